Source: an optimization exercise on an open RTL-to-GDS flow (aim: small area and a short achievable clock period). Production flows keep margins and buffers that such runs may drop.
At most, simulation tests tie the RTL to the original design; equivalence was not proved.
The runs stand in the order in which they began. Some may have run side by side, so a run need not build on the results above it, and the first need not be the original design.
The series may have gaps, and a smaller design here may also do less where the tests do not look.
The RTL of runs 2 to 8, 10, 12 and 13 was laid out without a check of its function.
Power figures rest on the tool's default switching activity, not on a simulated workload.

$ cat config.mk
export PLATFORM = sky130hd
export DESIGN_NAME = wlfc_fx
export DESIGN_NICKNAME = wlfc_fx
export VERILOG_FILES = /design/flow/design.v
export SDC_FILE = /design/flow/constraint.sdc
export NUM_CORES = 4
export LEC_CHECK = 0
export CAP_MARGIN = 20
export CORE_MARGIN = 2
export CORE_UTILIZATION = 40
export SLEW_MARGIN = 20
$ cat constraint.sdc
create_clock -name core_clock -period 5.5 [get_ports {clk}]
set_input_delay 1.1000 -clock core_clock [delete_from_list [all_inputs] [get_ports {clk}]]
set_output_delay 1.1000 -clock core_clock [all_outputs]
set_load 0.01 [all_outputs]
$ cat design.v
module wlfc_fx (
    input  wire        clk,
    input  wire        rst,         
    input  wire        in_valid,
    input  wire [2:0]  in_op,       
    input  wire [63:0] in_a,
    output reg         out_valid,
    output reg  [63:0] out_data
);
    localparam OP_FROMINT   = 3'd0;
    localparam OP_FROMFLOAT = 3'd1;
    localparam OP_INTEGER   = 3'd2;
    localparam OP_FRACTION  = 3'd3;
    localparam OP_FLOAT     = 3'd4;
    reg        s1_valid;
    reg [2:0]  s1_op;
    reg [63:0] s1_a;
    always @(posedge clk) begin
        if (rst) begin
            s1_valid <= 1'b0;
        end else begin
            s1_valid <= in_valid;
        end
        s1_op <= in_op;
        s1_a  <= in_a;
    end
    wire [31:0] w = s1_a[31:0];
    wire [31:0] fromint_res = {w[23:0], 8'h00};
    wire [31:0] integer_res = {{8{w[31]}}, w[31:8]};
    wire [31:0] fraction_res = {24'h000000, w[7:0]};
    wire        ff_sign = s1_a[63];
    wire [10:0] ff_exp  = s1_a[62:52];
    wire [52:0] ff_mant = {1'b1, s1_a[51:0]};
    wire        ff_tiny   = (ff_exp < 11'd1014);               
    wire        ff_big    = (ff_exp > 11'd1054);               
    wire [11:0] ff_rsh    = 12'd1066 - {1'b0, ff_exp};
    wire [52:0] ff_fixed  = ff_mant >> ff_rsh[5:0];            
    wire [31:0] ff_imag   = ff_fixed[40:9];
    wire [8:0]  ff_frac9  = ff_fixed[8:0];
    wire [8:0]  ff_round  = {1'b0, ff_frac9[8:1]} + {8'h00, ff_frac9[0]};
    wire        ff_inrange = ff_sign ? (ff_imag <= 32'h80000000)
                                     : (ff_imag <= 32'h7FFFFFFF);
    wire        ff_valid   = (ff_exp != 11'h7FF) && !ff_big && ff_inrange;
    wire [31:0] ff_int    = ff_sign ? (32'd0 - ff_imag) : ff_imag;
    wire [31:0] ff_packed = {ff_int[23:0], 8'h00} | {23'd0, ff_round};
    reg  [31:0] fromfloat_res;
    always @(*) begin
        if (ff_tiny)
            fromfloat_res = 32'h00000000;
        else if (!ff_valid)
            fromfloat_res = 32'h00000000;
        else
            fromfloat_res = ff_packed;
    end
    wire        fl_sign = w[31];
    wire [31:0] fl_mag  = fl_sign ? (32'd0 - w) : w;
    reg  [4:0]  fl_lz;
    integer     k;
    always @(*) begin
        fl_lz = 5'd0;
        for (k = 0; k < 32; k = k + 1)
            if (fl_mag[k])
                fl_lz = 5'd31 - k[4:0];
    end
    wire [31:0] fl_norm = fl_mag << fl_lz;
    wire [10:0] fl_exp  = 11'd1046 - {6'd0, fl_lz};
    wire [63:0] float_res = (w == 32'd0) ? 64'd0
                          : {fl_sign, fl_exp, fl_norm[30:0], 21'd0};
    reg [63:0] result;
    always @(*) begin
        case (s1_op)
            OP_FROMINT:   result = {32'd0, fromint_res};
            OP_FROMFLOAT: result = {32'd0, fromfloat_res};
            OP_INTEGER:   result = {32'd0, integer_res};
            OP_FRACTION:  result = {32'd0, fraction_res};
            OP_FLOAT:     result = float_res;
            default:      result = 64'd0;
        endcase
    end
    always @(posedge clk) begin
        if (rst) begin
            out_valid <= 1'b0;
        end else begin
            out_valid <= s1_valid;
        end
        out_data <= result;
    end
endmodule
$ cat run.sh
#!/bin/bash
# synth_recipe.tcl (not shown) runs the flow's synth.tcl, then flattens the netlist and writes it again
# the make line also repeats each setting of config.mk as NAME=value (left out here)
make -C /OpenROAD-flow-scripts/flow DESIGN_CONFIG=/design/flow/config.mk WORK_HOME=/design/flow/orfs CLKGATE_MAP_FILE= SYNTH_SCRIPT=/design/flow/synth_recipe.tcl finish
==> flow_metrics.py, run 1 <==
metrics = {
    "outcome": {
        "outcome": "finished clean",
    },
    "setup_path": {
        "cp_cell_sequence": "inv_1 > ha_1 > or3b_1 > o21ai_0 > o22ai_1 > or3_1 > o221ai_1 > a21oi_1 > a221oi_4 > buf_4 > buf_4 > mux2_1 > o221a_1 > o211ai_2 > a21oi_1 > a211o_1",
        "required_ps": 5810,
        "path_buf_inv": 3,
        "worst_path_largest_cell_delay_ps": 520,
        "r2r_cells": 16,
        "crit_fanout": 12,
        "startpoint_type": "flop",
        "cp_top_family": "compound AO/OA/AOI/OAI gates",
        "critPathArrivalTime_ps": 5500,
        "regToRegStartpoint": "s1_a[0]",
        "path_class": "reg2reg",
        "startpoint": "s1_a[0]",
        "slowest_stage": "or3b_1",
        "r2r_slack_ps": 310,
        "cp_num_cells": 16,
        "endpoint": "out_data[50]",
        "crit_path_end_kind": "flop",
        "reg2reg_to": "out_data[50]",
    },
    "sta": {
        "fin_crit_ps": 5190,
        "worst_slew_pin_slew_ps": 875,
        "max-slew-margin-rel_pct": 41.1,
        "finalHoldViolCount": 0,
        "setup_viol": 0,
        "setup_slack_ps": 309,
        "max_freq_ghz": 0.193,
        "period_share_pct": 94.4,
        "slew_viol_final": 0,
        "tns_ps": 0,
        "fin_skew_ps": 9.72,
        "rsz0062_at_grt": "false",
    },
    "finish": {
        "layout-drive-gt1-share_pct": 14.9,
        "syn2layout_area_growth_pct": 22.4,
        "final_nets": 1493,
        "num_antenna_cells": 0,
    },
    "global_route": {
        "grt_pass1_wl_um": 61600,
        "grt_pass1_vias": 10200,
        "grt.total_usage_pct": 27.9,
        "grt.overflow.total": 0,
        "grt_max_degree": 42,
        "antenna_found_initial": 0,
    },
    "route": {
        "first_iter_violations": 1390,
        "drc": 0,
        "vias": 11100,
        "vias_per_cell": 6.18,
        "postRouteWirelength_um": 40900,
        "dr.pass1.iters": 6,
        "ant_nets": 0,
        "drt-wirelength-per-cell_um": 22.7,
    },
    "floorplanning": {
        "die_w_um": 171,
        "start_util_pct": 40.9,
        "core-area_um2": 27100,
        "dieHeight_um": 171,
        "fp.dieArea_um2": 29100,
        "ios": 135,
        "fp-row-count": 60,
    },
    "yosys": {
        "synth_top_area_cell": "dfxtp_1",
        "synth-seq-cells": 132,
        "synthTopCellsByArea": "dfxtp_1 24%, mux2i_1 12%, mux4_2 9.1%, nand2_1 3.9%, nor2_1 3.7%",
        "synth_nets": 1395,
        "synth_edf_count": 0,
        "ys.flop_type": "dfxtp_1",
        "async_flop_share_pct": 0,
        "syn_avg_cell_area_um2": 8.43,
        "ys_types": 95,
        "synth_top_area_share_pct": 23.8,
        "synth_warnings": 1,
        "synth_cells": 1315,
        "syn_area_um2": 11100,
        "yosysSeqAreaShare_pct": 23.8,
    },
    "clock_network": {
        "cts_tree": "done",
        "clock_sinks": 132,
        "htree_levels": 4,
        "cts-root-buf": "clkbuf_16",
        "postCtsSetupBuffers": 0,
        "clk_pin_slew_ps": 60,
        "hold_buffers": 0,
        "clk_path_buf_depth": 2,
        "clkLatencyLatePin_ps": 440,
        "cts_buffers": 17,
        "cts-resized-gates": 0,
    },
    "power": {
        "p_leak_nw": 5.31,
        "p_per_area_nw_per_um2": 268,
        "ir_worst_vdd_v": 0.000201,
    },
    "place": {
        "gp_congestion": 0.992,
        "dp.final_hpwl_um": 31300,
        "io_buffer_count": 134,
        "place_ws_ps": 420,
    },
    "run": {
        "drv_cap": 0,
    },
    "hold_path": {
        "hp-class": "reg2reg",
    },
}
==> report_power, final <==
part           switching [mW]  internal [mW]
clock                   0.508          0.695
sequential             0.0788           1.01
combinational           0.784          0.569
total                    1.37           2.27
==> sequential cells by signal (all words and copies together) (netlist names) <==
register / count
out_data: 63
s1_op: 3
s1_valid: 1
out_valid: 1
s1_a: 64
==> routing by layer <==
metal | global-route usage, % | share of wire (%) | wire [um] | vias up
li1 | - | - | - | 5126
met1 | 40.8 | 45 | 18600 | 5255
met2 | 39.4 | 41 | 16700 | 659
met3 | 7.33 | 11 | 4440 | 72
met4 | 9.51 | 2.8 | 1130 | 0
met5 | 0 | 0 | 0 | -
==> layout by cell type (no fill, tap or decap), drive strengths merged, types with 16 or more instances in the layout <==
cell type	netlist	routed
a211oi	17	17
nand3	28	28
xnor2	35	35
o31ai	18	18
xor2	36	36
mux4	45	45
inv	29	35
nand2	115	115
nor2	110	110
clkbuf	69	18
o22ai	16	16
a22oi	32	32
o21ai	89	89
clkdlybuf4s50	0	134
a21oi	71	71
mux2	31	31
buf	48	62
nor3	33	33
mux2i	141	141
dfxtp	132	132
==> synthesized netlist by cell type, types with 11 or more instances <==
cell type and count:
o211ai_1 11, nor2_1 110, a211oi_1 17, a21oi_1 69
xnor2_1 35, o21ai_0 80, mux2_2 28, clkbuf_1 69
nand4_1 13, or4_1 13, nand3_1 28, nor3_1 32
dfxtp_1 132, xor2_1 36, o31ai_1 17, o22ai_1 16
a22oi_1 32, nor4_1 11, mux2i_1 138, nand2_1 115
inv_1 26, buf_2 20, buf_1 15, mux4_2 45
a31oi_1 15
==> how the worst min path moves through the flow <==
stage             start   endpoint  slack (ps)  cells after the start
4_1_cts        s1_valid  out_valid         450                      1
5_1_grt        s1_valid  out_valid         470                      1
6_report       s1_valid  out_valid         450                      1
3_5_place_dp   s1_valid  out_valid         430                      1
3_3_place_gp   s1_valid  out_valid         420                      1
2_1_floorplan  s1_valid  out_valid         410                      1
==> per-stage QoR <==
step / instances / total power, mW / utilization, % / cell area [um2] / hold WS (ps)
after floorplan: 1315 / 1.98 / - / 11100 / 414
after global placement: 1766 / 2.41 / 47.7 / 12900 / 423
after detailed placement: 1766 / 2.41 / 47.7 / 12900 / 428
after CTS: 1798 / 3.62 / 50.0 / 13500 / 454
after global routing: 1798 / 3.79 / 50.1 / 13600 / 474
final: 1798 / 3.64 / 50.1 / 13600 / 449
==> cell families (layout without fill, tap and decap cells) <==
logic type                 count (synthesis)  count (layout)  share of synthesized area [%]
and+or+nand+nor                          386             386                           17.0
xor gates and xnor gates                  71              71                           5.61
DFF                                      132             132                           23.8
muxes                                    217             217                           25.2
buffers and inverters                    147             258                           6.00
adders and majority gates                 10              10                           1.13
AOI/OAI and AO/OA                        352             352                           21.2
==> cell type report <==
cell class / instances / area (um2)
Clock buffer: 18 / 439
Tap cell: 372 / 465
Inverter: 30 / 115
Fill cell: 2592 / 13500
Multi-Input combinational cell: 1036 / 7910
Timing Repair Buffer: 196 / 1830
Sequential cell: 132 / 2650
Clock inverter: 14 / 168
==> run 2: changes to the inputs <==
==> design.v (replaced) <==
module wlfc_fx (
    input  wire        clk,
    input  wire        rst,         
    input  wire        in_valid,
    input  wire [2:0]  in_op,       
    input  wire [63:0] in_a,
    output reg         out_valid,
    output reg  [63:0] out_data
);
    wire [31:0] w = in_a[31:0];
    wire        ff_s   = in_a[63];
    wire [10:0] ff_e   = in_a[62:52];
    wire [41:0] ff_a   = {1'b1, in_a[51:11]};
    wire        ff_hi  = ff_e[10];
    wire        ff_lo  = ~ff_e[10] & (&ff_e[9:5]);
    wire [41:0] ff_a1  = ff_hi ? ff_a : (ff_lo ? {32'd0, ff_a[41:32]} : 42'd0);
    wire [41:0] ff_b   = ff_a1 >> (~ff_e[4:0]);
    wire [23:0] ff_i   = ff_b[32:9];
    wire [8:0]  ff_f9  = ff_b[8:0];
    wire [8:0]  ff_r   = {1'b0, ff_f9[8:1]} + {8'd0, ff_f9[0]};
    wire [23:0] ff_in  = ff_s ? (24'd0 - ff_i) : ff_i;
    wire [31:0] ff_res = {ff_in, 8'd0} | {23'd0, ff_r};
    wire [31:0] fl_mag = w[31] ? (32'd0 - w) : w;
    reg [31:0] d;
    always @(*) begin
        if (in_op[2])
            d = fl_mag;
        else case (in_op[1:0])
            2'd0: d = {w[23:0], 8'h00};
            2'd1: d = ff_res;
            2'd2: d = {{8{w[31]}}, w[31:8]};
            default: d = {24'h000000, w[7:0]};
        endcase
    end
    reg        q_f;       
    reg        q_s;       
    reg [31:0] q_d;
    always @(posedge clk) begin
        if (rst)
            out_valid <= 1'b0;
        else
            out_valid <= in_valid;
        q_f <= in_op[2];
        q_s <= w[31];
        q_d <= d;
    end
    wire        z16 = ~|q_d[31:16];
    wire [31:0] n16 = z16 ? {q_d[15:0], 16'd0} : q_d;
    wire        z8  = ~|n16[31:24];
    wire [31:0] n8  = z8 ? {n16[23:0], 8'd0} : n16;
    wire        z4  = ~|n8[31:28];
    wire [31:0] n4  = z4 ? {n8[27:0], 4'd0} : n8;
    wire        z2  = ~|n4[31:30];
    wire [31:0] n2  = z2 ? {n4[29:0], 2'd0} : n4;
    wire        z1  = ~n2[31];
    wire [30:0] fl_m = z1 ? n2[29:0] << 1 : n2[30:0];
    wire [4:0]  fl_lz = {z16, z8, z4, z2, z1};
    wire        fl_zero = z16 & ~|q_d[15:0];
    wire [10:0] fl_exp = fl_zero ? 11'd0 : (11'd1046 - {6'd0, fl_lz});
    always @(*) begin
        if (q_f)
            out_data = {q_s, fl_exp, fl_m, 21'd0};
        else
            out_data = {32'd0, q_d};
    end
endmodule
==> run 2 against run 1 <==
Non-clock buffer count rose by 8. Sequential power fell by 68%. Cell count fell by 17%. Clock-buffer cell count fell by 13. Maximum frequency fell by 1.2%. Synthesized cell count fell by 15%. Largest cell class unchanged.
==> flow_metrics.py, run 2 <==
metrics = {
    "hold_path": {
        "hp-start": "rst",
        "hold_depth": 2,
        "whs_endpoint": "out_valid",
        "hp-class": "in2reg",
    },
    "floorplanning": {
        "dieHeight_um": 145,
        "fp-row-count": 51,
        "fp.dieArea_um2": 21100,
        "die_w_um": 145,
        "start_util_pct": 40.8,
        "core-area_um2": 19500,
        "ios": 135,
    },
    "power": {
        "p_leak_nw": 3.63,
        "total_power_mw": 1.91,
        "ir_worst_vdd_v": 0.000120,
        "p_per_area_nw_per_um2": 192,
    },
    "route": {
        "first_iter_violations": 1445,
        "drt-wirelength-per-cell_um": 24.2,
        "routed-wl-met3_um": 3710,
        "dr.pass1.iters": 6,
        "route.met2.wl_um": 15600,
        "top_layer": "met4",
        "wl_met1_um": 14900,
        "ant_nets": 0,
        "postRouteWirelength_um": 36100,
        "vias_per_cell": 6.63,
        "vias": 9873,
        "drc": 0,
    },
    "clock_network": {
        "cts_tree": "done",
        "htree_levels": 2,
        "clock_sinks": 35,
        "hold_buffers": 0,
        "clk_path_buf_depth": 2,
        "cts_buffers": 5,
        "cts-root-buf": "clkbuf_16",
        "clk_pin_slew_ps": 60,
    },
    "yosys": {
        "synth_edf_count": 0,
        "syn_area_um2": 7970,
        "synth_commonest_cells": "118 x nand2_1, 91 x nor2_1, 78 x mux2i_1",
        "ys.flop_type": "dfxtp_1",
        "async_flop_share_pct": 0,
        "yosysMostFrequentCell": "nand2_1",
        "synth-seq-cells": 35,
        "synth_nets": 1187,
        "synth_top_area_share_pct": 9.80,
        "syn_avg_cell_area_um2": 7.16,
        "synth_top_area_cell": "mux2i_1",
        "synth_cells": 1112,
        "synth_warnings": 1,
        "ys_types": 92,
        "synthTopCellsByArea": "mux2i_1 9.8%, dfxtp_1 8.8%, nand2_1 5.6%, mux4_2 5.4%, o21ai_0 4.7%",
        "yosysSeqAreaShare_pct": 8.80,
    },
    "finish": {
        "layout-drive-gt1-share_pct": 12.2,
        "num-fill-cells": 1963,
        "syn2layout_area_growth_pct": 24.6,
        "mostFrequentLayoutCell": "clkdlybuf4s50_1",
        "largest_reg_flops": 32,
        "final_nets": 1299,
        "fin_area_um2": 9920,
        "largest_register": "q_d",
        "num_antenna_cells": 0,
        "final_cell_mix": "133 x clkdlybuf4s50_1, 118 x nand2_1, 91 x nor2_1, 78 x mux2i_1, 75 x o21ai_0",
    },
    "setup_path": {
        "critPathArrivalTime_ps": 4150,
        "cp_top_family": "simple AND/OR/NAND/NOR gates",
        "path_class": "reg2out",
        "slowest_stage": "or4_1",
        "worst_path_most_repeated_cell": "nand2_1",
        "worst_path_largest_cell_delay_ps": 710,
        "crit_fanout": 10,
        "required_ps": 4400,
        "startpoint_type": "flop",
        "path_buf_inv": 2,
        "cp_cell_sequence": "or4_1 > o41a_1 > o31ai_2 > buf_4 > mux4_2 > nand2_1 > nand2_1 > o21ai_0 > nand2_1 > and3_1 > clkdlybuf4s50_1",
        "crit_path_end_kind": "output pin",
    },
    "sta": {
        "rsz0062_at_grt": "false",
        "hold_slack_ps": 1360,
        "period_share_pct": 95.5,
        "max-slew-margin-rel_pct": 32.7,
        "fin_crit_ps": 5250,
        "slew_viol_final": 0,
        "tns_ps": 0,
        "setup_viol": 0,
        "setup_slack_ps": 246,
        "worst_slew_pin_slew_ps": 1010,
        "max_freq_ghz": 0.190,
        "finalHoldViolCount": 0,
    },
    "global_route": {
        "antenna_found_initial": 0,
        "grt_max_degree": 52,
        "grt_pass1_wl_um": 55200,
        "grt.total_usage_pct": 32.8,
        "grt_pass1_vias": 9141,
        "grt.overflow.total": 0,
    },
    "place": {
        "place_ws_ps": 346,
        "io_buffer_count": 134,
        "gp_congestion": 0.997,
        "dp.final_hpwl_um": 28900,
        "placedInstanceArea_um2": 9730,
    },
    "run": {
        "drv_cap": 0,
    },
    "outcome": {
        "outcome": "finished clean",
    },
}
-- run 2: changes by cell type in the layout (fill, tap and decap cells not counted), moves of 12 or more --
cell / change
o22a_1: +12
nor2_1: -19
o221ai_1: +22
a22oi_1: -16
clkbuf_16: -12
o22ai_1: +22
a21oi_1: -13
nor3_1: -13
xor2_1: -12
mux4_2: -26
mux2i_1: -59
nor2b_1: +35
dfxtp_1: -96
-- run 2: routing by layer --
metal	vias up	GRT usage, %
met3	129	6.13
met1	4550	44.4
met5	-	0
li1	4501	-
met2	693	50.7
met4	0	14.5
-- run 2: where the power goes --
part | leakage (nW) | total [mW] | switching, mW | internal (mW)
clock | 0.0838 | 0.322 | 0.109 | 0.214
combinational | 3.25 | 1.23 | 0.696 | 0.537
sequential | 0.295 | 0.353 | 0.0684 | 0.285
total | 3.63 | 1.91 | 0.873 | 1.04
-- run 2: how the worst max path moves through the flow --
stage | start | to | slack [ps] | cells past startpoint
after floorplan | q_d[20] | out_data[48] | 1110 | 11
after global placement | q_d[30] | out_data[24] | 290 | 9
after detailed placement | q_d[30] | out_data[24] | 350 | 9
after CTS | q_d[30] | out_data[24] | 60 | 9
after global routing | q_d[16] | out_data[49] | 70 | 12
final | q_d[30] | out_data[39] | 250 | 11
-- run 2: cell type report --
| cell class | count | area [um2] | share of cell area [%] |
|---|---|---|---|
| clock buffers | 5 | 125 | 1.26 |
| clock inverters | 3 | 43.8 | 0.441 |
| inverters | 29 | 109 | 1.10 |
| multi-input cells | 949 | 6710 | 67.6 |
| flip-flops and latches | 35 | 702 | 7.07 |
| well taps | 265 | 332 | 3.34 |
| repair buffers | 204 | 1900 | 19.1 |
-- run 2: cell families after synthesis --
| kind of cell | share of synthesized area, % |
|---|---|
| compound gates | 33.9 |
| mux | 19.3 |
| buf+inv | 7.13 |
| fa+ha+maj | 0.785 |
| xor+xnor | 5.17 |
| flops | 8.80 |
| simple gates | 25.0 |
-- run 2: stage by stage --
stage / instances / util, %
2_1_floorplan: 1112 / -
3_3_place_gp: 1481 / 49.8
3_5_place_dp: 1481 / 49.8
4_1_cts: 1489 / 50.7
5_1_grt: 1490 / 50.8
6_report: 1490 / 50.8
-- run 2: what timing repair did --
item                                    CTS  global route
endpoints found under the setup margin    0            38
resized for setup                         0             3
setup buffers                             0             1
==> run 3: changes to the inputs <==
--- a/config.mk
+++ b/config.mk
@@ -8,4 +8,5 @@
 export CAP_MARGIN = 20
 export CORE_MARGIN = 2
 export CORE_UTILIZATION = 40
+export SETUP_SLACK_MARGIN = 1.5
 export SLEW_MARGIN = 20
==> run 3 against run 2 <==
Largest cell class unchanged. Sequential share of layout area shrank 1.2 points. Clock-buffer cell count did not move. First-iteration DRC count decreased by 10%. Die area unchanged. Worst hold slack got worse by 42 ps. Sequential power increased by 5%. Wire length up 11%. Final area up 26%. Non-clock buffer count rose by 120.
==> flow_metrics.py, run 3 <==
metrics = {
    "yosys": {
        "synth_commonest_cells": "118 x nand2_1, 91 x nor2_1, 78 x mux2i_1",
        "synthTopCellsByArea": "mux2i_1 9.8%, dfxtp_1 8.8%, nand2_1 5.6%, mux4_2 5.4%, o21ai_0 4.7%",
        "synth_edf_count": 0,
        "synth_top_area_share_pct": 9.80,
        "synth_nets": 1187,
        "syn_area_um2": 7970,
        "async_flop_share_pct": 0,
        "synth_top_area_cell": "mux2i_1",
        "yosysMostFrequentCell": "nand2_1",
        "yosysSeqAreaShare_pct": 8.80,
        "synth_warnings": 1,
        "ys.flop_type": "dfxtp_1",
        "ys_types": 92,
        "synth-seq-cells": 35,
        "synth_cells": 1112,
        "syn_avg_cell_area_um2": 7.16,
    },
    "finish": {
        "syn2layout_area_growth_pct": 57.3,
        "final_nets": 1421,
        "mostFrequentLayoutCell": "buf_4",
        "num-fill-cells": 1709,
        "final_cell_mix": "140 x buf_4, 108 x nand2_1, 74 x nor2_1, 55 x o21ai_0, 46 x clkdlybuf4s50_1",
        "layout-drive-gt1-share_pct": 37.8,
        "largest_reg_flops": 32,
        "largest_register": "q_d",
        "num_antenna_cells": 0,
        "finalNonFillerCells": 1612,
    },
    "global_route": {
        "grt_max_degree": 61,
        "antenna_found_initial": 0,
        "grt.total_usage_pct": 34.6,
        "grt.overflow.total": 0,
        "grt_pass1_wl_um": 58300,
        "grt_pass1_vias": 9957,
    },
    "route": {
        "postRouteWirelength_um": 39900,
        "vias_per_cell": 6.77,
        "first_iter_violations": 1300,
        "drc": 0,
        "drt-wirelength-per-cell_um": 24.7,
        "ant_nets": 0,
        "dr.pass1.iters": 6,
        "vias": 10900,
    },
    "power": {
        "p_leak_nw": 4.93,
        "p_per_area_nw_per_um2": 192,
        "ir_worst_vdd_v": 0.000119,
    },
    "sta": {
        "rsz0062_at_grt": "true",
        "max_freq_ghz": 0.228,
        "slew_viol_final": 0,
        "worst_slew_pin_slew_ps": 1160,
        "hold_slack_ps": 1320,
        "tns_ps": 0,
        "period_share_pct": 79.8,
        "max-slew-margin-rel_pct": 22.1,
        "fin_crit_ps": 4390,
        "setup_viol": 0,
        "finalHoldViolCount": 0,
    },
    "clock_network": {
        "clock_sinks": 35,
        "clk_path_buf_depth": 2,
        "cts_buffers": 5,
        "cts_tree": "done",
        "hold_buffers": 0,
        "htree_levels": 2,
        "cts-root-buf": "clkbuf_16",
        "clk_pin_slew_ps": 60,
    },
    "outcome": {
        "outcome": "finished clean",
    },
    "setup_path": {
        "required_ps": 4400,
        "cp_top_family": "simple AND/OR/NAND/NOR gates",
        "crit_path_end_kind": "output pin",
        "slowest_stage": "or4_4",
        "crit_fanout": 6,
        "startpoint": "q_d[23]",
        "worst_path_largest_cell_delay_ps": 580,
        "critPathArrivalTime_ps": 3290,
        "worst_path_most_repeated_cell": "buf_6",
        "cp_cell_sequence": "or4_4 > a2111oi_4 > buf_4 > o31ai_4 > buf_6 > buf_6 > mux2i_4 > mux2_4 > or3_1 > o221ai_1 > buf_2",
        "startpoint_type": "flop",
        "path_class": "reg2out",
        "path_buf_inv": 4,
    },
    "hold_path": {
        "hp-class": "in2reg",
        "hp-start": "in_a[31]",
    },
    "run": {
        "drv_cap": 0,
    },
    "place": {
        "gp_congestion": 1.02,
        "io_buffer_count": 134,
        "dp_cells": 1469,
        "dp.final_hpwl_um": 27600,
    },
    "floorplanning": {
        "fp-row-count": 51,
        "core-area_um2": 19500,
        "dieHeight_um": 145,
        "start_util_pct": 40.8,
        "ios": 135,
        "fp.dieArea_um2": 21100,
        "die_w_um": 145,
    },
}
==> run 3: cell types whose count changed in the layout (fill, tap and decap cells not counted), sizes merged, moves of 7 or more <==
cell           change
buf              +158
clkdlybuf4s50     -87
dlymetal6s2s      +26
dlygate4sd2       +14
clkbuf             +7
==> run 3: what timing repair did <==
item | in CTS | in global routing
endpoints found under the setup margin | 74 | 67
pin swaps | 66 | 70
setup buffers | 84 | 40
gates cloned | 7 | 4
resized for setup | 404 | 178
==> run 3: layer usage <==
layer | track usage (%) | vias to the layer above | share of wire, %
li1 | - | 4763 | -
met1 | 45.7 | 5184 | 40
met2 | 53.9 | 755 | 45
met3 | 5.79 | 213 | 9.3
met4 | 18.8 | 0 | 6.4
met5 | 0 | - | 0
==> run 3: final cells by class <==
class,count,area (um2),share of cell area (%)
Multi-Input combinational cell,951,8150,65.0
Timing Repair Buffer,324,3030,24.2
Sequential cell,35,732,5.84
Tap cell,265,332,2.65
Clock buffer,5,125,0.999
Inverter,29,124,0.989
Clock inverter,3,43.8,0.350
==> run 3: path summary, 6_finish.rpt <==
path	endpoint	slack (ps)	cells after the start
worst max-delay path	out_data[27]	1110	11
worst min-delay path	q_s	1320	1
==> run 3: metrics by stage <==
stage          power, mW  area [um2]  setup slack (ps)  utilization (%)
5_1_grt             2.49       12500               989             64.2
3_3_place_gp        1.56        9710               427             49.7
3_5_place_dp        1.55        9710               443             49.7
4_1_cts             2.15       11500              1190             59.0
2_1_floorplan       1.07        8070              1500                -
6_report            2.40       12500              1110             64.2
==> run 3: cell families (layout without fill, tap and decap cells) <==
group | after synthesis | after routing | share of synthesized area (%)
AO/OA/AOI/OAI | 380 | 380 | 33.9
XOR/XNOR | 47 | 47 | 5.17
adder cells (fa/ha/maj) | 5 | 5 | 0.785
buffers and inverters | 128 | 361 | 7.13
flip-flops | 35 | 35 | 8.80
multiplexers | 125 | 125 | 19.3
AND/OR/NAND/NOR | 392 | 394 | 25.0
==> run 3: report_power, final <==
| group | internal, mW | total (mW) | switching [mW] |
|---|---|---|---|
| clock network | 0.214 | 0.331 | 0.117 |
| logic | 0.782 | 1.70 | 0.915 |
| registers | 0.287 | 0.372 | 0.0842 |
| total | 1.28 | 2.40 | 1.12 |
==> run 4: changes to the inputs <==
--- a/config.mk
+++ b/config.mk
@@ -5,6 +5,7 @@
 export SDC_FILE = /design/flow/constraint.sdc
 export NUM_CORES = 4
 export LEC_CHECK = 0
+export ABC_CLOCK_PERIOD_IN_PS = 3500
 export CAP_MARGIN = 20
 export CORE_MARGIN = 2
 export CORE_UTILIZATION = 40
==> run 4 against run 3 <==
Non-clock buffer count is the same. Clock-buffer cell count stayed put. Via count did not move.
==> flow_metrics.py, run 4 <==
metrics = {
    "setup_path": {
        "crit_path_end_kind": "output pin",
        "worst_path_largest_cell_delay_ps": 580,
        "startpoint_type": "flop",
        "path_buf_inv": 4,
        "slowest_stage": "or4_4",
        "worst_path_most_repeated_cell": "buf_6",
        "cp_top_family": "simple AND/OR/NAND/NOR gates",
        "required_ps": 4400,
        "cp_cell_sequence": "or4_4 > a2111oi_4 > buf_4 > o31ai_4 > buf_6 > buf_6 > mux2i_4 > mux2_4 > or3_1 > o221ai_1 > buf_2",
        "critPathArrivalTime_ps": 3290,
        "path_class": "reg2out",
        "crit_fanout": 6,
    },
    "power": {
        "ir_worst_vdd_v": 0.000119,
        "p_sw_mw": 1.12,
        "clkPwrFrac_pct": 13.8,
        "comb_power_share_pct": 70.7,
        "switching_share_pct": 46.5,
        "p_leak_nw": 4.93,
        "p_per_area_nw_per_um2": 192,
        "intPower_mw": 1.28,
        "power_frac_seq_pct": 15.5,
    },
    "yosys": {
        "synth_cells": 1112,
        "async_flop_share_pct": 0,
        "syn_area_um2": 7970,
        "synth_top_area_cell": "mux2i_1",
        "syn_avg_cell_area_um2": 7.16,
        "synth_nets": 1187,
        "synth_warnings": 1,
        "ys_types": 92,
        "synth-seq-cells": 35,
        "synth_top_area_share_pct": 9.80,
        "synth_edf_count": 0,
        "yosysMostFrequentCell": "nand2_1",
        "ys.flop_type": "dfxtp_1",
        "synth_commonest_cells": "118 x nand2_1, 91 x nor2_1, 78 x mux2i_1",
        "synthTopCellsByArea": "mux2i_1 9.8%, dfxtp_1 8.8%, nand2_1 5.6%, mux4_2 5.4%, o21ai_0 4.7%",
        "yosysSeqAreaShare_pct": 8.80,
    },
    "global_route": {
        "grt.overflow.total": 0,
        "antenna_found_initial": 0,
        "grt_pass1_wl_um": 58300,
        "grt_pass1_vias": 9957,
        "grt.total_usage_pct": 34.6,
        "grt_max_degree": 61,
    },
    "clock_network": {
        "clk_pin_slew_ps": 60,
        "htree_levels": 2,
        "cts_tree": "done",
        "hold_buffers": 0,
        "clock_sinks": 35,
        "cts-root-buf": "clkbuf_16",
        "cts_buffers": 5,
        "clk_path_buf_depth": 2,
    },
    "sta": {
        "setup_viol": 0,
        "finalHoldViolCount": 0,
        "max-slew-margin-rel_pct": 22.1,
        "slew_viol_final": 0,
        "period_share_pct": 79.8,
        "max_freq_ghz": 0.228,
        "worst_slew_pin_slew_ps": 1160,
        "fin_crit_ps": 4390,
        "setup_slack_ps": 1110,
        "rsz0062_at_grt": "true",
        "tns_ps": 0,
    },
    "route": {
        "first_iter_violations": 1300,
        "dr.pass1.iters": 6,
        "drc": 0,
        "vias_per_cell": 6.77,
        "drt-wirelength-per-cell_um": 24.7,
        "vias": 10900,
        "postRouteWirelength_um": 39900,
        "ant_nets": 0,
    },
    "finish": {
        "num-fill-cells": 1709,
        "layout-drive-gt1-share_pct": 37.8,
        "finalNonFillerCells": 1612,
        "syn2layout_area_growth_pct": 57.3,
        "final_cell_mix": "140 x buf_4, 108 x nand2_1, 74 x nor2_1, 55 x o21ai_0, 46 x clkdlybuf4s50_1",
        "mostFrequentLayoutCell": "buf_4",
        "largest_register": "q_d",
        "multi_input_area_um2": 8150,
        "seq_area_um2": 732,
        "largest_reg_flops": 32,
        "final_nets": 1421,
        "num_antenna_cells": 0,
    },
    "place": {
        "gp_congestion": 1.02,
        "place_ws_ps": 443,
        "dp_cells": 1469,
        "dp.final_hpwl_um": 27600,
        "io_buffer_count": 134,
    },
    "floorplanning": {
        "dieHeight_um": 145,
        "start_util_pct": 40.8,
        "die_w_um": 145,
        "fp.dieArea_um2": 21100,
        "core-area_um2": 19500,
        "ios": 135,
        "fp-row-count": 51,
    },
    "outcome": {
        "outcome": "finished clean",
    },
    "hold_path": {
        "hp-class": "in2reg",
    },
    "run": {
        "drv_cap": 0,
    },
}
==> run 4: cell counts after synthesis <==
Identical to the previous run, type by type.
==> run 4: kinds of logic after synthesis <==
kind of cell             synth area share (%)
AO/OA/AOI/OAI                            33.9
XOR/XNOR                                 5.17
adder cells (fa/ha/maj)                 0.785
buffers and inverters                    7.13
flip-flops                               8.80
multiplexers                             19.3
AND/OR/NAND/NOR                          25.0
==> run 4: repair_timing <==
action                                  CTS  global route
resized for setup                       404           178
setup buffers                            84            40
cloned                                    7             4
pin swaps                                66            70
endpoints found under the setup margin   74            67
==> run 4: through the flow <==
stage               cell area (um2)  power [mW]  hold slack, ps  utilization (%)
floorplan                      8070        1.07            1130                -
global placement               9710        1.56            1630             49.7
detailed placement             9710        1.55            1640             49.7
CTS                           11500        2.15            1290             59.0
global route                  12500        2.49            1290             64.2
finish                        12500        2.40            1320             64.2
==> run 4: path summary, 6_finish.rpt <==
kind	startpoint	to	slack, ps	cells after the start
max	q_d[23]	out_data[27]	1110	11
min	in_a[31]	q_s	1320	1
==> run 4: power groups by stage <==
stage	sequential [mW]	clock, mW	combinational (mW)
5_1_grt	0.371	0.343	1.77
3_3_place_gp	0.363	0	1.20
6_report	0.372	0.331	1.70
4_1_cts	0.360	0.333	1.46
2_1_floorplan	0.323	0	0.750
3_5_place_dp	0.359	0	1.19
==> run 4: layout make-up <==
type                       count  share of cell area, %
clock inverter                 3                  0.350
sequential                    35                   5.84
tap                          265                   2.65
inverter                      29                  0.989
timing repair buffer         324                   24.2
clock buffer                   5                  0.999
multi-input combinational    951                   65.0
==> run 4: layer usage <==
metal / vias to the layer above / part of all wire (%) / GRT usage (%)
met2: 755 / 45 / 53.9
met4: 0 / 6.4 / 18.8
met3: 213 / 9.3 / 5.79
li1: 4763 / - / -
met1: 5184 / 40 / 45.7
met5: - / 0 / 0
==> run 5: changes to the inputs <==
==> design.v (replaced) <==
module wlfc_fx (
    input  wire        clk,
    input  wire        rst,         
    input  wire        in_valid,
    input  wire [2:0]  in_op,       
    input  wire [63:0] in_a,
    output reg         out_valid,
    output reg  [63:0] out_data
);
    wire [31:0] w = in_a[31:0];
    wire        op_fl = in_op[2];                         
    wire        op_ff = ~in_op[2] & (in_op[1:0] == 2'd1);
    wire        op_in = ~in_op[2] & (in_op[1:0] == 2'd2);
    wire        op_fr = ~in_op[2] & (in_op[1:0] == 2'd3);
    wire [10:0] ff_e  = in_a[62:52];
    wire [41:0] ff_m  = {1'b1, in_a[51:11]};
    wire        ff_hi = ff_e[10];
    wire        ff_lo = ~ff_e[10] & (&ff_e[9:5]);
    wire [41:0] ff_a  = ff_hi ? ff_m : (ff_lo ? {32'd0, ff_m[41:32]} : 42'd0);
    wire [31:0] fl_x = {1'b0, w[30:0] ^ {31{w[31]}}};
    wire [15:0] v1;  wire [15:0] p1;
    wire [7:0]  v2;  wire [15:0] p2;
    wire [3:0]  v3;  wire [11:0] p3;
    wire [1:0]  v4;  wire [7:0]  p4;
    genvar g;
    generate
        for (g = 0; g < 16; g = g + 1) begin : l1
            assign v1[g] = fl_x[2*g+1] | fl_x[2*g];
            assign p1[g] = fl_x[2*g+1];
        end
        for (g = 0; g < 8; g = g + 1) begin : l2
            assign v2[g] = v1[2*g+1] | v1[2*g];
            assign p2[2*g+1 -: 2] = v1[2*g+1] ? {1'b1, p1[2*g+1]} : {1'b0, p1[2*g]};
        end
        for (g = 0; g < 4; g = g + 1) begin : l3
            assign v3[g] = v2[2*g+1] | v2[2*g];
            assign p3[3*g+2 -: 3] = v2[2*g+1] ? {1'b1, p2[4*g+3 -: 2]} : {1'b0, p2[4*g+1 -: 2]};
        end
        for (g = 0; g < 2; g = g + 1) begin : l4
            assign v4[g] = v3[2*g+1] | v3[2*g];
            assign p4[4*g+3 -: 4] = v3[2*g+1] ? {1'b1, p3[6*g+5 -: 3]} : {1'b0, p3[6*g+2 -: 3]};
        end
    endgenerate
    wire [4:0]  fl_q  = v4[1] ? {1'b1, p4[7:4]} : {1'b0, p4[3:0]};
    wire        fl_xz = ~(v4[1] | v4[0]);
    reg [63:0] sa;
    reg [4:0]  ss;
    always @(*) begin
        if (op_fl) begin
            sa = {w[30:0], 33'd0};
            ss = fl_q;
        end else if (op_ff) begin
            sa = {22'd0, ff_a};
            ss = ~ff_e[4:0];
        end else begin
            sa = {{15{w[31]}}, {8{w[31] & ~op_fr}}, w[31:8] & {24{~op_fr}},
                  w[7] & ~op_in, w[6:0], 9'd0};
            ss = {op_in, op_fr, 3'd0};
        end
    end
    wire [63:0] sh = sa >> ss;
    reg        q_fl;      
    reg        q_ng;      
    reg [4:0]  q_q;
    reg        q_xz;
    reg [32:0] q_sh;
    always @(posedge clk) begin
        if (rst)
            out_valid <= 1'b0;
        else
            out_valid <= in_valid;
        q_fl <= op_fl;
        q_ng <= op_fl ? w[31] : (op_ff & in_a[63]);
        q_q  <= fl_q;
        q_xz <= fl_xz;
        q_sh <= sh[32:0];
    end
    wire [30:0] n_in  = {q_sh[32:9], q_sh[8:2] & {7{q_fl}}};
    wire [30:0] n_out = q_ng ? (31'd0 - n_in) : n_in;
    wire [8:0]  rnd   = {1'b0, q_sh[8:1]} + {8'd0, q_sh[0]};
    wire [31:0] res   = {n_out[30:7], 8'h00} | {23'd0, rnd};
    wire        fl_p2 = q_ng & ~q_xz & ~|q_sh[32:2];     
    wire        fl_z  = q_xz & ~q_ng;                    
    wire [10:0] fl_e  = fl_z ? 11'd0 : (11'd1015 + {6'd0, q_q} + {10'd0, fl_p2});
    always @(*) begin
        if (q_fl)
            out_data = {q_ng, fl_e, n_out, 21'd0};
        else
            out_data = {32'd0, res};
    end
endmodule
--- a/config.mk
+++ b/config.mk
@@ -5,9 +5,7 @@
 export SDC_FILE = /design/flow/constraint.sdc
 export NUM_CORES = 4
 export LEC_CHECK = 0
-export ABC_CLOCK_PERIOD_IN_PS = 3500
 export CAP_MARGIN = 20
 export CORE_MARGIN = 2
 export CORE_UTILIZATION = 40
-export SETUP_SLACK_MARGIN = 1.5
 export SLEW_MARGIN = 20
==> run 5 against run 4 <==
Still clean. Wire length shrank 31%. Global-route usage fell by 4.3 points. Final area decreased by 33%. Die area decreased by 15%. Cell count decreased by 17%.
==> flow_metrics.py, run 5 <==
metrics = {
    "outcome": {
        "outcome": "finished clean",
    },
    "route": {
        "wl_met1_um": 11700,
        "route.met2.wl_um": 12000,
        "first_iter_violations": 1245,
        "ant_nets": 0,
        "postRouteWirelength_um": 27700,
        "routed-wl-met3_um": 3010,
        "drc": 0,
        "dr.pass1.iters": 6,
        "vias_per_cell": 6.32,
        "drt-wirelength-per-cell_um": 20.7,
        "vias": 8457,
        "top_layer": "met4",
    },
    "clock_network": {
        "cts_tree": "done",
        "clk_pin_slew_ps": 60,
        "postCtsSetupBuffers": 0,
        "clock_sinks": 42,
        "cts-root-buf": "clkbuf_16",
        "hold_buffers": 0,
        "cts_buffers": 5,
        "htree_levels": 2,
        "clk_path_buf_depth": 2,
        "cts-resized-gates": 0,
    },
    "power": {
        "p_leak_nw": 3.21,
        "clkPwrFrac_pct": 17.3,
        "p_sw_uw": 790,
        "comb_power_share_pct": 58.3,
        "power_frac_seq_pct": 24.4,
        "ir_worst_vdd_v": 0.000192,
        "p_per_area_nw_per_um2": 211,
        "intPower_uw": 989,
        "switching_share_pct": 44.4,
    },
    "finish": {
        "top_regs": "q_sh x33, q_q x5",
        "syn2layout_area_growth_pct": 25.6,
        "layout-drive-gt1-share_pct": 7.69,
        "final_util_pct": 51.2,
        "final_nets": 1194,
        "seq_area_um2": 841,
        "largest_register": "q_sh",
        "multi_input_area_um2": 5370,
        "final_cell_mix": "148 x nor2_1, 133 x clkdlybuf4s50_1, 113 x nand2_1, 67 x o21ai_0, 60 x a21oi_1",
        "num_antenna_cells": 0,
        "mostFrequentLayoutCell": "nor2_1",
        "num-fill-cells": 1697,
        "largest_reg_flops": 33,
    },
    "floorplanning": {
        "fp-row-count": 47,
        "start_util_pct": 40.7,
        "die_w_um": 133,
        "dieHeight_um": 133,
        "fp.dieArea_um2": 17800,
        "ios": 135,
        "core-area_um2": 16500,
    },
    "global_route": {
        "grt.total_usage_pct": 30.3,
        "antenna_found_initial": 0,
        "grt_max_degree": 50,
        "grt_pass1_wl_um": 42600,
        "grt_pass1_vias": 7560,
        "grt.overflow.total": 0,
    },
    "hold_path": {
        "hold_depth": 2,
        "hp-class": "in2reg",
        "whs_endpoint": "q_fl",
        "hp-start": "in_op[2]",
    },
    "sta": {
        "max-slew-margin-rel_pct": 29.0,
        "max_freq_ghz": 0.202,
        "rsz0062_at_grt": "false",
        "finalHoldViolCount": 0,
        "worst_slew_pin_slew_ps": 1060,
        "slew_viol_final": 0,
        "fin_crit_ps": 4950,
        "period_share_pct": 90.1,
        "setup_viol": 0,
        "setup_slack_ps": 547,
        "tns_ps": 0,
    },
    "yosys": {
        "synth_compound_area_share_pct": 36.2,
        "ys.flop_type": "dfxtp_1",
        "yosysSeqAreaShare_pct": 12.5,
        "synth_commonest_cells": "148 x nor2_1, 113 x nand2_1, 68 x o21ai_0",
        "synth_top_area_cell": "dfxtp_1",
        "synth_comb_area_leader": "compound AO/OA/AOI/OAI gates",
        "synth_cells": 1029,
        "ys_types": 81,
        "yosysMostFrequentCell": "nor2_1",
        "synthMuxAreaShare_pct": 10.1,
        "synth_top_area_share_pct": 12.5,
        "async_flop_share_pct": 0,
        "synthTopCellsByArea": "dfxtp_1 13%, mux2i_1 8.8%, nor2_1 8.3%, nand2_1 6.3%, o21ai_0 5.1%",
        "synth_nets": 1105,
        "synthAdderAreaFrac_pct": 1.12,
        "synth_simple_gate_area_share_pct": 27.0,
        "syn_area_um2": 6710,
        "synthXorXnorAreaFrac_pct": 5.09,
        "synth_edf_count": 0,
        "synth_warnings": 1,
        "synth-seq-cells": 42,
        "syn_avg_cell_area_um2": 6.52,
    },
    "setup_path": {
        "crit_path_end_kind": "flop",
        "cp_cell_sequence": "clkdlybuf4s50_1 > or4_1 > o22ai_1 > and2_2 > a21oi_1 > o22a_1 > nand2_1 > mux2i_1 > o22ai_1 > a221oi_1 > mux2i_1 > mux2i_1",
        "worst_path_largest_cell_delay_ps": 620,
        "required_ps": 5700,
        "crit_fanout": 14,
        "path_class": "in2reg",
        "worst_path_most_repeated_cell": "mux2i_1",
        "slowest_stage": "clkdlybuf4s50_1",
        "critPathArrivalTime_ps": 5160,
        "startpoint_type": "input pin",
    },
    "place": {
        "place_ws_ps": 422,
        "io_buffer_count": 134,
        "dp.final_hpwl_um": 21900,
        "gp_congestion": 0.975,
    },
    "run": {
        "drv_cap": 0,
    },
}
run 5: power groups by stage:
stage	clock, mW	sequential (mW)	combinational, mW
final	0.308	0.434	1.04
after global placement	0	0.439	1.02
after CTS	0.310	0.432	1.02
after floorplan	0	0.406	0.624
after global routing	0.324	0.442	1.12
after detailed placement	0	0.439	1.02
run 5: kinds of logic after synthesis:
family          count (synthesis)
simple gates                  400
compound gates                357
buf+inv                       118
mux                            67
flops                          42
xor+xnor                       39
fa+ha+maj                       6
run 5: cell type report:
type | instances | area share, %
repair buffers | 181 | 20.4
inverters | 19 | 0.847
flip-flops and latches | 42 | 9.98
multi-input cells | 869 | 63.7
well taps | 220 | 3.27
clock inverters | 3 | 0.342
clock buffers | 5 | 1.49
run 5: metrics by stage:
| step | power [mW] | std cells | hold slack (ps) | instance area (um2) |
|---|---|---|---|---|
| finish | 1.78 | 1339 | 1310 | 8420 |
| global route | 1.88 | 1339 | 1320 | 8420 |
| CTS | 1.76 | 1339 | 1290 | 8420 |
| detailed placement | 1.45 | 1331 | 1590 | 8270 |
| global placement | 1.46 | 1331 | 1590 | 8270 |
| floorplan | 1.03 | 1029 | 1130 | 6710 |
run 5: routing by layer:
metal,vias up,global-route usage [%]
met5,-,0
met3,72,4.72
met4,0,9.81
li1,3975,-
met1,3883,42.8
met2,527,47.2
run 5: worst max-delay path, delay by kind of cell:
kind / cells / cell delay (ps)
AOI/OAI and AO/OA: 5 / 1300
buffers and inverters: 1 / 620
muxes: 3 / 760
and+or+nand+nor: 3 / 1360
run 5: worst max path at each step:
stage | from | endpoint | slack, ps | cells after the start
3_3_place_gp | in_a[31] | q_sh[7] | 410 | 14
2_1_floorplan | q_fl | out_data[23] | 1270 | 13
5_1_grt | in_a[31] | q_sh[14] | 350 | 13
4_1_cts | q_fl | out_data[25] | 650 | 11
3_5_place_dp | in_a[31] | q_sh[17] | 420 | 13
6_report | in_a[13] | q_sh[22] | 550 | 12
==> run 6: changes to the inputs <==
--- a/config.mk
+++ b/config.mk
@@ -5,6 +5,7 @@
 export SDC_FILE = /design/flow/constraint.sdc
 export NUM_CORES = 4
 export LEC_CHECK = 0
+export ABC_AREA = 1
 export CAP_MARGIN = 20
 export CORE_MARGIN = 2
 export CORE_UTILIZATION = 40
==> run 6 against run 5 <==
Clock-buffer cell count did not move. Final area grew 0.62%. Synthesized cell count up 28%. Utilization shrank 2.2 points. Wire length increased by 11%. Critical endpoint is now out_data[30]. Largest power group unchanged. Global-route usage up 2.3 points. Largest cell class unchanged. Sequential share of layout area shrank 0.062 points. Setup slack improved by 280 ps. Die area is 5.5% higher. Synthesized area grew 5.7%. Total power increased by 5.6%. Via count up 10%.
==> flow_metrics.py, run 6 <==
metrics = {
    "outcome": {
        "outcome": "finished clean",
    },
    "floorplanning": {
        "die_w_um": 137,
        "ios": 135,
        "start_util_pct": 41.0,
        "core-area_um2": 17300,
        "dieHeight_um": 137,
        "fp.dieArea_um2": 18800,
        "fp-row-count": 48,
    },
    "finish": {
        "top_regs": "q_sh x33, q_q x5",
        "final_util_pct": 49.0,
        "num_antenna_cells": 0,
        "final_cell_mix": "356 x nand2_1, 348 x nand3_1, 134 x clkdlybuf4s50_1, 105 x nor2_1, 94 x inv_1",
        "mostFrequentLayoutCell": "nand2_1",
        "syn2layout_area_growth_pct": 19.6,
        "final_nets": 1464,
        "layout-drive-gt1-share_pct": 4.46,
        "finalNonFillerCells": 1614,
        "num-fill-cells": 1944,
        "largest_register": "q_sh",
        "multi_input_area_um2": 5340,
        "seq_area_um2": 841,
        "largest_reg_flops": 33,
    },
    "yosys": {
        "synth_top_area_share_pct": 24.6,
        "syn_avg_cell_area_um2": 5.37,
        "yosysSeqAreaShare_pct": 11.9,
        "synth_edf_count": 0,
        "synth-seq-cells": 42,
        "syn_area_um2": 7090,
        "synth_nets": 1395,
        "ys_types": 48,
        "synth_commonest_cells": "356 x nand2_1, 348 x nand3_1, 105 x nor2_1",
        "yosysMostFrequentCell": "nand2_1",
        "async_flop_share_pct": 0,
        "synthTopCellsByArea": "nand3_1 25%, nand2_1 19%, dfxtp_1 12%, nor2_1 5.6%, inv_1 5.0%",
        "ys.flop_type": "dfxtp_1",
        "synth_top_area_cell": "nand3_1",
        "synth_warnings": 1,
        "synth_cells": 1319,
    },
    "sta": {
        "hold_slack_ps": 1310,
        "setup_viol": 0,
        "max-slew-margin-rel_pct": 30.8,
        "slew_viol_final": 0,
        "finalHoldViolCount": 0,
        "max_freq_ghz": 0.214,
        "period_share_pct": 85.0,
        "worst_slew_pin_slew_ps": 1030,
        "fin_crit_ps": 4680,
        "rsz0062_at_grt": "false",
        "tns_ps": 0,
    },
    "clock_network": {
        "clk_pin_slew_ps": 70,
        "cts_buffers": 5,
        "htree_levels": 2,
        "hold_buffers": 0,
        "clock_sinks": 42,
        "clk_path_buf_depth": 2,
        "postCtsSetupBuffers": 0,
        "cts-root-buf": "clkbuf_16",
        "cts-resized-gates": 0,
        "cts_tree": "done",
    },
    "power": {
        "p_per_area_nw_per_um2": 222,
        "ir_worst_vdd_v": 0.000123,
        "total_power_mw": 1.88,
        "p_leak_nw": 3.88,
    },
    "route": {
        "drc": 0,
        "ant_nets": 0,
        "postRouteWirelength_um": 30700,
        "vias": 9308,
        "drt-wirelength-per-cell_um": 19.0,
        "vias_per_cell": 5.77,
        "dr.pass1.iters": 5,
        "first_iter_violations": 925,
    },
    "setup_path": {
        "path_class": "reg2out",
        "slowest_stage": "clkdlybuf4s50_1",
        "cp_cell_sequence": "buf_4 > nand2_1 > nand3_1 > nor2_1 > nand4_1 > nor2_1 > nand4_1 > nand2_1 > o21ai_0 > nor2_1 > o21ai_0 > xor2_1 > nand2_1 > o21ai_0 > clkdlybuf4s50_1",
        "worst_path_largest_cell_delay_ps": 560,
        "crit_path_end_kind": "output pin",
        "critPathArrivalTime_ps": 3580,
        "startpoint_type": "flop",
        "path_buf_inv": 2,
        "required_ps": 4400,
        "crit_fanout": 35,
        "cp_top_family": "simple AND/OR/NAND/NOR gates",
    },
    "global_route": {
        "grt_pass1_wl_um": 46900,
        "grt.total_usage_pct": 32.6,
        "antenna_found_initial": 0,
        "grt_max_degree": 60,
        "grt_pass1_vias": 8218,
        "grt.overflow.total": 0,
    },
    "place": {
        "gp_congestion": 0.943,
        "dp_cells": 1606,
        "io_buffer_count": 134,
        "dp.final_hpwl_um": 24300,
    },
    "run": {
        "drv_cap": 0,
    },
    "hold_path": {
        "hp-class": "in2reg",
    },
}
## run 6: cell count changes in the layout (fill, tap and decap cells not counted), moves of 21 or more
cell / delta
mux2i_1: -58
inv_1: +77
nand3_1: +314
nand2_1: +243
a21oi_1: -21
nor2_1: -43
buf_4: -32
## run 6: layer usage
| metal | up-vias | global-route usage [%] | share of wire (%) |
|---|---|---|---|
| met5 | - | 0 | 0 |
| met4 | 0 | 8.88 | 3.1 |
| met3 | 52 | 6.04 | 8.2 |
| met2 | 418 | 50.8 | 44 |
| met1 | 4268 | 45.7 | 45 |
| li1 | 4570 | - | - |
## run 6: kinds of logic (layout without fill, tap and decap cells)
family,after synthesis,in the layout,share of synthesized area [%]
mux,1,1,0.141
xor+xnor,33,33,4.08
buf+inv,191,261,12.9
compound gates,188,188,15.9
fa+ha+maj,6,6,1.06
simple gates,858,858,54.1
flops,42,42,11.9
## run 6: area by class of cell
cell class                 instances  share of cell area, %
clock buffer                       5                   1.48
sequential                        42                   9.92
multi-input combinational       1086                   63.0
clock inverter                     3                  0.340
inverter                         105                   4.71
tap                              225                   3.32
timing repair buffer             148                   17.2
## run 6: where the power goes
| group | total (mW) | internal, mW | switching (mW) |
|---|---|---|---|
| registers | 0.434 | 0.360 | 0.0739 |
| clock network | 0.317 | 0.174 | 0.143 |
| logic | 1.13 | 0.442 | 0.686 |
## run 6: per-stage QoR
| step | worst slack (ps) | instance area [um2] |
|---|---|---|
| after floorplan | 1970 | 7090 |
| after global placement | 931 | 8320 |
| after detailed placement | 896 | 8320 |
| after CTS | 857 | 8480 |
| after global routing | 456 | 8480 |
| final | 823 | 8480 |
## run 6: worst paths after layout
path      from            to  slack, ps  depth (start not counted)
max       q_fl  out_data[30]        820                         15
min   in_valid     out_valid       1310                          3
==> run 7: changes to the inputs <==
==> flow/run.sh (new file) <==
#!/bin/bash
# The standard layout (standard.sh, ORFS synth to finish), except
# that the port buffers ORFS inserts on every input and output use the
# smallest buffer cell, sky130_fd_sc_hd__buf_1, instead of its default.
set -euo pipefail
cd "$(dirname "${BASH_SOURCE[0]}")/.."
bash standard.sh finish "BUFFER_PORTS_ARGS=-buffer_cell sky130_fd_sc_hd__buf_1" > standard_finish.log 2>&1
==> standard.sh (new file) <==
#!/bin/bash
# synth_recipe.tcl (not shown) runs the flow's synth.tcl, then flattens the netlist and writes it again
# the make line also repeats each setting of config.mk as NAME=value (left out here)
make -C /OpenROAD-flow-scripts/flow DESIGN_CONFIG=/design/flow/config.mk WORK_HOME=/design/flow/orfs CLKGATE_MAP_FILE= SYNTH_SCRIPT=/design/flow/synth_recipe.tcl "${@:-finish}"
--- a/config.mk
+++ b/config.mk
@@ -5,7 +5,6 @@
 export SDC_FILE = /design/flow/constraint.sdc
 export NUM_CORES = 4
 export LEC_CHECK = 0
-export ABC_AREA = 1
 export CAP_MARGIN = 20
 export CORE_MARGIN = 2
 export CORE_UTILIZATION = 40
removed: run.sh
==> run 7 against run 6 <==
Die area down 5.2%. Sequential power about the same. Combinational power is about 20% lower. Sequential share of layout area up 1.2 points. Final area fell by 11%. Clock power down 9.1%. Total power down 13%. Synthesized cell count is 22% lower. Largest power group unchanged.
==> flow_metrics.py, run 7 <==
metrics = {
    "place": {
        "dp_cells": 1323,
        "gp_congestion": 1.00,
        "place_ws_ps": 720,
        "dp.final_hpwl_um": 21500,
        "io_buffer_count": 134,
    },
    "yosys": {
        "async_flop_share_pct": 0,
        "synth_commonest_cells": "148 x nor2_1, 113 x nand2_1, 68 x o21ai_0",
        "synth_nets": 1105,
        "synth-seq-cells": 42,
        "yosysSeqAreaShare_pct": 12.5,
        "ys_types": 81,
        "syn_area_um2": 6710,
        "synthTopCellsByArea": "dfxtp_1 13%, mux2i_1 8.8%, nor2_1 8.3%, nand2_1 6.3%, o21ai_0 5.1%",
        "synth_top_area_cell": "dfxtp_1",
        "yosysMostFrequentCell": "nor2_1",
        "ys.flop_type": "dfxtp_1",
        "synth_edf_count": 0,
        "synth_top_area_share_pct": 12.5,
        "synth_cells": 1029,
        "syn_avg_cell_area_um2": 6.52,
        "synth_warnings": 1,
    },
    "route": {
        "vias_per_cell": 6.30,
        "dr.pass1.iters": 6,
        "drc": 0,
        "postRouteWirelength_um": 27300,
        "vias": 8398,
        "drt-wirelength-per-cell_um": 20.5,
        "first_iter_violations": 1014,
        "ant_nets": 0,
    },
    "clock_network": {
        "clock_sinks": 42,
        "clk_pin_slew_ps": 70,
        "cts_buffers": 5,
        "cts_tree": "done",
        "clk_path_buf_depth": 2,
        "cts-root-buf": "clkbuf_16",
        "postCtsSetupBuffers": 0,
        "cts-resized-gates": 0,
        "htree_levels": 2,
        "hold_buffers": 0,
    },
    "finish": {
        "layout-drive-gt1-share_pct": 7.28,
        "final_nets": 1187,
        "final_cell_mix": "148 x nor2_1, 132 x buf_1, 113 x nand2_1, 67 x o21ai_0, 60 x a21oi_1",
        "largest_register": "q_sh",
        "largest_reg_flops": 33,
        "syn2layout_area_growth_pct": 12.3,
        "mostFrequentLayoutCell": "nor2_1",
        "top_regs": "q_sh x33, q_q x5",
        "finalNonFillerCells": 1332,
        "num-fill-cells": 1809,
        "num_antenna_cells": 0,
    },
    "power": {
        "ir_worst_vdd_v": 0.000134,
        "p_per_area_nw_per_um2": 216,
        "p_leak_nw": 2.82,
        "total_power_mw": 1.63,
    },
    "floorplanning": {
        "dieHeight_um": 133,
        "fp-row-count": 47,
        "ios": 135,
        "core-area_um2": 16500,
        "die_w_um": 133,
        "fp.dieArea_um2": 17800,
        "start_util_pct": 40.7,
    },
    "sta": {
        "period_share_pct": 83.2,
        "setup_viol": 0,
        "finalHoldViolCount": 0,
        "worst_slew_pin_slew_ps": 1020,
        "rsz0062_at_grt": "false",
        "fin_crit_ps": 4580,
        "max_freq_ghz": 0.218,
        "tns_ps": 0,
        "slew_viol_final": 0,
        "max-slew-margin-rel_pct": 31.9,
        "setup_slack_ps": 923,
    },
    "hold_path": {
        "whs_endpoint": "out_valid",
        "hold_depth": 2,
        "hp-class": "in2reg",
        "hp-start": "rst",
    },
    "outcome": {
        "outcome": "finished clean",
    },
    "setup_path": {
        "crit_fanout": 19,
        "critPathArrivalTime_ps": 4730,
        "crit_path_end_kind": "flop",
        "path_class": "in2reg",
        "startpoint_type": "input pin",
        "required_ps": 5650,
    },
    "global_route": {
        "grt_max_degree": 46,
        "antenna_found_initial": 0,
        "grt_pass1_vias": 7482,
        "grt_pass1_wl_um": 42400,
        "grt.total_usage_pct": 30.0,
        "grt.overflow.total": 0,
    },
    "run": {
        "drv_cap": 0,
    },
}
-- run 7: changes by cell type in the layout (fill, tap and decap cells not counted), moves of 18 or more --
cell             before  now
nand3_1             348   34
nand2_1             356  113
clkdlybuf4s50_1     134    0
buf_1                 0  132
inv_1                94   17
mux2i_1               1   59
nor2_1              105  148
buf_4                13   38
a21oi_1              39   60
nor3_1                7   27
o22ai_1              14   32
-- run 7: cell type report --
| cell class | count | area [um2] | share of cell area, % |
|---|---|---|---|
| Clock inverter | 3 | 21.3 | 0.282 |
| Sequential cell | 42 | 841 | 11.2 |
| Tap cell | 220 | 275 | 3.65 |
| Clock buffer | 5 | 125 | 1.66 |
| Multi-Input combinational cell | 869 | 5370 | 71.3 |
| Inverter | 19 | 71.3 | 0.947 |
| Timing Repair Buffer | 174 | 826 | 11.0 |
-- run 7: worst max path at each step --
stage	start	to	slack [ps]	depth (start not counted)
2_1_floorplan	q_fl	out_data[23]	1270	13
3_3_place_gp	in_a[22]	q_sh[16]	820	11
3_5_place_dp	in_a[22]	q_sh[16]	720	11
4_1_cts	in_a[22]	q_sh[16]	1010	11
5_1_grt	in_a[22]	q_sh[16]	660	11
6_report	in_a[22]	q_sh[16]	920	11
-- run 7: kinds of logic (layout without fill, tap and decap cells) --
kind of cell,Yosys count,count (layout),synth area share (%)
AOI/OAI and AO/OA,357,357,36.2
xor gates and xnor gates,39,39,5.09
adders and majority gates,6,6,1.12
buffers and inverters,118,201,7.82
DFF,42,42,12.5
muxes,67,67,10.1
and+or+nand+nor,400,400,27.0
-- run 7: critical path: stages --
cell and delay, ps:
buf_1 300, or4_4 590, o22ai_2 160, a32oi_1 130, nor3_1 490, a211o_1 620
buf_4 370, mux2i_1 390, a21oi_1 120, a22oi_1 320, mux2i_1 120
-- run 7: routing by layer --
layer  share of wire, %  global-route usage [%]
met1                 43                    42.0
met2                 43                    45.9
met4                3.0                    9.63
met5                  0                       0
met3                 11                    6.39
-- run 7: stage by stage --
| step | cell area [um2] | utilization, % | hold slack, ps |
|---|---|---|---|
| global route | 7530 | 45.7 | 971 |
| finish | 7530 | 45.7 | 959 |
| detailed placement | 7370 | 44.7 | 1270 |
| floorplan | 6710 | - | 1130 |
| global placement | 7370 | 44.7 | 1250 |
| CTS | 7510 | 45.6 | 962 |
-- run 7: where the power goes --
group	internal, mW	leakage [nW]	switching (mW)
logic	0.328	2.40	0.578
clock network	0.168	0.0698	0.120
registers	0.360	0.352	0.0724
==> run 8: changes to the inputs <==
--- a/design.v
+++ b/design.v
@@ -76,7 +76,19 @@
         q_sh <= sh[32:0];
     end
     wire [30:0] n_in  = {q_sh[32:9], q_sh[8:2] & {7{q_fl}}};
-    wire [30:0] n_out = q_ng ? (31'd0 - n_in) : n_in;
+    wire [30:0] po0 = n_in;
+    wire [30:0] po1, po2, po3, po4, po5;
+    genvar b;
+    generate
+        for (b = 0; b < 31; b = b + 1) begin : pfx
+            assign po1[b] = (b % 2  >= 1)  ? po0[b] | po0[b - (b % 2)  + 0] : po0[b];
+            assign po2[b] = (b % 4  >= 2)  ? po1[b] | po1[b - (b % 4)  + 1] : po1[b];
+            assign po3[b] = (b % 8  >= 4)  ? po2[b] | po2[b - (b % 8)  + 3] : po2[b];
+            assign po4[b] = (b % 16 >= 8)  ? po3[b] | po3[b - (b % 16) + 7] : po3[b];
+            assign po5[b] = (b % 32 >= 16) ? po4[b] | po4[b - (b % 32) + 15] : po4[b];
+        end
+    endgenerate
+    wire [30:0] n_out = n_in ^ ({po5[29:0], 1'b0} & {31{q_ng}});
     wire [8:0]  rnd   = {1'b0, q_sh[8:1]} + {8'd0, q_sh[0]};
     wire [31:0] res   = {n_out[30:7], 8'h00} | {23'd0, rnd};
     wire        fl_p2 = q_ng & ~q_xz & ~|q_sh[32:2];     
--- a/config.mk
+++ b/config.mk
@@ -5,6 +5,7 @@
 export SDC_FILE = /design/flow/constraint.sdc
 export NUM_CORES = 4
 export LEC_CHECK = 0
+export ABC_AREA = 1
 export CAP_MARGIN = 20
 export CORE_MARGIN = 2
 export CORE_UTILIZATION = 40
==> run 8 against run 7 <==
Maximum frequency up 5.2%. Setup slack better by 230 ps. Cell count up 18%. Via count up 7.2%. Sequential cell count unchanged. Sequential power down 3%. Combinational power about the same. Utilization down 1.3 points. Final area down 1.8%.
==> flow_metrics.py, run 8 <==
metrics = {
    "outcome": {
        "outcome": "finished clean",
    },
    "global_route": {
        "antenna_found_initial": 0,
        "grt_most_used_layer": "met2",
        "grt.total_usage_pct": 28.1,
        "met2_usage_pct": 45.7,
        "met3_usage_pct": 4.84,
        "grt.overflow.total": 0,
        "grt_pass1_vias": 7867,
        "grt_pass1_wl_um": 40800,
        "grt_max_degree": 67,
        "use_met1_pct": 38.1,
    },
    "clock_network": {
        "cts_tree": "done",
        "clock_sinks": 42,
        "cts-resized-gates": 0,
        "clk_path_buf_depth": 2,
        "hold_buffers": 0,
        "cts-root-buf": "clkbuf_16",
        "htree_levels": 2,
        "cts_buffers": 5,
        "postCtsSetupBuffers": 0,
        "clk_pin_slew_ps": 70,
    },
    "finish": {
        "num-fill-cells": 1897,
        "multi_input_area_um2": 5170,
        "mostFrequentLayoutCell": "nand3_1",
        "layout-drive-gt1-share_pct": 4.23,
        "final_util_pct": 44.5,
        "top_regs": "q_sh x33, q_q x5",
        "largest_reg_flops": 33,
        "final_cell_mix": "358 x nand3_1, 340 x nand2_1, 134 x buf_1, 96 x nor2_1, 87 x inv_1",
        "seq_area_um2": 841,
        "final_nets": 1422,
        "largest_register": "q_sh",
        "num_antenna_cells": 0,
        "syn2layout_area_growth_pct": 8.48,
    },
    "place": {
        "dp.final_hpwl_um": 20200,
        "io_buffer_count": 134,
        "gp_congestion": 1.04,
        "place_ws_ps": 1270,
    },
    "yosys": {
        "synth_comb_area_leader": "simple AND/OR/NAND/NOR gates",
        "synth_cells": 1276,
        "synth_edf_count": 0,
        "synth_simple_gate_area_share_pct": 54.4,
        "synth_warnings": 1,
        "synth_commonest_cells": "358 x nand3_1, 340 x nand2_1, 96 x nor2_1",
        "ys_types": 41,
        "async_flop_share_pct": 0,
        "synth_nets": 1351,
        "synth_top_area_share_pct": 26.3,
        "synth_compound_area_share_pct": 14.9,
        "synth_top_area_cell": "nand3_1",
        "synthTopCellsByArea": "nand3_1 26%, nand2_1 19%, dfxtp_1 12%, nor2_1 5.3%, inv_1 4.8%",
        "yosysSeqAreaShare_pct": 12.3,
        "syn_avg_cell_area_um2": 5.35,
        "synthAdderAreaFrac_pct": 0.917,
        "yosysMostFrequentCell": "nand3_1",
        "synthXorXnorAreaFrac_pct": 4.75,
        "synth-seq-cells": 42,
        "syn_area_um2": 6820,
        "synthMuxAreaShare_pct": 0.734,
        "ys.flop_type": "dfxtp_1",
    },
    "floorplanning": {
        "ios": 135,
        "start_util_pct": 41.0,
        "core-area_um2": 16600,
        "die_w_um": 135,
        "fp.dieArea_um2": 18100,
        "fp-row-count": 47,
        "dieHeight_um": 135,
    },
    "setup_path": {
        "path_class": "reg2out",
        "startpoint_type": "flop",
        "crit_fanout": 4,
        "crit_path_end_kind": "output pin",
        "required_ps": 4400,
        "critPathArrivalTime_ps": 3250,
    },
    "sta": {
        "fin_crit_ps": 4350,
        "slew_viol_final": 0,
        "tns_ps": 0,
        "period_share_pct": 79.1,
        "worst_slew_pin_slew_ps": 1070,
        "max-slew-margin-rel_pct": 28.5,
        "rsz0062_at_grt": "false",
        "setup_viol": 0,
        "setup_slack_ps": 1150,
        "finalHoldViolCount": 0,
        "max_freq_ghz": 0.230,
    },
    "hold_path": {
        "hp-class": "in2reg",
        "hp-start": "rst",
        "hold_depth": 2,
        "whs_endpoint": "out_valid",
    },
    "route": {
        "dr.pass1.iters": 8,
        "vias_per_cell": 5.74,
        "drt-wirelength-per-cell_um": 16.6,
        "ant_nets": 0,
        "vias": 9006,
        "postRouteWirelength_um": 26000,
        "drc": 0,
        "first_iter_violations": 1201,
    },
    "power": {
        "ir_worst_vdd_v": 0.000111,
        "p_per_area_nw_per_um2": 218,
        "p_leak_nw": 3.42,
        "total_power_mw": 1.62,
    },
    "run": {
        "drv_cap": 0,
    },
}
==> run 8: worst max-delay path by stage <==
stage	from	endpoint	cells past startpoint
after floorplan	q_sh[23]	out_data[56]	12
after global placement	in_op[0]	q_sh[23]	16
after detailed placement	in_op[0]	q_sh[16]	16
after CTS	q_sh[23]	out_data[56]	13
after global routing	q_sh[10]	out_data[56]	15
final	q_sh[22]	out_data[56]	13
==> run 8: metrics by stage <==
step                      instances  hold slack [ps]  cell area, um2
after floorplan                1276             1130            6820
after global placement         1560             1250            7250
after detailed placement       1560             1250            7250
after CTS                      1568              946            7400
after global routing           1568              972            7400
final                          1568              948            7400
==> run 8: area by class of cell <==
type                            instances  share of cell area, %
Timing Repair Buffer                  146                   8.02
Multi-Input combinational cell       1053                   69.9
Clock inverter                          3                  0.288
Clock buffer                            5                   1.69
Sequential cell                        42                   11.4
Tap cell                              220                   3.72
Inverter                               99                   5.02
==> run 8: kinds of logic after synthesis <==
group                      count (synthesis)
AOI/OAI and AO/OA                        175
DFF                                       42
and+or+nand+nor                          831
muxes                                      5
adders and majority gates                  5
buffers and inverters                    181
xor gates and xnor gates                  37
==> run 8: layer usage <==
layer	vias up	wire (um)
li1	4434	-
met1	4027	11200
met2	483	11700
met3	62	2320
met4	0	754
met5	-	0
==> run 8: power breakdown <==
| group | internal (mW) | switching, mW | total, mW | leakage, nW |
|---|---|---|---|---|
| clock | 0.168 | 0.125 | 0.293 | 0.0698 |
| combinational | 0.289 | 0.615 | 0.904 | 3.00 |
| sequential | 0.360 | 0.0586 | 0.418 | 0.352 |
| total | 0.816 | 0.799 | 1.62 | 3.42 |
==> run 8: worst max-delay path, stage by stage (launching register included) <==
cell and delay (ps):
dfxtp_1 340, or2_2 290, nor4_1 530, nand3_1 150
nor4_1 360, nand2_1 120, ha_1 220, ha_1 170
inv_1 60, or2_2 110, nand2_1 80, ha_1 280
nor2_1 100, buf_1 160
==> run 9: changes to the inputs <==
--- a/design.v
+++ b/design.v
@@ -58,7 +58,11 @@
             ss = {op_in, op_fr, 3'd0};
         end
     end
-    wire [63:0] sh = sa >> ss;
+    wire [47:0] sh16 = ss[4] ? sa[63:16] : sa[47:0];
+    wire [39:0] sh8  = ss[3] ? sh16[47:8] : sh16[39:0];
+    wire [35:0] sh4  = ss[2] ? sh8[39:4]  : sh8[35:0];
+    wire [33:0] sh2  = ss[1] ? sh4[35:2]  : sh4[33:0];
+    wire [32:0] sh   = ss[0] ? sh2[33:1]  : sh2[32:0];
     reg        q_fl;      
     reg        q_ng;      
     reg [4:0]  q_q;
--- a/config.mk
+++ b/config.mk
@@ -8,5 +8,5 @@
 export ABC_AREA = 1
 export CAP_MARGIN = 20
 export CORE_MARGIN = 2
-export CORE_UTILIZATION = 40
+export CORE_UTILIZATION = 60
 export SLEW_MARGIN = 20
==> run 9 against run 8 <==
Maximum frequency rose by 2.0%. Combinational power fell by 11%. Total power fell by 9.0%. Die area fell by 39%. Wire length fell by 17%. Largest power group unchanged.
==> flow_metrics.py, run 9 <==
metrics = {
    "outcome": {
        "outcome": "finished clean",
    },
    "global_route": {
        "grt_max_degree": 38,
        "grt.overflow.total": 0,
        "grt_pass1_wl_um": 34300,
        "grt.total_usage_pct": 38.4,
        "grt_pass1_vias": 7070,
        "antenna_found_initial": 0,
    },
    "hold_path": {
        "hold_depth": 2,
        "hp-class": "in2reg",
        "hp-start": "rst",
    },
    "setup_path": {
        "path_class": "reg2out",
        "startpoint": "q_ng",
        "startpoint_type": "flop",
        "endpoint": "out_data[56]",
        "required_ps": 4400,
        "critPathArrivalTime_ps": 3170,
        "crit_path_end_kind": "output pin",
        "crit_fanout": 20,
    },
    "yosys": {
        "synth_top_area_cell": "nand3_1",
        "synth_commonest_cells": "357 x nand2_1, 273 x nand3_1, 97 x nor2_1",
        "yosysSeqAreaShare_pct": 13.8,
        "yosysMostFrequentCell": "nand2_1",
        "syn_area_um2": 6110,
        "synth_top_area_share_pct": 22.4,
        "ys.flop_type": "dfxtp_1",
        "synth_warnings": 1,
        "ys_types": 43,
        "synth-seq-cells": 42,
        "synth_nets": 1217,
        "async_flop_share_pct": 0,
        "synth_cells": 1142,
        "syn_avg_cell_area_um2": 5.35,
        "synth_edf_count": 0,
        "synthTopCellsByArea": "nand3_1 22%, nand2_1 22%, dfxtp_1 14%, nor2_1 6.0%, o21ai_0 4.9%",
    },
    "clock_network": {
        "clock_sinks": 42,
        "cts_buffers": 5,
        "clk_path_buf_depth": 2,
        "postCtsSetupBuffers": 0,
        "hold_buffers": 0,
        "cts-root-buf": "clkbuf_8",
        "clk_pin_slew_ps": 80,
        "htree_levels": 2,
        "cts_tree": "done",
        "cts-resized-gates": 0,
    },
    "route": {
        "drt-wirelength-per-cell_um": 15.8,
        "ant_nets": 0,
        "vias": 8140,
        "postRouteWirelength_um": 21500,
        "drc": 0,
        "dr.pass1.iters": 6,
        "first_iter_violations": 1098,
        "vias_per_cell": 5.97,
    },
    "floorplanning": {
        "core-area_um2": 9820,
        "start_util_pct": 62.2,
        "dieHeight_um": 105,
        "die_w_um": 105,
        "fp-row-count": 36,
        "fp.dieArea_um2": 11000,
        "ios": 135,
    },
    "sta": {
        "max_freq_ghz": 0.234,
        "fin_crit_ps": 4270,
        "finalHoldViolCount": 0,
        "worst_slew_pin_slew_ps": 1030,
        "tns_ps": 0,
        "slew_viol_final": 0,
        "max-slew-margin-rel_pct": 30.9,
        "period_share_pct": 77.5,
        "rsz0062_at_grt": "false",
        "setup_viol": 0,
    },
    "place": {
        "placedInstanceArea_um2": 6470,
        "gp_congestion": 1.04,
        "io_buffer_count": 134,
        "dp.final_hpwl_um": 17100,
    },
    "power": {
        "p_per_area_nw_per_um2": 223,
        "p_leak_nw": 3.07,
        "ir_worst_vdd_v": 0.000176,
        "total_power_mw": 1.47,
    },
    "finish": {
        "mostFrequentLayoutCell": "nand2_1",
        "layout-drive-gt1-share_pct": 4.71,
        "largest_register": "q_sh",
        "multi_input_area_um2": 4600,
        "num-fill-cells": 1009,
        "seq_area_um2": 841,
        "num_antenna_cells": 0,
        "syn2layout_area_growth_pct": 7.77,
        "fin_area_um2": 6580,
        "top_regs": "q_sh x33, q_q x5",
        "largest_reg_flops": 33,
        "final_cell_mix": "357 x nand2_1, 273 x nand3_1, 133 x buf_1, 97 x nor2_1, 69 x inv_1",
        "final_nets": 1305,
    },
    "run": {
        "drv_cap": 0,
    },
}
==> run 9: cell count changes in the layout (fill, tap and decap cells not counted), sizes merged, moves of 7 or more <==
cell | before | now
nand3 | 359 | 274
a22oi | 21 | 14
inv | 96 | 76
o211ai | 10 | 2
o22ai | 14 | 4
nand2 | 348 | 367
==> run 9: kinds of logic (layout without fill, tap and decap cells) <==
family,count (synthesis),count (layout),share of synthesized area (%)
buffers and inverters,139,228,10.9
adders and majority gates,5,5,1.02
AOI/OAI and AO/OA,157,157,14.9
DFF,42,42,13.8
muxes,2,2,0.328
xor gates and xnor gates,26,26,3.73
and+or+nand+nor,771,771,55.4
==> run 9: critical path, stage by stage (launching register included) <==
cell	delay, ps
dfxtp_1	730
inv_1	380
nor2_1	190
nand3_1	90
nor2_1	100
nand4_1	140
ha_1	260
ha_1	190
inv_1	60
or2_2	110
nand2_1	80
ha_1	280
nor2_1	100
buf_1	150
==> run 9: area by class of cell <==
cell class	count	area share (%)
sequential	42	12.8
tap	133	2.53
clock buffer	6	1.10
timing repair buffer	143	8.69
inverter	77	4.43
clock inverter	2	0.570
multi-input combinational	961	69.9
==> run 9: through the flow <==
stage	util, %	std cells	setup WS (ps)	hold slack [ps]
2_1_floorplan	-	1142	2200	1130
5_1_grt	67.0	1364	969	933
4_1_cts	67.0	1364	1280	939
3_3_place_gp	65.9	1356	1540	1250
3_5_place_dp	65.9	1356	1420	1250
6_report	67.0	1364	1230	943
==> run 9: how the worst min path moves through the flow <==
stage | end | slack (ps)
after floorplan | q_fl | 1130
after global placement | out_valid | 1250
after detailed placement | out_valid | 1250
after CTS | out_valid | 940
after global routing | out_valid | 930
final | out_valid | 940
==> run 9: routing by layer <==
layer	up-vias	routed length, um	global-route usage (%)
li1	3971	-	-
met1	3617	8910	51.6
met2	478	9350	60.7
met3	74	2570	9.73
met4	0	664	10.8
met5	-	0	0
==> run 9: where the power goes <==
| part | total (mW) | internal (mW) | leakage [nW] | switching (mW) |
|---|---|---|---|---|
| logic | 0.802 | 0.257 | 2.67 | 0.545 |
| clock network | 0.235 | 0.135 | 0.0514 | 0.0998 |
| registers | 0.433 | 0.369 | 0.352 | 0.0642 |
| total | 1.47 | 0.761 | 3.07 | 0.709 |
==> run 10: changes to the inputs <==
--- a/design.v
+++ b/design.v
@@ -97,7 +97,9 @@
     wire [31:0] res   = {n_out[30:7], 8'h00} | {23'd0, rnd};
     wire        fl_p2 = q_ng & ~q_xz & ~|q_sh[32:2];     
     wire        fl_z  = q_xz & ~q_ng;                    
-    wire [10:0] fl_e  = fl_z ? 11'd0 : (11'd1015 + {6'd0, q_q} + {10'd0, fl_p2});
+    wire [10:0] fl_e0 = 11'd1015 + {6'd0, q_q};
+    wire [10:0] fl_e1 = 11'd1016 + {6'd0, q_q};
+    wire [10:0] fl_e  = fl_z ? 11'd0 : (fl_p2 ? fl_e1 : fl_e0);
     always @(*) begin
         if (q_fl)
             out_data = {q_ng, fl_e, n_out, 21'd0};
--- a/config.mk
+++ b/config.mk
@@ -8,5 +8,5 @@
 export ABC_AREA = 1
 export CAP_MARGIN = 20
 export CORE_MARGIN = 2
-export CORE_UTILIZATION = 60
+export CORE_UTILIZATION = 40
 export SLEW_MARGIN = 20
==> run 10 against run 9 <==
Final area rose by 3.7%. Sequential power rose by 1%. Cell count rose by 5.1%. Utilization fell by 22 points. Highest routed layer unchanged. Setup slack improved by 300 ps. Synthesized cell count rose by 1.4%. First-iteration DRC count fell by 22%. Clock-buffer cell count did not move. Still clean on timing, DRC and antenna. Largest power group unchanged. Combinational power rose by 0.9%.
==> flow_metrics.py, run 10 <==
metrics = {
    "yosys": {
        "yosysMostFrequentCell": "nand2_1",
        "syn_avg_cell_area_um2": 5.38,
        "synthTopCellsByArea": "nand3_1 21%, nand2_1 21%, dfxtp_1 14%, nor2_1 5.7%, o21ai_0 5.3%",
        "synth_commonest_cells": "353 x nand2_1, 265 x nand3_1, 95 x nor2_1",
        "synth_top_area_share_pct": 21.3,
        "yosysSeqAreaShare_pct": 13.5,
        "async_flop_share_pct": 0,
        "synth_warnings": 1,
        "synth_cells": 1158,
        "ys_types": 44,
        "ys.flop_type": "dfxtp_1",
        "synth-seq-cells": 42,
        "syn_area_um2": 6220,
        "synth_edf_count": 0,
        "synth_top_area_cell": "nand3_1",
        "synth_nets": 1234,
    },
    "floorplanning": {
        "dieHeight_um": 129,
        "ios": 135,
        "fp.dieArea_um2": 16600,
        "start_util_pct": 40.9,
        "die_w_um": 129,
        "core-area_um2": 15200,
        "fp-row-count": 45,
    },
    "sta": {
        "period_share_pct": 72.0,
        "max_freq_ghz": 0.252,
        "setup_viol": 0,
        "slew_viol_final": 0,
        "finalHoldViolCount": 0,
        "worst_slew_pin_slew_ps": 1080,
        "rsz0062_at_grt": "false",
        "tns_ps": 0,
        "fin_crit_ps": 3960,
        "max-slew-margin-rel_pct": 28.1,
    },
    "route": {
        "vias_per_cell": 5.55,
        "drt-wirelength-per-cell_um": 15.5,
        "postRouteWirelength_um": 22200,
        "ant_nets": 0,
        "first_iter_violations": 855,
        "drc": 0,
        "vias": 7949,
        "dr.pass1.iters": 7,
    },
    "clock_network": {
        "clock_sinks": 42,
        "clk_pin_slew_ps": 60,
        "postCtsSetupBuffers": 0,
        "htree_levels": 2,
        "cts-root-buf": "clkbuf_16",
        "hold_buffers": 0,
        "cts_tree": "done",
        "cts-resized-gates": 0,
        "clk_path_buf_depth": 2,
        "cts_buffers": 5,
    },
    "place": {
        "dp_cells": 1425,
        "io_buffer_count": 134,
        "gp_congestion": 1.02,
        "dp.final_hpwl_um": 18300,
    },
    "finish": {
        "final_nets": 1320,
        "largest_reg_flops": 33,
        "num_antenna_cells": 0,
        "top_regs": "q_sh x33, q_q x5",
        "syn2layout_area_growth_pct": 9.57,
        "largest_register": "q_sh",
        "mostFrequentLayoutCell": "nand2_1",
        "seq_area_um2": 841,
        "layout-drive-gt1-share_pct": 4.98,
        "final_cell_mix": "352 x nand2_1, 265 x nand3_1, 133 x buf_1, 95 x nor2_1, 80 x inv_1",
        "finalNonFillerCells": 1433,
        "multi_input_area_um2": 4700,
        "num-fill-cells": 1778,
    },
    "global_route": {
        "grt_pass1_wl_um": 35400,
        "antenna_found_initial": 0,
        "grt_pass1_vias": 7025,
        "grt_max_degree": 46,
        "grt.overflow.total": 0,
        "grt.total_usage_pct": 26.6,
    },
    "power": {
        "comb_power_share_pct": 52.3,
        "clkPwrFrac_pct": 19.3,
        "switching_share_pct": 47.5,
        "intPower_uw": 812,
        "p_per_area_nw_per_um2": 227,
        "p_sw_uw": 734,
        "power_frac_seq_pct": 28.4,
        "p_leak_nw": 3.15,
        "ir_worst_vdd_v": 0.000107,
    },
    "setup_path": {
        "crit_path_end_kind": "output pin",
        "crit_fanout": 9,
        "path_class": "reg2out",
        "critPathArrivalTime_ps": 2860,
        "startpoint_type": "flop",
        "required_ps": 4400,
    },
    "hold_path": {
        "hold_depth": 2,
        "hp-class": "in2reg",
    },
    "run": {
        "drv_cap": 0,
    },
    "outcome": {
        "outcome": "finished clean",
    },
}
run 10: cell types whose count changed in the layout (fill, tap and decap cells not counted), moves of 5 or more:
cell	delta
nand3_1	-8
nand3_2	+9
clkbuf_16	+5
o21ai_1	-5
o21ai_0	+6
nand2_1	-5
inv_1	+11
run 10: worst max-delay path, cell delays in order, from the launching register on:
cell     delay (ps)
dfxtp_1         400
nor3_2          250
nand2_1          70
nand2_1         150
nand4_2         220
nor2_1          490
inv_1           190
o21ai_2         200
o21ai_0         130
xnor2_1         170
o21ai_1         130
buf_1           170
run 10: per-layer routing:
layer | GRT usage [%] | vias up | wire length (um)
li1 | - | 4024 | -
met1 | 36.5 | 3534 | 10100
met2 | 42.2 | 346 | 9710
met3 | 4.16 | 45 | 1700
met4 | 9.72 | 0 | 730
met5 | 0 | - | 0
run 10: final timing paths:
kind	end	slack [ps]	start
max	out_data[23]	1540	q_sh[2]
min	out_valid	960	rst
run 10: cell type report:
class | count | share of cell area (%)
clock buffer | 6 | 2.04
clock inverter | 2 | 0.183
inverter | 84 | 4.66
multi-input combinational | 968 | 69.0
sequential | 42 | 12.3
tap | 188 | 3.45
timing repair buffer | 143 | 8.38
run 10: through the flow:
stage | hold slack [ps] | setup WS (ps) | power (mW) | utilization (%) | area (um2)
2_1_floorplan | 1130 | 2380 | 1.02 | - | 6220
3_3_place_gp | 1250 | 1280 | 1.24 | 43.9 | 6670
3_5_place_dp | 1250 | 1310 | 1.25 | 43.9 | 6670
4_1_cts | 953 | 1590 | 1.55 | 44.8 | 6820
5_1_grt | 985 | 1250 | 1.68 | 44.9 | 6820
6_report | 956 | 1540 | 1.55 | 44.9 | 6820
run 10: power groups by stage:
| stage | logic [mW] | registers, mW | clock network, mW |
|---|---|---|---|
| floorplan | 0.601 | 0.417 | 0 |
| global placement | 0.801 | 0.444 | 0 |
| detailed placement | 0.801 | 0.444 | 0 |
| CTS | 0.804 | 0.437 | 0.305 |
| global route | 0.916 | 0.446 | 0.314 |
| finish | 0.809 | 0.439 | 0.298 |
run 10: cells by family (layout without fill, tap and decap cells):
family          after synthesis  in the layout  share of synthesized area (%)
buf+inv                     148            235                           11.0
mux                           3              3                          0.482
compound gates              163            163                           15.1
xor+xnor                     32             32                           4.50
fa+ha+maj                     6              6                           1.21
simple gates                764            764                           54.2
flops                        42             42                           13.5
==> run 11: changes to the inputs <==
--- a/design.v
+++ b/design.v
@@ -97,9 +97,7 @@
     wire [31:0] res   = {n_out[30:7], 8'h00} | {23'd0, rnd};
     wire        fl_p2 = q_ng & ~q_xz & ~|q_sh[32:2];     
     wire        fl_z  = q_xz & ~q_ng;                    
-    wire [10:0] fl_e0 = 11'd1015 + {6'd0, q_q};
-    wire [10:0] fl_e1 = 11'd1016 + {6'd0, q_q};
-    wire [10:0] fl_e  = fl_z ? 11'd0 : (fl_p2 ? fl_e1 : fl_e0);
+    wire [10:0] fl_e  = fl_z ? 11'd0 : (11'd1015 + {6'd0, q_q} + {10'd0, fl_p2});
     always @(*) begin
         if (q_fl)
             out_data = {q_ng, fl_e, n_out, 21'd0};
==> run 11 against run 10 <==
Still clean. Sequential share of layout area up 0.25 points. Critical path depth grew 5. Combinational power down 0.5%. Global-route usage up 0.55 points. Final area fell by 2.0%. Synthesized cell count down 1.4%. Critical path type unchanged.
==> flow_metrics.py, run 11 <==
metrics = {
    "outcome": {
        "outcome": "finished clean",
    },
    "yosys": {
        "yosysSeqAreaShare_pct": 13.8,
        "synth_top_area_cell": "nand3_1",
        "async_flop_share_pct": 0,
        "synth_top_area_share_pct": 22.4,
        "yosysMostFrequentCell": "nand2_1",
        "synthTopCellsByArea": "nand3_1 22%, nand2_1 22%, dfxtp_1 14%, nor2_1 6.0%, o21ai_0 4.9%",
        "synth_commonest_cells": "357 x nand2_1, 273 x nand3_1, 97 x nor2_1",
        "synth_cells": 1142,
        "synth_warnings": 1,
        "ys_types": 43,
        "syn_avg_cell_area_um2": 5.35,
        "synth_edf_count": 0,
        "syn_area_um2": 6110,
        "synth_nets": 1217,
        "synth-seq-cells": 42,
        "ys.flop_type": "dfxtp_1",
    },
    "sta": {
        "period_share_pct": 72.8,
        "max_freq_ghz": 0.250,
        "setup_viol": 0,
        "max-slew-margin-rel_pct": 37.5,
        "finalHoldViolCount": 0,
        "fin_crit_ps": 4010,
        "worst_slew_pin_slew_ps": 934,
        "slew_viol_final": 0,
        "rsz0062_at_grt": "false",
        "tns_ps": 0,
    },
    "global_route": {
        "antenna_found_initial": 0,
        "grt.overflow.total": 0,
        "grt_max_degree": 38,
        "grt.total_usage_pct": 27.2,
        "grt_pass1_wl_um": 35200,
        "grt_pass1_vias": 6791,
    },
    "clock_network": {
        "cts-resized-gates": 0,
        "cts_tree": "done",
        "hold_buffers": 0,
        "postCtsSetupBuffers": 0,
        "clk_path_buf_depth": 2,
        "clock_sinks": 42,
        "cts_buffers": 5,
        "htree_levels": 2,
        "clk_pin_slew_ps": 50,
        "cts-root-buf": "clkbuf_16",
    },
    "route": {
        "dr.pass1.iters": 6,
        "postRouteWirelength_um": 22300,
        "ant_nets": 0,
        "vias_per_cell": 5.52,
        "drc": 0,
        "vias": 7828,
        "first_iter_violations": 745,
        "drt-wirelength-per-cell_um": 15.7,
    },
    "floorplanning": {
        "dieHeight_um": 128,
        "ios": 135,
        "core-area_um2": 15000,
        "die_w_um": 128,
        "fp-row-count": 45,
        "start_util_pct": 40.6,
        "fp.dieArea_um2": 16300,
    },
    "place": {
        "placedInstanceArea_um2": 6530,
        "dp.final_hpwl_um": 18200,
        "gp_congestion": 0.961,
        "dp_cells": 1410,
        "io_buffer_count": 134,
    },
    "hold_path": {
        "hp-start": "rst",
        "hp-class": "in2reg",
    },
    "setup_path": {
        "path_class": "reg2out",
        "startpoint_type": "flop",
        "cp_cell_sequence": "inv_1 > nand2_1 > nor2_1 > nand2_1 > nor3_1 > nand2_1 > nor2_1 > nand4_1 > ha_1 > ha_1 > inv_1 > or2_2 > nand2_1 > ha_1 > nor2_1 > buf_1",
        "slowest_stage": "dfxtp_1",
        "crit_path_end_kind": "output pin",
        "worst_path_most_repeated_cell": "nand2_1",
        "startpoint": "q_sh[18]",
        "cp_top_family": "simple AND/OR/NAND/NOR gates",
        "required_ps": 4400,
        "critPathArrivalTime_ps": 2910,
        "crit_fanout": 3,
        "path_buf_inv": 3,
        "worst_path_largest_cell_delay_ps": 290,
    },
    "finish": {
        "fin_area_um2": 6680,
        "top_regs": "q_sh x33, q_q x5",
        "finalNonFillerCells": 1418,
        "mostFrequentLayoutCell": "nand2_1",
        "syn2layout_area_growth_pct": 9.45,
        "final_util_pct": 44.5,
        "final_nets": 1304,
        "layout-drive-gt1-share_pct": 4.72,
        "final_cell_mix": "357 x nand2_1, 273 x nand3_1, 133 x buf_1, 97 x nor2_1, 69 x inv_1",
        "num-fill-cells": 1709,
        "largest_register": "q_sh",
        "largest_reg_flops": 33,
        "num_antenna_cells": 0,
    },
    "power": {
        "total_power_mw": 1.52,
        "p_per_area_nw_per_um2": 228,
        "ir_worst_vdd_v": 0.000124,
        "p_leak_nw": 3.09,
    },
    "run": {
        "drv_cap": 0,
    },
}
[run 11: changes by cell type after synthesis, sizes merged, moves of 3 or more]
| cell | delta |
|---|---|
| a31oi | -3 |
| inv | -8 |
| nand2 | +5 |
| nor2 | +8 |
| nor3 | -4 |
| o21ai | -3 |
| xor2 | -4 |
[run 11: worst paths after layout]
path / end / slack (ps) / cells past startpoint
worst max-delay path: out_data[56] / 1490 / 16
worst min-delay path: out_valid / 960 / 2
[run 11: routing by layer]
layer,share of wire (%),vias up,GRT usage [%]
met5,0,-,0
li1,-,3959,-
met2,44,388,44.4
met1,45,3441,37.6
met4,3.1,0,8.99
met3,7.3,40,2.43
[run 11: report_power, final]
group	switching, mW	internal, mW	total [mW]
clock network	0.106	0.179	0.285
registers	0.0616	0.370	0.431
logic	0.548	0.257	0.805
total	0.715	0.805	1.52
[run 11: cell families after synthesis]
| family | Yosys count | synth area share, % |
|---|---|---|
| muxes | 2 | 0.328 |
| buffers and inverters | 139 | 10.9 |
| AOI/OAI and AO/OA | 157 | 14.9 |
| and+or+nand+nor | 771 | 55.4 |
| DFF | 42 | 13.8 |
| adders and majority gates | 5 | 1.02 |
| xor gates and xnor gates | 26 | 3.73 |
[run 11: metrics by stage]
| step | worst slack [ps] | hold WS [ps] |
|---|---|---|
| 6_report | 1490 | 959 |
| 5_1_grt | 1160 | 977 |
| 4_1_cts | 1480 | 957 |
| 3_5_place_dp | 1330 | 1250 |
| 3_3_place_gp | 1380 | 1250 |
| 2_1_floorplan | 2200 | 1130 |
[run 11: layout make-up]
cell class	instances	area (um2)	area share (%)
Clock buffer	6	139	2.08
Clock inverter	2	12.5	0.187
Inverter	77	292	4.36
Multi-Input combinational cell	961	4600	68.8
Sequential cell	42	841	12.6
Tap cell	188	235	3.52
Timing Repair Buffer	142	564	8.44
==> run 12: changes to the inputs <==
--- a/design.v
+++ b/design.v
@@ -53,33 +53,36 @@
             sa = {22'd0, ff_a};
             ss = ~ff_e[4:0];
         end else begin
-            sa = {{15{w[31]}}, {8{w[31] & ~op_fr}}, w[31:8] & {24{~op_fr}},
+            sa = {w[30:16], {8{w[31] & ~op_fr}}, w[31:8] & {24{~op_fr}},
                   w[7] & ~op_in, w[6:0], 9'd0};
             ss = {op_in, op_fr, 3'd0};
         end
     end
-    wire [47:0] sh16 = ss[4] ? sa[63:16] : sa[47:0];
+    wire [47:0] sh16 = ss[4] ? sa[63:16]  : sa[47:0];
     wire [39:0] sh8  = ss[3] ? sh16[47:8] : sh16[39:0];
     wire [35:0] sh4  = ss[2] ? sh8[39:4]  : sh8[35:0];
-    wire [33:0] sh2  = ss[1] ? sh4[35:2]  : sh4[33:0];
-    wire [32:0] sh   = ss[0] ? sh2[33:1]  : sh2[32:0];
-    reg        q_fl;      
-    reg        q_ng;      
-    reg [4:0]  q_q;
-    reg        q_xz;
-    reg [32:0] q_sh;
+    reg        r1_v;
+    reg        r1_fl;     
+    reg        r1_ng;     
+    reg [4:0]  r1_q;
+    reg        r1_xz;
+    reg [1:0]  r1_s;
+    reg [35:0] r1_d;
     always @(posedge clk) begin
         if (rst)
-            out_valid <= 1'b0;
+            r1_v <= 1'b0;
         else
-            out_valid <= in_valid;
-        q_fl <= op_fl;
-        q_ng <= op_fl ? w[31] : (op_ff & in_a[63]);
-        q_q  <= fl_q;
-        q_xz <= fl_xz;
-        q_sh <= sh[32:0];
+            r1_v <= in_valid;
+        r1_fl <= op_fl;
+        r1_ng <= op_fl ? w[31] : (op_ff & in_a[63]);
+        r1_q  <= fl_q;
+        r1_xz <= fl_xz;
+        r1_s  <= ss[1:0];
+        r1_d  <= sh4;
     end
-    wire [30:0] n_in  = {q_sh[32:9], q_sh[8:2] & {7{q_fl}}};
+    wire [33:0] sh2 = r1_s[1] ? r1_d[35:2] : r1_d[33:0];
+    wire [32:0] sh  = r1_s[0] ? sh2[33:1]  : sh2[32:0];
+    wire [30:0] n_in = {sh[32:9], sh[8:2] & {7{r1_fl}}};
     wire [30:0] po0 = n_in;
     wire [30:0] po1, po2, po3, po4, po5;
     genvar b;
@@ -92,16 +95,31 @@
             assign po5[b] = (b % 32 >= 16) ? po4[b] | po4[b - (b % 32) + 15] : po4[b];
         end
     endgenerate
-    wire [30:0] n_out = n_in ^ ({po5[29:0], 1'b0} & {31{q_ng}});
-    wire [8:0]  rnd   = {1'b0, q_sh[8:1]} + {8'd0, q_sh[0]};
-    wire [31:0] res   = {n_out[30:7], 8'h00} | {23'd0, rnd};
-    wire        fl_p2 = q_ng & ~q_xz & ~|q_sh[32:2];     
-    wire        fl_z  = q_xz & ~q_ng;                    
-    wire [10:0] fl_e  = fl_z ? 11'd0 : (11'd1015 + {6'd0, q_q} + {10'd0, fl_p2});
+    wire [30:0] n_out = n_in ^ ({po5[29:0], 1'b0} & {31{r1_ng}});
+    wire [8:0]  rnd   = {1'b0, sh[8:1]} + {8'd0, sh[0]};
+    wire        fl_p2 = r1_ng & ~r1_xz & ~|sh[32:2];     
+    wire        fl_z  = r1_xz & ~r1_ng;                  
+    wire [10:0] fl_e0 = 11'd1015 + {6'd0, r1_q};
+    wire [10:0] fl_e1 = 11'd1016 + {6'd0, r1_q};
+    wire [10:0] fl_e  = fl_z ? 11'd0 : (fl_p2 ? fl_e1 : fl_e0);
+    reg        r2_fl;
+    reg        r2_ng;
+    reg [30:0] r2_n;      
+    reg [10:0] r2_x;      
+    always @(posedge clk) begin
+        if (rst)
+            out_valid <= 1'b0;
+        else
+            out_valid <= r1_v;
+        r2_fl <= r1_fl;
+        r2_ng <= r1_ng;
+        r2_n  <= n_out;
+        r2_x  <= r1_fl ? fl_e : {2'd0, rnd};
+    end
     always @(*) begin
-        if (q_fl)
-            out_data = {q_ng, fl_e, n_out, 21'd0};
+        if (r2_fl)
+            out_data = {r2_ng, r2_x, r2_n, 21'd0};
         else
-            out_data = {32'd0, res};
+            out_data = {32'd0, r2_n[30:7], 8'h00} | {55'd0, r2_x[8:0]};
     end
 endmodule
--- a/config.mk
+++ b/config.mk
@@ -5,7 +5,6 @@
 export SDC_FILE = /design/flow/constraint.sdc
 export NUM_CORES = 4
 export LEC_CHECK = 0
-export ABC_AREA = 1
 export CAP_MARGIN = 20
 export CORE_MARGIN = 2
 export CORE_UTILIZATION = 40
==> run 12 against run 11 <==
Still clean. Wire length is 3.5% lower. Sequential cell count is 50 higher. Utilization rose by 1.2 points. Die area grew 18%. Critical path depth down 8. First-iteration DRC count is 32% lower. Cell count down 18%. Clock-buffer cell count grew 6. Synthesized cell count is 27% lower. Worst hold slack lost 520 ps. Via count shrank 16%. Non-clock buffer count increased by 7. Critical endpoint is now r1_d[19]. Largest power group is now sequential cells.
==> flow_metrics.py, run 12 <==
metrics = {
    "outcome": {
        "outcome": "finished clean",
    },
    "clock_network": {
        "cts-root-buf": "clkbuf_16",
        "clock_sinks": 92,
        "hold_buffers": 0,
        "clkLatencyLatePin_ps": 340,
        "postCtsSetupBuffers": 0,
        "cts_buffers": 9,
        "clk_pin_slew_ps": 60,
        "htree_levels": 3,
        "clk_path_buf_depth": 2,
        "cts_tree": "done",
        "cts-resized-gates": 0,
    },
    "floorplanning": {
        "die_w_um": 139,
        "fp.dieArea_um2": 19200,
        "dieHeight_um": 139,
        "ios": 135,
        "core-area_um2": 17900,
        "start_util_pct": 40.5,
        "fp-row-count": 49,
    },
    "finish": {
        "final_cell_mix": "133 x buf_1, 90 x dfxtp_1, 69 x nand2_1, 59 x mux2i_1",
        "num-fill-cells": 1766,
        "layout-drive-gt1-share_pct": 13.6,
        "largest_reg_flops": 36,
        "final_nets": 999,
        "num_antenna_cells": 0,
        "finalNonFillerCells": 1156,
        "syn2layout_area_growth_pct": 12.6,
        "largest_register": "r1_d",
        "mostFrequentLayoutCell": "buf_1",
        "top_regs": "r1_d x36, r2_n x31, r2_x x11",
    },
    "sta": {
        "fin_skew_ps": 8.20,
        "max-slew-margin-rel_pct": 30.1,
        "finalHoldViolCount": 0,
        "max_freq_ghz": 0.238,
        "slew_viol_final": 0,
        "worst_slew_pin_slew_ps": 1020,
        "rsz0062_at_grt": "false",
        "setup_viol": 0,
        "fin_crit_ps": 4200,
        "tns_ps": 0,
        "period_share_pct": 76.5,
    },
    "yosys": {
        "syn_area_um2": 7250,
        "synth_cells": 830,
        "synthAdderAreaFrac_pct": 1.04,
        "syn_avg_cell_area_um2": 8.74,
        "synth_nets": 906,
        "synth_simple_gate_area_share_pct": 19.7,
        "synth_top_area_share_pct": 25.4,
        "synth-seq-cells": 92,
        "async_flop_share_pct": 0,
        "yosysMostFrequentCell": "dfxtp_1",
        "synth_edf_count": 0,
        "synth_top_area_cell": "dfxtp_1",
        "synthMuxAreaShare_pct": 25.5,
        "yosysSeqAreaShare_pct": 25.4,
        "synth_warnings": 1,
        "synth_comb_area_leader": "multiplexers",
        "synth_compound_area_share_pct": 18.4,
        "ys_types": 68,
        "synth_commonest_cells": "92 x dfxtp_1, 69 x nand2_1, 59 x mux2i_1",
        "synthXorXnorAreaFrac_pct": 4.59,
        "synthTopCellsByArea": "dfxtp_1 25%, mux4_2 9.6%, mux2i_1 8.1%, mux2_2 7.1%, xnor2_1 3.7%",
        "ys.flop_type": "dfxtp_1",
    },
    "global_route": {
        "grt.overflow.total": 0,
        "antenna_found_initial": 0,
        "grt.total_usage_pct": 21.9,
        "grt_max_degree": 65,
        "grt_pass1_vias": 6023,
        "grt_pass1_wl_um": 33700,
    },
    "route": {
        "drc": 0,
        "vias": 6605,
        "vias_per_cell": 5.71,
        "ant_nets": 0,
        "postRouteWirelength_um": 21500,
        "drt-wirelength-per-cell_um": 18.6,
        "first_iter_violations": 506,
        "dr.pass1.iters": 5,
    },
    "setup_path": {
        "slowest_stage": "a221o_2",
        "required_ps": 5760,
        "crit_fanout": 25,
        "worst_path_largest_cell_delay_ps": 650,
        "critPathArrivalTime_ps": 4470,
        "crit_path_end_kind": "flop",
        "cp_cell_sequence": "buf_1 > or4_1 > o22a_2 > nor4_4 > a221o_2 > buf_4 > mux2_2 > mux2i_1",
        "path_class": "in2reg",
        "startpoint_type": "input pin",
    },
    "power": {
        "p_leak_nw": 3.05,
        "ir_worst_vdd_v": 0.000198,
        "p_per_area_nw_per_um2": 293,
    },
    "hold_path": {
        "hp-class": "reg2reg",
    },
    "place": {
        "io_buffer_count": 134,
        "dp_cells": 1141,
        "gp_congestion": 0.982,
        "dp.final_hpwl_um": 16500,
    },
    "run": {
        "drv_cap": 0,
    },
}
run 12: cell types whose count changed after synthesis, moves of 33 or more:
cell / before / now
mux2_2: 0 / 46
mux2i_1: 2 / 59
nand3_1: 273 / 11
dfxtp_1: 42 / 92
nor2_1: 97 / 46
nand2_1: 357 / 69
nor2b_1: 0 / 33
and2_1: 1 / 43
inv_1: 69 / 22
run 12: cells by family (layout without fill, tap and decap cells):
logic type,Yosys count,in the layout
muxes,138,138
and+or+nand+nor,270,270
DFF,92,92
buffers and inverters,89,186
AOI/OAI and AO/OA,197,197
xor gates and xnor gates,38,38
adders and majority gates,6,6
run 12: through the flow:
step           hold slack (ps)  cell area [um2]  setup WS, ps  util [%]  total power [mW]
2_1_floorplan              329             7250          1860         -              1.52
3_3_place_gp               420             7860          1110      43.9              1.77
3_5_place_dp               427             7860          1000      43.9              1.78
4_1_cts                    442             8170          1340      45.6              2.40
5_1_grt                    474             8170          1120      45.6              2.52
6_report                   436             8170          1300      45.6              2.39
run 12: worst max-delay path: cells and delay by family:
family          cells  cell delay (ps)
compound gates      2              910
simple gates        2             1170
buf+inv             2              730
mux                 2              540
run 12: worst paths after layout:
path	start	endpoint	slack [ps]	cells past startpoint
setup / recovery	in_a[31]	r1_d[19]	1300	8
hold / removal	r1_v	out_valid	440	1
hold reg to reg	r1_v	out_valid	440	1
setup reg to reg	r1_s[0]	r2_x[4]	2060	8
run 12: power breakdown:
part           switching (mW)  total (mW)  internal (mW)
logic                   0.445       0.847          0.403
registers               0.114       0.924          0.810
clock network           0.245       0.620          0.375
total                   0.804        2.39           1.59
run 12: cell type report:
class	instances	area (um2)	area share (%)
clock buffer	12	256	3.14
timing repair buffer	149	629	7.71
tap	229	287	3.51
inverter	22	82.6	1.01
multi-input combinational	649	5020	61.5
clock inverter	3	46.3	0.567
sequential	92	1840	22.6
run 12: per-layer routing:
| layer | track usage, % | share of wire [%] | vias to the layer above |
|---|---|---|---|
| met1 | 30.2 | 45 | 3018 |
| met3 | 3.59 | 8.1 | 47 |
| met2 | 34.7 | 44 | 316 |
| met4 | 7.92 | 2.8 | 0 |
| li1 | - | - | 3224 |
| met5 | 0 | 0 | - |
==> run 13: changes to the inputs <==
--- a/config.mk
+++ b/config.mk
@@ -5,6 +5,7 @@
 export SDC_FILE = /design/flow/constraint.sdc
 export NUM_CORES = 4
 export LEC_CHECK = 0
+export ABC_AREA = 1
 export CAP_MARGIN = 20
 export CORE_MARGIN = 2
 export CORE_UTILIZATION = 40
==> run 13 against run 12 <==
Final area grew 9.0%. Global-route usage increased by 2.0 points. Worst hold slack got worse by 32 ps. Sequential power down 7.5%. Total power fell by 3.8%. Sequential share of layout area fell by 1.9 points. Highest routed layer unchanged.
==> flow_metrics.py, run 13 <==
metrics = {
    "yosys": {
        "yosysMostFrequentCell": "nand2_1",
        "synth_cells": 1479,
        "synth-seq-cells": 92,
        "ys.flop_type": "dfxtp_1",
        "synth_top_area_cell": "nand2_1",
        "syn_area_um2": 8180,
        "synth_nets": 1555,
        "async_flop_share_pct": 0,
        "syn_avg_cell_area_um2": 5.53,
        "synth_commonest_cells": "678 x nand2_1, 184 x nand3_1, 135 x inv_1",
        "synth_top_area_share_pct": 31.1,
        "synth_edf_count": 0,
        "synthTopCellsByArea": "nand2_1 31%, dfxtp_1 23%, nand3_1 11%, inv_1 6.2%, o21ai_0 3.9%",
        "ys_types": 47,
        "synth_warnings": 1,
        "yosysSeqAreaShare_pct": 22.5,
    },
    "floorplanning": {
        "dieHeight_um": 147,
        "fp.dieArea_um2": 21600,
        "fp-row-count": 52,
        "core-area_um2": 20200,
        "start_util_pct": 40.6,
        "die_w_um": 147,
        "ios": 135,
    },
    "power": {
        "comb_power_share_pct": 38.6,
        "intPower_mw": 1.38,
        "switching_share_pct": 39.9,
        "power_frac_seq_pct": 37.2,
        "total_power_mw": 2.30,
        "clkPwrFrac_pct": 24.2,
        "p_leak_nw": 4.75,
        "p_sw_uw": 919,
        "p_per_area_nw_per_um2": 258,
        "ir_worst_vdd_v": 0.000154,
    },
    "finish": {
        "final_cell_mix": "678 x nand2_1, 184 x nand3_1, 135 x inv_1, 133 x buf_1, 91 x dfxtp_1",
        "largest_register": "r1_d",
        "num-fill-cells": 2320,
        "num_antenna_cells": 0,
        "largest_reg_flops": 36,
        "top_regs": "r1_d x36, r2_n x31, r2_x x11",
        "final_nets": 1635,
        "layout-drive-gt1-share_pct": 5.37,
        "syn2layout_area_growth_pct": 8.84,
        "mostFrequentLayoutCell": "nand2_1",
    },
    "route": {
        "vias": 9173,
        "drt-wirelength-per-cell_um": 14.2,
        "route.met2.wl_um": 12200,
        "ant_nets": 0,
        "dr.pass1.iters": 5,
        "postRouteWirelength_um": 26100,
        "top_layer": "met4",
        "first_iter_violations": 789,
        "drc": 0,
        "wl_met1_um": 11700,
        "vias_per_cell": 5.00,
        "routed-wl-met3_um": 1350,
    },
    "setup_path": {
        "startpoint_type": "input pin",
        "path_class": "in2reg",
        "startpoint": "in_op[0]",
        "required_ps": 5720,
        "r2r_cells": 12,
        "crit_fanout": 43,
        "regToRegStartpoint": "r1_s[0]",
        "r2r_slack_ps": 2840,
        "critPathArrivalTime_ps": 4010,
        "crit_path_end_kind": "flop",
        "reg2reg_to": "r2_n[23]",
        "endpoint": "r1_d[8]",
    },
    "global_route": {
        "grt_pass1_vias": 8043,
        "grt_pass1_wl_um": 41400,
        "grt.overflow.total": 0,
        "grt.total_usage_pct": 23.8,
        "antenna_found_initial": 0,
        "grt_max_degree": 68,
    },
    "clock_network": {
        "clock_sinks": 92,
        "htree_levels": 3,
        "clk_pin_slew_ps": 70,
        "cts_tree": "done",
        "clk_path_buf_depth": 2,
        "cts-root-buf": "clkbuf_16",
        "cts-resized-gates": 0,
        "clkLatencyLatePin_ps": 340,
        "cts_buffers": 9,
        "postCtsSetupBuffers": 0,
        "hold_buffers": 0,
    },
    "sta": {
        "worst_slew_pin_slew_ps": 948,
        "slew_viol_final": 0,
        "max-slew-margin-rel_pct": 36.7,
        "fin_skew_ps": 11.5,
        "tns_ps": 0,
        "rsz0062_at_grt": "false",
        "setup_viol": 0,
        "period_share_pct": 68.9,
        "fin_crit_ps": 3790,
        "finalHoldViolCount": 0,
        "hold_slack_ps": 404,
        "max_freq_ghz": 0.264,
    },
    "run": {
        "drv_cap": 0,
    },
    "place": {
        "io_buffer_count": 134,
        "gp_congestion": 0.972,
        "dp.final_hpwl_um": 20600,
    },
    "hold_path": {
        "hp-class": "reg2reg",
    },
    "outcome": {
        "outcome": "finished clean",
    },
}
==> run 13: routing by layer <==
layer / up-vias / GRT usage, %
met1: 4002 / 30.7
met4: 0 / 8.56
met5: - / 0
met2: 318 / 41.4
li1: 4801 / -
met3: 52 / 2.52
==> run 13: cell families after synthesis <==
logic type	Yosys count	synth area share [%]
adder cells (fa/ha/maj)	6	0.918
buffers and inverters	221	12.4
XOR/XNOR	19	2.03
flip-flops	92	22.5
AND/OR/NAND/NOR	1006	51.8
multiplexers	9	1.22
AO/OA/AOI/OAI	126	9.18
==> run 13: area by class of cell <==
cell class / count / area, um2 / share of cell area [%]
well taps: 270 / 338 / 3.79
repair buffers: 143 / 572 / 6.42
flip-flops and latches: 92 / 1840 / 20.7
clock inverters: 5 / 38.8 / 0.436
clock buffers: 11 / 233 / 2.61
inverters: 147 / 552 / 6.20
multi-input cells: 1166 / 5330 / 59.8
==> run 13: power groups by stage <==
stage                     Combinational, mW  Clock, mW  Sequential, mW
after floorplan                       0.681          0           0.842
after global placement                0.880          0           0.871
after detailed placement              0.884          0           0.872
after CTS                             0.887      0.569           0.857
after global routing                   1.01      0.590           0.871
final                                 0.889      0.557           0.855
==> run 13: worst max-delay path, stage by stage <==
cell and delay (ps):
buf_1 530, nand2_2 260, o21ai_2 660, nor2_1 110
inv_2 540, nand2_4 320, nand2_1 140, nand2_1 70
nand2_1 60, nand2_1 70, nand2_1 70, nand2_1 50
==> run 13: how the worst min path moves through the flow <==
stage | cells past startpoint | start | slack, ps | endpoint
2_1_floorplan | 0 | r1_ng | 330 | r2_ng
3_3_place_gp | 2 | r1_v | 390 | out_valid
3_5_place_dp | 2 | r1_v | 400 | out_valid
4_1_cts | 2 | r1_v | 410 | out_valid
5_1_grt | 2 | r1_v | 440 | out_valid
6_report | 2 | r1_v | 400 | out_valid
==> run 13: metrics by stage <==
stage / utilization, % / setup WS (ps) / area [um2] / std cells
floorplan: - / 2930 / 8180 / 1479
global placement: 42.8 / 1500 / 8630 / 1818
detailed placement: 42.8 / 1470 / 8630 / 1818
CTS: 44.1 / 1830 / 8900 / 1834
global route: 44.1 / 1480 / 8900 / 1834
finish: 44.1 / 1710 / 8900 / 1834
==> run 14: changes to the inputs <==
==> design.v: back to that of run 9 <==
--- a/config.mk
+++ b/config.mk
@@ -9,4 +9,5 @@
 export CAP_MARGIN = 20
 export CORE_MARGIN = 2
 export CORE_UTILIZATION = 40
+export SETUP_SLACK_MARGIN = 2.0
 export SLEW_MARGIN = 20
==> run 14 against run 13 <==
Clock power down 49%. Sequential cell count shrank 50. Synthesized area decreased by 25%. Utilization is 4.8 points higher. Maximum frequency grew 7.2%. Global-route usage grew 4.5 points. Setup slack gained 260 ps. Die area fell by 25%. Via count is 11% lower. Non-clock buffer count up 27. Wire length decreased by 5.6%.
==> flow_metrics.py, run 14 <==
metrics = {
    "global_route": {
        "use_met1_pct": 37.7,
        "met3_usage_pct": 3.60,
        "antenna_found_initial": 0,
        "grt.total_usage_pct": 28.3,
        "grt.overflow.total": 0,
        "grt_pass1_wl_um": 36500,
        "grt_most_used_layer": "met2",
        "grt_max_degree": 38,
        "grt_pass1_vias": 7027,
        "met2_usage_pct": 46.5,
    },
    "yosys": {
        "ys_types": 43,
        "synthTopCellsByArea": "nand3_1 22%, nand2_1 22%, dfxtp_1 14%, nor2_1 6.0%, o21ai_0 4.9%",
        "ys.flop_type": "dfxtp_1",
        "async_flop_share_pct": 0,
        "synth_warnings": 1,
        "synth_nets": 1217,
        "syn_area_um2": 6110,
        "synth_top_area_cell": "nand3_1",
        "synth-seq-cells": 42,
        "yosysMostFrequentCell": "nand2_1",
        "synth_top_area_share_pct": 22.4,
        "synth_edf_count": 0,
        "synth_cells": 1142,
        "synth_commonest_cells": "357 x nand2_1, 273 x nand3_1, 97 x nor2_1",
        "yosysSeqAreaShare_pct": 13.8,
        "syn_avg_cell_area_um2": 5.35,
    },
    "power": {
        "clkPwrFrac_pct": 17.2,
        "p_leak_nw": 3.35,
        "switching_share_pct": 47.1,
        "ir_worst_vdd_v": 0.000127,
        "power_frac_seq_pct": 27.2,
        "p_sw_uw": 779,
        "intPower_uw": 874,
        "comb_power_share_pct": 55.6,
        "total_power_mw": 1.65,
        "p_per_area_nw_per_um2": 225,
    },
    "clock_network": {
        "cts_buffers": 5,
        "cts-root-buf": "clkbuf_16",
        "htree_levels": 2,
        "clock_sinks": 42,
        "hold_buffers": 0,
        "clk_pin_slew_ps": 60,
        "cts_tree": "done",
        "clk_path_buf_depth": 2,
    },
    "finish": {
        "layout-drive-gt1-share_pct": 12.0,
        "num_antenna_cells": 0,
        "final_cell_mix": "345 x nand2_1, 271 x nand3_1, 121 x buf_1, 89 x nor2_1, 64 x inv_1",
        "fin_area_um2": 7350,
        "largest_reg_flops": 33,
        "final_util_pct": 48.9,
        "top_regs": "q_sh x33, q_q x5",
        "mostFrequentLayoutCell": "nand2_1",
        "syn2layout_area_growth_pct": 20.4,
        "final_nets": 1339,
        "largest_register": "q_sh",
    },
    "setup_path": {
        "worst_path_largest_cell_delay_ps": 380,
        "cp_cell_sequence": "nor4_1 > nand4_1 > nor2_1 > nand4_1 > ha_2 > ha_4 > inv_2 > or2_4 > nand2_4 > ha_4 > nor2_1 > buf_2",
        "cp_num_cells": 12,
        "crit_path_end_kind": "output pin",
        "path_class": "reg2out",
        "required_ps": 4400,
        "critPathArrivalTime_ps": 2430,
        "startpoint_type": "flop",
        "path_buf_inv": 2,
        "cp_top_family": "simple AND/OR/NAND/NOR gates",
        "slowest_stage": "dfxtp_1",
        "crit_fanout": 3,
    },
    "place": {
        "io_buffer_count": 134,
        "dp.final_hpwl_um": 18200,
        "placedInstanceArea_um2": 6530,
        "gp_congestion": 0.961,
    },
    "route": {
        "vias_per_cell": 5.61,
        "vias": 8155,
        "drt-wirelength-per-cell_um": 16.9,
        "ant_nets": 0,
        "postRouteWirelength_um": 24600,
        "first_iter_violations": 805,
        "dr.pass1.iters": 6,
        "drc": 0,
    },
    "sta": {
        "worst_slew_pin_slew_ps": 884,
        "max-slew-margin-rel_pct": 41.1,
        "rsz0062_at_grt": "true",
        "setup_viol": 0,
        "slew_viol_final": 0,
        "period_share_pct": 64.3,
        "tns_ps": 0,
        "max_freq_ghz": 0.283,
        "fin_crit_ps": 3530,
        "finalHoldViolCount": 0,
    },
    "floorplanning": {
        "fp-row-count": 45,
        "dieHeight_um": 128,
        "core-area_um2": 15000,
        "fp.dieArea_um2": 16300,
        "die_w_um": 128,
        "start_util_pct": 40.6,
        "ios": 135,
    },
    "hold_path": {
        "hold_depth": 2,
        "hp-class": "in2reg",
    },
    "run": {
        "drv_cap": 0,
    },
    "outcome": {
        "outcome": "finished clean",
    },
}
## run 14: final timing paths
kind     from           end  slack (ps)
max   q_sh[9]  out_data[56]        1970
min       rst     out_valid         960
## run 14: layer usage
metal	routed length, um	vias to the layer above
li1	-	4057
met1	10400	3587
met2	11100	440
met3	2070	71
met4	1090	0
met5	0	-
## run 14: repair_timing
item / 4_1_cts / 5_1_grt
endpoints found under the hold margin: 0 / 0
setup buffers: 12 / 15
pin swaps: 18 / 27
setup endpoints to repair: 63 / 61
gates resized for setup: 51 / 63
cloned: 2 / 6
## run 14: area by class of cell
| class | count | area (um2) |
|---|---|---|
| Fill cell | 1648 | 7680 |
| Multi-Input combinational cell | 968 | 4910 |
| Timing Repair Buffer | 170 | 886 |
| Sequential cell | 42 | 862 |
| Inverter | 77 | 303 |
| Tap cell | 188 | 235 |
| Clock buffer | 6 | 139 |
| Clock inverter | 2 | 12.5 |
## run 14: cell families after synthesis
family	after synthesis	synth area share, %
and+or+nand+nor	771	55.4
AOI/OAI and AO/OA	157	14.9
buffers and inverters	139	10.9
DFF	42	13.8
xor gates and xnor gates	26	3.73
adders and majority gates	5	1.02
muxes	2	0.328
## run 14: stage by stage
stage | instances | hold slack, ps | setup WS, ps
after floorplan | 1142 | 1130 | 2200
after global placement | 1410 | 1250 | 1380
after detailed placement | 1410 | 1250 | 1330
after CTS | 1432 | 957 | 1860
after global routing | 1453 | 979 | 1840
final | 1453 | 961 | 1970
## run 14: power groups by stage
stage / sequential (mW) / combinational (mW) / clock (mW)
detailed placement: 0.438 / 0.794 / 0
global route: 0.458 / 1.02 / 0.305
finish: 0.450 / 0.919 / 0.284
global placement: 0.437 / 0.794 / 0
CTS: 0.440 / 0.840 / 0.290
floorplan: 0.415 / 0.591 / 0
==> run 15: changes to the inputs <==
--- a/design.v
+++ b/design.v
@@ -53,33 +53,36 @@
             sa = {22'd0, ff_a};
             ss = ~ff_e[4:0];
         end else begin
-            sa = {{15{w[31]}}, {8{w[31] & ~op_fr}}, w[31:8] & {24{~op_fr}},
+            sa = {w[30:16], {8{w[31] & ~op_fr}}, w[31:8] & {24{~op_fr}},
                   w[7] & ~op_in, w[6:0], 9'd0};
             ss = {op_in, op_fr, 3'd0};
         end
     end
-    wire [47:0] sh16 = ss[4] ? sa[63:16] : sa[47:0];
+    wire [47:0] sh16 = ss[4] ? sa[63:16]  : sa[47:0];
     wire [39:0] sh8  = ss[3] ? sh16[47:8] : sh16[39:0];
-    wire [35:0] sh4  = ss[2] ? sh8[39:4]  : sh8[35:0];
-    wire [33:0] sh2  = ss[1] ? sh4[35:2]  : sh4[33:0];
-    wire [32:0] sh   = ss[0] ? sh2[33:1]  : sh2[32:0];
-    reg        q_fl;      
-    reg        q_ng;      
-    reg [4:0]  q_q;
-    reg        q_xz;
-    reg [32:0] q_sh;
+    reg        r1_v;
+    reg        r1_fl;     
+    reg        r1_ng;     
+    reg [4:0]  r1_q;
+    reg        r1_xz;
+    reg [2:0]  r1_s;
+    reg [39:0] r1_d;
     always @(posedge clk) begin
         if (rst)
-            out_valid <= 1'b0;
+            r1_v <= 1'b0;
         else
-            out_valid <= in_valid;
-        q_fl <= op_fl;
-        q_ng <= op_fl ? w[31] : (op_ff & in_a[63]);
-        q_q  <= fl_q;
-        q_xz <= fl_xz;
-        q_sh <= sh[32:0];
+            r1_v <= in_valid;
+        r1_fl <= op_fl;
+        r1_ng <= op_fl ? w[31] : (op_ff & in_a[63]);
+        r1_q  <= fl_q;
+        r1_xz <= fl_xz;
+        r1_s  <= ss[2:0];
+        r1_d  <= sh8;
     end
-    wire [30:0] n_in  = {q_sh[32:9], q_sh[8:2] & {7{q_fl}}};
+    wire [35:0] sh4 = r1_s[2] ? r1_d[39:4] : r1_d[35:0];
+    wire [33:0] sh2 = r1_s[1] ? sh4[35:2]  : sh4[33:0];
+    wire [32:0] sh  = r1_s[0] ? sh2[33:1]  : sh2[32:0];
+    wire [30:0] n_in = {sh[32:9], sh[8:2] & {7{r1_fl}}};
     wire [30:0] po0 = n_in;
     wire [30:0] po1, po2, po3, po4, po5;
     genvar b;
@@ -92,16 +95,31 @@
             assign po5[b] = (b % 32 >= 16) ? po4[b] | po4[b - (b % 32) + 15] : po4[b];
         end
     endgenerate
-    wire [30:0] n_out = n_in ^ ({po5[29:0], 1'b0} & {31{q_ng}});
-    wire [8:0]  rnd   = {1'b0, q_sh[8:1]} + {8'd0, q_sh[0]};
-    wire [31:0] res   = {n_out[30:7], 8'h00} | {23'd0, rnd};
-    wire        fl_p2 = q_ng & ~q_xz & ~|q_sh[32:2];     
-    wire        fl_z  = q_xz & ~q_ng;                    
-    wire [10:0] fl_e  = fl_z ? 11'd0 : (11'd1015 + {6'd0, q_q} + {10'd0, fl_p2});
+    wire [30:0] n_out = n_in ^ ({po5[29:0], 1'b0} & {31{r1_ng}});
+    wire [8:0]  rnd   = {1'b0, sh[8:1]} + {8'd0, sh[0]};
+    wire        fl_p2 = r1_ng & ~r1_xz & ~|sh[32:2];     
+    wire        fl_z  = r1_xz & ~r1_ng;                  
+    wire [10:0] fl_e0 = 11'd1015 + {6'd0, r1_q};
+    wire [10:0] fl_e1 = 11'd1016 + {6'd0, r1_q};
+    wire [10:0] fl_e  = fl_z ? 11'd0 : (fl_p2 ? fl_e1 : fl_e0);
+    reg        r2_fl;
+    reg        r2_ng;
+    reg [30:0] r2_n;      
+    reg [10:0] r2_x;      
+    always @(posedge clk) begin
+        if (rst)
+            out_valid <= 1'b0;
+        else
+            out_valid <= r1_v;
+        r2_fl <= r1_fl;
+        r2_ng <= r1_ng;
+        r2_n  <= n_out;
+        r2_x  <= r1_fl ? fl_e : {2'd0, rnd};
+    end
     always @(*) begin
-        if (q_fl)
-            out_data = {q_ng, fl_e, n_out, 21'd0};
+        if (r2_fl)
+            out_data = {r2_ng, r2_x, r2_n, 21'd0};
         else
-            out_data = {32'd0, res};
+            out_data = {32'd0, r2_n[30:7], 8'h00} | {55'd0, r2_x[8:0]};
     end
 endmodule
--- a/config.mk
+++ b/config.mk
@@ -9,5 +9,5 @@
 export CAP_MARGIN = 20
 export CORE_MARGIN = 2
 export CORE_UTILIZATION = 40
-export SETUP_SLACK_MARGIN = 2.0
+export SETUP_SLACK_MARGIN = 2.5
 export SLEW_MARGIN = 20
==> run 15 against run 14 <==
Global-route usage decreased by 4.2 points. Total power up 48%. Final area increased by 21%. Critical path depth grew 2. Non-clock buffer count shrank 15. Combinational power is 2% lower. Clock-buffer cell count is 3 higher. First-iteration DRC count fell by 27%. Sequential power rose by 99%. Cell count up 18%. Sequential cell count rose by 55. Critical endpoint is now r1_d[5]. Synthesized cell count is 18% higher.
==> flow_metrics.py, run 15 <==
metrics = {
    "outcome": {
        "outcome": "finished clean",
    },
    "clock_network": {
        "hold_buffers": 0,
        "htree_levels": 3,
        "clock_sinks": 97,
        "clkLatencyLatePin_ps": 360,
        "cts_tree": "done",
        "cts-root-buf": "clkbuf_16",
        "clk_pin_slew_ps": 70,
        "clk_path_buf_depth": 2,
        "cts_buffers": 9,
    },
    "yosys": {
        "synth_compound_area_share_pct": 14.3,
        "ys.flop_type": "dfxtp_1",
        "synth_warnings": 1,
        "synth_comb_area_leader": "simple AND/OR/NAND/NOR gates",
        "synthMuxAreaShare_pct": 1.15,
        "synth_top_area_cell": "nand2_1",
        "synth_cells": 1344,
        "synth_commonest_cells": "537 x nand2_1, 133 x inv_1, 127 x nand3_1",
        "synth-seq-cells": 97,
        "yosysMostFrequentCell": "nand2_1",
        "synthTopCellsByArea": "nand2_1 26%, dfxtp_1 25%, nand3_1 8.1%, inv_1 6.4%, o21ai_0 6.1%",
        "syn_area_um2": 7840,
        "async_flop_share_pct": 0,
        "synth_simple_gate_area_share_pct": 43.7,
        "syn_avg_cell_area_um2": 5.83,
        "synthXorXnorAreaFrac_pct": 2.63,
        "synth_edf_count": 0,
        "synthAdderAreaFrac_pct": 0.957,
        "synth_nets": 1420,
        "yosysSeqAreaShare_pct": 24.8,
        "ys_types": 49,
        "synth_top_area_share_pct": 25.7,
    },
    "finish": {
        "largest_register": "r1_d",
        "syn2layout_area_growth_pct": 13.4,
        "multi_input_area_um2": 5000,
        "mostFrequentLayoutCell": "nand2_1",
        "final_nets": 1523,
        "final_cell_mix": "536 x nand2_1, 132 x buf_1, 131 x inv_1, 127 x nand3_1, 95 x dfxtp_1",
        "final_util_pct": 46.0,
        "largest_reg_flops": 40,
        "num-fill-cells": 2165,
        "num_antenna_cells": 0,
        "top_regs": "r1_d x40, r2_n x31, r2_x x11",
        "layout-drive-gt1-share_pct": 8.88,
        "seq_area_um2": 1950,
    },
    "place": {
        "io_buffer_count": 134,
        "dp.final_hpwl_um": 20000,
        "gp_congestion": 0.992,
        "place_ws_ps": 1300,
    },
    "route": {
        "drt-wirelength-per-cell_um": 14.9,
        "postRouteWirelength_um": 25500,
        "vias_per_cell": 5.07,
        "ant_nets": 0,
        "drc": 0,
        "dr.pass1.iters": 5,
        "vias": 8701,
        "first_iter_violations": 589,
    },
    "setup_path": {
        "slowest_stage": "buf_4",
        "cp_top_family": "buffers and inverters",
        "worst_path_most_repeated_cell": "o21ai_0",
        "crit_fanout": 26,
        "required_ps": 5780,
        "worst_path_largest_cell_delay_ps": 220,
        "cp_num_cells": 14,
        "cp_cell_sequence": "buf_1 > buf_4 > inv_2 > nor2_2 > inv_4 > nor2_8 > nand2_8 > clkinv_8 > nand2_1 > o21ai_0 > nand3_1 > o21ai_0 > inv_1 > o21ai_1",
        "path_buf_inv": 6,
        "r2r_cells": 14,
        "path_class": "in2reg",
        "critPathArrivalTime_ps": 3170,
        "crit_path_end_kind": "flop",
        "startpoint_type": "input pin",
    },
    "global_route": {
        "grt.overflow.total": 0,
        "grt_max_degree": 68,
        "grt_pass1_vias": 7446,
        "grt.total_usage_pct": 24.1,
        "antenna_found_initial": 0,
        "grt_pass1_wl_um": 38900,
    },
    "floorplanning": {
        "fp.dieArea_um2": 20700,
        "ios": 135,
        "die_w_um": 144,
        "dieHeight_um": 144,
        "fp-row-count": 51,
        "core-area_um2": 19300,
        "start_util_pct": 40.6,
    },
    "sta": {
        "finalHoldViolCount": 0,
        "fin_crit_ps": 2890,
        "max_freq_ghz": 0.346,
        "rsz0062_at_grt": "true",
        "tns_ps": 0,
        "worst_slew_pin_slew_ps": 615,
        "period_share_pct": 52.5,
        "slew_viol_final": 0,
        "setup_viol": 0,
        "setup_slack_ps": 2610,
        "fin_skew_ps": 11.0,
        "max-slew-margin-rel_pct": 59.0,
    },
    "power": {
        "total_power_mw": 2.45,
        "p_leak_nw": 4.42,
        "p_per_area_nw_per_um2": 275,
        "ir_worst_vdd_v": 0.000177,
    },
    "hold_path": {
        "hp-class": "reg2reg",
        "hold_depth": 2,
    },
    "run": {
        "drv_cap": 0,
    },
}
-- run 15: cell types whose count changed after synthesis, moves of 30 or more --
cell and delta:
nand2_1 +180, nand3_1 -146, inv_1 +64, dfxtp_1 +55, o21ai_0 +35, nor2_1 -30
-- run 15: cells by family after synthesis --
group	Yosys count
xor+xnor	21
flops	97
compound gates	197
simple gates	799
mux	8
fa+ha+maj	6
buf+inv	216
-- run 15: area by class of cell --
type / instances / area share, %
multi-input cells: 1034 / 56.2
flip-flops and latches: 97 / 21.9
repair buffers: 155 / 7.57
inverters: 149 / 7.04
well taps: 265 / 3.73
clock buffers: 9 / 2.53
clock inverters: 7 / 0.971
repair inverters: 1 / 0.0563
-- run 15: timing repair --
item	CTS	global route
pin swaps	0	3
hold endpoints to repair	0	0
setup endpoints to repair	49	68
gates resized for setup	15	20
cloned	0	4
setup buffers	0	11
-- run 15: routing by layer --
metal / track usage [%] / wire, um / vias to the layer above
met5: 0 / 0 / -
met4: 9.03 / 908 / 0
met3: 3.34 / 1530 / 50
met2: 40.1 / 11600 / 334
met1: 31.8 / 11500 / 3841
li1: - / - / 4476
-- run 15: path summary, 6_finish.rpt --
| kind | startpoint | to | slack, ps |
|---|---|---|---|
| setup reg to reg | r1_s[1] | r2_x[6] | 2820 |
| hold / removal | r1_v | out_valid | 400 |
| hold reg to reg | r1_v | out_valid | 400 |
| setup / recovery | in_op[0] | r1_d[5] | 2610 |
-- run 15: report_power, final --
group	switching [mW]	internal [mW]
sequential	0.0752	0.819
combinational	0.604	0.297
clock	0.291	0.362
total	0.971	1.48
-- run 15: through the flow --
step / hold WS (ps) / area [um2] / instances
2_1_floorplan: 329 / 7840 / 1344
3_3_place_gp: 390 / 8340 / 1686
3_5_place_dp: 400 / 8340 / 1686
4_1_cts: 409 / 8700 / 1702
5_1_grt: 418 / 8890 / 1717
6_report: 404 / 8890 / 1717
-- run 15: tightest hold or removal path: stages, from the launching register on --
cell and delay [ps]:
dfxtp_1 300, inv_1 40, nor2_1 30
==> run 16: changes to the inputs <==
--- a/config.mk
+++ b/config.mk
@@ -9,5 +9,5 @@
 export CAP_MARGIN = 20
 export CORE_MARGIN = 2
 export CORE_UTILIZATION = 40
-export SETUP_SLACK_MARGIN = 2.5
+export SETUP_SLACK_MARGIN = 3.5
 export SLEW_MARGIN = 20
==> run 16 against run 15 <==
Sequential cell count is the same. First-iteration DRC count is 96% higher. Non-clock buffer count is 197 higher. Still clean.
==> flow_metrics.py, run 16 <==
metrics = {
    "sta": {
        "hold_slack_ps": 406,
        "fin_skew_ps": 6.25,
        "period_share_pct": 48.7,
        "fin_crit_ps": 2680,
        "worst_slew_pin_slew_ps": 618,
        "rsz0062_at_grt": "true",
        "finalHoldViolCount": 0,
        "tns_ps": 0,
        "max-slew-margin-rel_pct": 58.8,
        "max_freq_ghz": 0.373,
        "slew_viol_final": 0,
        "setup_viol": 0,
    },
    "hold_path": {
        "hp-class": "reg2reg",
    },
    "finish": {
        "largest_register": "r1_d",
        "final_nets": 1732,
        "layout-drive-gt1-share_pct": 48.8,
        "final_cell_mix": "326 x nand2_1, 163 x nand2_2, 124 x buf_4, 98 x inv_1, 95 x buf_6",
        "mostFrequentLayoutCell": "nand2_1",
        "syn2layout_area_growth_pct": 77.1,
        "largest_reg_flops": 40,
        "top_regs": "r1_d x40, r2_n x31, r2_x x11",
        "num_antenna_cells": 0,
    },
    "place": {
        "gp_congestion": 1.00,
        "io_buffer_count": 134,
        "dp.final_hpwl_um": 19700,
    },
    "setup_path": {
        "critPathArrivalTime_ps": 2910,
        "crit_path_end_kind": "flop",
        "slowest_stage": "dfxtp_4",
        "crit_fanout": 7,
        "cp_cell_sequence": "buf_12 > buf_8 > buf_6 > nand2_1 > nand3_1 > nand2_1 > nand2_1 > nand2_2 > inv_2 > nand2_2 > nand2_2 > nor2_4 > nand3_4 > nand2_8 > nand2_1 > nand2_1 > nand2_1",
        "worst_path_most_repeated_cell": "nand2_1",
        "required_ps": 5740,
        "path_buf_inv": 4,
        "cp_top_family": "simple AND/OR/NAND/NOR gates",
        "path_class": "reg2reg",
        "worst_path_largest_cell_delay_ps": 350,
        "startpoint_type": "flop",
    },
    "floorplanning": {
        "dieHeight_um": 144,
        "start_util_pct": 40.6,
        "die_w_um": 144,
        "ios": 135,
        "core-area_um2": 19300,
        "fp.dieArea_um2": 20700,
        "fp-row-count": 51,
    },
    "route": {
        "ant_nets": 0,
        "dr.pass1.iters": 9,
        "drt-wirelength-per-cell_um": 21.6,
        "vias_per_cell": 5.83,
        "postRouteWirelength_um": 41500,
        "drc": 0,
        "first_iter_violations": 1156,
        "vias": 11200,
    },
    "yosys": {
        "synth_commonest_cells": "537 x nand2_1, 133 x inv_1, 127 x nand3_1",
        "syn_avg_cell_area_um2": 5.83,
        "synth_top_area_share_pct": 25.7,
        "synthTopCellsByArea": "nand2_1 26%, dfxtp_1 25%, nand3_1 8.1%, inv_1 6.4%, o21ai_0 6.1%",
        "yosysSeqAreaShare_pct": 24.8,
        "synth_warnings": 1,
        "ys.flop_type": "dfxtp_1",
        "yosysMostFrequentCell": "nand2_1",
        "synth_top_area_cell": "nand2_1",
        "ys_types": 49,
        "async_flop_share_pct": 0,
        "synth_cells": 1344,
        "syn_area_um2": 7840,
        "synth-seq-cells": 97,
        "synth_nets": 1420,
        "synth_edf_count": 0,
    },
    "power": {
        "p_leak_nw": 6.77,
        "ir_worst_vdd_v": 0.000134,
        "p_per_area_nw_per_um2": 253,
    },
    "global_route": {
        "grt_pass1_wl_um": 51200,
        "grt_max_degree": 48,
        "grt_pass1_vias": 9804,
        "grt.total_usage_pct": 31.7,
        "grt.overflow.total": 0,
        "antenna_found_initial": 1,
    },
    "clock_network": {
        "cts-root-buf": "clkbuf_16",
        "cts_buffers": 9,
        "hold_buffers": 0,
        "clkLatencyLatePin_ps": 360,
        "clk_path_buf_depth": 2,
        "clk_pin_slew_ps": 70,
        "htree_levels": 3,
        "cts_tree": "done",
        "clock_sinks": 97,
    },
    "run": {
        "drv_cap": 0,
    },
    "outcome": {
        "outcome": "finished clean",
    },
}
==> run 16: kinds of logic after synthesis <==
kind of cell	share of synthesized area, %
buf+inv	12.5
mux	1.15
simple gates	43.7
xor+xnor	2.63
fa+ha+maj	0.957
flops	24.8
compound gates	14.3
==> run 16: final cells by class <==
cell class / count / area [um2]
sequential: 97 / 1950
timing repair buffer: 352 / 3580
clock inverter: 5 / 56.3
clock buffer: 10 / 229
inverter: 149 / 661
tap: 265 / 332
timing repair inverter: 12 / 138
multi-input combinational: 1035 / 6940
fill: 1306 / 5450
==> run 16: worst paths after layout <==
path / from / endpoint / slack (ps) / cells after the start
setup / recovery: r1_s[2] / r2_n[26] / 2820 / 17
hold / removal: r1_v / out_valid / 410 / 2
setup reg to reg: r1_s[2] / r2_n[26] / 2820 / 17
hold reg to reg: r1_v / out_valid / 410 / 2
==> run 16: per-layer routing <==
layer | up-vias | GRT usage (%) | wire length [um]
met5 | - | 0 | 66
met3 | 309 | 4.37 | 4100
met1 | 5096 | 35.9 | 14100
met4 | 4 | 21.2 | 4010
met2 | 878 | 55.6 | 19300
li1 | 4927 | - | -
==> run 16: power by group <==
group          switching, mW  internal [mW]  leakage, nW
combinational           1.08          0.862         5.82
clock                  0.274          0.350        0.139
sequential             0.126          0.820        0.812
total                   1.48           2.03         6.77
==> run 16: what timing repair did <==
| action | in CTS | in global routing |
|---|---|---|
| setup buffers | 151 | 33 |
| pin swaps | 134 | 123 |
| endpoints found under the setup margin | 154 | 153 |
| cloned | 29 | 11 |
| resized for setup | 454 | 404 |
==> run 16: metrics by stage <==
| step | total power [mW] | worst slack, ps | instance area [um2] | utilization [%] | cells |
|---|---|---|---|---|---|
| after floorplan | 1.57 | 2870 | 7960 | - | 1344 |
| after global placement | 1.79 | 1690 | 8410 | 43.5 | 1686 |
| after detailed placement | 1.79 | 1670 | 8410 | 43.5 | 1686 |
| after CTS | 2.97 | 2960 | 12000 | 62.0 | 1881 |
| after global routing | 3.65 | 2670 | 13900 | 71.8 | 1925 |
| final | 3.51 | 2820 | 13900 | 71.8 | 1925 |
==> run 16: worst reg2reg max path, delay by kind of cell, from the launching register on <==
| kind | cells | cell delay [ps] |
|---|---|---|
| simple gates | 13 | 1720 |
| buf+inv | 4 | 500 |
| flops | 1 | 350 |
==> run 17: changes to the inputs <==
==> design.v: back to that of run 9 <==
--- a/config.mk
+++ b/config.mk
@@ -9,5 +9,5 @@
 export CAP_MARGIN = 20
 export CORE_MARGIN = 2
 export CORE_UTILIZATION = 40
-export SETUP_SLACK_MARGIN = 3.5
+export SETUP_SLACK_MARGIN = 2.5
 export SLEW_MARGIN = 20
==> run 17 against run 16 <==
Critical endpoint is now out_data[56]. Via count decreased by 21%. Maximum frequency decreased by 23%. Cell count decreased by 22%.
==> flow_metrics.py, run 17 <==
metrics = {
    "yosys": {
        "ys_types": 43,
        "async_flop_share_pct": 0,
        "synthAdderAreaFrac_pct": 1.02,
        "yosysSeqAreaShare_pct": 13.8,
        "synth_warnings": 1,
        "synthTopCellsByArea": "nand3_1 22%, nand2_1 22%, dfxtp_1 14%, nor2_1 6.0%, o21ai_0 4.9%",
        "synth_top_area_share_pct": 22.4,
        "ys.flop_type": "dfxtp_1",
        "synthMuxAreaShare_pct": 0.328,
        "syn_avg_cell_area_um2": 5.35,
        "yosysMostFrequentCell": "nand2_1",
        "synthXorXnorAreaFrac_pct": 3.73,
        "synth_top_area_cell": "nand3_1",
        "synth-seq-cells": 42,
        "synth_simple_gate_area_share_pct": 55.4,
        "synth_edf_count": 0,
        "synth_comb_area_leader": "simple AND/OR/NAND/NOR gates",
        "synth_nets": 1217,
        "syn_area_um2": 6110,
        "synth_compound_area_share_pct": 14.9,
        "synth_commonest_cells": "357 x nand2_1, 273 x nand3_1, 97 x nor2_1",
        "synth_cells": 1142,
    },
    "power": {
        "ir_worst_vdd_v": 0.000133,
        "p_per_area_nw_per_um2": 218,
        "switching_share_pct": 48.2,
        "clkPwrFrac_pct": 15.9,
        "comb_power_share_pct": 58.6,
        "p_leak_nw": 3.84,
        "intPower_uw": 951,
        "power_frac_seq_pct": 25.5,
        "p_sw_uw": 886,
    },
    "finish": {
        "top_regs": "q_sh x33, q_q x5",
        "layout-drive-gt1-share_pct": 22.8,
        "largest_reg_flops": 33,
        "syn2layout_area_growth_pct": 38.0,
        "mostFrequentLayoutCell": "nand2_1",
        "final_cell_mix": "337 x nand2_1, 254 x nand3_1, 90 x buf_1, 76 x nor2_1, 59 x inv_1",
        "largest_register": "q_sh",
        "final_util_pct": 56.1,
        "num_antenna_cells": 0,
        "final_nets": 1379,
    },
    "route": {
        "drc": 0,
        "dr.pass1.iters": 9,
        "vias": 8856,
        "drt-wirelength-per-cell_um": 18.0,
        "ant_nets": 0,
        "vias_per_cell": 5.93,
        "first_iter_violations": 1136,
        "postRouteWirelength_um": 26900,
    },
    "hold_path": {
        "hold_depth": 2,
        "whs_endpoint": "out_valid",
        "hp-start": "rst",
        "hp-class": "in2reg",
    },
    "outcome": {
        "outcome": "finished clean",
    },
    "sta": {
        "setup_viol": 0,
        "max_freq_ghz": 0.287,
        "rsz0062_at_grt": "true",
        "tns_ps": 0,
        "finalHoldViolCount": 0,
        "worst_slew_pin_slew_ps": 958,
        "fin_crit_ps": 3490,
        "slew_viol_final": 0,
        "period_share_pct": 63.5,
        "max-slew-margin-rel_pct": 36.1,
    },
    "global_route": {
        "grt.overflow.total": 0,
        "met3_usage_pct": 5.70,
        "use_met1_pct": 38.7,
        "grt_most_used_layer": "met2",
        "grt_pass1_vias": 7543,
        "grt_pass1_wl_um": 39000,
        "antenna_found_initial": 0,
        "met2_usage_pct": 47.2,
        "grt.total_usage_pct": 30.0,
        "grt_max_degree": 35,
    },
    "clock_network": {
        "htree_levels": 2,
        "cts_tree": "done",
        "clk_path_buf_depth": 2,
        "clock_sinks": 42,
        "cts_buffers": 5,
        "cts-root-buf": "clkbuf_16",
        "clk_pin_slew_ps": 60,
    },
    "floorplanning": {
        "fp.dieArea_um2": 16300,
        "core-area_um2": 15000,
        "dieHeight_um": 128,
        "start_util_pct": 40.6,
        "die_w_um": 128,
        "ios": 135,
        "fp-row-count": 45,
    },
    "setup_path": {
        "worst_path_largest_cell_delay_ps": 310,
        "crit_path_end_kind": "output pin",
        "required_ps": 4400,
        "crit_fanout": 2,
        "slowest_stage": "dfxtp_2",
        "startpoint_type": "flop",
        "cp_cell_sequence": "inv_2 > nand2_4 > nor2_4 > nand2_4 > nor3_4 > nand2_2 > nor2_4 > nand4_1 > ha_2 > ha_4 > inv_2 > or2_4 > nand2_4 > ha_4 > nor2_4 > buf_6",
        "path_class": "reg2out",
        "critPathArrivalTime_ps": 2390,
    },
    "run": {
        "drv_cap": 0,
    },
    "place": {
        "gp_congestion": 1.03,
        "dp.final_hpwl_um": 17900,
        "io_buffer_count": 134,
    },
}
==> run 17: cell count changes in the layout (fill, tap and decap cells not counted), sizes merged, moves of 5 or more <==
cell | before | now
inv | 154 | 76
a21oi | 26 | 55
dfxtp | 97 | 42
o211ai | 10 | 2
mux2 | 8 | 0
buf | 331 | 181
nand3 | 130 | 274
or2 | 1 | 6
xor2 | 12 | 21
o21ai | 130 | 85
nor2 | 78 | 111
clkbuf | 27 | 21
nand2 | 572 | 371
nand4 | 14 | 5
==> run 17: worst max path at each step <==
stage | from | slack [ps] | endpoint
finish | q_sh[18] | 2010 | out_data[56]
global placement | in_a[31] | 1240 | q_sh[12]
detailed placement | in_a[31] | 1170 | q_sh[12]
floorplan | q_sh[19] | 2340 | out_data[56]
global route | q_sh[18] | 1880 | out_data[62]
CTS | q_sh[19] | 1990 | out_data[56]
==> run 17: stage by stage <==
step | instances | setup WS, ps | area, um2 | hold slack [ps] | total power, mW
after floorplan | 1142 | 2340 | 6160 | 1130 | 1.01
after global placement | 1410 | 1240 | 6590 | 1250 | 1.24
after detailed placement | 1410 | 1170 | 6590 | 1260 | 1.24
after CTS | 1464 | 1990 | 7590 | 954 | 1.67
after global routing | 1493 | 1880 | 8430 | 967 | 1.96
final | 1493 | 2010 | 8430 | 953 | 1.84
==> run 17: kinds of logic after synthesis <==
| family | count (synthesis) |
|---|---|
| and+or+nand+nor | 771 |
| buffers and inverters | 139 |
| DFF | 42 |
| muxes | 2 |
| xor gates and xnor gates | 26 |
| adders and majority gates | 5 |
| AOI/OAI and AO/OA | 157 |
==> run 17: final cells by class <==
type                            count  area (um2)
Clock buffer                        5         125
Fill cell                        1517        6610
Timing Repair inverter              1        8.76
Multi-Input combinational cell    978        5480
Clock inverter                      3        23.8
Sequential cell                    42         877
Tap cell                          188         235
Inverter                           77         335
Timing Repair Buffer              199        1350
==> run 17: timing repair <==
action | 4_1_cts | 5_1_grt
cloned | 12 | 9
setup buffers | 34 | 20
endpoints found under the setup margin | 88 | 87
pin swaps | 34 | 33
hold buffers | 0 | 0
gates resized for setup | 129 | 153
==> run 17: metal layers <==
| metal | vias to the layer above | part of all wire, % |
|---|---|---|
| li1 | 4164 | - |
| met1 | 3896 | 39 |
| met2 | 648 | 44 |
| met3 | 148 | 11 |
| met4 | 0 | 6.1 |
| met5 | - | 0 |
==> run 17: power groups by stage <==
stage          clock network (mW)  logic (mW)  registers [mW]
2_1_floorplan                   0       0.596           0.416
3_3_place_gp                    0       0.790           0.445
3_5_place_dp                    0       0.795           0.444
4_1_cts                     0.296       0.922           0.452
5_1_grt                     0.311        1.17           0.473
6_report                    0.293        1.08           0.468
==> run 17: critical path: cells and delay by family, from the launching register on <==
family	cells	cell delay (ps)
and+or+nand+nor	10	900
buffers and inverters	3	230
adders and majority gates	3	640
DFF	1	310
==> run 18: changes to the inputs <==
==> design.v: back to that of run 15 <==
--- a/config.mk
+++ b/config.mk
@@ -5,7 +5,6 @@
 export SDC_FILE = /design/flow/constraint.sdc
 export NUM_CORES = 4
 export LEC_CHECK = 0
-export ABC_AREA = 1
 export CAP_MARGIN = 20
 export CORE_MARGIN = 2
 export CORE_UTILIZATION = 40
==> run 18 against run 17 <==
Non-clock buffer count is 23 lower. Synthesized area is 28% higher. Sequential cell count is 55 higher. Clock-buffer cell count is 7 higher. Critical path depth is 7 lower. Synthesized cell count is 19% lower. First-iteration DRC count is 31% lower.
==> flow_metrics.py, run 18 <==
metrics = {
    "outcome": {
        "outcome": "finished clean",
    },
    "place": {
        "dp_cells": 1269,
        "io_buffer_count": 134,
        "gp_congestion": 0.971,
        "dp.final_hpwl_um": 18500,
        "placedInstanceArea_um2": 8500,
    },
    "global_route": {
        "grt_pass1_wl_um": 38300,
        "grt.overflow.total": 0,
        "grt_pass1_vias": 6826,
        "grt_max_degree": 65,
        "grt.total_usage_pct": 23.9,
        "antenna_found_initial": 0,
    },
    "setup_path": {
        "required_ps": 5700,
        "critPathArrivalTime_ps": 3170,
        "crit_fanout": 34,
        "startpoint_type": "input pin",
        "crit_path_end_kind": "flop",
        "r2r_cells": 9,
        "path_class": "in2reg",
    },
    "floorplanning": {
        "fp-row-count": 51,
        "fp.dieArea_um2": 20700,
        "core-area_um2": 19300,
        "start_util_pct": 40.4,
        "dieHeight_um": 144,
        "ios": 135,
        "die_w_um": 144,
    },
    "yosys": {
        "ys.flop_type": "dfxtp_1",
        "yosysSeqAreaShare_pct": 24.9,
        "synth-seq-cells": 97,
        "synth_cells": 921,
        "syn_avg_cell_area_um2": 8.48,
        "async_flop_share_pct": 0,
        "synth_commonest_cells": "97 x dfxtp_1, 84 x nor2_1, 63 x mux2i_1, 63 x nand2_1, 59 x a21oi_1",
        "synth_top_area_cell": "dfxtp_1",
        "synth_top_area_share_pct": 24.9,
        "synth_edf_count": 0,
        "synth_nets": 997,
        "synthTopCellsByArea": "dfxtp_1 25%, mux4_2 12%, mux2i_1 8.1%, mux2_2 4.0%, nor2_1 4.0%",
        "ys_types": 74,
        "synth_warnings": 1,
        "yosysMostFrequentCell": "dfxtp_1",
        "syn_area_um2": 7810,
    },
    "finish": {
        "final_util_pct": 48.4,
        "final_cell_mix": "128 x buf_1, 93 x dfxtp_1, 81 x nor2_1, 61 x nand2_1, 60 x mux2i_1",
        "largest_reg_flops": 40,
        "syn2layout_area_growth_pct": 19.7,
        "num_antenna_cells": 0,
        "fin_area_um2": 9350,
        "top_regs": "r1_d x40, r2_n x31, r2_x x11",
        "finalNonFillerCells": 1313,
        "mostFrequentLayoutCell": "buf_1",
        "layout-drive-gt1-share_pct": 18.3,
        "largest_register": "r1_d",
        "num-fill-cells": 1882,
        "final_nets": 1119,
    },
    "sta": {
        "tns_ps": 0,
        "slew_viol_final": 0,
        "worst_slew_pin_slew_ps": 759,
        "rsz0062_at_grt": "true",
        "fin_crit_ps": 2970,
        "period_share_pct": 53.9,
        "fin_skew_ps": 8.39,
        "max-slew-margin-rel_pct": 49.1,
        "max_freq_ghz": 0.337,
        "finalHoldViolCount": 0,
        "setup_viol": 0,
    },
    "power": {
        "ir_worst_vdd_v": 0.000148,
        "p_per_area_nw_per_um2": 268,
        "p_leak_nw": 3.48,
    },
    "route": {
        "first_iter_violations": 783,
        "drt-wirelength-per-cell_um": 19.3,
        "vias_per_cell": 5.86,
        "dr.pass1.iters": 5,
        "vias": 7697,
        "postRouteWirelength_um": 25400,
        "ant_nets": 0,
        "drc": 0,
    },
    "clock_network": {
        "clock_sinks": 97,
        "clk_path_buf_depth": 2,
        "clkLatencyLatePin_ps": 340,
        "cts_tree": "done",
        "htree_levels": 3,
        "cts-root-buf": "clkbuf_16",
        "cts_buffers": 9,
        "clk_pin_slew_ps": 70,
    },
    "run": {
        "drv_cap": 0,
    },
    "hold_path": {
        "hp-class": "reg2reg",
        "hold_depth": 1,
    },
}
==> run 18: changes by cell type after synthesis, sizes merged, moves of 22 or more <==
| cell | before | now |
|---|---|---|
| nand2 | 367 | 64 |
| nor2 | 110 | 85 |
| dfxtp | 42 | 97 |
| nor2b | 0 | 48 |
| clkbuf | 20 | 47 |
| mux2i | 2 | 63 |
| mux2 | 0 | 29 |
| nand3 | 274 | 14 |
| inv | 76 | 23 |
| o21ai | 75 | 46 |
| and2 | 1 | 40 |
| mux4 | 0 | 40 |
| buf | 42 | 20 |
==> run 18: logic make-up after synthesis <==
| logic type | count (synthesis) | synth area share, % |
|---|---|---|
| AO/OA/AOI/OAI | 239 | 20.3 |
| XOR/XNOR | 33 | 3.70 |
| multiplexers | 132 | 23.8 |
| flip-flops | 97 | 24.9 |
| buffers and inverters | 92 | 5.09 |
| AND/OR/NAND/NOR | 322 | 21.3 |
| adder cells (fa/ha/maj) | 6 | 0.961 |
==> run 18: timing repair <==
| action | in CTS | in global routing |
|---|---|---|
| setup endpoints to repair | 79 | 61 |
| cloned | 1 | 1 |
| gates resized for setup | 37 | 37 |
| pin swaps | 4 | 6 |
| hold buffers | 0 | 0 |
| setup buffers | 13 | 13 |
==> run 18: final cells by class <==
type	instances	area [um2]	share of cell area [%]
inverter	25	101	1.08
clock buffer	12	256	2.74
tap	265	332	3.54
timing repair buffer	176	908	9.71
sequential	97	1960	20.9
multi-input combinational	734	5770	61.6
clock inverter	4	33.8	0.361
==> run 18: final timing paths <==
check,from,to,slack (ps)
setup / recovery,in_a[31],r1_d[36],2530
hold / removal,r1_v,out_valid,440
setup reg to reg,r1_s[2],r2_x[10],2580
hold reg to reg,r1_v,out_valid,440
==> run 18: power breakdown <==
part           switching [mW]  internal, mW  total (mW)  leakage, nW
clock                   0.279         0.336       0.615        0.140
combinational           0.532         0.444       0.976         2.53
sequential              0.105         0.816       0.921        0.811
==> run 18: critical path: stages <==
cell,delay [ps]
buf_1,100
buf_12,170
or4_1,540
o22ai_2,150
and2_4,200
a31oi_4,180
buf_4,210
a31oi_1,360
o22ai_1,160
==> run 18: layer usage <==
| metal | part of all wire [%] | wire (um) | track usage (%) | up-vias |
|---|---|---|---|---|
| met3 | 7.5 | 1910 | 3.43 | 76 |
| met4 | 4.1 | 1050 | 11.2 | 0 |
| li1 | - | - | - | 3645 |
| met1 | 44 | 11100 | 32.5 | 3524 |
| met2 | 45 | 11300 | 37.4 | 452 |
| met5 | 0 | 0 | 0 | - |
==> run 18: stage by stage <==
| step | setup WS, ps | power [mW] | hold slack [ps] |
|---|---|---|---|
| 5_1_grt | 2480 | 2.65 | 457 |
| 6_report | 2530 | 2.51 | 438 |
| 4_1_cts | 2510 | 2.47 | 444 |
| 3_3_place_gp | 1660 | 1.81 | 419 |
| 3_5_place_dp | 1630 | 1.82 | 429 |
| 2_1_floorplan | 2520 | 1.56 | 329 |
==> run 19: changes to the inputs <==
--- a/config.mk
+++ b/config.mk
@@ -5,8 +5,9 @@
 export SDC_FILE = /design/flow/constraint.sdc
 export NUM_CORES = 4
 export LEC_CHECK = 0
+export ABC_AREA = 1
 export CAP_MARGIN = 20
 export CORE_MARGIN = 2
 export CORE_UTILIZATION = 40
-export SETUP_SLACK_MARGIN = 2.5
+export SETUP_SLACK_MARGIN = 3.0
 export SLEW_MARGIN = 20
==> run 19 against run 18 <==
Non-clock buffer count rose by 24. Synthesized area rose by 0.35%. Total power barely moved. Register-to-register slack improved by 560 ps. Sequential cell count did not move. Critical path depth rose by 2. Maximum frequency rose by 18%. Global-route usage rose by 0.82 points. Clock power fell by 4.6%. Clock skew rose by 2.4 ps. First-iteration DRC count fell by 25%.
==> flow_metrics.py, run 19 <==
metrics = {
    "clock_network": {
        "cts_buffers": 9,
        "htree_levels": 3,
        "cts-root-buf": "clkbuf_16",
        "clk_path_buf_depth": 2,
        "cts_tree": "done",
        "clock_sinks": 97,
        "clk_pin_slew_ps": 60,
        "clkLatencyLatePin_ps": 360,
    },
    "finish": {
        "final_util_pct": 50.9,
        "final_nets": 1569,
        "num-fill-cells": 2071,
        "syn2layout_area_growth_pct": 25.5,
        "top_regs": "r1_d x40, r2_n x31, r2_x x11",
        "final_cell_mix": "524 x nand2_1, 126 x inv_1, 123 x nand3_1, 118 x buf_1, 94 x dfxtp_1",
        "layout-drive-gt1-share_pct": 16.7,
        "mostFrequentLayoutCell": "nand2_1",
        "largest_register": "r1_d",
        "num_antenna_cells": 0,
        "largest_reg_flops": 40,
    },
    "setup_path": {
        "path_buf_inv": 3,
        "crit_path_end_kind": "flop",
        "crit_fanout": 17,
        "cp_cell_sequence": "clkbuf_16 > buf_4 > xor2_1 > or2_4 > nor3_4 > o21ai_2 > nand2_2 > nand2_8 > buf_12 > nand2_1 > o21ai_0",
        "slowest_stage": "or2_4",
        "cp_num_cells": 11,
        "startpoint_type": "input pin",
        "cp_top_family": "simple AND/OR/NAND/NOR gates",
        "critPathArrivalTime_ps": 2730,
        "path_class": "in2reg",
        "r2r_cells": 15,
        "worst_path_largest_cell_delay_ps": 260,
        "required_ps": 5730,
    },
    "global_route": {
        "grt_pass1_wl_um": 40500,
        "grt.total_usage_pct": 24.7,
        "grt.overflow.total": 0,
        "antenna_found_initial": 0,
        "grt_pass1_vias": 7852,
        "grt_max_degree": 48,
    },
    "sta": {
        "tns_ps": 0,
        "fin_skew_ps": 10.8,
        "period_share_pct": 45.5,
        "fin_crit_ps": 2500,
        "finalHoldViolCount": 0,
        "max-slew-margin-rel_pct": 65.7,
        "rsz0062_at_grt": "true",
        "worst_slew_pin_slew_ps": 515,
        "setup_viol": 0,
        "max_freq_ghz": 0.399,
        "slew_viol_final": 0,
    },
    "yosys": {
        "synthTopCellsByArea": "nand2_1 26%, dfxtp_1 25%, nand3_1 8.1%, inv_1 6.4%, o21ai_0 6.1%",
        "syn_avg_cell_area_um2": 5.83,
        "synth_top_area_share_pct": 25.7,
        "synth-seq-cells": 97,
        "synth_edf_count": 0,
        "synth_commonest_cells": "537 x nand2_1, 133 x inv_1, 127 x nand3_1",
        "synth_nets": 1420,
        "ys.flop_type": "dfxtp_1",
        "ys_types": 49,
        "syn_area_um2": 7840,
        "synth_cells": 1344,
        "synth_warnings": 1,
        "synth_top_area_cell": "nand2_1",
        "yosysSeqAreaShare_pct": 24.8,
        "async_flop_share_pct": 0,
        "yosysMostFrequentCell": "nand2_1",
    },
    "hold_path": {
        "hp-class": "reg2reg",
        "hold_depth": 2,
    },
    "place": {
        "gp_congestion": 1.05,
        "io_buffer_count": 134,
        "dp.final_hpwl_um": 19300,
    },
    "power": {
        "total_power_mw": 2.51,
        "ir_worst_vdd_v": 0.000115,
        "p_leak_nw": 4.85,
        "p_per_area_nw_per_um2": 255,
    },
    "floorplanning": {
        "core-area_um2": 19300,
        "fp-row-count": 51,
        "ios": 135,
        "dieHeight_um": 144,
        "die_w_um": 144,
        "start_util_pct": 40.6,
        "fp.dieArea_um2": 20700,
    },
    "route": {
        "dr.pass1.iters": 5,
        "ant_nets": 0,
        "vias_per_cell": 5.17,
        "vias": 9117,
        "postRouteWirelength_um": 27300,
        "drc": 0,
        "first_iter_violations": 585,
        "drt-wirelength-per-cell_um": 15.5,
    },
    "outcome": {
        "outcome": "finished clean",
    },
    "run": {
        "drv_cap": 0,
    },
}
==> run 19: cell types whose count changed in the layout (fill, tap and decap cells not counted), sizes merged, moves of 21 or more <==
cell,change
and2,-40
nor2b,-48
nand2,+505
mux2i,-63
mux4,-40
o21ai,+83
inv,+120
nand3,+116
a21oi,-33
mux2,-21
==> run 19: stage by stage <==
stage / setup slack, ps / area (um2) / cells / hold slack (ps)
after floorplan: 2870 / 7940 / 1344 / 329
after global placement: 1740 / 8390 / 1685 / 390
after detailed placement: 1670 / 8390 / 1685 / 397
after CTS: 2980 / 9190 / 1727 / 407
after global routing: 2920 / 9840 / 1762 / 429
final: 3000 / 9840 / 1762 / 405
==> run 19: what timing repair did <==
action	in CTS	in global routing
gates resized for setup	64	99
hold buffers	0	0
hold endpoints to repair	0	0
setup buffers	21	25
endpoints found under the setup margin	149	108
pin swaps	9	23
gates cloned	6	10
==> run 19: metal layers <==
layer / track usage, % / share of wire [%]
met1: 31.8 / 43
met2: 41.5 / 46
met3: 2.95 / 6.4
met4: 10.9 / 4.4
met5: 0 / 0
==> run 19: worst register-to-register path, cell delays in order, from the launching register on <==
cell,delay [ps]
dfxtp_4,370
buf_12,160
clkinv_16,90
nand2_1,70
a32o_1,260
o21ai_1,140
ha_2,200
ha_1,150
inv_1,50
nor2_2,110
nand3_1,120
nor2_2,160
nand2_1,80
nor2_1,110
nand3b_1,120
nand2_1,60
==> run 19: path summary, 6_finish.rpt <==
| kind | startpoint | endpoint | slack, ps |
|---|---|---|---|
| min | r1_v | out_valid | 410 |
| max | in_a[31] | r1_d[11] | 3000 |
| max reg2reg | r1_s[2] | r2_x[6] | 3140 |
| min reg2reg | r1_v | out_valid | 410 |
==> run 19: cells by family after synthesis <==
group                    synth area share [%]
AND/OR/NAND/NOR                          43.7
AO/OA/AOI/OAI                            14.3
buffers and inverters                    12.5
flip-flops                               24.8
multiplexers                             1.15
XOR/XNOR                                 2.63
adder cells (fa/ha/maj)                 0.957
==> run 19: report_power, final <==
| group | internal [mW] | switching [mW] |
|---|---|---|
| clock network | 0.319 | 0.268 |
| logic | 0.372 | 0.667 |
| registers | 0.819 | 0.0687 |
==> run 19: layout make-up <==
cell class | instances | area, um2 | area share [%]
flip-flops and latches | 97 | 1950 | 19.8
clock inverters | 5 | 40.0 | 0.407
clock buffers | 10 | 239 | 2.43
well taps | 265 | 332 | 3.37
repair inverters | 4 | 36.3 | 0.369
inverters | 149 | 652 | 6.62
multi-input cells | 1032 | 5260 | 53.4
repair buffers | 200 | 1330 | 13.6
==> run 20: changes to the inputs <==
--- a/design.v
+++ b/design.v
@@ -43,12 +43,17 @@
     endgenerate
     wire [4:0]  fl_q  = v4[1] ? {1'b1, p4[7:4]} : {1'b0, p4[3:0]};
     wire        fl_xz = ~(v4[1] | v4[0]);
+    wire        fl_n    = w[31];
+    wire        fl_h16  = fl_n ? ~&w[30:16] : |w[30:16];
+    wire        fl_h24  = fl_n ? ~&w[30:24] : |w[30:24];
+    wire        fl_h8   = fl_n ? ~&w[15:8]  : |w[15:8];
+    wire [1:0]  fl_q43  = {fl_h16, fl_h16 ? fl_h24 : fl_h8};
     reg [63:0] sa;
     reg [4:0]  ss;
     always @(*) begin
         if (op_fl) begin
             sa = {w[30:0], 33'd0};
-            ss = fl_q;
+            ss = {fl_q43, fl_q[2:0]};
         end else if (op_ff) begin
             sa = {22'd0, ff_a};
             ss = ~ff_e[4:0];
==> run 20 against run 19 <==
Clock-buffer cell count up 3. Combinational power shrank 9%. Sequential cell count did not move. Largest cell class unchanged.
==> flow_metrics.py, run 20 <==
metrics = {
    "outcome": {
        "outcome": "finished clean",
    },
    "route": {
        "route.met2.wl_um": 12500,
        "ant_nets": 0,
        "drt-wirelength-per-cell_um": 15.3,
        "top_layer": "met4",
        "first_iter_violations": 821,
        "vias_per_cell": 5.05,
        "dr.pass1.iters": 5,
        "vias": 8897,
        "postRouteWirelength_um": 27000,
        "routed-wl-met3_um": 1500,
        "drc": 0,
        "wl_met1_um": 11800,
    },
    "sta": {
        "slew_viol_final": 0,
        "max_freq_ghz": 0.402,
        "setup_viol": 0,
        "fin_skew_ps": 13.9,
        "rsz0062_at_grt": "true",
        "finalHoldViolCount": 0,
        "worst_slew_pin_slew_ps": 707,
        "fin_crit_ps": 2490,
        "period_share_pct": 45.2,
        "max-slew-margin-rel_pct": 52.6,
        "tns_ps": 0,
    },
    "finish": {
        "layout-drive-gt1-share_pct": 15.5,
        "mostFrequentLayoutCell": "nand2_1",
        "syn2layout_area_growth_pct": 24.6,
        "fin_area_um2": 9700,
        "largest_reg_flops": 40,
        "num_antenna_cells": 0,
        "top_regs": "r1_d x40, r2_n x31, r2_x x11",
        "final_cell_mix": "547 x nand2_1, 117 x buf_1, 112 x nand3_1, 111 x inv_1, 95 x dfxtp_1",
        "final_nets": 1567,
        "largest_register": "r1_d",
    },
    "floorplanning": {
        "die_w_um": 144,
        "fp.dieArea_um2": 20600,
        "core-area_um2": 19300,
        "dieHeight_um": 144,
        "start_util_pct": 40.4,
        "fp-row-count": 51,
        "ios": 135,
    },
    "yosys": {
        "synth_commonest_cells": "561 x nand2_1, 121 x inv_1, 113 x nand3_1",
        "synth_nets": 1419,
        "synth_warnings": 1,
        "synthTopCellsByArea": "nand2_1 27%, dfxtp_1 25%, nand3_1 7.3%, o21ai_0 6.6%, inv_1 5.8%",
        "synth_edf_count": 0,
        "syn_avg_cell_area_um2": 5.80,
        "async_flop_share_pct": 0,
        "synth_top_area_share_pct": 27.0,
        "synth_cells": 1343,
        "ys.flop_type": "dfxtp_1",
        "yosysMostFrequentCell": "nand2_1",
        "synth_top_area_cell": "nand2_1",
        "synth-seq-cells": 97,
        "ys_types": 54,
        "yosysSeqAreaShare_pct": 24.9,
        "syn_area_um2": 7780,
    },
    "setup_path": {
        "path_buf_inv": 5,
        "critPathArrivalTime_ps": 2730,
        "r2r_slack_ps": 3150,
        "worst_path_most_repeated_cell": "buf_12",
        "crit_fanout": 8,
        "reg2reg_to": "r2_x[0]",
        "slowest_stage": "o21bai_4",
        "startpoint_type": "input pin",
        "path_class": "in2reg",
        "cp_cell_sequence": "buf_12 > buf_12 > nor2_4 > nand2_2 > buf_4 > o21ai_2 > nand3_2 > o21bai_4 > a21oi_4 > buf_12 > buf_6 > nand3_2 > o21a_1",
        "regToRegStartpoint": "r1_s[0]",
        "crit_path_end_kind": "flop",
        "worst_path_largest_cell_delay_ps": 210,
        "required_ps": 5740,
        "cp_top_family": "buffers and inverters",
        "r2r_cells": 15,
    },
    "place": {
        "io_buffer_count": 134,
        "placedInstanceArea_um2": 8290,
        "dp.final_hpwl_um": 19600,
        "gp_congestion": 0.965,
    },
    "clock_network": {
        "clk_path_buf_depth": 2,
        "cts_buffers": 9,
        "clkLatencyLatePin_ps": 350,
        "htree_levels": 3,
        "clk_pin_slew_ps": 70,
        "cts_tree": "done",
        "cts-root-buf": "clkbuf_16",
        "clock_sinks": 97,
    },
    "global_route": {
        "grt_pass1_vias": 8017,
        "grt_pass1_wl_um": 41900,
        "grt.total_usage_pct": 26.0,
        "antenna_found_initial": 0,
        "grt.overflow.total": 0,
        "grt_max_degree": 39,
    },
    "hold_path": {
        "hold_depth": 2,
        "whs_endpoint": "out_valid",
        "hp-class": "reg2reg",
        "hp-start": "r1_v",
    },
    "power": {
        "ir_worst_vdd_v": 0.000132,
        "p_per_area_nw_per_um2": 256,
        "p_leak_nw": 4.79,
    },
    "run": {
        "drv_cap": 0,
    },
}
-- run 20: cell types whose count changed after synthesis, moves of 7 or more --
cell	delta
inv_1	-12
nand3_1	-14
o211ai_1	-7
nand4_1	-8
a21oi_1	+20
nand2_1	+24
nor2_1	+9
nand3b_1	+8
o21ai_1	-27
o21ai_0	+7
-- run 20: worst max-delay path by stage --
stage	startpoint	to	slack, ps	cells after the start
after floorplan	in_op[0]	r1_d[16]	3000	12
after global placement	in_op[0]	r1_d[20]	1220	12
after detailed placement	in_op[0]	r1_d[38]	1170	12
after CTS	in_a[31]	r1_d[0]	3000	13
after global routing	in_a[24]	r1_d[0]	2940	11
final	in_a[31]	r1_d[0]	3010	13
-- run 20: per-layer routing --
layer	vias up	global-route usage, %
li1	4566	-
met1	3950	32.7
met2	311	42.7
met3	70	4.00
met4	0	14.2
met5	-	0
-- run 20: logic make-up after synthesis --
logic type / synth area share, %
DFF: 24.9
muxes: 1.16
buffers and inverters: 11.7
and+or+nand+nor: 45.5
xor gates and xnor gates: 2.12
AOI/OAI and AO/OA: 13.6
adders and majority gates: 0.964
-- run 20: repair_timing --
action | CTS | global route
cloned | 12 | 2
gates resized for setup | 104 | 73
hold buffers | 0 | 0
setup buffers | 26 | 21
pin swaps | 13 | 18
setup endpoints to repair | 147 | 107
-- run 20: stage by stage --
step           std cells  setup slack (ps)  hold slack, ps  utilization (%)  power (mW)
2_1_floorplan       1343              3000             388                -        1.50
5_1_grt             1761              2940             445             50.3        2.66
3_5_place_dp        1684              1170             397             43.0        1.72
4_1_cts             1738              3000             406             48.1        2.44
6_report            1761              3010             406             50.3        2.49
3_3_place_gp        1684              1220             391             43.0        1.71
-- run 20: report_power, final --
group          internal [mW]  switching, mW  leakage [nW]
sequential             0.816         0.0683         0.812
clock                  0.380          0.271         0.150
combinational          0.343          0.608          3.83
-- run 20: final cells by class --
| cell class | count | area (um2) |
|---|---|---|
| clock buffer | 13 | 260 |
| clock inverter | 3 | 47.5 |
| fill | 2077 | 9570 |
| inverter | 129 | 558 |
| multi-input combinational | 1049 | 5210 |
| sequential | 97 | 1950 |
| tap | 265 | 332 |
| timing repair buffer | 198 | 1280 |
| timing repair inverter | 7 | 58.8 |
-- run 20: tightest hold or removal path, delay by kind of cell, from the launching register on --
kind / cells / cell delay [ps]
flops: 1 / 300
simple gates: 1 / 30
buf+inv: 1 / 40
==> run 21: changes to the inputs <==
--- a/design.v
+++ b/design.v
@@ -43,17 +43,12 @@
     endgenerate
     wire [4:0]  fl_q  = v4[1] ? {1'b1, p4[7:4]} : {1'b0, p4[3:0]};
     wire        fl_xz = ~(v4[1] | v4[0]);
-    wire        fl_n    = w[31];
-    wire        fl_h16  = fl_n ? ~&w[30:16] : |w[30:16];
-    wire        fl_h24  = fl_n ? ~&w[30:24] : |w[30:24];
-    wire        fl_h8   = fl_n ? ~&w[15:8]  : |w[15:8];
-    wire [1:0]  fl_q43  = {fl_h16, fl_h16 ? fl_h24 : fl_h8};
     reg [63:0] sa;
     reg [4:0]  ss;
     always @(*) begin
         if (op_fl) begin
             sa = {w[30:0], 33'd0};
-            ss = {fl_q43, fl_q[2:0]};
+            ss = fl_q;
         end else if (op_ff) begin
             sa = {22'd0, ff_a};
             ss = ~ff_e[4:0];
--- a/config.mk
+++ b/config.mk
@@ -9,5 +9,5 @@
 export CAP_MARGIN = 20
 export CORE_MARGIN = 2
 export CORE_UTILIZATION = 40
-export SETUP_SLACK_MARGIN = 3.0
+export SETUP_SLACK_MARGIN = 3.2
 export SLEW_MARGIN = 20
==> run 21 against run 20 <==
Still clean. Utilization rose by 12 points. Via count rose by 7.8%. Synthesized cell count barely moved. Die area rose by 0.71%. Sequential power rose by 4.9%. Cell count rose by 3.2%. Combinational power rose by 54%. Global-route usage rose by 0.75 points. Total power rose by 22%. Sequential share of layout area fell by 3.8 points. Clock power fell by 1%. Highest routed layer unchanged.
==> flow_metrics.py, run 21 <==
metrics = {
    "yosys": {
        "ys.flop_type": "dfxtp_1",
        "synth_cells": 1344,
        "ys_types": 49,
        "synth_nets": 1420,
        "synth_top_area_cell": "nand2_1",
        "async_flop_share_pct": 0,
        "yosysMostFrequentCell": "nand2_1",
        "synth_edf_count": 0,
        "synthTopCellsByArea": "nand2_1 26%, dfxtp_1 25%, nand3_1 8.1%, inv_1 6.4%, o21ai_0 6.1%",
        "synth_warnings": 1,
        "syn_area_um2": 7840,
        "syn_avg_cell_area_um2": 5.83,
        "synth_top_area_share_pct": 25.7,
        "synth_commonest_cells": "537 x nand2_1, 133 x inv_1, 127 x nand3_1",
        "yosysSeqAreaShare_pct": 24.8,
        "synth-seq-cells": 97,
    },
    "setup_path": {
        "startpoint_type": "input pin",
        "required_ps": 5740,
        "regToRegStartpoint": "r1_s[2]",
        "critPathArrivalTime_ps": 2710,
        "crit_path_end_kind": "flop",
        "path_class": "in2reg",
        "r2r_cells": 15,
        "reg2reg_to": "r2_x[6]",
        "crit_fanout": 7,
        "r2r_slack_ps": 3160,
    },
    "place": {
        "placedInstanceArea_um2": 8390,
        "io_buffer_count": 134,
        "gp_congestion": 1.01,
        "dp.final_hpwl_um": 19200,
    },
    "clock_network": {
        "clkLatencyLatePin_ps": 350,
        "clk_pin_slew_ps": 70,
        "clk_path_buf_depth": 2,
        "cts_tree": "done",
        "cts-root-buf": "clkbuf_16",
        "hold_buffers": 0,
        "cts_buffers": 9,
        "htree_levels": 3,
        "clock_sinks": 97,
    },
    "hold_path": {
        "hold_depth": 2,
        "hp-class": "reg2reg",
        "hp-start": "r1_v",
        "whs_endpoint": "out_valid",
    },
    "sta": {
        "setup_viol": 0,
        "period_share_pct": 44.9,
        "max-slew-margin-rel_pct": 68.5,
        "max_freq_ghz": 0.405,
        "tns_ps": 0,
        "finalHoldViolCount": 0,
        "worst_slew_pin_slew_ps": 471,
        "rsz0062_at_grt": "true",
        "fin_skew_ps": 8.55,
        "hold_slack_ps": 409,
        "fin_crit_ps": 2470,
        "slew_viol_final": 0,
    },
    "finish": {
        "largest_reg_flops": 40,
        "layout-drive-gt1-share_pct": 37.3,
        "multi_input_area_um2": 6180,
        "syn2layout_area_growth_pct": 52.5,
        "top_regs": "r1_d x40, r2_n x31, r2_x x11",
        "seq_area_um2": 1950,
        "num-fill-cells": 1736,
        "largest_register": "r1_d",
        "final_util_pct": 61.9,
        "num_antenna_cells": 0,
        "final_nets": 1623,
        "final_cell_mix": "401 x nand2_1, 116 x nand2_2, 110 x nand3_1, 93 x dfxtp_1, 92 x inv_1",
        "fin_area_um2": 12000,
        "mostFrequentLayoutCell": "nand2_1",
    },
    "power": {
        "p_leak_nw": 5.86,
        "p_per_area_nw_per_um2": 253,
        "ir_worst_vdd_v": 0.000116,
    },
    "route": {
        "drt-wirelength-per-cell_um": 16.9,
        "vias_per_cell": 5.28,
        "first_iter_violations": 565,
        "dr.pass1.iters": 5,
        "vias": 9590,
        "drc": 0,
        "ant_nets": 0,
        "postRouteWirelength_um": 30700,
    },
    "global_route": {
        "grt.overflow.total": 0,
        "antenna_found_initial": 0,
        "grt.total_usage_pct": 26.8,
        "grt_pass1_wl_um": 43400,
        "grt_max_degree": 43,
        "grt_pass1_vias": 8376,
    },
    "run": {
        "drv_cap": 0,
    },
    "floorplanning": {
        "fp.dieArea_um2": 20700,
        "fp-row-count": 51,
        "start_util_pct": 40.6,
        "die_w_um": 144,
        "ios": 135,
        "core-area_um2": 19300,
        "dieHeight_um": 144,
    },
    "outcome": {
        "outcome": "finished clean",
    },
}
[run 21: how the worst max path moves through the flow]
stage	from	end	slack (ps)
floorplan	in_a[31]	r1_d[39]	2870
global placement	in_a[31]	r1_d[36]	1720
detailed placement	in_a[31]	r1_d[36]	1610
CTS	in_a[31]	r1_d[37]	3060
global route	in_a[31]	r1_d[20]	2930
finish	in_a[31]	r1_d[39]	3030
[run 21: per-layer routing]
layer	up-vias	share of wire, %	global-route usage, %
met5	-	0	0
met4	0	5.9	13.7
met3	120	5.9	4.17
met1	4354	39	32.3
met2	413	49	46.2
li1	4703	-	-
[run 21: layout make-up]
| type | count | area share (%) |
|---|---|---|
| Clock buffer | 12 | 2.14 |
| Timing Repair inverter | 9 | 0.983 |
| Clock inverter | 4 | 0.429 |
| Tap cell | 265 | 2.77 |
| Timing Repair Buffer | 248 | 20.3 |
| Sequential cell | 97 | 16.3 |
| Inverter | 149 | 5.42 |
| Multi-Input combinational cell | 1033 | 51.6 |
[run 21: stage by stage]
stage | instances | total power [mW] | worst slack (ps)
after floorplan | 1344 | 1.56 | 2870
after global placement | 1684 | 1.79 | 1720
after detailed placement | 1684 | 1.79 | 1610
after CTS | 1774 | 2.63 | 3060
after global routing | 1817 | 3.20 | 2930
final | 1817 | 3.03 | 3030
[run 21: what timing repair did]
item / 4_1_cts / 5_1_grt
cloned: 22 / 7
endpoints found under the setup margin: 153 / 144
setup buffers: 52 / 36
pin swaps: 31 / 81
gates resized for setup: 232 / 395
[run 21: cells by family after synthesis]
| logic type | Yosys count | synth area share, % |
|---|---|---|
| flip-flops | 97 | 24.8 |
| AO/OA/AOI/OAI | 197 | 14.3 |
| multiplexers | 8 | 1.15 |
| buffers and inverters | 216 | 12.5 |
| adder cells (fa/ha/maj) | 6 | 0.957 |
| AND/OR/NAND/NOR | 799 | 43.7 |
| XOR/XNOR | 21 | 2.63 |
[run 21: worst max-delay path, cell delays in order]
cell and delay (ps):
clkbuf_16 130, clkinvlp_4 160, buf_6 180, nand2_4 60, a21oi_4 60, nand2_2 100, nor3_4 50, o21ai_2 170
nand2_2 110, nand2_8 150, buf_16 220, clkinv_8 90, nand2_1 70, nand2_1 50
[run 21: where the power goes]
part	switching [mW]	internal, mW
Sequential	0.107	0.820
Clock	0.266	0.377
Combinational	0.827	0.632
==> run 22: changes to the inputs <==
==> flow/run.sh (replaced) <==
#!/bin/bash
# The standard layout (standard.sh, ORFS synth to finish), except
# that the port buffers ORFS inserts on every input and output use the
# smallest buffer cell, sky130_fd_sc_hd__buf_1, instead of its default,
# and that ORFS's power recovery (downsizing of gates off the critical
# paths after global routing) is on.
set -euo pipefail
cd "$(dirname "${BASH_SOURCE[0]}")/.."
bash standard.sh finish "BUFFER_PORTS_ARGS=-buffer_cell sky130_fd_sc_hd__buf_1" \
    "RECOVER_POWER=100" > standard_finish.log 2>&1
--- a/config.mk
+++ b/config.mk
@@ -9,5 +9,5 @@
 export CAP_MARGIN = 20
 export CORE_MARGIN = 2
 export CORE_UTILIZATION = 40
-export SETUP_SLACK_MARGIN = 3.2
+export SETUP_SLACK_MARGIN = 3.0
 export SLEW_MARGIN = 20
==> run 22 against run 21 <==
The layout now fails its checks (capacitance limit, slew limit). Sequential power is 4.2% lower. First-iteration DRC count is 12% higher. Clock skew is 3.6 ps higher. Critical endpoint is now r1_d[5]. Global-route usage is 2.1 points lower. Register-to-register slack worse by 1400 ps. Sequential cell count stayed put. Worst hold slack worse by 3.4 ps. Clock power is 9.0% lower.
==> flow_metrics.py, run 22 <==
metrics = {
    "route": {
        "routed-wl-met3_um": 1680,
        "route.met2.wl_um": 12500,
        "dr.pass1.iters": 5,
        "top_layer": "met4",
        "drc": 0,
        "wl_met1_um": 11800,
        "ant_nets": 0,
        "vias_per_cell": 5.16,
        "vias": 9092,
        "postRouteWirelength_um": 27200,
        "first_iter_violations": 630,
        "drt-wirelength-per-cell_um": 15.4,
    },
    "setup_path": {
        "r2r_slack_ps": 1770,
        "startpoint": "in_a[31]",
        "path_class": "in2reg",
        "r2r_cells": 14,
        "regToRegStartpoint": "r1_s[1]",
        "critPathArrivalTime_ps": 4050,
        "crit_fanout": 7,
        "required_ps": 5740,
        "startpoint_type": "input pin",
        "crit_path_end_kind": "flop",
        "reg2reg_to": "r2_x[6]",
    },
    "sta": {
        "fin_skew_ps": 12.2,
        "setup_viol": 0,
        "fin_crit_ps": 3810,
        "worst_slew_pin_slew_ps": 1730,
        "slew_viol_final": 34,
        "rsz0062_at_grt": "true",
        "max_freq_ghz": 0.262,
        "period_share_pct": 69.3,
        "finalHoldViolCount": 0,
        "tns_ps": 0,
        "hold_slack_ps": 405,
        "max-slew-margin-rel_pct": -15.6,
    },
    "clock_network": {
        "cts-root-buf": "clkbuf_16",
        "hold_buffers": 0,
        "htree_levels": 3,
        "clkLatencyLatePin_ps": 350,
        "clk_path_buf_depth": 2,
        "cts_tree": "done",
        "cts_buffers": 9,
        "clock_sinks": 97,
        "clk_pin_slew_ps": 60,
    },
    "yosys": {
        "synth_cells": 1344,
        "async_flop_share_pct": 0,
        "synth_top_area_share_pct": 25.7,
        "synth_commonest_cells": "537 x nand2_1, 133 x inv_1, 127 x nand3_1",
        "synthTopCellsByArea": "nand2_1 26%, dfxtp_1 25%, nand3_1 8.1%, inv_1 6.4%, o21ai_0 6.1%",
        "ys.flop_type": "dfxtp_1",
        "synth_edf_count": 0,
        "synth-seq-cells": 97,
        "syn_area_um2": 7840,
        "synth_warnings": 1,
        "yosysMostFrequentCell": "nand2_1",
        "yosysSeqAreaShare_pct": 24.8,
        "synth_top_area_cell": "nand2_1",
        "syn_avg_cell_area_um2": 5.83,
        "synth_nets": 1420,
        "ys_types": 49,
    },
    "hold_path": {
        "hold_depth": 2,
        "hp-start": "r1_v",
        "hp-class": "reg2reg",
        "whs_endpoint": "out_valid",
    },
    "global_route": {
        "grt_pass1_wl_um": 40500,
        "antenna_found_initial": 0,
        "grt_pass1_vias": 7852,
        "grt_max_degree": 48,
        "grt.overflow.total": 0,
        "grt.total_usage_pct": 24.7,
    },
    "floorplanning": {
        "fp.dieArea_um2": 20700,
        "fp-row-count": 51,
        "dieHeight_um": 144,
        "ios": 135,
        "core-area_um2": 19300,
        "start_util_pct": 40.6,
        "die_w_um": 144,
    },
    "run": {
        "drv_cap": 1,
    },
    "power": {
        "p_leak_nw": 4.72,
        "ir_worst_vdd_v": 0.000116,
        "p_per_area_nw_per_um2": 259,
    },
    "finish": {
        "final_nets": 1569,
        "mostFrequentLayoutCell": "nand2_1",
        "top_regs": "r1_d x40, r2_n x31, r2_x x11",
        "largest_register": "r1_d",
        "layout-drive-gt1-share_pct": 14.4,
        "num_antenna_cells": 0,
        "syn2layout_area_growth_pct": 22.1,
        "final_cell_mix": "529 x nand2_1, 126 x inv_1, 123 x nand3_1, 118 x buf_1, 95 x dfxtp_1",
        "largest_reg_flops": 40,
    },
    "place": {
        "gp_congestion": 1.05,
        "io_buffer_count": 134,
        "dp.final_hpwl_um": 19300,
    },
    "outcome": {
        "outcome": "failed layout checks",
        "failed_checks": "capacitance limit, slew limit",
    },
}
==> run 22: cell type report <==
| type | count | area [um2] |
|---|---|---|
| fillers | 2129 | 9760 |
| clock buffers | 10 | 239 |
| inverters | 149 | 638 |
| multi-input cells | 1032 | 5140 |
| repair inverters | 4 | 36.3 |
| repair buffers | 200 | 1200 |
| well taps | 265 | 332 |
| clock inverters | 5 | 40.0 |
| flip-flops and latches | 97 | 1950 |
==> run 22: report_power, final <==
| group | total, mW | internal [mW] | leakage, nW | switching [mW] |
|---|---|---|---|---|
| Sequential | 0.888 | 0.819 | 0.811 | 0.0682 |
| Combinational | 1.01 | 0.353 | 3.78 | 0.655 |
| Clock | 0.585 | 0.319 | 0.128 | 0.266 |
==> run 22: logic make-up (layout without fill, tap and decap cells) <==
group | after synthesis | count (layout) | synth area share, %
compound gates | 197 | 197 | 14.3
xor+xnor | 21 | 21 | 2.63
fa+ha+maj | 6 | 6 | 0.957
buf+inv | 216 | 368 | 12.5
flops | 97 | 97 | 24.8
mux | 8 | 8 | 1.15
simple gates | 799 | 800 | 43.7
==> run 22: worst max path at each step <==
| stage | end | cells past startpoint | slack [ps] |
|---|---|---|---|
| CTS | r1_d[3] | 12 | 2980 |
| detailed placement | r1_d[36] | 14 | 1670 |
| floorplan | r1_d[39] | 13 | 2870 |
| global route | r1_d[4] | 14 | 1480 |
| global placement | r1_d[1] | 13 | 1740 |
| finish | r1_d[5] | 14 | 1690 |
==> run 22: worst max-delay path: stages <==
cell and delay [ps]:
clkbuf_1 470, clkinvlp_2 410, o21ai_0 160, nand2_1 70, nor2_1 170, nand2_4 70
nor2_1 230, nand2_4 50, nand2_1 460, buf_8 190, clkbuf_1 360, o21ai_1 140
nand2_1 90, o21ai_1 60
==> run 22: metrics by stage <==
step | cells | worst slack, ps | area, um2 | power (mW) | util [%]
after floorplan | 1344 | 2870 | 7940 | 1.56 | -
after global placement | 1685 | 1740 | 8390 | 1.79 | 43.4
final | 1762 | 1690 | 9580 | 2.48 | 49.5
after detailed placement | 1685 | 1670 | 8390 | 1.79 | 43.4
after CTS | 1727 | 2980 | 9190 | 2.44 | 47.5
after global routing | 1762 | 1480 | 9580 | 2.66 | 49.5
==> run 22: what timing repair did <==
| item | in CTS | in global routing |
|---|---|---|
| gates cloned | 6 | 10 |
| setup buffers | 21 | 25 |
| pin swaps | 9 | 23 |
| endpoints found under the setup margin | 149 | 108 |
| resized for setup | 64 | 99 |
==> run 22: metal layers <==
layer | vias up | global-route usage [%]
li1 | 4585 | -
met1 | 4038 | 31.8
met4 | 0 | 10.9
met3 | 77 | 2.95
met5 | - | 0
met2 | 392 | 41.5
==> run 23: changes to the inputs <==
--- a/design.v
+++ b/design.v
@@ -43,12 +43,17 @@
     endgenerate
     wire [4:0]  fl_q  = v4[1] ? {1'b1, p4[7:4]} : {1'b0, p4[3:0]};
     wire        fl_xz = ~(v4[1] | v4[0]);
+    wire        fl_n    = w[31];
+    wire        fl_h16  = fl_n ? ~&w[30:16] : |w[30:16];
+    wire        fl_h24  = fl_n ? ~&w[30:24] : |w[30:24];
+    wire        fl_h8   = fl_n ? ~&w[15:8]  : |w[15:8];
+    wire [1:0]  fl_q43  = {fl_h16, fl_h16 ? fl_h24 : fl_h8};
     reg [63:0] sa;
     reg [4:0]  ss;
     always @(*) begin
         if (op_fl) begin
             sa = {w[30:0], 33'd0};
-            ss = fl_q;
+            ss = {fl_q43, fl_q[2:0]};
         end else if (op_ff) begin
             sa = {22'd0, ff_a};
             ss = ~ff_e[4:0];
==> flow/run.sh (replaced) <==
#!/bin/bash
# The standard layout (standard.sh, ORFS synth to finish), except
# that the port buffers ORFS inserts on every input and output use the
# smallest buffer cell, sky130_fd_sc_hd__buf_1, instead of its default.
set -euo pipefail
cd "$(dirname "${BASH_SOURCE[0]}")/.."
bash standard.sh finish "BUFFER_PORTS_ARGS=-buffer_cell sky130_fd_sc_hd__buf_1" > standard_finish.log 2>&1
--- a/config.mk
+++ b/config.mk
@@ -9,5 +9,5 @@
 export CAP_MARGIN = 20
 export CORE_MARGIN = 2
 export CORE_UTILIZATION = 40
-export SETUP_SLACK_MARGIN = 3.0
+export SETUP_SLACK_MARGIN = 3.1
 export SLEW_MARGIN = 20
==> run 23 against run 22 <==
The run now finishes clean. Final area increased by 14%. Register-to-register slack improved by 1500 ps. Critical endpoint is now r1_d[38]. Clock skew increased by 2.2 ps. Clock-buffer cell count increased by 1. Clock power increased by 19%. Setup slack improved by 1300 ps. Synthesized area decreased by 0.72%. Sequential share of layout area decreased by 2.4 points. Via count increased by 4.1%. Global-route usage increased by 1.0 points. Worst hold slack improved by 1.0 ps. Sequential cell count unchanged.
==> flow_metrics.py, run 23 <==
metrics = {
    "clock_network": {
        "clk_path_buf_depth": 2,
        "htree_levels": 3,
        "clock_sinks": 97,
        "clkLatencyLatePin_ps": 360,
        "cts-root-buf": "clkbuf_16",
        "clk_pin_slew_ps": 70,
        "cts_tree": "done",
        "cts_buffers": 9,
        "hold_buffers": 0,
    },
    "finish": {
        "final_util_pct": 56.5,
        "top_regs": "r1_d x40, r2_n x31, r2_x x11",
        "final_nets": 1598,
        "mostFrequentLayoutCell": "nand2_1",
        "fin_area_um2": 10900,
        "num-fill-cells": 1872,
        "largest_reg_flops": 40,
        "final_cell_mix": "524 x nand2_1, 111 x nand3_1, 106 x inv_1, 95 x dfxtp_1, 62 x o21ai_0",
        "layout-drive-gt1-share_pct": 25.5,
        "num_antenna_cells": 0,
        "syn2layout_area_growth_pct": 39.8,
        "finalNonFillerCells": 1792,
        "largest_register": "r1_d",
    },
    "route": {
        "ant_nets": 0,
        "vias_per_cell": 5.28,
        "drc": 0,
        "vias": 9466,
        "drt-wirelength-per-cell_um": 16.3,
        "dr.pass1.iters": 6,
        "route.met2.wl_um": 14000,
        "top_layer": "met4",
        "postRouteWirelength_um": 29300,
        "wl_met1_um": 12000,
        "first_iter_violations": 862,
        "routed-wl-met3_um": 1920,
    },
    "hold_path": {
        "whs_endpoint": "out_valid",
        "hold_depth": 2,
        "hp-start": "r1_v",
        "hp-class": "reg2reg",
    },
    "yosys": {
        "synth_nets": 1419,
        "yosysSeqAreaShare_pct": 24.9,
        "synth_warnings": 1,
        "yosysMostFrequentCell": "nand2_1",
        "ys.flop_type": "dfxtp_1",
        "synth-seq-cells": 97,
        "syn_area_um2": 7780,
        "synth_commonest_cells": "561 x nand2_1, 121 x inv_1, 113 x nand3_1",
        "synth_top_area_cell": "nand2_1",
        "synth_cells": 1343,
        "ys_types": 54,
        "synth_edf_count": 0,
        "async_flop_share_pct": 0,
        "synthTopCellsByArea": "nand2_1 27%, dfxtp_1 25%, nand3_1 7.3%, o21ai_0 6.6%, inv_1 5.8%",
        "syn_avg_cell_area_um2": 5.80,
        "synth_top_area_share_pct": 27.0,
    },
    "setup_path": {
        "worst_path_largest_cell_delay_ps": 320,
        "reg2reg_to": "r2_n[29]",
        "cp_cell_sequence": "clkbuf_2 > nand2_2 > nor4_4 > nand3_1 > nand2_2 > nand2_4 > nand2_8 > clkinv_8 > or2_2 > nand3_2 > nand2_1",
        "r2r_slack_ps": 3250,
        "startpoint_type": "input pin",
        "slowest_stage": "nor4_4",
        "crit_path_end_kind": "flop",
        "crit_fanout": 11,
        "path_buf_inv": 2,
        "r2r_cells": 16,
        "regToRegStartpoint": "r1_s[2]",
        "cp_top_family": "simple AND/OR/NAND/NOR gates",
        "worst_path_most_repeated_cell": "nand2_2",
        "required_ps": 5760,
        "critPathArrivalTime_ps": 2740,
        "path_class": "in2reg",
    },
    "floorplanning": {
        "core-area_um2": 19300,
        "ios": 135,
        "fp-row-count": 51,
        "dieHeight_um": 144,
        "fp.dieArea_um2": 20600,
        "start_util_pct": 40.4,
        "die_w_um": 144,
    },
    "global_route": {
        "grt.overflow.total": 0,
        "grt_max_degree": 43,
        "grt_pass1_vias": 7856,
        "antenna_found_initial": 0,
        "grt.total_usage_pct": 25.7,
        "grt_pass1_wl_um": 41400,
    },
    "sta": {
        "rsz0062_at_grt": "true",
        "tns_ps": 0,
        "hold_slack_ps": 406,
        "worst_slew_pin_slew_ps": 522,
        "fin_crit_ps": 2480,
        "fin_skew_ps": 14.4,
        "period_share_pct": 45.1,
        "slew_viol_final": 0,
        "setup_viol": 0,
        "finalHoldViolCount": 0,
        "max_freq_ghz": 0.403,
        "setup_slack_ps": 3020,
        "max-slew-margin-rel_pct": 65.2,
    },
    "place": {
        "io_buffer_count": 134,
        "place_ws_ps": 1390,
        "placedInstanceArea_um2": 8370,
        "dp_cells": 1683,
        "gp_congestion": 0.997,
        "dp.final_hpwl_um": 19200,
    },
    "outcome": {
        "outcome": "finished clean",
    },
    "power": {
        "p_leak_nw": 5.49,
        "ir_worst_vdd_v": 0.000137,
        "total_power_mw": 2.70,
        "p_per_area_nw_per_um2": 248,
    },
    "run": {
        "drv_cap": 0,
    },
}
[run 23: changes by cell type after synthesis, sizes merged, moves of 6 or more]
cell | before | now
o21ai | 130 | 108
a21oi | 26 | 46
nand2 | 568 | 587
inv | 146 | 129
nand4 | 14 | 5
nand3 | 130 | 122
nand3b | 3 | 11
nor2 | 78 | 86
o211ai | 10 | 3
a22oi | 11 | 5
[run 23: timing repair]
item	4_1_cts	5_1_grt
setup buffers	23	38
resized for setup	99	259
pin swaps	14	33
gates cloned	10	22
setup endpoints to repair	151	135
[run 23: where the power goes]
group	internal (mW)	leakage (nW)	switching (mW)
clock network	0.415	0.158	0.279
logic	0.450	4.52	0.673
registers	0.816	0.812	0.0696
[run 23: cells by family after synthesis]
logic type               synth area share, %
AO/OA/AOI/OAI                           13.6
XOR/XNOR                                2.12
adder cells (fa/ha/maj)                0.964
buffers and inverters                   11.7
flip-flops                              24.9
multiplexers                            1.16
AND/OR/NAND/NOR                         45.5
[run 23: how the worst max path moves through the flow]
| stage | from | to | slack [ps] | cells past startpoint |
|---|---|---|---|---|
| floorplan | in_a[13] | r1_d[34] | 3080 | 11 |
| global placement | in_op[0] | r1_d[18] | 1360 | 12 |
| detailed placement | in_op[0] | r1_d[18] | 1390 | 12 |
| CTS | in_op[2] | r1_d[16] | 3070 | 12 |
| global route | in_a[28] | r1_d[38] | 2980 | 11 |
| finish | in_a[28] | r1_d[38] | 3020 | 11 |
[run 23: layout make-up]
type	instances	area, um2	area share (%)
tap	265	332	3.05
timing repair buffer	223	1940	17.9
inverter	129	614	5.64
timing repair inverter	10	109	1.00
clock buffer	11	243	2.23
sequential	97	1950	17.9
multi-input combinational	1052	5610	51.5
clock inverter	5	87.6	0.805
[run 23: worst register-to-register path, delay by kind of cell (launching register included)]
kind / cells / cell delay, ps
AND/OR/NAND/NOR: 12 / 1200
buffers and inverters: 3 / 320
flip-flops: 1 / 380
AO/OA/AOI/OAI: 1 / 230
[run 23: routing by layer]
layer	GRT usage (%)	vias up
met5	0	-
met4	12.2	0
met3	3.37	98
met2	43.5	433
met1	32.3	4283
li1	-	4652
==> run 24: changes to the inputs <==
--- a/config.mk
+++ b/config.mk
@@ -9,5 +9,5 @@
 export CAP_MARGIN = 20
 export CORE_MARGIN = 2
 export CORE_UTILIZATION = 40
-export SETUP_SLACK_MARGIN = 3.1
+export SETUP_SLACK_MARGIN = 2.8
 export SLEW_MARGIN = 20
==> run 24 against run 23 <==
Still clean on timing, DRC and antenna. Worst hold slack lost 0.77 ps. Via count shrank 7.9%. Global-route usage shrank 1.6 points. Critical path depth grew 1. Combinational power shrank 22%.
==> flow_metrics.py, run 24 <==
metrics = {
    "yosys": {
        "yosysMostFrequentCell": "nand2_1",
        "synth_commonest_cells": "561 x nand2_1, 121 x inv_1, 113 x nand3_1",
        "synth-seq-cells": 97,
        "async_flop_share_pct": 0,
        "synth_top_area_share_pct": 27.0,
        "ys.flop_type": "dfxtp_1",
        "ys_types": 54,
        "synth_top_area_cell": "nand2_1",
        "synth_warnings": 1,
        "syn_area_um2": 7780,
        "yosysSeqAreaShare_pct": 24.9,
        "synth_nets": 1419,
        "synthTopCellsByArea": "nand2_1 27%, dfxtp_1 25%, nand3_1 7.3%, o21ai_0 6.6%, inv_1 5.8%",
        "synth_cells": 1343,
        "synth_edf_count": 0,
        "syn_avg_cell_area_um2": 5.80,
    },
    "finish": {
        "largest_reg_flops": 40,
        "finalNonFillerCells": 1720,
        "final_nets": 1526,
        "largest_register": "r1_d",
        "final_util_pct": 46.8,
        "mostFrequentLayoutCell": "nand2_1",
        "layout-drive-gt1-share_pct": 10.2,
        "syn2layout_area_growth_pct": 15.8,
        "num_antenna_cells": 0,
        "final_cell_mix": "558 x nand2_1, 119 x buf_1, 117 x inv_1, 113 x nand3_1, 96 x dfxtp_1",
        "top_regs": "r1_d x40, r2_n x31, r2_x x11",
    },
    "sta": {
        "fin_skew_ps": 10.6,
        "finalHoldViolCount": 0,
        "tns_ps": 0,
        "slew_viol_final": 0,
        "max-slew-margin-rel_pct": 54.4,
        "max_freq_ghz": 0.376,
        "worst_slew_pin_slew_ps": 680,
        "setup_viol": 0,
        "period_share_pct": 48.4,
        "hold_slack_ps": 406,
        "fin_crit_ps": 2660,
        "rsz0062_at_grt": "true",
    },
    "power": {
        "power_frac_seq_pct": 36.7,
        "clkPwrFrac_pct": 26.7,
        "p_leak_nw": 4.51,
        "total_power_mw": 2.40,
        "p_sw_uw": 917,
        "ir_worst_vdd_v": 0.000133,
        "intPower_mw": 1.48,
        "comb_power_share_pct": 36.6,
        "switching_share_pct": 38.2,
        "p_per_area_nw_per_um2": 266,
    },
    "global_route": {
        "grt_pass1_wl_um": 39100,
        "grt_max_degree": 40,
        "grt.total_usage_pct": 24.1,
        "grt.overflow.total": 0,
        "grt_pass1_vias": 7652,
        "antenna_found_initial": 0,
    },
    "setup_path": {
        "worst_path_largest_cell_delay_ps": 230,
        "crit_path_end_kind": "flop",
        "path_class": "in2reg",
        "worst_path_most_repeated_cell": "nand2_1",
        "startpoint_type": "input pin",
        "slowest_stage": "nor3_4",
        "regToRegStartpoint": "r1_s[2]",
        "cp_cell_sequence": "buf_1 > inv_1 > nand2_1 > a21oi_2 > nand2_1 > nor3_4 > o21bai_2 > a21oi_4 > buf_4 > buf_12 > nand3_1 > o21a_1",
        "crit_fanout": 23,
        "critPathArrivalTime_ps": 2900,
        "cp_top_family": "compound AO/OA/AOI/OAI gates",
        "required_ps": 5740,
        "startpoint": "in_a[15]",
        "path_buf_inv": 4,
    },
    "route": {
        "drc": 0,
        "first_iter_violations": 794,
        "drt-wirelength-per-cell_um": 14.5,
        "postRouteWirelength_um": 24900,
        "dr.pass1.iters": 6,
        "vias": 8719,
        "ant_nets": 0,
        "vias_per_cell": 5.07,
    },
    "place": {
        "dp_cells": 1685,
        "dp.final_hpwl_um": 19200,
        "gp_congestion": 1.01,
        "io_buffer_count": 134,
    },
    "clock_network": {
        "clk_path_buf_depth": 2,
        "clk_pin_slew_ps": 70,
        "clkLatencyLatePin_ps": 360,
        "cts_tree": "done",
        "hold_buffers": 0,
        "cts-root-buf": "clkbuf_16",
        "htree_levels": 3,
        "cts_buffers": 9,
        "clock_sinks": 97,
    },
    "run": {
        "drv_cap": 0,
    },
    "floorplanning": {
        "die_w_um": 144,
        "ios": 135,
        "start_util_pct": 40.4,
        "fp-row-count": 51,
        "fp.dieArea_um2": 20600,
        "core-area_um2": 19300,
        "dieHeight_um": 144,
    },
    "outcome": {
        "outcome": "finished clean",
    },
    "hold_path": {
        "hp-class": "reg2reg",
        "hp-start": "r1_v",
    },
}
run 24: through the flow:
stage               setup WS (ps)  cell area (um2)
floorplan                    2910             7780
finish                       2840             9010
global placement             1400             8280
detailed placement           1330             8280
CTS                          2800             8820
global route                 2700             9010
run 24: cells by family (layout without fill, tap and decap cells):
group / count (synthesis) / in the layout / synth area share [%]
AOI/OAI and AO/OA: 188 / 189 / 13.6
xor gates and xnor gates: 18 / 18 / 2.12
adders and majority gates: 6 / 6 / 0.964
buffers and inverters: 198 / 309 / 11.7
and+or+nand+nor: 828 / 828 / 45.5
muxes: 8 / 8 / 1.16
DFF: 97 / 97 / 24.9
run 24: what timing repair did:
item                       CTS  global route
setup endpoints to repair  133            68
resized for setup           41            47
cloned                       4             1
setup buffers                5             9
pin swaps                    4             4
run 24: worst paths after layout:
| path | endpoint | slack [ps] | cells after the start |
|---|---|---|---|
| max | r1_d[0] | 2840 | 12 |
| min | out_valid | 410 | 2 |
| max reg2reg | r2_n[21] | 3010 | 15 |
| min reg2reg | out_valid | 410 | 2 |
run 24: cell type report:
class                      count  area [um2]
fill                        2169       10300
multi-input combinational   1049        5010
timing repair buffer         161         872
clock inverter                 6        65.1
clock buffer                  10         239
tap                          265         332
sequential                    97        1950
inverter                     129         527
timing repair inverter         3        22.5
run 24: worst register-to-register path, delay by kind of cell (launching register included):
kind                   cells  cell delay [ps]
and+or+nand+nor           10             1190
buffers and inverters      3              520
AOI/OAI and AO/OA          2              330
DFF                        1              350
run 24: metal layers:
layer | vias up | global-route usage [%] | wire (um)
met1 | 3846 | 31.2 | 11100
met2 | 335 | 39.9 | 11300
met5 | - | 0 | 0
met3 | 59 | 3.20 | 1560
met4 | 0 | 10.5 | 913
li1 | 4479 | - | -
run 24: power groups by stage:
stage	clock [mW]	combinational (mW)	sequential [mW]
global route	0.684	0.992	0.893
CTS	0.655	0.850	0.881
finish	0.641	0.878	0.881
floorplan	0	0.629	0.869
detailed placement	0	0.817	0.900
global placement	0	0.813	0.899
==> run 25: changes to the inputs <==
--- a/config.mk
+++ b/config.mk
@@ -9,5 +9,5 @@
 export CAP_MARGIN = 20
 export CORE_MARGIN = 2
 export CORE_UTILIZATION = 40
-export SETUP_SLACK_MARGIN = 2.8
+export SETUP_SLACK_MARGIN = 2.7
 export SLEW_MARGIN = 20
==> run 25 against run 24 <==
Still clean. Via count shrank 1.4%. Synthesized area is the same. Combinational power shrank 1%. First-iteration DRC count grew 4.3%. Critical endpoint is now r1_d[37]. Largest cell class unchanged. Largest power group unchanged.
==> flow_metrics.py, run 25 <==
metrics = {
    "route": {
        "drc": 0,
        "vias": 8594,
        "first_iter_violations": 828,
        "vias_per_cell": 5.01,
        "postRouteWirelength_um": 24700,
        "dr.pass1.iters": 5,
        "ant_nets": 0,
        "drt-wirelength-per-cell_um": 14.4,
    },
    "global_route": {
        "grt.total_usage_pct": 23.7,
        "grt.overflow.total": 0,
        "grt_pass1_vias": 7573,
        "grt_pass1_wl_um": 38500,
        "antenna_found_initial": 0,
        "grt_max_degree": 68,
    },
    "floorplanning": {
        "start_util_pct": 40.4,
        "core-area_um2": 19300,
        "die_w_um": 144,
        "fp.dieArea_um2": 20600,
        "fp-row-count": 51,
        "ios": 135,
        "dieHeight_um": 144,
    },
    "place": {
        "placedInstanceArea_um2": 8280,
        "place_ws_ps": 1330,
        "gp_congestion": 1.01,
        "dp.final_hpwl_um": 19200,
        "io_buffer_count": 134,
    },
    "finish": {
        "num_antenna_cells": 0,
        "syn2layout_area_growth_pct": 14.5,
        "final_util_pct": 46.3,
        "top_regs": "r1_d x40, r2_n x31, r2_x x11",
        "final_nets": 1523,
        "mostFrequentLayoutCell": "nand2_1",
        "final_cell_mix": "559 x nand2_1, 125 x buf_1, 119 x inv_1, 113 x nand3_1, 96 x dfxtp_1",
        "fin_area_um2": 8920,
        "largest_register": "r1_d",
        "layout-drive-gt1-share_pct": 9.37,
        "largest_reg_flops": 40,
    },
    "sta": {
        "worst_slew_pin_slew_ps": 648,
        "fin_skew_ps": 8.69,
        "setup_viol": 0,
        "setup_slack_ps": 2790,
        "finalHoldViolCount": 0,
        "slew_viol_final": 0,
        "fin_crit_ps": 2710,
        "max-slew-margin-rel_pct": 56.6,
        "max_freq_ghz": 0.369,
        "tns_ps": 0,
        "period_share_pct": 49.3,
        "rsz0062_at_grt": "false",
    },
    "hold_path": {
        "hp-class": "reg2reg",
    },
    "yosys": {
        "async_flop_share_pct": 0,
        "synth_edf_count": 0,
        "yosysSeqAreaShare_pct": 24.9,
        "synth_nets": 1419,
        "ys.flop_type": "dfxtp_1",
        "synth_cells": 1343,
        "yosysMostFrequentCell": "nand2_1",
        "synth_warnings": 1,
        "syn_area_um2": 7780,
        "syn_avg_cell_area_um2": 5.80,
        "ys_types": 54,
        "synth_top_area_cell": "nand2_1",
        "synth_top_area_share_pct": 27.0,
        "synthTopCellsByArea": "nand2_1 27%, dfxtp_1 25%, nand3_1 7.3%, o21ai_0 6.6%, inv_1 5.8%",
        "synth-seq-cells": 97,
        "synth_commonest_cells": "561 x nand2_1, 121 x inv_1, 113 x nand3_1",
    },
    "power": {
        "p_per_area_nw_per_um2": 267,
        "total_power_mw": 2.39,
        "ir_worst_vdd_v": 0.000132,
        "p_leak_nw": 4.46,
    },
    "clock_network": {
        "cts-root-buf": "clkbuf_16",
        "clkLatencyLatePin_ps": 350,
        "clk_pin_slew_ps": 70,
        "cts_buffers": 9,
        "hold_buffers": 0,
        "cts_tree": "done",
        "clk_path_buf_depth": 2,
        "clock_sinks": 97,
        "htree_levels": 3,
    },
    "setup_path": {
        "path_class": "in2reg",
        "startpoint_type": "input pin",
        "required_ps": 5790,
        "critPathArrivalTime_ps": 3010,
        "crit_fanout": 23,
        "crit_path_end_kind": "flop",
    },
    "run": {
        "drv_cap": 0,
    },
    "outcome": {
        "outcome": "finished clean",
    },
}
run 25: power breakdown:
group | switching [mW] | leakage [nW] | total (mW) | internal [mW]
registers | 0.0647 | 0.812 | 0.880 | 0.816
clock network | 0.274 | 0.149 | 0.639 | 0.365
logic | 0.572 | 3.50 | 0.866 | 0.294
total | 0.910 | 4.46 | 2.39 | 1.47
run 25: layout make-up:
| cell class | count | area (um2) |
|---|---|---|
| clock buffer | 10 | 239 |
| clock inverter | 6 | 65.1 |
| fill | 2165 | 10400 |
| inverter | 129 | 514 |
| multi-input combinational | 1049 | 5000 |
| sequential | 97 | 1950 |
| tap | 265 | 332 |
| timing repair buffer | 159 | 806 |
| timing repair inverter | 2 | 15.0 |
run 25: per-stage QoR:
step	instances	hold slack [ps]
6_report	1717	405
5_1_grt	1717	431
4_1_cts	1708	407
3_5_place_dp	1685	397
3_3_place_gp	1685	391
2_1_floorplan	1343	388
run 25: cell families (layout without fill, tap and decap cells):
kind of cell	count (synthesis)	count (layout)	synth area share, %
compound gates	188	189	13.6
buf+inv	198	306	11.7
mux	8	8	1.16
simple gates	828	828	45.5
flops	97	97	24.9
xor+xnor	18	18	2.12
fa+ha+maj	6	6	0.964
run 25: worst max-delay path: stages:
cell	delay, ps
clkbuf_4	200
buf_6	190
a21oi_1	90
a21oi_2	170
nand2_1	130
nor3_4	230
o21bai_2	140
a21oi_4	240
buf_4	180
clkbuf_16	180
nand2_1	70
o21ai_1	80
run 25: worst paths after layout:
| path | startpoint | to | slack, ps | cells after the start |
|---|---|---|---|---|
| setup / recovery | in_a[31] | r1_d[37] | 2790 | 12 |
| hold / removal | r1_v | out_valid | 410 | 2 |
| setup reg to reg | r1_s[2] | r2_n[21] | 2950 | 15 |
| hold reg to reg | r1_v | out_valid | 410 | 2 |
run 25: repair_timing:
action,4_1_cts,5_1_grt
cloned,3,1
setup buffers,4,8
endpoints found under the setup margin,102,67
pin swaps,2,5
resized for setup,25,38
run 25: layer usage:
metal	up-vias	part of all wire, %	GRT usage [%]
li1	4467	-	-
met4	0	3.9	10.5
met5	-	0	0
met1	3753	45	31.0
met3	71	5.7	3.10
met2	303	45	38.9
==> run 26: changes to the inputs <==
--- a/config.mk
+++ b/config.mk
@@ -9,5 +9,6 @@
 export CAP_MARGIN = 20
 export CORE_MARGIN = 2
 export CORE_UTILIZATION = 40
-export SETUP_SLACK_MARGIN = 2.7
+export SETUP_SLACK_MARGIN = 2.9
 export SLEW_MARGIN = 20
+export TNS_END_PERCENT = 0
==> run 26 against run 25 <==
Final area up 2.2%. Largest cell class unchanged. Still clean. Critical path type unchanged. Register-to-register slack gained 110 ps. Sequential power is essentially flat. First-iteration DRC count fell by 7.0%. Sequential share of layout area shrank 0.47 points. Cell count grew 0.41%. Clock-buffer cell count did not move. Total power increased by 1.1%. Setup slack better by 84 ps.
==> flow_metrics.py, run 26 <==
metrics = {
    "global_route": {
        "met2_usage_pct": 39.9,
        "grt.overflow.total": 0,
        "use_met1_pct": 31.2,
        "grt_most_used_layer": "met2",
        "grt_pass1_vias": 7642,
        "grt_pass1_wl_um": 39100,
        "antenna_found_initial": 0,
        "grt.total_usage_pct": 24.1,
        "grt_max_degree": 40,
        "met3_usage_pct": 3.20,
    },
    "floorplanning": {
        "start_util_pct": 40.4,
        "fp-row-count": 51,
        "dieHeight_um": 144,
        "die_w_um": 144,
        "fp.dieArea_um2": 20600,
        "core-area_um2": 19300,
        "ios": 135,
    },
    "sta": {
        "finalHoldViolCount": 0,
        "slew_viol_final": 0,
        "rsz0062_at_grt": "true",
        "fin_skew_ps": 9.05,
        "worst_slew_pin_slew_ps": 689,
        "max-slew-margin-rel_pct": 53.8,
        "fin_crit_ps": 2630,
        "setup_viol": 0,
        "period_share_pct": 47.8,
        "setup_slack_ps": 2870,
        "max_freq_ghz": 0.380,
        "tns_ps": 0,
    },
    "yosys": {
        "synth_warnings": 1,
        "syn_area_um2": 7780,
        "synth_top_area_cell": "nand2_1",
        "synth_edf_count": 0,
        "synth_top_area_share_pct": 27.0,
        "async_flop_share_pct": 0,
        "yosysSeqAreaShare_pct": 24.9,
        "synth_commonest_cells": "561 x nand2_1, 121 x inv_1, 113 x nand3_1",
        "synth_nets": 1419,
        "syn_avg_cell_area_um2": 5.80,
        "synthTopCellsByArea": "nand2_1 27%, dfxtp_1 25%, nand3_1 7.3%, o21ai_0 6.6%, inv_1 5.8%",
        "synth-seq-cells": 97,
        "ys.flop_type": "dfxtp_1",
        "yosysMostFrequentCell": "nand2_1",
        "ys_types": 54,
        "synth_cells": 1343,
    },
    "power": {
        "switching_share_pct": 38.2,
        "intPower_mw": 1.49,
        "clkPwrFrac_pct": 26.6,
        "power_frac_seq_pct": 36.6,
        "p_per_area_nw_per_um2": 264,
        "ir_worst_vdd_v": 0.000133,
        "p_leak_nw": 4.55,
        "p_sw_uw": 921,
        "comb_power_share_pct": 36.9,
        "total_power_mw": 2.41,
    },
    "route": {
        "postRouteWirelength_um": 25000,
        "first_iter_violations": 770,
        "dr.pass1.iters": 5,
        "vias_per_cell": 5.05,
        "drc": 0,
        "ant_nets": 0,
        "vias": 8712,
        "drt-wirelength-per-cell_um": 14.5,
    },
    "setup_path": {
        "required_ps": 5750,
        "path_class": "in2reg",
        "crit_path_end_kind": "flop",
        "critPathArrivalTime_ps": 2870,
        "worst_path_largest_cell_delay_ps": 290,
        "cp_cell_sequence": "buf_1 > inv_1 > o21ai_0 > nand2_1 > nor3_4 > o21bai_4 > a21oi_4 > buf_4 > buf_12 > nand3_1 > o21a_1",
        "reg2reg_to": "r2_n[21]",
        "regToRegStartpoint": "r1_s[2]",
        "r2r_slack_ps": 3060,
        "crit_fanout": 23,
        "r2r_cells": 15,
        "startpoint_type": "input pin",
        "slowest_stage": "nor3_4",
    },
    "clock_network": {
        "clkLatencyLatePin_ps": 360,
        "clock_sinks": 97,
        "htree_levels": 3,
        "cts_tree": "done",
        "cts-root-buf": "clkbuf_16",
        "cts_buffers": 9,
        "clk_path_buf_depth": 2,
        "hold_buffers": 0,
        "clk_pin_slew_ps": 70,
    },
    "hold_path": {
        "hp-class": "reg2reg",
        "whs_endpoint": "out_valid",
        "hold_depth": 2,
        "hp-start": "r1_v",
    },
    "place": {
        "io_buffer_count": 134,
        "dp.final_hpwl_um": 19200,
        "gp_congestion": 1.01,
        "place_ws_ps": 1330,
    },
    "finish": {
        "mostFrequentLayoutCell": "nand2_1",
        "syn2layout_area_growth_pct": 17.1,
        "largest_reg_flops": 40,
        "final_nets": 1530,
        "num_antenna_cells": 0,
        "multi_input_area_um2": 5050,
        "top_regs": "r1_d x40, r2_n x31, r2_x x11",
        "final_util_pct": 47.3,
        "num-fill-cells": 2166,
        "layout-drive-gt1-share_pct": 11.1,
        "largest_register": "r1_d",
        "seq_area_um2": 1950,
        "final_cell_mix": "557 x nand2_1, 119 x buf_1, 114 x inv_1, 113 x nand3_1, 95 x dfxtp_1",
    },
    "run": {
        "drv_cap": 0,
    },
    "outcome": {
        "outcome": "finished clean",
    },
}
-- run 26: cell types whose count changed in the layout (fill, tap and decap cells not counted), moves of 3 or more --
cell,delta
o21ai_1,+3
buf_2,+3
inv_1,-5
inv_8,+4
o21ai_0,-5
inv_4,-3
nor4_2,+3
inv_2,+5
buf_1,-6
nor4_1,-3
-- run 26: logic make-up (layout without fill, tap and decap cells) --
| family | count (synthesis) | count (layout) | share of synthesized area [%] |
|---|---|---|---|
| mux | 8 | 8 | 1.16 |
| buf+inv | 198 | 313 | 11.7 |
| xor+xnor | 18 | 18 | 2.12 |
| compound gates | 188 | 189 | 13.6 |
| fa+ha+maj | 6 | 6 | 0.964 |
| flops | 97 | 97 | 24.9 |
| simple gates | 828 | 828 | 45.5 |
-- run 26: worst max-delay path by stage --
stage | cells after the start | end | startpoint
CTS | 13 | r2_n[25] | r1_s[2]
floorplan | 12 | r1_d[16] | in_op[0]
global route | 12 | r1_d[36] | in_a[30]
finish | 11 | r1_d[0] | in_a[11]
detailed placement | 15 | r1_d[19] | in_op[0]
global placement | 15 | r1_d[19] | in_op[0]
-- run 26: power by group through the flow --
stage	sequential [mW]	combinational (mW)	clock, mW
floorplan	0.869	0.629	0
global placement	0.899	0.813	0
detailed placement	0.900	0.817	0
CTS	0.881	0.849	0.655
global route	0.894	1.00	0.684
finish	0.882	0.889	0.640
-- run 26: layer usage --
layer | vias to the layer above | wire length (um) | part of all wire (%)
met5 | - | 0 | 0
met4 | 0 | 1020 | 4.1
met3 | 69 | 1300 | 5.2
met2 | 305 | 11400 | 45
met1 | 3852 | 11300 | 45
li1 | 4486 | - | -
-- run 26: worst max-delay path: cells and delay by family --
kind | cells | cell delay, ps
buf+inv | 4 | 670
compound gates | 4 | 600
simple gates | 3 | 500
-- run 26: what timing repair did --
action	4_1_cts	5_1_grt
setup endpoints to repair	142	93
resized for setup	39	70
pin swaps	3	8
setup buffers	5	11
cloned	4	3
-- run 26: area by class of cell --
| class | instances | area share, % |
|---|---|---|
| multi-input combinational | 1049 | 55.4 |
| sequential | 97 | 21.4 |
| timing repair buffer | 164 | 10.1 |
| inverter | 129 | 5.83 |
| tap | 265 | 3.64 |
| clock buffer | 10 | 2.62 |
| clock inverter | 6 | 0.714 |
| timing repair inverter | 4 | 0.302 |
-- run 26: metrics by stage --
step / hold WS (ps) / cells / instance area (um2)
2_1_floorplan: 388 / 1343 / 7780
5_1_grt: 431 / 1724 / 9120
4_1_cts: 407 / 1710 / 8810
3_5_place_dp: 397 / 1685 / 8280
3_3_place_gp: 391 / 1685 / 8280
6_report: 405 / 1724 / 9120
==> run 27: changes to the inputs <==
--- a/config.mk
+++ b/config.mk
@@ -11,4 +11,3 @@
 export CORE_UTILIZATION = 40
 export SETUP_SLACK_MARGIN = 2.9
 export SLEW_MARGIN = 20
-export TNS_END_PERCENT = 0
==> run 27 against run 26 <==
Combinational power increased by 0.8%. Worst hold slack got worse by 0.50 ps. Critical path depth did not move. Largest cell class unchanged. Global-route usage rose by 0.16 points.
==> flow_metrics.py, run 27 <==
metrics = {
    "yosys": {
        "yosysMostFrequentCell": "nand2_1",
        "ys.flop_type": "dfxtp_1",
        "synth_warnings": 1,
        "async_flop_share_pct": 0,
        "ys_types": 54,
        "synthMuxAreaShare_pct": 1.16,
        "synth_comb_area_leader": "simple AND/OR/NAND/NOR gates",
        "synth_nets": 1419,
        "yosysSeqAreaShare_pct": 24.9,
        "synth_compound_area_share_pct": 13.6,
        "synth_top_area_cell": "nand2_1",
        "syn_avg_cell_area_um2": 5.80,
        "synth_edf_count": 0,
        "syn_area_um2": 7780,
        "synthXorXnorAreaFrac_pct": 2.12,
        "synth_top_area_share_pct": 27.0,
        "synth-seq-cells": 97,
        "synth_simple_gate_area_share_pct": 45.5,
        "synthTopCellsByArea": "nand2_1 27%, dfxtp_1 25%, nand3_1 7.3%, o21ai_0 6.6%, inv_1 5.8%",
        "synth_commonest_cells": "561 x nand2_1, 121 x inv_1, 113 x nand3_1",
        "synth_cells": 1343,
        "synthAdderAreaFrac_pct": 0.964,
    },
    "setup_path": {
        "crit_path_end_kind": "flop",
        "critPathArrivalTime_ps": 2860,
        "reg2reg_to": "r2_n[21]",
        "path_buf_inv": 4,
        "slowest_stage": "a21oi_4",
        "cp_top_family": "buffers and inverters",
        "regToRegStartpoint": "r1_s[2]",
        "worst_path_most_repeated_cell": "nand2_1",
        "cp_num_cells": 11,
        "cp_cell_sequence": "buf_1 > inv_1 > o21ai_0 > nand2_1 > nor3_4 > o21bai_2 > a21oi_4 > buf_6 > buf_16 > nand2_1 > nand2_1",
        "required_ps": 5800,
        "crit_fanout": 23,
        "worst_path_largest_cell_delay_ps": 260,
        "startpoint": "in_a[11]",
        "r2r_cells": 15,
        "r2r_slack_ps": 3080,
        "startpoint_type": "input pin",
        "endpoint": "r1_d[33]",
        "path_class": "in2reg",
    },
    "power": {
        "p_leak_nw": 4.57,
        "p_per_area_nw_per_um2": 263,
        "ir_worst_vdd_v": 0.000133,
    },
    "finish": {
        "final_nets": 1534,
        "top_regs": "r1_d x40, r2_n x31, r2_x x11",
        "layout-drive-gt1-share_pct": 11.9,
        "mostFrequentLayoutCell": "nand2_1",
        "largest_register": "r1_d",
        "num-fill-cells": 2154,
        "final_cell_mix": "556 x nand2_1, 117 x buf_1, 113 x nand3_1, 112 x inv_1, 95 x dfxtp_1",
        "num_antenna_cells": 0,
        "largest_reg_flops": 40,
        "syn2layout_area_growth_pct": 17.9,
    },
    "hold_path": {
        "hp-class": "reg2reg",
        "hp-start": "r1_v",
    },
    "floorplanning": {
        "core-area_um2": 19300,
        "ios": 135,
        "fp-row-count": 51,
        "fp.dieArea_um2": 20600,
        "start_util_pct": 40.4,
        "dieHeight_um": 144,
        "die_w_um": 144,
    },
    "sta": {
        "max_freq_ghz": 0.390,
        "fin_crit_ps": 2560,
        "setup_viol": 0,
        "slew_viol_final": 0,
        "fin_skew_ps": 8.44,
        "finalHoldViolCount": 0,
        "tns_ps": 0,
        "period_share_pct": 46.6,
        "rsz0062_at_grt": "false",
        "worst_slew_pin_slew_ps": 654,
        "setup_slack_ps": 2940,
        "max-slew-margin-rel_pct": 56.2,
    },
    "global_route": {
        "grt_max_degree": 40,
        "met3_usage_pct": 3.27,
        "grt.total_usage_pct": 24.2,
        "use_met1_pct": 31.3,
        "grt_pass1_vias": 7708,
        "antenna_found_initial": 0,
        "met2_usage_pct": 40.1,
        "grt_pass1_wl_um": 39300,
        "grt.overflow.total": 0,
        "grt_most_used_layer": "met2",
    },
    "run": {
        "drv_cap": 0,
    },
    "route": {
        "ant_nets": 0,
        "first_iter_violations": 754,
        "drt-wirelength-per-cell_um": 14.6,
        "dr.pass1.iters": 6,
        "postRouteWirelength_um": 25200,
        "vias": 8757,
        "drc": 0,
        "vias_per_cell": 5.07,
    },
    "place": {
        "io_buffer_count": 134,
        "dp.final_hpwl_um": 19200,
        "gp_congestion": 1.01,
        "place_ws_ps": 1330,
    },
    "clock_network": {
        "cts_tree": "done",
        "cts_buffers": 9,
        "htree_levels": 3,
        "clock_sinks": 97,
        "hold_buffers": 0,
        "cts-root-buf": "clkbuf_16",
        "clkLatencyLatePin_ps": 350,
        "clk_pin_slew_ps": 70,
        "clk_path_buf_depth": 2,
    },
    "outcome": {
        "outcome": "finished clean",
    },
}
-- run 27: cell counts after synthesis --
No cell type changed its count.
-- run 27: worst min-delay path: stages (launching register included) --
cell and delay, ps:
dfxtp_1 300, inv_1 40, nor2_1 30
-- run 27: final cells by class --
cell class / count / area, um2 / area share [%]
timing repair inverter: 4 / 27.5 / 0.300
tap: 265 / 332 / 3.61
timing repair buffer: 168 / 963 / 10.5
multi-input combinational: 1049 / 5070 / 55.2
clock inverter: 6 / 65.1 / 0.709
inverter: 129 / 534 / 5.82
clock buffer: 10 / 239 / 2.60
sequential: 97 / 1950 / 21.2
-- run 27: how the worst min path moves through the flow --
stage	to	slack, ps	depth (start not counted)
after floorplan	out_valid	390	2
after CTS	out_valid	410	2
final	out_valid	400	2
after global placement	out_valid	390	2
after detailed placement	out_valid	400	2
after global routing	out_valid	430	2
-- run 27: power breakdown --
part / total (mW) / switching, mW / internal [mW]
Clock: 0.638 / 0.273 / 0.365
Sequential: 0.880 / 0.0643 / 0.816
Combinational: 0.896 / 0.584 / 0.312
-- run 27: repair_timing --
item | 4_1_cts | 5_1_grt
setup buffers | 7 | 13
gates resized for setup | 75 | 48
cloned | 5 | 2
setup endpoints to repair | 142 | 90
pin swaps | 4 | 9
-- run 27: cells by family (layout without fill, tap and decap cells) --
kind of cell,after synthesis,after routing
AND/OR/NAND/NOR,828,828
multiplexers,8,8
XOR/XNOR,18,18
buffers and inverters,198,317
AO/OA/AOI/OAI,188,189
flip-flops,97,97
adder cells (fa/ha/maj),6,6
-- run 27: through the flow --
| stage | power (mW) | util [%] | hold slack, ps | cells | instance area (um2) |
|---|---|---|---|---|---|
| 2_1_floorplan | 1.50 | - | 388 | 1343 | 7780 |
| 3_3_place_gp | 1.71 | 43.0 | 391 | 1685 | 8280 |
| 3_5_place_dp | 1.72 | 43.0 | 397 | 1685 | 8280 |
| 4_1_cts | 2.40 | 46.2 | 407 | 1713 | 8900 |
| 5_1_grt | 2.59 | 47.6 | 431 | 1728 | 9180 |
| 6_report | 2.41 | 47.6 | 404 | 1728 | 9180 |
-- run 27: metal layers --
| metal | share of wire, % | routed length [um] |
|---|---|---|
| met5 | 0 | 0 |
| met4 | 4.0 | 1010 |
| met3 | 6.2 | 1570 |
| met2 | 46 | 11500 |
| met1 | 44 | 11100 |
==> run 28: changes to the inputs <==
--- a/config.mk
+++ b/config.mk
@@ -8,6 +8,6 @@
 export ABC_AREA = 1
 export CAP_MARGIN = 20
 export CORE_MARGIN = 2
-export CORE_UTILIZATION = 40
+export CORE_UTILIZATION = 55
 export SETUP_SLACK_MARGIN = 2.9
 export SLEW_MARGIN = 20
==> run 28 against run 27 <==
Sequential share of layout area is 0.92 points lower. Critical endpoint is now r1_d[27]. Via count rose by 6.1%. Global-route usage increased by 9.1 points. Critical path depth rose by 4. Largest power group unchanged. Sequential power increased by 0.9%. Non-clock buffer count grew 29. Worst hold slack improved by 2.0 ps. Total power grew 3.4%. Sequential cell count unchanged.
==> flow_metrics.py, run 28 <==
metrics = {
    "outcome": {
        "outcome": "finished clean",
    },
    "clock_network": {
        "htree_levels": 3,
        "cts_buffers": 9,
        "hold_buffers": 0,
        "cts-root-buf": "clkbuf_16",
        "cts_tree": "done",
        "clk_pin_slew_ps": 80,
        "clkLatencyLatePin_ps": 360,
        "clk_path_buf_depth": 2,
        "clock_sinks": 97,
    },
    "route": {
        "drt-wirelength-per-cell_um": 15.7,
        "ant_nets": 0,
        "dr.pass1.iters": 6,
        "first_iter_violations": 940,
        "vias_per_cell": 5.56,
        "drc": 0,
        "vias": 9288,
        "postRouteWirelength_um": 26100,
    },
    "yosys": {
        "synth_nets": 1419,
        "yosysMostFrequentCell": "nand2_1",
        "synth_warnings": 1,
        "synth_edf_count": 0,
        "syn_avg_cell_area_um2": 5.80,
        "synthXorXnorAreaFrac_pct": 2.12,
        "synth_comb_area_leader": "simple AND/OR/NAND/NOR gates",
        "synth_cells": 1343,
        "synth-seq-cells": 97,
        "yosysSeqAreaShare_pct": 24.9,
        "synth_compound_area_share_pct": 13.6,
        "ys_types": 54,
        "synth_commonest_cells": "561 x nand2_1, 121 x inv_1, 113 x nand3_1",
        "ys.flop_type": "dfxtp_1",
        "synth_simple_gate_area_share_pct": 45.5,
        "async_flop_share_pct": 0,
        "synthAdderAreaFrac_pct": 0.964,
        "synthTopCellsByArea": "nand2_1 27%, dfxtp_1 25%, nand3_1 7.3%, o21ai_0 6.6%, inv_1 5.8%",
        "synth_top_area_share_pct": 27.0,
        "synth_top_area_cell": "nand2_1",
        "syn_area_um2": 7780,
        "synthMuxAreaShare_pct": 1.16,
    },
    "sta": {
        "fin_crit_ps": 2620,
        "fin_skew_ps": 13.6,
        "worst_slew_pin_slew_ps": 690,
        "finalHoldViolCount": 0,
        "setup_viol": 0,
        "rsz0062_at_grt": "true",
        "period_share_pct": 47.6,
        "tns_ps": 0,
        "slew_viol_final": 0,
        "max-slew-margin-rel_pct": 53.8,
        "max_freq_ghz": 0.382,
        "setup_slack_ps": 2880,
    },
    "place": {
        "io_buffer_count": 134,
        "place_ws_ps": 1330,
        "dp.final_hpwl_um": 18400,
        "gp_congestion": 0.990,
        "placedInstanceArea_um2": 8180,
    },
    "power": {
        "intPower_mw": 1.53,
        "p_leak_nw": 4.84,
        "p_sw_uw": 971,
        "p_per_area_nw_per_um2": 260,
        "switching_share_pct": 38.9,
        "ir_worst_vdd_v": 0.000152,
        "power_frac_seq_pct": 35.6,
        "clkPwrFrac_pct": 26.6,
        "comb_power_share_pct": 37.8,
    },
    "setup_path": {
        "crit_path_end_kind": "flop",
        "path_class": "in2reg",
        "crit_fanout": 20,
        "startpoint_type": "input pin",
        "critPathArrivalTime_ps": 2930,
        "required_ps": 5810,
        "r2r_slack_ps": 3040,
    },
    "hold_path": {
        "hp-class": "reg2reg",
    },
    "finish": {
        "layout-drive-gt1-share_pct": 14.6,
        "top_regs": "r1_d x40, r2_n x31, r2_x x11",
        "fin_area_um2": 9600,
        "mostFrequentLayoutCell": "nand2_1",
        "final_nets": 1561,
        "final_cell_mix": "550 x nand2_1, 115 x buf_1, 112 x inv_1, 111 x nand3_1, 94 x dfxtp_1",
        "final_util_pct": 69.4,
        "largest_reg_flops": 40,
        "syn2layout_area_growth_pct": 23.3,
        "num_antenna_cells": 0,
        "largest_register": "r1_d",
        "multi_input_area_um2": 5160,
        "seq_area_um2": 1950,
        "num-fill-cells": 1313,
    },
    "floorplanning": {
        "fp.dieArea_um2": 15100,
        "start_util_pct": 56.3,
        "dieHeight_um": 123,
        "core-area_um2": 13800,
        "die_w_um": 123,
        "fp-row-count": 43,
        "ios": 135,
    },
    "global_route": {
        "grt_pass1_vias": 7813,
        "grt_pass1_wl_um": 39200,
        "grt_max_degree": 39,
        "grt.total_usage_pct": 33.3,
        "antenna_found_initial": 0,
        "grt.overflow.total": 0,
    },
    "run": {
        "drv_cap": 0,
    },
}
-- run 28: logic make-up (layout without fill, tap and decap cells) --
| family | count (synthesis) | count (layout) |
|---|---|---|
| adder cells (fa/ha/maj) | 6 | 6 |
| AO/OA/AOI/OAI | 188 | 190 |
| XOR/XNOR | 18 | 18 |
| AND/OR/NAND/NOR | 828 | 828 |
| multiplexers | 8 | 8 |
| flip-flops | 97 | 97 |
| buffers and inverters | 198 | 343 |
-- run 28: per-stage QoR --
| step | total power, mW | instances | hold WS, ps |
|---|---|---|---|
| after floorplan | 1.50 | 1343 | 388 |
| after global placement | 1.70 | 1601 | 391 |
| after detailed placement | 1.71 | 1601 | 397 |
| after CTS | 2.44 | 1645 | 407 |
| after global routing | 2.65 | 1670 | 426 |
| final | 2.50 | 1670 | 406 |
-- run 28: worst paths after layout --
check,endpoint,cells past startpoint,from
setup / recovery,r1_d[27],15,in_op[1]
setup reg to reg,r2_n[23],16,r1_s[2]
hold / removal,out_valid,2,r1_v
hold reg to reg,out_valid,2,r1_v
-- run 28: what timing repair did --
| action | 4_1_cts | 5_1_grt |
|---|---|---|
| endpoints found under the hold margin | 0 | 0 |
| setup endpoints to repair | 144 | 92 |
| pin swaps | 9 | 26 |
| cloned | 10 | 4 |
| setup buffers | 18 | 21 |
| gates resized for setup | 91 | 95 |
-- run 28: cell type report --
class	instances	share of cell area (%)
timing repair inverter	1	0.0652
clock buffer	9	2.35
multi-input combinational	1050	53.8
sequential	97	20.3
inverter	129	5.78
timing repair buffer	197	14.4
clock inverter	7	0.991
tap	180	2.35
-- run 28: critical path, stage by stage --
cell and delay (ps):
buf_2 120, inv_4 70, nand2_4 70, nor2_4 140, buf_12 140, clkinv_8 70, nor2_1 90, a21oi_1 50
nand2_1 70, buf_6 110, nand2_4 60, bufbuf_16 290, o21ai_0 280, nand2_1 170, nand2_1 90
-- run 28: power groups by stage --
stage	logic [mW]	registers (mW)	clock network (mW)
after CTS	0.881	0.886	0.675
after global placement	0.803	0.901	0
after floorplan	0.629	0.869	0
after global routing	1.06	0.896	0.703
final	0.944	0.888	0.664
after detailed placement	0.810	0.903	0
-- run 28: layer usage --
| layer | GRT usage (%) | wire length [um] |
|---|---|---|
| met5 | 0 | 0 |
| met4 | 20.0 | 1750 |
| met3 | 5.30 | 2120 |
| met2 | 55.5 | 12300 |
| met1 | 40.5 | 10000 |
==> run 29: changes to the inputs <==
--- a/config.mk
+++ b/config.mk
@@ -8,6 +8,7 @@
 export ABC_AREA = 1
 export CAP_MARGIN = 20
 export CORE_MARGIN = 2
-export CORE_UTILIZATION = 55
+export CORE_UTILIZATION = 40
+export CTS_BUF_LIST = sky130_fd_sc_hd__clkbuf_8
 export SETUP_SLACK_MARGIN = 2.9
 export SLEW_MARGIN = 20
==> run 29 against run 28 <==
Still clean on timing, DRC and antenna. Sequential cell count did not move. Global-route usage fell by 9.0 points. Worst hold slack improved by 3.4 ps. Critical path depth fell by 3. Cell count rose by 3.2%. Critical path type unchanged.
==> flow_metrics.py, run 29 <==
metrics = {
    "outcome": {
        "outcome": "finished clean",
    },
    "yosys": {
        "ys_types": 54,
        "syn_avg_cell_area_um2": 5.80,
        "synthTopCellsByArea": "nand2_1 27%, dfxtp_1 25%, nand3_1 7.3%, o21ai_0 6.6%, inv_1 5.8%",
        "synth_edf_count": 0,
        "synth_warnings": 1,
        "synth_cells": 1343,
        "synth_top_area_share_pct": 27.0,
        "synth_top_area_cell": "nand2_1",
        "synth-seq-cells": 97,
        "syn_area_um2": 7780,
        "async_flop_share_pct": 0,
        "ys.flop_type": "dfxtp_1",
        "synth_nets": 1419,
        "synth_commonest_cells": "561 x nand2_1, 121 x inv_1, 113 x nand3_1",
        "yosysSeqAreaShare_pct": 24.9,
        "yosysMostFrequentCell": "nand2_1",
    },
    "sta": {
        "tns_ps": 0,
        "period_share_pct": 46.1,
        "slew_viol_final": 0,
        "finalHoldViolCount": 0,
        "worst_slew_pin_slew_ps": 680,
        "fin_skew_ps": 15.7,
        "rsz0062_at_grt": "true",
        "max-slew-margin-rel_pct": 54.4,
        "max_freq_ghz": 0.395,
        "fin_crit_ps": 2530,
        "hold_slack_ps": 410,
        "setup_viol": 0,
    },
    "place": {
        "io_buffer_count": 134,
        "gp_congestion": 1.01,
        "dp.final_hpwl_um": 19200,
    },
    "floorplanning": {
        "fp-row-count": 51,
        "die_w_um": 144,
        "start_util_pct": 40.4,
        "ios": 135,
        "dieHeight_um": 144,
        "fp.dieArea_um2": 20600,
        "core-area_um2": 19300,
    },
    "hold_path": {
        "whs_endpoint": "out_valid",
        "hp-class": "reg2reg",
        "hp-start": "r1_v",
        "hold_depth": 2,
    },
    "global_route": {
        "antenna_found_initial": 0,
        "grt_pass1_wl_um": 39500,
        "grt_pass1_vias": 7682,
        "grt_max_degree": 40,
        "grt.overflow.total": 0,
        "grt.total_usage_pct": 24.3,
    },
    "clock_network": {
        "clock_sinks": 97,
        "clk_path_buf_depth": 2,
        "cts-root-buf": "clkbuf_8",
        "hold_buffers": 0,
        "clkLatencyLatePin_ps": 390,
        "htree_levels": 3,
        "cts_buffers": 9,
        "clk_pin_slew_ps": 100,
        "cts_tree": "done",
    },
    "route": {
        "routed-wl-met3_um": 1410,
        "drc": 0,
        "vias": 8725,
        "top_layer": "met4",
        "postRouteWirelength_um": 25100,
        "ant_nets": 0,
        "dr.pass1.iters": 5,
        "wl_met1_um": 11200,
        "first_iter_violations": 696,
        "vias_per_cell": 5.06,
        "route.met2.wl_um": 11600,
        "drt-wirelength-per-cell_um": 14.6,
    },
    "finish": {
        "largest_reg_flops": 40,
        "num_antenna_cells": 0,
        "largest_register": "r1_d",
        "syn2layout_area_growth_pct": 16.0,
        "final_nets": 1530,
        "final_cell_mix": "558 x nand2_1, 119 x buf_1, 114 x inv_1, 113 x nand3_1, 95 x dfxtp_1",
        "mostFrequentLayoutCell": "nand2_1",
        "top_regs": "r1_d x40, r2_n x31, r2_x x11",
        "layout-drive-gt1-share_pct": 11.0,
    },
    "power": {
        "p_per_area_nw_per_um2": 249,
        "p_leak_nw": 4.50,
        "ir_worst_vdd_v": 0.000110,
    },
    "setup_path": {
        "critPathArrivalTime_ps": 2790,
        "r2r_slack_ps": 3100,
        "crit_path_end_kind": "flop",
        "crit_fanout": 23,
        "regToRegStartpoint": "r1_s[2]",
        "r2r_cells": 15,
        "startpoint_type": "input pin",
        "reg2reg_to": "r2_n[29]",
        "path_class": "in2reg",
        "required_ps": 5760,
    },
    "run": {
        "drv_cap": 0,
    },
}
[run 29: cell counts after synthesis]
No cell type changed its count.
[run 29: worst max-delay path, stage by stage]
cell and delay [ps]:
buf_1 190, inv_1 170, nand2_1 100, nand2_1 90
nor2_4 200, nand2_1 150, o21bai_2 220, a21oi_4 90
buf_12 140, buf_12 150, nand2_1 70, nand2_1 100
[run 29: cell families (layout without fill, tap and decap cells)]
family / Yosys count / after routing / synth area share (%)
mux: 8 / 8 / 1.16
fa+ha+maj: 6 / 6 / 0.964
xor+xnor: 18 / 18 / 2.12
compound gates: 188 / 189 / 13.6
buf+inv: 198 / 313 / 11.7
simple gates: 828 / 828 / 45.5
flops: 97 / 97 / 24.9
[run 29: per-layer routing]
layer | vias to the layer above | GRT usage (%)
li1 | 4481 | -
met5 | - | 0
met2 | 347 | 40.5
met4 | 0 | 10.9
met3 | 67 | 2.93
met1 | 3830 | 31.5
[run 29: what timing repair did]
action,CTS,global route
resized for setup,50,56
setup buffers,10,7
pin swaps,4,6
gates cloned,4,2
endpoints found under the setup margin,140,78
[run 29: layout make-up]
class / count / area (um2)
Fill cell: 2181 / 10200
Multi-Input combinational cell: 1049 / 5040
Sequential cell: 97 / 1950
Timing Repair Buffer: 165 / 948
Inverter: 129 / 537
Tap cell: 265 / 332
Clock buffer: 10 / 138
Clock inverter: 6 / 65.1
Timing Repair inverter: 3 / 20.0
[run 29: how the worst max path moves through the flow]
stage	from	end	slack, ps	depth (start not counted)
floorplan	in_op[0]	r1_d[16]	2910	12
global placement	in_op[0]	r1_d[19]	1400	15
detailed placement	in_op[0]	r1_d[19]	1330	15
CTS	in_a[24]	r1_d[27]	2900	13
global route	in_a[30]	r1_d[35]	2880	13
finish	in_a[22]	r1_d[6]	2970	12
[run 29: report_power, final]
group,switching (mW),leakage (nW),internal [mW],total [mW]
combinational,0.582,3.59,0.310,0.891
clock,0.257,0.103,0.223,0.480
sequential,0.0644,0.812,0.815,0.879
[run 29: metrics by stage]
| step | cells | power [mW] | setup WS [ps] | util [%] | instance area, um2 |
|---|---|---|---|---|---|
| after floorplan | 1343 | 1.50 | 2910 | - | 7780 |
| after global placement | 1685 | 1.71 | 1400 | 43.0 | 8280 |
| after detailed placement | 1685 | 1.72 | 1330 | 43.0 | 8280 |
| after CTS | 1715 | 2.23 | 2900 | 45.6 | 8780 |
| after global routing | 1724 | 2.42 | 2880 | 46.9 | 9030 |
| final | 1724 | 2.25 | 2970 | 46.9 | 9030 |
==> run 30: changes to the inputs <==
--- a/config.mk
+++ b/config.mk
@@ -9,6 +9,7 @@
 export CAP_MARGIN = 20
 export CORE_MARGIN = 2
 export CORE_UTILIZATION = 40
-export CTS_BUF_LIST = sky130_fd_sc_hd__clkbuf_8
+export CTS_BUF_LIST = sky130_fd_sc_hd__clkbuf_4 sky130_fd_sc_hd__clkbuf_8
+export CTS_CLUSTER_SIZE = 10
 export SETUP_SLACK_MARGIN = 2.9
 export SLEW_MARGIN = 20
==> run 30 against run 29 <==
Non-clock buffer count stayed put. Critical path depth stayed put. Combinational power barely moved. Clock skew is the same. Critical endpoint unchanged. Largest power group unchanged.
==> flow_metrics.py, run 30 <==
metrics = {
    "outcome": {
        "outcome": "finished clean",
    },
    "sta": {
        "worst_slew_pin_slew_ps": 680,
        "setup_slack_ps": 2970,
        "fin_crit_ps": 2530,
        "tns_ps": 0,
        "fin_skew_ps": 15.7,
        "finalHoldViolCount": 0,
        "period_share_pct": 46.1,
        "slew_viol_final": 0,
        "max_freq_ghz": 0.395,
        "rsz0062_at_grt": "true",
        "setup_viol": 0,
        "max-slew-margin-rel_pct": 54.4,
    },
    "power": {
        "p_per_area_nw_per_um2": 249,
        "power_frac_seq_pct": 39.1,
        "ir_worst_vdd_v": 0.000110,
        "intPower_mw": 1.35,
        "comb_power_share_pct": 39.6,
        "total_power_mw": 2.25,
        "clkPwrFrac_pct": 21.3,
        "p_leak_nw": 4.50,
        "switching_share_pct": 40.1,
        "p_sw_uw": 903,
    },
    "clock_network": {
        "hold_buffers": 0,
        "cts_buffers": 9,
        "cts-root-buf": "clkbuf_8",
        "clk_pin_slew_ps": 100,
        "htree_levels": 3,
        "cts_tree": "done",
        "clk_path_buf_depth": 2,
        "clkLatencyLatePin_ps": 390,
        "clock_sinks": 97,
    },
    "hold_path": {
        "hp-class": "reg2reg",
    },
    "yosys": {
        "yosysMostFrequentCell": "nand2_1",
        "ys_types": 54,
        "synth_nets": 1419,
        "synth_edf_count": 0,
        "synth_top_area_cell": "nand2_1",
        "synth_top_area_share_pct": 27.0,
        "synth_warnings": 1,
        "syn_area_um2": 7780,
        "synth_cells": 1343,
        "async_flop_share_pct": 0,
        "syn_avg_cell_area_um2": 5.80,
        "yosysSeqAreaShare_pct": 24.9,
        "synth_commonest_cells": "561 x nand2_1, 121 x inv_1, 113 x nand3_1",
        "synthTopCellsByArea": "nand2_1 27%, dfxtp_1 25%, nand3_1 7.3%, o21ai_0 6.6%, inv_1 5.8%",
        "ys.flop_type": "dfxtp_1",
        "synth-seq-cells": 97,
    },
    "finish": {
        "mostFrequentLayoutCell": "nand2_1",
        "final_cell_mix": "558 x nand2_1, 119 x buf_1, 114 x inv_1, 113 x nand3_1, 95 x dfxtp_1",
        "finalNonFillerCells": 1724,
        "final_nets": 1530,
        "num_antenna_cells": 0,
        "layout-drive-gt1-share_pct": 11.0,
        "largest_reg_flops": 40,
        "final_util_pct": 46.9,
        "syn2layout_area_growth_pct": 16.0,
        "largest_register": "r1_d",
        "top_regs": "r1_d x40, r2_n x31, r2_x x11",
    },
    "place": {
        "io_buffer_count": 134,
        "gp_congestion": 1.01,
        "place_ws_ps": 1330,
        "dp_cells": 1685,
        "dp.final_hpwl_um": 19200,
    },
    "run": {
        "drv_cap": 0,
    },
    "route": {
        "first_iter_violations": 696,
        "vias_per_cell": 5.06,
        "dr.pass1.iters": 5,
        "ant_nets": 0,
        "drt-wirelength-per-cell_um": 14.6,
        "postRouteWirelength_um": 25100,
        "drc": 0,
        "vias": 8725,
    },
    "setup_path": {
        "required_ps": 5760,
        "critPathArrivalTime_ps": 2790,
        "startpoint_type": "input pin",
        "worst_path_largest_cell_delay_ps": 220,
        "cp_cell_sequence": "buf_1 > inv_1 > nand2_1 > nand2_1 > nor2_4 > nand2_1 > o21bai_2 > a21oi_4 > buf_12 > buf_12 > nand2_1 > nand2_1",
        "crit_fanout": 23,
        "crit_path_end_kind": "flop",
        "path_class": "in2reg",
        "slowest_stage": "o21bai_2",
        "worst_path_most_repeated_cell": "nand2_1",
    },
    "floorplanning": {
        "fp.dieArea_um2": 20600,
        "core-area_um2": 19300,
        "die_w_um": 144,
        "ios": 135,
        "dieHeight_um": 144,
        "start_util_pct": 40.4,
        "fp-row-count": 51,
    },
    "global_route": {
        "grt_pass1_wl_um": 39500,
        "antenna_found_initial": 0,
        "grt.total_usage_pct": 24.3,
        "grt_pass1_vias": 7682,
        "grt.overflow.total": 0,
        "grt_max_degree": 40,
    },
}
-- run 30: cell counts in the layout (fill, tap and decap cells not counted) --
Identical to the previous run, type by type.
-- run 30: critical path, delay by kind of cell --
family | cells | cell delay [ps]
and+or+nand+nor | 6 | 710
buffers and inverters | 4 | 650
AOI/OAI and AO/OA | 2 | 310
-- run 30: kinds of logic after synthesis --
| group | share of synthesized area, % |
|---|---|
| compound gates | 13.6 |
| xor+xnor | 2.12 |
| fa+ha+maj | 0.964 |
| buf+inv | 11.7 |
| flops | 24.9 |
| mux | 1.16 |
| simple gates | 45.5 |
-- run 30: final timing paths --
kind                            startpoint  cells past startpoint  slack (ps)   endpoint
worst max-delay path              in_a[22]                     12        2970    r1_d[6]
worst min-delay path                  r1_v                      2         410  out_valid
worst max register to register     r1_s[2]                     15        3100   r2_n[29]
worst min register to register        r1_v                      2         410  out_valid
-- run 30: per-layer routing --
metal  GRT usage (%)  share of wire [%]  up-vias
met3            2.93                5.6       67
met4            10.9                3.9        0
met5               0                  0        -
met1            31.5                 44     3830
met2            40.5                 46      347
li1                -                  -     4481
-- run 30: area by class of cell --
type,count,area (um2)
Fill cell,2181,10200
Multi-Input combinational cell,1049,5040
Sequential cell,97,1950
Timing Repair Buffer,165,948
Inverter,129,537
Tap cell,265,332
Clock buffer,10,138
Clock inverter,6,65.1
Timing Repair inverter,3,20.0
-- run 30: what timing repair did --
action / 4_1_cts / 5_1_grt
endpoints found under the setup margin: 140 / 78
resized for setup: 50 / 56
pin swaps: 4 / 6
cloned: 4 / 2
setup buffers: 10 / 7
-- run 30: power by group through the flow --
stage          Clock [mW]  Sequential, mW  Combinational (mW)
5_1_grt             0.521           0.892                1.01
3_3_place_gp            0           0.899               0.813
3_5_place_dp            0           0.900               0.817
2_1_floorplan           0           0.869               0.629
4_1_cts             0.495           0.879               0.859
6_report            0.480           0.879               0.891
-- run 30: through the flow --
step | instance area, um2 | hold WS [ps]
2_1_floorplan | 7780 | 388
3_3_place_gp | 8280 | 391
3_5_place_dp | 8280 | 397
4_1_cts | 8780 | 414
5_1_grt | 9030 | 442
6_report | 9030 | 410
==> run 31: changes to the inputs <==
--- a/config.mk
+++ b/config.mk
@@ -9,7 +9,6 @@
 export CAP_MARGIN = 20
 export CORE_MARGIN = 2
 export CORE_UTILIZATION = 40
-export CTS_BUF_LIST = sky130_fd_sc_hd__clkbuf_4 sky130_fd_sc_hd__clkbuf_8
-export CTS_CLUSTER_SIZE = 10
-export SETUP_SLACK_MARGIN = 2.9
+export CTS_BUF_LIST = sky130_fd_sc_hd__clkbuf_8
+export SETUP_SLACK_MARGIN = 3.0
 export SLEW_MARGIN = 20
==> run 31 against run 30 <==
Non-clock buffer count rose by 29. Final area rose by 6.1%. Global-route usage rose by 1.3 points. Sequential share of layout area fell by 1.2 points. Wire length rose by 6.6%. Critical endpoint is now r1_d[26]. Largest cell class unchanged. Sequential power rose by 0.5%. Utilization rose by 2.9 points.
==> flow_metrics.py, run 31 <==
metrics = {
    "outcome": {
        "outcome": "finished clean",
    },
    "finish": {
        "largest_reg_flops": 40,
        "finalNonFillerCells": 1757,
        "num-fill-cells": 2107,
        "mostFrequentLayoutCell": "nand2_1",
        "syn2layout_area_growth_pct": 23.0,
        "layout-drive-gt1-share_pct": 16.1,
        "seq_area_um2": 1950,
        "final_cell_mix": "537 x nand2_1, 117 x buf_1, 115 x inv_1, 113 x nand3_1, 95 x dfxtp_1",
        "multi_input_area_um2": 5250,
        "final_nets": 1563,
        "largest_register": "r1_d",
        "num_antenna_cells": 0,
        "top_regs": "r1_d x40, r2_n x31, r2_x x11",
        "fin_area_um2": 9580,
    },
    "power": {
        "p_sw_uw": 929,
        "comb_power_share_pct": 41.1,
        "switching_share_pct": 40.0,
        "p_leak_nw": 4.74,
        "clkPwrFrac_pct": 20.9,
        "power_frac_seq_pct": 38.0,
        "intPower_mw": 1.39,
        "p_per_area_nw_per_um2": 242,
        "ir_worst_vdd_v": 0.000103,
    },
    "sta": {
        "rsz0062_at_grt": "true",
        "max-slew-margin-rel_pct": 54.3,
        "slew_viol_final": 0,
        "finalHoldViolCount": 0,
        "max_freq_ghz": 0.397,
        "fin_crit_ps": 2520,
        "setup_viol": 0,
        "setup_slack_ps": 2980,
        "tns_ps": 0,
        "period_share_pct": 45.8,
        "fin_skew_ps": 12.9,
        "worst_slew_pin_slew_ps": 682,
    },
    "yosys": {
        "ys.flop_type": "dfxtp_1",
        "synthTopCellsByArea": "nand2_1 27%, dfxtp_1 25%, nand3_1 7.3%, o21ai_0 6.6%, inv_1 5.8%",
        "syn_avg_cell_area_um2": 5.80,
        "syn_area_um2": 7780,
        "async_flop_share_pct": 0,
        "synth_cells": 1343,
        "synth_nets": 1419,
        "synth_edf_count": 0,
        "synth_commonest_cells": "561 x nand2_1, 121 x inv_1, 113 x nand3_1",
        "synth_warnings": 1,
        "yosysMostFrequentCell": "nand2_1",
        "yosysSeqAreaShare_pct": 24.9,
        "synth-seq-cells": 97,
        "ys_types": 54,
        "synth_top_area_share_pct": 27.0,
        "synth_top_area_cell": "nand2_1",
    },
    "run": {
        "drv_cap": 0,
    },
    "setup_path": {
        "crit_path_end_kind": "flop",
        "critPathArrivalTime_ps": 2850,
        "required_ps": 5830,
        "path_class": "in2reg",
        "startpoint_type": "input pin",
        "crit_fanout": 7,
    },
    "route": {
        "vias": 8816,
        "postRouteWirelength_um": 26800,
        "vias_per_cell": 5.02,
        "ant_nets": 0,
        "first_iter_violations": 643,
        "drc": 0,
        "dr.pass1.iters": 5,
        "drt-wirelength-per-cell_um": 15.2,
    },
    "place": {
        "dp_cells": 1684,
        "gp_congestion": 0.965,
        "place_ws_ps": 1170,
        "placedInstanceArea_um2": 8290,
        "io_buffer_count": 134,
        "dp.final_hpwl_um": 19600,
    },
    "clock_network": {
        "cts_buffers": 9,
        "clkLatencyLatePin_ps": 380,
        "clk_pin_slew_ps": 100,
        "hold_buffers": 0,
        "clock_sinks": 97,
        "htree_levels": 3,
        "clk_path_buf_depth": 2,
        "cts-root-buf": "clkbuf_8",
        "cts_tree": "done",
    },
    "global_route": {
        "antenna_found_initial": 0,
        "grt_pass1_vias": 7952,
        "grt_pass1_wl_um": 41300,
        "grt.overflow.total": 0,
        "grt_max_degree": 40,
        "grt.total_usage_pct": 25.6,
    },
    "floorplanning": {
        "die_w_um": 144,
        "fp.dieArea_um2": 20600,
        "dieHeight_um": 144,
        "ios": 135,
        "start_util_pct": 40.4,
        "fp-row-count": 51,
        "core-area_um2": 19300,
    },
    "hold_path": {
        "hp-class": "reg2reg",
    },
}
==> run 31: worst paths after layout <==
check                 from         to  slack [ps]  cells after the start
setup / recovery  in_a[31]   r1_d[26]        2980                     14
hold / removal        r1_v  out_valid         410                      2
setup reg to reg   r1_s[2]    r2_x[0]        3100                     17
hold reg to reg       r1_v  out_valid         410                      2
==> run 31: worst max-delay path: stages <==
cell       delay [ps]
buf_8              80
buf_12            130
buf_8             130
a21oi_2            60
a21oi_2           200
nand2_2           110
nor3_4            180
o21bai_4           80
a21oi_2           150
buf_6             210
buf_12            140
clkbuf_16         140
nand2_1            50
nand2_1            60
==> run 31: cell families (layout without fill, tap and decap cells) <==
logic type               after synthesis  count (layout)  share of synthesized area [%]
buffers and inverters                198             346                           11.7
AND/OR/NAND/NOR                      828             828                           45.5
AO/OA/AOI/OAI                        188             189                           13.6
XOR/XNOR                              18              18                           2.12
flip-flops                            97              97                           24.9
multiplexers                           8               8                           1.16
adder cells (fa/ha/maj)                6               6                          0.964
==> run 31: area by class of cell <==
cell class / instances / area share [%]
clock buffers: 11 / 1.58
clock inverters: 5 / 0.575
inverters: 129 / 5.87
multi-input cells: 1049 / 54.8
flip-flops and latches: 97 / 20.4
well taps: 265 / 3.46
repair buffers: 194 / 12.8
repair inverters: 7 / 0.562
==> run 31: per-stage QoR <==
step	hold slack, ps	total power [mW]	util (%)
finish	411	2.32	49.7
global route	450	2.49	49.7
CTS	410	2.27	47.1
detailed placement	397	1.72	43.0
global placement	391	1.71	43.0
floorplan	388	1.50	-
==> run 31: metal layers <==
layer	vias to the layer above	global-route usage (%)	wire length, um	part of all wire [%]
met5	-	0	0	0
met4	0	12.8	1300	4.9
met3	70	4.57	1470	5.5
met2	296	42.8	12300	46
met1	3894	31.6	11700	44
li1	4556	-	-	-
==> run 31: power by group through the flow <==
stage          clock network, mW  registers, mW  logic, mW
2_1_floorplan                  0          0.869      0.632
3_3_place_gp                   0          0.901      0.813
3_5_place_dp                   0          0.903      0.816
4_1_cts                    0.497          0.882      0.891
5_1_grt                    0.525          0.896       1.07
6_report                   0.486          0.883      0.953
==> run 31: repair_timing <==
action                                  4_1_cts  5_1_grt
setup buffers                                24       20
cloned                                       11        2
pin swaps                                    12       25
gates resized for setup                      83      102
endpoints found under the setup margin      145      107
==> run 32: changes to the inputs <==
--- a/config.mk
+++ b/config.mk
@@ -10,5 +10,5 @@
 export CORE_MARGIN = 2
 export CORE_UTILIZATION = 40
 export CTS_BUF_LIST = sky130_fd_sc_hd__clkbuf_8
-export SETUP_SLACK_MARGIN = 3.0
+export SETUP_SLACK_MARGIN = 2.8
 export SLEW_MARGIN = 20
==> run 32 against run 31 <==
Sequential cell count did not move. Highest routed layer unchanged. Synthesized area did not move. Combinational power is 8.3% lower. Die area unchanged. Synthesized cell count did not move. Largest cell class unchanged. Sequential share of layout area is 1.5 points higher. Still clean. Cell count fell by 2.2%. Worst hold slack improved by 2.7 ps. Critical path depth is 12 lower.
==> flow_metrics.py, run 32 <==
metrics = {
    "sta": {
        "max_freq_ghz": 0.384,
        "max-slew-margin-rel_pct": 55.9,
        "fin_crit_ps": 2600,
        "finalHoldViolCount": 0,
        "setup_viol": 0,
        "tns_ps": 0,
        "fin_skew_ps": 17.1,
        "slew_viol_final": 0,
        "worst_slew_pin_slew_ps": 659,
        "rsz0062_at_grt": "false",
        "period_share_pct": 47.3,
    },
    "setup_path": {
        "r2r_cells": 15,
        "startpoint_type": "flop",
        "startpoint": "r2_fl",
        "endpoint": "out_data[24]",
        "slowest_stage": "dfxtp_4",
        "path_class": "reg2out",
        "worst_path_largest_cell_delay_ps": 600,
        "r2r_slack_ps": 3030,
        "cp_cell_sequence": "mux2_2 > buf_1",
        "crit_fanout": 35,
        "critPathArrivalTime_ps": 1500,
        "regToRegStartpoint": "r1_s[2]",
        "crit_path_end_kind": "output pin",
        "reg2reg_to": "r2_n[29]",
        "required_ps": 4400,
    },
    "floorplanning": {
        "core-area_um2": 19300,
        "fp-row-count": 51,
        "fp.dieArea_um2": 20600,
        "dieHeight_um": 144,
        "start_util_pct": 40.4,
        "die_w_um": 144,
        "ios": 135,
    },
    "route": {
        "dr.pass1.iters": 6,
        "drc": 0,
        "postRouteWirelength_um": 24700,
        "vias": 8631,
        "drt-wirelength-per-cell_um": 14.4,
        "ant_nets": 0,
        "vias_per_cell": 5.02,
        "first_iter_violations": 691,
    },
    "global_route": {
        "grt_pass1_wl_um": 38900,
        "grt_pass1_vias": 7599,
        "grt.overflow.total": 0,
        "grt.total_usage_pct": 24.0,
        "grt_max_degree": 40,
        "antenna_found_initial": 0,
    },
    "clock_network": {
        "clk_path_buf_depth": 2,
        "cts-root-buf": "clkbuf_8",
        "clock_sinks": 97,
        "htree_levels": 3,
        "clk_pin_slew_ps": 90,
        "clkLatencyLatePin_ps": 400,
        "cts_tree": "done",
        "cts_buffers": 9,
    },
    "yosys": {
        "synth_top_area_cell": "nand2_1",
        "ys_types": 54,
        "syn_area_um2": 7780,
        "async_flop_share_pct": 0,
        "yosysSeqAreaShare_pct": 24.9,
        "synth_compound_area_share_pct": 13.6,
        "synth_comb_area_leader": "simple AND/OR/NAND/NOR gates",
        "synth_nets": 1419,
        "yosysMostFrequentCell": "nand2_1",
        "ys.flop_type": "dfxtp_1",
        "synth_top_area_share_pct": 27.0,
        "synth_commonest_cells": "561 x nand2_1, 121 x inv_1, 113 x nand3_1",
        "syn_avg_cell_area_um2": 5.80,
        "synth_cells": 1343,
        "synthXorXnorAreaFrac_pct": 2.12,
        "synth_simple_gate_area_share_pct": 45.5,
        "synth_warnings": 1,
        "synth_edf_count": 0,
        "synthTopCellsByArea": "nand2_1 27%, dfxtp_1 25%, nand3_1 7.3%, o21ai_0 6.6%, inv_1 5.8%",
        "synthAdderAreaFrac_pct": 0.964,
        "synth-seq-cells": 97,
        "synthMuxAreaShare_pct": 1.16,
    },
    "power": {
        "total_power_mw": 2.24,
        "p_leak_nw": 4.45,
        "ir_worst_vdd_v": 0.000111,
        "p_per_area_nw_per_um2": 252,
    },
    "finish": {
        "syn2layout_area_growth_pct": 14.2,
        "largest_register": "r1_d",
        "largest_reg_flops": 40,
        "num_antenna_cells": 0,
        "seq_area_um2": 1950,
        "num-fill-cells": 2183,
        "top_regs": "r1_d x40, r2_n x31, r2_x x11",
        "layout-drive-gt1-share_pct": 9.84,
        "final_nets": 1524,
        "mostFrequentLayoutCell": "nand2_1",
        "final_cell_mix": "558 x nand2_1, 120 x buf_1, 119 x inv_1, 113 x nand3_1, 96 x dfxtp_1",
        "final_util_pct": 46.1,
        "multi_input_area_um2": 5010,
    },
    "hold_path": {
        "hp-class": "reg2reg",
    },
    "place": {
        "io_buffer_count": 134,
        "gp_congestion": 1.01,
        "dp.final_hpwl_um": 19200,
    },
    "run": {
        "drv_cap": 0,
    },
    "outcome": {
        "outcome": "finished clean",
    },
}
==> run 32: cell counts after synthesis <==
Identical to the previous run, type by type.
==> run 32: layer usage <==
layer,part of all wire [%],track usage (%)
met1,45,31.4
met4,3.9,11.3
met5,0,0
met3,5.9,3.27
met2,45,39.2
==> run 32: what timing repair did <==
action | 4_1_cts | 5_1_grt
setup endpoints to repair | 133 | 70
cloned | 4 | 0
pin swaps | 4 | 4
setup buffers | 6 | 7
gates resized for setup | 37 | 42
hold buffers | 0 | 0
==> run 32: worst max-delay path, delay by kind of cell (launching register included) <==
kind	cells	cell delay, ps
multiplexers	1	380
flip-flops	1	600
buffers and inverters	1	130
==> run 32: worst min-delay path by stage <==
stage | start | end | depth (start not counted)
floorplan | r1_v | out_valid | 2
detailed placement | r1_v | out_valid | 2
CTS | r1_v | out_valid | 2
finish | r1_v | out_valid | 2
global placement | r1_v | out_valid | 2
global route | r1_v | out_valid | 2
==> run 32: power by group <==
part / internal [mW] / switching, mW
Combinational: 0.300 / 0.574
Sequential: 0.815 / 0.0651
Clock: 0.223 / 0.259
Total: 1.34 / 0.897
==> run 32: cells by family after synthesis <==
group | after synthesis
and+or+nand+nor | 828
buffers and inverters | 198
AOI/OAI and AO/OA | 188
DFF | 97
xor gates and xnor gates | 18
muxes | 8
adders and majority gates | 6
==> run 32: area by class of cell <==
type	instances	area share, %
clock buffer	10	1.55
clock inverter	6	0.732
inverter	129	5.90
multi-input combinational	1049	56.3
sequential	97	21.9
tap	265	3.73
timing repair buffer	160	9.70
timing repair inverter	2	0.169
==> run 32: metrics by stage <==
step / std cells / instance area (um2) / setup slack (ps) / hold WS, ps
finish: 1718 / 8890 / 2900 / 414
floorplan: 1343 / 7780 / 2910 / 388
global route: 1718 / 8890 / 2800 / 442
detailed placement: 1685 / 8280 / 1330 / 397
global placement: 1685 / 8280 / 1400 / 391
CTS: 1711 / 8720 / 2800 / 414
==> run 33: changes to the inputs <==
--- a/config.mk
+++ b/config.mk
@@ -10,5 +10,6 @@
 export CORE_MARGIN = 2
 export CORE_UTILIZATION = 40
 export CTS_BUF_LIST = sky130_fd_sc_hd__clkbuf_8
-export SETUP_SLACK_MARGIN = 2.8
+export GPL_ROUTABILITY_DRIVEN = 0
+export SETUP_SLACK_MARGIN = 2.9
 export SLEW_MARGIN = 20
==> run 33 against run 32 <==
Die area did not move. Still clean on timing, DRC and antenna. Via count rose by 2.5%. Critical path type is now in2reg. Highest routed layer unchanged. Clock power decreased by 2%. Critical path depth grew 10. Clock-buffer cell count increased by 3.
==> flow_metrics.py, run 33 <==
metrics = {
    "route": {
        "dr.pass1.iters": 6,
        "first_iter_violations": 940,
        "postRouteWirelength_um": 24900,
        "vias": 8850,
        "drc": 0,
        "vias_per_cell": 5.11,
        "drt-wirelength-per-cell_um": 14.4,
        "ant_nets": 0,
    },
    "floorplanning": {
        "die_w_um": 144,
        "fp.dieArea_um2": 20600,
        "ios": 135,
        "start_util_pct": 40.4,
        "core-area_um2": 19300,
        "dieHeight_um": 144,
        "fp-row-count": 51,
    },
    "sta": {
        "finalHoldViolCount": 0,
        "fin_skew_ps": 11.7,
        "max_freq_ghz": 0.386,
        "worst_slew_pin_slew_ps": 619,
        "rsz0062_at_grt": "false",
        "tns_ps": 0,
        "max-slew-margin-rel_pct": 58.5,
        "fin_crit_ps": 2590,
        "setup_viol": 0,
        "period_share_pct": 47.1,
        "slew_viol_final": 0,
    },
    "hold_path": {
        "hold_depth": 2,
        "hp-class": "reg2reg",
    },
    "yosys": {
        "ys.flop_type": "dfxtp_1",
        "syn_avg_cell_area_um2": 5.80,
        "async_flop_share_pct": 0,
        "syn_area_um2": 7780,
        "synthXorXnorAreaFrac_pct": 2.12,
        "yosysMostFrequentCell": "nand2_1",
        "synth_commonest_cells": "561 x nand2_1, 121 x inv_1, 113 x nand3_1",
        "synthTopCellsByArea": "nand2_1 27%, dfxtp_1 25%, nand3_1 7.3%, o21ai_0 6.6%, inv_1 5.8%",
        "ys_types": 54,
        "synth_cells": 1343,
        "synthAdderAreaFrac_pct": 0.964,
        "synth-seq-cells": 97,
        "synth_nets": 1419,
        "synth_comb_area_leader": "simple AND/OR/NAND/NOR gates",
        "synth_simple_gate_area_share_pct": 45.5,
        "synth_top_area_cell": "nand2_1",
        "yosysSeqAreaShare_pct": 24.9,
        "synth_warnings": 1,
        "synth_top_area_share_pct": 27.0,
        "synth_compound_area_share_pct": 13.6,
        "synth_edf_count": 0,
        "synthMuxAreaShare_pct": 1.16,
    },
    "finish": {
        "syn2layout_area_growth_pct": 17.1,
        "finalNonFillerCells": 1733,
        "layout-drive-gt1-share_pct": 11.7,
        "top_regs": "r1_d x40, r2_n x31, r2_x x11",
        "final_cell_mix": "557 x nand2_1, 121 x buf_1, 117 x inv_1, 113 x nand3_1, 95 x dfxtp_1",
        "mostFrequentLayoutCell": "nand2_1",
        "largest_reg_flops": 40,
        "num_antenna_cells": 0,
        "final_nets": 1539,
        "largest_register": "r1_d",
        "final_util_pct": 47.3,
        "num-fill-cells": 2151,
    },
    "clock_network": {
        "clk_path_buf_depth": 2,
        "cts_buffers": 9,
        "clock_sinks": 97,
        "clkLatencyLatePin_ps": 380,
        "htree_levels": 3,
        "cts-root-buf": "clkbuf_8",
        "cts_tree": "done",
        "clk_pin_slew_ps": 100,
        "hold_buffers": 0,
    },
    "place": {
        "dp_cells": 1684,
        "io_buffer_count": 134,
        "dp.final_hpwl_um": 18500,
    },
    "power": {
        "p_leak_nw": 4.57,
        "comb_power_share_pct": 39.8,
        "p_sw_uw": 905,
        "p_per_area_nw_per_um2": 247,
        "power_frac_seq_pct": 39.2,
        "clkPwrFrac_pct": 21.0,
        "switching_share_pct": 40.2,
        "ir_worst_vdd_v": 0.000109,
        "intPower_mw": 1.34,
    },
    "setup_path": {
        "worst_path_largest_cell_delay_ps": 270,
        "slowest_stage": "or2_2",
        "crit_fanout": 32,
        "cp_cell_sequence": "buf_2 > buf_12 > inv_1 > buf_8 > nor4_1 > nand2_1 > nand2_4 > inv_2 > clkbuf_16 > or2_2 > nand3_1 > nand2_1",
        "required_ps": 5780,
        "r2r_cells": 15,
        "critPathArrivalTime_ps": 2870,
        "worst_path_most_repeated_cell": "nand2_1",
        "startpoint_type": "input pin",
        "path_class": "in2reg",
        "crit_path_end_kind": "flop",
    },
    "run": {
        "drv_cap": 0,
    },
    "global_route": {
        "grt.overflow.total": 0,
        "antenna_found_initial": 0,
        "grt_pass1_vias": 7574,
        "grt_max_degree": 43,
        "grt.total_usage_pct": 23.6,
        "grt_pass1_wl_um": 38500,
    },
    "outcome": {
        "outcome": "finished clean",
    },
}
[run 33: final cells by class]
cell class	instances	area, um2	share of cell area (%)
multi-input cells	1051	5080	55.7
well taps	265	332	3.64
clock buffers	13	179	1.96
repair buffers	175	1030	11.3
flip-flops and latches	97	1950	21.4
inverters	129	528	5.79
clock inverters	3	21.3	0.233
[run 33: logic make-up after synthesis]
| family | Yosys count |
|---|---|
| XOR/XNOR | 18 |
| AO/OA/AOI/OAI | 188 |
| adder cells (fa/ha/maj) | 6 |
| AND/OR/NAND/NOR | 828 |
| flip-flops | 97 |
| multiplexers | 8 |
| buffers and inverters | 198 |
[run 33: worst paths after layout]
path             from        end  slack, ps
max          in_op[2]   r1_d[38]       2910
min              r1_v  out_valid        400
max reg2reg   r1_s[1]   r2_n[26]       3130
min reg2reg      r1_v  out_valid        400
[run 33: layer usage]
metal  global-route usage, %  part of all wire [%]  routed length [um]
met5                       0                     0                   0
met4                    11.1                   4.5                1120
met3                    3.50                   6.9                1720
met2                    38.6                    45               11300
met1                    30.4                    43               10700
[run 33: power groups by stage]
stage               Sequential, mW  Combinational, mW  Clock, mW
floorplan                    0.869              0.629          0
global placement             0.900              0.806          0
detailed placement           0.902              0.810          0
CTS                          0.881              0.851      0.488
global route                 0.893               1.01      0.518
finish                       0.882              0.896      0.472
[run 33: timing repair]
item                                    4_1_cts  5_1_grt
resized for setup                            53       47
endpoints found under the setup margin      146       80
pin swaps                                     4        6
setup buffers                                 8       17
gates cloned                                  3        5
[run 33: through the flow]
step	setup slack [ps]	area [um2]	power [mW]	hold WS [ps]
4_1_cts	2840	8750	2.22	397
3_5_place_dp	1240	8280	1.71	396
3_3_place_gp	1340	8280	1.71	389
5_1_grt	2850	9120	2.42	425
2_1_floorplan	2910	7780	1.50	388
6_report	2910	9120	2.25	400
[run 33: worst max-delay path, delay by kind of cell]
family                 cells  cell delay, ps
buffers and inverters      6             800
and+or+nand+nor            6             950
==> run 34: changes to the inputs <==
--- a/config.mk
+++ b/config.mk
@@ -10,6 +10,6 @@
 export CORE_MARGIN = 2
 export CORE_UTILIZATION = 40
 export CTS_BUF_LIST = sky130_fd_sc_hd__clkbuf_8
-export GPL_ROUTABILITY_DRIVEN = 0
+export PLACE_DENSITY = 0.75
 export SETUP_SLACK_MARGIN = 2.9
 export SLEW_MARGIN = 20
==> run 34 against run 33 <==
Register-to-register slack worse by 40 ps. Setup slack lost 18 ps. Die area unchanged. Sequential power about the same. First-iteration DRC count grew 9.0%. Still clean on timing, DRC and antenna. Wire length rose by 4.6%. Combinational power rose by 5.6%. Clock-buffer cell count decreased by 4. Clock skew rose by 2.7 ps. Non-clock buffer count rose by 15.
==> flow_metrics.py, run 34 <==
metrics = {
    "outcome": {
        "outcome": "finished clean",
    },
    "clock_network": {
        "clkLatencyLatePin_ps": 390,
        "clk_path_buf_depth": 2,
        "hold_buffers": 0,
        "htree_levels": 3,
        "cts_tree": "done",
        "cts_buffers": 9,
        "clock_sinks": 97,
        "cts-root-buf": "clkbuf_8",
        "clk_pin_slew_ps": 100,
    },
    "run": {
        "drv_cap": 0,
    },
    "sta": {
        "max-slew-margin-rel_pct": 56.9,
        "fin_crit_ps": 2610,
        "max_freq_ghz": 0.384,
        "tns_ps": 0,
        "setup_viol": 0,
        "finalHoldViolCount": 0,
        "slew_viol_final": 0,
        "hold_slack_ps": 405,
        "fin_skew_ps": 14.4,
        "setup_slack_ps": 2890,
        "period_share_pct": 47.4,
        "rsz0062_at_grt": "true",
        "worst_slew_pin_slew_ps": 643,
    },
    "hold_path": {
        "hold_depth": 2,
        "whs_endpoint": "out_valid",
        "hp-class": "reg2reg",
        "hp-start": "r1_v",
    },
    "yosys": {
        "synth_cells": 1343,
        "yosysSeqAreaShare_pct": 24.9,
        "synth_top_area_cell": "nand2_1",
        "async_flop_share_pct": 0,
        "syn_avg_cell_area_um2": 5.80,
        "synth_nets": 1419,
        "yosysMostFrequentCell": "nand2_1",
        "synth_commonest_cells": "561 x nand2_1, 121 x inv_1, 113 x nand3_1",
        "synthTopCellsByArea": "nand2_1 27%, dfxtp_1 25%, nand3_1 7.3%, o21ai_0 6.6%, inv_1 5.8%",
        "ys_types": 54,
        "synth-seq-cells": 97,
        "synth_edf_count": 0,
        "syn_area_um2": 7780,
        "synth_top_area_share_pct": 27.0,
        "synth_warnings": 1,
        "ys.flop_type": "dfxtp_1",
    },
    "place": {
        "dp.final_hpwl_um": 18600,
        "gp_congestion": 1.01,
        "io_buffer_count": 134,
        "place_ws_ps": 1300,
    },
    "route": {
        "postRouteWirelength_um": 26100,
        "vias": 9134,
        "ant_nets": 0,
        "first_iter_violations": 1025,
        "drt-wirelength-per-cell_um": 14.9,
        "drc": 0,
        "vias_per_cell": 5.23,
        "dr.pass1.iters": 6,
    },
    "finish": {
        "num_antenna_cells": 0,
        "num-fill-cells": 2004,
        "final_nets": 1554,
        "largest_register": "r1_d",
        "top_regs": "r1_d x40, r2_n x31, r2_x x11",
        "syn2layout_area_growth_pct": 22.6,
        "layout-drive-gt1-share_pct": 14.0,
        "final_cell_mix": "556 x nand2_1, 116 x buf_1, 113 x inv_1, 112 x nand3_1, 95 x dfxtp_1",
        "mostFrequentLayoutCell": "nand2_1",
        "largest_reg_flops": 40,
    },
    "power": {
        "p_leak_nw": 4.74,
        "total_power_mw": 2.34,
        "ir_worst_vdd_v": 0.000157,
        "p_per_area_nw_per_um2": 246,
    },
    "setup_path": {
        "required_ps": 5810,
        "reg2reg_to": "r2_x[0]",
        "critPathArrivalTime_ps": 2910,
        "startpoint_type": "input pin",
        "path_class": "in2reg",
        "crit_path_end_kind": "flop",
        "regToRegStartpoint": "r1_s[1]",
        "crit_fanout": 10,
        "r2r_slack_ps": 3090,
        "r2r_cells": 15,
    },
    "global_route": {
        "grt_max_degree": 43,
        "grt.total_usage_pct": 23.8,
        "grt_pass1_wl_um": 39100,
        "antenna_found_initial": 0,
        "grt_pass1_vias": 7645,
        "grt.overflow.total": 0,
    },
    "floorplanning": {
        "die_w_um": 144,
        "fp.dieArea_um2": 20600,
        "start_util_pct": 40.4,
        "dieHeight_um": 144,
        "core-area_um2": 19300,
        "fp-row-count": 51,
        "ios": 135,
    },
}
## run 34: power breakdown
part | total, mW | internal, mW | leakage, nW | switching [mW]
logic | 0.946 | 0.342 | 3.81 | 0.605
registers | 0.879 | 0.815 | 0.812 | 0.0639
clock network | 0.519 | 0.262 | 0.118 | 0.258
## run 34: layout make-up
type,count,area [um2],share of cell area (%)
multi-input cells,1050,5160,54.1
flip-flops and latches,97,1950,20.4
repair buffers,190,1330,14.0
inverters,129,543,5.69
well taps,265,332,3.47
clock buffers,9,124,1.30
clock inverters,7,101,1.06
repair inverters,1,5.00,0.0524
## run 34: worst max path at each step
stage / endpoint / slack [ps] / startpoint / cells after the start
final: r1_d[39] / 2890 / in_a[19] / 15
after global routing: r1_d[37] / 2840 / in_a[19] / 14
after CTS: r1_d[38] / 2850 / in_op[2] / 13
after detailed placement: r1_d[38] / 1300 / in_op[0] / 15
after global placement: r1_d[20] / 1410 / in_op[0] / 15
after floorplan: r1_d[16] / 2910 / in_op[0] / 12
## run 34: layer usage
layer / share of wire, % / up-vias / GRT usage (%)
li1: - / 4532 / -
met1: 43 / 4029 / 31.9
met2: 45 / 484 / 38.3
met3: 8.0 / 89 / 3.13
met4: 4.1 / 0 / 10.5
met5: 0 / - / 0
## run 34: logic make-up (layout without fill, tap and decap cells)
| logic type | after synthesis | after routing | synth area share, % |
|---|---|---|---|
| AOI/OAI and AO/OA | 188 | 190 | 13.6 |
| DFF | 97 | 97 | 24.9 |
| and+or+nand+nor | 828 | 828 | 45.5 |
| xor gates and xnor gates | 18 | 18 | 2.12 |
| adders and majority gates | 6 | 6 | 0.964 |
| muxes | 8 | 8 | 1.16 |
| buffers and inverters | 198 | 336 | 11.7 |
## run 34: metrics by stage
| stage | instance area, um2 | std cells | utilization (%) |
|---|---|---|---|
| floorplan | 7780 | 1343 | - |
| global placement | 8280 | 1685 | 43.0 |
| detailed placement | 8280 | 1685 | 43.0 |
| CTS | 8890 | 1714 | 46.2 |
| global route | 9550 | 1748 | 49.5 |
| finish | 9550 | 1748 | 49.5 |
## run 34: critical path, cell delays in order
cell and delay (ps):
clkbuf_4 160, nand4_1 120, nor3_2 160, nand3_1 100, nand2_1 100, nand2_2 70, buf_8 130, nand2_4 70
buf_12 120, clkinvlp_4 160, buf_4 180, buf_6 130, nand2_1 50, o21ai_0 60, o21ai_0 190
## run 34: repair_timing
action | CTS | global route
resized for setup | 69 | 100
gates cloned | 5 | 9
setup endpoints to repair | 148 | 75
setup buffers | 8 | 25
pin swaps | 6 | 16
==> run 35: changes to the inputs <==
--- a/config.mk
+++ b/config.mk
@@ -8,8 +8,7 @@
 export ABC_AREA = 1
 export CAP_MARGIN = 20
 export CORE_MARGIN = 2
-export CORE_UTILIZATION = 40
+export CORE_UTILIZATION = 33
 export CTS_BUF_LIST = sky130_fd_sc_hd__clkbuf_8
-export PLACE_DENSITY = 0.75
 export SETUP_SLACK_MARGIN = 2.9
 export SLEW_MARGIN = 20
==> run 35 against run 34 <==
Clock-buffer cell count grew 1. Non-clock buffer count shrank 12. First-iteration DRC count shrank 30%. Total power shrank 3.0%. Critical path type unchanged. Still clean. Clock power shrank 7.1%. Die area grew 21%. Final area shrank 2.3%. Maximum frequency grew 1.6%. Highest routed layer unchanged. Synthesized area is the same.
==> flow_metrics.py, run 35 <==
metrics = {
    "hold_path": {
        "hp-class": "reg2reg",
        "hp-start": "r1_v",
        "hold_depth": 2,
        "whs_endpoint": "out_valid",
    },
    "yosys": {
        "ys_types": 54,
        "syn_avg_cell_area_um2": 5.80,
        "synth-seq-cells": 97,
        "async_flop_share_pct": 0,
        "synth_nets": 1419,
        "synth_commonest_cells": "561 x nand2_1, 121 x inv_1, 113 x nand3_1",
        "synth_edf_count": 0,
        "syn_area_um2": 7780,
        "yosysSeqAreaShare_pct": 24.9,
        "synth_top_area_cell": "nand2_1",
        "yosysMostFrequentCell": "nand2_1",
        "ys.flop_type": "dfxtp_1",
        "synth_warnings": 1,
        "synth_top_area_share_pct": 27.0,
        "synth_cells": 1343,
        "synthTopCellsByArea": "nand2_1 27%, dfxtp_1 25%, nand3_1 7.3%, o21ai_0 6.6%, inv_1 5.8%",
    },
    "global_route": {
        "antenna_found_initial": 0,
        "grt_pass1_vias": 7613,
        "grt_max_degree": 40,
        "grt_most_used_layer": "met2",
        "grt.overflow.total": 0,
        "use_met1_pct": 27.6,
        "grt.total_usage_pct": 20.2,
        "grt_pass1_wl_um": 39600,
        "met3_usage_pct": 2.87,
        "met2_usage_pct": 32.6,
    },
    "power": {
        "intPower_mw": 1.36,
        "clkPwrFrac_pct": 21.2,
        "total_power_mw": 2.27,
        "switching_share_pct": 40.1,
        "p_sw_uw": 912,
        "power_frac_seq_pct": 38.6,
        "p_leak_nw": 4.62,
        "ir_worst_vdd_v": 0.0000908,
        "comb_power_share_pct": 40.2,
        "p_per_area_nw_per_um2": 244,
    },
    "sta": {
        "max_freq_ghz": 0.390,
        "fin_skew_ps": 11.8,
        "tns_ps": 0,
        "period_share_pct": 46.6,
        "setup_viol": 0,
        "fin_crit_ps": 2560,
        "rsz0062_at_grt": "true",
        "finalHoldViolCount": 0,
        "setup_slack_ps": 2940,
        "worst_slew_pin_slew_ps": 691,
        "slew_viol_final": 0,
        "max-slew-margin-rel_pct": 53.7,
    },
    "finish": {
        "final_cell_mix": "554 x nand2_1, 119 x inv_1, 117 x buf_1, 113 x nand3_1, 95 x dfxtp_1",
        "num_antenna_cells": 0,
        "top_regs": "r1_d x40, r2_n x31, r2_x x11",
        "layout-drive-gt1-share_pct": 12.2,
        "mostFrequentLayoutCell": "nand2_1",
        "fin_area_um2": 9320,
        "largest_reg_flops": 40,
        "syn2layout_area_growth_pct": 19.8,
        "final_nets": 1541,
        "final_util_pct": 40.0,
        "largest_register": "r1_d",
    },
    "clock_network": {
        "clock_sinks": 97,
        "clk_pin_slew_ps": 90,
        "htree_levels": 3,
        "cts_tree": "done",
        "cts-root-buf": "clkbuf_8",
        "cts_buffers": 9,
        "clkLatencyLatePin_ps": 380,
        "clk_path_buf_depth": 2,
        "hold_buffers": 0,
    },
    "run": {
        "drv_cap": 0,
    },
    "place": {
        "gp_congestion": 1.01,
        "placedInstanceArea_um2": 8360,
        "place_ws_ps": 1450,
        "dp.final_hpwl_um": 19400,
        "io_buffer_count": 134,
    },
    "setup_path": {
        "path_class": "in2reg",
        "startpoint_type": "input pin",
        "r2r_cells": 13,
        "worst_path_most_repeated_cell": "nand2_1",
        "slowest_stage": "a21oi_4",
        "regToRegStartpoint": "r1_s[1]",
        "worst_path_largest_cell_delay_ps": 270,
        "required_ps": 5820,
        "crit_path_end_kind": "flop",
        "crit_fanout": 12,
        "cp_cell_sequence": "clkbuf_4 > clkbuf_16 > nor2_1 > nand2_1 > o21ai_2 > nand3_2 > o21bai_4 > a21oi_4 > buf_6 > clkbuf_16 > nand2_1 > nand2_1",
        "r2r_slack_ps": 3080,
        "reg2reg_to": "r2_x[6]",
        "critPathArrivalTime_ps": 2890,
    },
    "floorplanning": {
        "ios": 135,
        "fp-row-count": 56,
        "core-area_um2": 23300,
        "fp.dieArea_um2": 24800,
        "start_util_pct": 33.4,
        "dieHeight_um": 158,
        "die_w_um": 158,
    },
    "route": {
        "ant_nets": 0,
        "first_iter_violations": 720,
        "postRouteWirelength_um": 26000,
        "dr.pass1.iters": 6,
        "vias": 8814,
        "drt-wirelength-per-cell_um": 14.5,
        "vias_per_cell": 4.93,
        "drc": 0,
    },
    "outcome": {
        "outcome": "finished clean",
    },
}
==> run 35: cell types whose count changed in the layout (fill, tap and decap cells not counted), moves of 3 or more <==
cell | before | now
buf_8 | 6 | 0
nand2_2 | 26 | 29
inv_2 | 7 | 3
clkbuf_2 | 1 | 8
buf_2 | 2 | 5
a21oi_2 | 8 | 2
nor4_4 | 3 | 0
a21oi_1 | 37 | 42
buf_4 | 39 | 23
inv_1 | 113 | 119
==> run 35: final cells by class <==
type                            count  area [um2]
Sequential cell                    97        1950
Timing Repair Buffer              178        1120
Multi-Input combinational cell   1050        5100
Clock inverter                      6        66.3
Inverter                          129         549
Clock buffer                       10         138
Fill cell                        2595       14000
Tap cell                          319         399
==> run 35: logic make-up after synthesis <==
group,synth area share (%)
flops,24.9
xor+xnor,2.12
buf+inv,11.7
mux,1.16
compound gates,13.6
fa+ha+maj,0.964
simple gates,45.5
==> run 35: per-stage QoR <==
step	hold WS, ps	cells
final	411	1789
after global routing	441	1789
after CTS	416	1767
after detailed placement	401	1740
after global placement	391	1740
after floorplan	388	1343
==> run 35: power groups by stage <==
stage / registers, mW / clock network, mW / logic, mW
after floorplan: 0.869 / 0 / 0.629
after global placement: 0.897 / 0 / 0.816
after detailed placement: 0.899 / 0 / 0.819
after CTS: 0.878 / 0.494 / 0.856
after global routing: 0.889 / 0.521 / 1.03
final: 0.877 / 0.482 / 0.915
==> run 35: per-layer routing <==
layer | vias up | wire, um | share of wire, %
met5 | - | 0 | 0
met4 | 0 | 757 | 2.9
met3 | 48 | 1760 | 6.8
met2 | 352 | 11400 | 44
met1 | 3896 | 12000 | 46
li1 | 4518 | - | -
==> run 35: worst max path at each step <==
stage | start | endpoint | cells after the start
5_1_grt | in_a[31] | r1_d[7] | 12
6_report | in_a[31] | r1_d[17] | 12
4_1_cts | in_a[28] | r1_d[38] | 13
2_1_floorplan | in_op[0] | r1_d[16] | 12
3_3_place_gp | in_op[0] | r1_d[19] | 14
3_5_place_dp | in_op[0] | r1_d[20] | 14
==> run 35: repair_timing <==
action | CTS | global route
gates resized for setup | 42 | 77
pin swaps | 5 | 9
gates cloned | 2 | 8
setup endpoints to repair | 123 | 84
setup buffers | 9 | 14
==> run 35: worst max-delay path, delay by kind of cell <==
| kind | cells | cell delay [ps] |
|---|---|---|
| compound gates | 3 | 590 |
| buf+inv | 4 | 690 |
| simple gates | 5 | 500 |
==> run 36: changes to the inputs <==
--- a/config.mk
+++ b/config.mk
@@ -8,7 +8,8 @@
 export ABC_AREA = 1
 export CAP_MARGIN = 20
 export CORE_MARGIN = 2
-export CORE_UTILIZATION = 33
+export CORE_UTILIZATION = 40
 export CTS_BUF_LIST = sky130_fd_sc_hd__clkbuf_8
+export CTS_CLUSTER_SIZE = 25
 export SETUP_SLACK_MARGIN = 2.9
 export SLEW_MARGIN = 20
==> run 36 against run 35 <==
Die area is 17% lower. Worst hold slack worse by 1.5 ps. Via count is 1.0% lower. Critical path type unchanged. Synthesized cell count stayed put. Clock skew is 3.9 ps higher. Maximum frequency is 1.2% higher. Clock power hardly changed. Critical path depth stayed put. Register-to-register slack better by 20 ps. Largest cell class unchanged. Total power is 1.0% lower. Largest power group unchanged. Sequential cell count stayed put.
==> flow_metrics.py, run 36 <==
metrics = {
    "outcome": {
        "outcome": "finished clean",
    },
    "setup_path": {
        "required_ps": 5760,
        "critPathArrivalTime_ps": 2790,
        "r2r_cells": 15,
        "crit_fanout": 23,
        "slowest_stage": "o21bai_2",
        "path_class": "in2reg",
        "cp_num_cells": 12,
        "path_buf_inv": 4,
        "worst_path_most_repeated_cell": "nand2_1",
        "cp_cell_sequence": "buf_1 > inv_1 > nand2_1 > nand2_1 > nor2_4 > nand2_1 > o21bai_2 > a21oi_4 > buf_12 > buf_12 > nand2_1 > nand2_1",
        "worst_path_largest_cell_delay_ps": 220,
        "startpoint_type": "input pin",
        "crit_path_end_kind": "flop",
        "cp_top_family": "simple AND/OR/NAND/NOR gates",
    },
    "yosys": {
        "async_flop_share_pct": 0,
        "synth_cells": 1343,
        "synth_edf_count": 0,
        "yosysMostFrequentCell": "nand2_1",
        "synthTopCellsByArea": "nand2_1 27%, dfxtp_1 25%, nand3_1 7.3%, o21ai_0 6.6%, inv_1 5.8%",
        "synth_commonest_cells": "561 x nand2_1, 121 x inv_1, 113 x nand3_1",
        "ys.flop_type": "dfxtp_1",
        "yosysSeqAreaShare_pct": 24.9,
        "ys_types": 54,
        "syn_avg_cell_area_um2": 5.80,
        "synth_nets": 1419,
        "synth_top_area_share_pct": 27.0,
        "synth_top_area_cell": "nand2_1",
        "syn_area_um2": 7780,
        "synth-seq-cells": 97,
        "synth_warnings": 1,
    },
    "finish": {
        "fin_area_um2": 9030,
        "final_nets": 1530,
        "layout-drive-gt1-share_pct": 11.0,
        "largest_register": "r1_d",
        "num_antenna_cells": 0,
        "final_cell_mix": "558 x nand2_1, 119 x buf_1, 114 x inv_1, 113 x nand3_1, 95 x dfxtp_1",
        "syn2layout_area_growth_pct": 16.0,
        "largest_reg_flops": 40,
        "top_regs": "r1_d x40, r2_n x31, r2_x x11",
        "mostFrequentLayoutCell": "nand2_1",
    },
    "power": {
        "clkPwrFrac_pct": 21.3,
        "p_sw_uw": 903,
        "p_leak_nw": 4.50,
        "ir_worst_vdd_v": 0.000110,
        "total_power_mw": 2.25,
        "p_per_area_nw_per_um2": 249,
        "switching_share_pct": 40.1,
        "intPower_mw": 1.35,
        "power_frac_seq_pct": 39.1,
        "comb_power_share_pct": 39.6,
    },
    "global_route": {
        "grt.overflow.total": 0,
        "grt_pass1_wl_um": 39500,
        "antenna_found_initial": 0,
        "grt_pass1_vias": 7682,
        "grt_max_degree": 40,
        "grt.total_usage_pct": 24.3,
    },
    "clock_network": {
        "clkLatencyLatePin_ps": 390,
        "clk_pin_slew_ps": 100,
        "cts-root-buf": "clkbuf_8",
        "cts_tree": "done",
        "clk_path_buf_depth": 2,
        "htree_levels": 3,
        "cts_buffers": 9,
        "clock_sinks": 97,
        "hold_buffers": 0,
    },
    "floorplanning": {
        "die_w_um": 144,
        "fp-row-count": 51,
        "ios": 135,
        "dieHeight_um": 144,
        "core-area_um2": 19300,
        "start_util_pct": 40.4,
        "fp.dieArea_um2": 20600,
    },
    "sta": {
        "setup_viol": 0,
        "fin_crit_ps": 2530,
        "max_freq_ghz": 0.395,
        "slew_viol_final": 0,
        "finalHoldViolCount": 0,
        "tns_ps": 0,
        "rsz0062_at_grt": "true",
        "worst_slew_pin_slew_ps": 680,
        "max-slew-margin-rel_pct": 54.4,
        "period_share_pct": 46.1,
        "fin_skew_ps": 15.7,
    },
    "place": {
        "io_buffer_count": 134,
        "gp_congestion": 1.01,
        "dp.final_hpwl_um": 19200,
        "placedInstanceArea_um2": 8280,
    },
    "hold_path": {
        "hold_depth": 2,
        "hp-class": "reg2reg",
    },
    "route": {
        "dr.pass1.iters": 5,
        "vias": 8725,
        "ant_nets": 0,
        "vias_per_cell": 5.06,
        "drt-wirelength-per-cell_um": 14.6,
        "drc": 0,
        "postRouteWirelength_um": 25100,
        "first_iter_violations": 696,
    },
    "run": {
        "drv_cap": 0,
    },
}
[run 36: changes by cell type in the layout (fill, tap and decap cells not counted), sizes merged]
cell	delta
inv	-3
buf	-4
clkinvlp	+4
clkinv	+2
o21ai	-1
clkbuf	-9
[run 36: power by group through the flow]
stage | combinational (mW) | sequential [mW] | clock (mW)
floorplan | 0.629 | 0.869 | 0
global placement | 0.813 | 0.899 | 0
detailed placement | 0.817 | 0.900 | 0
CTS | 0.859 | 0.879 | 0.495
global route | 1.01 | 0.892 | 0.521
finish | 0.891 | 0.879 | 0.480
[run 36: through the flow]
stage / hold slack (ps) / util (%) / setup WS [ps] / cells
detailed placement: 397 / 43.0 / 1330 / 1685
floorplan: 388 / - / 2910 / 1343
CTS: 414 / 45.6 / 2900 / 1715
finish: 410 / 46.9 / 2970 / 1724
global route: 442 / 46.9 / 2880 / 1724
global placement: 391 / 43.0 / 1400 / 1685
[run 36: repair_timing]
item / in CTS / in global routing
gates resized for setup: 50 / 56
setup buffers: 10 / 7
endpoints found under the setup margin: 140 / 78
endpoints found under the hold margin: 0 / 0
pin swaps: 4 / 6
cloned: 4 / 2
[run 36: worst min-delay path: cells and delay by family (launching register included)]
| family | cells | cell delay (ps) |
|---|---|---|
| buf+inv | 1 | 40 |
| flops | 1 | 310 |
| simple gates | 1 | 30 |
[run 36: cell type report]
class                      instances  area (um2)
timing repair buffer             165         948
timing repair inverter             3        20.0
sequential                        97        1950
inverter                         129         537
tap                              265         332
multi-input combinational       1049        5040
fill                            2181       10200
clock inverter                     6        65.1
clock buffer                      10         138
[run 36: worst paths after layout]
| kind | startpoint | end | slack (ps) |
|---|---|---|---|
| max | in_a[22] | r1_d[6] | 2970 |
| min reg2reg | r1_v | out_valid | 410 |
| max reg2reg | r1_s[2] | r2_n[29] | 3100 |
| min | r1_v | out_valid | 410 |
[run 36: kinds of logic (layout without fill, tap and decap cells)]
family / count (synthesis) / in the layout / synth area share, %
buffers and inverters: 198 / 313 / 11.7
AOI/OAI and AO/OA: 188 / 189 / 13.6
and+or+nand+nor: 828 / 828 / 45.5
DFF: 97 / 97 / 24.9
xor gates and xnor gates: 18 / 18 / 2.12
muxes: 8 / 8 / 1.16
adders and majority gates: 6 / 6 / 0.964
[run 36: metal layers]
metal,vias up,routed length (um),global-route usage (%)
met5,-,0,0
met1,3830,11200,31.5
met2,347,11600,40.5
met3,67,1410,2.93
met4,0,973,10.9
li1,4481,-,-

what the ideal ports hide:
The results above use ideal ports. As a check the final layouts listed here were re-extracted and re-timed, cells and wires unchanged. Step 1 assumes that a clkbuf_16 drives the clock port and a buf_2 every other input. Step 2 times the ports against the registers' clock, not the clock port: input delays grow and output delays shrink by t, the midpoint of the rising clock arrivals with the driver on. Slacks: ideal / step 1 / step 2; pairs: ideal / step 1.
| run | shift t [ns] | setup slack, ns | hold WS [ns] | worst setup path after step 2 | worst slew at a driven data input, ns |
|---|---|---|---|---|---|
| run 1 | 0.481 | 0.309 / 0.309 / 0.309 | 0.449 / 0.449 / 0.449 | register to register | 0.04 |
| run 2 | 0.313 | 0.246 / 0.206 / 0.471 | 1.361 / 1.348 / 1.661 | input to register | 0.05 |
| run 3 | 0.326 | 1.110 / 1.067 / 1.228 | 1.320 / 1.296 / 1.622 | input to register | 0.16 |
| run 4 | 0.326 | 1.110 / 1.067 / 1.228 | 1.320 / 1.296 / 1.622 | input to register | 0.16 |
| run 5 | 0.328 | 0.547 / 0.569 / 0.241 | 1.310 / 1.292 / 1.620 | input to register | 0.04 |
| run 6 | 0.338 | 0.823 / 0.780 / 0.719 | 1.314 / 1.293 / 1.631 | input to register | 0.05 |
| run 7 | 0.326 | 0.923 / 0.946 / 0.620 | 0.959 / 0.939 / 1.264 | input to register | 0.04 |
| run 8 | 0.330 | 1.150 / 1.107 / 1.163 | 0.948 / 0.930 / 1.259 | input to register | 0.04 |
| run 9 | 0.320 | 1.235 / 1.201 / 1.232 | 0.943 / 0.931 / 1.250 | input to register | 0.05 |
| run 10 | 0.326 | 1.538 / 1.498 / 1.267 | 0.956 / 0.938 / 1.264 | input to register | 0.04 |
| run 11 | 0.317 | 1.495 / 1.459 / 1.269 | 0.959 / 0.947 / 1.264 | input to register | 0.03 |
| run 12 | 0.381 | 1.295 / 1.318 / 0.937 | 0.436 / 0.436 / 0.436 | input to register | 0.04 |
| run 13 | 0.375 | 1.710 / 1.729 / 1.354 | 0.404 / 0.404 / 0.404 | input to register | 0.04 |
| run 14 | 0.321 | 1.966 / 1.923 / 1.856 | 0.961 / 0.942 / 1.263 | input to register | 0.04 |
| run 15 | 0.398 | 2.612 / 2.635 / 2.237 | 0.404 / 0.404 / 0.404 | input to register | 0.04 |
| run 16 | 0.398 | 2.821 / 2.796 / 2.464 | 0.406 / 0.406 / 0.406 | input to register | 0.09 |
| run 17 | 0.324 | 2.010 / 1.970 / 2.145 | 0.953 / 0.936 / 1.260 | input to register | 0.07 |
| run 18 | 0.386 | 2.534 / 2.558 / 2.172 | 0.438 / 0.438 / 0.438 | input to register | 0.04 |
| run 19 | 0.391 | 2.996 / 2.959 / 2.568 | 0.405 / 0.405 / 0.405 | input to register | 0.11 |
| run 20 | 0.394 | 3.013 / 3.011 / 2.618 | 0.406 / 0.406 / 0.406 | input to register | 0.06 |
| run 21 | 0.394 | 3.032 / 2.926 / 2.533 | 0.409 / 0.409 / 0.409 | input to register | 0.14 |
| run 22 | 0.388 | 1.686 / 1.633 / 1.245 | 0.405 / 0.405 / 0.405 | input to register | 0.08 |
| run 23 | 0.400 | 3.019 / 3.010 / 2.610 | 0.406 / 0.406 / 0.406 | input to register | 0.08 |
| run 24 | 0.395 | 2.841 / 2.853 / 2.458 | 0.406 / 0.406 / 0.406 | input to register | 0.04 |
| run 25 | 0.392 | 2.786 / 2.806 / 2.414 | 0.405 / 0.405 / 0.405 | input to register | 0.04 |
| run 26 | 0.394 | 2.871 / 2.892 / 2.498 | 0.405 / 0.405 / 0.405 | input to register | 0.04 |
| run 27 | 0.394 | 2.938 / 2.959 / 2.566 | 0.404 / 0.404 / 0.404 | input to register | 0.04 |
| run 28 | 0.396 | 2.880 / 2.886 / 2.490 | 0.406 / 0.406 / 0.406 | input to register | 0.06 |
| run 29 | 0.421 | 2.967 / 2.974 / 2.553 | 0.410 / 0.410 / 0.410 | input to register | 0.04 |
| run 30 | 0.421 | 2.967 / 2.974 / 2.553 | 0.410 / 0.410 / 0.410 | input to register | 0.04 |
| run 31 | 0.413 | 2.981 / 2.970 / 2.557 | 0.411 / 0.411 / 0.411 | input to register | 0.05 |
| run 32 | 0.427 | 2.897 / 2.857 / 2.489 | 0.414 / 0.414 / 0.414 | input to register | 0.04 |
| run 33 | 0.415 | 2.912 / 2.932 / 2.517 | 0.400 / 0.400 / 0.400 | input to register | 0.04 |
| run 34 | 0.416 | 2.894 / 2.903 / 2.487 | 0.405 / 0.405 / 0.405 | input to register | 0.06 |
| run 35 | 0.419 | 2.936 / 2.959 / 2.539 | 0.411 / 0.411 / 0.411 | input to register | 0.05 |
| run 36 | 0.421 | 2.967 / 2.974 / 2.553 | 0.410 / 0.410 / 0.410 | input to register | 0.04 |
The setup slack of run 21, which loses most, moves by -0.106 ns with the drivers and by -0.499 ns with both steps.
